What follows belongs to an exercise in optimizing a design on an open flow for small area; a production flow would make more cautious choices.
In this exercise RTL edits were held to simulation tests only and were not proved equivalent to the original.
Runs are listed by start time; runs that overlapped did not see each other's results, and the first one shown may already differ from the original design.
Some runs may be left out. An edit can pass the tests and still lose a function that they never use.

==> flow/config.mk <==
export PLATFORM = sky130hd
export DESIGN_NAME = dcs_decoder
export DESIGN_NICKNAME = dcs_decoder
export VERILOG_FILES = /design/flow/design.v
export SDC_FILE = /design/flow/constraint.sdc
export NUM_CORES = 4
export LEC_CHECK = 0
export CAP_MARGIN = 20
export CORE_MARGIN = 2
export CORE_UTILIZATION = 30
export PLACE_DENSITY = 0.45
export SLEW_MARGIN = 20
export SYNTH_MEMORY_MAX_BITS = 65536
==> flow/constraint.sdc <==
create_clock -name core_clock -period 15.0 [get_ports {clk}]
set_input_delay 3.0000 -clock core_clock [delete_from_list [all_inputs] [get_ports {clk}]]
set_output_delay 3.0000 -clock core_clock [all_outputs]
set_load 0.01 [all_outputs]
==> flow/design.v <==
module dcs_syn_table (
    input  wire [10:0] syndrome,
    output reg  [22:0] pattern
);
    always @(*) begin
        case (syndrome)
            11'h000: pattern = 23'h000000;
            11'h001: pattern = 23'h000001;
            11'h002: pattern = 23'h000002;
            11'h003: pattern = 23'h000003;
            11'h004: pattern = 23'h000004;
            11'h005: pattern = 23'h000005;
            11'h006: pattern = 23'h000006;
            11'h007: pattern = 23'h000007;
            11'h008: pattern = 23'h000008;
            11'h009: pattern = 23'h000009;
            11'h00a: pattern = 23'h00000a;
            11'h00b: pattern = 23'h00000b;
            11'h00c: pattern = 23'h00000c;
            11'h00d: pattern = 23'h00000d;
            11'h00e: pattern = 23'h00000e;
            11'h00f: pattern = 23'h024020;
            11'h010: pattern = 23'h000010;
            11'h011: pattern = 23'h000011;
            11'h012: pattern = 23'h000012;
            11'h013: pattern = 23'h000013;
            11'h014: pattern = 23'h000014;
            11'h015: pattern = 23'h000015;
            11'h016: pattern = 23'h000016;
            11'h017: pattern = 23'h412000;
            11'h018: pattern = 23'h000018;
            11'h019: pattern = 23'h000019;
            11'h01a: pattern = 23'h00001a;
            11'h01b: pattern = 23'h180800;
            11'h01c: pattern = 23'h00001c;
            11'h01d: pattern = 23'h200300;
            11'h01e: pattern = 23'h048040;
            11'h01f: pattern = 23'h001480;
            11'h020: pattern = 23'h000020;
            11'h021: pattern = 23'h000021;
            11'h022: pattern = 23'h000022;
            11'h023: pattern = 23'h000023;
            11'h024: pattern = 23'h000024;
            11'h025: pattern = 23'h000025;
            11'h026: pattern = 23'h000026;
            11'h027: pattern = 23'h024008;
            11'h028: pattern = 23'h000028;
            11'h029: pattern = 23'h000029;
            11'h02a: pattern = 23'h00002a;
            11'h02b: pattern = 23'h024004;
            11'h02c: pattern = 23'h00002c;
            11'h02d: pattern = 23'h024002;
            11'h02e: pattern = 23'h024001;
            11'h02f: pattern = 23'h024000;
            11'h030: pattern = 23'h000030;
            11'h031: pattern = 23'h000031;
            11'h032: pattern = 23'h000032;
            11'h033: pattern = 23'h008180;
            11'h034: pattern = 23'h000034;
            11'h035: pattern = 23'h000c40;
            11'h036: pattern = 23'h301000;
            11'h037: pattern = 23'h0c0200;
            11'h038: pattern = 23'h000038;
            11'h039: pattern = 23'h043000;
            11'h03a: pattern = 23'h400600;
            11'h03b: pattern = 23'h210040;
            11'h03c: pattern = 23'h090080;
            11'h03d: pattern = 23'h508000;
            11'h03e: pattern = 23'h002900;
            11'h03f: pattern = 23'h024010;
            11'h040: pattern = 23'h000040;
            11'h041: pattern = 23'h000041;
            11'h042: pattern = 23'h000042;
            11'h043: pattern = 23'h000043;
            11'h044: pattern = 23'h000044;
            11'h045: pattern = 23'h000045;
            11'h046: pattern = 23'h000046;
            11'h047: pattern = 23'h280080;
            11'h048: pattern = 23'h000048;
            11'h049: pattern = 23'h000049;
            11'h04a: pattern = 23'h00004a;
            11'h04b: pattern = 23'h002500;
            11'h04c: pattern = 23'h00004c;
            11'h04d: pattern = 23'h111000;
            11'h04e: pattern = 23'h048010;
            11'h04f: pattern = 23'h400a00;
            11'h050: pattern = 23'h000050;
            11'h051: pattern = 23'h000051;
            11'h052: pattern = 23'h000052;
            11'h053: pattern = 23'h021200;
            11'h054: pattern = 23'h000054;
            11'h055: pattern = 23'h000c20;
            11'h056: pattern = 23'h048008;
            11'h057: pattern = 23'h104100;
            11'h058: pattern = 23'h000058;
            11'h059: pattern = 23'h404080;
            11'h05a: pattern = 23'h048004;
            11'h05b: pattern = 23'h210020;
            11'h05c: pattern = 23'h048002;
            11'h05d: pattern = 23'h0a2000;
            11'h05e: pattern = 23'h048000;
            11'h05f: pattern = 23'h048001;
            11'h060: pattern = 23'h000060;
            11'h061: pattern = 23'h000061;
            11'h062: pattern = 23'h000062;
            11'h063: pattern = 23'h540000;
            11'h064: pattern = 23'h000064;
            11'h065: pattern = 23'h000c10;
            11'h066: pattern = 23'h010300;
            11'h067: pattern = 23'h00b000;
            11'h068: pattern = 23'h000068;
            11'h069: pattern = 23'h088200;
            11'h06a: pattern = 23'h001880;
            11'h06b: pattern = 23'h210010;
            11'h06c: pattern = 23'h602000;
            11'h06d: pattern = 23'h040180;
            11'h06e: pattern = 23'h180400;
            11'h06f: pattern = 23'h024040;
            11'h070: pattern = 23'h000070;
            11'h071: pattern = 23'h000c04;
            11'h072: pattern = 23'h086000;
            11'h073: pattern = 23'h210008;
            11'h074: pattern = 23'h000c01;
            11'h075: pattern = 23'h000c00;
            11'h076: pattern = 23'h420080;
            11'h077: pattern = 23'h000c02;
            11'h078: pattern = 23'h120100;
            11'h079: pattern = 23'h210002;
            11'h07a: pattern = 23'h210001;
            11'h07b: pattern = 23'h210000;
            11'h07c: pattern = 23'h005200;
            11'h07d: pattern = 23'h000c08;
            11'h07e: pattern = 23'h048020;
            11'h07f: pattern = 23'h210004;
            11'h080: pattern = 23'h000080;
            11'h081: pattern = 23'h000081;
            11'h082: pattern = 23'h000082;
            11'h083: pattern = 23'h000083;
            11'h084: pattern = 23'h000084;
            11'h085: pattern = 23'h000085;
            11'h086: pattern = 23'h000086;
            11'h087: pattern = 23'h280040;
            11'h088: pattern = 23'h000088;
            11'h089: pattern = 23'h000089;
            11'h08a: pattern = 23'h00008a;
            11'h08b: pattern = 23'h050200;
            11'h08c: pattern = 23'h00008c;
            11'h08d: pattern = 23'h00a800;
            11'h08e: pattern = 23'h500100;
            11'h08f: pattern = 23'h001410;
            11'h090: pattern = 23'h000090;
            11'h091: pattern = 23'h000091;
            11'h092: pattern = 23'h000092;
            11'h093: pattern = 23'h008120;
            11'h094: pattern = 23'h000094;
            11'h095: pattern = 23'h160000;
            11'h096: pattern = 23'h004a00;
            11'h097: pattern = 23'h001408;
            11'h098: pattern = 23'h000098;
            11'h099: pattern = 23'h404040;
            11'h09a: pattern = 23'h222000;
            11'h09b: pattern = 23'h001404;
            11'h09c: pattern = 23'h090020;
            11'h09d: pattern = 23'h001402;
            11'h09e: pattern = 23'h001401;
            11'h09f: pattern = 23'h001400;
            11'h0a0: pattern = 23'h0000a0;
            11'h0a1: pattern = 23'h0000a1;
            11'h0a2: pattern = 23'h0000a2;
            11'h0a3: pattern = 23'h008110;
            11'h0a4: pattern = 23'h0000a4;
            11'h0a5: pattern = 23'h401200;
            11'h0a6: pattern = 23'h042400;
            11'h0a7: pattern = 23'h110800;
            11'h0a8: pattern = 23'h0000a8;
            11'h0a9: pattern = 23'h300400;
            11'h0aa: pattern = 23'h001840;
            11'h0ab: pattern = 23'h482000;
            11'h0ac: pattern = 23'h090010;
            11'h0ad: pattern = 23'h040140;
            11'h0ae: pattern = 23'h208200;
            11'h0af: pattern = 23'h024080;
            11'h0b0: pattern = 23'h0000b0;
            11'h0b1: pattern = 23'h008102;
            11'h0b2: pattern = 23'h008101;
            11'h0b3: pattern = 23'h008100;
            11'h0b4: pattern = 23'h090008;
            11'h0b5: pattern = 23'h206000;
            11'h0b6: pattern = 23'h420040;
            11'h0b7: pattern = 23'h008104;
            11'h0b8: pattern = 23'h090004;
            11'h0b9: pattern = 23'h020a00;
            11'h0ba: pattern = 23'h144000;
            11'h0bb: pattern = 23'h008108;
            11'h0bc: pattern = 23'h090000;
            11'h0bd: pattern = 23'h090001;
            11'h0be: pattern = 23'h090002;
            11'h0bf: pattern = 23'h001420;
            11'h0c0: pattern = 23'h0000c0;
            11'h0c1: pattern = 23'h0000c1;
            11'h0c2: pattern = 23'h0000c2;
            11'h0c3: pattern = 23'h280004;
            11'h0c4: pattern = 23'h0000c4;
            11'h0c5: pattern = 23'h280002;
            11'h0c6: pattern = 23'h280001;
            11'h0c7: pattern = 23'h280000;
            11'h0c8: pattern = 23'h0000c8;
            11'h0c9: pattern = 23'h404010;
            11'h0ca: pattern = 23'h001820;
            11'h0cb: pattern = 23'h128000;
            11'h0cc: pattern = 23'h020600;
            11'h0cd: pattern = 23'h040120;
            11'h0ce: pattern = 23'h016000;
            11'h0cf: pattern = 23'h280008;
            11'h0d0: pattern = 23'h0000d0;
            11'h0d1: pattern = 23'h404008;
            11'h0d2: pattern = 23'h110400;
            11'h0d3: pattern = 23'h042800;
            11'h0d4: pattern = 23'h003100;
            11'h0d5: pattern = 23'h018200;
            11'h0d6: pattern = 23'h420020;
            11'h0d7: pattern = 23'h280010;
            11'h0d8: pattern = 23'h404001;
            11'h0d9: pattern = 23'h404000;
            11'h0da: pattern = 23'h080300;
            11'h0db: pattern = 23'h404002;
            11'h0dc: pattern = 23'h300800;
            11'h0dd: pattern = 23'h404004;
            11'h0de: pattern = 23'h048080;
            11'h0df: pattern = 23'h001440;
            11'h0e0: pattern = 23'h0000e0;
            11'h0e1: pattern = 23'h032000;
            11'h0e2: pattern = 23'h001808;
            11'h0e3: pattern = 23'h004600;
            11'h0e4: pattern = 23'h10c000;
            11'h0e5: pattern = 23'h040108;
            11'h0e6: pattern = 23'h420010;
            11'h0e7: pattern = 23'h280020;
            11'h0e8: pattern = 23'h001802;
            11'h0e9: pattern = 23'h040104;
            11'h0ea: pattern = 23'h001800;
            11'h0eb: pattern = 23'h001801;
            11'h0ec: pattern = 23'h040101;
            11'h0ed: pattern = 23'h040100;
            11'h0ee: pattern = 23'h001804;
            11'h0ef: pattern = 23'h040102;
            11'h0f0: pattern = 23'h240200;
            11'h0f1: pattern = 23'h181000;
            11'h0f2: pattern = 23'h420004;
            11'h0f3: pattern = 23'h008140;
            11'h0f4: pattern = 23'h420002;
            11'h0f5: pattern = 23'h000c80;
            11'h0f6: pattern = 23'h420000;
            11'h0f7: pattern = 23'h420001;
            11'h0f8: pattern = 23'h00a400;
            11'h0f9: pattern = 23'h404020;
            11'h0fa: pattern = 23'h001810;
            11'h0fb: pattern = 23'h210080;
            11'h0fc: pattern = 23'h090040;
            11'h0fd: pattern = 23'h040110;
            11'h0fe: pattern = 23'h420008;
            11'h0ff: pattern = 23'h102200;
            11'h100: pattern = 23'h000100;
            11'h101: pattern = 23'h000101;
            11'h102: pattern = 23'h000102;
            11'h103: pattern = 23'h000103;
            11'h104: pattern = 23'h000104;
            11'h105: pattern = 23'h000105;
            11'h106: pattern = 23'h000106;
            11'h107: pattern = 23'h041800;
            11'h108: pattern = 23'h000108;
            11'h109: pattern = 23'h000109;
            11'h10a: pattern = 23'h00010a;
            11'h10b: pattern = 23'h002440;
            11'h10c: pattern = 23'h00010c;
            11'h10d: pattern = 23'h200210;
            11'h10e: pattern = 23'h500080;
            11'h10f: pattern = 23'h098000;
            11'h110: pattern = 23'h000110;
            11'h111: pattern = 23'h000111;
            11'h112: pattern = 23'h000112;
            11'h113: pattern = 23'h0080a0;
            11'h114: pattern = 23'h000114;
            11'h115: pattern = 23'h200208;
            11'h116: pattern = 23'h0a0400;
            11'h117: pattern = 23'h104040;
            11'h118: pattern = 23'h000118;
            11'h119: pattern = 23'h200204;
            11'h11a: pattern = 23'h015000;
            11'h11b: pattern = 23'h460000;
            11'h11c: pattern = 23'h200201;
            11'h11d: pattern = 23'h200200;
            11'h11e: pattern = 23'h002820;
            11'h11f: pattern = 23'h200202;
            11'h120: pattern = 23'h000120;
            11'h121: pattern = 23'h000121;
            11'h122: pattern = 23'h000122;
            11'h123: pattern = 23'h008090;
            11'h124: pattern = 23'h000124;
            11'h125: pattern = 23'h182000;
            11'h126: pattern = 23'h010240;
            11'h127: pattern = 23'h600400;
            11'h128: pattern = 23'h000128;
            11'h129: pattern = 23'h410800;
            11'h12a: pattern = 23'h2c0000;
            11'h12b: pattern = 23'h101200;
            11'h12c: pattern = 23'h009400;
            11'h12d: pattern = 23'h0400c0;
            11'h12e: pattern = 23'h002810;
            11'h12f: pattern = 23'h024100;
            11'h130: pattern = 23'h000130;
            11'h131: pattern = 23'h008082;
            11'h132: pattern = 23'h008081;
            11'h133: pattern = 23'h008080;
            11'h134: pattern = 23'h444000;
            11'h135: pattern = 23'h031000;
            11'h136: pattern = 23'h002808;
            11'h137: pattern = 23'h008084;
            11'h138: pattern = 23'h120040;
            11'h139: pattern = 23'h084400;
            11'h13a: pattern = 23'h002804;
            11'h13b: pattern = 23'h008088;
            11'h13c: pattern = 23'h002802;
            11'h13d: pattern = 23'h200220;
            11'h13e: pattern = 23'h002800;
            11'h13f: pattern = 23'h002801;
            11'h140: pattern = 23'h000140;
            11'h141: pattern = 23'h000141;
            11'h142: pattern = 23'h000142;
            11'h143: pattern = 23'h002408;
            11'h144: pattern = 23'h000144;
            11'h145: pattern = 23'h428000;
            11'h146: pattern = 23'h010220;
            11'h147: pattern = 23'h104010;
            11'h148: pattern = 23'h000148;
            11'h149: pattern = 23'h002402;
            11'h14a: pattern = 23'h002401;
            11'h14b: pattern = 23'h002400;
            11'h14c: pattern = 23'h084800;
            11'h14d: pattern = 23'h0400a0;
            11'h14e: pattern = 23'h221000;
            11'h14f: pattern = 23'h002404;
            11'h150: pattern = 23'h000150;
            11'h151: pattern = 23'h0d0000;
            11'h152: pattern = 23'h600800;
            11'h153: pattern = 23'h104004;
            11'h154: pattern = 23'h003080;
            11'h155: pattern = 23'h104002;
            11'h156: pattern = 23'h104001;
            11'h157: pattern = 23'h104000;
            11'h158: pattern = 23'h120020;
            11'h159: pattern = 23'h009800;
            11'h15a: pattern = 23'h080280;
            11'h15b: pattern = 23'h002410;
            11'h15c: pattern = 23'h410400;
            11'h15d: pattern = 23'h200240;
            11'h15e: pattern = 23'h048100;
            11'h15f: pattern = 23'h104008;
            11'h160: pattern = 23'h000160;
            11'h161: pattern = 23'h205000;
            11'h162: pattern = 23'h010204;
            11'h163: pattern = 23'h0a0800;
            11'h164: pattern = 23'h010202;
            11'h165: pattern = 23'h040088;
            11'h166: pattern = 23'h010200;
            11'h167: pattern = 23'h010201;
            11'h168: pattern = 23'h120010;
            11'h169: pattern = 23'h040084;
            11'h16a: pattern = 23'h40c000;
            11'h16b: pattern = 23'h002420;
            11'h16c: pattern = 23'h040081;
            11'h16d: pattern = 23'h040080;
            11'h16e: pattern = 23'h010208;
            11'h16f: pattern = 23'h040082;
            11'h170: pattern = 23'h120008;
            11'h171: pattern = 23'h402200;
            11'h172: pattern = 23'h041400;
            11'h173: pattern = 23'h0080c0;
            11'h174: pattern = 23'h288000;
            11'h175: pattern = 23'h000d00;
            11'h176: pattern = 23'h010210;
            11'h177: pattern = 23'h104020;
            11'h178: pattern = 23'h120000;
            11'h179: pattern = 23'h120001;
            11'h17a: pattern = 23'h120002;
            11'h17b: pattern = 23'h210100;
            11'h17c: pattern = 23'h120004;
            11'h17d: pattern = 23'h040090;
            11'h17e: pattern = 23'h002840;
            11'h17f: pattern = 23'h481000;
            11'h180: pattern = 23'h000180;
            11'h181: pattern = 23'h000181;
            11'h182: pattern = 23'h000182;
            11'h183: pattern = 23'h008030;
            11'h184: pattern = 23'h000184;
            11'h185: pattern = 23'h014400;
            11'h186: pattern = 23'h500008;
            11'h187: pattern = 23'h022200;
            11'h188: pattern = 23'h000188;
            11'h189: pattern = 23'h0a1000;
            11'h18a: pattern = 23'h500004;
            11'h18b: pattern = 23'h204800;
            11'h18c: pattern = 23'h500002;
            11'h18d: pattern = 23'h040060;
            11'h18e: pattern = 23'h500000;
            11'h18f: pattern = 23'h500001;
            11'h190: pattern = 23'h000190;
            11'h191: pattern = 23'h008022;
            11'h192: pattern = 23'h008021;
            11'h193: pattern = 23'h008020;
            11'h194: pattern = 23'h003040;
            11'h195: pattern = 23'h480800;
            11'h196: pattern = 23'h250000;
            11'h197: pattern = 23'h008024;
            11'h198: pattern = 23'h040c00;
            11'h199: pattern = 23'h112000;
            11'h19a: pattern = 23'h080240;
            11'h19b: pattern = 23'h008028;
            11'h19c: pattern = 23'h02c000;
            11'h19d: pattern = 23'h200280;
            11'h19e: pattern = 23'h500010;
            11'h19f: pattern = 23'h001500;
            11'h1a0: pattern = 23'h0001a0;
            11'h1a1: pattern = 23'h008012;
            11'h1a2: pattern = 23'h008011;
            11'h1a3: pattern = 23'h008010;
            11'h1a4: pattern = 23'h220800;
            11'h1a5: pattern = 23'h040048;
            11'h1a6: pattern = 23'h085000;
            11'h1a7: pattern = 23'h008014;
            11'h1a8: pattern = 23'h006200;
            11'h1a9: pattern = 23'h040044;
            11'h1aa: pattern = 23'h030400;
            11'h1ab: pattern = 23'h008018;
            11'h1ac: pattern = 23'h040041;
            11'h1ad: pattern = 23'h040040;
            11'h1ae: pattern = 23'h500020;
            11'h1af: pattern = 23'h040042;
            11'h1b0: pattern = 23'h008003;
            11'h1b1: pattern = 23'h008002;
            11'h1b2: pattern = 23'h008001;
            11'h1b3: pattern = 23'h008000;
            11'h1b4: pattern = 23'h100600;
            11'h1b5: pattern = 23'h008006;
            11'h1b6: pattern = 23'h008005;
            11'h1b7: pattern = 23'h008004;
            11'h1b8: pattern = 23'h601000;
            11'h1b9: pattern = 23'h00800a;
            11'h1ba: pattern = 23'h008009;
            11'h1bb: pattern = 23'h008008;
            11'h1bc: pattern = 23'h090100;
            11'h1bd: pattern = 23'h040050;
            11'h1be: pattern = 23'h002880;
            11'h1bf: pattern = 23'h00800c;
            11'h1c0: pattern = 23'h0001c0;
            11'h1c1: pattern = 23'h100a00;
            11'h1c2: pattern = 23'h064000;
            11'h1c3: pattern = 23'h411000;
            11'h1c4: pattern = 23'h003010;
            11'h1c5: pattern = 23'h040028;
            11'h1c6: pattern = 23'h008c00;
            11'h1c7: pattern = 23'h280100;
            11'h1c8: pattern = 23'h218000;
            11'h1c9: pattern = 23'h040024;
            11'h1ca: pattern = 23'h080210;
            11'h1cb: pattern = 23'h002480;
            11'h1cc: pattern = 23'h040021;
            11'h1cd: pattern = 23'h040020;
            11'h1ce: pattern = 23'h500040;
            11'h1cf: pattern = 23'h040022;
            11'h1d0: pattern = 23'h003004;
            11'h1d1: pattern = 23'h220400;
            11'h1d2: pattern = 23'h080208;
            11'h1d3: pattern = 23'h008060;
            11'h1d4: pattern = 23'h003000;
            11'h1d5: pattern = 23'h003001;
            11'h1d6: pattern = 23'h003002;
            11'h1d7: pattern = 23'h104080;
            11'h1d8: pattern = 23'h080202;
            11'h1d9: pattern = 23'h404100;
            11'h1da: pattern = 23'h080200;
            11'h1db: pattern = 23'h080201;
            11'h1dc: pattern = 23'h003008;
            11'h1dd: pattern = 23'h040030;
            11'h1de: pattern = 23'h080204;
            11'h1df: pattern = 23'h030800;
            11'h1e0: pattern = 23'h480400;
            11'h1e1: pattern = 23'h04000c;
            11'h1e2: pattern = 23'h302000;
            11'h1e3: pattern = 23'h008050;
            11'h1e4: pattern = 23'h040009;
            11'h1e5: pattern = 23'h040008;
            11'h1e6: pattern = 23'h010280;
            11'h1e7: pattern = 23'h04000a;
            11'h1e8: pattern = 23'h040005;
            11'h1e9: pattern = 23'h040004;
            11'h1ea: pattern = 23'h001900;
            11'h1eb: pattern = 23'h040006;
            11'h1ec: pattern = 23'h040001;
            11'h1ed: pattern = 23'h040000;
            11'h1ee: pattern = 23'h040003;
            11'h1ef: pattern = 23'h040002;
            11'h1f0: pattern = 23'h014800;
            11'h1f1: pattern = 23'h008042;
            11'h1f2: pattern = 23'h008041;
            11'h1f3: pattern = 23'h008040;
            11'h1f4: pattern = 23'h003020;
            11'h1f5: pattern = 23'h040018;
            11'h1f6: pattern = 23'h420100;
            11'h1f7: pattern = 23'h008044;
            11'h1f8: pattern = 23'h120080;
            11'h1f9: pattern = 23'h040014;
            11'h1fa: pattern = 23'h080220;
            11'h1fb: pattern = 23'h008048;
            11'h1fc: pattern = 23'h040011;
            11'h1fd: pattern = 23'h040010;
            11'h1fe: pattern = 23'h204400;
            11'h1ff: pattern = 23'h040012;
            11'h200: pattern = 23'h000200;
            11'h201: pattern = 23'h000201;
            11'h202: pattern = 23'h000202;
            11'h203: pattern = 23'h000203;
            11'h204: pattern = 23'h000204;
            11'h205: pattern = 23'h000205;
            11'h206: pattern = 23'h000206;
            11'h207: pattern = 23'h108400;
            11'h208: pattern = 23'h000208;
            11'h209: pattern = 23'h000209;
            11'h20a: pattern = 23'h00020a;
            11'h20b: pattern = 23'h050080;
            11'h20c: pattern = 23'h00020c;
            11'h20d: pattern = 23'h200110;
            11'h20e: pattern = 23'h083000;
            11'h20f: pattern = 23'h400840;
            11'h210: pattern = 23'h000210;
            11'h211: pattern = 23'h000211;
            11'h212: pattern = 23'h000212;
            11'h213: pattern = 23'h021040;
            11'h214: pattern = 23'h000214;
            11'h215: pattern = 23'h200108;
            11'h216: pattern = 23'h004880;
            11'h217: pattern = 23'h0c0020;
            11'h218: pattern = 23'h000218;
            11'h219: pattern = 23'h200104;
            11'h21a: pattern = 23'h400420;
            11'h21b: pattern = 23'h00e000;
            11'h21c: pattern = 23'h200101;
            11'h21d: pattern = 23'h200100;
            11'h21e: pattern = 23'h130000;
            11'h21f: pattern = 23'h200102;
            11'h220: pattern = 23'h000220;
            11'h221: pattern = 23'h000221;
            11'h222: pattern = 23'h000222;
            11'h223: pattern = 23'h202800;
            11'h224: pattern = 23'h000224;
            11'h225: pattern = 23'h401080;
            11'h226: pattern = 23'h010140;
            11'h227: pattern = 23'h0c0010;
            11'h228: pattern = 23'h000228;
            11'h229: pattern = 23'h088040;
            11'h22a: pattern = 23'h400410;
            11'h22b: pattern = 23'h101100;
            11'h22c: pattern = 23'h140800;
            11'h22d: pattern = 23'h012400;
            11'h22e: pattern = 23'h208080;
            11'h22f: pattern = 23'h024200;
            11'h230: pattern = 23'h000230;
            11'h231: pattern = 23'h114000;
            11'h232: pattern = 23'h400408;
            11'h233: pattern = 23'h0c0004;
            11'h234: pattern = 23'h02a000;
            11'h235: pattern = 23'h0c0002;
            11'h236: pattern = 23'h0c0001;
            11'h237: pattern = 23'h0c0000;
            11'h238: pattern = 23'h400402;
            11'h239: pattern = 23'h020880;
            11'h23a: pattern = 23'h400400;
            11'h23b: pattern = 23'h400401;
            11'h23c: pattern = 23'h005040;
            11'h23d: pattern = 23'h200120;
            11'h23e: pattern = 23'h400404;
            11'h23f: pattern = 23'h0c0008;
            11'h240: pattern = 23'h000240;
            11'h241: pattern = 23'h000241;
            11'h242: pattern = 23'h000242;
            11'h243: pattern = 23'h021010;
            11'h244: pattern = 23'h000244;
            11'h245: pattern = 23'h046000;
            11'h246: pattern = 23'h010120;
            11'h247: pattern = 23'h400808;
            11'h248: pattern = 23'h000248;
            11'h249: pattern = 23'h088020;
            11'h24a: pattern = 23'h304000;
            11'h24b: pattern = 23'h400804;
            11'h24c: pattern = 23'h020480;
            11'h24d: pattern = 23'h400802;
            11'h24e: pattern = 23'h400801;
            11'h24f: pattern = 23'h400800;
            11'h250: pattern = 23'h000250;
            11'h251: pattern = 23'h021002;
            11'h252: pattern = 23'h021001;
            11'h253: pattern = 23'h021000;
            11'h254: pattern = 23'h580000;
            11'h255: pattern = 23'h018080;
            11'h256: pattern = 23'h202400;
            11'h257: pattern = 23'h021004;
            11'h258: pattern = 23'h012800;
            11'h259: pattern = 23'h140400;
            11'h25a: pattern = 23'h080180;
            11'h25b: pattern = 23'h021008;
            11'h25c: pattern = 23'h005020;
            11'h25d: pattern = 23'h200140;
            11'h25e: pattern = 23'h048200;
            11'h25f: pattern = 23'h400810;
            11'h260: pattern = 23'h000260;
            11'h261: pattern = 23'h088008;
            11'h262: pattern = 23'h010104;
            11'h263: pattern = 23'h004480;
            11'h264: pattern = 23'h010102;
            11'h265: pattern = 23'h320000;
            11'h266: pattern = 23'h010100;
            11'h267: pattern = 23'h010101;
            11'h268: pattern = 23'h088001;
            11'h269: pattern = 23'h088000;
            11'h26a: pattern = 23'h062000;
            11'h26b: pattern = 23'h088002;
            11'h26c: pattern = 23'h005010;
            11'h26d: pattern = 23'h088004;
            11'h26e: pattern = 23'h010108;
            11'h26f: pattern = 23'h400820;
            11'h270: pattern = 23'h240080;
            11'h271: pattern = 23'h402100;
            11'h272: pattern = 23'h108800;
            11'h273: pattern = 23'h021020;
            11'h274: pattern = 23'h005008;
            11'h275: pattern = 23'h000e00;
            11'h276: pattern = 23'h010110;
            11'h277: pattern = 23'h0c0040;
            11'h278: pattern = 23'h005004;
            11'h279: pattern = 23'h088010;
            11'h27a: pattern = 23'h400440;
            11'h27b: pattern = 23'h210200;
            11'h27c: pattern = 23'h005000;
            11'h27d: pattern = 23'h005001;
            11'h27e: pattern = 23'h005002;
            11'h27f: pattern = 23'h102080;
            11'h280: pattern = 23'h000280;
            11'h281: pattern = 23'h000281;
            11'h282: pattern = 23'h000282;
            11'h283: pattern = 23'h050008;
            11'h284: pattern = 23'h000284;
            11'h285: pattern = 23'h401020;
            11'h286: pattern = 23'h004810;
            11'h287: pattern = 23'h022100;
            11'h288: pattern = 23'h000288;
            11'h289: pattern = 23'h050002;
            11'h28a: pattern = 23'h050001;
            11'h28b: pattern = 23'h050000;
            11'h28c: pattern = 23'h020440;
            11'h28d: pattern = 23'h184000;
            11'h28e: pattern = 23'h208020;
            11'h28f: pattern = 23'h050004;
            11'h290: pattern = 23'h000290;
            11'h291: pattern = 23'h082400;
            11'h292: pattern = 23'h004804;
            11'h293: pattern = 23'h700000;
            11'h294: pattern = 23'h004802;
            11'h295: pattern = 23'h018040;
            11'h296: pattern = 23'h004800;
            11'h297: pattern = 23'h004801;
            11'h298: pattern = 23'h109000;
            11'h299: pattern = 23'h020820;
            11'h29a: pattern = 23'h080140;
            11'h29b: pattern = 23'h050010;
            11'h29c: pattern = 23'h442000;
            11'h29d: pattern = 23'h200180;
            11'h29e: pattern = 23'h004808;
            11'h29f: pattern = 23'h001600;
            11'h2a0: pattern = 23'h0002a0;
            11'h2a1: pattern = 23'h401004;
            11'h2a2: pattern = 23'h1a0000;
            11'h2a3: pattern = 23'h004440;
            11'h2a4: pattern = 23'h401001;
            11'h2a5: pattern = 23'h401000;
            11'h2a6: pattern = 23'h208008;
            11'h2a7: pattern = 23'h401002;
            11'h2a8: pattern = 23'h006100;
            11'h2a9: pattern = 23'h020810;
            11'h2aa: pattern = 23'h208004;
            11'h2ab: pattern = 23'h050020;
            11'h2ac: pattern = 23'h208002;
            11'h2ad: pattern = 23'h401008;
            11'h2ae: pattern = 23'h208000;
            11'h2af: pattern = 23'h208001;
            11'h2b0: pattern = 23'h240040;
            11'h2b1: pattern = 23'h020808;
            11'h2b2: pattern = 23'h013000;
            11'h2b3: pattern = 23'h008300;
            11'h2b4: pattern = 23'h100500;
            11'h2b5: pattern = 23'h401010;
            11'h2b6: pattern = 23'h004820;
            11'h2b7: pattern = 23'h0c0080;
            11'h2b8: pattern = 23'h020801;
            11'h2b9: pattern = 23'h020800;
            11'h2ba: pattern = 23'h400480;
            11'h2bb: pattern = 23'h020802;
            11'h2bc: pattern = 23'h090200;
            11'h2bd: pattern = 23'h020804;
            11'h2be: pattern = 23'h208010;
            11'h2bf: pattern = 23'h102040;
            11'h2c0: pattern = 23'h0002c0;
            11'h2c1: pattern = 23'h100900;
            11'h2c2: pattern = 23'h40a000;
            11'h2c3: pattern = 23'h004420;
            11'h2c4: pattern = 23'h020408;
            11'h2c5: pattern = 23'h018010;
            11'h2c6: pattern = 23'h141000;
            11'h2c7: pattern = 23'h280200;
            11'h2c8: pattern = 23'h020404;
            11'h2c9: pattern = 23'h203000;
            11'h2ca: pattern = 23'h080110;
            11'h2cb: pattern = 23'h050040;
            11'h2cc: pattern = 23'h020400;
            11'h2cd: pattern = 23'h020401;
            11'h2ce: pattern = 23'h020402;
            11'h2cf: pattern = 23'h400880;
            11'h2d0: pattern = 23'h240020;
            11'h2d1: pattern = 23'h018004;
            11'h2d2: pattern = 23'h080108;
            11'h2d3: pattern = 23'h021080;
            11'h2d4: pattern = 23'h018001;
            11'h2d5: pattern = 23'h018000;
            11'h2d6: pattern = 23'h004840;
            11'h2d7: pattern = 23'h018002;
            11'h2d8: pattern = 23'h080102;
            11'h2d9: pattern = 23'h404200;
            11'h2da: pattern = 23'h080100;
            11'h2db: pattern = 23'h080101;
            11'h2dc: pattern = 23'h020410;
            11'h2dd: pattern = 23'h018008;
            11'h2de: pattern = 23'h080104;
            11'h2df: pattern = 23'h102020;
            11'h2e0: pattern = 23'h240010;
            11'h2e1: pattern = 23'h004402;
            11'h2e2: pattern = 23'h004401;
            11'h2e3: pattern = 23'h004400;
            11'h2e4: pattern = 23'h082800;
            11'h2e5: pattern = 23'h401040;
            11'h2e6: pattern = 23'h010180;
            11'h2e7: pattern = 23'h004404;
            11'h2e8: pattern = 23'h510000;
            11'h2e9: pattern = 23'h088080;
            11'h2ea: pattern = 23'h001a00;
            11'h2eb: pattern = 23'h004408;
            11'h2ec: pattern = 23'h020420;
            11'h2ed: pattern = 23'h040300;
            11'h2ee: pattern = 23'h208040;
            11'h2ef: pattern = 23'h102010;
            11'h2f0: pattern = 23'h240000;
            11'h2f1: pattern = 23'h240001;
            11'h2f2: pattern = 23'h240002;
            11'h2f3: pattern = 23'h004410;
            11'h2f4: pattern = 23'h240004;
            11'h2f5: pattern = 23'h018020;
            11'h2f6: pattern = 23'h420200;
            11'h2f7: pattern = 23'h102008;
            11'h2f8: pattern = 23'h240008;
            11'h2f9: pattern = 23'h020840;
            11'h2fa: pattern = 23'h080120;
            11'h2fb: pattern = 23'h102004;
            11'h2fc: pattern = 23'h005080;
            11'h2fd: pattern = 23'h102002;
            11'h2fe: pattern = 23'h102001;
            11'h2ff: pattern = 23'h102000;
            11'h300: pattern = 23'h000300;
            11'h301: pattern = 23'h000301;
            11'h302: pattern = 23'h000302;
            11'h303: pattern = 23'h484000;
            11'h304: pattern = 23'h000304;
            11'h305: pattern = 23'h200018;
            11'h306: pattern = 23'h010060;
            11'h307: pattern = 23'h022080;
            11'h308: pattern = 23'h000308;
            11'h309: pattern = 23'h200014;
            11'h30a: pattern = 23'h028800;
            11'h30b: pattern = 23'h101020;
            11'h30c: pattern = 23'h200011;
            11'h30d: pattern = 23'h200010;
            11'h30e: pattern = 23'h044400;
            11'h30f: pattern = 23'h200012;
            11'h310: pattern = 23'h000310;
            11'h311: pattern = 23'h20000c;
            11'h312: pattern = 23'h142000;
            11'h313: pattern = 23'h010c00;
            11'h314: pattern = 23'h200009;
            11'h315: pattern = 23'h200008;
            11'h316: pattern = 23'h409000;
            11'h317: pattern = 23'h20000a;
            11'h318: pattern = 23'h200005;
            11'h319: pattern = 23'h200004;
            11'h31a: pattern = 23'h0800c0;
            11'h31b: pattern = 23'h200006;
            11'h31c: pattern = 23'h200001;
            11'h31d: pattern = 23'h200000;
            11'h31e: pattern = 23'h200003;
            11'h31f: pattern = 23'h200002;
            11'h320: pattern = 23'h000320;
            11'h321: pattern = 23'h060400;
            11'h322: pattern = 23'h010044;
            11'h323: pattern = 23'h101008;
            11'h324: pattern = 23'h010042;
            11'h325: pattern = 23'h00c800;
            11'h326: pattern = 23'h010040;
            11'h327: pattern = 23'h010041;
            11'h328: pattern = 23'h006080;
            11'h329: pattern = 23'h101002;
            11'h32a: pattern = 23'h101001;
            11'h32b: pattern = 23'h101000;
            11'h32c: pattern = 23'h4a0000;
            11'h32d: pattern = 23'h200030;
            11'h32e: pattern = 23'h010048;
            11'h32f: pattern = 23'h101004;
            11'h330: pattern = 23'h081800;
            11'h331: pattern = 23'h402040;
            11'h332: pattern = 23'h224000;
            11'h333: pattern = 23'h008280;
            11'h334: pattern = 23'h100480;
            11'h335: pattern = 23'h200028;
            11'h336: pattern = 23'h010050;
            11'h337: pattern = 23'h0c0100;
            11'h338: pattern = 23'h058000;
            11'h339: pattern = 23'h200024;
            11'h33a: pattern = 23'h400500;
            11'h33b: pattern = 23'h101010;
            11'h33c: pattern = 23'h200021;
            11'h33d: pattern = 23'h200020;
            11'h33e: pattern = 23'h002a00;
            11'h33f: pattern = 23'h200022;
            11'h340: pattern = 23'h000340;
            11'h341: pattern = 23'h100880;
            11'h342: pattern = 23'h010024;
            11'h343: pattern = 23'h248000;
            11'h344: pattern = 23'h010022;
            11'h345: pattern = 23'h081400;
            11'h346: pattern = 23'h010020;
            11'h347: pattern = 23'h010021;
            11'h348: pattern = 23'h441000;
            11'h349: pattern = 23'h034000;
            11'h34a: pattern = 23'h080090;
            11'h34b: pattern = 23'h002600;
            11'h34c: pattern = 23'h10a000;
            11'h34d: pattern = 23'h200050;
            11'h34e: pattern = 23'h010028;
            11'h34f: pattern = 23'h400900;
            11'h350: pattern = 23'h00c400;
            11'h351: pattern = 23'h402020;
            11'h352: pattern = 23'h080088;
            11'h353: pattern = 23'h021100;
            11'h354: pattern = 23'h060800;
            11'h355: pattern = 23'h200048;
            11'h356: pattern = 23'h010030;
            11'h357: pattern = 23'h104200;
            11'h358: pattern = 23'h080082;
            11'h359: pattern = 23'h200044;
            11'h35a: pattern = 23'h080080;
            11'h35b: pattern = 23'h080081;
            11'h35c: pattern = 23'h200041;
            11'h35d: pattern = 23'h200040;
            11'h35e: pattern = 23'h080084;
            11'h35f: pattern = 23'h200042;
            11'h360: pattern = 23'h010006;
            11'h361: pattern = 23'h402010;
            11'h362: pattern = 23'h010004;
            11'h363: pattern = 23'h010005;
            11'h364: pattern = 23'h010002;
            11'h365: pattern = 23'h010003;
            11'h366: pattern = 23'h010000;
            11'h367: pattern = 23'h010001;
            11'h368: pattern = 23'h200c00;
            11'h369: pattern = 23'h088100;
            11'h36a: pattern = 23'h01000c;
            11'h36b: pattern = 23'h101040;
            11'h36c: pattern = 23'h01000a;
            11'h36d: pattern = 23'h040280;
            11'h36e: pattern = 23'h010008;
            11'h36f: pattern = 23'h010009;
            11'h370: pattern = 23'h402001;
            11'h371: pattern = 23'h402000;
            11'h372: pattern = 23'h010014;
            11'h373: pattern = 23'h402002;
            11'h374: pattern = 23'h010012;
            11'h375: pattern = 23'h402004;
            11'h376: pattern = 23'h010010;
            11'h377: pattern = 23'h010011;
            11'h378: pattern = 23'h120200;
            11'h379: pattern = 23'h402008;
            11'h37a: pattern = 23'h0800a0;
            11'h37b: pattern = 23'h044800;
            11'h37c: pattern = 23'h005100;
            11'h37d: pattern = 23'h200060;
            11'h37e: pattern = 23'h010018;
            11'h37f: pattern = 23'h028400;
            11'h380: pattern = 23'h000380;
            11'h381: pattern = 23'h100840;
            11'h382: pattern = 23'h201400;
            11'h383: pattern = 23'h022004;
            11'h384: pattern = 23'h0c8000;
            11'h385: pattern = 23'h022002;
            11'h386: pattern = 23'h022001;
            11'h387: pattern = 23'h022000;
            11'h388: pattern = 23'h006020;
            11'h389: pattern = 23'h408400;
            11'h38a: pattern = 23'h080050;
            11'h38b: pattern = 23'h050100;
            11'h38c: pattern = 23'h011800;
            11'h38d: pattern = 23'h200090;
            11'h38e: pattern = 23'h500200;
            11'h38f: pattern = 23'h022008;
            11'h390: pattern = 23'h430000;
            11'h391: pattern = 23'h045000;
            11'h392: pattern = 23'h080048;
            11'h393: pattern = 23'h008220;
            11'h394: pattern = 23'h100420;
            11'h395: pattern = 23'h200088;
            11'h396: pattern = 23'h004900;
            11'h397: pattern = 23'h022010;
            11'h398: pattern = 23'h080042;
            11'h399: pattern = 23'h200084;
            11'h39a: pattern = 23'h080040;
            11'h39b: pattern = 23'h080041;
            11'h39c: pattern = 23'h200081;
            11'h39d: pattern = 23'h200080;
            11'h39e: pattern = 23'h080044;
            11'h39f: pattern = 23'h200082;
            11'h3a0: pattern = 23'h006008;
            11'h3a1: pattern = 23'h290000;
            11'h3a2: pattern = 23'h440800;
            11'h3a3: pattern = 23'h008210;
            11'h3a4: pattern = 23'h100410;
            11'h3a5: pattern = 23'h401100;
            11'h3a6: pattern = 23'h0100c0;
            11'h3a7: pattern = 23'h022020;
            11'h3a8: pattern = 23'h006000;
            11'h3a9: pattern = 23'h006001;
            11'h3aa: pattern = 23'h006002;
            11'h3ab: pattern = 23'h101080;
            11'h3ac: pattern = 23'h006004;
            11'h3ad: pattern = 23'h040240;
            11'h3ae: pattern = 23'h208100;
            11'h3af: pattern = 23'h080c00;
            11'h3b0: pattern = 23'h100404;
            11'h3b1: pattern = 23'h008202;
            11'h3b2: pattern = 23'h008201;
            11'h3b3: pattern = 23'h008200;
            11'h3b4: pattern = 23'h100400;
            11'h3b5: pattern = 23'h100401;
            11'h3b6: pattern = 23'h100402;
            11'h3b7: pattern = 23'h008204;
            11'h3b8: pattern = 23'h006010;
            11'h3b9: pattern = 23'h020900;
            11'h3ba: pattern = 23'h080060;
            11'h3bb: pattern = 23'h008208;
            11'h3bc: pattern = 23'h100408;
            11'h3bd: pattern = 23'h2000a0;
            11'h3be: pattern = 23'h061000;
            11'h3bf: pattern = 23'h414000;
            11'h3c0: pattern = 23'h100801;
            11'h3c1: pattern = 23'h100800;
            11'h3c2: pattern = 23'h080018;
            11'h3c3: pattern = 23'h100802;
            11'h3c4: pattern = 23'h604000;
            11'h3c5: pattern = 23'h100804;
            11'h3c6: pattern = 23'h0100a0;
            11'h3c7: pattern = 23'h022040;
            11'h3c8: pattern = 23'h080012;
            11'h3c9: pattern = 23'h100808;
            11'h3ca: pattern = 23'h080010;
            11'h3cb: pattern = 23'h080011;
            11'h3cc: pattern = 23'h020500;
            11'h3cd: pattern = 23'h040220;
            11'h3ce: pattern = 23'h080014;
            11'h3cf: pattern = 23'h00d000;
            11'h3d0: pattern = 23'h08000a;
            11'h3d1: pattern = 23'h100810;
            11'h3d2: pattern = 23'h080008;
            11'h3d3: pattern = 23'h080009;
            11'h3d4: pattern = 23'h003200;
            11'h3d5: pattern = 23'h018100;
            11'h3d6: pattern = 23'h08000c;
            11'h3d7: pattern = 23'h440400;
            11'h3d8: pattern = 23'h080002;
            11'h3d9: pattern = 23'h080003;
            11'h3da: pattern = 23'h080000;
            11'h3db: pattern = 23'h080001;
            11'h3dc: pattern = 23'h080006;
            11'h3dd: pattern = 23'h2000c0;
            11'h3de: pattern = 23'h080004;
            11'h3df: pattern = 23'h080005;
            11'h3e0: pattern = 23'h029000;
            11'h3e1: pattern = 23'h100820;
            11'h3e2: pattern = 23'h010084;
            11'h3e3: pattern = 23'h004500;
            11'h3e4: pattern = 23'h010082;
            11'h3e5: pattern = 23'h040208;
            11'h3e6: pattern = 23'h010080;
            11'h3e7: pattern = 23'h010081;
            11'h3e8: pattern = 23'h006040;
            11'h3e9: pattern = 23'h040204;
            11'h3ea: pattern = 23'h080030;
            11'h3eb: pattern = 23'h620000;
            11'h3ec: pattern = 23'h040201;
            11'h3ed: pattern = 23'h040200;
            11'h3ee: pattern = 23'h010088;
            11'h3ef: pattern = 23'h040202;
            11'h3f0: pattern = 23'h240100;
            11'h3f1: pattern = 23'h402080;
            11'h3f2: pattern = 23'h080028;
            11'h3f3: pattern = 23'h008240;
            11'h3f4: pattern = 23'h100440;
            11'h3f5: pattern = 23'h0a4000;
            11'h3f6: pattern = 23'h010090;
            11'h3f7: pattern = 23'h201800;
            11'h3f8: pattern = 23'h080022;
            11'h3f9: pattern = 23'h011400;
            11'h3fa: pattern = 23'h080020;
            11'h3fb: pattern = 23'h080021;
            11'h3fc: pattern = 23'h408800;
            11'h3fd: pattern = 23'h040210;
            11'h3fe: pattern = 23'h080024;
            11'h3ff: pattern = 23'h102100;
            11'h400: pattern = 23'h000400;
            11'h401: pattern = 23'h000401;
            11'h402: pattern = 23'h000402;
            11'h403: pattern = 23'h000403;
            11'h404: pattern = 23'h000404;
            11'h405: pattern = 23'h000405;
            11'h406: pattern = 23'h000406;
            11'h407: pattern = 23'h108200;
            11'h408: pattern = 23'h000408;
            11'h409: pattern = 23'h000409;
            11'h40a: pattern = 23'h00040a;
            11'h40b: pattern = 23'h002140;
            11'h40c: pattern = 23'h00040c;
            11'h40d: pattern = 23'h4c0000;
            11'h40e: pattern = 23'h210800;
            11'h40f: pattern = 23'h001090;
            11'h410: pattern = 23'h000410;
            11'h411: pattern = 23'h000411;
            11'h412: pattern = 23'h000412;
            11'h413: pattern = 23'h244000;
            11'h414: pattern = 23'h000414;
            11'h415: pattern = 23'h000860;
            11'h416: pattern = 23'h0a0100;
            11'h417: pattern = 23'h001088;
            11'h418: pattern = 23'h000418;
            11'h419: pattern = 23'h038000;
            11'h41a: pattern = 23'h400220;
            11'h41b: pattern = 23'h001084;
            11'h41c: pattern = 23'h106000;
            11'h41d: pattern = 23'h001082;
            11'h41e: pattern = 23'h001081;
            11'h41f: pattern = 23'h001080;
            11'h420: pattern = 23'h000420;
            11'h421: pattern = 23'h000421;
            11'h422: pattern = 23'h000422;
            11'h423: pattern = 23'h091000;
            11'h424: pattern = 23'h000424;
            11'h425: pattern = 23'h000850;
            11'h426: pattern = 23'h042080;
            11'h427: pattern = 23'h600100;
            11'h428: pattern = 23'h000428;
            11'h429: pattern = 23'h300080;
            11'h42a: pattern = 23'h400210;
            11'h42b: pattern = 23'h048800;
            11'h42c: pattern = 23'h009100;
            11'h42d: pattern = 23'h012200;
            11'h42e: pattern = 23'h180040;
            11'h42f: pattern = 23'h024400;
            11'h430: pattern = 23'h000430;
            11'h431: pattern = 23'h000844;
            11'h432: pattern = 23'h400208;
            11'h433: pattern = 23'h122000;
            11'h434: pattern = 23'h000841;
            11'h435: pattern = 23'h000840;
            11'h436: pattern = 23'h01c000;
            11'h437: pattern = 23'h000842;
            11'h438: pattern = 23'h400202;
            11'h439: pattern = 23'h084100;
            11'h43a: pattern = 23'h400200;
            11'h43b: pattern = 23'h400201;
            11'h43c: pattern = 23'h260000;
            11'h43d: pattern = 23'h000848;
            11'h43e: pattern = 23'h400204;
            11'h43f: pattern = 23'h0010a0;
            11'h440: pattern = 23'h000440;
            11'h441: pattern = 23'h000441;
            11'h442: pattern = 23'h000442;
            11'h443: pattern = 23'h002108;
            11'h444: pattern = 23'h000444;
            11'h445: pattern = 23'h000830;
            11'h446: pattern = 23'h405000;
            11'h447: pattern = 23'h070000;
            11'h448: pattern = 23'h000448;
            11'h449: pattern = 23'h002102;
            11'h44a: pattern = 23'h002101;
            11'h44b: pattern = 23'h002100;
            11'h44c: pattern = 23'h020280;
            11'h44d: pattern = 23'h20c000;
            11'h44e: pattern = 23'h180020;
            11'h44f: pattern = 23'h002104;
            11'h450: pattern = 23'h000450;
            11'h451: pattern = 23'h000824;
            11'h452: pattern = 23'h110080;
            11'h453: pattern = 23'h488000;
            11'h454: pattern = 23'h000821;
            11'h455: pattern = 23'h000820;
            11'h456: pattern = 23'h202200;
            11'h457: pattern = 23'h000822;
            11'h458: pattern = 23'h281000;
            11'h459: pattern = 23'h140200;
            11'h45a: pattern = 23'h024800;
            11'h45b: pattern = 23'h002110;
            11'h45c: pattern = 23'h410100;
            11'h45d: pattern = 23'h000828;
            11'h45e: pattern = 23'h048400;
            11'h45f: pattern = 23'h0010c0;
            11'h460: pattern = 23'h000460;
            11'h461: pattern = 23'h000814;
            11'h462: pattern = 23'h228000;
            11'h463: pattern = 23'h004280;
            11'h464: pattern = 23'h000811;
            11'h465: pattern = 23'h000810;
            11'h466: pattern = 23'h180008;
            11'h467: pattern = 23'h000812;
            11'h468: pattern = 23'h054000;
            11'h469: pattern = 23'h421000;
            11'h46a: pattern = 23'h180004;
            11'h46b: pattern = 23'h002120;
            11'h46c: pattern = 23'h180002;
            11'h46d: pattern = 23'h000818;
            11'h46e: pattern = 23'h180000;
            11'h46f: pattern = 23'h180001;
            11'h470: pattern = 23'h000805;
            11'h471: pattern = 23'h000804;
            11'h472: pattern = 23'h041100;
            11'h473: pattern = 23'h000806;
            11'h474: pattern = 23'h000801;
            11'h475: pattern = 23'h000800;
            11'h476: pattern = 23'h000803;
            11'h477: pattern = 23'h000802;
            11'h478: pattern = 23'h00a080;
            11'h479: pattern = 23'h00080c;
            11'h47a: pattern = 23'h400240;
            11'h47b: pattern = 23'h210400;
            11'h47c: pattern = 23'h000809;
            11'h47d: pattern = 23'h000808;
            11'h47e: pattern = 23'h180010;
            11'h47f: pattern = 23'h00080a;
            11'h480: pattern = 23'h000480;
            11'h481: pattern = 23'h000481;
            11'h482: pattern = 23'h000482;
            11'h483: pattern = 23'h420800;
            11'h484: pattern = 23'h000484;
            11'h485: pattern = 23'h014100;
            11'h486: pattern = 23'h042020;
            11'h487: pattern = 23'h001018;
            11'h488: pattern = 23'h000488;
            11'h489: pattern = 23'h300020;
            11'h48a: pattern = 23'h08c000;
            11'h48b: pattern = 23'h001014;
            11'h48c: pattern = 23'h020240;
            11'h48d: pattern = 23'h001012;
            11'h48e: pattern = 23'h001011;
            11'h48f: pattern = 23'h001010;
            11'h490: pattern = 23'h000490;
            11'h491: pattern = 23'h082200;
            11'h492: pattern = 23'h110040;
            11'h493: pattern = 23'h00100c;
            11'h494: pattern = 23'h608000;
            11'h495: pattern = 23'h00100a;
            11'h496: pattern = 23'h001009;
            11'h497: pattern = 23'h001008;
            11'h498: pattern = 23'h040900;
            11'h499: pattern = 23'h001006;
            11'h49a: pattern = 23'h001005;
            11'h49b: pattern = 23'h001004;
            11'h49c: pattern = 23'h001003;
            11'h49d: pattern = 23'h001002;
            11'h49e: pattern = 23'h001001;
            11'h49f: pattern = 23'h001000;
            11'h4a0: pattern = 23'h0004a0;
            11'h4a1: pattern = 23'h300008;
            11'h4a2: pattern = 23'h042004;
            11'h4a3: pattern = 23'h004240;
            11'h4a4: pattern = 23'h042002;
            11'h4a5: pattern = 23'h0a8000;
            11'h4a6: pattern = 23'h042000;
            11'h4a7: pattern = 23'h042001;
            11'h4a8: pattern = 23'h300001;
            11'h4a9: pattern = 23'h300000;
            11'h4aa: pattern = 23'h030100;
            11'h4ab: pattern = 23'h300002;
            11'h4ac: pattern = 23'h404800;
            11'h4ad: pattern = 23'h300004;
            11'h4ae: pattern = 23'h042008;
            11'h4af: pattern = 23'h001030;
            11'h4b0: pattern = 23'h025000;
            11'h4b1: pattern = 23'h450000;
            11'h4b2: pattern = 23'h280800;
            11'h4b3: pattern = 23'h008500;
            11'h4b4: pattern = 23'h100300;
            11'h4b5: pattern = 23'h0008c0;
            11'h4b6: pattern = 23'h042010;
            11'h4b7: pattern = 23'h001028;
            11'h4b8: pattern = 23'h00a040;
            11'h4b9: pattern = 23'h300010;
            11'h4ba: pattern = 23'h400280;
            11'h4bb: pattern = 23'h001024;
            11'h4bc: pattern = 23'h090400;
            11'h4bd: pattern = 23'h001022;
            11'h4be: pattern = 23'h001021;
            11'h4bf: pattern = 23'h001020;
            11'h4c0: pattern = 23'h0004c0;
            11'h4c1: pattern = 23'h049000;
            11'h4c2: pattern = 23'h110010;
            11'h4c3: pattern = 23'h004220;
            11'h4c4: pattern = 23'h020208;
            11'h4c5: pattern = 23'h502000;
            11'h4c6: pattern = 23'h008900;
            11'h4c7: pattern = 23'h280400;
            11'h4c8: pattern = 23'h020204;
            11'h4c9: pattern = 23'h090800;
            11'h4ca: pattern = 23'h640000;
            11'h4cb: pattern = 23'h002180;
            11'h4cc: pattern = 23'h020200;
            11'h4cd: pattern = 23'h020201;
            11'h4ce: pattern = 23'h020202;
            11'h4cf: pattern = 23'h001050;
            11'h4d0: pattern = 23'h110002;
            11'h4d1: pattern = 23'h220100;
            11'h4d2: pattern = 23'h110000;
            11'h4d3: pattern = 23'h110001;
            11'h4d4: pattern = 23'h0c4000;
            11'h4d5: pattern = 23'h0008a0;
            11'h4d6: pattern = 23'h110004;
            11'h4d7: pattern = 23'h001048;
            11'h4d8: pattern = 23'h00a020;
            11'h4d9: pattern = 23'h404400;
            11'h4da: pattern = 23'h110008;
            11'h4db: pattern = 23'h001044;
            11'h4dc: pattern = 23'h020210;
            11'h4dd: pattern = 23'h001042;
            11'h4de: pattern = 23'h001041;
            11'h4df: pattern = 23'h001040;
            11'h4e0: pattern = 23'h480100;
            11'h4e1: pattern = 23'h004202;
            11'h4e2: pattern = 23'h004201;
            11'h4e3: pattern = 23'h004200;
            11'h4e4: pattern = 23'h211000;
            11'h4e5: pattern = 23'h000890;
            11'h4e6: pattern = 23'h042040;
            11'h4e7: pattern = 23'h004204;
            11'h4e8: pattern = 23'h00a010;
            11'h4e9: pattern = 23'h300040;
            11'h4ea: pattern = 23'h001c00;
            11'h4eb: pattern = 23'h004208;
            11'h4ec: pattern = 23'h020220;
            11'h4ed: pattern = 23'h040500;
            11'h4ee: pattern = 23'h180080;
            11'h4ef: pattern = 23'h418000;
            11'h4f0: pattern = 23'h00a008;
            11'h4f1: pattern = 23'h000884;
            11'h4f2: pattern = 23'h110020;
            11'h4f3: pattern = 23'h004210;
            11'h4f4: pattern = 23'h000881;
            11'h4f5: pattern = 23'h000880;
            11'h4f6: pattern = 23'h420400;
            11'h4f7: pattern = 23'h000882;
            11'h4f8: pattern = 23'h00a000;
            11'h4f9: pattern = 23'h00a001;
            11'h4fa: pattern = 23'h00a002;
            11'h4fb: pattern = 23'h0e0000;
            11'h4fc: pattern = 23'h00a004;
            11'h4fd: pattern = 23'h000888;
            11'h4fe: pattern = 23'h204100;
            11'h4ff: pattern = 23'h001060;
            11'h500: pattern = 23'h000500;
            11'h501: pattern = 23'h000501;
            11'h502: pattern = 23'h000502;
            11'h503: pattern = 23'h002048;
            11'h504: pattern = 23'h000504;
            11'h505: pattern = 23'h014080;
            11'h506: pattern = 23'h0a0010;
            11'h507: pattern = 23'h600020;
            11'h508: pattern = 23'h000508;
            11'h509: pattern = 23'h002042;
            11'h50a: pattern = 23'h002041;
            11'h50b: pattern = 23'h002040;
            11'h50c: pattern = 23'h009020;
            11'h50d: pattern = 23'h120800;
            11'h50e: pattern = 23'h044200;
            11'h50f: pattern = 23'h002044;
            11'h510: pattern = 23'h000510;
            11'h511: pattern = 23'h501000;
            11'h512: pattern = 23'h0a0004;
            11'h513: pattern = 23'h010a00;
            11'h514: pattern = 23'h0a0002;
            11'h515: pattern = 23'h04a000;
            11'h516: pattern = 23'h0a0000;
            11'h517: pattern = 23'h0a0001;
            11'h518: pattern = 23'h040880;
            11'h519: pattern = 23'h084020;
            11'h51a: pattern = 23'h308000;
            11'h51b: pattern = 23'h002050;
            11'h51c: pattern = 23'h410040;
            11'h51d: pattern = 23'h200600;
            11'h51e: pattern = 23'h0a0008;
            11'h51f: pattern = 23'h001180;
            11'h520: pattern = 23'h000520;
            11'h521: pattern = 23'h060200;
            11'h522: pattern = 23'h104800;
            11'h523: pattern = 23'h600004;
            11'h524: pattern = 23'h009008;
            11'h525: pattern = 23'h600002;
            11'h526: pattern = 23'h600001;
            11'h527: pattern = 23'h600000;
            11'h528: pattern = 23'h009004;
            11'h529: pattern = 23'h084010;
            11'h52a: pattern = 23'h030080;
            11'h52b: pattern = 23'h002060;
            11'h52c: pattern = 23'h009000;
            11'h52d: pattern = 23'h009001;
            11'h52e: pattern = 23'h009002;
            11'h52f: pattern = 23'h600008;
            11'h530: pattern = 23'h212000;
            11'h531: pattern = 23'h084008;
            11'h532: pattern = 23'h041040;
            11'h533: pattern = 23'h008480;
            11'h534: pattern = 23'h100280;
            11'h535: pattern = 23'h000940;
            11'h536: pattern = 23'h0a0020;
            11'h537: pattern = 23'h600010;
            11'h538: pattern = 23'h084001;
            11'h539: pattern = 23'h084000;
            11'h53a: pattern = 23'h400300;
            11'h53b: pattern = 23'h084002;
            11'h53c: pattern = 23'h009010;
            11'h53d: pattern = 23'h084004;
            11'h53e: pattern = 23'h002c00;
            11'h53f: pattern = 23'h150000;
            11'h540: pattern = 23'h000540;
            11'h541: pattern = 23'h00200a;
            11'h542: pattern = 23'h002009;
            11'h543: pattern = 23'h002008;
            11'h544: pattern = 23'h340000;
            11'h545: pattern = 23'h081200;
            11'h546: pattern = 23'h008880;
            11'h547: pattern = 23'h00200c;
            11'h548: pattern = 23'h002003;
            11'h549: pattern = 23'h002002;
            11'h54a: pattern = 23'h002001;
            11'h54b: pattern = 23'h002000;
            11'h54c: pattern = 23'h410010;
            11'h54d: pattern = 23'h002006;
            11'h54e: pattern = 23'h002005;
            11'h54f: pattern = 23'h002004;
            11'h550: pattern = 23'h00c200;
            11'h551: pattern = 23'h220080;
            11'h552: pattern = 23'h041020;
            11'h553: pattern = 23'h002018;
            11'h554: pattern = 23'h410008;
            11'h555: pattern = 23'h000920;
            11'h556: pattern = 23'h0a0040;
            11'h557: pattern = 23'h104400;
            11'h558: pattern = 23'h410004;
            11'h559: pattern = 23'h002012;
            11'h55a: pattern = 23'h002011;
            11'h55b: pattern = 23'h002010;
            11'h55c: pattern = 23'h410000;
            11'h55d: pattern = 23'h410001;
            11'h55e: pattern = 23'h410002;
            11'h55f: pattern = 23'h002014;
            11'h560: pattern = 23'h480080;
            11'h561: pattern = 23'h118000;
            11'h562: pattern = 23'h041010;
            11'h563: pattern = 23'h002028;
            11'h564: pattern = 23'h026000;
            11'h565: pattern = 23'h000910;
            11'h566: pattern = 23'h010600;
            11'h567: pattern = 23'h600040;
            11'h568: pattern = 23'h200a00;
            11'h569: pattern = 23'h002022;
            11'h56a: pattern = 23'h002021;
            11'h56b: pattern = 23'h002020;
            11'h56c: pattern = 23'h009040;
            11'h56d: pattern = 23'h040480;
            11'h56e: pattern = 23'h180100;
            11'h56f: pattern = 23'h002024;
            11'h570: pattern = 23'h041002;
            11'h571: pattern = 23'h000904;
            11'h572: pattern = 23'h041000;
            11'h573: pattern = 23'h041001;
            11'h574: pattern = 23'h000901;
            11'h575: pattern = 23'h000900;
            11'h576: pattern = 23'h041004;
            11'h577: pattern = 23'h000902;
            11'h578: pattern = 23'h120400;
            11'h579: pattern = 23'h084040;
            11'h57a: pattern = 23'h041008;
            11'h57b: pattern = 23'h002030;
            11'h57c: pattern = 23'h410020;
            11'h57d: pattern = 23'h000908;
            11'h57e: pattern = 23'h204080;
            11'h57f: pattern = 23'h028200;
            11'h580: pattern = 23'h000580;
            11'h581: pattern = 23'h014004;
            11'h582: pattern = 23'h201200;
            11'h583: pattern = 23'h1c0000;
            11'h584: pattern = 23'h014001;
            11'h585: pattern = 23'h014000;
            11'h586: pattern = 23'h008840;
            11'h587: pattern = 23'h014002;
            11'h588: pattern = 23'h040810;
            11'h589: pattern = 23'h408200;
            11'h58a: pattern = 23'h030020;
            11'h58b: pattern = 23'h0020c0;
            11'h58c: pattern = 23'h282000;
            11'h58d: pattern = 23'h014008;
            11'h58e: pattern = 23'h500400;
            11'h58f: pattern = 23'h001110;
            11'h590: pattern = 23'h040808;
            11'h591: pattern = 23'h220040;
            11'h592: pattern = 23'h406000;
            11'h593: pattern = 23'h008420;
            11'h594: pattern = 23'h100220;
            11'h595: pattern = 23'h014010;
            11'h596: pattern = 23'h0a0080;
            11'h597: pattern = 23'h001108;
            11'h598: pattern = 23'h040800;
            11'h599: pattern = 23'h040801;
            11'h59a: pattern = 23'h040802;
            11'h59b: pattern = 23'h001104;
            11'h59c: pattern = 23'h040804;
            11'h59d: pattern = 23'h001102;
            11'h59e: pattern = 23'h001101;
            11'h59f: pattern = 23'h001100;
            11'h5a0: pattern = 23'h480040;
            11'h5a1: pattern = 23'h003800;
            11'h5a2: pattern = 23'h030008;
            11'h5a3: pattern = 23'h008410;
            11'h5a4: pattern = 23'h100210;
            11'h5a5: pattern = 23'h014020;
            11'h5a6: pattern = 23'h042100;
            11'h5a7: pattern = 23'h600080;
            11'h5a8: pattern = 23'h030002;
            11'h5a9: pattern = 23'h300100;
            11'h5aa: pattern = 23'h030000;
            11'h5ab: pattern = 23'h030001;
            11'h5ac: pattern = 23'h009080;
            11'h5ad: pattern = 23'h040440;
            11'h5ae: pattern = 23'h030004;
            11'h5af: pattern = 23'h080a00;
            11'h5b0: pattern = 23'h100204;
            11'h5b1: pattern = 23'h008402;
            11'h5b2: pattern = 23'h008401;
            11'h5b3: pattern = 23'h008400;
            11'h5b4: pattern = 23'h100200;
            11'h5b5: pattern = 23'h100201;
            11'h5b6: pattern = 23'h100202;
            11'h5b7: pattern = 23'h008404;
            11'h5b8: pattern = 23'h040820;
            11'h5b9: pattern = 23'h084080;
            11'h5ba: pattern = 23'h030010;
            11'h5bb: pattern = 23'h008408;
            11'h5bc: pattern = 23'h100208;
            11'h5bd: pattern = 23'h422000;
            11'h5be: pattern = 23'h204040;
            11'h5bf: pattern = 23'h001120;
            11'h5c0: pattern = 23'h480020;
            11'h5c1: pattern = 23'h220010;
            11'h5c2: pattern = 23'h008804;
            11'h5c3: pattern = 23'h002088;
            11'h5c4: pattern = 23'h008802;
            11'h5c5: pattern = 23'h014040;
            11'h5c6: pattern = 23'h008800;
            11'h5c7: pattern = 23'h008801;
            11'h5c8: pattern = 23'h105000;
            11'h5c9: pattern = 23'h002082;
            11'h5ca: pattern = 23'h002081;
            11'h5cb: pattern = 23'h002080;
            11'h5cc: pattern = 23'h020300;
            11'h5cd: pattern = 23'h040420;
            11'h5ce: pattern = 23'h008808;
            11'h5cf: pattern = 23'h002084;
            11'h5d0: pattern = 23'h220001;
            11'h5d1: pattern = 23'h220000;
            11'h5d2: pattern = 23'h110100;
            11'h5d3: pattern = 23'h220002;
            11'h5d4: pattern = 23'h003400;
            11'h5d5: pattern = 23'h220004;
            11'h5d6: pattern = 23'h008810;
            11'h5d7: pattern = 23'h440200;
            11'h5d8: pattern = 23'h040840;
            11'h5d9: pattern = 23'h220008;
            11'h5da: pattern = 23'h080600;
            11'h5db: pattern = 23'h002090;
            11'h5dc: pattern = 23'h410080;
            11'h5dd: pattern = 23'h188000;
            11'h5de: pattern = 23'h204020;
            11'h5df: pattern = 23'h001140;
            11'h5e0: pattern = 23'h480000;
            11'h5e1: pattern = 23'h480001;
            11'h5e2: pattern = 23'h480002;
            11'h5e3: pattern = 23'h004300;
            11'h5e4: pattern = 23'h480004;
            11'h5e5: pattern = 23'h040408;
            11'h5e6: pattern = 23'h008820;
            11'h5e7: pattern = 23'h121000;
            11'h5e8: pattern = 23'h480008;
            11'h5e9: pattern = 23'h040404;
            11'h5ea: pattern = 23'h030040;
            11'h5eb: pattern = 23'h0020a0;
            11'h5ec: pattern = 23'h040401;
            11'h5ed: pattern = 23'h040400;
            11'h5ee: pattern = 23'h204010;
            11'h5ef: pattern = 23'h040402;
            11'h5f0: pattern = 23'h480010;
            11'h5f1: pattern = 23'h220020;
            11'h5f2: pattern = 23'h041080;
            11'h5f3: pattern = 23'h008440;
            11'h5f4: pattern = 23'h100240;
            11'h5f5: pattern = 23'h000980;
            11'h5f6: pattern = 23'h204008;
            11'h5f7: pattern = 23'h092000;
            11'h5f8: pattern = 23'h00a100;
            11'h5f9: pattern = 23'h011200;
            11'h5fa: pattern = 23'h204004;
            11'h5fb: pattern = 23'h500800;
            11'h5fc: pattern = 23'h204002;
            11'h5fd: pattern = 23'h040410;
            11'h5fe: pattern = 23'h204000;
            11'h5ff: pattern = 23'h204001;
            11'h600: pattern = 23'h000600;
            11'h601: pattern = 23'h000601;
            11'h602: pattern = 23'h000602;
            11'h603: pattern = 23'h108004;
            11'h604: pattern = 23'h000604;
            11'h605: pattern = 23'h108002;
            11'h606: pattern = 23'h108001;
            11'h607: pattern = 23'h108000;
            11'h608: pattern = 23'h000608;
            11'h609: pattern = 23'h005800;
            11'h60a: pattern = 23'h400030;
            11'h60b: pattern = 23'h2a0000;
            11'h60c: pattern = 23'h0200c0;
            11'h60d: pattern = 23'h012020;
            11'h60e: pattern = 23'h044100;
            11'h60f: pattern = 23'h108008;
            11'h610: pattern = 23'h000610;
            11'h611: pattern = 23'h082080;
            11'h612: pattern = 23'h400028;
            11'h613: pattern = 23'h010900;
            11'h614: pattern = 23'h051000;
            11'h615: pattern = 23'h424000;
            11'h616: pattern = 23'h202040;
            11'h617: pattern = 23'h108010;
            11'h618: pattern = 23'h400022;
            11'h619: pattern = 23'h140040;
            11'h61a: pattern = 23'h400020;
            11'h61b: pattern = 23'h400021;
            11'h61c: pattern = 23'h088800;
            11'h61d: pattern = 23'h200500;
            11'h61e: pattern = 23'h400024;
            11'h61f: pattern = 23'h001280;
            11'h620: pattern = 23'h000620;
            11'h621: pattern = 23'h060100;
            11'h622: pattern = 23'h400018;
            11'h623: pattern = 23'h0040c0;
            11'h624: pattern = 23'h284000;
            11'h625: pattern = 23'h012008;
            11'h626: pattern = 23'h021800;
            11'h627: pattern = 23'h108020;
            11'h628: pattern = 23'h400012;
            11'h629: pattern = 23'h012004;
            11'h62a: pattern = 23'h400010;
            11'h62b: pattern = 23'h400011;
            11'h62c: pattern = 23'h012001;
            11'h62d: pattern = 23'h012000;
            11'h62e: pattern = 23'h400014;
            11'h62f: pattern = 23'h012002;
            11'h630: pattern = 23'h40000a;
            11'h631: pattern = 23'h209000;
            11'h632: pattern = 23'h400008;
            11'h633: pattern = 23'h400009;
            11'h634: pattern = 23'h100180;
            11'h635: pattern = 23'h000a40;
            11'h636: pattern = 23'h40000c;
            11'h637: pattern = 23'h0c0400;
            11'h638: pattern = 23'h400002;
            11'h639: pattern = 23'h400003;
            11'h63a: pattern = 23'h400000;
            11'h63b: pattern = 23'h400001;
            11'h63c: pattern = 23'h400006;
            11'h63d: pattern = 23'h012010;
            11'h63e: pattern = 23'h400004;
            11'h63f: pattern = 23'h400005;
            11'h640: pattern = 23'h000640;
            11'h641: pattern = 23'h610000;
            11'h642: pattern = 23'h0c0800;
            11'h643: pattern = 23'h0040a0;
            11'h644: pattern = 23'h020088;
            11'h645: pattern = 23'h081100;
            11'h646: pattern = 23'h202010;
            11'h647: pattern = 23'h108040;
            11'h648: pattern = 23'h020084;
            11'h649: pattern = 23'h140010;
            11'h64a: pattern = 23'h019000;
            11'h64b: pattern = 23'h002300;
            11'h64c: pattern = 23'h020080;
            11'h64d: pattern = 23'h020081;
            11'h64e: pattern = 23'h020082;
            11'h64f: pattern = 23'h400c00;
            11'h650: pattern = 23'h00c100;
            11'h651: pattern = 23'h140008;
            11'h652: pattern = 23'h202004;
            11'h653: pattern = 23'h021400;
            11'h654: pattern = 23'h202002;
            11'h655: pattern = 23'h000a20;
            11'h656: pattern = 23'h202000;
            11'h657: pattern = 23'h202001;
            11'h658: pattern = 23'h140001;
            11'h659: pattern = 23'h140000;
            11'h65a: pattern = 23'h400060;
            11'h65b: pattern = 23'h140002;
            11'h65c: pattern = 23'h020090;
            11'h65d: pattern = 23'h140004;
            11'h65e: pattern = 23'h202008;
            11'h65f: pattern = 23'h094000;
            11'h660: pattern = 23'h103000;
            11'h661: pattern = 23'h004082;
            11'h662: pattern = 23'h004081;
            11'h663: pattern = 23'h004080;
            11'h664: pattern = 23'h448000;
            11'h665: pattern = 23'h000a10;
            11'h666: pattern = 23'h010500;
            11'h667: pattern = 23'h004084;
            11'h668: pattern = 23'h200900;
            11'h669: pattern = 23'h088400;
            11'h66a: pattern = 23'h400050;
            11'h66b: pattern = 23'h004088;
            11'h66c: pattern = 23'h0200a0;
            11'h66d: pattern = 23'h012040;
            11'h66e: pattern = 23'h180200;
            11'h66f: pattern = 23'h241000;
            11'h670: pattern = 23'h0b0000;
            11'h671: pattern = 23'h000a04;
            11'h672: pattern = 23'h400048;
            11'h673: pattern = 23'h004090;
            11'h674: pattern = 23'h000a01;
            11'h675: pattern = 23'h000a00;
            11'h676: pattern = 23'h202020;
            11'h677: pattern = 23'h000a02;
            11'h678: pattern = 23'h400042;
            11'h679: pattern = 23'h140020;
            11'h67a: pattern = 23'h400040;
            11'h67b: pattern = 23'h400041;
            11'h67c: pattern = 23'h005400;
            11'h67d: pattern = 23'h000a08;
            11'h67e: pattern = 23'h400044;
            11'h67f: pattern = 23'h028100;
            11'h680: pattern = 23'h000680;
            11'h681: pattern = 23'h082010;
            11'h682: pattern = 23'h201100;
            11'h683: pattern = 23'h004060;
            11'h684: pattern = 23'h020048;
            11'h685: pattern = 23'h240800;
            11'h686: pattern = 23'h490000;
            11'h687: pattern = 23'h108080;
            11'h688: pattern = 23'h020044;
            11'h689: pattern = 23'h408100;
            11'h68a: pattern = 23'h102800;
            11'h68b: pattern = 23'h050400;
            11'h68c: pattern = 23'h020040;
            11'h68d: pattern = 23'h020041;
            11'h68e: pattern = 23'h020042;
            11'h68f: pattern = 23'h001210;
            11'h690: pattern = 23'h082001;
            11'h691: pattern = 23'h082000;
            11'h692: pattern = 23'h068000;
            11'h693: pattern = 23'h082002;
            11'h694: pattern = 23'h100120;
            11'h695: pattern = 23'h082004;
            11'h696: pattern = 23'h004c00;
            11'h697: pattern = 23'h001208;
            11'h698: pattern = 23'h214000;
            11'h699: pattern = 23'h082008;
            11'h69a: pattern = 23'h4000a0;
            11'h69b: pattern = 23'h001204;
            11'h69c: pattern = 23'h020050;
            11'h69d: pattern = 23'h001202;
            11'h69e: pattern = 23'h001201;
            11'h69f: pattern = 23'h001200;
            11'h6a0: pattern = 23'h018800;
            11'h6a1: pattern = 23'h004042;
            11'h6a2: pattern = 23'h004041;
            11'h6a3: pattern = 23'h004040;
            11'h6a4: pattern = 23'h100110;
            11'h6a5: pattern = 23'h401400;
            11'h6a6: pattern = 23'h042200;
            11'h6a7: pattern = 23'h004044;
            11'h6a8: pattern = 23'h0c1000;
            11'h6a9: pattern = 23'h300200;
            11'h6aa: pattern = 23'h400090;
            11'h6ab: pattern = 23'h004048;
            11'h6ac: pattern = 23'h020060;
            11'h6ad: pattern = 23'h012080;
            11'h6ae: pattern = 23'h208400;
            11'h6af: pattern = 23'h080900;
            11'h6b0: pattern = 23'h100104;
            11'h6b1: pattern = 23'h082020;
            11'h6b2: pattern = 23'h400088;
            11'h6b3: pattern = 23'h004050;
            11'h6b4: pattern = 23'h100100;
            11'h6b5: pattern = 23'h100101;
            11'h6b6: pattern = 23'h100102;
            11'h6b7: pattern = 23'h230000;
            11'h6b8: pattern = 23'h400082;
            11'h6b9: pattern = 23'h020c00;
            11'h6ba: pattern = 23'h400080;
            11'h6bb: pattern = 23'h400081;
            11'h6bc: pattern = 23'h100108;
            11'h6bd: pattern = 23'h04c000;
            11'h6be: pattern = 23'h400084;
            11'h6bf: pattern = 23'h001220;
            11'h6c0: pattern = 23'h02000c;
            11'h6c1: pattern = 23'h004022;
            11'h6c2: pattern = 23'h004021;
            11'h6c3: pattern = 23'h004020;
            11'h6c4: pattern = 23'h020008;
            11'h6c5: pattern = 23'h020009;
            11'h6c6: pattern = 23'h02000a;
            11'h6c7: pattern = 23'h004024;
            11'h6c8: pattern = 23'h020004;
            11'h6c9: pattern = 23'h020005;
            11'h6ca: pattern = 23'h020006;
            11'h6cb: pattern = 23'h004028;
            11'h6cc: pattern = 23'h020000;
            11'h6cd: pattern = 23'h020001;
            11'h6ce: pattern = 23'h020002;
            11'h6cf: pattern = 23'h020003;
            11'h6d0: pattern = 23'h401800;
            11'h6d1: pattern = 23'h082040;
            11'h6d2: pattern = 23'h110200;
            11'h6d3: pattern = 23'h004030;
            11'h6d4: pattern = 23'h020018;
            11'h6d5: pattern = 23'h018400;
            11'h6d6: pattern = 23'h202080;
            11'h6d7: pattern = 23'h440100;
            11'h6d8: pattern = 23'h020014;
            11'h6d9: pattern = 23'h140080;
            11'h6da: pattern = 23'h080500;
            11'h6db: pattern = 23'h208800;
            11'h6dc: pattern = 23'h020010;
            11'h6dd: pattern = 23'h020011;
            11'h6de: pattern = 23'h020012;
            11'h6df: pattern = 23'h001240;
            11'h6e0: pattern = 23'h004003;
            11'h6e1: pattern = 23'h004002;
            11'h6e2: pattern = 23'h004001;
            11'h6e3: pattern = 23'h004000;
            11'h6e4: pattern = 23'h020028;
            11'h6e5: pattern = 23'h004006;
            11'h6e6: pattern = 23'h004005;
            11'h6e7: pattern = 23'h004004;
            11'h6e8: pattern = 23'h020024;
            11'h6e9: pattern = 23'h00400a;
            11'h6ea: pattern = 23'h004009;
            11'h6eb: pattern = 23'h004008;
            11'h6ec: pattern = 23'h020020;
            11'h6ed: pattern = 23'h020021;
            11'h6ee: pattern = 23'h020022;
            11'h6ef: pattern = 23'h00400c;
            11'h6f0: pattern = 23'h240400;
            11'h6f1: pattern = 23'h004012;
            11'h6f2: pattern = 23'h004011;
            11'h6f3: pattern = 23'h004010;
            11'h6f4: pattern = 23'h100140;
            11'h6f5: pattern = 23'h000a80;
            11'h6f6: pattern = 23'h089000;
            11'h6f7: pattern = 23'h004014;
            11'h6f8: pattern = 23'h00a200;
            11'h6f9: pattern = 23'h011100;
            11'h6fa: pattern = 23'h4000c0;
            11'h6fb: pattern = 23'h004018;
            11'h6fc: pattern = 23'h020030;
            11'h6fd: pattern = 23'h680000;
            11'h6fe: pattern = 23'h050800;
            11'h6ff: pattern = 23'h102400;
            11'h700: pattern = 23'h000700;
            11'h701: pattern = 23'h060020;
            11'h702: pattern = 23'h201080;
            11'h703: pattern = 23'h010810;
            11'h704: pattern = 23'h402800;
            11'h705: pattern = 23'h081040;
            11'h706: pattern = 23'h044008;
            11'h707: pattern = 23'h108100;
            11'h708: pattern = 23'h190000;
            11'h709: pattern = 23'h408080;
            11'h70a: pattern = 23'h044004;
            11'h70b: pattern = 23'h002240;
            11'h70c: pattern = 23'h044002;
            11'h70d: pattern = 23'h200410;
            11'h70e: pattern = 23'h044000;
            11'h70f: pattern = 23'h044001;
            11'h710: pattern = 23'h00c040;
            11'h711: pattern = 23'h010802;
            11'h712: pattern = 23'h010801;
            11'h713: pattern = 23'h010800;
            11'h714: pattern = 23'h1000a0;
            11'h715: pattern = 23'h200408;
            11'h716: pattern = 23'h0a0200;
            11'h717: pattern = 23'h010804;
            11'h718: pattern = 23'h023000;
            11'h719: pattern = 23'h200404;
            11'h71a: pattern = 23'h400120;
            11'h71b: pattern = 23'h010808;
            11'h71c: pattern = 23'h200401;
            11'h71d: pattern = 23'h200400;
            11'h71e: pattern = 23'h044010;
            11'h71f: pattern = 23'h200402;
            11'h720: pattern = 23'h060001;
            11'h721: pattern = 23'h060000;
            11'h722: pattern = 23'h08a000;
            11'h723: pattern = 23'h060002;
            11'h724: pattern = 23'h100090;
            11'h725: pattern = 23'h060004;
            11'h726: pattern = 23'h010440;
            11'h727: pattern = 23'h600200;
            11'h728: pattern = 23'h200840;
            11'h729: pattern = 23'h060008;
            11'h72a: pattern = 23'h400110;
            11'h72b: pattern = 23'h101400;
            11'h72c: pattern = 23'h009200;
            11'h72d: pattern = 23'h012100;
            11'h72e: pattern = 23'h044020;
            11'h72f: pattern = 23'h080880;
            11'h730: pattern = 23'h100084;
            11'h731: pattern = 23'h060010;
            11'h732: pattern = 23'h400108;
            11'h733: pattern = 23'h010820;
            11'h734: pattern = 23'h100080;
            11'h735: pattern = 23'h100081;
            11'h736: pattern = 23'h100082;
            11'h737: pattern = 23'h007000;
            11'h738: pattern = 23'h400102;
            11'h739: pattern = 23'h084200;
            11'h73a: pattern = 23'h400100;
            11'h73b: pattern = 23'h400101;
            11'h73c: pattern = 23'h100088;
            11'h73d: pattern = 23'h200420;
            11'h73e: pattern = 23'h400104;
            11'h73f: pattern = 23'h028040;
            11'h740: pattern = 23'h00c010;
            11'h741: pattern = 23'h081004;
            11'h742: pattern = 23'h520000;
            11'h743: pattern = 23'h002208;
            11'h744: pattern = 23'h081001;
            11'h745: pattern = 23'h081000;
            11'h746: pattern = 23'h010420;
            11'h747: pattern = 23'h081002;
            11'h748: pattern = 23'h200820;
            11'h749: pattern = 23'h002202;
            11'h74a: pattern = 23'h002201;
            11'h74b: pattern = 23'h002200;
            11'h74c: pattern = 23'h020180;
            11'h74d: pattern = 23'h081008;
            11'h74e: pattern = 23'h044040;
            11'h74f: pattern = 23'h002204;
            11'h750: pattern = 23'h00c000;
            11'h751: pattern = 23'h00c001;
            11'h752: pattern = 23'h00c002;
            11'h753: pattern = 23'h010840;
            11'h754: pattern = 23'h00c004;
            11'h755: pattern = 23'h081010;
            11'h756: pattern = 23'h202100;
            11'h757: pattern = 23'h440080;
            11'h758: pattern = 23'h00c008;
            11'h759: pattern = 23'h140100;
            11'h75a: pattern = 23'h080480;
            11'h75b: pattern = 23'h002210;
            11'h75c: pattern = 23'h410200;
            11'h75d: pattern = 23'h200440;
            11'h75e: pattern = 23'h101800;
            11'h75f: pattern = 23'h028020;
            11'h760: pattern = 23'h200808;
            11'h761: pattern = 23'h060040;
            11'h762: pattern = 23'h010404;
            11'h763: pattern = 23'h004180;
            11'h764: pattern = 23'h010402;
            11'h765: pattern = 23'h081020;
            11'h766: pattern = 23'h010400;
            11'h767: pattern = 23'h010401;
            11'h768: pattern = 23'h200800;
            11'h769: pattern = 23'h200801;
            11'h76a: pattern = 23'h200802;
            11'h76b: pattern = 23'h002220;
            11'h76c: pattern = 23'h200804;
            11'h76d: pattern = 23'h504000;
            11'h76e: pattern = 23'h010408;
            11'h76f: pattern = 23'h028010;
            11'h770: pattern = 23'h00c020;
            11'h771: pattern = 23'h402400;
            11'h772: pattern = 23'h041200;
            11'h773: pattern = 23'h380000;
            11'h774: pattern = 23'h1000c0;
            11'h775: pattern = 23'h000b00;
            11'h776: pattern = 23'h010410;
            11'h777: pattern = 23'h028008;
            11'h778: pattern = 23'h200810;
            11'h779: pattern = 23'h011080;
            11'h77a: pattern = 23'h400140;
            11'h77b: pattern = 23'h028004;
            11'h77c: pattern = 23'h0c2000;
            11'h77d: pattern = 23'h028002;
            11'h77e: pattern = 23'h028001;
            11'h77f: pattern = 23'h028000;
            11'h780: pattern = 23'h201002;
            11'h781: pattern = 23'h408008;
            11'h782: pattern = 23'h201000;
            11'h783: pattern = 23'h201001;
            11'h784: pattern = 23'h100030;
            11'h785: pattern = 23'h014200;
            11'h786: pattern = 23'h201004;
            11'h787: pattern = 23'h022400;
            11'h788: pattern = 23'h408001;
            11'h789: pattern = 23'h408000;
            11'h78a: pattern = 23'h201008;
            11'h78b: pattern = 23'h408002;
            11'h78c: pattern = 23'h020140;
            11'h78d: pattern = 23'h408004;
            11'h78e: pattern = 23'h044080;
            11'h78f: pattern = 23'h080820;
            11'h790: pattern = 23'h100024;
            11'h791: pattern = 23'h082100;
            11'h792: pattern = 23'h201010;
            11'h793: pattern = 23'h010880;
            11'h794: pattern = 23'h100020;
            11'h795: pattern = 23'h100021;
            11'h796: pattern = 23'h100022;
            11'h797: pattern = 23'h440040;
            11'h798: pattern = 23'h040a00;
            11'h799: pattern = 23'h408010;
            11'h79a: pattern = 23'h080440;
            11'h79b: pattern = 23'h124000;
            11'h79c: pattern = 23'h100028;
            11'h79d: pattern = 23'h200480;
            11'h79e: pattern = 23'h01a000;
            11'h79f: pattern = 23'h001300;
            11'h7a0: pattern = 23'h100014;
            11'h7a1: pattern = 23'h060080;
            11'h7a2: pattern = 23'h201020;
            11'h7a3: pattern = 23'h004140;
            11'h7a4: pattern = 23'h100010;
            11'h7a5: pattern = 23'h100011;
            11'h7a6: pattern = 23'h100012;
            11'h7a7: pattern = 23'h080808;
            11'h7a8: pattern = 23'h006400;
            11'h7a9: pattern = 23'h408020;
            11'h7aa: pattern = 23'h030200;
            11'h7ab: pattern = 23'h080804;
            11'h7ac: pattern = 23'h100018;
            11'h7ad: pattern = 23'h080802;
            11'h7ae: pattern = 23'h080801;
            11'h7af: pattern = 23'h080800;
            11'h7b0: pattern = 23'h100004;
            11'h7b1: pattern = 23'h100005;
            11'h7b2: pattern = 23'h100006;
            11'h7b3: pattern = 23'h008600;
            11'h7b4: pattern = 23'h100000;
            11'h7b5: pattern = 23'h100001;
            11'h7b6: pattern = 23'h100002;
            11'h7b7: pattern = 23'h100003;
            11'h7b8: pattern = 23'h10000c;
            11'h7b9: pattern = 23'h011040;
            11'h7ba: pattern = 23'h400180;
            11'h7bb: pattern = 23'h242000;
            11'h7bc: pattern = 23'h100008;
            11'h7bd: pattern = 23'h100009;
            11'h7be: pattern = 23'h10000a;
            11'h7bf: pattern = 23'h080810;
            11'h7c0: pattern = 23'h052000;
            11'h7c1: pattern = 23'h100c00;
            11'h7c2: pattern = 23'h201040;
            11'h7c3: pattern = 23'h004120;
            11'h7c4: pattern = 23'h020108;
            11'h7c5: pattern = 23'h081080;
            11'h7c6: pattern = 23'h008a00;
            11'h7c7: pattern = 23'h440010;
            11'h7c8: pattern = 23'h020104;
            11'h7c9: pattern = 23'h408040;
            11'h7ca: pattern = 23'h080410;
            11'h7cb: pattern = 23'h002280;
            11'h7cc: pattern = 23'h020100;
            11'h7cd: pattern = 23'h020101;
            11'h7ce: pattern = 23'h020102;
            11'h7cf: pattern = 23'h310000;
            11'h7d0: pattern = 23'h00c080;
            11'h7d1: pattern = 23'h220200;
            11'h7d2: pattern = 23'h080408;
            11'h7d3: pattern = 23'h440004;
            11'h7d4: pattern = 23'h100060;
            11'h7d5: pattern = 23'h440002;
            11'h7d6: pattern = 23'h440001;
            11'h7d7: pattern = 23'h440000;
            11'h7d8: pattern = 23'h080402;
            11'h7d9: pattern = 23'h011020;
            11'h7da: pattern = 23'h080400;
            11'h7db: pattern = 23'h080401;
            11'h7dc: pattern = 23'h020110;
            11'h7dd: pattern = 23'h006800;
            11'h7de: pattern = 23'h080404;
            11'h7df: pattern = 23'h440008;
            11'h7e0: pattern = 23'h480200;
            11'h7e1: pattern = 23'h004102;
            11'h7e2: pattern = 23'h004101;
            11'h7e3: pattern = 23'h004100;
            11'h7e4: pattern = 23'h100050;
            11'h7e5: pattern = 23'h20a000;
            11'h7e6: pattern = 23'h010480;
            11'h7e7: pattern = 23'h004104;
            11'h7e8: pattern = 23'h200880;
            11'h7e9: pattern = 23'h011010;
            11'h7ea: pattern = 23'h148000;
            11'h7eb: pattern = 23'h004108;
            11'h7ec: pattern = 23'h020120;
            11'h7ed: pattern = 23'h040600;
            11'h7ee: pattern = 23'h403000;
            11'h7ef: pattern = 23'h080840;
            11'h7f0: pattern = 23'h100044;
            11'h7f1: pattern = 23'h011008;
            11'h7f2: pattern = 23'h022800;
            11'h7f3: pattern = 23'h004110;
            11'h7f4: pattern = 23'h100040;
            11'h7f5: pattern = 23'h100041;
            11'h7f6: pattern = 23'h100042;
            11'h7f7: pattern = 23'h440020;
            11'h7f8: pattern = 23'h011001;
            11'h7f9: pattern = 23'h011000;
            11'h7fa: pattern = 23'h080420;
            11'h7fb: pattern = 23'h011002;
            11'h7fc: pattern = 23'h100048;
            11'h7fd: pattern = 23'h011004;
            11'h7fe: pattern = 23'h204200;
            11'h7ff: pattern = 23'h028080;
            default: pattern = 23'h000000;
        endcase
    end
endmodule
module dcs_code_rom (
    input  wire [8:0] code,
    output reg        known
);
    always @(*) begin
        case (code)
            9'd19, 9'd21, 9'd22, 9'd23, 9'd25, 9'd26, 9'd30, 9'd35,
            9'd39, 9'd41, 9'd43, 9'd44, 9'd53, 9'd57, 9'd58, 9'd59,
            9'd60, 9'd76, 9'd77, 9'd78, 9'd82, 9'd85, 9'd89, 9'd90,
            9'd92, 9'd99, 9'd101, 9'd106, 9'd109, 9'd110, 9'd114, 9'd117,
            9'd122, 9'd124, 9'd133, 9'd138, 9'd147, 9'd149, 9'd150, 9'd163,
            9'd164, 9'd165, 9'd166, 9'd169, 9'd170, 9'd173, 9'd177, 9'd179,
            9'd181, 9'd182, 9'd185, 9'd188, 9'd198, 9'd201, 9'd205, 9'd213,
            9'd217, 9'd218, 9'd227, 9'd230, 9'd233, 9'd238, 9'd244, 9'd245,
            9'd249, 9'd265, 9'd266, 9'd267, 9'd275, 9'd281, 9'd282, 9'd293,
            9'd294, 9'd298, 9'd300, 9'd301, 9'd306, 9'd308, 9'd309, 9'd310,
            9'd323, 9'd326, 9'd334, 9'd339, 9'd342, 9'd346, 9'd358, 9'd373,
            9'd390, 9'd394, 9'd404, 9'd407, 9'd409, 9'd410, 9'd428, 9'd434,
            9'd436, 9'd451, 9'd458, 9'd467, 9'd473, 9'd474, 9'd476, 9'd483,
            9'd492:
                known = 1'b1;
            default: known = 1'b0;
        endcase
    end
endmodule
module dcs_decoder (
    input  wire        clk,
    input  wire        rst_n,
    input  wire [15:0] cfg_alpha,
    input  wire [25:0] cfg_spb,
    input  wire        in_valid,
    output wire        in_ready,
    input  wire [15:0] in_sample,
    output reg         out_valid,
    output reg         out_bnd,
    output reg         out_bit,
    output reg         out_found,
    output reg  [8:0]  out_code,
    output reg         out_inv,
    output reg         out_event
);
    localparam [2:0] S_IDLE = 3'd0,
                     S_FILT = 3'd1,
                     S_CLK  = 3'd2,
                     S_CAND = 3'd3,
                     S_CONF = 3'd4;
    localparam [26:0] ONE = 27'h10000;    
    reg  [2:0]  state;
    reg  [15:0] x_reg;
    reg  signed [23:0] lpf_y;
    reg  signed [23:0] prev_y;        
    reg         [26:0] bit_phase;
    reg  signed [35:0] bit_acc;
    reg         [22:0] window_a;
    reg         [22:0] window_b;
    reg                cur_bit;
    reg         [1:0]  cand_idx;
    reg                dec_found;
    reg         [8:0]  dec_code;
    reg                dec_inv;
    reg                last_valid;
    reg         [8:0]  last_code;
    reg                last_inv;
    reg         [7:0]  counter;
    assign in_ready = (state == S_IDLE);
    wire signed [24:0] lpf_diff = {x_reg[15], x_reg, 8'h00} - {lpf_y[23], lpf_y};
    wire signed [41:0] lpf_prod = lpf_diff * $signed({1'b0, cfg_alpha});
    wire signed [24:0] lpf_sum  = {lpf_y[23], lpf_y} + lpf_prod[40:16];
    wire signed [23:0] lpf_next = lpf_sum[23:0];
    wire zc = (prev_y[23] && !lpf_y[23] && (lpf_y != 24'sd0)) ||
              (!prev_y[23] && (prev_y != 24'sd0) && lpf_y[23]);
    wire [26:0] spb     = {1'b0, cfg_spb};
    wire [26:0] half    = {2'b00, cfg_spb[25:1]};
    wire [38:0] nudge_p = cfg_spb * 13'd3277;             
    wire [26:0] nudge   = {4'b0000, nudge_p[38:16]};
    reg  [26:0] phase_nudged;
    always @(*) begin
        if (!zc)
            phase_nudged = bit_phase;
        else if (bit_phase < half)
            phase_nudged = bit_phase + nudge;
        else
            phase_nudged = bit_phase - nudge;
    end
    wire [26:0]        phase_inc = phase_nudged + ONE;
    wire signed [35:0] acc_next  = bit_acc + {{12{lpf_y[23]}}, lpf_y};
    wire               boundary  = (phase_inc >= spb);
    wire               sliced    = (acc_next > 36'sd0);
    reg  [22:0] cand;
    always @(*) begin
        case (cand_idx)
            2'd0:    cand = window_a;
            2'd1:    cand = ~window_a;
            2'd2:    cand = window_b;
            default: cand = ~window_b;
        endcase
    end
    wire cand_inv = cand_idx[0];
    reg  [22:0] rem;
    integer i;
    always @(*) begin
        rem = cand;
        for (i = 22; i >= 11; i = i - 1)
            if (rem[i])
                rem = rem ^ ({11'd0, 12'hC75} << (i - 11));
    end
    wire [10:0] syndrome = rem[10:0];
    wire [22:0] err_pattern;
    dcs_syn_table u_syn_table (
        .syndrome (syndrome),
        .pattern  (err_pattern)
    );
    wire [22:0] corrected = cand ^ err_pattern;
    wire [11:0] data      = corrected[22:11];
    wire [8:0]  code      = data[8:0];
    wire        known;
    dcs_code_rom u_code_rom (
        .code  (code),
        .known (known)
    );
    wire cand_valid = (data[11:9] == 3'b000) && known;
    wire       match       = dec_found && last_valid &&
                             (dec_code == last_code) && (dec_inv == last_inv);
    wire [7:0] counter_inc = (counter == 8'hFF) ? counter : counter + 8'd1;
    always @(posedge clk) begin
        if (!rst_n) begin
            state      <= S_IDLE;
            x_reg      <= 16'd0;
            lpf_y      <= 24'sd0;
            prev_y     <= 24'sd0;
            bit_phase  <= 27'd0;
            bit_acc    <= 36'sd0;
            window_a   <= 23'd0;
            window_b   <= 23'd0;
            cur_bit    <= 1'b0;
            cand_idx   <= 2'd0;
            dec_found  <= 1'b0;
            dec_code   <= 9'd0;
            dec_inv    <= 1'b0;
            last_valid <= 1'b0;
            last_code  <= 9'd0;
            last_inv   <= 1'b0;
            counter    <= 8'd0;
            out_valid  <= 1'b0;
            out_bnd    <= 1'b0;
            out_bit    <= 1'b0;
            out_found  <= 1'b0;
            out_code   <= 9'd0;
            out_inv    <= 1'b0;
            out_event  <= 1'b0;
        end else begin
            out_valid <= 1'b0;
            case (state)
                S_IDLE: begin
                    if (in_valid) begin
                        x_reg <= in_sample;
                        state <= S_FILT;
                    end
                end
                S_FILT: begin
                    prev_y <= lpf_y;
                    lpf_y  <= lpf_next;
                    state <= S_CLK;
                end
                S_CLK: begin
                    if (boundary) begin
                        bit_phase <= phase_inc - spb;
                        bit_acc   <= 36'sd0;
                        cur_bit   <= sliced;
                        window_a  <= {sliced, window_a[22:1]};
                        window_b  <= {window_b[21:0], sliced};
                        cand_idx  <= 2'd0;
                        state     <= S_CAND;
                    end else begin
                        bit_phase <= phase_inc;
                        bit_acc   <= acc_next;
                        out_valid <= 1'b1;
                        out_bnd   <= 1'b0;
                        out_bit   <= 1'b0;
                        out_found <= 1'b0;
                        out_event <= 1'b0;
                        state     <= S_IDLE;
                    end
                end
                S_CAND: begin
                    if (cand_valid) begin
                        dec_found <= 1'b1;
                        dec_code  <= code;
                        dec_inv   <= cand_inv;
                        state     <= S_CONF;
                    end else if (cand_idx == 2'd3) begin
                        dec_found <= 1'b0;
                        state     <= S_CONF;
                    end
                    cand_idx <= cand_idx + 2'd1;
                end
                S_CONF: begin
                    if (!dec_found) begin
                        if (counter != 8'd0)
                            counter <= counter - 8'd1;
                    end else if (!match) begin
                        last_valid <= 1'b1;
                        last_code  <= dec_code;
                        last_inv   <= dec_inv;
                        counter    <= 8'd1;
                    end else begin
                        counter <= counter_inc;
                    end
                    out_valid <= 1'b1;
                    out_bnd   <= 1'b1;
                    out_bit   <= cur_bit;
                    out_found <= dec_found;
                    out_code  <= dec_code;
                    out_inv   <= dec_inv;
                    out_event <= match && (counter_inc >= 8'd2);
                    state     <= S_IDLE;
                end
                default: state <= S_IDLE;
            endcase
        end
    end
endmodule
==> flow/run.sh <==
#!/bin/bash
# synth_recipe.tcl (not shown) runs the flow's synth.tcl, then flattens the netlist and writes it again
# the make line also repeats each setting of config.mk as NAME=value (left out here)
make -C /OpenROAD-flow-scripts/flow DESIGN_CONFIG=/design/flow/config.mk WORK_HOME=/design/flow/orfs CLKGATE_MAP_FILE= SYNTH_SCRIPT=/design/flow/synth_recipe.tcl finish
==> flow_metrics.py, run 1 <==
metrics = {
    "status": {
        "status": "timing/DRC/antenna clean",
    },
    "critical_path": {
        "crit_path_frequent_cell": "sky130_fd_sc_hd__ha_1",
        "crit_path_end": "out_found$_SDFFE_PN0P_",
        "r2r_start": "lpf_y[2]$_SDFFE_PN0P_",
        "cp_slowest_cell": "sky130_fd_sc_hd__clkdlybuf4s50_1",
        "worstPathMaxFanout": 24,
        "cp.arrival_ns": 14.51,
        "worstSetupPathType": "primary input to register",
        "worst_path_largest_cell_delay_ns": 0.55,
        "cp-end-kind": "register",
        "worstPathBufferInverterCount": 7,
        "worst_r2r_endpoint": "lpf_y[23]$_SDFFE_PN0P_",
        "critical_path.startpoint": "cfg_spb[1]",
        "cp.required_ns": 15.36,
        "cpLargestDelayFamily": "compound AO/OA/AOI/OAI gates",
        "start_kind": "primary input",
        "cp_num_cells": 49,
        "r2r_depth": 50,
        "ff2ff_setup_slack_ns": 2.40,
    },
    "route": {
        "routed_wire_length_per_instance_um": 34.6,
        "routed-via-count": 55047,
        "route.final.wire_length_um": 310000,
        "drt-vias-per-instance": 6.15,
        "detail-route-antenna-nets": 0,
        "drcViolationCount": 0,
        "dr.first_iter.drc_count": 6399,
        "firstDrtPassIters": 6,
    },
    "floorplanning": {
        "num_io_pins": 77,
        "floorplan.rows": 151,
        "initial_util_pct": 30.1,
        "overall_die_height_um": 416,
        "floorplan.core_area_um2": 169000,
        "floorplan.die.width_um": 416,
        "design.die.area_um2": 173000,
    },
    "layout": {
        "flow.area_growth_from_synthesis_pct": 9.88,
        "fillCellCount": 18221,
        "max_flop_register": "bit_acc",
        "largest_reg_flops": 36,
        "largestRegisters": "bit_acc: 36 flops, bit_phase: 27 flops",
        "drive_above_1_share_pct": 8.63,
        "layout.nets": 7661,
    },
    "sta": {
        "max_freq_mhz": 70.7,
        "timing.setup.tns_ns": 0,
        "grt_setup_unrepaired": "no",
        "clock-skew-final_ns": 0.0361,
        "tightestPinTransition_ns": 1.34,
        "timing.final.crit_share_pct": 94.3,
        "min_period_ns": 14.15,
        "relSlewSlack_pct": 10.0,
        "finalHoldViolations": 0,
        "slew_violations": 0,
        "final-setup-viol-count": 0,
    },
    "clock_tree": {
        "clk-insertion-delay-late_ns": 0.53,
        "numClockSinks": 200,
        "cts_tree": "done",
        "cts_max_path_buffers": 2,
        "post_cts_buffers": 0,
        "clkTransAtPathRegs_ns": 0.09,
        "cts.root.buffer_cell": "sky130_fd_sc_hd__clkbuf_16",
        "tritoncts.num_buffers": 17,
        "depth_of_the_cts_h_tree": 4,
    },
    "job": {
        "max_cap_viol_count": 0,
    },
    "synth": {
        "syn_avg_cell_area_um2": 7.56,
        "synth.distinct_cells": 123,
        "synth_most_common_cell": "sky130_fd_sc_hd__nand2_1",
        "synth.net_count": 7686,
        "synth_seq_cells": 200,
        "synth_warn": 3,
        "synth-main-ff-cell": "sky130_fd_sc_hd__dfxtp_1",
        "postSynthCellCount": 6731,
        "synth-seq-area-share_pct": 7.87,
        "synth.largest_area_cell": "sky130_fd_sc_hd__fa_1",
        "yosys.area.top_type_share_pct": 19.2,
        "synthesis.area_um2": 50900,
        "synth.top_cells.by_area": "sky130_fd_sc_hd__fa_1 (19%), sky130_fd_sc_hd__ha_1 (10%), sky130_fd_sc_hd__dfxtp_1 (7.9%)",
        "synthTopCellsByCount": "sky130_fd_sc_hd__nand2_1 (785), sky130_fd_sc_hd__inv_1 (683), sky130_fd_sc_hd__a21oi_1 (552), sky130_fd_sc_hd__fa_1 (487), sky130_fd_sc_hd__ha_1 (407)",
        "count_of_flip_flops_with_a_built_in_enable_after_synthesis": 0,
        "ys_async_sr_fraction_pct": 0,
    },
    "grt": {
        "pin_count_of_the_biggest_net_entering_global_routing": 105,
        "track_usage_pct": 35.1,
        "grt_pass1_wl_um": 433000,
        "globalRouteOverflowTotal": 0,
        "via_count_of_the_first_global_routing_pass": 53610,
        "initial_antenna_violation_count": 34,
    },
    "hold_path": {
        "hold_class": "register to register",
        "min_delay_path_depth": 2,
    },
    "place": {
        "portBuffers": 76,
        "globalplace.congestion": 1.08,
        "dp_hpwl_um": 237000,
    },
}
## layout by cell type (no fill, tap or decap), drive strengths merged, types with 75 or more instances in the layout
cell type,synthesis,final
a211oi,91,91
a21o,82,82
a21oi,558,558
a31oi,101,101
and2,202,202
buf,218,342
clkdlybuf4s50,0,75
dfxtp,200,200
fa,487,487
ha,407,407
inv,684,695
mux2i,76,76
nand2,787,787
nand3,295,295
nor2,380,380
nor3,173,173
o211ai,88,88
o21ai,427,427
xnor2,188,188
xor2,90,90
## tightest hold or removal path: cells and delay by family (launching register included)
| family | cells | cell delay, ns |
|---|---|---|
| AO/OA/AOI/OAI | 1 | 0.05 |
| buffers and inverters | 1 | 0.05 |
| flip-flops | 1 | 0.32 |
## final cells by class
class	count	area, µm²	share of cell area (%)
antenna	18	45.0	0.0806
clock buffer	17	425	0.761
clock inverter	15	218	0.390
inverter	684	2570	4.60
multi-input combinational	5386	42400	75.8
sequential	200	4000	7.16
tap	2218	2780	4.97
timing repair buffer	417	3460	6.19
## cell families (layout without fill, tap and decap cells)
family,count (synthesis),after routing,synth area share [%]
buf+inv,1145,1133,9.72
flops,200,200,7.87
mux,87,87,1.78
other cells,0,18,0
fa+ha+maj,900,900,29.3
xor+xnor,297,297,5.91
compound gates,1979,1979,25.9
simple gates,2123,2123,19.5
## worst min path at each step
stage	slack, ns	end	startpoint
3_3_place_gp	0.44	last_valid$_SDFFE_PN0P_	last_valid$_SDFFE_PN0P_
3_5_place_dp	0.45	prev_y[22]$_SDFFE_PN0P_	prev_y[22]$_SDFFE_PN0P_
4_1_cts	0.46	last_valid$_SDFFE_PN0P_	last_valid$_SDFFE_PN0P_
6_report	0.46	last_valid$_SDFFE_PN0P_	last_valid$_SDFFE_PN0P_
2_1_floorplan	0.43	last_valid$_SDFFE_PN0P_	last_valid$_SDFFE_PN0P_
5_1_grt	0.48	bit_acc[33]$_SDFFE_PN0N_	bit_acc[33]$_SDFFE_PN0N_
## metal layers
layer | wire, µm | vias to the layer above | GRT usage [%]
met5 | 225 | - | 0
met4 | 24000 | 32 | 22.4
met3 | 29900 | 875 | 10.1
met2 | 132000 | 3033 | 52.9
met1 | 123000 | 27387 | 43.9
li1 | - | 23720 | -
## stage by stage
step                setup WS [ns]  std cells  cell area (µm²)  utilization (%)  hold slack (ns)
floorplan                    1.34       6731            50900                -            0.426
CTS                         0.573       8934            55700             33.0            0.460
global route               0.0140       8938            55800             33.1            0.476
detailed placement         0.0938       8902            55100             32.6            0.446
global placement            0.218       8901            55100             32.6            0.438
finish                      0.851       8955            55900             33.1            0.459
## timing repair
action,CTS,global route
resized for setup,0,5
endpoints found under the setup margin,0,63
endpoints found under the hold margin,0,0
hold buffers,0,0
Power of run 1 is left out: the tool's default activity adds up to more than one toggle a clock period on the data nets, which glitch-free logic cannot reach.
==> run 2: changes to the inputs <==
==> flow/design.v (replaced) <==
module dcs_det_p11 (
    input  wire [10:0] s,
    output reg         d
);
    always @(*) begin
        case (s)
            11'h01b, 11'h035, 11'h03e, 11'h04f, 11'h055, 11'h065, 11'h06a, 11'h071,
            11'h074, 11'h075, 11'h077, 11'h07d, 11'h08d, 11'h096, 11'h0a7, 11'h0aa,
            11'h0b9, 11'h0ca, 11'h0d3, 11'h0dc, 11'h0e2, 11'h0e8, 11'h0ea, 11'h0eb,
            11'h0ee, 11'h0f5, 11'h0fa, 11'h107, 11'h11e, 11'h129, 11'h12e, 11'h136,
            11'h13a, 11'h13c, 11'h13e, 11'h13f, 11'h14c, 11'h152, 11'h159, 11'h163,
            11'h175, 11'h17e, 11'h18b, 11'h195, 11'h198, 11'h1a4, 11'h1be, 11'h1c1,
            11'h1c6, 11'h1df, 11'h1ea, 11'h1f0, 11'h20f, 11'h216, 11'h223, 11'h22c,
            11'h239, 11'h247, 11'h24b, 11'h24d, 11'h24e, 11'h24f, 11'h258, 11'h25f,
            11'h26f, 11'h272, 11'h275, 11'h286, 11'h292, 11'h294, 11'h296, 11'h297,
            11'h299, 11'h29e, 11'h2a9, 11'h2b1, 11'h2b6, 11'h2b8, 11'h2b9, 11'h2bb,
            11'h2bd, 11'h2c1, 11'h2cf, 11'h2d6, 11'h2e4, 11'h2ea, 11'h2f9, 11'h30a,
            11'h313, 11'h325, 11'h330, 11'h33e, 11'h341, 11'h34f, 11'h354, 11'h368,
            11'h37b, 11'h381, 11'h38c, 11'h396, 11'h3a2, 11'h3af, 11'h3b9, 11'h3c0,
            11'h3c1, 11'h3c3, 11'h3c5, 11'h3c9, 11'h3d1, 11'h3e1, 11'h3f7, 11'h3fc,
            11'h40e, 11'h415, 11'h425, 11'h42b, 11'h431, 11'h434, 11'h435, 11'h437,
            11'h43d, 11'h445, 11'h451, 11'h454, 11'h455, 11'h457, 11'h45a, 11'h45d,
            11'h461, 11'h464, 11'h465, 11'h467, 11'h46d, 11'h470, 11'h471, 11'h473,
            11'h474, 11'h475, 11'h476, 11'h477, 11'h479, 11'h47c, 11'h47d, 11'h47f,
            11'h483, 11'h498, 11'h4ac, 11'h4b2, 11'h4b5, 11'h4c6, 11'h4c9, 11'h4d5,
            11'h4e5, 11'h4ea, 11'h4f1, 11'h4f4, 11'h4f5, 11'h4f7, 11'h4fd, 11'h50d,
            11'h513, 11'h518, 11'h522, 11'h535, 11'h53e, 11'h546, 11'h555, 11'h565,
            11'h568, 11'h571, 11'h574, 11'h575, 11'h577, 11'h57d, 11'h586, 11'h588,
            11'h590, 11'h598, 11'h599, 11'h59a, 11'h59c, 11'h5a1, 11'h5af, 11'h5b8,
            11'h5c2, 11'h5c4, 11'h5c6, 11'h5c7, 11'h5ce, 11'h5d6, 11'h5d8, 11'h5e6,
            11'h5f5, 11'h5fb, 11'h609, 11'h613, 11'h61c, 11'h626, 11'h635, 11'h642,
            11'h64f, 11'h655, 11'h665, 11'h668, 11'h671, 11'h674, 11'h675, 11'h677,
            11'h67d, 11'h685, 11'h68a, 11'h696, 11'h6a0, 11'h6af, 11'h6b9, 11'h6d0,
            11'h6db, 11'h6f5, 11'h6fe, 11'h703, 11'h704, 11'h711, 11'h712, 11'h713,
            11'h717, 11'h71b, 11'h728, 11'h72f, 11'h733, 11'h748, 11'h753, 11'h75e,
            11'h760, 11'h768, 11'h769, 11'h76a, 11'h76c, 11'h775, 11'h778, 11'h78f,
            11'h793, 11'h798, 11'h7a7, 11'h7ab, 11'h7ad, 11'h7ae, 11'h7af, 11'h7bf,
            11'h7c1, 11'h7c6, 11'h7dd, 11'h7e8, 11'h7ef, 11'h7f2:
                d = 1'b1;
            default: d = 1'b0;
        endcase
    end
endmodule
module dcs_det_p22 (
    input  wire [10:0] s,
    output reg         d
);
    always @(*) begin
        case (s)
            11'h017, 11'h03a, 11'h03d, 11'h04f, 11'h059, 11'h063, 11'h06c, 11'h076,
            11'h08e, 11'h099, 11'h0a5, 11'h0ab, 11'h0b6, 11'h0c9, 11'h0d1, 11'h0d6,
            11'h0d8, 11'h0d9, 11'h0db, 11'h0dd, 11'h0e6, 11'h0f2, 11'h0f4, 11'h0f6,
            11'h0f7, 11'h0f9, 11'h0fe, 11'h10e, 11'h11b, 11'h127, 11'h129, 11'h134,
            11'h145, 11'h152, 11'h15c, 11'h16a, 11'h171, 11'h17f, 11'h186, 11'h18a,
            11'h18c, 11'h18e, 11'h18f, 11'h195, 11'h19e, 11'h1ae, 11'h1b8, 11'h1c3,
            11'h1ce, 11'h1d9, 11'h1e0, 11'h1f6, 11'h20f, 11'h21a, 11'h225, 11'h22a,
            11'h232, 11'h238, 11'h23a, 11'h23b, 11'h23e, 11'h247, 11'h24b, 11'h24d,
            11'h24e, 11'h24f, 11'h254, 11'h25f, 11'h26f, 11'h271, 11'h27a, 11'h285,
            11'h293, 11'h29c, 11'h2a1, 11'h2a4, 11'h2a5, 11'h2a7, 11'h2ad, 11'h2b5,
            11'h2ba, 11'h2c2, 11'h2cf, 11'h2d9, 11'h2e5, 11'h2e8, 11'h2f6, 11'h303,
            11'h316, 11'h32c, 11'h331, 11'h33a, 11'h348, 11'h34f, 11'h351, 11'h361,
            11'h370, 11'h371, 11'h373, 11'h375, 11'h379, 11'h389, 11'h38e, 11'h390,
            11'h3a2, 11'h3a5, 11'h3bf, 11'h3c4, 11'h3d7, 11'h3eb, 11'h3f1, 11'h3fc,
            11'h40d, 11'h41a, 11'h427, 11'h42a, 11'h432, 11'h438, 11'h43a, 11'h43b,
            11'h43e, 11'h446, 11'h453, 11'h45c, 11'h469, 11'h47a, 11'h483, 11'h494,
            11'h4ac, 11'h4b1, 11'h4ba, 11'h4c5, 11'h4ca, 11'h4d9, 11'h4e0, 11'h4ef,
            11'h4f6, 11'h507, 11'h511, 11'h51c, 11'h523, 11'h525, 11'h526, 11'h527,
            11'h52f, 11'h537, 11'h53a, 11'h54c, 11'h554, 11'h558, 11'h55c, 11'h55d,
            11'h55e, 11'h560, 11'h567, 11'h57c, 11'h589, 11'h58e, 11'h592, 11'h5a0,
            11'h5a7, 11'h5bd, 11'h5c0, 11'h5d7, 11'h5dc, 11'h5e0, 11'h5e1, 11'h5e2,
            11'h5e4, 11'h5e8, 11'h5f0, 11'h5fb, 11'h60a, 11'h612, 11'h615, 11'h618,
            11'h61a, 11'h61b, 11'h61e, 11'h622, 11'h628, 11'h62a, 11'h62b, 11'h62e,
            11'h630, 11'h632, 11'h633, 11'h636, 11'h638, 11'h639, 11'h63a, 11'h63b,
            11'h63c, 11'h63e, 11'h63f, 11'h641, 11'h64f, 11'h65a, 11'h664, 11'h66a,
            11'h672, 11'h678, 11'h67a, 11'h67b, 11'h67e, 11'h686, 11'h689, 11'h69a,
            11'h6a5, 11'h6aa, 11'h6b2, 11'h6b8, 11'h6ba, 11'h6bb, 11'h6be, 11'h6d0,
            11'h6d7, 11'h6fa, 11'h6fd, 11'h704, 11'h709, 11'h71a, 11'h727, 11'h72a,
            11'h732, 11'h738, 11'h73a, 11'h73b, 11'h73e, 11'h742, 11'h757, 11'h75c,
            11'h76d, 11'h771, 11'h77a, 11'h781, 11'h788, 11'h789, 11'h78b, 11'h78d,
            11'h797, 11'h799, 11'h7a9, 11'h7ba, 11'h7c7, 11'h7c9, 11'h7d3, 11'h7d5,
            11'h7d6, 11'h7d7, 11'h7df, 11'h7e0, 11'h7ee, 11'h7f7:
                d = 1'b1;
            default: d = 1'b0;
        endcase
    end
endmodule
module dcs_code_rom (
    input  wire [8:0] code,
    output reg        known
);
    always @(*) begin
        case (code)
            9'd19, 9'd21, 9'd22, 9'd23, 9'd25, 9'd26, 9'd30, 9'd35,
            9'd39, 9'd41, 9'd43, 9'd44, 9'd53, 9'd57, 9'd58, 9'd59,
            9'd60, 9'd76, 9'd77, 9'd78, 9'd82, 9'd85, 9'd89, 9'd90,
            9'd92, 9'd99, 9'd101, 9'd106, 9'd109, 9'd110, 9'd114, 9'd117,
            9'd122, 9'd124, 9'd133, 9'd138, 9'd147, 9'd149, 9'd150, 9'd163,
            9'd164, 9'd165, 9'd166, 9'd169, 9'd170, 9'd173, 9'd177, 9'd179,
            9'd181, 9'd182, 9'd185, 9'd188, 9'd198, 9'd201, 9'd205, 9'd213,
            9'd217, 9'd218, 9'd227, 9'd230, 9'd233, 9'd238, 9'd244, 9'd245,
            9'd249, 9'd265, 9'd266, 9'd267, 9'd275, 9'd281, 9'd282, 9'd293,
            9'd294, 9'd298, 9'd300, 9'd301, 9'd306, 9'd308, 9'd309, 9'd310,
            9'd323, 9'd326, 9'd334, 9'd339, 9'd342, 9'd346, 9'd358, 9'd373,
            9'd390, 9'd394, 9'd404, 9'd407, 9'd409, 9'd410, 9'd428, 9'd434,
            9'd436, 9'd451, 9'd458, 9'd467, 9'd473, 9'd474, 9'd476, 9'd483,
            9'd492:
                known = 1'b1;
            default: known = 1'b0;
        endcase
    end
endmodule
module dcs_decoder (
    input  wire        clk,
    input  wire        rst_n,
    input  wire [15:0] cfg_alpha,
    input  wire [25:0] cfg_spb,
    input  wire        in_valid,
    output wire        in_ready,
    input  wire [15:0] in_sample,
    output reg         out_valid,
    output wire        out_bnd,
    output wire        out_bit,
    output reg         out_found,
    output wire [8:0]  out_code,
    output wire        out_inv,
    output reg         out_event
);
    localparam [11:0] NUDGE_K = 12'd3277;
    reg  [4:0]         cnt;
    reg  [15:0]        x_reg;
    reg  signed [26:0] pacc;         
    reg  [21:0]        nudge;
    reg  signed [23:0] y;
    reg                prev_pos, prev_neg;
    reg  [25:0]        phase;
    reg  signed [35:0] acc;
    reg  [22:0]        win;           
    reg                bnd;
    reg  [10:0]        sa, sb;
    reg  [11:0]        ea, eb;
    reg  [8:0]         last_code;     
    reg                last_inv;
    reg  [7:0]         counter;
    assign in_ready = (cnt == 5'd0);
    assign out_bnd  = bnd;
    assign out_bit  = win[22];
    assign out_code = last_code;
    assign out_inv  = last_inv;
    wire signed [24:0] d = {x_reg[15], x_reg, 8'h00} - {y[23], y};
    wire [3:0]  aidx = cnt[3:0] - 4'd1;
    wire        abit = cfg_alpha[aidx];
    wire [4:0]  kidx = cnt - 5'd18;
    wire        kbit = (cnt >= 5'd18) && (cnt <= 5'd29) && NUDGE_K[kidx[3:0]];
    reg  signed [27:0] opnd;
    always @(*) begin
        if (cnt == 5'd17)
            opnd = {{4{y[23]}}, y};
        else if (cnt <= 5'd16)
            opnd = abit ? {{3{d[24]}}, d} : 28'sd0;
        else
            opnd = kbit ? {2'b00, cfg_spb} : 28'sd0;
    end
    wire signed [27:0] sum = {pacc[26], pacc} + opnd;
    wire        y_pos = !y[23] && (y != 24'sd0);
    wire        zc    = (prev_neg && y_pos) || (prev_pos && y[23]);
    wire        lt_half = phase < cfg_spb[25:1];
    reg  [26:0] pn;
    always @(*) begin
        if (!zc)
            pn = {1'b0, phase};
        else if (lt_half)
            pn = {1'b0, phase} + {5'd0, nudge};
        else
            pn = {1'b0, phase} - {5'd0, nudge};
    end
    wire [26:0] pi       = pn + 27'h10000;
    wire [27:0] pd       = {1'b0, pi} - {2'b00, cfg_spb};
    wire        bnd_n    = !pd[27];
    wire signed [35:0] acc_n = acc + {{12{y[23]}}, y};
    wire        bit_n    = !acc_n[35] && (acc_n != 36'sd0);
    function [10:0] mulx;         
        input [10:0] m;
        reg   [11:0] t;
        begin
            t = {m, 1'b0} ^ (m[10] ? 12'hC75 : 12'h000);
            mulx = t[10:0];
        end
    endfunction
    function [10:0] divx;         
        input [10:0] m;
        reg   [11:0] t;
        begin
            t = {1'b0, m} ^ (m[0] ? 12'hC75 : 12'h000);
            divx = t[11:1];
        end
    endfunction
    wire       cin  = win[0] ^ bit_n;      
    wire       rot  = bnd && (((cnt >= 5'd19) && (cnt <= 5'd31)) ||
                              ((cnt >= 5'd1) && (cnt <= 5'd10)));
    wire       da, db;
    dcs_det_p11 u_det_a (.s(sa), .d(da));    
    dcs_det_p22 u_det_b (.s(sb), .d(db));    
    wire [11:0] wa = win[22:11];
    wire [11:0] wb;                          
    wire [11:0] ea_r;
    genvar gi;
    generate
        for (gi = 0; gi < 12; gi = gi + 1) begin : g_rev
            assign wb[gi]   = win[11 - gi];
            assign ea_r[gi] = ea[11 - gi];
        end
    endgenerate
    wire [11:0] dA = wa ^ ea_r;
    wire [11:0] dB = wb ^ eb;
    wire [8:0]  cA = dA[8:0] ^ {9{dA[11]}};
    wire [8:0]  cB = dB[8:0] ^ {9{dB[11]}};
    wire        kA, kB;
    dcs_code_rom u_rom_a (.code(cA), .known(kA));
    dcs_code_rom u_rom_b (.code(cB), .known(kB));
    wire        vA = (dA[11] == dA[10]) && (dA[10] == dA[9]) && kA;
    wire        vB = (dB[11] == dB[10]) && (dB[10] == dB[9]) && kB;
    wire        found = vA || vB;
    wire [8:0]  code  = vA ? cA : cB;
    wire        inv   = vA ? dA[11] : dB[11];
    wire        match = (code == last_code) && (inv == last_inv);
    always @(posedge clk) begin
        pacc <= (cnt == 5'd0 || cnt == 5'd17) ? 27'sd0 : sum[27:1];
        ea   <= {ea[10:0], da};
        eb   <= {eb[10:0], db};
        if (cnt == 5'd0)
            x_reg <= in_sample;
        if (cnt == 5'd17) begin
            prev_pos <= !y[23] && (y != 24'sd0);
            prev_neg <= y[23];
        end
        if (cnt == 5'd30)
            nudge <= pacc[25:4];
        out_found <= found;
        out_event <= bnd && found && match && (counter != 8'd0);
        if (!rst_n) begin
            cnt       <= 5'd0;
            out_valid <= 1'b0;
            y         <= 24'sd0;
            phase     <= 26'd0;
            acc       <= 36'sd0;
            win       <= 23'd0;
            bnd       <= 1'b0;
            sa        <= 11'd0;
            sb        <= 11'd0;
            last_code <= 9'd0;
            last_inv  <= 1'b0;
            counter   <= 8'd0;
        end else begin
            out_valid <= (cnt == 5'd31);
            if (cnt == 5'd0)
                cnt <= in_valid ? 5'd1 : 5'd0;
            else
                cnt <= cnt + 5'd1;
            if (cnt == 5'd17)
                y <= sum[23:0];
            if (cnt == 5'd18) begin
                bnd <= bnd_n;
                if (bnd_n) begin
                    phase <= pd[25:0];
                    acc   <= 36'sd0;
                    win   <= {bit_n, win[22:1]};
                    sa    <= divx(sa ^ {10'd0, cin});
                    sb    <= mulx(sb) ^ {10'd0, cin};
                end else begin
                    phase <= pi[25:0];
                    acc   <= acc_n;
                end
            end else if (rot) begin
                sa <= divx(sa);
                sb <= mulx(sb);
            end
            if (cnt == 5'd31 && bnd) begin
                if (!found) begin
                    if (counter != 8'd0)
                        counter <= counter - 8'd1;
                end else if (!match) begin
                    last_code <= code;
                    last_inv  <= inv;
                    counter   <= 8'd1;
                end else if (counter != 8'hFF) begin
                    counter <= counter + 8'd1;
                end
            end
        end
    end
endmodule
==> run 2 against run 1 <==
  * Still clean
  * Cell count is 52% lower
  * Design area fell by 52%
  * Hold slack got worse by 0.095 ns
  * Maximum frequency grew 7.4%
  * Register-to-register slack gained 2.1 ns
  * Core utilization rose by 0.66 points
  * Via count decreased by 56%
==> flow_metrics.py, run 2 <==
metrics = {
    "status": {
        "status": "timing/DRC/antenna clean",
    },
    "synth": {
        "yosys.area.top_type_share_pct": 17.6,
        "synthTopCellsByCount": "sky130_fd_sc_hd__nor2_1 (347), sky130_fd_sc_hd__a21oi_1 (345), sky130_fd_sc_hd__nand2_1 (336), sky130_fd_sc_hd__dfxtp_1 (209), sky130_fd_sc_hd__ha_1 (185)",
        "synthXorXnorAreaFrac_pct": 8.14,
        "synth-seq-area-share_pct": 22.7,
        "synth_seq_cells": 249,
        "synth-adder-area-share_pct": 10.1,
        "synth_warn": 4,
        "synth_compound_gate_area_share_pct": 27.9,
        "ys_async_sr_fraction_pct": 0,
        "synth.distinct_cells": 105,
        "synth-main-ff-cell": "sky130_fd_sc_hd__dfxtp_1",
        "count_of_flip_flops_with_a_built_in_enable_after_synthesis": 40,
        "postSynthCellCount": 3219,
        "synth.net_count": 3469,
        "synthesis.area_um2": 23800,
        "combinational_family_with_the_most_area_after_synthesis": "compound AO/OA/AOI/OAI gates",
        "synth.largest_area_cell": "sky130_fd_sc_hd__dfxtp_1",
        "synth.area.mux_share_pct": 2.54,
        "synth_most_common_cell": "sky130_fd_sc_hd__nor2_1",
        "yosys.area_share.simple_pct": 23.5,
        "syn_avg_cell_area_um2": 7.38,
        "synth.top_cells.by_area": "sky130_fd_sc_hd__dfxtp_1 (18%), sky130_fd_sc_hd__ha_1 (9.7%), sky130_fd_sc_hd__a21oi_1 (7.3%)",
    },
    "layout": {
        "finish.instance_area_um2": 26600,
        "max_flop_register": "acc",
        "final_cell_mix": "sky130_fd_sc_hd__nor2_1 (347), sky130_fd_sc_hd__a21oi_1 (345), sky130_fd_sc_hd__nand2_1 (336)",
        "antenna_cells": 0,
        "fillCellCount": 8354,
        "layout.nets": 3443,
        "drive_above_1_share_pct": 5.41,
        "largest_reg_flops": 36,
        "largestRegisters": "acc: 36 flops, pacc: 27 flops, phase: 26 flops",
        "mostFrequentLayoutCell": "sky130_fd_sc_hd__nor2_1",
        "flow.area_growth_from_synthesis_pct": 11.9,
    },
    "route": {
        "drcViolationCount": 0,
        "dr.first_iter.drc_count": 2073,
        "detail-route-antenna-nets": 0,
        "routed_wire_length_per_instance_um": 19.5,
        "routed-via-count": 24156,
        "route.final.wire_length_um": 83300,
        "drt-vias-per-instance": 5.66,
        "firstDrtPassIters": 5,
    },
    "floorplanning": {
        "floorplan.rows": 103,
        "floorplan.core_area_um2": 78700,
        "overall_die_height_um": 285,
        "floorplan.die.width_um": 285,
        "initial_util_pct": 30.2,
        "design.die.area_um2": 81400,
        "num_io_pins": 77,
    },
    "clock_tree": {
        "post_cts_buffers": 0,
        "depth_of_the_cts_h_tree": 2,
        "cts_hold_buffers": 0,
        "post_cts.resized_instances": 0,
        "tritoncts.num_buffers": 34,
        "cts_max_path_buffers": 3,
        "clkTransAtPathRegs_ns": 0.05,
        "cts_tree": "done",
        "numClockSinks": 249,
        "cts.root.buffer_cell": "sky130_fd_sc_hd__clkbuf_16",
        "clk-insertion-delay-late_ns": 0.55,
    },
    "sta": {
        "tightestPinTransition_ns": 1.04,
        "min_period_ns": 13.18,
        "timing.final.crit_share_pct": 87.8,
        "timing.setup.tns_ns": 0,
        "slew_violations": 0,
        "grt_setup_unrepaired": "no",
        "final-setup-viol-count": 0,
        "clock-skew-final_ns": 0.0317,
        "relSlewSlack_pct": 30.4,
        "max_freq_mhz": 75.9,
        "finalHoldViolations": 0,
    },
    "critical_path": {
        "start_kind": "primary input",
        "cp.required_ns": 15.43,
        "cp-end-kind": "register",
        "worst_path_largest_cell_delay_ns": 0.85,
        "cp_slowest_cell": "sky130_fd_sc_hd__or4_1",
        "worstSetupPathType": "primary input to register",
        "worstPathMaxFanout": 85,
        "cp.arrival_ns": 13.61,
    },
    "place": {
        "portBuffers": 76,
        "globalplace.congestion": 0.925,
        "dp_hpwl_um": 61300,
        "post_dp_cell_area_um2": 25500,
    },
    "grt": {
        "via_count_of_the_first_global_routing_pass": 23074,
        "grt_pass1_wl_um": 131000,
        "initial_antenna_violation_count": 0,
        "pin_count_of_the_biggest_net_entering_global_routing": 86,
        "globalRouteOverflowTotal": 0,
        "track_usage_pct": 19.8,
    },
    "hold_path": {
        "hold_class": "register to register",
    },
    "job": {
        "max_cap_viol_count": 0,
    },
}
[run 2: cell count changes after synthesis, moves of 48 or more]
| cell | change |
|---|---|
| sky130_fd_sc_hd__a21oi_1 | -207 |
| sky130_fd_sc_hd__a31oi_1 | -51 |
| sky130_fd_sc_hd__and2_1 | -174 |
| sky130_fd_sc_hd__buf_2 | -89 |
| sky130_fd_sc_hd__buf_4 | -48 |
| sky130_fd_sc_hd__clkbuf_1 | -108 |
| sky130_fd_sc_hd__fa_1 | -483 |
| sky130_fd_sc_hd__ha_1 | -222 |
| sky130_fd_sc_hd__inv_1 | -563 |
| sky130_fd_sc_hd__nand2_1 | -449 |
| sky130_fd_sc_hd__nand3_1 | -174 |
| sky130_fd_sc_hd__nor3_1 | -55 |
| sky130_fd_sc_hd__o211ai_1 | -56 |
| sky130_fd_sc_hd__o21ai_0 | -235 |
[run 2: cells by family (layout without fill, tap and decap cells)]
kind of cell	count (synthesis)	count (layout)
AOI/OAI and AO/OA	1020	1020
xor gates and xnor gates	210	210
adders and majority gates	190	190
buffers and inverters	309	306
DFF	249	249
muxes	53	53
and+or+nand+nor	1188	1188
[run 2: area by class of cell]
cell class | count | area [µm²] | area share, %
clock buffer | 44 | 918 | 3.46
sequential | 249 | 5390 | 20.3
inverter | 124 | 468 | 1.76
clock inverter | 15 | 155 | 0.584
timing repair buffer | 123 | 1120 | 4.22
tap | 1050 | 1310 | 4.94
multi-input combinational | 2661 | 17200 | 64.8
[run 2: stage by stage]
stage	instances	util, %	setup WS, ns	hold slack, ns
6_report	4266	33.7	1.82	0.363
5_1_grt	4266	33.7	1.17	0.371
4_1_cts	4264	33.7	1.93	0.366
3_5_place_dp	4205	32.4	1.39	0.358
3_3_place_gp	4205	32.4	1.49	0.354
2_1_floorplan	3219	-	4.21	0.350
[run 2: worst paths after layout]
kind                                        startpoint              endpoint  slack [ns]  cells past startpoint
worst min-delay path                     ea[2]$_DFF_P_         ea[3]$_DFF_P_        0.36                      0
worst max-delay path                       cfg_spb[12]  win[15]$_SDFFE_PN0P_        1.82                     37
worst max register to register  phase[11]$_SDFFE_PN0P_  win[15]$_SDFFE_PN0P_        4.47                     35
worst min register to register           ea[2]$_DFF_P_         ea[3]$_DFF_P_        0.36                      0
[run 2: worst max-delay path, delay by kind of cell]
family                     cells  cell delay (ns)
and+or+nand+nor                5             2.25
xor gates and xnor gates       1             0.08
muxes                          2             0.66
AOI/OAI and AO/OA             22             5.55
adders and majority gates      3             0.88
buffers and inverters          4             0.98
[run 2: layer usage]
metal,GRT usage (%),share of wire [%],vias to the layer above
li1,-,-,11779
met1,27.0,46,11422
met2,32.7,46,799
met3,2.37,5.4,156
met4,5.55,2.5,0
met5,0,0,-
Power of run 2 is not shown: the default activity estimate is doubtful for this run.
==> run 3: changes to the inputs <==
==> flow/design.v (replaced) <==
module dcs_det_p11(s, d);
  input [10:0] s;
  wire [10:0] s;
  output d;
  wire d;
  wire _000_;
  wire _001_;
  wire _002_;
  wire _003_;
  wire _004_;
  wire _005_;
  wire _006_;
  wire _007_;
  wire _008_;
  wire _009_;
  wire _010_;
  wire _011_;
  wire _012_;
  wire _013_;
  wire _014_;
  wire _015_;
  wire _016_;
  wire _017_;
  wire _018_;
  wire _019_;
  wire _020_;
  wire _021_;
  wire _022_;
  wire _023_;
  wire _024_;
  wire _025_;
  wire _026_;
  wire _027_;
  wire _028_;
  wire _029_;
  wire _030_;
  wire _031_;
  wire _032_;
  wire _033_;
  wire _034_;
  wire _035_;
  wire _036_;
  wire _037_;
  wire _038_;
  wire _039_;
  wire _040_;
  wire _041_;
  wire _042_;
  wire _043_;
  wire _044_;
  wire _045_;
  wire _046_;
  wire _047_;
  wire _048_;
  wire _049_;
  wire _050_;
  wire _051_;
  wire _052_;
  wire _053_;
  wire _054_;
  wire _055_;
  wire _056_;
  wire _057_;
  wire _058_;
  wire _059_;
  wire _060_;
  wire _061_;
  wire _062_;
  wire _063_;
  wire _064_;
  wire _065_;
  wire _066_;
  wire _067_;
  wire _068_;
  wire _069_;
  wire _070_;
  wire _071_;
  wire _072_;
  wire _073_;
  wire _074_;
  wire _075_;
  wire _076_;
  wire _077_;
  wire _078_;
  wire _079_;
  wire _080_;
  wire _081_;
  wire _082_;
  wire _083_;
  wire _084_;
  wire _085_;
  wire _086_;
  wire _087_;
  wire _088_;
  wire _089_;
  wire _090_;
  wire _091_;
  wire _092_;
  wire _093_;
  wire _094_;
  wire _095_;
  wire _096_;
  wire _097_;
  wire _098_;
  wire _099_;
  wire _100_;
  wire _101_;
  wire _102_;
  wire _103_;
  wire _104_;
  wire _105_;
  wire _106_;
  wire _107_;
  wire _108_;
  wire _109_;
  wire _110_;
  wire _111_;
  wire _112_;
  wire _113_;
  wire _114_;
  wire _115_;
  wire _116_;
  wire _117_;
  wire _118_;
  wire _119_;
  wire _120_;
  wire _121_;
  wire _122_;
  wire _123_;
  wire _124_;
  wire _125_;
  wire _126_;
  wire _127_;
  wire _128_;
  wire _129_;
  wire _130_;
  wire _131_;
  wire _132_;
  wire _133_;
  wire _134_;
  wire _135_;
  wire _136_;
  wire _137_;
  wire _138_;
  wire _139_;
  wire _140_;
  wire _141_;
  wire _142_;
  wire _143_;
  wire _144_;
  wire _145_;
  wire _146_;
  wire _147_;
  wire _148_;
  wire _149_;
  wire _150_;
  wire _151_;
  wire _152_;
  wire _153_;
  wire _154_;
  wire _155_;
  wire _156_;
  wire _157_;
  wire _158_;
  wire _159_;
  wire _160_;
  wire _161_;
  wire _162_;
  wire _163_;
  wire _164_;
  wire _165_;
  wire _166_;
  wire _167_;
  wire _168_;
  wire _169_;
  wire _170_;
  wire _171_;
  wire _172_;
  wire _173_;
  wire _174_;
  wire _175_;
  wire _176_;
  wire _177_;
  wire _178_;
  wire _179_;
  wire _180_;
  wire _181_;
  wire _182_;
  wire _183_;
  wire _184_;
  wire _185_;
  wire _186_;
  wire _187_;
  wire _188_;
  wire _189_;
  wire _190_;
  wire _191_;
  wire _192_;
  wire _193_;
  wire _194_;
  wire _195_;
  wire _196_;
  wire _197_;
  wire _198_;
  wire _199_;
  wire _200_;
  wire _201_;
  wire _202_;
  wire _203_;
  wire _204_;
  wire _205_;
  wire _206_;
  wire _207_;
  wire _208_;
  wire _209_;
  wire _210_;
  wire _211_;
  wire _212_;
  wire _213_;
  wire _214_;
  wire _215_;
  wire _216_;
  wire _217_;
  wire _218_;
  wire _219_;
  wire _220_;
  wire _221_;
  wire _222_;
  wire _223_;
  wire _224_;
  wire _225_;
  wire _226_;
  wire _227_;
  wire _228_;
  wire _229_;
  wire _230_;
  wire _231_;
  wire _232_;
  wire _233_;
  wire _234_;
  wire _235_;
  wire _236_;
  wire _237_;
  wire _238_;
  wire _239_;
  wire _240_;
  wire _241_;
  wire _242_;
  wire _243_;
  wire _244_;
  wire _245_;
  wire _246_;
  wire _247_;
  wire _248_;
  wire _249_;
  wire _250_;
  wire _251_;
  wire _252_;
  wire _253_;
  wire _254_;
  wire _255_;
  wire _256_;
  wire _257_;
  wire _258_;
  wire _259_;
  wire _260_;
  wire _261_;
  wire _262_;
  wire _263_;
  wire _264_;
  wire _265_;
  wire _266_;
  wire _267_;
  wire _268_;
  wire _269_;
  wire _270_;
  wire _271_;
  wire _272_;
  wire _273_;
  wire _274_;
  wire _275_;
  wire _276_;
  wire _277_;
  wire _278_;
  wire _279_;
  wire _280_;
  wire _281_;
  wire _282_;
  wire _283_;
  wire _284_;
  wire _285_;
  wire _286_;
  wire _287_;
  wire _288_;
  wire _289_;
  wire _290_;
  wire _291_;
  wire _292_;
  wire _293_;
  wire _294_;
  wire _295_;
  wire _296_;
  wire _297_;
  wire _298_;
  wire _299_;
  wire _300_;
  wire _301_;
  wire _302_;
  wire _303_;
  wire _304_;
  wire _305_;
  wire _306_;
  wire _307_;
  wire _308_;
  wire _309_;
  wire _310_;
  wire _311_;
  wire _312_;
  wire _313_;
  wire _314_;
  wire _315_;
  assign _030_ = 4'h8 >> { s[7], s[5] };
  assign _041_ = 4'h8 >> { _030_, s[3] };
  assign _052_ = 4'h1 >> s[3:2];
  assign _063_ = 4'h1 >> s[1:0];
  assign _074_ = 4'h8 >> { _063_, _030_ };
  assign _085_ = 4'h4 >> s[1:0];
  assign _096_ = 4'h1 >> { s[7], s[5] };
  assign _107_ = 4'h8 >> { _096_, _085_ };
  assign _118_ = 4'h1 >> { _107_, _074_ };
  assign _129_ = 4'h8 >> s[1:0];
  assign _140_ = 4'h4 >> { _129_, s[4] };
  assign _151_ = 4'h2 >> { _140_, _118_ };
  assign _162_ = 4'h2 >> { _151_, _052_ };
  assign _173_ = 4'h4 >> { s[7], s[5] };
  assign _184_ = 4'h1 >> { s[6], s[4] };
  assign _195_ = 4'h1 >> { _184_, _173_ };
  assign _206_ = 4'h8 >> { s[6], s[4] };
  assign _217_ = 4'h2 >> { s[7], s[5] };
  assign _228_ = 4'h1 >> { _217_, _206_ };
  assign _239_ = 4'h2 >> { _228_, _195_ };
  assign _249_ = 4'h8 >> { _239_, _162_ };
  assign _250_ = 4'h2 >> s[1:0];
  assign _251_ = 4'h2 >> { s[6], s[4] };
  assign _252_ = 4'h8 >> s[3:2];
  assign _253_ = 4'h1 >> { _252_, _184_ };
  assign _254_ = 4'h2 >> { _052_, _030_ };
  assign _255_ = 4'h1 >> { _254_, _253_ };
  assign _256_ = 4'h8 >> { _255_, s[5] };
  assign _257_ = 4'h8 >> { _256_, _251_ };
  assign _258_ = 4'h4 >> { _257_, _250_ };
  assign _259_ = 4'h4 >> s[3:2];
  assign _260_ = 4'h8 >> { _259_, _251_ };
  assign _261_ = 4'h4 >> { _260_, _129_ };
  assign _262_ = 4'h2 >> s[3:2];
  assign _263_ = 4'h8 >> { _262_, _085_ };
  assign _264_ = 4'h4 >> { _263_, _251_ };
  assign _265_ = 4'h1 >> { _264_, _261_ };
  assign _266_ = 4'h2 >> { _265_, _173_ };
  assign _267_ = 4'h4 >> { s[6], s[4] };
  assign _268_ = 4'h2 >> { _259_, _085_ };
  assign _269_ = 4'h4 >> { _262_, _250_ };
  assign _270_ = 4'h1 >> { _269_, _268_ };
  assign _271_ = 4'h2 >> { _270_, _267_ };
  assign _272_ = 4'h1 >> { _251_, s[3] };
  assign _273_ = 4'h1 >> { _272_, _267_ };
  assign _274_ = 4'h2 >> { _251_, s[2] };
  assign _275_ = 4'h2 >> { _262_, _063_ };
  assign _276_ = 4'h4 >> { _275_, _274_ };
  assign _277_ = 4'h8 >> { _276_, _273_ };
  assign _278_ = 4'h1 >> { _277_, _271_ };
  assign _279_ = 4'h2 >> { _278_, _266_ };
  assign _280_ = 4'h1 >> { _279_, _258_ };
  assign _281_ = 4'h4 >> { _280_, _249_ };
  assign _282_ = 4'h1 >> { _252_, _129_ };
  assign _283_ = 4'h4 >> { _282_, _052_ };
  assign _284_ = 4'h1 >> { _283_, _063_ };
  assign _285_ = 4'h1 >> { _284_, _217_ };
  assign _286_ = 4'h8 >> { _206_, s[2] };
  assign _287_ = 4'h4 >> { _184_, s[2] };
  assign _288_ = 4'h1 >> { _287_, _286_ };
  assign _289_ = 4'h8 >> { _173_, s[0] };
  assign _290_ = 4'h4 >> { _289_, _288_ };
  assign _291_ = 4'h4 >> { _251_, s[0] };
  assign _292_ = 4'h4 >> { _291_, _173_ };
  assign _293_ = 4'h1 >> { _292_, _290_ };
  assign _294_ = 4'h8 >> { s[3], s[1] };
  assign _295_ = 4'h4 >> { _294_, _293_ };
  assign _296_ = 4'h4 >> { _295_, _285_ };
  assign _297_ = 4'h8 >> { _259_, _085_ };
  assign _298_ = 4'h8 >> { _252_, _063_ };
  assign _299_ = 4'h8 >> { _129_, _052_ };
  assign _300_ = 4'h1 >> { _299_, _298_ };
  assign _301_ = 4'h8 >> { _206_, _173_ };
  assign _302_ = 4'h4 >> { _301_, _300_ };
  assign _303_ = 4'h4 >> { _259_, _250_ };
  assign _304_ = 4'h2 >> { _262_, _085_ };
  assign _305_ = 4'h1 >> { _304_, _303_ };
  assign _306_ = 4'h8 >> { _267_, _030_ };
  assign _307_ = 4'h4 >> { _306_, _305_ };
  assign _308_ = 4'h1 >> { _307_, _302_ };
  assign _309_ = 4'h2 >> { _308_, _297_ };
  assign _310_ = 4'h1 >> { _309_, s[9] };
  assign _311_ = 4'h8 >> { _262_, _250_ };
  assign _312_ = 4'h8 >> { _311_, _173_ };
  assign _313_ = 4'h8 >> { _217_, _085_ };
  assign _314_ = 4'h1 >> { _313_, _297_ };
  assign _315_ = 4'h4 >> { _314_, _312_ };
  assign _000_ = 4'h8 >> { _273_, s[2] };
  assign _001_ = 4'h4 >> { _000_, _315_ };
  assign _002_ = 4'h8 >> { _267_, _052_ };
  assign _003_ = 4'h8 >> { _217_, _206_ };
  assign _004_ = 4'h1 >> { _003_, _002_ };
  assign _005_ = 4'h1 >> { _262_, _173_ };
  assign _006_ = 4'h2 >> { _005_, _250_ };
  assign _007_ = 4'h4 >> { _006_, _004_ };
  assign _008_ = 4'h1 >> { _007_, _001_ };
  assign _009_ = 4'h8 >> { _252_, _096_ };
  assign _010_ = 4'h8 >> { _262_, _184_ };
  assign _011_ = 4'h1 >> { _010_, _009_ };
  assign _012_ = 4'h1 >> { _267_, _030_ };
  assign _013_ = 4'h1 >> { _012_, _011_ };
  assign _014_ = 4'h8 >> { _013_, _063_ };
  assign _015_ = 4'h8 >> { _217_, _184_ };
  assign _016_ = 4'h8 >> { _206_, _096_ };
  assign _017_ = 4'h1 >> { _016_, _015_ };
  assign _018_ = 4'h2 >> { _017_, _259_ };
  assign _019_ = 4'h8 >> { _018_, _250_ };
  assign _020_ = 4'h1 >> { _019_, _014_ };
  assign _021_ = 4'h8 >> { _020_, _008_ };
  assign _022_ = 4'h8 >> { _021_, _310_ };
  assign _023_ = 4'h4 >> { _022_, _296_ };
  assign _024_ = 4'h8 >> { _023_, _281_ };
  assign _025_ = 4'h2 >> { _024_, s[8] };
  assign _026_ = 4'h4 >> { s[9], s[0] };
  assign _027_ = 4'h4 >> { s[8], s[2] };
  assign _028_ = 4'h1 >> { _027_, _026_ };
  assign _029_ = 4'h2 >> { _206_, _129_ };
  assign _031_ = 4'h8 >> { _029_, _028_ };
  assign _032_ = 4'h8 >> { _031_, _025_ };
  assign _033_ = 4'h2 >> { _028_, _206_ };
  assign _034_ = 4'h8 >> { _033_, _284_ };
  assign _035_ = 4'h4 >> { _034_, _025_ };
  assign _036_ = 4'h1 >> { _035_, _032_ };
  assign _037_ = 4'h2 >> { _036_, _041_ };
  assign _038_ = 4'h8 >> { _184_, _173_ };
  assign _039_ = 4'h8 >> { _038_, s[1] };
  assign _040_ = 4'h8 >> { _173_, s[3] };
  assign _042_ = 4'h8 >> { _040_, _267_ };
  assign _043_ = 4'h1 >> { _042_, _039_ };
  assign _044_ = 4'h1 >> { _043_, s[2] };
  assign _045_ = 4'h1 >> { _044_, _003_ };
  assign _046_ = 4'h2 >> { _045_, _305_ };
  assign _047_ = 4'h4 >> { _018_, _151_ };
  assign _048_ = 4'h4 >> { _228_, _195_ };
  assign _049_ = 4'h8 >> { _085_, _052_ };
  assign _050_ = 4'h2 >> { s[6], s[7] };
  assign _051_ = 4'h8 >> { _050_, _049_ };
  assign _053_ = 4'h1 >> { _051_, _311_ };
  assign _054_ = 4'h1 >> { _053_, _048_ };
  assign _055_ = 4'h8 >> { _252_, _184_ };
  assign _056_ = 4'h4 >> { _055_, _118_ };
  assign _057_ = 4'h4 >> { _262_, _085_ };
  assign _058_ = 4'h2 >> { _259_, _250_ };
  assign _059_ = 4'h1 >> { _058_, _057_ };
  assign _060_ = 4'h2 >> { _059_, _239_ };
  assign _061_ = 4'h1 >> { _060_, _056_ };
  assign _062_ = 4'h4 >> { _061_, _054_ };
  assign _064_ = 4'h4 >> { _062_, _047_ };
  assign _065_ = 4'h8 >> { _064_, _310_ };
  assign _066_ = 4'h4 >> { _065_, _046_ };
  assign _067_ = 4'h2 >> { _096_, s[4] };
  assign _068_ = 4'h1 >> { _067_, s[6] };
  assign _069_ = 4'h8 >> { _068_, _284_ };
  assign _070_ = 4'h4 >> { _069_, _255_ };
  assign _071_ = 4'h8 >> { _267_, _217_ };
  assign _072_ = 4'h4 >> { _071_, _262_ };
  assign _073_ = 4'h4 >> { _072_, _284_ };
  assign _075_ = 4'h1 >> { _073_, _070_ };
  assign _076_ = 4'h8 >> { _259_, _063_ };
  assign _077_ = 4'h8 >> { _040_, _250_ };
  assign _078_ = 4'h1 >> { _077_, _076_ };
  assign _079_ = 4'h2 >> { _251_, _217_ };
  assign _080_ = 4'h4 >> { _267_, _173_ };
  assign _081_ = 4'h1 >> { _080_, _286_ };
  assign _082_ = 4'h4 >> { _081_, _079_ };
  assign _083_ = 4'h1 >> { _082_, _078_ };
  assign _084_ = 4'h1 >> { _251_, _096_ };
  assign _086_ = 4'h2 >> { _267_, _052_ };
  assign _087_ = 4'h4 >> { _086_, _084_ };
  assign _088_ = 4'h1 >> { _087_, _055_ };
  assign _089_ = 4'h8 >> { _052_, _030_ };
  assign _090_ = 4'h1 >> { _089_, _009_ };
  assign _091_ = 4'h8 >> { _090_, _129_ };
  assign _092_ = 4'h4 >> { _091_, _088_ };
  assign _093_ = 4'h1 >> { _092_, _083_ };
  assign _094_ = 4'h8 >> { _262_, _063_ };
  assign _095_ = 4'h1 >> { _094_, _297_ };
  assign _097_ = 4'h2 >> { _095_, _096_ };
  assign _098_ = 4'h4 >> { _184_, s[1] };
  assign _099_ = 4'h8 >> { _098_, _097_ };
  assign _100_ = 4'h8 >> { _206_, _085_ };
  assign _101_ = 4'h4 >> { _100_, _090_ };
  assign _102_ = 4'h2 >> { _007_, s[8] };
  assign _103_ = 4'h4 >> { _102_, _101_ };
  assign _104_ = 4'h4 >> { _103_, _099_ };
  assign _105_ = 4'h8 >> { _104_, _093_ };
  assign _106_ = 4'h8 >> { _105_, _075_ };
  assign _108_ = 4'h1 >> { _106_, _066_ };
  assign _109_ = 4'h1 >> { _108_, _279_ };
  assign _110_ = 4'h8 >> { _251_, s[7] };
  assign _111_ = 4'h2 >> { _085_, s[5] };
  assign _112_ = 4'h8 >> { _111_, _259_ };
  assign _113_ = 4'h1 >> { _112_, _263_ };
  assign _114_ = 4'h1 >> { _270_, s[5] };
  assign _115_ = 4'h1 >> { _259_, s[5] };
  assign _116_ = 4'h2 >> { _262_, _250_ };
  assign _117_ = 4'h4 >> { _116_, _115_ };
  assign _119_ = 4'h1 >> { _117_, _114_ };
  assign _120_ = 4'h1 >> { _119_, _113_ };
  assign _121_ = 4'h8 >> { _120_, _110_ };
  assign _122_ = 4'h8 >> { _013_, _129_ };
  assign _123_ = 4'h1 >> { _122_, _121_ };
  assign _124_ = 4'h1 >> { _123_, _184_ };
  assign _125_ = 4'h1 >> { _093_, _075_ };
  assign _126_ = 4'h2 >> { _125_, s[9] };
  assign _127_ = 4'h4 >> { _126_, _124_ };
  assign _128_ = 4'h1 >> { _129_, _096_ };
  assign _130_ = 4'h1 >> { _128_, _063_ };
  assign _131_ = 4'h8 >> { _130_, _259_ };
  assign _132_ = 4'h1 >> { _131_, _162_ };
  assign _133_ = 4'h1 >> { _098_, _301_ };
  assign _134_ = 4'h1 >> { _133_, _132_ };
  assign _135_ = 4'h1 >> { _298_, _271_ };
  assign _136_ = 4'h2 >> { _274_, _096_ };
  assign _137_ = 4'h4 >> { _136_, _135_ };
  assign _138_ = 4'h2 >> { _005_, _184_ };
  assign _139_ = 4'h4 >> { _138_, _315_ };
  assign _141_ = 4'h1 >> { _003_, _311_ };
  assign _142_ = 4'h2 >> { _141_, _060_ };
  assign _143_ = 4'h8 >> { _063_, _052_ };
  assign _144_ = 4'h8 >> { _143_, _301_ };
  assign _145_ = 4'h1 >> { _144_, s[8] };
  assign _146_ = 4'h4 >> { _145_, _142_ };
  assign _147_ = 4'h4 >> { _146_, _139_ };
  assign _148_ = 4'h4 >> { _147_, _137_ };
  assign _149_ = 4'h4 >> { _148_, _134_ };
  assign _150_ = 4'h8 >> { _149_, _127_ };
  assign _152_ = 4'h1 >> { _150_, _109_ };
  assign _153_ = 4'h4 >> { _265_, _173_ };
  assign _154_ = 4'h1 >> { _278_, _217_ };
  assign _155_ = 4'h4 >> { _154_, _153_ };
  assign _156_ = 4'h8 >> { _257_, _085_ };
  assign _157_ = 4'h1 >> { _156_, _142_ };
  assign _158_ = 4'h2 >> { _090_, _250_ };
  assign _159_ = 4'h8 >> { _313_, _052_ };
  assign _160_ = 4'h1 >> { _159_, _158_ };
  assign _161_ = 4'h2 >> { _160_, _184_ };
  assign _163_ = 4'h1 >> { _161_, _266_ };
  assign _164_ = 4'h8 >> { _163_, _157_ };
  assign _165_ = 4'h4 >> { _164_, _155_ };
  assign _166_ = 4'h4 >> { _165_, _125_ };
  assign _167_ = 4'h2 >> s[9:8];
  assign _168_ = 4'h4 >> { _167_, _166_ };
  assign _169_ = 4'h1 >> { _168_, _152_ };
  assign _170_ = 4'h4 >> { _169_, _037_ };
  assign _171_ = 4'h2 >> { _170_, s[10] };
  assign _172_ = 4'h8 >> { _129_, _096_ };
  assign _174_ = 4'h2 >> { _095_, _030_ };
  assign _175_ = 4'h1 >> { _174_, _172_ };
  assign _176_ = 4'h4 >> { _267_, _052_ };
  assign _177_ = 4'h4 >> { _252_, _251_ };
  assign _178_ = 4'h1 >> { _177_, _176_ };
  assign _179_ = 4'h1 >> { _178_, _175_ };
  assign _180_ = 4'h8 >> { _267_, _255_ };
  assign _181_ = 4'h8 >> { _180_, _130_ };
  assign _182_ = 4'h4 >> { _015_, _300_ };
  assign _183_ = 4'h2 >> { _007_, s[9] };
  assign _185_ = 4'h4 >> { _183_, _182_ };
  assign _186_ = 4'h4 >> { _185_, _181_ };
  assign _187_ = 4'h4 >> { _186_, _179_ };
  assign _188_ = 4'h8 >> { _119_, _113_ };
  assign _189_ = 4'h1 >> { _076_, _049_ };
  assign _190_ = 4'h4 >> { _206_, s[7] };
  assign _191_ = 4'h4 >> { _190_, _189_ };
  assign _192_ = 4'h8 >> { _191_, _188_ };
  assign _193_ = 4'h1 >> { _251_, s[7] };
  assign _194_ = 4'h1 >> { _193_, _267_ };
  assign _196_ = 4'h8 >> { _194_, _120_ };
  assign _197_ = 4'h2 >> { _188_, _110_ };
  assign _198_ = 4'h1 >> { _197_, _196_ };
  assign _199_ = 4'h4 >> { _198_, _192_ };
  assign _200_ = 4'h8 >> { _199_, _187_ };
  assign _201_ = 4'h8 >> { _172_, _010_ };
  assign _202_ = 4'h2 >> { _201_, s[8] };
  assign _203_ = 4'h4 >> { _078_, _260_ };
  assign _204_ = 4'h2 >> { _203_, _069_ };
  assign _205_ = 4'h2 >> { _012_, _297_ };
  assign _207_ = 4'h8 >> { _205_, _084_ };
  assign _208_ = 4'h1 >> s[9:8];
  assign _209_ = 4'h4 >> { _208_, _207_ };
  assign _210_ = 4'h8 >> { _209_, _308_ };
  assign _211_ = 4'h4 >> { _210_, _204_ };
  assign _212_ = 4'h8 >> { _211_, _157_ };
  assign _213_ = 4'h8 >> { _212_, _123_ };
  assign _214_ = 4'h1 >> { _213_, _202_ };
  assign _215_ = 4'h4 >> { _214_, _200_ };
  assign _216_ = 4'h4 >> { _267_, _252_ };
  assign _218_ = 4'h2 >> { _251_, _052_ };
  assign _219_ = 4'h1 >> { _218_, _216_ };
  assign _220_ = 4'h8 >> { _250_, _173_ };
  assign _221_ = 4'h4 >> { _220_, _219_ };
  assign _222_ = 4'h4 >> { _173_, _085_ };
  assign _223_ = 4'h4 >> { _250_, _217_ };
  assign _224_ = 4'h1 >> { _223_, _222_ };
  assign _225_ = 4'h2 >> { _224_, _002_ };
  assign _226_ = 4'h8 >> { _251_, _217_ };
  assign _227_ = 4'h8 >> { _226_, _143_ };
  assign _229_ = 4'h1 >> { _227_, _225_ };
  assign _230_ = 4'h4 >> { _229_, _221_ };
  assign _231_ = 4'h4 >> { _097_, _288_ };
  assign _232_ = 4'h2 >> { _053_, _256_ };
  assign _233_ = 4'h1 >> { _232_, _231_ };
  assign _234_ = 4'h8 >> { _233_, _230_ };
  assign _235_ = 4'h1 >> { _259_, _254_ };
  assign _236_ = 4'h2 >> { _235_, _206_ };
  assign _237_ = 4'h1 >> { _236_, _038_ };
  assign _238_ = 4'h8 >> { _129_, s[5] };
  assign _240_ = 4'h4 >> { _238_, _041_ };
  assign _241_ = 4'h1 >> { _240_, _298_ };
  assign _242_ = 4'h1 >> { _241_, _237_ };
  assign _243_ = 4'h1 >> { _242_, _156_ };
  assign _244_ = 4'h8 >> { _243_, _234_ };
  assign _245_ = 4'h8 >> { _244_, _127_ };
  assign _246_ = 4'h2 >> { _245_, _025_ };
  assign _247_ = 4'h1 >> { _246_, _215_ };
  assign _248_ = 4'h1 >> { _247_, s[10] };
  assign d = 4'he >> { _248_, _171_ };
endmodule
module dcs_det_p22(s, d);
  input [10:0] s;
  wire [10:0] s;
  output d;
  wire d;
  wire _000_;
  wire _001_;
  wire _002_;
  wire _003_;
  wire _004_;
  wire _005_;
  wire _006_;
  wire _007_;
  wire _008_;
  wire _009_;
  wire _010_;
  wire _011_;
  wire _012_;
  wire _013_;
  wire _014_;
  wire _015_;
  wire _016_;
  wire _017_;
  wire _018_;
  wire _019_;
  wire _020_;
  wire _021_;
  wire _022_;
  wire _023_;
  wire _024_;
  wire _025_;
  wire _026_;
  wire _027_;
  wire _028_;
  wire _029_;
  wire _030_;
  wire _031_;
  wire _032_;
  wire _033_;
  wire _034_;
  wire _035_;
  wire _036_;
  wire _037_;
  wire _038_;
  wire _039_;
  wire _040_;
  wire _041_;
  wire _042_;
  wire _043_;
  wire _044_;
  wire _045_;
  wire _046_;
  wire _047_;
  wire _048_;
  wire _049_;
  wire _050_;
  wire _051_;
  wire _052_;
  wire _053_;
  wire _054_;
  wire _055_;
  wire _056_;
  wire _057_;
  wire _058_;
  wire _059_;
  wire _060_;
  wire _061_;
  wire _062_;
  wire _063_;
  wire _064_;
  wire _065_;
  wire _066_;
  wire _067_;
  wire _068_;
  wire _069_;
  wire _070_;
  wire _071_;
  wire _072_;
  wire _073_;
  wire _074_;
  wire _075_;
  wire _076_;
  wire _077_;
  wire _078_;
  wire _079_;
  wire _080_;
  wire _081_;
  wire _082_;
  wire _083_;
  wire _084_;
  wire _085_;
  wire _086_;
  wire _087_;
  wire _088_;
  wire _089_;
  wire _090_;
  wire _091_;
  wire _092_;
  wire _093_;
  wire _094_;
  wire _095_;
  wire _096_;
  wire _097_;
  wire _098_;
  wire _099_;
  wire _100_;
  wire _101_;
  wire _102_;
  wire _103_;
  wire _104_;
  wire _105_;
  wire _106_;
  wire _107_;
  wire _108_;
  wire _109_;
  wire _110_;
  wire _111_;
  wire _112_;
  wire _113_;
  wire _114_;
  wire _115_;
  wire _116_;
  wire _117_;
  wire _118_;
  wire _119_;
  wire _120_;
  wire _121_;
  wire _122_;
  wire _123_;
  wire _124_;
  wire _125_;
  wire _126_;
  wire _127_;
  wire _128_;
  wire _129_;
  wire _130_;
  wire _131_;
  wire _132_;
  wire _133_;
  wire _134_;
  wire _135_;
  wire _136_;
  wire _137_;
  wire _138_;
  wire _139_;
  wire _140_;
  wire _141_;
  wire _142_;
  wire _143_;
  wire _144_;
  wire _145_;
  wire _146_;
  wire _147_;
  wire _148_;
  wire _149_;
  wire _150_;
  wire _151_;
  wire _152_;
  wire _153_;
  wire _154_;
  wire _155_;
  wire _156_;
  wire _157_;
  wire _158_;
  wire _159_;
  wire _160_;
  wire _161_;
  wire _162_;
  wire _163_;
  wire _164_;
  wire _165_;
  wire _166_;
  wire _167_;
  wire _168_;
  wire _169_;
  wire _170_;
  wire _171_;
  wire _172_;
  wire _173_;
  wire _174_;
  wire _175_;
  wire _176_;
  wire _177_;
  wire _178_;
  wire _179_;
  wire _180_;
  wire _181_;
  wire _182_;
  wire _183_;
  wire _184_;
  wire _185_;
  wire _186_;
  wire _187_;
  wire _188_;
  wire _189_;
  wire _190_;
  wire _191_;
  wire _192_;
  wire _193_;
  wire _194_;
  wire _195_;
  wire _196_;
  wire _197_;
  wire _198_;
  wire _199_;
  wire _200_;
  wire _201_;
  wire _202_;
  wire _203_;
  wire _204_;
  wire _205_;
  wire _206_;
  wire _207_;
  wire _208_;
  wire _209_;
  wire _210_;
  wire _211_;
  wire _212_;
  wire _213_;
  wire _214_;
  wire _215_;
  wire _216_;
  wire _217_;
  wire _218_;
  wire _219_;
  wire _220_;
  wire _221_;
  wire _222_;
  wire _223_;
  wire _224_;
  wire _225_;
  wire _226_;
  wire _227_;
  wire _228_;
  wire _229_;
  wire _230_;
  wire _231_;
  wire _232_;
  wire _233_;
  wire _234_;
  wire _235_;
  wire _236_;
  wire _237_;
  wire _238_;
  wire _239_;
  wire _240_;
  wire _241_;
  wire _242_;
  wire _243_;
  wire _244_;
  wire _245_;
  wire _246_;
  wire _247_;
  wire _248_;
  wire _249_;
  wire _250_;
  wire _251_;
  wire _252_;
  wire _253_;
  wire _254_;
  wire _255_;
  wire _256_;
  wire _257_;
  wire _258_;
  wire _259_;
  wire _260_;
  wire _261_;
  wire _262_;
  wire _263_;
  wire _264_;
  wire _265_;
  wire _266_;
  wire _267_;
  wire _268_;
  wire _269_;
  wire _270_;
  wire _271_;
  wire _272_;
  wire _273_;
  wire _274_;
  wire _275_;
  wire _276_;
  wire _277_;
  wire _278_;
  wire _279_;
  wire _280_;
  wire _281_;
  wire _282_;
  wire _283_;
  wire _284_;
  wire _285_;
  wire _286_;
  wire _287_;
  wire _288_;
  wire _289_;
  wire _290_;
  wire _291_;
  wire _292_;
  wire _293_;
  wire _294_;
  wire _295_;
  wire _296_;
  wire _297_;
  wire _298_;
  wire _299_;
  wire _300_;
  wire _301_;
  wire _302_;
  wire _303_;
  wire _304_;
  wire _305_;
  wire _306_;
  wire _307_;
  wire _308_;
  assign _030_ = 4'h8 >> { s[9], s[10] };
  assign _041_ = 4'h1 >> { s[4], s[5] };
  assign _052_ = 4'h2 >> { s[2], s[3] };
  assign _063_ = 4'h4 >> { s[0], s[1] };
  assign _074_ = 4'h8 >> { _063_, _052_ };
  assign _085_ = 4'h4 >> { s[2], s[3] };
  assign _096_ = 4'h2 >> { s[0], s[1] };
  assign _107_ = 4'h8 >> { _096_, _085_ };
  assign _118_ = 4'h1 >> { _107_, _074_ };
  assign _129_ = 4'h1 >> { _096_, _052_ };
  assign _140_ = 4'h2 >> { _129_, _118_ };
  assign _151_ = 4'h4 >> { _140_, _041_ };
  assign _162_ = 4'h8 >> { s[6], s[7] };
  assign _173_ = 4'h1 >> { s[6], s[7] };
  assign _184_ = 4'h8 >> { s[4], s[5] };
  assign _195_ = 4'h8 >> { _096_, _052_ };
  assign _206_ = 4'h1 >> { _195_, _184_ };
  assign _217_ = 4'h4 >> { _206_, _173_ };
  assign _228_ = 4'h1 >> { _217_, _162_ };
  assign _239_ = 4'h8 >> { _228_, _151_ };
  assign _242_ = 4'h8 >> { s[2], s[3] };
  assign _243_ = 4'h8 >> { _242_, _063_ };
  assign _244_ = 4'h1 >> { _243_, _195_ };
  assign _245_ = 4'h8 >> { _162_, s[4] };
  assign _246_ = 4'h8 >> { _245_, s[5] };
  assign _247_ = 4'h4 >> { _246_, _244_ };
  assign _248_ = 4'h8 >> { s[0], s[1] };
  assign _249_ = 4'h8 >> { _248_, _085_ };
  assign _250_ = 4'h1 >> { s[0], s[1] };
  assign _251_ = 4'h1 >> { s[2], s[3] };
  assign _252_ = 4'h8 >> { _251_, _250_ };
  assign _253_ = 4'h1 >> { _252_, _249_ };
  assign _254_ = 4'h4 >> { _245_, s[5] };
  assign _255_ = 4'h4 >> { _254_, _253_ };
  assign _256_ = 4'h8 >> { _250_, _085_ };
  assign _257_ = 4'h2 >> { s[4], s[5] };
  assign _258_ = 4'h4 >> { s[6], s[7] };
  assign _259_ = 4'h8 >> { _258_, _257_ };
  assign _260_ = 4'h8 >> { _259_, _256_ };
  assign _261_ = 4'h1 >> { _260_, s[8] };
  assign _262_ = 4'h4 >> { _261_, _255_ };
  assign _263_ = 4'h4 >> { _262_, _247_ };
  assign _264_ = 4'h2 >> { s[6], s[7] };
  assign _265_ = 4'h8 >> { _264_, _041_ };
  assign _266_ = 4'h8 >> { _184_, _173_ };
  assign _267_ = 4'h1 >> { _266_, _265_ };
  assign _268_ = 4'h2 >> { _085_, s[5] };
  assign _269_ = 4'h4 >> { _268_, _063_ };
  assign _270_ = 4'h2 >> { _269_, _118_ };
  assign _271_ = 4'h1 >> { _270_, _267_ };
  assign _272_ = 4'h8 >> { _085_, _063_ };
  assign _273_ = 4'h8 >> { _264_, _257_ };
  assign _274_ = 4'h4 >> { s[4], s[5] };
  assign _275_ = 4'h8 >> { _274_, _173_ };
  assign _276_ = 4'h1 >> { _275_, _273_ };
  assign _277_ = 4'h2 >> { _276_, _272_ };
  assign _278_ = 4'h8 >> { _258_, _041_ };
  assign _279_ = 4'h8 >> { _251_, _063_ };
  assign _280_ = 4'h8 >> { _248_, _242_ };
  assign _281_ = 4'h1 >> { _280_, _279_ };
  assign _282_ = 4'h2 >> { _281_, _278_ };
  assign _283_ = 4'h1 >> { _282_, _277_ };
  assign _284_ = 4'h4 >> { _283_, _271_ };
  assign _285_ = 4'h8 >> { _284_, _263_ };
  assign _286_ = 4'h4 >> { _285_, _239_ };
  assign _287_ = 4'h8 >> { _249_, _173_ };
  assign _288_ = 4'h8 >> { _252_, _162_ };
  assign _289_ = 4'h1 >> { _288_, _287_ };
  assign _290_ = 4'h2 >> { _289_, _257_ };
  assign _291_ = 4'h8 >> { _250_, _242_ };
  assign _292_ = 4'h8 >> { _274_, _258_ };
  assign _293_ = 4'h8 >> { _292_, _291_ };
  assign _294_ = 4'h2 >> { _293_, s[8] };
  assign _295_ = 4'h4 >> { _294_, _290_ };
  assign _296_ = 4'h2 >> { _245_, s[5] };
  assign _297_ = 4'h1 >> { _162_, s[4] };
  assign _298_ = 4'h1 >> { _297_, _173_ };
  assign _299_ = 4'h8 >> { _298_, _249_ };
  assign _300_ = 4'h4 >> { _299_, _296_ };
  assign _301_ = 4'h1 >> { _272_, _195_ };
  assign _302_ = 4'h1 >> { _063_, _052_ };
  assign _303_ = 4'h2 >> { _302_, _301_ };
  assign _304_ = 4'h8 >> { _303_, _265_ };
  assign _305_ = 4'h8 >> { _251_, _096_ };
  assign _306_ = 4'h8 >> { _305_, _278_ };
  assign _307_ = 4'h8 >> { _242_, _096_ };
  assign _308_ = 4'h8 >> { _257_, _162_ };
  assign _000_ = 4'h8 >> { _308_, _307_ };
  assign _001_ = 4'h1 >> { _000_, _306_ };
  assign _002_ = 4'h8 >> { _259_, _243_ };
  assign _003_ = 4'h8 >> { _258_, _184_ };
  assign _004_ = 4'h8 >> { _003_, _279_ };
  assign _005_ = 4'h1 >> { _004_, _002_ };
  assign _006_ = 4'h8 >> { _005_, _001_ };
  assign _007_ = 4'h4 >> { _006_, _304_ };
  assign _008_ = 4'h4 >> { _007_, _300_ };
  assign _009_ = 4'h8 >> { _008_, _295_ };
  assign _010_ = 4'h4 >> { _184_, _162_ };
  assign _011_ = 4'h8 >> { _010_, _195_ };
  assign _012_ = 4'h2 >> { _206_, _173_ };
  assign _013_ = 4'h8 >> { _012_, _151_ };
  assign _014_ = 4'h1 >> { _013_, _011_ };
  assign _015_ = 4'h2 >> { _303_, s[0] };
  assign _016_ = 4'h1 >> { _015_, _107_ };
  assign _017_ = 4'h2 >> { _016_, _254_ };
  assign _018_ = 4'h4 >> { _258_, _257_ };
  assign _019_ = 4'h4 >> { _274_, _264_ };
  assign _020_ = 4'h1 >> { _019_, _018_ };
  assign _021_ = 4'h1 >> { _292_, _265_ };
  assign _022_ = 4'h4 >> { _021_, s[5] };
  assign _023_ = 4'h2 >> { _022_, _276_ };
  assign _024_ = 4'h2 >> { _023_, _020_ };
  assign _025_ = 4'h8 >> { _024_, _074_ };
  assign _026_ = 4'h1 >> { _025_, _017_ };
  assign _027_ = 4'h8 >> { _026_, _014_ };
  assign _028_ = 4'h8 >> { _027_, _009_ };
  assign _029_ = 4'h1 >> { _028_, _286_ };
  assign _031_ = 4'h2 >> { _256_, s[8] };
  assign _032_ = 4'h1 >> { _195_, s[8] };
  assign _033_ = 4'h8 >> { _173_, _041_ };
  assign _034_ = 4'h4 >> { _033_, _032_ };
  assign _035_ = 4'h4 >> { _034_, _031_ };
  assign _036_ = 4'h1 >> { _035_, _029_ };
  assign _037_ = 4'h2 >> { _036_, _030_ };
  assign _038_ = 4'h2 >> { _272_, s[2] };
  assign _039_ = 4'h1 >> { _038_, _140_ };
  assign _040_ = 4'h1 >> { _039_, s[3] };
  assign _042_ = 4'h1 >> { _040_, _074_ };
  assign _043_ = 4'h1 >> { _042_, s[10] };
  assign _044_ = 4'h8 >> { _248_, _052_ };
  assign _045_ = 4'h8 >> { _044_, s[8] };
  assign _046_ = 4'h1 >> { _045_, _043_ };
  assign _047_ = 4'h2 >> { _046_, _246_ };
  assign _048_ = 4'h8 >> { _257_, _173_ };
  assign _049_ = 4'h4 >> { _048_, _016_ };
  assign _050_ = 4'h1 >> { _289_, _274_ };
  assign _051_ = 4'h8 >> { _274_, _264_ };
  assign _053_ = 4'h8 >> { _051_, _305_ };
  assign _054_ = 4'h8 >> { _279_, _275_ };
  assign _055_ = 4'h8 >> { _264_, _184_ };
  assign _056_ = 4'h8 >> { _055_, _243_ };
  assign _057_ = 4'h1 >> { _056_, _054_ };
  assign _058_ = 4'h4 >> { _057_, _053_ };
  assign _059_ = 4'h1 >> { _273_, _259_ };
  assign _060_ = 4'h1 >> { _059_, _253_ };
  assign _061_ = 4'h2 >> { _020_, _291_ };
  assign _062_ = 4'h1 >> { _061_, _060_ };
  assign _064_ = 4'h8 >> { _062_, _058_ };
  assign _065_ = 4'h4 >> { _064_, _050_ };
  assign _066_ = 4'h1 >> { _307_, _074_ };
  assign _067_ = 4'h2 >> { _066_, _265_ };
  assign _068_ = 4'h8 >> { _266_, _195_ };
  assign _069_ = 4'h8 >> { _254_, _249_ };
  assign _070_ = 4'h1 >> { _069_, _068_ };
  assign _071_ = 4'h4 >> { _070_, _067_ };
  assign _072_ = 4'h4 >> { _292_, _251_ };
  assign _073_ = 4'h1 >> { _072_, _308_ };
  assign _075_ = 4'h2 >> { _292_, _242_ };
  assign _076_ = 4'h1 >> { _075_, _248_ };
  assign _077_ = 4'h8 >> { _301_, _118_ };
  assign _078_ = 4'h8 >> { _077_, _076_ };
  assign _079_ = 4'h4 >> { _078_, _073_ };
  assign _080_ = 4'h2 >> { _079_, _071_ };
  assign _081_ = 4'h8 >> { _080_, _065_ };
  assign _082_ = 4'h4 >> { _081_, _049_ };
  assign _083_ = 4'h2 >> { _082_, s[8] };
  assign _084_ = 4'h1 >> { _083_, _047_ };
  assign _086_ = 4'h4 >> { s[8], s[10] };
  assign _087_ = 4'h1 >> { _086_, s[9] };
  assign _088_ = 4'h4 >> { _087_, _084_ };
  assign _089_ = 4'h4 >> { _278_, _250_ };
  assign _090_ = 4'h4 >> { _089_, _076_ };
  assign _091_ = 4'h1 >> { _090_, _280_ };
  assign _092_ = 4'h4 >> { _258_, _041_ };
  assign _093_ = 4'h2 >> { _264_, _184_ };
  assign _094_ = 4'h1 >> { _093_, _092_ };
  assign _095_ = 4'h4 >> { _094_, _022_ };
  assign _097_ = 4'h1 >> { _251_, s[4] };
  assign _098_ = 4'h4 >> { _097_, _095_ };
  assign _099_ = 4'h4 >> { _098_, _091_ };
  assign _100_ = 4'h8 >> { _095_, _272_ };
  assign _101_ = 4'h8 >> { _273_, _270_ };
  assign _102_ = 4'h2 >> { _004_, s[9] };
  assign _103_ = 4'h8 >> { _250_, _052_ };
  assign _104_ = 4'h8 >> { _103_, _308_ };
  assign _105_ = 4'h8 >> { _162_, _041_ };
  assign _106_ = 4'h8 >> { _105_, _305_ };
  assign _108_ = 4'h1 >> { _106_, _104_ };
  assign _109_ = 4'h8 >> { _108_, _102_ };
  assign _110_ = 4'h1 >> { _280_, _256_ };
  assign _111_ = 4'h2 >> { _110_, _292_ };
  assign _112_ = 4'h8 >> { _251_, _248_ };
  assign _113_ = 4'h1 >> { _112_, _291_ };
  assign _114_ = 4'h2 >> { _113_, _051_ };
  assign _115_ = 4'h1 >> { _114_, _111_ };
  assign _116_ = 4'h8 >> { _115_, _109_ };
  assign _117_ = 4'h4 >> { _116_, _101_ };
  assign _119_ = 4'h4 >> { _117_, _100_ };
  assign _120_ = 4'h4 >> { _119_, _099_ };
  assign _121_ = 4'h4 >> { _105_, _301_ };
  assign _122_ = 4'h4 >> { _112_, _021_ };
  assign _123_ = 4'h1 >> { _293_, s[9] };
  assign _124_ = 4'h4 >> { _123_, _122_ };
  assign _125_ = 4'h4 >> { _124_, _121_ };
  assign _126_ = 4'h8 >> { _308_, _280_ };
  assign _127_ = 4'h8 >> { _291_, _273_ };
  assign _128_ = 4'h8 >> { _033_, _243_ };
  assign _130_ = 4'h1 >> { _128_, _127_ };
  assign _131_ = 4'h4 >> { _130_, _126_ };
  assign _132_ = 4'h8 >> { _278_, _107_ };
  assign _133_ = 4'h8 >> { _055_, _279_ };
  assign _134_ = 4'h1 >> { _133_, _132_ };
  assign _135_ = 4'h8 >> { _051_, _256_ };
  assign _136_ = 4'h8 >> { _259_, _074_ };
  assign _137_ = 4'h1 >> { _136_, _135_ };
  assign _138_ = 4'h8 >> { _137_, _134_ };
  assign _139_ = 4'h8 >> { _138_, _131_ };
  assign _141_ = 4'h4 >> { _139_, _290_ };
  assign _142_ = 4'h8 >> { _141_, _125_ };
  assign _143_ = 4'h1 >> { _142_, _120_ };
  assign _144_ = 4'h2 >> { _107_, s[5] };
  assign _145_ = 4'h1 >> { _074_, s[5] };
  assign _146_ = 4'h1 >> { _145_, _144_ };
  assign _147_ = 4'h8 >> { _146_, _245_ };
  assign _148_ = 4'h2 >> { _147_, _014_ };
  assign _149_ = 4'h4 >> { _148_, _143_ };
  assign _150_ = 4'h1 >> { s[9], s[10] };
  assign _152_ = 4'h1 >> { _030_, s[8] };
  assign _153_ = 4'h4 >> { _152_, _150_ };
  assign _154_ = 4'h4 >> { _153_, _149_ };
  assign _155_ = 4'h1 >> { _265_, s[8] };
  assign _156_ = 4'h4 >> { _155_, _246_ };
  assign _157_ = 4'h2 >> { _156_, _307_ };
  assign _158_ = 4'h8 >> { _146_, _298_ };
  assign _159_ = 4'h2 >> { _113_, _259_ };
  assign _160_ = 4'h8 >> { _266_, _243_ };
  assign _161_ = 4'h8 >> { _044_, _273_ };
  assign _163_ = 4'h1 >> { _161_, _160_ };
  assign _164_ = 4'h4 >> { _163_, _159_ };
  assign _165_ = 4'h4 >> { _164_, _158_ };
  assign _166_ = 4'h4 >> { _165_, _157_ };
  assign _167_ = 4'h2 >> { _074_, s[5] };
  assign _168_ = 4'h2 >> { _167_, _287_ };
  assign _169_ = 4'h1 >> { _068_, s[8] };
  assign _170_ = 4'h4 >> { _169_, _168_ };
  assign _171_ = 4'h1 >> { _170_, _033_ };
  assign _172_ = 4'h1 >> { _303_, _107_ };
  assign _174_ = 4'h2 >> { _172_, _254_ };
  assign _175_ = 4'h4 >> { _097_, _283_ };
  assign _176_ = 4'h1 >> { _175_, _174_ };
  assign _177_ = 4'h4 >> { _176_, _171_ };
  assign _178_ = 4'h8 >> { _177_, _166_ };
  assign _179_ = 4'h2 >> { _044_, s[4] };
  assign _180_ = 4'h2 >> { _167_, _173_ };
  assign _181_ = 4'h4 >> { _180_, _179_ };
  assign _182_ = 4'h8 >> { _259_, _195_ };
  assign _183_ = 4'h8 >> { _266_, _256_ };
  assign _185_ = 4'h8 >> { _305_, _292_ };
  assign _186_ = 4'h1 >> { _185_, _183_ };
  assign _187_ = 4'h4 >> { _186_, _182_ };
  assign _188_ = 4'h4 >> { _187_, _147_ };
  assign _189_ = 4'h4 >> { _188_, _181_ };
  assign _190_ = 4'h1 >> { _051_, _278_ };
  assign _191_ = 4'h2 >> { _190_, _272_ };
  assign _192_ = 4'h4 >> { _003_, _281_ };
  assign _193_ = 4'h8 >> { _103_, _055_ };
  assign _194_ = 4'h8 >> { _112_, _105_ };
  assign _196_ = 4'h1 >> { _194_, _193_ };
  assign _197_ = 4'h4 >> { _196_, _192_ };
  assign _198_ = 4'h4 >> { _197_, _191_ };
  assign _199_ = 4'h8 >> { _198_, _295_ };
  assign _200_ = 4'h8 >> { _199_, _189_ };
  assign _201_ = 4'h2 >> { _303_, s[3] };
  assign _202_ = 4'h1 >> { _201_, _107_ };
  assign _203_ = 4'h2 >> { _202_, _265_ };
  assign _204_ = 4'h8 >> { _024_, _307_ };
  assign _205_ = 4'h1 >> { _204_, _203_ };
  assign _207_ = 4'h8 >> { _205_, _200_ };
  assign _208_ = 4'h2 >> { _207_, _150_ };
  assign _209_ = 4'h4 >> { _208_, _178_ };
  assign _210_ = 4'h2 >> { _094_, _279_ };
  assign _211_ = 4'h8 >> { _305_, _273_ };
  assign _212_ = 4'h8 >> { _044_, _308_ };
  assign _213_ = 4'h1 >> { _212_, _211_ };
  assign _214_ = 4'h8 >> { _103_, _278_ };
  assign _215_ = 4'h8 >> { _055_, _280_ };
  assign _216_ = 4'h1 >> { _215_, _214_ };
  assign _218_ = 4'h8 >> { _216_, _213_ };
  assign _219_ = 4'h4 >> { _218_, _210_ };
  assign _220_ = 4'h1 >> { _048_, _246_ };
  assign _221_ = 4'h2 >> { _220_, _291_ };
  assign _222_ = 4'h8 >> { _275_, _107_ };
  assign _223_ = 4'h8 >> { _112_, _033_ };
  assign _224_ = 4'h1 >> { _223_, _222_ };
  assign _225_ = 4'h8 >> { _051_, _252_ };
  assign _226_ = 4'h8 >> { _105_, _256_ };
  assign _227_ = 4'h1 >> { _226_, _225_ };
  assign _229_ = 4'h8 >> { _227_, _224_ };
  assign _230_ = 4'h4 >> { _229_, _221_ };
  assign _231_ = 4'h8 >> { _230_, _219_ };
  assign _232_ = 4'h8 >> { _039_, _003_ };
  assign _233_ = 4'h2 >> { _175_, _071_ };
  assign _234_ = 4'h4 >> { _233_, _232_ };
  assign _235_ = 4'h8 >> { _234_, _231_ };
  assign _236_ = 4'h8 >> { _086_, s[9] };
  assign _237_ = 4'h4 >> { _236_, _235_ };
  assign _238_ = 4'h1 >> { _237_, _209_ };
  assign _240_ = 4'h4 >> { _238_, _154_ };
  assign _241_ = 4'h4 >> { _240_, _088_ };
  assign d = 4'hb >> { _241_, _037_ };
endmodule
module dcs_code_rom(code, known);
  input [8:0] code;
  wire [8:0] code;
  output known;
  wire known;
  wire _000_;
  wire _001_;
  wire _002_;
  wire _003_;
  wire _004_;
  wire _005_;
  wire _006_;
  wire _007_;
  wire _008_;
  wire _009_;
  wire _010_;
  wire _011_;
  wire _012_;
  wire _013_;
  wire _014_;
  wire _015_;
  wire _016_;
  wire _017_;
  wire _018_;
  wire _019_;
  wire _020_;
  wire _021_;
  wire _022_;
  wire _023_;
  wire _024_;
  wire _025_;
  wire _026_;
  wire _027_;
  wire _028_;
  wire _029_;
  wire _030_;
  wire _031_;
  wire _032_;
  wire _033_;
  wire _034_;
  wire _035_;
  wire _036_;
  wire _037_;
  wire _038_;
  wire _039_;
  wire _040_;
  wire _041_;
  wire _042_;
  wire _043_;
  wire _044_;
  wire _045_;
  wire _046_;
  wire _047_;
  wire _048_;
  wire _049_;
  wire _050_;
  wire _051_;
  wire _052_;
  wire _053_;
  wire _054_;
  wire _055_;
  wire _056_;
  wire _057_;
  wire _058_;
  wire _059_;
  wire _060_;
  wire _061_;
  wire _062_;
  wire _063_;
  wire _064_;
  wire _065_;
  wire _066_;
  wire _067_;
  wire _068_;
  wire _069_;
  wire _070_;
  wire _071_;
  wire _072_;
  wire _073_;
  wire _074_;
  wire _075_;
  wire _076_;
  wire _077_;
  wire _078_;
  wire _079_;
  wire _080_;
  wire _081_;
  wire _082_;
  wire _083_;
  wire _084_;
  wire _085_;
  wire _086_;
  wire _087_;
  wire _088_;
  wire _089_;
  wire _090_;
  wire _091_;
  wire _092_;
  wire _093_;
  wire _094_;
  wire _095_;
  wire _096_;
  wire _097_;
  wire _098_;
  wire _099_;
  wire _100_;
  wire _101_;
  wire _102_;
  wire _103_;
  wire _104_;
  wire _105_;
  wire _106_;
  wire _107_;
  wire _108_;
  wire _109_;
  wire _110_;
  wire _111_;
  wire _112_;
  wire _113_;
  wire _114_;
  wire _115_;
  assign _010_ = 4'h8 >> { code[3], code[0] };
  assign _021_ = 4'h4 >> { _010_, code[2] };
  assign _029_ = 4'h4 >> code[2:1];
  assign _030_ = 4'h8 >> { _029_, code[0] };
  assign _031_ = 4'h2 >> code[4:3];
  assign _032_ = 4'h4 >> { _031_, code[5] };
  assign _033_ = 4'h8 >> { _032_, _030_ };
  assign _034_ = 4'h8 >> { code[4], code[1] };
  assign _035_ = 4'h1 >> { code[2], code[0] };
  assign _036_ = 4'h8 >> { _035_, _034_ };
  assign _037_ = 4'h1 >> { _036_, _033_ };
  assign _038_ = 4'h4 >> { _037_, _021_ };
  assign _039_ = 4'h1 >> { _038_, code[1] };
  assign _040_ = 4'h1 >> { code[3], code[0] };
  assign _041_ = 4'h2 >> { _010_, code[1] };
  assign _042_ = 4'h4 >> { _041_, code[2] };
  assign _043_ = 4'h4 >> { _042_, _040_ };
  assign _044_ = 4'h4 >> { _043_, code[5] };
  assign _045_ = 4'h8 >> code[4:3];
  assign _046_ = 4'h8 >> { _045_, _044_ };
  assign _047_ = 4'h2 >> { _040_, _029_ };
  assign _048_ = 4'h2 >> { _045_, code[5] };
  assign _049_ = 4'h8 >> { _048_, _047_ };
  assign _050_ = 4'h8 >> { _049_, code[4] };
  assign _051_ = 4'h8 >> { _040_, code[2] };
  assign _052_ = 4'h2 >> { code[4], code[1] };
  assign _053_ = 4'h8 >> { _052_, _051_ };
  assign _054_ = 4'h2 >> { _053_, code[6] };
  assign _055_ = 4'h4 >> { _054_, _050_ };
  assign _056_ = 4'h4 >> { _055_, _046_ };
  assign _057_ = 4'h4 >> { _056_, _039_ };
  assign _058_ = 4'h2 >> { _057_, code[7] };
  assign _059_ = 4'h1 >> { code[4], code[1] };
  assign _060_ = 4'h1 >> { _059_, code[3] };
  assign _061_ = 4'h8 >> { _034_, code[5] };
  assign _062_ = 4'h1 >> { _061_, code[2] };
  assign _063_ = 4'h2 >> { _062_, _060_ };
  assign _064_ = 4'h4 >> { _041_, _035_ };
  assign _065_ = 4'h4 >> code[5:4];
  assign _066_ = 4'h8 >> { _065_, _064_ };
  assign _067_ = 4'h4 >> { _066_, _063_ };
  assign _068_ = 4'h8 >> { code[7], code[5] };
  assign _069_ = 4'h1 >> { _068_, code[0] };
  assign _070_ = 4'h8 >> { _060_, _029_ };
  assign _071_ = 4'h4 >> { _070_, _069_ };
  assign _072_ = 4'h1 >> { _071_, _067_ };
  assign _073_ = 4'h4 >> { _072_, _058_ };
  assign _074_ = 4'h8 >> { _042_, _031_ };
  assign _075_ = 4'h1 >> { _074_, code[6] };
  assign _076_ = 4'h1 >> { _065_, _034_ };
  assign _077_ = 4'h2 >> { _076_, _051_ };
  assign _078_ = 4'h2 >> { _077_, _075_ };
  assign _079_ = 4'h1 >> { code[5], code[2] };
  assign _080_ = 4'h4 >> { _079_, _034_ };
  assign _081_ = 4'h2 >> { code[2], code[0] };
  assign _082_ = 4'h8 >> { _081_, _060_ };
  assign _083_ = 4'h4 >> { _082_, _080_ };
  assign _084_ = 4'h2 >> { _065_, code[3] };
  assign _085_ = 4'h2 >> { _084_, _030_ };
  assign _086_ = 4'h1 >> { _085_, _083_ };
  assign _087_ = 4'h8 >> { _086_, _078_ };
  assign _088_ = 4'h1 >> { _087_, _073_ };
  assign _089_ = 4'h1 >> { code[4], code[0] };
  assign _090_ = 4'h8 >> { _089_, code[6] };
  assign _091_ = 4'h2 >> { _090_, _047_ };
  assign _092_ = 4'h1 >> { _091_, _032_ };
  assign _093_ = 4'h4 >> { _092_, _043_ };
  assign _094_ = 4'h8 >> { _044_, code[4] };
  assign _095_ = 4'h8 >> { _080_, _010_ };
  assign _096_ = 4'h1 >> { _095_, _049_ };
  assign _097_ = 4'h4 >> { _096_, _094_ };
  assign _098_ = 4'h2 >> { _097_, _093_ };
  assign _099_ = 4'h8 >> { _021_, code[5] };
  assign _100_ = 4'h1 >> { _076_, _061_ };
  assign _101_ = 4'h8 >> { _100_, _064_ };
  assign _102_ = 4'h1 >> { _101_, _099_ };
  assign _103_ = 4'h1 >> { _102_, code[6] };
  assign _104_ = 4'h1 >> { _103_, _098_ };
  assign _105_ = 4'h1 >> { code[4], code[2] };
  assign _106_ = 4'h1 >> { _105_, code[0] };
  assign _107_ = 4'h1 >> { _106_, _065_ };
  assign _108_ = 4'h2 >> { _107_, code[6] };
  assign _109_ = 4'h8 >> { _106_, code[5] };
  assign _110_ = 4'h1 >> { _109_, _108_ };
  assign _111_ = 4'h4 >> { _110_, _104_ };
  assign _112_ = 4'h1 >> { _110_, _093_ };
  assign _113_ = 4'h1 >> { _112_, _111_ };
  assign _114_ = 4'h8 >> { _097_, _075_ };
  assign _115_ = 4'h1 >> { _114_, _037_ };
  assign _000_ = 4'h2 >> { _115_, _113_ };
  assign _001_ = 4'h4 >> { _114_, code[1] };
  assign _002_ = 4'h2 >> { _001_, code[7] };
  assign _003_ = 4'h1 >> { _002_, _000_ };
  assign _004_ = 4'h1 >> { _003_, _088_ };
  assign _005_ = 4'h1 >> { _004_, code[8] };
  assign _006_ = 4'h8 >> { code[2], code[0] };
  assign _007_ = 4'h1 >> { _045_, code[5] };
  assign _008_ = 4'h4 >> { _007_, _006_ };
  assign _009_ = 4'h2 >> { _081_, code[5] };
  assign _011_ = 4'h1 >> { _009_, _008_ };
  assign _012_ = 4'h4 >> { _011_, _113_ };
  assign _013_ = 4'h4 >> { _097_, _078_ };
  assign _014_ = 4'h1 >> { _013_, code[0] };
  assign _015_ = 4'h2 >> { _078_, _044_ };
  assign _016_ = 4'h2 >> { _015_, code[7] };
  assign _017_ = 4'h4 >> { _016_, _014_ };
  assign _018_ = 4'h4 >> { _017_, _012_ };
  assign _019_ = 4'h4 >> { _110_, code[7] };
  assign _020_ = 4'h2 >> { _019_, _063_ };
  assign _022_ = 4'h2 >> { _020_, _114_ };
  assign _023_ = 4'h8 >> { _008_, _064_ };
  assign _024_ = 4'h1 >> { _023_, code[7] };
  assign _025_ = 4'h8 >> { _024_, _056_ };
  assign _026_ = 4'h2 >> { _025_, code[8] };
  assign _027_ = 4'h4 >> { _026_, _022_ };
  assign _028_ = 4'h4 >> { _027_, _018_ };
  assign known = 4'he >> { _028_, _005_ };
endmodule
module dcs_decoder (
    input  wire        clk,
    input  wire        rst_n,
    input  wire [15:0] cfg_alpha,
    input  wire [25:0] cfg_spb,
    input  wire        in_valid,
    output wire        in_ready,
    input  wire [15:0] in_sample,
    output reg         out_valid,
    output wire        out_bnd,
    output wire        out_bit,
    output reg         out_found,
    output wire [8:0]  out_code,
    output wire        out_inv,
    output reg         out_event
);
    localparam [11:0] NUDGE_K = 12'd3277;
    reg  [4:0]         cnt;
    reg  [15:0]        x_reg;
    reg  signed [26:0] pacc;         
    reg  [21:0]        nudge;
    reg  signed [23:0] y;
    reg                prev_pos, prev_neg;
    reg  [26:0]        phase;
    reg                lt;
    reg  [23:0]        acc_lo;       
    reg  [11:0]        acc_hi;
    reg  [22:0]        win;          
    reg                bnd;
    reg  [10:0]        sa, sb;
    reg  [10:0]        ea, eb;
    reg  [8:0]         last_code;    
    reg                last_inv;
    reg  [7:0]         counter;
    assign in_ready = (cnt == 5'd0);
    assign out_bnd  = bnd;
    assign out_bit  = win[22];
    assign out_code = last_code;
    assign out_inv  = last_inv;
    wire [24:0] d;                                    
    dcs_rca #(.W(25)) u_dsub (.a({x_reg[15], x_reg, 8'h00}), .b(~{y[23], y}),
                              .ci(1'b1), .s(d), .co());
    wire [15:0] alpha_r = {cfg_alpha[14:0], cfg_alpha[15]};   
    wire        abit    = alpha_r[cnt[3:0]];              
    wire [15:0] k_r     = {NUDGE_K, 4'd0};                
    wire        kbit    = k_r[cnt[3:0]];                  
    reg  signed [27:0] opnd;
    always @(*) begin
        if (cnt == 5'd17)
            opnd = {{4{y[23]}}, y};
        else if (cnt == 5'd18)
            opnd = {4'd0, acc_lo};
        else if (!cnt[4] || cnt == 5'd16)
            opnd = abit ? {{3{d[24]}}, d} : 28'sd0;
        else
            opnd = kbit ? {2'b00, cfg_spb} : 28'sd0;
    end
    wire [27:0] sum;
    dcs_rca #(.W(28)) u_main (.a({pacc[26], pacc}), .b(opnd), .ci(1'b0),
                              .s(sum), .co());
    wire        y_pos = !y[23] && (y != 24'sd0);
    wire        zc    = (prev_neg && y_pos) || (prev_pos && y[23]);
    reg  [26:0] pop;
    reg         pcin;
    always @(*) begin
        case (cnt)
            5'd1:    begin pop = ~{2'b00, cfg_spb[25:1]}; pcin = 1'b1; end
            5'd2:    begin pop = 27'h10000;                pcin = 1'b0; end
            5'd18:   begin pop = lt ? {5'd0, nudge} : ~{5'd0, nudge}; pcin = !lt; end
            default: begin pop = ~{1'b0, cfg_spb};         pcin = 1'b1; end
        endcase
    end
    wire [27:0] psum;
    dcs_rca #(.W(27)) u_phase (.a(phase), .b(pop), .ci(pcin),
                               .s(psum[26:0]), .co(psum[27]));
    wire        bnd_n = psum[27];                     
    wire        acc_nz = (acc_hi != 12'd0) || (acc_lo != 24'd0);
    wire        bit_n  = !acc_hi[11] && acc_nz;       
    function [10:0] mulx;         
        input [10:0] m;
        reg   [11:0] t;
        begin
            t = {m, 1'b0} ^ (m[10] ? 12'hC75 : 12'h000);
            mulx = t[10:0];
        end
    endfunction
    function [10:0] divx;         
        input [10:0] m;
        reg   [11:0] t;
        begin
            t = {1'b0, m} ^ (m[0] ? 12'hC75 : 12'h000);
            divx = t[11:1];
        end
    endfunction
    wire       cin = win[0] ^ bit_n;      
    wire       rot = bnd && ((cnt >= 5'd20) || ((cnt >= 5'd1) && (cnt <= 5'd11)));
    wire       da, db;
    dcs_det_p11 u_det_a (.s(sa), .d(da));    
    dcs_det_p22 u_det_b (.s(sb), .d(db));    
    wire [11:0] dA, dB;
    genvar gi;
    generate
        for (gi = 0; gi < 11; gi = gi + 1) begin : g_d
            assign dA[gi]      = win[11 + gi] ^ ea[10 - gi];
            assign dB[gi + 1]  = win[10 - gi] ^ eb[gi];
        end
    endgenerate
    assign dA[11] = win[22] ^ da;
    assign dB[0]  = win[11] ^ db;
    wire [8:0]  cA = dA[8:0] ^ {9{dA[11]}};
    wire [8:0]  cB = dB[8:0] ^ {9{dB[11]}};
    wire        kA, kB;
    dcs_code_rom u_rom_a (.code(cA), .known(kA));
    dcs_code_rom u_rom_b (.code(cB), .known(kB));
    wire        vA = (dA[11] == dA[10]) && (dA[10] == dA[9]) && kA;
    wire        vB = (dB[11] == dB[10]) && (dB[10] == dB[9]) && kB;
    wire        found = vA || vB;
    wire [8:0]  code  = vA ? cA : cB;
    wire        inv   = vA ? dA[11] : dB[11];
    wire        match = (code == last_code) && (inv == last_inv);
    wire [11:0] acc_hi_n;
    dcs_rca #(.W(12)) u_acch (.a(acc_hi), .b({{8{sum[27]}}, sum[27:24]}),
                              .ci(1'b0), .s(acc_hi_n), .co());
    wire [4:0]  cnt_inc;
    dcs_rca #(.W(5)) u_cnt (.a(cnt), .b(5'd0), .ci(1'b1), .s(cnt_inc), .co());
    wire [7:0]  counter_inc, counter_dec;
    dcs_rca #(.W(8)) u_cinc (.a(counter), .b(8'd0), .ci(1'b1), .s(counter_inc), .co());
    dcs_rca #(.W(8)) u_cdec (.a(counter), .b(8'hFF), .ci(1'b0), .s(counter_dec), .co());
    always @(posedge clk) begin
        if (cnt == 5'd0 || cnt == 5'd18 || cnt == 5'd19)
            pacc <= 27'sd0;
        else if (cnt == 5'd17)
            pacc <= sum[26:0];
        else
            pacc <= sum[27:1];
        ea <= {ea[9:0], da};
        eb <= {eb[9:0], db};
        if (cnt == 5'd0)
            x_reg <= in_sample;
        if (cnt == 5'd1)
            lt <= !psum[27];
        if (cnt == 5'd17) begin
            prev_pos <= y_pos;
            prev_neg <= y[23];
        end
        if (cnt == 5'd31)
            nudge <= sum[26:5];
        out_found <= found;
        out_event <= bnd && found && match && (counter != 8'd0);
        if (!rst_n) begin
            cnt       <= 5'd0;
            out_valid <= 1'b0;
            y         <= 24'sd0;
            phase     <= 27'd0;
            acc_lo    <= 24'd0;
            acc_hi    <= 12'd0;
            win       <= 23'd0;
            bnd       <= 1'b0;
            sa        <= 11'd0;
            sb        <= 11'd0;
            last_code <= 9'd0;
            last_inv  <= 1'b0;
            counter   <= 8'd0;
        end else begin
            out_valid <= (cnt == 5'd31);
            if (cnt == 5'd0)
                cnt <= in_valid ? 5'd1 : 5'd0;
            else
                cnt <= cnt_inc;
            if (cnt == 5'd17)
                y <= sum[23:0];
            if (cnt == 5'd18) begin
                acc_lo <= sum[23:0];
                acc_hi <= acc_hi_n;
            end
            if (cnt == 5'd2 || (cnt == 5'd18 && zc))
                phase <= psum[26:0];
            if (cnt == 5'd19) begin
                bnd <= bnd_n;
                if (bnd_n) begin
                    phase  <= psum[26:0];
                    acc_lo <= 24'd0;
                    acc_hi <= 12'd0;
                    win    <= {bit_n, win[22:1]};
                    sa     <= divx(sa ^ {10'd0, cin});
                    sb     <= mulx(sb) ^ {10'd0, cin};
                end
            end else if (rot) begin
                sa <= divx(sa);
                sb <= mulx(sb);
            end
            if (cnt == 5'd31 && bnd) begin
                if (!found) begin
                    if (counter != 8'd0)
                        counter <= counter_dec;
                end else if (!match) begin
                    last_code <= code;
                    last_inv  <= inv;
                    counter   <= 8'd1;
                end else if (counter != 8'hFF) begin
                    counter <= counter_inc;
                end
            end
        end
    end
endmodule
module dcs_rca #(
    parameter W = 8
) (
    input  wire [W-1:0] a,
    input  wire [W-1:0] b,
    input  wire         ci,
    output wire [W-1:0] s,
    output wire         co
);
    wire [W:0] c;
    assign c[0] = ci;
    genvar i;
    generate
        for (i = 0; i < W; i = i + 1) begin : g_bit
            assign s[i]   = a[i] ^ b[i] ^ c[i];
            assign c[i+1] = (a[i] & b[i]) | (a[i] & c[i]) | (b[i] & c[i]);
        end
    endgenerate
    assign co = c[W];
endmodule
--- a/flow/config.mk
+++ b/flow/config.mk
@@ -5,9 +5,11 @@
 export SDC_FILE = /design/flow/constraint.sdc
 export NUM_CORES = 4
 export LEC_CHECK = 0
+export ABC_AREA = 1
 export CAP_MARGIN = 20
 export CORE_MARGIN = 2
-export CORE_UTILIZATION = 30
-export PLACE_DENSITY = 0.45
+export CORE_UTILIZATION = 40
+export CTS_BUF_LIST = sky130_fd_sc_hd__clkbuf_8
+export PLACE_DENSITY = 0.55
 export SLEW_MARGIN = 20
 export SYNTH_MEMORY_MAX_BITS = 65536
==> run 3 against run 2 <==
  * Now fails the layout checks on setup timing
  * First-iteration DRC count shrank 38%
  * Worst setup slack lost 2.0 ns
  * Clock skew decreased by 0.0064 ns
  * Sequential cell count unchanged
  * Count of clock-buffer cells in the layout increased by 16
==> flow_metrics.py, run 3 <==
metrics = {
    "status": {
        "status": "finished with violations",
        "check-failures": "setup timing",
    },
    "synth": {
        "synth_seq_cells": 249,
        "synth_most_common_cell": "sky130_fd_sc_hd__nand2_1",
        "synth-seq-area-share_pct": 32.5,
        "synth-main-ff-cell": "sky130_fd_sc_hd__dfxtp_1",
        "postSynthCellCount": 2330,
        "synth.distinct_cells": 57,
        "ys_async_sr_fraction_pct": 0,
        "synth.net_count": 2501,
        "synthTopCellsByCount": "sky130_fd_sc_hd__nand2_1 (577), sky130_fd_sc_hd__inv_1 (297), sky130_fd_sc_hd__dfxtp_1 (208), sky130_fd_sc_hd__nor2_1 (197), sky130_fd_sc_hd__a21oi_1 (171)",
        "synth_warn": 1,
        "syn_avg_cell_area_um2": 7.11,
        "synthesis.area_um2": 16600,
        "synth.largest_area_cell": "sky130_fd_sc_hd__dfxtp_1",
        "synth.top_cells.by_area": "sky130_fd_sc_hd__dfxtp_1 (25%), sky130_fd_sc_hd__nand2_1 (13%), sky130_fd_sc_hd__fa_1 (9.5%)",
        "yosys.area.top_type_share_pct": 25.1,
        "count_of_flip_flops_with_a_built_in_enable_after_synthesis": 41,
    },
    "grt": {
        "globalRouteOverflowTotal": 0,
        "initial_antenna_violation_count": 0,
        "track_usage_pct": 24.5,
        "globalRouteMet2Util_pct": 40.3,
        "global_route.usage.met1_pct": 32.4,
        "pin_count_of_the_biggest_net_entering_global_routing": 71,
        "via_count_of_the_first_global_routing_pass": 15635,
        "grt_busiest_layer": "met2",
        "globalRouteMet3Util_pct": 3.81,
        "grt_pass1_wl_um": 85000,
    },
    "sta": {
        "final-setup-viol-count": 2,
        "finalHoldViolations": 0,
        "relSlewSlack_pct": 45.1,
        "tightestPinTransition_ns": 0.821,
        "hold_slack_ns": 0.355,
        "setup_slack_ns": -0.175,
        "clock-skew-final_ns": 0.0253,
        "min_period_ns": 15.17,
        "slew_violations": 0,
        "grt_setup_unrepaired": "yes",
        "timing.setup.tns_ns": -0.276,
        "timing.final.crit_share_pct": 101,
        "max_freq_mhz": 65.9,
    },
    "route": {
        "route.final.wire_length_um": 53000,
        "drt-vias-per-instance": 5.40,
        "dr.first_iter.drc_count": 1283,
        "drcViolationCount": 0,
        "routed-via-count": 16058,
        "firstDrtPassIters": 5,
        "routed_wire_length_per_instance_um": 17.8,
        "detail-route-antenna-nets": 0,
    },
    "place": {
        "detailedPlace.worstSlack_ns": -0.975,
        "dp_hpwl_um": 39200,
        "portBuffers": 76,
        "post_dp_cell_area_um2": 18100,
        "globalplace.congestion": 0.957,
    },
    "floorplanning": {
        "design.die.area_um2": 43100,
        "floorplan.core_area_um2": 40800,
        "initial_util_pct": 40.6,
        "floorplan.rows": 74,
        "num_io_pins": 77,
        "overall_die_height_um": 208,
        "floorplan.die.width_um": 208,
    },
    "critical_path": {
        "start_kind": "primary input",
        "cp_slowest_cell": "sky130_fd_sc_hd__fa_1",
        "worst_path_largest_cell_delay_ns": 0.44,
        "cp.arrival_ns": 15.67,
        "r2r_depth": 52,
        "cp.required_ns": 15.49,
        "cp-end-kind": "register",
        "worstPathMaxFanout": 3,
        "worstSetupPathType": "primary input to register",
        "crit_path_frequent_cell": "sky130_fd_sc_hd__fa_2",
    },
    "clock_tree": {
        "numClockSinks": 249,
        "depth_of_the_cts_h_tree": 2,
        "cts_max_path_buffers": 3,
        "tritoncts.num_buffers": 46,
        "cts.root.buffer_cell": "sky130_fd_sc_hd__clkbuf_8",
        "clk-insertion-delay-late_ns": 0.61,
        "cts_tree": "done",
        "clkTransAtPathRegs_ns": 0.06,
    },
    "layout": {
        "finish.instance_area_um2": 19200,
        "largestRegisters": "pacc: 27 flops, phase: 27 flops",
        "drive_above_1_share_pct": 11.0,
        "layout.nets": 2575,
        "flow.area_growth_from_synthesis_pct": 15.8,
        "area_occupied_by_multi_input_gates_um2": 9800,
        "fillCellCount": 4120,
        "final_cell_mix": "sky130_fd_sc_hd__nand2_1 (574), sky130_fd_sc_hd__inv_1 (300), sky130_fd_sc_hd__dfxtp_1 (208)",
        "mostFrequentLayoutCell": "sky130_fd_sc_hd__nand2_1",
        "antenna_cells": 0,
        "sequential_cell_area_um2": 5400,
    },
    "hold_path": {
        "hold_class": "register to register",
        "min_delay_path_depth": 0,
    },
    "job": {
        "max_cap_viol_count": 0,
    },
}
## run 3: final timing paths
check                                       start  slack [ns]                    end
worst min-delay path                ea[4]$_DFF_P_        0.36          ea[5]$_DFF_P_
worst max register to register  y[0]$_SDFFE_PN0P_        0.73  acc_hi[11]$_SDFF_PN0_
worst max-delay path                 cfg_alpha[4]       -0.17  acc_hi[11]$_SDFF_PN0_
worst min register to register      ea[4]$_DFF_P_        0.36          ea[5]$_DFF_P_
## run 3: kinds of logic after synthesis
| group | share of synthesized area, % |
|---|---|
| AND/OR/NAND/NOR | 25.7 |
| AO/OA/AOI/OAI | 17.9 |
| buffers and inverters | 9.64 |
| flip-flops | 32.5 |
| adder cells (fa/ha/maj) | 11.9 |
| XOR/XNOR | 2.27 |
| multiplexers | 0.0604 |
## run 3: critical path, delay by kind of cell
family,cells,cell delay [ns]
fa+ha+maj,36,10.89
compound gates,7,0.69
buf+inv,8,0.54
xor+xnor,1,0.11
simple gates,4,0.40
## run 3: per-layer routing
layer / routed length [µm] / share of wire, %
met5: 0 / 0
met4: 1820 / 3.4
met3: 2990 / 5.6
met2: 24500 / 46
met1: 23700 / 45
## run 3: repair_timing
action                     CTS  global route
hold endpoints to repair     0             0
setup endpoints to repair  109           107
pin swaps                   19            19
gates cloned                 2             0
gates resized for setup     46            25
setup buffers                4             1
hold buffers                 0             0
## run 3: cell type report
type	count	area share, %
sequential	249	28.1
inverter	313	6.14
clock inverter	26	0.874
clock buffer	60	4.30
multi-input combinational	1671	51.1
tap	532	3.47
timing repair buffer	123	6.02
## run 3: through the flow
| step | util (%) | instances |
|---|---|---|
| 4_1_cts | 47.0 | 2973 |
| 3_3_place_gp | 44.3 | 2881 |
| 5_1_grt | 47.0 | 2974 |
| 6_report | 47.0 | 2974 |
| 3_5_place_dp | 44.3 | 2881 |
| 2_1_floorplan | - | 2330 |
Power of run 3 is not shown: the default activity estimate is doubtful for this run.
==> run 4: changes to the inputs <==
==> flow/design.v (replaced) <==
module dcs_det_core(x00, x01, x02, x03, x04, x05, x06, x07, x08, x09, x10, z0);
  input x00;
  wire x00;
  input x01;
  wire x01;
  input x02;
  wire x02;
  input x03;
  wire x03;
  input x04;
  wire x04;
  input x05;
  wire x05;
  input x06;
  wire x06;
  input x07;
  wire x07;
  input x08;
  wire x08;
  input x09;
  wire x09;
  input x10;
  wire x10;
  output z0;
  wire z0;
  wire _000_;
  wire _001_;
  wire _002_;
  wire _003_;
  wire _004_;
  wire _005_;
  wire _006_;
  wire _007_;
  wire _008_;
  wire _009_;
  wire _010_;
  wire _011_;
  wire _012_;
  wire _013_;
  wire _014_;
  wire _015_;
  wire _016_;
  wire _017_;
  wire _018_;
  wire _019_;
  wire _020_;
  wire _021_;
  wire _022_;
  wire _023_;
  wire _024_;
  wire _025_;
  wire _026_;
  wire _027_;
  wire _028_;
  wire _029_;
  wire _030_;
  wire _031_;
  wire _032_;
  wire _033_;
  wire _034_;
  wire _035_;
  wire _036_;
  wire _037_;
  wire _038_;
  wire _039_;
  wire _040_;
  wire _041_;
  wire _042_;
  wire _043_;
  wire _044_;
  wire _045_;
  wire _046_;
  wire _047_;
  wire _048_;
  wire _049_;
  wire _050_;
  wire _051_;
  wire _052_;
  wire _053_;
  wire _054_;
  wire _055_;
  wire _056_;
  wire _057_;
  wire _058_;
  wire _059_;
  wire _060_;
  wire _061_;
  wire _062_;
  wire _063_;
  wire _064_;
  wire _065_;
  wire _066_;
  wire _067_;
  wire _068_;
  wire _069_;
  wire _070_;
  wire _071_;
  wire _072_;
  wire _073_;
  wire _074_;
  wire _075_;
  wire _076_;
  wire _077_;
  wire _078_;
  wire _079_;
  wire _080_;
  wire _081_;
  wire _082_;
  wire _083_;
  wire _084_;
  wire _085_;
  wire _086_;
  wire _087_;
  wire _088_;
  wire _089_;
  wire _090_;
  wire _091_;
  wire _092_;
  wire _093_;
  wire _094_;
  wire _095_;
  wire _096_;
  wire _097_;
  wire _098_;
  wire _099_;
  wire _100_;
  wire _101_;
  wire _102_;
  wire _103_;
  wire _104_;
  wire _105_;
  wire _106_;
  wire _107_;
  wire _108_;
  wire _109_;
  wire _110_;
  wire _111_;
  wire _112_;
  wire _113_;
  wire _114_;
  wire _115_;
  wire _116_;
  wire _117_;
  wire _118_;
  wire _119_;
  wire _120_;
  wire _121_;
  wire _122_;
  wire _123_;
  wire _124_;
  wire _125_;
  wire _126_;
  wire _127_;
  wire _128_;
  wire _129_;
  wire _130_;
  wire _131_;
  wire _132_;
  wire _133_;
  wire _134_;
  wire _135_;
  wire _136_;
  wire _137_;
  wire _138_;
  wire _139_;
  wire _140_;
  wire _141_;
  wire _142_;
  wire _143_;
  wire _144_;
  wire _145_;
  wire _146_;
  wire _147_;
  wire _148_;
  wire _149_;
  wire _150_;
  wire _151_;
  wire _152_;
  wire _153_;
  wire _154_;
  wire _155_;
  wire _156_;
  wire _157_;
  wire _158_;
  wire _159_;
  wire _160_;
  wire _161_;
  wire _162_;
  wire _163_;
  wire _164_;
  wire _165_;
  wire _166_;
  wire _167_;
  wire _168_;
  wire _169_;
  wire _170_;
  wire _171_;
  wire _172_;
  wire _173_;
  wire _174_;
  wire _175_;
  wire _176_;
  wire _177_;
  wire _178_;
  wire _179_;
  wire _180_;
  wire _181_;
  wire _182_;
  wire _183_;
  wire _184_;
  wire _185_;
  wire _186_;
  wire _187_;
  wire _188_;
  wire _189_;
  wire _190_;
  wire _191_;
  wire _192_;
  wire _193_;
  wire _194_;
  wire _195_;
  wire _196_;
  wire _197_;
  wire _198_;
  wire _199_;
  wire _200_;
  wire _201_;
  wire _202_;
  wire _203_;
  wire _204_;
  wire _205_;
  wire _206_;
  wire _207_;
  wire _208_;
  wire _209_;
  wire _210_;
  wire _211_;
  wire _212_;
  wire _213_;
  wire _214_;
  wire _215_;
  wire _216_;
  wire _217_;
  wire _218_;
  wire _219_;
  wire _220_;
  wire _221_;
  wire _222_;
  wire _223_;
  wire _224_;
  wire _225_;
  wire _226_;
  wire _227_;
  wire _228_;
  wire _229_;
  wire _230_;
  wire _231_;
  assign _030_ = ~x10;
  assign _041_ = x08 & x10;
  assign _052_ = ~(x04 & x01);
  assign _063_ = _041_ & ~(_052_);
  assign _074_ = ~(x05 | x09);
  assign _085_ = ~(x09 | x04);
  assign _096_ = _074_ & ~(x04);
  assign _107_ = x09 & x04;
  assign _118_ = x07 & x05;
  assign _129_ = _107_ & _118_;
  assign _140_ = ~(_096_ | _129_);
  assign _151_ = x01 & ~(x09);
  assign _157_ = x10 | _151_;
  assign _158_ = _140_ | _157_;
  assign _159_ = x07 | _158_;
  assign _160_ = x04 & ~(x09);
  assign _161_ = x08 & ~(x03);
  assign _162_ = _160_ & _161_;
  assign _163_ = ~(x03 | x01);
  assign _164_ = x05 & ~(x07);
  assign _165_ = _163_ & _164_;
  assign _166_ = ~(_162_ & _165_);
  assign _167_ = ~(x03 | x08);
  assign _168_ = x01 | ~(_167_);
  assign _169_ = x03 & x01;
  assign _170_ = x04 | ~(_169_);
  assign _171_ = _168_ & _170_;
  assign _172_ = x08 & ~(x10);
  assign _173_ = x07 & ~(x10);
  assign _174_ = x07 & _172_;
  assign _175_ = x10 & ~(x08);
  assign _176_ = x04 & ~(x05);
  assign _177_ = _175_ & _176_;
  assign _178_ = ~(_174_ | _177_);
  assign _179_ = _171_ | _178_;
  assign _180_ = _166_ & _179_;
  assign _181_ = x09 & _118_;
  assign _182_ = _063_ & _181_;
  assign _183_ = ~(x03 & _182_);
  assign _184_ = _180_ & _183_;
  assign _185_ = ~(_159_ & _184_);
  assign _186_ = ~(x00 & _185_);
  assign _187_ = _074_ & ~(x03);
  assign _188_ = x00 ? _185_ : _187_;
  assign _189_ = ~(_063_ & _188_);
  assign _190_ = x05 & ~(x03);
  assign _191_ = _190_ & ~(x04);
  assign _192_ = x05 | ~(x01);
  assign _193_ = x09 & x01;
  assign _194_ = _052_ & ~(_193_);
  assign _195_ = x01 ? _096_ : _191_;
  assign _196_ = ~(_174_ & _195_);
  assign _197_ = x09 & ~(x07);
  assign _198_ = _197_ & ~(x08);
  assign _199_ = _198_ & ~(x01);
  assign _200_ = ~(_176_ & _199_);
  assign _201_ = x09 & ~(x01);
  assign _202_ = x09 & ~(x04);
  assign _203_ = _201_ & ~(x04);
  assign _204_ = ~(x03 & _203_);
  assign _205_ = ~(_151_ & _161_);
  assign _206_ = ~(_204_ & _205_);
  assign _207_ = ~(_164_ & _206_);
  assign _208_ = ~(x00 & _207_);
  assign _209_ = ~(_030_ & _208_);
  assign _210_ = ~(_200_ & _209_);
  assign _211_ = x03 & ~(x08);
  assign _212_ = x07 & ~(x01);
  assign _213_ = _211_ & _212_;
  assign _214_ = _085_ & _213_;
  assign _215_ = x00 | _214_;
  assign _216_ = ~(_210_ & _215_);
  assign _217_ = _196_ & _216_;
  assign _218_ = _189_ & _217_;
  assign _219_ = x06 | _218_;
  assign _220_ = _085_ & ~(x01);
  assign _221_ = _164_ & _211_;
  assign _222_ = _220_ & _221_;
  assign _223_ = ~(_182_ | _222_);
  assign _224_ = x09 | ~(x07);
  assign _225_ = ~(_192_ & _224_);
  assign _226_ = _172_ & ~(_074_);
  assign _227_ = ~(_225_ & _226_);
  assign _228_ = _223_ & _227_;
  assign _229_ = _160_ & ~(x07);
  assign _230_ = _169_ & _229_;
  assign _231_ = ~(x10 & _230_);
  assign _000_ = _176_ & _212_;
  assign _001_ = _041_ & _000_;
  assign _002_ = ~(x00 | _001_);
  assign _003_ = _231_ & _002_;
  assign _004_ = x10 & _199_;
  assign _005_ = ~(x03 | _004_);
  assign _006_ = ~(_158_ & _005_);
  assign _007_ = ~(x03 & _228_);
  assign _008_ = ~(_006_ & _007_);
  assign _009_ = _003_ & _008_;
  assign _010_ = x06 | _009_;
  assign _011_ = x08 | _052_;
  assign _012_ = ~(_041_ & _202_);
  assign _013_ = ~(_011_ & _012_);
  assign _014_ = ~(_074_ & _173_);
  assign _015_ = ~(x03 | x06);
  assign _016_ = ~(_164_ & _015_);
  assign _017_ = ~(_014_ & _016_);
  assign _018_ = ~(_013_ & _017_);
  assign _019_ = _166_ & _018_;
  assign _020_ = ~(_009_ & _019_);
  assign _021_ = ~(x07 | x05);
  assign _022_ = _107_ & ~(_021_);
  assign _023_ = ~(_118_ | _022_);
  assign _024_ = ~(_194_ | _023_);
  assign _025_ = _024_ | ~(_140_);
  assign _026_ = ~(_107_ & _169_);
  assign _027_ = x09 | ~(_163_);
  assign _028_ = ~(_026_ & _027_);
  assign _029_ = _118_ & _028_;
  assign _031_ = x10 | _029_;
  assign _032_ = x03 & x08;
  assign _033_ = _031_ & _032_;
  assign _034_ = ~(_025_ & _033_);
  assign _035_ = _203_ | _229_;
  assign _036_ = _167_ & _035_;
  assign _037_ = _030_ ? _036_ : _029_;
  assign _038_ = x00 & _223_;
  assign _039_ = _038_ & ~(_037_);
  assign _040_ = ~(_034_ & _039_);
  assign _042_ = _020_ & _040_;
  assign _043_ = ~(_010_ & _042_);
  assign _044_ = x05 | _022_;
  assign _045_ = x10 & _044_;
  assign _046_ = x05 & x04;
  assign _047_ = _213_ & _046_;
  assign _048_ = ~(x00 & _047_);
  assign _049_ = _167_ & ~(x04);
  assign _050_ = _193_ & _049_;
  assign _051_ = ~(x07 & _050_);
  assign _053_ = _045_ ? _051_ : _048_;
  assign _054_ = x02 & _053_;
  assign _055_ = _043_ & _054_;
  assign _056_ = ~(_219_ & _055_);
  assign _057_ = ~(x07 | _171_);
  assign _058_ = x00 | ~(_057_);
  assign _059_ = ~(_051_ & _058_);
  assign _060_ = x05 & ~(x10);
  assign _061_ = ~(_059_ & _060_);
  assign _062_ = _186_ & _061_;
  assign _064_ = x10 ? _151_ : _107_;
  assign _065_ = _064_ ? _164_ : _195_;
  assign _066_ = ~(_211_ & _065_);
  assign _067_ = ~(_107_ & _165_);
  assign _068_ = ~(_162_ & _212_);
  assign _069_ = ~(_067_ & _068_);
  assign _070_ = ~(x10 & _069_);
  assign _071_ = x00 | _176_;
  assign _072_ = ~(_201_ & _071_);
  assign _073_ = ~(_085_ & _118_);
  assign _075_ = ~(_072_ & _073_);
  assign _076_ = _181_ | ~(x00);
  assign _077_ = _032_ & _076_;
  assign _078_ = ~(_075_ & _077_);
  assign _079_ = _070_ & _078_;
  assign _080_ = ~(x10 & _047_);
  assign _081_ = _050_ & ~(x07);
  assign _082_ = _080_ & ~(_081_);
  assign _083_ = x00 | _082_;
  assign _084_ = _079_ & _083_;
  assign _086_ = _066_ & _084_;
  assign _087_ = x06 ? _062_ : _086_;
  assign _088_ = _177_ | _191_;
  assign _089_ = x07 & _151_;
  assign _090_ = _089_ & ~(x06);
  assign _091_ = ~(x06 & _175_);
  assign _092_ = ~(x09 & _172_);
  assign _093_ = ~(_091_ & _092_);
  assign _094_ = _164_ & _093_;
  assign _095_ = _090_ | _094_;
  assign _097_ = ~(_088_ & _095_);
  assign _098_ = x06 & _198_;
  assign _099_ = _162_ | _098_;
  assign _100_ = _030_ & ~(_192_);
  assign _101_ = ~(_099_ & _100_);
  assign _102_ = ~(x10 & _214_);
  assign _103_ = x00 & _102_;
  assign _104_ = _101_ & _103_;
  assign _105_ = ~(_097_ & _104_);
  assign _106_ = x10 | _034_;
  assign _108_ = _030_ | _207_;
  assign _109_ = _174_ & _203_;
  assign _110_ = ~(x06 & _109_);
  assign _111_ = ~(_193_ & _046_);
  assign _112_ = ~(_085_ & _021_);
  assign _113_ = ~(_111_ & _112_);
  assign _114_ = _113_ & ~(_091_);
  assign _115_ = ~(x00 | _114_);
  assign _116_ = _110_ & _115_;
  assign _117_ = _108_ & _116_;
  assign _119_ = ~(_106_ & _117_);
  assign _120_ = ~(_105_ & _119_);
  assign _121_ = ~(_087_ & _120_);
  assign _122_ = x02 | _121_;
  assign _123_ = ~(_056_ & _122_);
  assign _124_ = ~(_172_ & _230_);
  assign _125_ = _220_ | ~(x05);
  assign _126_ = ~(_041_ & _057_);
  assign _127_ = ~(_167_ & _045_);
  assign _128_ = ~(_126_ & _127_);
  assign _130_ = x00 | _128_;
  assign _131_ = ~(_125_ & _130_);
  assign _132_ = ~(_124_ & _131_);
  assign _133_ = _204_ | ~(_004_);
  assign _134_ = ~(_049_ & _089_);
  assign _135_ = x06 & _134_;
  assign _136_ = ~(_133_ & _135_);
  assign _137_ = _074_ & ~(_168_);
  assign _138_ = _026_ & ~(_137_);
  assign _139_ = _138_ | ~(_173_);
  assign _141_ = ~(_041_ & _164_);
  assign _142_ = x00 & ~(x06);
  assign _143_ = _141_ & _142_;
  assign _144_ = ~(_139_ & _143_);
  assign _145_ = _136_ & _144_;
  assign _146_ = ~(_132_ & _145_);
  assign _147_ = _211_ & ~(x00);
  assign _148_ = x04 | _147_;
  assign _149_ = ~(x06 & _161_);
  assign _150_ = ~(x04 & _149_);
  assign _152_ = _030_ & _201_;
  assign _153_ = _021_ & _152_;
  assign _154_ = _150_ & _153_;
  assign _155_ = ~(_148_ & _154_);
  assign _156_ = _146_ & _155_;
  assign z0 = ~(_123_ & _156_);
endmodule
module dcs_det (
    input  wire [10:0] s,
    output wire        d
);
    dcs_det_core u_core (
        .x00(s[10]), .x01(s[9]), .x02(s[8]), .x03(s[7]), .x04(s[6]), .x05(s[5]),
        .x06(s[4]),  .x07(s[3]), .x08(s[2]), .x09(s[1]), .x10(s[0]), .z0(d)
    );
endmodule
module dcs_code_rom(code, known);
  input [8:0] code;
  wire [8:0] code;
  output known;
  wire known;
  wire _000_;
  wire _001_;
  wire _002_;
  wire _003_;
  wire _004_;
  wire _005_;
  wire _006_;
  wire _007_;
  wire _008_;
  wire _009_;
  wire _010_;
  wire _011_;
  wire _012_;
  wire _013_;
  wire _014_;
  wire _015_;
  wire _016_;
  wire _017_;
  wire _018_;
  wire _019_;
  wire _020_;
  wire _021_;
  wire _022_;
  wire _023_;
  wire _024_;
  wire _025_;
  wire _026_;
  wire _027_;
  wire _028_;
  wire _029_;
  wire _030_;
  wire _031_;
  wire _032_;
  wire _033_;
  wire _034_;
  wire _035_;
  wire _036_;
  wire _037_;
  wire _038_;
  wire _039_;
  wire _040_;
  wire _041_;
  wire _042_;
  wire _043_;
  wire _044_;
  wire _045_;
  wire _046_;
  wire _047_;
  wire _048_;
  wire _049_;
  wire _050_;
  wire _051_;
  wire _052_;
  wire _053_;
  wire _054_;
  wire _055_;
  wire _056_;
  wire _057_;
  wire _058_;
  wire _059_;
  wire _060_;
  wire _061_;
  wire _062_;
  wire _063_;
  wire _064_;
  wire _065_;
  wire _066_;
  wire _067_;
  wire _068_;
  wire _069_;
  wire _070_;
  wire _071_;
  wire _072_;
  wire _073_;
  wire _074_;
  wire _075_;
  wire _076_;
  wire _077_;
  wire _078_;
  wire _079_;
  wire _080_;
  wire _081_;
  wire _082_;
  wire _083_;
  wire _084_;
  wire _085_;
  wire _086_;
  wire _087_;
  wire _088_;
  wire _089_;
  wire _090_;
  wire _091_;
  wire _092_;
  wire _093_;
  wire _094_;
  wire _095_;
  wire _096_;
  wire _097_;
  wire _098_;
  wire _099_;
  wire _100_;
  wire _101_;
  wire _102_;
  wire _103_;
  wire _104_;
  wire _105_;
  wire _106_;
  wire _107_;
  wire _108_;
  wire _109_;
  wire _110_;
  wire _111_;
  wire _112_;
  wire _113_;
  wire _114_;
  wire _115_;
  assign _010_ = 4'h8 >> { code[3], code[0] };
  assign _021_ = 4'h4 >> { _010_, code[2] };
  assign _029_ = 4'h4 >> code[2:1];
  assign _030_ = 4'h8 >> { _029_, code[0] };
  assign _031_ = 4'h2 >> code[4:3];
  assign _032_ = 4'h4 >> { _031_, code[5] };
  assign _033_ = 4'h8 >> { _032_, _030_ };
  assign _034_ = 4'h8 >> { code[4], code[1] };
  assign _035_ = 4'h1 >> { code[2], code[0] };
  assign _036_ = 4'h8 >> { _035_, _034_ };
  assign _037_ = 4'h1 >> { _036_, _033_ };
  assign _038_ = 4'h4 >> { _037_, _021_ };
  assign _039_ = 4'h1 >> { _038_, code[1] };
  assign _040_ = 4'h1 >> { code[3], code[0] };
  assign _041_ = 4'h2 >> { _010_, code[1] };
  assign _042_ = 4'h4 >> { _041_, code[2] };
  assign _043_ = 4'h4 >> { _042_, _040_ };
  assign _044_ = 4'h4 >> { _043_, code[5] };
  assign _045_ = 4'h8 >> code[4:3];
  assign _046_ = 4'h8 >> { _045_, _044_ };
  assign _047_ = 4'h2 >> { _040_, _029_ };
  assign _048_ = 4'h2 >> { _045_, code[5] };
  assign _049_ = 4'h8 >> { _048_, _047_ };
  assign _050_ = 4'h8 >> { _049_, code[4] };
  assign _051_ = 4'h8 >> { _040_, code[2] };
  assign _052_ = 4'h2 >> { code[4], code[1] };
  assign _053_ = 4'h8 >> { _052_, _051_ };
  assign _054_ = 4'h2 >> { _053_, code[6] };
  assign _055_ = 4'h4 >> { _054_, _050_ };
  assign _056_ = 4'h4 >> { _055_, _046_ };
  assign _057_ = 4'h4 >> { _056_, _039_ };
  assign _058_ = 4'h2 >> { _057_, code[7] };
  assign _059_ = 4'h1 >> { code[4], code[1] };
  assign _060_ = 4'h1 >> { _059_, code[3] };
  assign _061_ = 4'h8 >> { _034_, code[5] };
  assign _062_ = 4'h1 >> { _061_, code[2] };
  assign _063_ = 4'h2 >> { _062_, _060_ };
  assign _064_ = 4'h4 >> { _041_, _035_ };
  assign _065_ = 4'h4 >> code[5:4];
  assign _066_ = 4'h8 >> { _065_, _064_ };
  assign _067_ = 4'h4 >> { _066_, _063_ };
  assign _068_ = 4'h8 >> { code[7], code[5] };
  assign _069_ = 4'h1 >> { _068_, code[0] };
  assign _070_ = 4'h8 >> { _060_, _029_ };
  assign _071_ = 4'h4 >> { _070_, _069_ };
  assign _072_ = 4'h1 >> { _071_, _067_ };
  assign _073_ = 4'h4 >> { _072_, _058_ };
  assign _074_ = 4'h8 >> { _042_, _031_ };
  assign _075_ = 4'h1 >> { _074_, code[6] };
  assign _076_ = 4'h1 >> { _065_, _034_ };
  assign _077_ = 4'h2 >> { _076_, _051_ };
  assign _078_ = 4'h2 >> { _077_, _075_ };
  assign _079_ = 4'h1 >> { code[5], code[2] };
  assign _080_ = 4'h4 >> { _079_, _034_ };
  assign _081_ = 4'h2 >> { code[2], code[0] };
  assign _082_ = 4'h8 >> { _081_, _060_ };
  assign _083_ = 4'h4 >> { _082_, _080_ };
  assign _084_ = 4'h2 >> { _065_, code[3] };
  assign _085_ = 4'h2 >> { _084_, _030_ };
  assign _086_ = 4'h1 >> { _085_, _083_ };
  assign _087_ = 4'h8 >> { _086_, _078_ };
  assign _088_ = 4'h1 >> { _087_, _073_ };
  assign _089_ = 4'h1 >> { code[4], code[0] };
  assign _090_ = 4'h8 >> { _089_, code[6] };
  assign _091_ = 4'h2 >> { _090_, _047_ };
  assign _092_ = 4'h1 >> { _091_, _032_ };
  assign _093_ = 4'h4 >> { _092_, _043_ };
  assign _094_ = 4'h8 >> { _044_, code[4] };
  assign _095_ = 4'h8 >> { _080_, _010_ };
  assign _096_ = 4'h1 >> { _095_, _049_ };
  assign _097_ = 4'h4 >> { _096_, _094_ };
  assign _098_ = 4'h2 >> { _097_, _093_ };
  assign _099_ = 4'h8 >> { _021_, code[5] };
  assign _100_ = 4'h1 >> { _076_, _061_ };
  assign _101_ = 4'h8 >> { _100_, _064_ };
  assign _102_ = 4'h1 >> { _101_, _099_ };
  assign _103_ = 4'h1 >> { _102_, code[6] };
  assign _104_ = 4'h1 >> { _103_, _098_ };
  assign _105_ = 4'h1 >> { code[4], code[2] };
  assign _106_ = 4'h1 >> { _105_, code[0] };
  assign _107_ = 4'h1 >> { _106_, _065_ };
  assign _108_ = 4'h2 >> { _107_, code[6] };
  assign _109_ = 4'h8 >> { _106_, code[5] };
  assign _110_ = 4'h1 >> { _109_, _108_ };
  assign _111_ = 4'h4 >> { _110_, _104_ };
  assign _112_ = 4'h1 >> { _110_, _093_ };
  assign _113_ = 4'h1 >> { _112_, _111_ };
  assign _114_ = 4'h8 >> { _097_, _075_ };
  assign _115_ = 4'h1 >> { _114_, _037_ };
  assign _000_ = 4'h2 >> { _115_, _113_ };
  assign _001_ = 4'h4 >> { _114_, code[1] };
  assign _002_ = 4'h2 >> { _001_, code[7] };
  assign _003_ = 4'h1 >> { _002_, _000_ };
  assign _004_ = 4'h1 >> { _003_, _088_ };
  assign _005_ = 4'h1 >> { _004_, code[8] };
  assign _006_ = 4'h8 >> { code[2], code[0] };
  assign _007_ = 4'h1 >> { _045_, code[5] };
  assign _008_ = 4'h4 >> { _007_, _006_ };
  assign _009_ = 4'h2 >> { _081_, code[5] };
  assign _011_ = 4'h1 >> { _009_, _008_ };
  assign _012_ = 4'h4 >> { _011_, _113_ };
  assign _013_ = 4'h4 >> { _097_, _078_ };
  assign _014_ = 4'h1 >> { _013_, code[0] };
  assign _015_ = 4'h2 >> { _078_, _044_ };
  assign _016_ = 4'h2 >> { _015_, code[7] };
  assign _017_ = 4'h4 >> { _016_, _014_ };
  assign _018_ = 4'h4 >> { _017_, _012_ };
  assign _019_ = 4'h4 >> { _110_, code[7] };
  assign _020_ = 4'h2 >> { _019_, _063_ };
  assign _022_ = 4'h2 >> { _020_, _114_ };
  assign _023_ = 4'h8 >> { _008_, _064_ };
  assign _024_ = 4'h1 >> { _023_, code[7] };
  assign _025_ = 4'h8 >> { _024_, _056_ };
  assign _026_ = 4'h2 >> { _025_, code[8] };
  assign _027_ = 4'h4 >> { _026_, _022_ };
  assign _028_ = 4'h4 >> { _027_, _018_ };
  assign known = 4'he >> { _028_, _005_ };
endmodule
module dcs_decoder (
    input  wire        clk,
    input  wire        rst_n,
    input  wire [15:0] cfg_alpha,
    input  wire [25:0] cfg_spb,
    input  wire        in_valid,
    output wire        in_ready,
    input  wire [15:0] in_sample,
    output reg         out_valid,
    output wire        out_bnd,
    output wire        out_bit,
    output reg         out_found,
    output wire [8:0]  out_code,
    output wire        out_inv,
    output reg         out_event
);
    localparam [11:0] NUDGE_K = 12'd3277;
    localparam [10:0] SC      = 11'h38a;    
    reg  [4:0]         mc;           
    reg  [4:0]         pc;           
    reg  [26:0]        pacc;         
    reg  [21:0]        nudge;
    reg  [23:0]        y;
    reg                prev_pos, prev_neg;
    reg  [26:0]        phase;
    reg                lt;
    reg  [23:0]        acc_lo;       
    reg  [11:0]        acc_hi;
    reg                acc_inc, acc_dec;
    reg  [22:0]        win;          
    reg                bnd;
    reg  [10:0]        sa, sb;
    reg  [23:0]        e;
    reg  [8:0]         last_code;    
    reg                last_inv;
    reg  [7:0]         counter;
    wire mstart = (mc == 5'd0) && in_valid && ((pc == 5'd0) || (pc >= 5'd13));
    wire accept = (mc == 5'd16);
    assign in_ready = accept;
    assign out_bnd  = bnd;
    assign out_bit  = win[22];
    assign out_code = last_code;
    assign out_inv  = last_inv;
    wire [15:0] alpha_r = {cfg_alpha[14:0], cfg_alpha[15]};   
    wire        abit    = alpha_r[mc[3:0]];               
    wire [15:0] k_r     = {2'b00, NUDGE_K, 2'b00};        
    wire        kbit    = k_r[pc[3:0]];                   
    reg  [27:0] opnd;
    always @(*) begin
        if (mc != 5'd0)
            opnd = abit ? {{4{in_sample[15]}}, in_sample, 8'h00} : {{4{y[23]}}, y};
        else if (pc == 5'd1)
            opnd = {4'd0, acc_lo};
        else
            opnd = kbit ? {2'b00, cfg_spb} : 28'd0;
    end
    wire [27:0] sum;
    dcs_rca #(.W(28)) u_main (.a({pacc[26], pacc}), .b(opnd), .ci(1'b0),
                              .s(sum), .co());
    wire        y_pos = !y[23] && (y != 24'd0);
    wire        zc    = (prev_neg && y_pos) || (prev_pos && y[23]);
    reg  [26:0] pop;
    reg         pcin;
    always @(*) begin
        case (pc)
            5'd1:    begin pop = lt ? {5'd0, nudge} : ~{5'd0, nudge}; pcin = !lt; end
            5'd3:    begin pop = ~{2'b00, cfg_spb[25:1]}; pcin = 1'b1; end
            5'd4:    begin pop = 27'h10000;                pcin = 1'b0; end
            default: begin pop = ~{1'b0, cfg_spb};         pcin = 1'b1; end
        endcase
    end
    wire [27:0] psum;
    dcs_rca #(.W(27)) u_phase (.a(phase), .b(pop), .ci(pcin),
                               .s(psum[26:0]), .co(psum[27]));
    wire        bnd_n = psum[27];                     
    wire [11:0] acc_hi_n;
    dcs_rca #(.W(12)) u_acch (.a(acc_hi), .b({{11{acc_dec}}, acc_inc | acc_dec}),
                              .ci(1'b0), .s(acc_hi_n), .co());
    wire        acc_nz = (acc_hi_n != 12'd0) || (acc_lo != 24'd0);
    wire        bit_n  = !acc_hi_n[11] && acc_nz;     
    function [10:0] mulx;         
        input [10:0] m;
        reg   [11:0] t;
        begin
            t = {m, 1'b0} ^ (m[10] ? 12'hC75 : 12'h000);
            mulx = t[10:0];
        end
    endfunction
    function [10:0] divx;         
        input [10:0] m;
        reg   [11:0] t;
        begin
            t = {1'b0, m} ^ (m[0] ? 12'hC75 : 12'h000);
            divx = t[11:1];
        end
    endfunction
    wire [10:0] cin = (win[0] ^ bit_n) ? SC : 11'd0;   
    wire        rot = bnd && (pc >= 5'd3) && (pc <= 5'd25);
    wire        det;
    dcs_det u_det (.s((pc <= 5'd14) ? sa : sb), .d(det));
    wire [11:0] dA, dB;
    genvar gi;
    generate
        for (gi = 0; gi < 12; gi = gi + 1) begin : g_d
            assign dA[gi] = win[11 + gi] ^ e[23 - gi];
            assign dB[gi] = win[11 - gi] ^ e[gi];
        end
    endgenerate
    wire [8:0]  cA = dA[8:0] ^ {9{dA[11]}};
    wire [8:0]  cB = dB[8:0] ^ {9{dB[11]}};
    wire        kA, kB;
    dcs_code_rom u_rom_a (.code(cA), .known(kA));
    dcs_code_rom u_rom_b (.code(cB), .known(kB));
    wire        vA = (dA[11] == dA[10]) && (dA[10] == dA[9]) && kA;
    wire        vB = (dB[11] == dB[10]) && (dB[10] == dB[9]) && kB;
    wire        found = vA || vB;
    wire [8:0]  code  = vA ? cA : cB;
    wire        inv   = vA ? dA[11] : dB[11];
    wire        match = (code == last_code) && (inv == last_inv);
    wire [4:0]  mc_inc, pc_inc;
    dcs_rca #(.W(5)) u_mc (.a(mc), .b(5'd0), .ci(1'b1), .s(mc_inc), .co());
    dcs_rca #(.W(5)) u_pc (.a(pc), .b(5'd0), .ci(1'b1), .s(pc_inc), .co());
    wire [7:0]  counter_inc, counter_dec;
    dcs_rca #(.W(8)) u_cinc (.a(counter), .b(8'd0), .ci(1'b1), .s(counter_inc), .co());
    dcs_rca #(.W(8)) u_cdec (.a(counter), .b(8'hFF), .ci(1'b0), .s(counter_dec), .co());
    always @(posedge clk) begin
        if (mstart)
            pacc <= {{3{y[23]}}, y};
        else if (pc == 5'd1)
            pacc <= 27'd0;
        else
            pacc <= sum[27:1];
        e <= {e[22:0], det};
        if (pc == 5'd1) begin
            acc_inc <= !sum[27] && sum[24];
            acc_dec <= sum[27];
        end
        if (pc == 5'd3)
            lt <= !psum[27];
        if (accept) begin
            prev_pos <= y_pos;
            prev_neg <= y[23];
        end
        if (pc == 5'd13)
            nudge <= sum[26:5];
        out_found <= found;
        out_event <= bnd && found && match && (counter != 8'd0);
        if (!rst_n) begin
            mc        <= 5'd0;
            pc        <= 5'd0;
            out_valid <= 1'b0;
            y         <= 24'd0;
            phase     <= 27'h10000;
            acc_lo    <= 24'd0;
            acc_hi    <= 12'd0;
            win       <= 23'd0;
            bnd       <= 1'b0;
            sa        <= 11'd0;
            sb        <= 11'd0;
            last_code <= 9'd0;
            last_inv  <= 1'b0;
            counter   <= 8'd0;
        end else begin
            out_valid <= (pc == 5'd27);
            if (mstart || (mc != 5'd0 && !accept))
                mc <= mc_inc;
            else if (accept)
                mc <= 5'd0;
            if (accept)
                pc <= 5'd1;
            else if (pc == 5'd27)
                pc <= 5'd0;
            else if (pc != 5'd0)
                pc <= pc_inc;
            if (accept)
                y <= sum[24:1];
            if (pc == 5'd1)
                acc_lo <= sum[23:0];
            if ((pc == 5'd1 && zc) || pc == 5'd4)
                phase <= psum[26:0];
            if (pc == 5'd2) begin
                bnd <= bnd_n;
                if (bnd_n) begin
                    phase  <= psum[26:0];
                    acc_lo <= 24'd0;
                    acc_hi <= 12'd0;
                    win    <= {bit_n, win[22:1]};
                    sa     <= divx(sa ^ cin);
                    sb     <= mulx(sb) ^ cin;
                end else begin
                    acc_hi <= acc_hi_n;
                end
            end else if (rot) begin
                sa <= divx(sa);
                sb <= mulx(sb);
            end
            if (pc == 5'd27 && bnd) begin
                if (!found) begin
                    if (counter != 8'd0)
                        counter <= counter_dec;
                end else if (!match) begin
                    last_code <= code;
                    last_inv  <= inv;
                    counter   <= 8'd1;
                end else if (counter != 8'hFF) begin
                    counter <= counter_inc;
                end
            end
        end
    end
endmodule
module dcs_rca #(
    parameter W = 8
) (
    input  wire [W-1:0] a,
    input  wire [W-1:0] b,
    input  wire         ci,
    output wire [W-1:0] s,
    output wire         co
);
    wire [W:0] c;
    assign c[0] = ci;
    genvar i;
    generate
        for (i = 0; i < W; i = i + 1) begin : g_bit
            assign s[i]   = a[i] ^ b[i] ^ c[i];
            assign c[i+1] = (a[i] & b[i]) | (a[i] & c[i]) | (b[i] & c[i]);
        end
    endgenerate
    assign co = c[W];
endmodule
--- a/flow/config.mk
+++ b/flow/config.mk
@@ -9,7 +9,6 @@
 export CAP_MARGIN = 20
 export CORE_MARGIN = 2
 export CORE_UTILIZATION = 40
-export CTS_BUF_LIST = sky130_fd_sc_hd__clkbuf_8
 export PLACE_DENSITY = 0.55
 export SLEW_MARGIN = 20
 export SYNTH_MEMORY_MAX_BITS = 65536
==> run 4 against run 3 <==
  * The run now finishes clean
  * Non-clock buffer count fell by 7
  * Cell count fell by 17%
  * Synthesized cell count fell by 17%
  * Register-to-register slack improved by 0.70 ns
  * Global-route usage fell by 2.7 points
  * Hold slack improved by 0.0030 ns
  * Area after synthesis fell by 12%
  * Via count fell by 17%
  * Clock skew barely moved
  * Routed wire length fell by 21%
  * Core utilization rose by 0.23 points
  * Highest routed layer is now met5
==> flow_metrics.py, run 4 <==
metrics = {
    "status": {
        "status": "timing/DRC/antenna clean",
    },
    "sta": {
        "slew_violations": 0,
        "timing.setup.tns_ns": 0,
        "timing.final.crit_share_pct": 96.6,
        "hold_slack_ns": 0.358,
        "setup_slack_ns": 0.511,
        "min_period_ns": 14.49,
        "max_freq_mhz": 69.0,
        "tightestPinTransition_ns": 0.914,
        "relSlewSlack_pct": 38.6,
        "final-setup-viol-count": 0,
        "finalHoldViolations": 0,
        "clock-skew-final_ns": 0.0251,
    },
    "route": {
        "detail-route-antenna-nets": 0,
        "drcViolationCount": 0,
        "dr.first_iter.drc_count": 1301,
        "routed-via-count": 13326,
        "drt-vias-per-instance": 5.38,
        "route.final.wire_length_um": 41700,
        "routed_wire_length_per_instance_um": 16.8,
        "firstDrtPassIters": 5,
    },
    "synth": {
        "count_of_flip_flops_with_a_built_in_enable_after_synthesis": 27,
        "synth.top_cells.by_area": "sky130_fd_sc_hd__dfxtp_1 (30%), sky130_fd_sc_hd__fa_1 (8.7%), sky130_fd_sc_hd__nand2_1 (8.1%)",
        "synthTopCellsByCount": "sky130_fd_sc_hd__nand2_1 (313), sky130_fd_sc_hd__inv_1 (265), sky130_fd_sc_hd__dfxtp_1 (215), sky130_fd_sc_hd__nor2_1 (195), sky130_fd_sc_hd__o21ai_0 (185)",
        "synth-seq-area-share_pct": 35.1,
        "yosys.area.top_type_share_pct": 29.6,
        "synth_seq_cells": 242,
        "synth.largest_area_cell": "sky130_fd_sc_hd__dfxtp_1",
        "synth.net_count": 2081,
        "synth-main-ff-cell": "sky130_fd_sc_hd__dfxtp_1",
        "ys_async_sr_fraction_pct": 0,
        "synthesis.area_um2": 14600,
        "synth_warn": 1,
        "postSynthCellCount": 1931,
        "synth_most_common_cell": "sky130_fd_sc_hd__nand2_1",
        "syn_avg_cell_area_um2": 7.54,
        "synth.distinct_cells": 60,
    },
    "hold_path": {
        "hold_class": "register to register",
    },
    "critical_path": {
        "cp-end-kind": "register",
        "worstSetupPathType": "primary input to register",
        "cp_slowest_cell": "sky130_fd_sc_hd__fa_1",
        "cp.required_ns": 15.47,
        "crit_path_frequent_cell": "sky130_fd_sc_hd__fa_1",
        "worstPathMaxFanout": 3,
        "start_kind": "primary input",
        "worst_path_largest_cell_delay_ns": 0.47,
        "cp.arrival_ns": 14.96,
    },
    "clock_tree": {
        "cts_tree": "done",
        "cts_max_path_buffers": 3,
        "cts.root.buffer_cell": "sky130_fd_sc_hd__clkbuf_16",
        "clkTransAtPathRegs_ns": 0.06,
        "post_cts_buffers": 0,
        "numClockSinks": 242,
        "depth_of_the_cts_h_tree": 1,
        "clk-insertion-delay-late_ns": 0.57,
        "tritoncts.num_buffers": 28,
    },
    "grt": {
        "grt_pass1_wl_um": 67300,
        "initial_antenna_violation_count": 1,
        "globalRouteOverflowTotal": 0,
        "pin_count_of_the_biggest_net_entering_global_routing": 63,
        "track_usage_pct": 21.8,
        "via_count_of_the_first_global_routing_pass": 12401,
    },
    "place": {
        "dp_hpwl_um": 29900,
        "portBuffers": 76,
        "detailedPlace.worstSlack_ns": -0.732,
        "globalplace.congestion": 0.895,
    },
    "layout": {
        "final_cell_mix": "sky130_fd_sc_hd__nand2_1 (312), sky130_fd_sc_hd__inv_1 (264), sky130_fd_sc_hd__dfxtp_1 (215)",
        "layout.nets": 2146,
        "flow.area_growth_from_synthesis_pct": 15.9,
        "utilization_pct": 47.2,
        "mostFrequentLayoutCell": "sky130_fd_sc_hd__nand2_1",
        "drive_above_1_share_pct": 7.79,
        "largestRegisters": "pacc: 27 flops, phase: 27 flops",
        "antenna_cells": 0,
    },
    "floorplanning": {
        "num_io_pins": 77,
        "floorplan.rows": 69,
        "design.die.area_um2": 37900,
        "floorplan.die.width_um": 195,
        "overall_die_height_um": 195,
        "floorplan.core_area_um2": 35700,
        "initial_util_pct": 40.7,
    },
    "job": {
        "max_cap_viol_count": 0,
    },
}
-- run 4: cell types whose count changed after synthesis, moves of 10 or more --
| cell | previous run | this run |
|---|---|---|
| sky130_fd_sc_hd__a211oi_1 | 0 | 30 |
| sky130_fd_sc_hd__o32ai_1 | 18 | 1 |
| sky130_fd_sc_hd__o21ai_0 | 168 | 185 |
| sky130_fd_sc_hd__inv_1 | 297 | 265 |
| sky130_fd_sc_hd__a31oi_1 | 19 | 8 |
| sky130_fd_sc_hd__nand3_1 | 132 | 118 |
| sky130_fd_sc_hd__a21oi_1 | 171 | 99 |
| sky130_fd_sc_hd__fa_1 | 79 | 63 |
| sky130_fd_sc_hd__nand2_1 | 577 | 313 |
| sky130_fd_sc_hd__edfxtp_1 | 41 | 27 |
| sky130_fd_sc_hd__nand4_1 | 34 | 24 |
-- run 4: what timing repair did --
action                     in CTS  in global routing
hold endpoints to repair        0                  0
hold buffers                    0                  0
resized for setup               5                 13
setup endpoints to repair      71                103
pin swaps                       0                  1
gates cloned                    1                  0
-- run 4: kinds of logic after synthesis --
logic type | share of synthesized area, %
adder cells (fa/ha/maj) | 10.9
AO/OA/AOI/OAI | 19.1
buffers and inverters | 9.54
flip-flops | 35.1
XOR/XNOR | 3.41
AND/OR/NAND/NOR | 21.9
multiplexers | 0.0687
-- run 4: worst max-delay path: cells and delay by family --
| kind | cells | cell delay (ns) |
|---|---|---|
| AO/OA/AOI/OAI | 4 | 0.63 |
| buffers and inverters | 4 | 0.69 |
| AND/OR/NAND/NOR | 2 | 0.24 |
| adder cells (fa/ha/maj) | 27 | 10.39 |
-- run 4: cell type report --
| type | instances | area (µm²) |
|---|---|---|
| clock buffers | 41 | 821 |
| fillers | 3613 | 18900 |
| repair buffers | 116 | 1140 |
| multi-input cells | 1332 | 8110 |
| well taps | 461 | 577 |
| flip-flops and latches | 242 | 5110 |
| clock inverters | 9 | 72.6 |
| inverters | 276 | 1040 |
-- run 4: worst paths after layout --
kind	from	cells after the start	slack [ns]	to
min	e[6]$_DFF_P_	0	0.36	e[7]$_DFF_P_
max	cfg_alpha[5]	37	0.51	pacc[25]$_DFF_P_
max reg2reg	mc[0]$_SDFFE_PN0P_	41	1.43	pacc[25]$_DFF_P_
min reg2reg	e[6]$_DFF_P_	0	0.36	e[7]$_DFF_P_
-- run 4: stage by stage --
step | instance area [µm²] | cells
after global placement | 15900 | 2426
after global routing | 16900 | 2477
after floorplan | 14600 | 1931
after detailed placement | 15900 | 2426
after CTS | 16800 | 2477
final | 16900 | 2477
-- run 4: routing by layer --
metal / GRT usage, % / wire length (µm)
met3: 3.42 / 2670
met5: 0 / 13
met2: 33.3 / 18100
met4: 4.30 / 703
met1: 32.6 / 20200
Power of run 4 is not shown: the default activity estimate is doubtful for this run.
==> run 5: changes to the inputs <==
--- a/flow/config.mk
+++ b/flow/config.mk
@@ -9,6 +9,9 @@
 export CAP_MARGIN = 20
 export CORE_MARGIN = 2
 export CORE_UTILIZATION = 40
+export CTS_BUF_LIST = sky130_fd_sc_hd__clkbuf_8
+export CTS_CLUSTER_DIAMETER = 80
+export CTS_CLUSTER_SIZE = 16
 export PLACE_DENSITY = 0.55
 export SLEW_MARGIN = 20
 export SYNTH_MEMORY_MAX_BITS = 65536
==> run 5 against run 4 <==
  * Still clean on timing, DRC and antenna
  * Non-clock buffer count increased by 2
  * Critical path depth unchanged
  * Worst setup slack improved by 0.014 ns
  * Area after synthesis unchanged
  * Sequential share of layout area increased by 0.93 points
  * Global-route usage decreased by 0.32 points
  * Register-to-register slack improved by 0.04 ns
  * Count of clock-buffer cells in the layout decreased by 19
  * Maximum frequency about the same
  * Design area decreased by 3.0%
  * Core utilization decreased by 1.4 points
==> flow_metrics.py, run 5 <==
metrics = {
    "status": {
        "status": "timing/DRC/antenna clean",
    },
    "sta": {
        "hold_slack_ns": 0.368,
        "relSlewSlack_pct": 37.6,
        "finalHoldViolations": 0,
        "slew_violations": 0,
        "grt_setup_unrepaired": "no",
        "min_period_ns": 14.47,
        "timing.final.crit_share_pct": 96.5,
        "timing.setup.tns_ns": 0,
        "clock-skew-final_ns": 0.0182,
        "final-setup-viol-count": 0,
        "max_freq_mhz": 69.1,
        "tightestPinTransition_ns": 0.929,
    },
    "critical_path": {
        "ff2ff_setup_slack_ns": 1.47,
        "cp_slowest_cell": "sky130_fd_sc_hd__clkdlybuf4s50_1",
        "cp.arrival_ns": 14.96,
        "worst_r2r_endpoint": "pacc[25]$_DFF_P_",
        "worst_path_largest_cell_delay_ns": 0.47,
        "critical_path.startpoint": "cfg_alpha[9]",
        "crit_path_end": "pacc[25]$_DFF_P_",
        "start_kind": "primary input",
        "cp.required_ns": 15.48,
        "worstSetupPathType": "primary input to register",
        "cp-end-kind": "register",
        "r2r_start": "mc[0]$_SDFFE_PN0P_",
        "r2r_depth": 41,
        "worstPathMaxFanout": 3,
        "crit_path_frequent_cell": "sky130_fd_sc_hd__fa_1",
    },
    "synth": {
        "synth.largest_area_cell": "sky130_fd_sc_hd__dfxtp_1",
        "synth_warn": 1,
        "synth_seq_cells": 242,
        "ys_async_sr_fraction_pct": 0,
        "synth-main-ff-cell": "sky130_fd_sc_hd__dfxtp_1",
        "synthesis.area_um2": 14600,
        "synth.top_cells.by_area": "sky130_fd_sc_hd__dfxtp_1 (30%), sky130_fd_sc_hd__fa_1 (8.7%), sky130_fd_sc_hd__nand2_1 (8.1%)",
        "synthTopCellsByCount": "sky130_fd_sc_hd__nand2_1 (313), sky130_fd_sc_hd__inv_1 (265), sky130_fd_sc_hd__dfxtp_1 (215), sky130_fd_sc_hd__nor2_1 (195), sky130_fd_sc_hd__o21ai_0 (185)",
        "synth-seq-area-share_pct": 35.1,
        "postSynthCellCount": 1931,
        "yosys.area.top_type_share_pct": 29.6,
        "synth.net_count": 2081,
        "syn_avg_cell_area_um2": 7.54,
        "synth.distinct_cells": 60,
        "count_of_flip_flops_with_a_built_in_enable_after_synthesis": 27,
        "synth_most_common_cell": "sky130_fd_sc_hd__nand2_1",
    },
    "route": {
        "dr.first_iter.drc_count": 1150,
        "wl_met3_um": 2520,
        "met1_length_um": 20100,
        "highest_routed_layer": "met5",
        "detail-route-antenna-nets": 0,
        "route.final.wire_length_um": 41400,
        "drt-vias-per-instance": 5.36,
        "drcViolationCount": 0,
        "routed_wire_length_per_instance_um": 16.8,
        "firstDrtPassIters": 6,
        "detailroute.wirelength.met2_um": 18000,
        "routed-via-count": 13195,
    },
    "clock_tree": {
        "numClockSinks": 242,
        "cts.root.buffer_cell": "sky130_fd_sc_hd__clkbuf_8",
        "clkTransAtPathRegs_ns": 0.10,
        "tritoncts.num_buffers": 20,
        "cts_max_path_buffers": 3,
        "cts_tree": "done",
        "depth_of_the_cts_h_tree": 1,
        "clk-insertion-delay-late_ns": 0.56,
    },
    "floorplanning": {
        "design.die.area_um2": 37900,
        "initial_util_pct": 40.7,
        "num_io_pins": 77,
        "floorplan.rows": 69,
        "overall_die_height_um": 195,
        "floorplan.die.width_um": 195,
        "floorplan.core_area_um2": 35700,
    },
    "layout": {
        "largestRegisters": "pacc: 27 flops, phase: 27 flops",
        "utilization_pct": 45.8,
        "mostFrequentLayoutCell": "sky130_fd_sc_hd__nand2_1",
        "fillCellCount": 3668,
        "drive_above_1_share_pct": 7.15,
        "layout.nets": 2140,
        "sequential_cell_area_um2": 5110,
        "flow.area_growth_from_synthesis_pct": 12.5,
        "antenna_cells": 0,
        "area_occupied_by_multi_input_gates_um2": 8110,
        "final_cell_mix": "sky130_fd_sc_hd__nand2_1 (312), sky130_fd_sc_hd__inv_1 (268), sky130_fd_sc_hd__dfxtp_1 (215)",
    },
    "grt": {
        "track_usage_pct": 21.5,
        "via_count_of_the_first_global_routing_pass": 12272,
        "globalRouteOverflowTotal": 0,
        "pin_count_of_the_biggest_net_entering_global_routing": 63,
        "initial_antenna_violation_count": 2,
        "grt_pass1_wl_um": 66400,
    },
    "place": {
        "portBuffers": 76,
        "globalplace.congestion": 0.895,
        "dp_hpwl_um": 29900,
    },
    "job": {
        "max_cap_viol_count": 0,
    },
    "hold_path": {
        "hold_class": "register to register",
    },
}
run 5: cell count changes in the layout (fill, tap and decap cells not counted):
cell                         change
sky130_fd_sc_hd__inv_6           +2
sky130_fd_sc_hd__clkbuf_16      -28
sky130_fd_sc_hd__bufbuf_16       -1
sky130_fd_sc_hd__inv_1           +4
sky130_fd_sc_hd__inv_4           +1
sky130_fd_sc_hd__buf_16          +1
sky130_fd_sc_hd__clkinv_2        -5
sky130_fd_sc_hd__clkbuf_1        -7
sky130_fd_sc_hd__bufinv_16       -1
sky130_fd_sc_hd__clkinvlp_4      -1
sky130_fd_sc_hd__buf_12          +1
sky130_fd_sc_hd__clkbuf_8       +17
run 5: area by class of cell:
cell class	instances	share of cell area (%)
Clock buffer	22	1.85
Clock inverter	9	0.298
Inverter	276	6.33
Multi-Input combinational cell	1332	49.5
Sequential cell	242	31.2
Tap cell	461	3.52
Timing Repair Buffer	118	7.23
run 5: worst min path at each step:
| stage | start | cells past startpoint | end |
|---|---|---|---|
| global route | e[15]$_DFF_P_ | 0 | e[16]$_DFF_P_ |
| CTS | e[9]$_DFF_P_ | 0 | e[10]$_DFF_P_ |
| finish | e[15]$_DFF_P_ | 0 | e[16]$_DFF_P_ |
| detailed placement | e[13]$_DFF_P_ | 0 | e[14]$_DFF_P_ |
| floorplan | e[13]$_DFF_P_ | 0 | e[14]$_DFF_P_ |
| global placement | e[13]$_DFF_P_ | 0 | e[14]$_DFF_P_ |
run 5: routing by layer:
| metal | vias to the layer above | global-route usage, % |
|---|---|---|
| li1 | 6550 | - |
| met3 | 63 | 3.45 |
| met4 | 4 | 4.16 |
| met1 | 6158 | 31.9 |
| met2 | 420 | 33.1 |
| met5 | - | 0 |
run 5: kinds of logic (layout without fill, tap and decap cells):
kind of cell	count (synthesis)	after routing	synth area share, %
buf+inv	357	425	9.54
flops	242	242	35.1
compound gates	465	465	19.1
xor+xnor	55	55	3.41
fa+ha+maj	89	89	10.9
mux	1	1	0.0687
simple gates	722	722	21.9
run 5: per-stage QoR:
step	setup slack, ns	std cells	area (µm²)
2_1_floorplan	-0.0345	1931	14600
3_3_place_gp	-0.629	2426	15900
3_5_place_dp	-0.732	2426	15900
4_1_cts	0.0211	2458	16300
5_1_grt	0.0239	2460	16400
6_report	0.525	2460	16400
run 5: what timing repair did:
item,in CTS,in global routing
endpoints found under the setup margin,32,103
hold buffers,0,0
gates resized for setup,4,15
pin swaps,0,1
gates cloned,1,1
setup buffers,0,1
run 5: critical path, delay by kind of cell:
kind / cells / cell delay [ns]
adder cells (fa/ha/maj): 27 / 10.40
buffers and inverters: 4 / 0.70
AO/OA/AOI/OAI: 5 / 0.70
AND/OR/NAND/NOR: 1 / 0.15
Power of run 5 is not shown: the default activity estimate is doubtful for this run.
==> run 6: changes to the inputs <==
--- a/flow/config.mk
+++ b/flow/config.mk
@@ -6,12 +6,12 @@
 export NUM_CORES = 4
 export LEC_CHECK = 0
 export ABC_AREA = 1
-export CAP_MARGIN = 20
+export CAP_MARGIN = 0
 export CORE_MARGIN = 2
 export CORE_UTILIZATION = 40
 export CTS_BUF_LIST = sky130_fd_sc_hd__clkbuf_8
 export CTS_CLUSTER_DIAMETER = 80
 export CTS_CLUSTER_SIZE = 16
 export PLACE_DENSITY = 0.55
-export SLEW_MARGIN = 20
+export SLEW_MARGIN = 0
 export SYNTH_MEMORY_MAX_BITS = 65536
==> run 6 against run 5 <==
  * Critical endpoint unchanged
  * Still clean on timing, DRC and antenna
  * Worst setup slack hardly changed
  * Synthesized cell count stayed put
  * First-iteration DRC count stayed put
  * Critical path type unchanged
  * Design area hardly changed
  * Cell count stayed put
==> flow_metrics.py, run 6 <==
metrics = {
    "synth": {
        "postSynthCellCount": 1931,
        "synth_compound_gate_area_share_pct": 19.1,
        "synthXorXnorAreaFrac_pct": 3.41,
        "synth_warn": 1,
        "synth.area.mux_share_pct": 0.0687,
        "synth.net_count": 2081,
        "synth-seq-area-share_pct": 35.1,
        "synth.top_cells.by_area": "sky130_fd_sc_hd__dfxtp_1 (30%), sky130_fd_sc_hd__fa_1 (8.7%), sky130_fd_sc_hd__nand2_1 (8.1%)",
        "syn_avg_cell_area_um2": 7.54,
        "yosys.area_share.simple_pct": 21.9,
        "synth.distinct_cells": 60,
        "synth-adder-area-share_pct": 10.9,
        "synth-main-ff-cell": "sky130_fd_sc_hd__dfxtp_1",
        "synth_most_common_cell": "sky130_fd_sc_hd__nand2_1",
        "count_of_flip_flops_with_a_built_in_enable_after_synthesis": 27,
        "synthesis.area_um2": 14600,
        "ys_async_sr_fraction_pct": 0,
        "synth.largest_area_cell": "sky130_fd_sc_hd__dfxtp_1",
        "yosys.area.top_type_share_pct": 29.6,
        "combinational_family_with_the_most_area_after_synthesis": "simple AND/OR/NAND/NOR gates",
        "synth_seq_cells": 242,
        "synthTopCellsByCount": "sky130_fd_sc_hd__nand2_1 (313), sky130_fd_sc_hd__inv_1 (265), sky130_fd_sc_hd__dfxtp_1 (215), sky130_fd_sc_hd__nor2_1 (195), sky130_fd_sc_hd__o21ai_0 (185)",
    },
    "floorplanning": {
        "num_io_pins": 77,
        "design.die.area_um2": 37900,
        "initial_util_pct": 40.7,
        "floorplan.rows": 69,
        "overall_die_height_um": 195,
        "floorplan.core_area_um2": 35700,
        "floorplan.die.width_um": 195,
    },
    "layout": {
        "sequential_cell_area_um2": 5110,
        "final_cell_mix": "sky130_fd_sc_hd__nand2_1 (312), sky130_fd_sc_hd__inv_1 (268), sky130_fd_sc_hd__dfxtp_1 (215)",
        "mostFrequentLayoutCell": "sky130_fd_sc_hd__nand2_1",
        "antenna_cells": 0,
        "fillCellCount": 3667,
        "layout.nets": 2140,
        "area_occupied_by_multi_input_gates_um2": 8110,
        "flow.area_growth_from_synthesis_pct": 12.5,
        "finish.instance_area_um2": 16400,
        "utilization_pct": 45.8,
        "largestRegisters": "pacc: 27 flops, phase: 27 flops",
        "drive_above_1_share_pct": 7.10,
    },
    "place": {
        "dp_hpwl_um": 29900,
        "portBuffers": 76,
        "detailedPlace.worstSlack_ns": -0.732,
        "globalplace.congestion": 0.895,
        "post_dp_cell_area_um2": 15900,
    },
    "clock_tree": {
        "tritoncts.num_buffers": 20,
        "clk-insertion-delay-late_ns": 0.56,
        "cts_max_path_buffers": 3,
        "depth_of_the_cts_h_tree": 1,
        "clkTransAtPathRegs_ns": 0.10,
        "cts_tree": "done",
        "cts.root.buffer_cell": "sky130_fd_sc_hd__clkbuf_8",
        "numClockSinks": 242,
    },
    "critical_path": {
        "crit_path_frequent_cell": "sky130_fd_sc_hd__fa_1",
        "worstPathMaxFanout": 3,
        "worstSetupPathType": "primary input to register",
        "cp.required_ns": 15.48,
        "cp.arrival_ns": 14.96,
        "worst_path_largest_cell_delay_ns": 0.47,
        "cpLargestDelayFamily": "adder cells",
        "cp-end-kind": "register",
        "start_kind": "primary input",
        "cp_slowest_cell": "sky130_fd_sc_hd__clkdlybuf4s50_1",
        "worstPathBufferInverterCount": 4,
    },
    "sta": {
        "max_freq_mhz": 69.1,
        "tightestPinTransition_ns": 1.11,
        "finalHoldViolations": 0,
        "timing.setup.tns_ns": 0,
        "min_period_ns": 14.48,
        "final-setup-viol-count": 0,
        "setup_slack_ns": 0.525,
        "clock-skew-final_ns": 0.0182,
        "grt_setup_unrepaired": "no",
        "relSlewSlack_pct": 25.4,
        "timing.final.crit_share_pct": 96.5,
        "slew_violations": 0,
    },
    "grt": {
        "pin_count_of_the_biggest_net_entering_global_routing": 63,
        "globalRouteOverflowTotal": 0,
        "grt_pass1_wl_um": 66400,
        "track_usage_pct": 21.5,
        "via_count_of_the_first_global_routing_pass": 12272,
        "initial_antenna_violation_count": 2,
    },
    "job": {
        "max_cap_viol_count": 0,
    },
    "hold_path": {
        "hold_class": "register to register",
    },
    "route": {
        "route.final.wire_length_um": 41400,
        "detail-route-antenna-nets": 0,
        "firstDrtPassIters": 6,
        "routed_wire_length_per_instance_um": 16.8,
        "routed-via-count": 13195,
        "drt-vias-per-instance": 5.36,
        "dr.first_iter.drc_count": 1150,
        "drcViolationCount": 0,
    },
    "status": {
        "status": "timing/DRC/antenna clean",
    },
}
==> run 6: cell count changes in the layout (fill, tap and decap cells not counted) <==
cell / delta
sky130_fd_sc_hd__o21ai_2: -1
sky130_fd_sc_hd__o21ai_1: +1
==> run 6: final cells by class <==
type                    instances  area share [%]
repair buffers                118            7.23
clock buffers                  22            1.85
flip-flops and latches        242            31.2
well taps                     461            3.52
inverters                     276            6.33
multi-input cells            1332            49.5
clock inverters                 9           0.298
==> run 6: final timing paths <==
kind,startpoint,endpoint,slack [ns],cells after the start
max reg2reg,mc[0]$_SDFFE_PN0P_,pacc[25]$_DFF_P_,1.47,41
min,e[15]$_DFF_P_,e[16]$_DFF_P_,0.37,0
min reg2reg,e[15]$_DFF_P_,e[16]$_DFF_P_,0.37,0
max,cfg_alpha[9],pacc[25]$_DFF_P_,0.52,37
==> run 6: per-stage QoR <==
step,hold slack [ns],std cells
floorplan,0.349,1931
global placement,0.355,2426
detailed placement,0.355,2426
CTS,0.365,2458
global route,0.378,2460
finish,0.368,2460
==> run 6: what timing repair did <==
item	4_1_cts	5_1_grt
setup buffers	0	1
endpoints found under the hold margin	0	0
setup endpoints to repair	32	103
cloned	1	1
hold buffers	0	0
pin swaps	0	1
resized for setup	4	15
==> run 6: metal layers <==
layer / GRT usage (%) / vias up / share of wire (%)
met3: 3.45 / 63 / 6.1
met5: 0 / - / 0.063
met1: 31.9 / 6158 / 49
li1: - / 6549 / -
met2: 33.1 / 421 / 43
met4: 4.16 / 4 / 1.8
==> run 6: kinds of logic (layout without fill, tap and decap cells) <==
family	count (synthesis)	after routing
compound gates	465	465
xor+xnor	55	55
fa+ha+maj	89	89
buf+inv	357	425
flops	242	242
mux	1	1
simple gates	722	722
Power of run 6 is not shown: the default activity estimate is doubtful for this run.
==> run 7: changes to the inputs <==
==> flow/flow/run.sh (new file) <==
#!/bin/bash
# Layout flow: the standard flow (standard.sh, the standard synthesis and
# ORFS steps) with one change: the port buffers that global placement inserts
# on every input and output are the platform's smallest buffer (buf_1)
# instead of the cell buffer_ports picks by default. The full make output is
# in flow_make.log; each ORFS step's log is under orfs/logs/.
set -euo pipefail
bash standard.sh "BUFFER_PORTS_ARGS=-buffer_cell sky130_fd_sc_hd__buf_1" finish > flow_make.log 2>&1
==> flow/standard.sh (new file) <==
#!/bin/bash
# synth_recipe.tcl (not shown) runs the flow's synth.tcl, then flattens the netlist and writes it again
# the make line also repeats each setting of config.mk as NAME=value (left out here)
make -C /OpenROAD-flow-scripts/flow DESIGN_CONFIG=/design/flow/config.mk WORK_HOME=/design/flow/orfs CLKGATE_MAP_FILE= SYNTH_SCRIPT=/design/flow/synth_recipe.tcl "${@:-finish}"
--- a/flow/config.mk
+++ b/flow/config.mk
@@ -6,12 +6,12 @@
 export NUM_CORES = 4
 export LEC_CHECK = 0
 export ABC_AREA = 1
-export CAP_MARGIN = 0
+export CAP_MARGIN = 20
 export CORE_MARGIN = 2
 export CORE_UTILIZATION = 40
 export CTS_BUF_LIST = sky130_fd_sc_hd__clkbuf_8
 export CTS_CLUSTER_DIAMETER = 80
 export CTS_CLUSTER_SIZE = 16
 export PLACE_DENSITY = 0.55
-export SLEW_MARGIN = 0
+export SLEW_MARGIN = 20
 export SYNTH_MEMORY_MAX_BITS = 65536
removed: flow/run.sh
==> run 7 against run 6 <==
  * Core utilization down 1.3 points
  * First-iteration DRC count down 5.1%
  * Count of clock-buffer cells in the layout unchanged
  * Maximum frequency up 0.93%
  * Routed wire length down 2.1%
  * Area after synthesis unchanged
==> flow_metrics.py, run 7 <==
metrics = {
    "synth": {
        "synthesis.area_um2": 14600,
        "synth_warn": 1,
        "count_of_flip_flops_with_a_built_in_enable_after_synthesis": 27,
        "synth-seq-area-share_pct": 35.1,
        "synthXorXnorAreaFrac_pct": 3.41,
        "synth-main-ff-cell": "sky130_fd_sc_hd__dfxtp_1",
        "synth.net_count": 2081,
        "yosys.area_share.simple_pct": 21.9,
        "synth_compound_gate_area_share_pct": 19.1,
        "synth_seq_cells": 242,
        "yosys.area.top_type_share_pct": 29.6,
        "combinational_family_with_the_most_area_after_synthesis": "simple AND/OR/NAND/NOR gates",
        "ys_async_sr_fraction_pct": 0,
        "postSynthCellCount": 1931,
        "synth.top_cells.by_area": "sky130_fd_sc_hd__dfxtp_1 (30%), sky130_fd_sc_hd__fa_1 (8.7%), sky130_fd_sc_hd__nand2_1 (8.1%)",
        "synth-adder-area-share_pct": 10.9,
        "synth_most_common_cell": "sky130_fd_sc_hd__nand2_1",
        "synthTopCellsByCount": "sky130_fd_sc_hd__nand2_1 (313), sky130_fd_sc_hd__inv_1 (265), sky130_fd_sc_hd__dfxtp_1 (215), sky130_fd_sc_hd__nor2_1 (195), sky130_fd_sc_hd__o21ai_0 (185)",
        "synth.largest_area_cell": "sky130_fd_sc_hd__dfxtp_1",
        "synth.distinct_cells": 60,
        "syn_avg_cell_area_um2": 7.54,
        "synth.area.mux_share_pct": 0.0687,
    },
    "sta": {
        "final-setup-viol-count": 0,
        "max_freq_mhz": 69.7,
        "slew_violations": 0,
        "timing.final.crit_share_pct": 95.6,
        "finalHoldViolations": 0,
        "relSlewSlack_pct": 42.8,
        "clock-skew-final_ns": 0.0285,
        "min_period_ns": 14.34,
        "grt_setup_unrepaired": "no",
        "timing.setup.tns_ns": 0,
        "setup_slack_ns": 0.659,
        "tightestPinTransition_ns": 0.853,
    },
    "layout": {
        "utilization_pct": 44.5,
        "largestRegisters": "pacc: 27 flops, phase: 27 flops",
        "drive_above_1_share_pct": 6.75,
        "flow.area_growth_from_synthesis_pct": 9.29,
        "mostFrequentLayoutCell": "sky130_fd_sc_hd__nand2_1",
        "final_cell_mix": "sky130_fd_sc_hd__nand2_1 (312), sky130_fd_sc_hd__inv_1 (267), sky130_fd_sc_hd__dfxtp_1 (215)",
        "layout.nets": 2139,
        "antenna_cells": 0,
    },
    "floorplanning": {
        "floorplan.rows": 69,
        "initial_util_pct": 40.7,
        "floorplan.core_area_um2": 35700,
        "overall_die_height_um": 195,
        "design.die.area_um2": 37900,
        "num_io_pins": 77,
        "floorplan.die.width_um": 195,
    },
    "clock_tree": {
        "cts_tree": "done",
        "numClockSinks": 242,
        "cts.root.buffer_cell": "sky130_fd_sc_hd__clkbuf_8",
        "cts_max_path_buffers": 3,
        "clkTransAtPathRegs_ns": 0.11,
        "depth_of_the_cts_h_tree": 1,
        "tritoncts.num_buffers": 21,
        "clk-insertion-delay-late_ns": 0.57,
    },
    "grt": {
        "track_usage_pct": 20.9,
        "grt_pass1_wl_um": 65100,
        "pin_count_of_the_biggest_net_entering_global_routing": 71,
        "initial_antenna_violation_count": 3,
        "globalRouteOverflowTotal": 0,
        "via_count_of_the_first_global_routing_pass": 12211,
    },
    "hold_path": {
        "min_delay_path_depth": 0,
        "whs_endpoint": "e[5]$_DFF_P_",
        "timing.hold.worst.start": "e[4]$_DFF_P_",
        "hold_class": "register to register",
    },
    "place": {
        "globalplace.congestion": 0.937,
        "portBuffers": 76,
        "dp_hpwl_um": 29400,
        "detailedPlace.worstSlack_ns": -0.335,
    },
    "critical_path": {
        "worstSetupPathType": "primary input to register",
        "r2r_depth": 47,
        "cp.required_ns": 15.50,
        "worst_r2r_endpoint": "phase[26]$_SDFF_PN0_",
        "ff2ff_setup_slack_ns": 1.39,
        "cp_slowest_cell": "sky130_fd_sc_hd__fa_1",
        "crit_path_frequent_cell": "sky130_fd_sc_hd__fa_1",
        "start_kind": "primary input",
        "worst_path_largest_cell_delay_ns": 0.43,
        "worstPathMaxFanout": 24,
        "cp.arrival_ns": 14.84,
        "cp-end-kind": "register",
        "r2r_start": "pc[0]$_SDFFE_PN0P_",
        "critical_path.startpoint": "cfg_spb[1]",
    },
    "route": {
        "routed-via-count": 13190,
        "drt-vias-per-instance": 5.36,
        "routed_wire_length_per_instance_um": 16.5,
        "drcViolationCount": 0,
        "route.final.wire_length_um": 40500,
        "dr.first_iter.drc_count": 1091,
        "detail-route-antenna-nets": 0,
        "firstDrtPassIters": 5,
    },
    "status": {
        "status": "timing/DRC/antenna clean",
    },
    "job": {
        "max_cap_viol_count": 0,
    },
}
[run 7: cell counts after synthesis]
Identical to the previous run, type by type.
[run 7: area by class of cell]
type | instances | area, µm²
Fill cell | 3688 | 19800
Multi-Input combinational cell | 1332 | 8090
Sequential cell | 242 | 5110
Inverter | 276 | 1040
Timing Repair Buffer | 115 | 672
Tap cell | 461 | 577
Clock buffer | 22 | 303
Clock inverter | 12 | 109
Timing Repair inverter | 1 | 7.51
[run 7: cells by family (layout without fill, tap and decap cells)]
| kind of cell | Yosys count | count (layout) |
|---|---|---|
| buf+inv | 357 | 426 |
| mux | 1 | 1 |
| simple gates | 722 | 722 |
| fa+ha+maj | 89 | 89 |
| compound gates | 465 | 465 |
| flops | 242 | 242 |
| xor+xnor | 55 | 55 |
[run 7: metrics by stage]
| step | hold WS (ns) | area [µm²] | instances |
|---|---|---|---|
| after floorplan | 0.349 | 14600 | 1931 |
| after global placement | 0.353 | 15400 | 2423 |
| after detailed placement | 0.357 | 15400 | 2423 |
| after CTS | 0.367 | 15800 | 2457 |
| after global routing | 0.378 | 15900 | 2461 |
| final | 0.358 | 15900 | 2461 |
[run 7: worst max-delay path by stage]
stage                     slack [ns]                   end  cells past startpoint
after global placement         -0.24   sb[10]$_SDFFE_PN0P_                     38
final                           0.66  phase[26]$_SDFF_PN0_                     42
after global routing            0.02  phase[20]$_SDFF_PN0_                     41
after detailed placement       -0.33    sb[2]$_SDFFE_PN0P_                     38
after floorplan                -0.03  phase[10]$_SDFF_PN0_                     39
after CTS                       0.21    sb[2]$_SDFFE_PN0P_                     38
[run 7: what timing repair did]
item | 4_1_cts | 5_1_grt
endpoints found under the hold margin | 0 | 0
setup buffers | 0 | 2
hold buffers | 0 | 0
endpoints found under the setup margin | 0 | 91
gates resized for setup | 0 | 12
[run 7: per-layer routing]
layer	track usage [%]	wire length, µm	up-vias
met5	0	43	-
met4	4.92	913	6
met3	3.05	2370	65
met2	32.4	17600	406
met1	30.7	19600	6159
li1	-	-	6554
[run 7: critical path: cells and delay by family]
kind / cells / cell delay (ns)
fa+ha+maj: 27 / 10.38
buf+inv: 9 / 0.89
simple gates: 4 / 0.34
compound gates: 2 / 0.20
Power of run 7 is not shown: the default activity estimate is doubtful for this run.
==> run 8: changes to the inputs <==
==> flow/run.sh (new file) <==
#!/bin/bash
# synth_recipe.tcl (not shown) runs the flow's synth.tcl, then flattens the netlist and writes it again
# the make line also repeats each setting of config.mk as NAME=value (left out here)
make -C /OpenROAD-flow-scripts/flow DESIGN_CONFIG=/design/flow/config.mk WORK_HOME=/design/flow/orfs CLKGATE_MAP_FILE= SYNTH_SCRIPT=/design/flow/synth_recipe.tcl finish
--- a/flow/config.mk
+++ b/flow/config.mk
@@ -8,10 +8,10 @@
 export ABC_AREA = 1
 export CAP_MARGIN = 20
 export CORE_MARGIN = 2
-export CORE_UTILIZATION = 40
+export CORE_UTILIZATION = 65
 export CTS_BUF_LIST = sky130_fd_sc_hd__clkbuf_8
 export CTS_CLUSTER_DIAMETER = 80
 export CTS_CLUSTER_SIZE = 16
-export PLACE_DENSITY = 0.55
+export PLACE_DENSITY = 0.75
 export SLEW_MARGIN = 20
 export SYNTH_MEMORY_MAX_BITS = 65536
removed: flow/flow/run.sh
removed: flow/standard.sh
==> run 8 against run 7 <==
  * Sequential cell count did not move
  * Routed wire length shrank 5.0%
  * Critical endpoint is now pacc[25]$_DFF_P_
  * Critical path depth fell by 4
  * Sequential share of layout area fell by 0.38 points
  * Via count is 2.8% higher
  * Highest routed layer is now met4
  * Count of clock-buffer cells in the layout down 1
==> flow_metrics.py, run 8 <==
metrics = {
    "place": {
        "portBuffers": 76,
        "post_dp_cell_area_um2": 15600,
        "globalplace.congestion": 0.986,
        "dp_hpwl_um": 27700,
    },
    "critical_path": {
        "crit_path_frequent_cell": "sky130_fd_sc_hd__fa_1",
        "r2r_start": "pc[1]$_SDFFE_PP0P_",
        "cp-end-kind": "register",
        "worst_path_largest_cell_delay_ns": 0.46,
        "worstSetupPathType": "primary input to register",
        "ff2ff_setup_slack_ns": 1.56,
        "cp.required_ns": 15.45,
        "critical_path.startpoint": "cfg_alpha[5]",
        "worstPathMaxFanout": 3,
        "cp_slowest_cell": "sky130_fd_sc_hd__clkdlybuf4s50_1",
        "cp.arrival_ns": 15.07,
        "start_kind": "primary input",
    },
    "synth": {
        "synthTopCellsByCount": "sky130_fd_sc_hd__nand2_1 (313), sky130_fd_sc_hd__inv_1 (265), sky130_fd_sc_hd__dfxtp_1 (215), sky130_fd_sc_hd__nor2_1 (195), sky130_fd_sc_hd__o21ai_0 (185)",
        "synth_most_common_cell": "sky130_fd_sc_hd__nand2_1",
        "synth_warn": 1,
        "synth.distinct_cells": 60,
        "synth.top_cells.by_area": "sky130_fd_sc_hd__dfxtp_1 (30%), sky130_fd_sc_hd__fa_1 (8.7%), sky130_fd_sc_hd__nand2_1 (8.1%)",
        "syn_avg_cell_area_um2": 7.54,
        "count_of_flip_flops_with_a_built_in_enable_after_synthesis": 27,
        "yosys.area.top_type_share_pct": 29.6,
        "synth.largest_area_cell": "sky130_fd_sc_hd__dfxtp_1",
        "synth-main-ff-cell": "sky130_fd_sc_hd__dfxtp_1",
        "synthesis.area_um2": 14600,
        "synth-seq-area-share_pct": 35.1,
        "ys_async_sr_fraction_pct": 0,
        "synth_seq_cells": 242,
        "postSynthCellCount": 1931,
        "synth.net_count": 2081,
    },
    "route": {
        "routed_wire_length_per_instance_um": 16.9,
        "detail-route-antenna-nets": 0,
        "drt-vias-per-instance": 5.97,
        "drcViolationCount": 0,
        "routed-via-count": 13564,
        "firstDrtPassIters": 7,
        "dr.first_iter.drc_count": 1328,
        "route.final.wire_length_um": 38500,
    },
    "sta": {
        "timing.final.crit_share_pct": 97.5,
        "max_freq_mhz": 68.4,
        "slew_violations": 0,
        "grt_setup_unrepaired": "no",
        "clock-skew-final_ns": 0.0278,
        "relSlewSlack_pct": 34.2,
        "tightestPinTransition_ns": 0.981,
        "final-setup-viol-count": 0,
        "finalHoldViolations": 0,
        "min_period_ns": 14.62,
    },
    "layout": {
        "drive_above_1_share_pct": 6.72,
        "fillCellCount": 1732,
        "final_cell_mix": "sky130_fd_sc_hd__nand2_1 (312), sky130_fd_sc_hd__inv_1 (269), sky130_fd_sc_hd__dfxtp_1 (215)",
        "sequential_cell_area_um2": 5110,
        "antenna_cells": 0,
        "flow.area_growth_from_synthesis_pct": 10.6,
        "area_occupied_by_multi_input_gates_um2": 8110,
        "largestRegisters": "pacc: 27 flops, phase: 27 flops",
        "layout.nets": 2135,
        "mostFrequentLayoutCell": "sky130_fd_sc_hd__nand2_1",
        "finish.instance_area_um2": 16100,
    },
    "hold_path": {
        "hold_class": "register to register",
        "timing.hold.worst.start": "e[3]$_DFF_P_",
    },
    "grt": {
        "grt_pass1_wl_um": 62900,
        "track_usage_pct": 32.1,
        "via_count_of_the_first_global_routing_pass": 12816,
        "pin_count_of_the_biggest_net_entering_global_routing": 92,
        "initial_antenna_violation_count": 0,
        "globalRouteOverflowTotal": 0,
    },
    "floorplanning": {
        "initial_util_pct": 66.5,
        "design.die.area_um2": 23600,
        "num_io_pins": 77,
        "floorplan.rows": 54,
        "floorplan.core_area_um2": 21900,
        "floorplan.die.width_um": 154,
        "overall_die_height_um": 154,
    },
    "clock_tree": {
        "cts.root.buffer_cell": "sky130_fd_sc_hd__clkbuf_8",
        "clkTransAtPathRegs_ns": 0.10,
        "depth_of_the_cts_h_tree": 1,
        "cts_max_path_buffers": 3,
        "clk-insertion-delay-late_ns": 0.55,
        "cts_tree": "done",
        "numClockSinks": 242,
        "cts_hold_buffers": 0,
        "tritoncts.num_buffers": 20,
    },
    "status": {
        "status": "timing/DRC/antenna clean",
    },
    "job": {
        "max_cap_viol_count": 0,
    },
}
[run 8: path summary, 6_finish.rpt]
| kind | to | cells after the start |
|---|---|---|
| setup / recovery | pacc[25]$_DFF_P_ | 38 |
| hold / removal | e[4]$_DFF_P_ | 0 |
| setup reg to reg | pacc[25]$_DFF_P_ | 40 |
| hold reg to reg | e[4]$_DFF_P_ | 0 |
[run 8: critical path, delay by kind of cell]
| family | cells | cell delay [ns] |
|---|---|---|
| AO/OA/AOI/OAI | 4 | 0.67 |
| adder cells (fa/ha/maj) | 26 | 10.36 |
| buffers and inverters | 5 | 0.76 |
| AND/OR/NAND/NOR | 3 | 0.29 |
[run 8: cell type report]
class / count / area share [%]
timing repair buffer: 113 / 6.95
clock buffer: 21 / 1.79
sequential: 242 / 31.8
multi-input combinational: 1332 / 50.4
clock inverter: 9 / 0.513
inverter: 276 / 6.44
tap: 280 / 2.18
[run 8: what timing repair did]
action / CTS / global route
setup buffers: 1 / 0
gates resized for setup: 9 / 10
cloned: 1 / 0
pin swaps: 1 / 1
endpoints found under the setup margin: 68 / 107
[run 8: cells by family (layout without fill, tap and decap cells)]
logic type | count (synthesis) | after routing | synth area share [%]
simple gates | 722 | 722 | 21.9
compound gates | 465 | 465 | 19.1
buf+inv | 357 | 419 | 9.54
flops | 242 | 242 | 35.1
fa+ha+maj | 89 | 89 | 10.9
xor+xnor | 55 | 55 | 3.41
mux | 1 | 1 | 0.0687
[run 8: per-layer routing]
layer | share of wire, % | GRT usage, % | vias up
met2 | 44 | 48.7 | 695
met1 | 43 | 46.5 | 6239
met3 | 11 | 7.44 | 82
li1 | - | - | 6548
met5 | 0 | 0 | -
met4 | 2.0 | 8.39 | 0
[run 8: through the flow]
step                      util (%)  cells  setup TNS [ns]  setup slack, ns  hold slack, ns
after CTS                     73.4   2273               0           0.0480           0.368
after global placement        71.4   2241          -45.20           -0.576           0.355
after global routing          73.6   2273               0           0.0123           0.376
after detailed placement      71.4   2241          -56.19           -0.694           0.356
after floorplan                  -   1931          -0.689          -0.0345           0.349
final                         73.6   2273               0            0.378           0.367
Power of run 8 is not shown: the default activity estimate is doubtful for this run.
==> run 9: changes to the inputs <==
--- a/flow/design.v
+++ b/flow/design.v
@@ -769,7 +769,8 @@
     reg  [22:0]        win;          
     reg                bnd;
     reg  [10:0]        sa, sb;
-    reg  [23:0]        e;
+    reg  [11:0]        e;            
+    reg                va;           
     reg  [8:0]         last_code;    
     reg                last_inv;
     reg  [7:0]         counter;
@@ -837,24 +838,13 @@
     wire        rot = bnd && (pc >= 5'd3) && (pc <= 5'd25);
     wire        det;
     dcs_det u_det (.s((pc <= 5'd14) ? sa : sb), .d(det));
-    wire [11:0] dA, dB;
-    genvar gi;
-    generate
-        for (gi = 0; gi < 12; gi = gi + 1) begin : g_d
-            assign dA[gi] = win[11 + gi] ^ e[23 - gi];
-            assign dB[gi] = win[11 - gi] ^ e[gi];
-        end
-    endgenerate
-    wire [8:0]  cA = dA[8:0] ^ {9{dA[11]}};
-    wire [8:0]  cB = dB[8:0] ^ {9{dB[11]}};
-    wire        kA, kB;
-    dcs_code_rom u_rom_a (.code(cA), .known(kA));
-    dcs_code_rom u_rom_b (.code(cB), .known(kB));
-    wire        vA = (dA[11] == dA[10]) && (dA[10] == dA[9]) && kA;
-    wire        vB = (dB[11] == dB[10]) && (dB[10] == dB[9]) && kB;
-    wire        found = vA || vB;
-    wire [8:0]  code  = vA ? cA : cB;
-    wire        inv   = vA ? dA[11] : dB[11];
+    wire [8:0]  code  = e[8:0] ^ {9{e[11]}};
+    wire        inv   = e[11];
+    wire        known;
+    dcs_code_rom u_rom (.code(code), .known(known));
+    wire        ve    = (e[11] == e[10]) && (e[10] == e[9]) && known;
+    wire        found = va || ve;
+    wire        e_b   = (pc == 5'd15) ? !ve : !va;   
     wire        match = (code == last_code) && (inv == last_inv);
     wire [4:0]  mc_inc, pc_inc;
     dcs_rca #(.W(5)) u_mc (.a(mc), .b(5'd0), .ci(1'b1), .s(mc_inc), .co());
@@ -869,7 +859,14 @@
             pacc <= 27'd0;
         else
             pacc <= sum[27:1];
-        e <= {e[22:0], det};
+        if (pc >= 5'd15 && pc <= 5'd26) begin
+            if (e_b)
+                e <= {e[10:0], det ^ win[11]};
+        end else begin
+            e <= {det ^ win[11], e[11:1]};
+        end
+        if (pc == 5'd15)
+            va <= ve;
         if (pc == 5'd1) begin
             acc_inc <= !sum[27] && sum[24];
             acc_dec <= sum[27];
@@ -930,8 +927,9 @@
                     acc_hi <= acc_hi_n;
                 end
             end else if (rot) begin
-                sa <= divx(sa);
-                sb <= mulx(sb);
+                sa  <= divx(sa);
+                sb  <= mulx(sb);
+                win <= {win[0], win[22:1]};
             end
             if (pc == 5'd27 && bnd) begin
                 if (!found) begin
--- a/flow/config.mk
+++ b/flow/config.mk
@@ -8,10 +8,10 @@
 export ABC_AREA = 1
 export CAP_MARGIN = 20
 export CORE_MARGIN = 2
-export CORE_UTILIZATION = 65
+export CORE_UTILIZATION = 40
 export CTS_BUF_LIST = sky130_fd_sc_hd__clkbuf_8
 export CTS_CLUSTER_DIAMETER = 80
 export CTS_CLUSTER_SIZE = 16
-export PLACE_DENSITY = 0.75
+export PLACE_DENSITY = 0.55
 export SLEW_MARGIN = 20
 export SYNTH_MEMORY_MAX_BITS = 65536
==> run 9 against run 8 <==
  * Still clean on timing, DRC and antenna
  * Clock skew increased by 0.013 ns
  * Die area rose by 53%
  * First-iteration DRC count shrank 33%
  * Global-route usage decreased by 10 points
  * Worst setup slack better by 0.19 ns
  * Core utilization is 28 points lower
  * Routed wire length is 3.1% higher
  * Synthesized cell count decreased by 6.1%
  * Non-clock buffer count increased by 1
  * Count of clock-buffer cells in the layout decreased by 1
  * Register-to-register slack better by 0.36 ns
  * Via count down 8.5%
==> flow_metrics.py, run 9 <==
metrics = {
    "layout": {
        "mostFrequentLayoutCell": "sky130_fd_sc_hd__nand2_1",
        "largestRegisters": "pacc: 27 flops, phase: 27 flops",
        "final_cell_mix": "sky130_fd_sc_hd__nand2_1 (299), sky130_fd_sc_hd__inv_1 (230), sky130_fd_sc_hd__o21ai_0 (208)",
        "finish.instance_area_um2": 15500,
        "flow.area_growth_from_synthesis_pct": 12.4,
        "layout.nets": 2005,
        "sequential_cell_area_um2": 5020,
        "antenna_cells": 0,
        "drive_above_1_share_pct": 6.38,
        "area_occupied_by_multi_input_gates_um2": 7560,
        "fillCellCount": 3404,
    },
    "synth": {
        "synth_seq_cells": 231,
        "synth-main-ff-cell": "sky130_fd_sc_hd__dfxtp_1",
        "count_of_flip_flops_with_a_built_in_enable_after_synthesis": 40,
        "ys_async_sr_fraction_pct": 0,
        "synth-seq-area-share_pct": 36.4,
        "synth.net_count": 1963,
        "postSynthCellCount": 1813,
        "synth.distinct_cells": 53,
        "synth_most_common_cell": "sky130_fd_sc_hd__nand2_1",
        "synthesis.area_um2": 13800,
        "synthTopCellsByCount": "sky130_fd_sc_hd__nand2_1 (301), sky130_fd_sc_hd__inv_1 (226), sky130_fd_sc_hd__o21ai_0 (209), sky130_fd_sc_hd__dfxtp_1 (191), sky130_fd_sc_hd__nor2_1 (177)",
        "synth.largest_area_cell": "sky130_fd_sc_hd__dfxtp_1",
        "synth.top_cells.by_area": "sky130_fd_sc_hd__dfxtp_1 (28%), sky130_fd_sc_hd__fa_1 (9.1%), sky130_fd_sc_hd__edfxtp_1 (8.7%)",
        "yosys.area.top_type_share_pct": 27.7,
        "synth_warn": 1,
        "syn_avg_cell_area_um2": 7.62,
    },
    "clock_tree": {
        "clk-insertion-delay-late_ns": 0.57,
        "cts.root.buffer_cell": "sky130_fd_sc_hd__clkbuf_8",
        "tritoncts.num_buffers": 19,
        "depth_of_the_cts_h_tree": 1,
        "clkTransAtPathRegs_ns": 0.11,
        "numClockSinks": 231,
        "post_cts_buffers": 0,
        "cts_max_path_buffers": 3,
        "cts_hold_buffers": 0,
        "cts_tree": "done",
    },
    "floorplanning": {
        "overall_die_height_um": 190,
        "floorplan.rows": 68,
        "design.die.area_um2": 36000,
        "initial_util_pct": 40.3,
        "floorplan.die.width_um": 190,
        "floorplan.core_area_um2": 34300,
        "num_io_pins": 77,
    },
    "place": {
        "post_dp_cell_area_um2": 15100,
        "portBuffers": 76,
        "dp_hpwl_um": 28400,
        "globalplace.congestion": 0.945,
    },
    "route": {
        "detail-route-antenna-nets": 0,
        "routed_wire_length_per_instance_um": 17.1,
        "route.final.wire_length_um": 39700,
        "drcViolationCount": 0,
        "routed-via-count": 12415,
        "firstDrtPassIters": 5,
        "drt-vias-per-instance": 5.35,
        "dr.first_iter.drc_count": 889,
    },
    "sta": {
        "tightestPinTransition_ns": 1.08,
        "timing.final.crit_share_pct": 96.2,
        "clock-skew-final_ns": 0.0408,
        "min_period_ns": 14.44,
        "finalHoldViolations": 0,
        "max_freq_mhz": 69.3,
        "hold_slack_ns": 0.458,
        "relSlewSlack_pct": 28.1,
        "slew_violations": 0,
        "final-setup-viol-count": 0,
        "grt_setup_unrepaired": "no",
    },
    "job": {
        "max_cap_viol_count": 0,
    },
    "critical_path": {
        "worstPathMaxFanout": 7,
        "cp.arrival_ns": 14.90,
        "cp.required_ns": 15.47,
        "worst_path_largest_cell_delay_ns": 0.43,
        "start_kind": "primary input",
        "crit_path_frequent_cell": "sky130_fd_sc_hd__fa_1",
        "cp_slowest_cell": "sky130_fd_sc_hd__fa_1",
        "cp-end-kind": "register",
        "worstSetupPathType": "primary input to register",
    },
    "hold_path": {
        "hold_class": "register to register",
    },
    "status": {
        "status": "timing/DRC/antenna clean",
    },
    "grt": {
        "grt_pass1_wl_um": 63800,
        "initial_antenna_violation_count": 0,
        "track_usage_pct": 21.9,
        "pin_count_of_the_biggest_net_entering_global_routing": 81,
        "globalRouteOverflowTotal": 0,
        "via_count_of_the_first_global_routing_pass": 11701,
    },
}
==> run 9: cell types whose count changed after synthesis, sizes merged, moves of 14 or more <==
cell,change
o22ai,-23
dfxtp,-24
nand2,-26
o21ai,+14
nor2,-19
inv,-40
a21oi,+15
==> run 9: per-stage QoR <==
stage,setup TNS [ns],utilization (%),worst slack (ns),instances
after detailed placement,-65.06,44.0,-0.791,2288
after global placement,-48.14,44.0,-0.663,2287
final,0,45.3,0.564,2321
after global routing,0,45.3,0.00644,2321
after floorplan,0,-,0.151,1813
after CTS,0,45.2,0.0590,2320
==> run 9: worst paths after layout <==
path,start,end,slack (ns),depth (start not counted)
worst min-delay path,win[5]$_SDFFE_PN0P_,win[4]$_SDFFE_PN0P_,0.46,2
worst min register to register,win[5]$_SDFFE_PN0P_,win[4]$_SDFFE_PN0P_,0.46,2
worst max-delay path,cfg_spb[1],sb[10]$_SDFFE_PN0P_,0.56,42
worst max register to register,pc[0]$_SDFFE_PN0P_,sb[10]$_SDFFE_PN0P_,1.92,45
==> run 9: kinds of logic (layout without fill, tap and decap cells) <==
family          count (synthesis)  count (layout)  share of synthesized area, %
flops                         231             231                          36.4
simple gates                  675             675                          21.0
compound gates                449             449                          18.8
xor+xnor                       40              40                          2.97
fa+ha+maj                      89              89                          11.5
buf+inv                       328             381                          9.38
mux                             1               1                        0.0815
==> run 9: repair_timing <==
action                                  CTS  global route
gates cloned                              0             1
endpoints found under the setup margin   72           105
gates resized for setup                   9            10
==> run 9: worst max-delay path: cells and delay by family <==
| kind | cells | cell delay [ns] |
|---|---|---|
| and+or+nand+nor | 3 | 0.31 |
| AOI/OAI and AO/OA | 4 | 0.49 |
| buffers and inverters | 8 | 1.05 |
| adders and majority gates | 27 | 10.03 |
==> run 9: area by class of cell <==
cell class	count	share of cell area [%]
timing repair buffer	114	7.31
multi-input combinational	1254	48.7
clock inverter	12	0.572
clock buffer	20	1.77
inverter	235	5.68
sequential	231	32.3
tap	455	3.66
==> run 9: layer usage <==
layer | wire length (µm) | GRT usage, % | vias up
li1 | - | - | 6140
met1 | 18400 | 29.9 | 5906
met2 | 18400 | 36.5 | 310
met3 | 1710 | 2.75 | 59
met4 | 1140 | 6.50 | 0
met5 | 0 | 0 | -
Power of run 9 is not shown: the default activity estimate is doubtful for this run.
==> run 10: changes to the inputs <==
==> flow/flow/run.sh (new file) <==
#!/bin/bash
# Layout flow: the standard flow (standard.sh, the standard synthesis and
# ORFS steps) with one change: the port buffers that global placement inserts
# on every input and output are the platform's smallest buffer (buf_1)
# instead of the cell buffer_ports picks by default. The full make output is
# in flow_make.log; each ORFS step's log is under orfs/logs/.
set -euo pipefail
bash standard.sh "BUFFER_PORTS_ARGS=-buffer_cell sky130_fd_sc_hd__buf_1" finish > flow_make.log 2>&1
==> flow/standard.sh (new file) <==
#!/bin/bash
# synth_recipe.tcl (not shown) runs the flow's synth.tcl, then flattens the netlist and writes it again
# the make line also repeats each setting of config.mk as NAME=value (left out here)
make -C /OpenROAD-flow-scripts/flow DESIGN_CONFIG=/design/flow/config.mk WORK_HOME=/design/flow/orfs CLKGATE_MAP_FILE= SYNTH_SCRIPT=/design/flow/synth_recipe.tcl "${@:-finish}"
--- a/flow/config.mk
+++ b/flow/config.mk
@@ -8,10 +8,10 @@
 export ABC_AREA = 1
 export CAP_MARGIN = 20
 export CORE_MARGIN = 2
-export CORE_UTILIZATION = 40
+export CORE_UTILIZATION = 50
 export CTS_BUF_LIST = sky130_fd_sc_hd__clkbuf_8
 export CTS_CLUSTER_DIAMETER = 80
 export CTS_CLUSTER_SIZE = 16
-export PLACE_DENSITY = 0.55
+export PLACE_DENSITY = 0.6
 export SLEW_MARGIN = 20
 export SYNTH_MEMORY_MAX_BITS = 65536
removed: flow/run.sh
==> run 10 against run 9 <==
  * Highest routed layer unchanged
  * Core utilization up 9.4 points
  * Global-route usage up 4.9 points
  * Clock skew down 0.0060 ns
  * Count of clock-buffer cells in the layout down 1
==> flow_metrics.py, run 10 <==
metrics = {
    "status": {
        "status": "timing/DRC/antenna clean",
    },
    "synth": {
        "postSynthCellCount": 1813,
        "synth.net_count": 1963,
        "synth-main-ff-cell": "sky130_fd_sc_hd__dfxtp_1",
        "ys_async_sr_fraction_pct": 0,
        "synth-seq-area-share_pct": 36.4,
        "synth.distinct_cells": 53,
        "synth_seq_cells": 231,
        "synthesis.area_um2": 13800,
        "synthTopCellsByCount": "sky130_fd_sc_hd__nand2_1 (301), sky130_fd_sc_hd__inv_1 (226), sky130_fd_sc_hd__o21ai_0 (209), sky130_fd_sc_hd__dfxtp_1 (191), sky130_fd_sc_hd__nor2_1 (177)",
        "synth_warn": 1,
        "synth.largest_area_cell": "sky130_fd_sc_hd__dfxtp_1",
        "syn_avg_cell_area_um2": 7.62,
        "synth_most_common_cell": "sky130_fd_sc_hd__nand2_1",
        "count_of_flip_flops_with_a_built_in_enable_after_synthesis": 40,
        "synth.top_cells.by_area": "sky130_fd_sc_hd__dfxtp_1 (28%), sky130_fd_sc_hd__fa_1 (9.1%), sky130_fd_sc_hd__edfxtp_1 (8.7%)",
        "yosys.area.top_type_share_pct": 27.7,
    },
    "sta": {
        "grt_setup_unrepaired": "no",
        "clock-skew-final_ns": 0.0349,
        "timing.setup.tns_ns": 0,
        "tightestPinTransition_ns": 1.04,
        "slew_violations": 0,
        "timing.final.crit_share_pct": 95.9,
        "finalHoldViolations": 0,
        "max_freq_mhz": 69.5,
        "hold_slack_ns": 0.462,
        "final-setup-viol-count": 0,
        "relSlewSlack_pct": 30.3,
        "min_period_ns": 14.39,
    },
    "floorplanning": {
        "initial_util_pct": 51.1,
        "floorplan.core_area_um2": 27000,
        "overall_die_height_um": 170,
        "floorplan.die.width_um": 170,
        "floorplan.rows": 60,
        "num_io_pins": 77,
        "design.die.area_um2": 29000,
    },
    "clock_tree": {
        "post_cts.resized_instances": 0,
        "tritoncts.num_buffers": 18,
        "clkTransAtPathRegs_ns": 0.10,
        "cts_hold_buffers": 0,
        "post_cts_buffers": 0,
        "clk-insertion-delay-late_ns": 0.55,
        "cts_max_path_buffers": 3,
        "cts.root.buffer_cell": "sky130_fd_sc_hd__clkbuf_8",
        "numClockSinks": 231,
        "depth_of_the_cts_h_tree": 1,
        "cts_tree": "done",
    },
    "grt": {
        "globalRouteOverflowTotal": 0,
        "pin_count_of_the_biggest_net_entering_global_routing": 86,
        "initial_antenna_violation_count": 0,
        "grt_pass1_wl_um": 61800,
        "via_count_of_the_first_global_routing_pass": 11610,
        "track_usage_pct": 26.8,
    },
    "critical_path": {
        "start_kind": "primary input",
        "cpLargestDelayFamily": "adder cells",
        "cp_slowest_cell": "sky130_fd_sc_hd__fa_1",
        "cp.arrival_ns": 14.83,
        "crit_path_frequent_cell": "sky130_fd_sc_hd__fa_1",
        "worstSetupPathType": "primary input to register",
        "worstPathBufferInverterCount": 9,
        "worstPathMaxFanout": 22,
        "worst_path_largest_cell_delay_ns": 0.44,
        "ff2ff_setup_slack_ns": 1.56,
        "cp-end-kind": "register",
        "cp.required_ns": 15.44,
    },
    "hold_path": {
        "hold_class": "register to register",
    },
    "layout": {
        "antenna_cells": 0,
        "mostFrequentLayoutCell": "sky130_fd_sc_hd__nand2_1",
        "final_cells": 2198,
        "largestRegisters": "pacc: 27 flops, phase: 27 flops",
        "flow.area_growth_from_synthesis_pct": 7.04,
        "layout.nets": 1999,
        "drive_above_1_share_pct": 5.28,
        "final_cell_mix": "sky130_fd_sc_hd__nand2_1 (300), sky130_fd_sc_hd__inv_1 (233), sky130_fd_sc_hd__o21ai_0 (208)",
    },
    "job": {
        "max_cap_viol_count": 0,
    },
    "route": {
        "route.final.wire_length_um": 38600,
        "drt-vias-per-instance": 5.61,
        "detail-route-antenna-nets": 0,
        "dr.first_iter.drc_count": 1086,
        "firstDrtPassIters": 6,
        "drcViolationCount": 0,
        "routed_wire_length_per_instance_um": 17.6,
        "routed-via-count": 12336,
    },
    "place": {
        "globalplace.congestion": 0.945,
        "numPlacedInstances": 2169,
        "portBuffers": 76,
        "dp_hpwl_um": 27700,
    },
}
## run 10: path summary, 6_finish.rpt
kind,to,depth (start not counted),from
max,win[22]$_SDFFE_PN0P_,41,cfg_spb[1]
min,win[6]$_SDFFE_PN0P_,2,win[7]$_SDFFE_PN0P_
max reg2reg,win[22]$_SDFFE_PN0P_,44,pc[0]$_SDFFE_PN0P_
min reg2reg,win[6]$_SDFFE_PN0P_,2,win[7]$_SDFFE_PN0P_
## run 10: cell families (layout without fill, tap and decap cells)
group	Yosys count	after routing	share of synthesized area, %
AO/OA/AOI/OAI	449	449	18.8
XOR/XNOR	40	40	2.97
adder cells (fa/ha/maj)	89	89	11.5
buffers and inverters	328	372	9.38
flip-flops	231	231	36.4
multiplexers	1	1	0.0815
AND/OR/NAND/NOR	675	675	21.0
## run 10: area by class of cell
type,instances,area [µm²]
Inverter,235,882
Tap cell,341,427
Sequential cell,231,5020
Fill cell,2679,12200
Clock buffer,19,262
Multi-Input combinational cell,1254,7530
Clock inverter,9,38.8
Timing Repair Buffer,109,627
## run 10: metal layers
layer	up-vias	track usage, %	wire length, µm
li1	6128	-	-
met1	5761	34.4	16500
met2	363	46.0	18500
met3	84	3.02	1880
met4	0	11.4	1740
met5	-	0	0
## run 10: per-stage QoR
stage | area, µm² | util [%] | worst slack [ns]
final | 14800 | 54.7 | 0.615
after global routing | 14800 | 54.7 | 0.0107
after CTS | 14800 | 54.6 | 0.290
after detailed placement | 14500 | 53.5 | -0.216
after global placement | 14400 | 53.4 | -0.156
after floorplan | 13800 | - | 0.151
## run 10: worst min-delay path, cell delays in order, from the launching register on
cell                      delay, ns
sky130_fd_sc_hd__dfxtp_1       0.31
sky130_fd_sc_hd__inv_1         0.06
sky130_fd_sc_hd__a21oi_1       0.05
Power of run 10 is not shown: the default activity estimate is doubtful for this run.
==> run 11: changes to the inputs <==
--- a/flow/design.v
+++ b/flow/design.v
@@ -775,8 +775,8 @@
     reg                last_inv;
     reg  [7:0]         counter;
     wire mstart = (mc == 5'd0) && in_valid && ((pc == 5'd0) || (pc >= 5'd13));
-    wire accept = (mc == 5'd16);
-    assign in_ready = accept;
+    wire accept = (mc == 5'd16) && in_valid;
+    assign in_ready = (mc == 5'd16);
     assign out_bnd  = bnd;
     assign out_bit  = win[22];
     assign out_code = last_code;
@@ -898,9 +898,9 @@
             counter   <= 8'd0;
         end else begin
             out_valid <= (pc == 5'd27);
-            if (mstart || (mc != 5'd0 && !accept))
+            if (mstart || (mc != 5'd0 && mc != 5'd16))
                 mc <= mc_inc;
-            else if (accept)
+            else
                 mc <= 5'd0;
             if (accept)
                 pc <= 5'd1;
==> run 11 against run 10 <==
  * Still clean
  * Core utilization decreased by 0.051 points
  * Register-to-register slack worse by 0.52 ns
  * Non-clock buffer count fell by 1
  * Global-route usage down 0.95 points
  * Critical path depth down 2
  * Clock skew down 0.015 ns
  * Synthesized cell count decreased by 0.28%
  * Sequential share of layout area is essentially flat
  * Hold slack better by 0.021 ns
  * Maximum frequency about the same
  * Die area fell by 0.14%
  * Critical endpoint is now sa[9]$_SDFFE_PN0P_
  * Largest cell class unchanged
==> flow_metrics.py, run 11 <==
metrics = {
    "status": {
        "status": "timing/DRC/antenna clean",
    },
    "synth": {
        "synthXorXnorAreaFrac_pct": 2.48,
        "synth-main-ff-cell": "sky130_fd_sc_hd__dfxtp_1",
        "synth.distinct_cells": 55,
        "yosys.area_share.simple_pct": 20.7,
        "synthesis.area_um2": 13800,
        "synth.net_count": 1958,
        "synth_seq_cells": 231,
        "ys_async_sr_fraction_pct": 0,
        "synth_compound_gate_area_share_pct": 19.4,
        "combinational_family_with_the_most_area_after_synthesis": "simple AND/OR/NAND/NOR gates",
        "synth.largest_area_cell": "sky130_fd_sc_hd__dfxtp_1",
        "synthTopCellsByCount": "sky130_fd_sc_hd__nand2_1 (296), sky130_fd_sc_hd__inv_1 (222), sky130_fd_sc_hd__o21ai_0 (217), sky130_fd_sc_hd__nor2_1 (193), sky130_fd_sc_hd__dfxtp_1 (191)",
        "yosys.area.top_type_share_pct": 27.7,
        "synth-adder-area-share_pct": 11.5,
        "synth-seq-area-share_pct": 36.4,
        "syn_avg_cell_area_um2": 7.63,
        "synth_warn": 1,
        "postSynthCellCount": 1808,
        "count_of_flip_flops_with_a_built_in_enable_after_synthesis": 40,
        "synth_most_common_cell": "sky130_fd_sc_hd__nand2_1",
        "synth.top_cells.by_area": "sky130_fd_sc_hd__dfxtp_1 (28%), sky130_fd_sc_hd__fa_1 (9.1%), sky130_fd_sc_hd__edfxtp_1 (8.7%)",
        "synth.area.mux_share_pct": 0.0816,
    },
    "critical_path": {
        "cp.arrival_ns": 14.85,
        "r2r_start": "pc[1]$_SDFFE_PP0P_",
        "worst_path_largest_cell_delay_ns": 0.44,
        "critical_path.startpoint": "cfg_spb[1]",
        "crit_path_frequent_cell": "sky130_fd_sc_hd__fa_1",
        "cp.required_ns": 15.47,
        "cpLargestDelayFamily": "adder cells",
        "worstPathMaxFanout": 40,
        "worstPathBufferInverterCount": 8,
        "start_kind": "primary input",
        "cp-end-kind": "register",
        "worstSetupPathType": "primary input to register",
        "cp_slowest_cell": "sky130_fd_sc_hd__fa_1",
    },
    "layout": {
        "antenna_cells": 0,
        "largestRegisters": "pacc: 27 flops, phase: 27 flops",
        "mostFrequentLayoutCell": "sky130_fd_sc_hd__nand2_1",
        "layout.nets": 1996,
        "finish.instance_area_um2": 14800,
        "flow.area_growth_from_synthesis_pct": 7.09,
        "drive_above_1_share_pct": 6.25,
        "final_cell_mix": "sky130_fd_sc_hd__nand2_1 (296), sky130_fd_sc_hd__inv_1 (231), sky130_fd_sc_hd__o21ai_0 (215)",
    },
    "grt": {
        "grt_pass1_wl_um": 60300,
        "initial_antenna_violation_count": 0,
        "via_count_of_the_first_global_routing_pass": 11742,
        "track_usage_pct": 25.9,
        "pin_count_of_the_biggest_net_entering_global_routing": 88,
        "globalRouteOverflowTotal": 0,
    },
    "place": {
        "detailedPlace.worstSlack_ns": -0.298,
        "globalplace.congestion": 0.949,
        "portBuffers": 76,
        "post_dp_cell_area_um2": 14400,
        "dp_hpwl_um": 26900,
    },
    "floorplanning": {
        "num_io_pins": 77,
        "initial_util_pct": 51.1,
        "design.die.area_um2": 28900,
        "floorplan.core_area_um2": 27000,
        "overall_die_height_um": 170,
        "floorplan.die.width_um": 170,
        "floorplan.rows": 60,
    },
    "clock_tree": {
        "post_cts_buffers": 0,
        "cts.root.buffer_cell": "sky130_fd_sc_hd__clkbuf_8",
        "numClockSinks": 231,
        "tritoncts.num_buffers": 18,
        "clk-insertion-delay-late_ns": 0.54,
        "depth_of_the_cts_h_tree": 1,
        "clkTransAtPathRegs_ns": 0.11,
        "cts_hold_buffers": 0,
        "cts_tree": "done",
        "post_cts.resized_instances": 0,
        "cts_max_path_buffers": 3,
    },
    "route": {
        "dr.first_iter.drc_count": 1005,
        "detailroute.wirelength.met2_um": 17400,
        "highest_routed_layer": "met4",
        "drcViolationCount": 0,
        "met1_length_um": 17100,
        "wl_met3_um": 1860,
        "routed-via-count": 12321,
        "route.final.wire_length_um": 37300,
        "drt-vias-per-instance": 5.61,
        "detail-route-antenna-nets": 0,
        "firstDrtPassIters": 6,
        "routed_wire_length_per_instance_um": 17.0,
    },
    "sta": {
        "clock-skew-final_ns": 0.0197,
        "grt_setup_unrepaired": "no",
        "final-setup-viol-count": 0,
        "max_freq_mhz": 69.5,
        "slew_violations": 0,
        "tightestPinTransition_ns": 0.977,
        "timing.setup.tns_ns": 0,
        "setup_slack_ns": 0.612,
        "relSlewSlack_pct": 34.8,
        "finalHoldViolations": 0,
        "min_period_ns": 14.39,
        "timing.final.crit_share_pct": 95.9,
    },
    "hold_path": {
        "timing.hold.worst.start": "acc_lo[11]$_SDFF_PN0_",
        "hold_class": "register to register",
    },
    "job": {
        "max_cap_viol_count": 0,
    },
}
## run 11: changes by cell type after synthesis, sizes merged, moves of 7 or more
cell and delta:
nand3 -19, a211oi -12, a21oi -10, xor2 +9, nand3b -7, nor2 +18
xnor2 -13, o21ai +29
## run 11: final cells by class
type,instances,area (µm²)
clock inverter,12,75.1
inverter,235,886
sequential,231,5020
clock buffer,19,262
fill,2730,12200
tap,341,427
multi-input combinational,1252,7520
timing repair buffer,108,583
## run 11: logic make-up (layout without fill, tap and decap cells)
| kind of cell | after synthesis | count (layout) |
|---|---|---|
| buffers and inverters | 325 | 374 |
| adders and majority gates | 89 | 89 |
| and+or+nand+nor | 665 | 665 |
| muxes | 1 | 1 |
| DFF | 231 | 231 |
| AOI/OAI and AO/OA | 461 | 461 |
| xor gates and xnor gates | 36 | 36 |
## run 11: worst paths after layout
check,endpoint,slack [ns],depth (start not counted)
setup / recovery,sa[9]$_SDFFE_PN0P_,0.61,39
setup reg to reg,sa[9]$_SDFFE_PN0P_,1.04,46
hold / removal,acc_lo[11]$_SDFF_PN0_,0.48,2
hold reg to reg,acc_lo[11]$_SDFF_PN0_,0.48,2
## run 11: worst register-to-register path: cells and delay by family (launching register included)
| kind | cells | cell delay (ns) |
|---|---|---|
| adder cells (fa/ha/maj) | 28 | 10.65 |
| flip-flops | 1 | 0.48 |
| buffers and inverters | 11 | 1.56 |
| AND/OR/NAND/NOR | 5 | 0.82 |
| AO/OA/AOI/OAI | 2 | 0.37 |
## run 11: per-layer routing
| metal | up-vias | global-route usage (%) |
|---|---|---|
| li1 | 6089 | - |
| met5 | - | 0 |
| met2 | 365 | 43.5 |
| met1 | 5794 | 35.5 |
| met3 | 73 | 2.88 |
| met4 | 0 | 7.13 |
## run 11: metrics by stage
step | utilization (%) | hold slack, ns | std cells
floorplan | - | 0.446 | 1808
global placement | 53.3 | 0.459 | 2166
detailed placement | 53.3 | 0.464 | 2167
CTS | 54.6 | 0.481 | 2198
global route | 54.7 | 0.510 | 2198
finish | 54.7 | 0.483 | 2198
Power of run 11 is not shown: the default activity estimate is doubtful for this run.
==> run 12: changes to the inputs <==
--- a/flow/config.mk
+++ b/flow/config.mk
@@ -12,6 +12,7 @@
 export CTS_BUF_LIST = sky130_fd_sc_hd__clkbuf_8
 export CTS_CLUSTER_DIAMETER = 80
 export CTS_CLUSTER_SIZE = 16
+export GPL_TIMING_DRIVEN = 0
 export PLACE_DENSITY = 0.6
 export SLEW_MARGIN = 20
 export SYNTH_MEMORY_MAX_BITS = 65536
==> run 12 against run 11 <==
  * Register-to-register slack better by 0.06 ns
  * Area after synthesis unchanged
  * Die area unchanged
  * Largest cell class unchanged
==> flow_metrics.py, run 12 <==
metrics = {
    "status": {
        "status": "timing/DRC/antenna clean",
    },
    "synth": {
        "synth.distinct_cells": 55,
        "synth.top_cells.by_area": "sky130_fd_sc_hd__dfxtp_1 (28%), sky130_fd_sc_hd__fa_1 (9.1%), sky130_fd_sc_hd__edfxtp_1 (8.7%)",
        "postSynthCellCount": 1808,
        "syn_avg_cell_area_um2": 7.63,
        "synth_warn": 1,
        "synth-main-ff-cell": "sky130_fd_sc_hd__dfxtp_1",
        "synth.net_count": 1958,
        "synth_seq_cells": 231,
        "synth_most_common_cell": "sky130_fd_sc_hd__nand2_1",
        "ys_async_sr_fraction_pct": 0,
        "count_of_flip_flops_with_a_built_in_enable_after_synthesis": 40,
        "yosys.area.top_type_share_pct": 27.7,
        "synthesis.area_um2": 13800,
        "synth-seq-area-share_pct": 36.4,
        "synthTopCellsByCount": "sky130_fd_sc_hd__nand2_1 (296), sky130_fd_sc_hd__inv_1 (222), sky130_fd_sc_hd__o21ai_0 (217), sky130_fd_sc_hd__nor2_1 (193), sky130_fd_sc_hd__dfxtp_1 (191)",
        "synth.largest_area_cell": "sky130_fd_sc_hd__dfxtp_1",
    },
    "route": {
        "wl_met3_um": 2230,
        "detailroute.wirelength.met2_um": 18700,
        "drt-vias-per-instance": 5.63,
        "dr.first_iter.drc_count": 1098,
        "route.final.wire_length_um": 40400,
        "firstDrtPassIters": 6,
        "drcViolationCount": 0,
        "detail-route-antenna-nets": 0,
        "routed_wire_length_per_instance_um": 17.9,
        "highest_routed_layer": "met4",
        "met1_length_um": 18200,
        "routed-via-count": 12714,
    },
    "clock_tree": {
        "cts.root.buffer_cell": "sky130_fd_sc_hd__clkbuf_8",
        "clkTransAtPathRegs_ns": 0.11,
        "cts_tree": "done",
        "clk-insertion-delay-late_ns": 0.58,
        "depth_of_the_cts_h_tree": 1,
        "numClockSinks": 231,
        "cts_hold_buffers": 0,
        "cts_max_path_buffers": 3,
        "tritoncts.num_buffers": 18,
    },
    "critical_path": {
        "r2r_start": "pc[1]$_SDFFE_PP0P_",
        "cp_num_cells": 38,
        "worstPathBufferInverterCount": 5,
        "ff2ff_setup_slack_ns": 1.10,
        "crit_path_end": "pacc[25]$_DFF_P_",
        "critical_path.startpoint": "cfg_alpha[5]",
        "cp_slowest_cell": "sky130_fd_sc_hd__fa_1",
        "cp.arrival_ns": 15.13,
        "r2r_depth": 47,
        "worstSetupPathType": "primary input to register",
        "crit_path_frequent_cell": "sky130_fd_sc_hd__fa_1",
        "cp-end-kind": "register",
        "start_kind": "primary input",
        "worst_r2r_endpoint": "phase[0]$_SDFF_PN0_",
        "worst_path_largest_cell_delay_ns": 0.47,
        "cpLargestDelayFamily": "adder cells",
        "worstPathMaxFanout": 10,
        "cp.required_ns": 15.50,
    },
    "sta": {
        "relSlewSlack_pct": 39.8,
        "timing.final.crit_share_pct": 97.5,
        "max_freq_mhz": 68.4,
        "finalHoldViolations": 0,
        "grt_setup_unrepaired": "no",
        "slew_violations": 0,
        "min_period_ns": 14.63,
        "clock-skew-final_ns": 0.0559,
        "final-setup-viol-count": 0,
        "tightestPinTransition_ns": 0.894,
    },
    "floorplanning": {
        "floorplan.die.width_um": 170,
        "floorplan.rows": 60,
        "floorplan.core_area_um2": 27000,
        "overall_die_height_um": 170,
        "num_io_pins": 77,
        "design.die.area_um2": 28900,
        "initial_util_pct": 51.1,
    },
    "place": {
        "globalplace.congestion": 0.916,
        "dp_hpwl_um": 31100,
        "portBuffers": 76,
    },
    "layout": {
        "utilization_pct": 55.2,
        "final_cell_mix": "sky130_fd_sc_hd__nand2_1 (293), sky130_fd_sc_hd__inv_1 (229), sky130_fd_sc_hd__o21ai_0 (215)",
        "drive_above_1_share_pct": 6.16,
        "layout.nets": 2058,
        "mostFrequentLayoutCell": "sky130_fd_sc_hd__nand2_1",
        "flow.area_growth_from_synthesis_pct": 8.19,
        "fillCellCount": 2684,
        "largestRegisters": "pacc: 27 flops, phase: 27 flops",
    },
    "grt": {
        "pin_count_of_the_biggest_net_entering_global_routing": 18,
        "track_usage_pct": 28.1,
        "via_count_of_the_first_global_routing_pass": 12134,
        "initial_antenna_violation_count": 2,
        "globalRouteOverflowTotal": 0,
        "grt_pass1_wl_um": 64100,
    },
    "job": {
        "max_cap_viol_count": 0,
    },
    "hold_path": {
        "hold_class": "register to register",
    },
}
==> run 12: cell types whose count changed in the layout (fill, tap and decap cells not counted), moves of 3 or more <==
cell,change
sky130_fd_sc_hd__clkbuf_1,+59
sky130_fd_sc_hd__buf_4,-19
sky130_fd_sc_hd__clkbuf_2,+8
sky130_fd_sc_hd__buf_6,+6
sky130_fd_sc_hd__buf_2,+5
sky130_fd_sc_hd__buf_12,-4
sky130_fd_sc_hd__clkbuf_4,+4
sky130_fd_sc_hd__buf_1,+3
sky130_fd_sc_hd__fa_1,-3
sky130_fd_sc_hd__fa_2,+3
sky130_fd_sc_hd__nand2_1,-3
sky130_fd_sc_hd__nand2_2,+3
sky130_fd_sc_hd__nor2_2,-3
==> run 12: worst min path at each step <==
stage / startpoint / slack (ns) / end / depth (start not counted)
3_3_place_gp: win[4]$_SDFFE_PN0P_ / 0.46 / win[3]$_SDFFE_PN0P_ / 2
5_1_grt: acc_lo[11]$_SDFF_PN0_ / 0.51 / acc_lo[11]$_SDFF_PN0_ / 2
3_5_place_dp: win[8]$_SDFFE_PN0P_ / 0.46 / win[7]$_SDFFE_PN0P_ / 2
2_1_floorplan: phase[16]$_SDFF_PN1_ / 0.45 / phase[16]$_SDFF_PN1_ / 2
6_report: win[18]$_SDFFE_PN0P_ / 0.46 / win[17]$_SDFFE_PN0P_ / 2
4_1_cts: win[18]$_SDFFE_PN0P_ / 0.45 / win[17]$_SDFFE_PN0P_ / 2
==> run 12: through the flow <==
step	hold WS [ns]	cells	setup TNS, ns	area (µm²)	setup WS (ns)
floorplan	0.446	1808	0	13800	0.0788
global placement	0.456	2225	-105.36	14500	-1.43
detailed placement	0.464	2227	-106.82	14500	-1.47
CTS	0.447	2257	0	14900	0.0947
global route	0.506	2259	0	14900	0.00777
finish	0.463	2260	0	14900	0.373
==> run 12: logic make-up after synthesis <==
family	Yosys count	synth area share [%]
xor gates and xnor gates	36	2.48
and+or+nand+nor	665	20.7
muxes	1	0.0816
DFF	231	36.4
AOI/OAI and AO/OA	461	19.4
buffers and inverters	325	9.39
adders and majority gates	89	11.5
==> run 12: worst register-to-register path: cells and delay by family (launching register included) <==
| kind | cells | cell delay (ns) |
|---|---|---|
| AOI/OAI and AO/OA | 1 | 0.26 |
| adders and majority gates | 28 | 10.68 |
| buffers and inverters | 11 | 1.50 |
| DFF | 1 | 0.45 |
| and+or+nand+nor | 7 | 0.86 |
==> run 12: what timing repair did <==
item	4_1_cts	5_1_grt
gates cloned	0	0
endpoints found under the setup margin	92	95
setup buffers	1	0
pin swaps	1	1
gates resized for setup	24	17
==> run 12: cell type report <==
type	count	area (µm²)	share of cell area, %
Clock buffer	18	248	1.66
Antenna cell	2	5.00	0.0335
Inverter	235	886	5.93
Clock inverter	11	58.8	0.394
Timing Repair Buffer	80	315	2.11
Buffer	90	440	2.95
Multi-Input combinational cell	1252	7520	50.4
Sequential cell	231	5020	33.7
Tap cell	341	427	2.86
==> run 12: routing by layer <==
layer  up-vias  GRT usage [%]
li1       6223              -
met1      5981           38.5
met2       440           46.7
met3        70           3.09
met4         0           8.84
met5         -              0
Power of run 12 is not shown: the default activity estimate is doubtful for this run.
==> run 13: changes to the inputs <==
--- a/flow/config.mk
+++ b/flow/config.mk
@@ -9,10 +9,9 @@
 export CAP_MARGIN = 20
 export CORE_MARGIN = 2
 export CORE_UTILIZATION = 50
-export CTS_BUF_LIST = sky130_fd_sc_hd__clkbuf_8
-export CTS_CLUSTER_DIAMETER = 80
-export CTS_CLUSTER_SIZE = 16
-export GPL_TIMING_DRIVEN = 0
+export CTS_BUF_LIST = sky130_fd_sc_hd__clkbuf_16
+export CTS_CLUSTER_DIAMETER = 100
+export CTS_CLUSTER_SIZE = 30
 export PLACE_DENSITY = 0.6
 export SLEW_MARGIN = 20
 export SYNTH_MEMORY_MAX_BITS = 65536
==> run 13 against run 12 <==
  * Still clean
  * Count of clock-buffer cells in the layout fell by 3
  * Clock skew is 0.026 ns lower
  * Maximum frequency increased by 1.2%
  * Hold slack improved by 0.024 ns
  * Sequential cell count did not move
  * Die area unchanged
  * Design area fell by 0.11%
  * Via count decreased by 2.6%
  * Critical endpoint is now sa[8]$_SDFFE_PN0P_
  * Highest routed layer unchanged
==> flow_metrics.py, run 13 <==
metrics = {
    "layout": {
        "layout.nets": 1991,
        "finish.instance_area_um2": 14900,
        "drive_above_1_share_pct": 6.28,
        "flow.area_growth_from_synthesis_pct": 8.07,
        "mostFrequentLayoutCell": "sky130_fd_sc_hd__nand2_1",
        "final_cells": 2188,
        "antenna_cells": 0,
        "largestRegisters": "pacc: 27 flops, phase: 27 flops",
        "final_cell_mix": "sky130_fd_sc_hd__nand2_1 (294), sky130_fd_sc_hd__inv_1 (222), sky130_fd_sc_hd__o21ai_0 (216)",
    },
    "grt": {
        "globalRouteOverflowTotal": 0,
        "pin_count_of_the_biggest_net_entering_global_routing": 88,
        "track_usage_pct": 25.8,
        "grt_pass1_wl_um": 60100,
        "grt_busiest_layer": "met2",
        "global_route.usage.met1_pct": 35.4,
        "initial_antenna_violation_count": 0,
        "globalRouteMet3Util_pct": 2.77,
        "via_count_of_the_first_global_routing_pass": 11701,
        "globalRouteMet2Util_pct": 43.2,
    },
    "place": {
        "globalplace.congestion": 0.949,
        "post_dp_cell_area_um2": 14400,
        "portBuffers": 76,
        "detailedPlace.worstSlack_ns": -0.298,
        "dp_hpwl_um": 26900,
        "numPlacedInstances": 2167,
    },
    "sta": {
        "tightestPinTransition_ns": 0.961,
        "max_freq_mhz": 69.2,
        "grt_setup_unrepaired": "no",
        "timing.final.crit_share_pct": 96.4,
        "finalHoldViolations": 0,
        "final-setup-viol-count": 0,
        "slew_violations": 0,
        "hold_slack_ns": 0.487,
        "min_period_ns": 14.46,
        "relSlewSlack_pct": 35.9,
        "clock-skew-final_ns": 0.0303,
        "setup_slack_ns": 0.541,
    },
    "floorplanning": {
        "overall_die_height_um": 170,
        "design.die.area_um2": 28900,
        "floorplan.core_area_um2": 27000,
        "initial_util_pct": 51.1,
        "floorplan.rows": 60,
        "floorplan.die.width_um": 170,
        "num_io_pins": 77,
    },
    "route": {
        "routed_wire_length_per_instance_um": 17.1,
        "drcViolationCount": 0,
        "routed-via-count": 12389,
        "dr.first_iter.drc_count": 1041,
        "route.final.wire_length_um": 37400,
        "firstDrtPassIters": 5,
        "drt-vias-per-instance": 5.66,
        "detail-route-antenna-nets": 0,
    },
    "synth": {
        "synth.net_count": 1958,
        "synth_seq_cells": 231,
        "synth-seq-area-share_pct": 36.4,
        "synthTopCellsByCount": "sky130_fd_sc_hd__nand2_1 (296), sky130_fd_sc_hd__inv_1 (222), sky130_fd_sc_hd__o21ai_0 (217), sky130_fd_sc_hd__nor2_1 (193), sky130_fd_sc_hd__dfxtp_1 (191)",
        "synth.largest_area_cell": "sky130_fd_sc_hd__dfxtp_1",
        "synth.top_cells.by_area": "sky130_fd_sc_hd__dfxtp_1 (28%), sky130_fd_sc_hd__fa_1 (9.1%), sky130_fd_sc_hd__edfxtp_1 (8.7%)",
        "postSynthCellCount": 1808,
        "synth_most_common_cell": "sky130_fd_sc_hd__nand2_1",
        "synthesis.area_um2": 13800,
        "synth-main-ff-cell": "sky130_fd_sc_hd__dfxtp_1",
        "synth_warn": 1,
        "ys_async_sr_fraction_pct": 0,
        "count_of_flip_flops_with_a_built_in_enable_after_synthesis": 40,
        "synth.distinct_cells": 55,
        "syn_avg_cell_area_um2": 7.63,
        "yosys.area.top_type_share_pct": 27.7,
    },
    "clock_tree": {
        "cts.root.buffer_cell": "sky130_fd_sc_hd__clkbuf_16",
        "cts_tree": "done",
        "depth_of_the_cts_h_tree": 1,
        "tritoncts.num_buffers": 12,
        "cts_hold_buffers": 0,
        "post_cts.resized_instances": 0,
        "clk-insertion-delay-late_ns": 0.50,
        "post_cts_buffers": 0,
        "numClockSinks": 231,
        "cts_max_path_buffers": 3,
        "clkTransAtPathRegs_ns": 0.11,
    },
    "critical_path": {
        "critical_path.startpoint": "cfg_spb[1]",
        "worst_path_largest_cell_delay_ns": 0.44,
        "cp_slowest_cell": "sky130_fd_sc_hd__fa_1",
        "r2r_start": "pc[1]$_SDFFE_PP0P_",
        "start_kind": "primary input",
        "cpLargestDelayFamily": "adder cells",
        "cp-end-kind": "register",
        "cp.arrival_ns": 14.87,
        "worstSetupPathType": "primary input to register",
        "cp.required_ns": 15.41,
        "worstPathMaxFanout": 31,
        "worstPathBufferInverterCount": 6,
        "crit_path_frequent_cell": "sky130_fd_sc_hd__fa_1",
    },
    "job": {
        "max_cap_viol_count": 0,
    },
    "hold_path": {
        "hold_class": "register to register",
        "timing.hold.worst.start": "acc_lo[11]$_SDFF_PN0_",
    },
    "status": {
        "status": "timing/DRC/antenna clean",
    },
}
==> run 13: cell types whose count changed in the layout (fill, tap and decap cells not counted), moves of 4 or more <==
cell                        previous run  this run
sky130_fd_sc_hd__buf_2                 5         0
sky130_fd_sc_hd__clkbuf_2              8         0
sky130_fd_sc_hd__clkbuf_4              5         1
sky130_fd_sc_hd__clkbuf_8             18         0
sky130_fd_sc_hd__buf_12                0         4
sky130_fd_sc_hd__inv_1               229       222
sky130_fd_sc_hd__clkbuf_1             59         0
sky130_fd_sc_hd__clkbuf_16             0        16
sky130_fd_sc_hd__buf_6                 7         1
sky130_fd_sc_hd__buf_4                 8        27
==> run 13: routing by layer <==
| metal | wire length [µm] | vias up |
|---|---|---|
| met5 | 0 | - |
| met4 | 954 | 0 |
| met3 | 1680 | 66 |
| met2 | 17600 | 336 |
| met1 | 17200 | 5903 |
| li1 | - | 6084 |
==> run 13: path summary, 6_finish.rpt <==
kind / slack [ns] / cells after the start / endpoint
setup / recovery: 0.54 / 38 / sa[8]$_SDFFE_PN0P_
hold / removal: 0.49 / 2 / acc_lo[11]$_SDFF_PN0_
setup reg to reg: 1.02 / 45 / sa[8]$_SDFFE_PN0P_
hold reg to reg: 0.49 / 2 / acc_lo[11]$_SDFF_PN0_
==> run 13: layout make-up <==
class                   instances  area (µm²)
clock inverters                 5        66.3
repair buffers                109         608
flip-flops and latches        231        5020
well taps                     341         427
fillers                      2717       12100
clock buffers                  15         375
inverters                     235         886
multi-input cells            1252        7520
==> run 13: tightest hold or removal path: stages, from the launching register on <==
cell and delay [ns]:
sky130_fd_sc_hd__dfxtp_1 0.32, sky130_fd_sc_hd__inv_1 0.06, sky130_fd_sc_hd__a211oi_1 0.06
==> run 13: cells by family (layout without fill, tap and decap cells) <==
group                    Yosys count  count (layout)  synth area share [%]
flip-flops                       231             231                  36.4
AO/OA/AOI/OAI                    461             461                  19.4
XOR/XNOR                          36              36                  2.48
multiplexers                       1               1                0.0816
AND/OR/NAND/NOR                  665             665                  20.7
adder cells (fa/ha/maj)           89              89                  11.5
buffers and inverters            325             364                  9.39
==> run 13: stage by stage <==
stage / setup TNS [ns] / util (%)
after global routing: 0 / 55.2
after CTS: 0 / 54.9
after global placement: -16.13 / 53.3
after floorplan: 0 / -
after detailed placement: -19.85 / 53.3
final: 0 / 55.2
Power of run 13 is not shown: the default activity estimate is doubtful for this run.
==> run 14: changes to the inputs <==
--- a/flow/config.mk
+++ b/flow/config.mk
@@ -9,9 +9,9 @@
 export CAP_MARGIN = 20
 export CORE_MARGIN = 2
 export CORE_UTILIZATION = 50
-export CTS_BUF_LIST = sky130_fd_sc_hd__clkbuf_16
-export CTS_CLUSTER_DIAMETER = 100
-export CTS_CLUSTER_SIZE = 30
+export CTS_BUF_LIST = sky130_fd_sc_hd__clkbuf_8
+export CTS_CLUSTER_DIAMETER = 60
+export CTS_CLUSTER_SIZE = 20
 export PLACE_DENSITY = 0.6
 export SLEW_MARGIN = 20
 export SYNTH_MEMORY_MAX_BITS = 65536
==> run 14 against run 13 <==
  * Still clean on timing, DRC and antenna
  * Critical path depth is 1 higher
  * Die area is the same
  * Count of clock-buffer cells in the layout grew 11
  * Critical path type unchanged
  * Critical endpoint is now win[0]$_SDFFE_PN0P_
  * Largest cell class unchanged
==> flow_metrics.py, run 14 <==
metrics = {
    "floorplanning": {
        "overall_die_height_um": 170,
        "initial_util_pct": 51.1,
        "design.die.area_um2": 28900,
        "floorplan.rows": 60,
        "floorplan.die.width_um": 170,
        "num_io_pins": 77,
        "floorplan.core_area_um2": 27000,
    },
    "layout": {
        "layout.nets": 2004,
        "largestRegisters": "pacc: 27 flops, phase: 27 flops",
        "fillCellCount": 2693,
        "mostFrequentLayoutCell": "sky130_fd_sc_hd__nand2_1",
        "final_cell_mix": "sky130_fd_sc_hd__nand2_1 (294), sky130_fd_sc_hd__inv_1 (223), sky130_fd_sc_hd__o21ai_0 (214)",
        "antenna_cells": 0,
        "flow.area_growth_from_synthesis_pct": 9.09,
        "drive_above_1_share_pct": 7.42,
    },
    "status": {
        "status": "timing/DRC/antenna clean",
    },
    "critical_path": {
        "cp.arrival_ns": 14.91,
        "worstSetupPathType": "primary input to register",
        "worst_r2r_endpoint": "win[0]$_SDFFE_PN0P_",
        "cp.required_ns": 15.48,
        "ff2ff_setup_slack_ns": 0.96,
        "cp-end-kind": "register",
        "start_kind": "primary input",
        "crit_path_frequent_cell": "sky130_fd_sc_hd__fa_1",
        "worstPathMaxFanout": 40,
        "r2r_start": "pc[1]$_SDFFE_PP0P_",
        "cp_slowest_cell": "sky130_fd_sc_hd__fa_1",
        "r2r_depth": 46,
        "worst_path_largest_cell_delay_ns": 0.45,
    },
    "grt": {
        "track_usage_pct": 25.9,
        "initial_antenna_violation_count": 0,
        "globalRouteOverflowTotal": 0,
        "grt_pass1_wl_um": 60400,
        "via_count_of_the_first_global_routing_pass": 11820,
        "pin_count_of_the_biggest_net_entering_global_routing": 88,
    },
    "sta": {
        "final-setup-viol-count": 0,
        "finalHoldViolations": 0,
        "slew_violations": 0,
        "tightestPinTransition_ns": 0.989,
        "max_freq_mhz": 69.3,
        "min_period_ns": 14.43,
        "timing.final.crit_share_pct": 96.2,
        "grt_setup_unrepaired": "no",
        "timing.setup.tns_ns": 0,
        "clock-skew-final_ns": 0.0363,
        "relSlewSlack_pct": 34.0,
    },
    "synth": {
        "yosys.area.top_type_share_pct": 27.7,
        "synth_most_common_cell": "sky130_fd_sc_hd__nand2_1",
        "synth_seq_cells": 231,
        "ys_async_sr_fraction_pct": 0,
        "synth.net_count": 1958,
        "synth.distinct_cells": 55,
        "synthTopCellsByCount": "sky130_fd_sc_hd__nand2_1 (296), sky130_fd_sc_hd__inv_1 (222), sky130_fd_sc_hd__o21ai_0 (217), sky130_fd_sc_hd__nor2_1 (193), sky130_fd_sc_hd__dfxtp_1 (191)",
        "synth-seq-area-share_pct": 36.4,
        "synth.top_cells.by_area": "sky130_fd_sc_hd__dfxtp_1 (28%), sky130_fd_sc_hd__fa_1 (9.1%), sky130_fd_sc_hd__edfxtp_1 (8.7%)",
        "synth-main-ff-cell": "sky130_fd_sc_hd__dfxtp_1",
        "syn_avg_cell_area_um2": 7.63,
        "count_of_flip_flops_with_a_built_in_enable_after_synthesis": 40,
        "synthesis.area_um2": 13800,
        "postSynthCellCount": 1808,
        "synth.largest_area_cell": "sky130_fd_sc_hd__dfxtp_1",
        "synth_warn": 1,
    },
    "hold_path": {
        "timing.hold.worst.start": "win[19]$_SDFFE_PN0P_",
        "whs_endpoint": "win[18]$_SDFFE_PN0P_",
        "min_delay_path_depth": 2,
        "hold_class": "register to register",
    },
    "clock_tree": {
        "cts.root.buffer_cell": "sky130_fd_sc_hd__clkbuf_8",
        "clkTransAtPathRegs_ns": 0.10,
        "cts_max_path_buffers": 3,
        "post_cts_buffers": 0,
        "numClockSinks": 231,
        "tritoncts.num_buffers": 25,
        "post_cts.resized_instances": 0,
        "clk-insertion-delay-late_ns": 0.59,
        "cts_tree": "done",
        "cts_hold_buffers": 0,
        "depth_of_the_cts_h_tree": 1,
    },
    "route": {
        "dr.first_iter.drc_count": 1149,
        "drcViolationCount": 0,
        "firstDrtPassIters": 5,
        "detail-route-antenna-nets": 0,
        "highest_routed_layer": "met4",
        "route.final.wire_length_um": 37600,
        "routed_wire_length_per_instance_um": 17.0,
        "routed-via-count": 12419,
        "met1_length_um": 17200,
        "detailroute.wirelength.met2_um": 17600,
        "drt-vias-per-instance": 5.61,
        "wl_met3_um": 1880,
    },
    "place": {
        "dp_hpwl_um": 26900,
        "globalplace.congestion": 0.949,
        "portBuffers": 76,
    },
    "job": {
        "max_cap_viol_count": 0,
    },
}
run 14: changes by cell type in the layout (fill, tap and decap cells not counted), moves of 3 or more:
cell / before / now
sky130_fd_sc_hd__clkinv_4: 0 / 3
sky130_fd_sc_hd__clkbuf_16: 16 / 1
sky130_fd_sc_hd__inv_8: 0 / 4
sky130_fd_sc_hd__clkbuf_8: 0 / 26
sky130_fd_sc_hd__inv_6: 1 / 4
run 14: layout make-up:
type | instances | area, µm² | share of cell area [%]
clock buffer | 26 | 358 | 2.38
clock inverter | 20 | 225 | 1.50
inverter | 235 | 886 | 5.89
multi-input combinational | 1252 | 7520 | 50.0
sequential | 231 | 5020 | 33.4
tap | 341 | 427 | 2.83
timing repair buffer | 109 | 612 | 4.06
run 14: routing by layer:
| metal | GRT usage, % | vias to the layer above |
|---|---|---|
| met2 | 43.0 | 371 |
| met3 | 3.05 | 70 |
| met4 | 8.62 | 0 |
| li1 | - | 6112 |
| met1 | 35.3 | 5866 |
| met5 | 0 | - |
run 14: logic make-up after synthesis:
| logic type | synth area share [%] |
|---|---|
| compound gates | 19.4 |
| xor+xnor | 2.48 |
| fa+ha+maj | 11.5 |
| buf+inv | 9.39 |
| flops | 36.4 |
| mux | 0.0816 |
| simple gates | 20.7 |
run 14: metrics by stage:
stage	hold slack [ns]	cells	cell area (µm²)	setup slack [ns]	util (%)
global placement	0.459	2166	14400	-0.263	53.3
detailed placement	0.464	2167	14400	-0.298	53.3
finish	0.475	2214	15100	0.566	55.7
global route	0.493	2214	15100	0.00738	55.7
CTS	0.481	2213	15000	0.272	55.5
floorplan	0.446	1808	13800	0.0788	-
run 14: worst max-delay path by stage:
stage                          start             endpoint  slack (ns)  cells past startpoint
after floorplan           cfg_spb[1]   sa[0]$_SDFFE_PN0P_        0.08                     37
after global placement    cfg_spb[1]  sb[10]$_SDFFE_PN0P_       -0.26                     38
after detailed placement  cfg_spb[1]   sa[8]$_SDFFE_PN0P_       -0.30                     38
after CTS                 cfg_spb[1]   sa[8]$_SDFFE_PN0P_        0.27                     38
after global routing      cfg_spb[1]   sa[9]$_SDFFE_PN0P_       0.007                     39
final                     cfg_spb[1]  win[0]$_SDFFE_PN0P_        0.57                     39
run 14: critical path: cells and delay by family:
kind                     cells  cell delay, ns
adder cells (fa/ha/maj)     27           10.52
buffers and inverters        7            0.65
AO/OA/AOI/OAI                3            0.44
AND/OR/NAND/NOR              2            0.25
Power of run 14 is not shown: the default activity estimate is doubtful for this run.
==> run 15: changes to the inputs <==
--- a/flow/config.mk
+++ b/flow/config.mk
@@ -9,9 +9,9 @@
 export CAP_MARGIN = 20
 export CORE_MARGIN = 2
 export CORE_UTILIZATION = 50
-export CTS_BUF_LIST = sky130_fd_sc_hd__clkbuf_8
-export CTS_CLUSTER_DIAMETER = 60
-export CTS_CLUSTER_SIZE = 20
+export CTS_BUF_LIST = sky130_fd_sc_hd__clkbuf_4 sky130_fd_sc_hd__clkbuf_8 sky130_fd_sc_hd__clkbuf_16
+export CTS_CLUSTER_DIAMETER = 80
+export CTS_CLUSTER_SIZE = 16
 export PLACE_DENSITY = 0.6
 export SLEW_MARGIN = 20
 export SYNTH_MEMORY_MAX_BITS = 65536
==> run 15 against run 14 <==
  * Sequential share of layout area grew 0.053 points
  * Core utilization shrank 0.088 points
  * Design area shrank 0.16%
  * Hold slack gained 0.0032 ns
  * Non-clock buffer count shrank 1
  * Clock skew shrank 0.022 ns
  * Worst setup slack gained 0.020 ns
  * Still clean on timing, DRC and antenna
  * Synthesized cell count is the same
  * Highest routed layer unchanged
  * Die area is the same
  * Register-to-register slack gained 0.11 ns
==> flow_metrics.py, run 15 <==
metrics = {
    "sta": {
        "relSlewSlack_pct": 34.4,
        "hold_slack_ns": 0.478,
        "clock-skew-final_ns": 0.0139,
        "finalHoldViolations": 0,
        "slew_violations": 0,
        "max_freq_mhz": 69.4,
        "tightestPinTransition_ns": 0.983,
        "final-setup-viol-count": 0,
        "timing.setup.tns_ns": 0,
        "timing.final.crit_share_pct": 96.1,
        "grt_setup_unrepaired": "no",
        "min_period_ns": 14.41,
    },
    "critical_path": {
        "cp.arrival_ns": 14.80,
        "worstPathMaxFanout": 40,
        "start_kind": "primary input",
        "crit_path_frequent_cell": "sky130_fd_sc_hd__fa_1",
        "cp-end-kind": "register",
        "worstSetupPathType": "primary input to register",
        "worst_path_largest_cell_delay_ns": 0.44,
        "cp_slowest_cell": "sky130_fd_sc_hd__fa_1",
        "cp.required_ns": 15.39,
    },
    "synth": {
        "synth_seq_cells": 231,
        "synth.largest_area_cell": "sky130_fd_sc_hd__dfxtp_1",
        "synth.top_cells.by_area": "sky130_fd_sc_hd__dfxtp_1 (28%), sky130_fd_sc_hd__fa_1 (9.1%), sky130_fd_sc_hd__edfxtp_1 (8.7%)",
        "synth-seq-area-share_pct": 36.4,
        "synth.distinct_cells": 55,
        "synth-main-ff-cell": "sky130_fd_sc_hd__dfxtp_1",
        "ys_async_sr_fraction_pct": 0,
        "syn_avg_cell_area_um2": 7.63,
        "synth.net_count": 1958,
        "count_of_flip_flops_with_a_built_in_enable_after_synthesis": 40,
        "synth_warn": 1,
        "synth_most_common_cell": "sky130_fd_sc_hd__nand2_1",
        "synthesis.area_um2": 13800,
        "yosys.area.top_type_share_pct": 27.7,
        "postSynthCellCount": 1808,
        "synthTopCellsByCount": "sky130_fd_sc_hd__nand2_1 (296), sky130_fd_sc_hd__inv_1 (222), sky130_fd_sc_hd__o21ai_0 (217), sky130_fd_sc_hd__nor2_1 (193), sky130_fd_sc_hd__dfxtp_1 (191)",
    },
    "layout": {
        "mostFrequentLayoutCell": "sky130_fd_sc_hd__nand2_1",
        "layout.nets": 1996,
        "antenna_cells": 0,
        "utilization_pct": 55.6,
        "largestRegisters": "pacc: 27 flops, phase: 27 flops",
        "finish.instance_area_um2": 15000,
        "final_cell_mix": "sky130_fd_sc_hd__nand2_1 (296), sky130_fd_sc_hd__inv_1 (221), sky130_fd_sc_hd__o21ai_0 (215)",
        "flow.area_growth_from_synthesis_pct": 8.91,
        "drive_above_1_share_pct": 6.79,
    },
    "place": {
        "post_dp_cell_area_um2": 14400,
        "dp_hpwl_um": 26900,
        "portBuffers": 76,
        "globalplace.congestion": 0.949,
    },
    "route": {
        "drcViolationCount": 0,
        "dr.first_iter.drc_count": 994,
        "route.final.wire_length_um": 37300,
        "detail-route-antenna-nets": 0,
        "drt-vias-per-instance": 5.59,
        "routed_wire_length_per_instance_um": 17.0,
        "firstDrtPassIters": 6,
        "routed-via-count": 12285,
    },
    "clock_tree": {
        "cts_max_path_buffers": 3,
        "numClockSinks": 231,
        "cts_tree": "done",
        "clk-insertion-delay-late_ns": 0.51,
        "cts.root.buffer_cell": "sky130_fd_sc_hd__clkbuf_16",
        "clkTransAtPathRegs_ns": 0.07,
        "tritoncts.num_buffers": 18,
        "depth_of_the_cts_h_tree": 1,
        "post_cts_buffers": 0,
    },
    "job": {
        "max_cap_viol_count": 0,
    },
    "floorplanning": {
        "floorplan.core_area_um2": 27000,
        "initial_util_pct": 51.1,
        "design.die.area_um2": 28900,
        "floorplan.die.width_um": 170,
        "floorplan.rows": 60,
        "num_io_pins": 77,
        "overall_die_height_um": 170,
    },
    "hold_path": {
        "hold_class": "register to register",
    },
    "grt": {
        "pin_count_of_the_biggest_net_entering_global_routing": 88,
        "grt_pass1_wl_um": 60400,
        "track_usage_pct": 25.9,
        "initial_antenna_violation_count": 0,
        "via_count_of_the_first_global_routing_pass": 11794,
        "globalRouteOverflowTotal": 0,
    },
    "status": {
        "status": "timing/DRC/antenna clean",
    },
}
[run 15: per-stage QoR]
stage,setup slack (ns),cells
floorplan,0.0788,1808
global placement,-0.263,2166
finish,0.587,2198
global route,0.00722,2198
CTS,0.158,2198
detailed placement,-0.298,2167
[run 15: area by class of cell]
type / count / area (µm²)
clock buffers: 29 / 551
clock inverters: 2 / 37.5
fillers: 2689 / 12000
inverters: 235 / 886
multi-input cells: 1252 / 7520
flip-flops and latches: 231 / 5020
well taps: 341 / 427
repair buffers: 108 / 583
[run 15: cells by family after synthesis]
family / Yosys count / share of synthesized area [%]
simple gates: 665 / 20.7
compound gates: 461 / 19.4
buf+inv: 325 / 9.39
flops: 231 / 36.4
fa+ha+maj: 89 / 11.5
xor+xnor: 36 / 2.48
mux: 1 / 0.0816
[run 15: final timing paths]
kind                                             from               endpoint  slack [ns]  cells past startpoint
worst min-delay path            acc_lo[11]$_SDFF_PN0_  acc_lo[11]$_SDFF_PN0_        0.48                      2
worst max register to register     pc[1]$_SDFFE_PP0P_    win[0]$_SDFFE_PN0P_        1.07                     46
worst max-delay path                       cfg_spb[1]    win[0]$_SDFFE_PN0P_        0.59                     39
worst min register to register  acc_lo[11]$_SDFF_PN0_  acc_lo[11]$_SDFF_PN0_        0.48                      2
[run 15: routing by layer]
metal / track usage [%] / vias up / wire length, µm
met1: 35.3 / 5772 / 17200
met5: 0 / - / 0
met3: 3.09 / 68 / 1780
li1: - / 6090 / -
met4: 7.95 / 0 / 1020
met2: 43.2 / 355 / 17300
[run 15: timing repair]
item	in CTS	in global routing
hold buffers	0	0
gates resized for setup	0	11
setup endpoints to repair	0	100
[run 15: worst max-delay path: cells and delay by family]
kind | cells | cell delay, ns
fa+ha+maj | 27 | 10.41
compound gates | 3 | 0.45
simple gates | 2 | 0.26
buf+inv | 7 | 0.65
Power of run 15 is not shown: the default activity estimate is doubtful for this run.
==> run 16: changes to the inputs <==
--- a/flow/config.mk
+++ b/flow/config.mk
@@ -9,9 +9,7 @@
 export CAP_MARGIN = 20
 export CORE_MARGIN = 2
 export CORE_UTILIZATION = 50
-export CTS_BUF_LIST = sky130_fd_sc_hd__clkbuf_4 sky130_fd_sc_hd__clkbuf_8 sky130_fd_sc_hd__clkbuf_16
-export CTS_CLUSTER_DIAMETER = 80
-export CTS_CLUSTER_SIZE = 16
+export CTS_BUF_LIST = sky130_fd_sc_hd__clkbuf_8
 export PLACE_DENSITY = 0.6
 export SLEW_MARGIN = 20
 export SYNTH_MEMORY_MAX_BITS = 65536
==> run 16 against run 15 <==
  * First-iteration DRC count is 12% lower
  * Critical path depth unchanged
  * Hold slack lost 0.0026 ns
  * Clock skew increased by 0.0093 ns
  * Critical path type unchanged
  * Design area is 1.9% higher
  * Highest routed layer unchanged
  * Count of clock-buffer cells in the layout grew 23
  * Non-clock buffer count unchanged
  * Register-to-register slack worse by 0.02 ns
  * Core utilization increased by 1.1 points
==> flow_metrics.py, run 16 <==
metrics = {
    "status": {
        "status": "timing/DRC/antenna clean",
    },
    "sta": {
        "grt_setup_unrepaired": "no",
        "finalHoldViolations": 0,
        "max_freq_mhz": 69.6,
        "tightestPinTransition_ns": 0.971,
        "slew_violations": 0,
        "clock-skew-final_ns": 0.0232,
        "min_period_ns": 14.37,
        "timing.final.crit_share_pct": 95.8,
        "setup_slack_ns": 0.631,
        "final-setup-viol-count": 0,
        "relSlewSlack_pct": 35.2,
    },
    "clock_tree": {
        "post_cts.resized_instances": 0,
        "tritoncts.num_buffers": 42,
        "clk-insertion-delay-late_ns": 0.56,
        "cts_max_path_buffers": 3,
        "numClockSinks": 231,
        "post_cts_buffers": 0,
        "cts_hold_buffers": 0,
        "cts.root.buffer_cell": "sky130_fd_sc_hd__clkbuf_8",
        "clkTransAtPathRegs_ns": 0.06,
        "cts_tree": "done",
        "depth_of_the_cts_h_tree": 2,
    },
    "critical_path": {
        "cp_slowest_cell": "sky130_fd_sc_hd__fa_1",
        "cp.arrival_ns": 14.84,
        "worst_r2r_endpoint": "sa[9]$_SDFFE_PN0P_",
        "cp.required_ns": 15.47,
        "start_kind": "primary input",
        "worst_path_largest_cell_delay_ns": 0.44,
        "critical_path.startpoint": "cfg_spb[1]",
        "ff2ff_setup_slack_ns": 1.05,
        "crit_path_end": "sa[9]$_SDFFE_PN0P_",
        "r2r_start": "pc[1]$_SDFFE_PP0P_",
        "cp-end-kind": "register",
        "r2r_depth": 46,
        "crit_path_frequent_cell": "sky130_fd_sc_hd__fa_1",
        "worstSetupPathType": "primary input to register",
        "worstPathMaxFanout": 40,
    },
    "place": {
        "post_dp_cell_area_um2": 14400,
        "dp_hpwl_um": 26900,
        "globalplace.congestion": 0.949,
        "portBuffers": 76,
        "detailedPlace.worstSlack_ns": -0.298,
    },
    "synth": {
        "synth-seq-area-share_pct": 36.4,
        "postSynthCellCount": 1808,
        "synth_warn": 1,
        "count_of_flip_flops_with_a_built_in_enable_after_synthesis": 40,
        "syn_avg_cell_area_um2": 7.63,
        "synthesis.area_um2": 13800,
        "synthTopCellsByCount": "sky130_fd_sc_hd__nand2_1 (296), sky130_fd_sc_hd__inv_1 (222), sky130_fd_sc_hd__o21ai_0 (217), sky130_fd_sc_hd__nor2_1 (193), sky130_fd_sc_hd__dfxtp_1 (191)",
        "ys_async_sr_fraction_pct": 0,
        "synth_most_common_cell": "sky130_fd_sc_hd__nand2_1",
        "synth.top_cells.by_area": "sky130_fd_sc_hd__dfxtp_1 (28%), sky130_fd_sc_hd__fa_1 (9.1%), sky130_fd_sc_hd__edfxtp_1 (8.7%)",
        "synth.distinct_cells": 55,
        "synth_seq_cells": 231,
        "synth.net_count": 1958,
        "yosys.area.top_type_share_pct": 27.7,
        "synth.largest_area_cell": "sky130_fd_sc_hd__dfxtp_1",
        "synth-main-ff-cell": "sky130_fd_sc_hd__dfxtp_1",
    },
    "route": {
        "drcViolationCount": 0,
        "drt-vias-per-instance": 5.57,
        "detail-route-antenna-nets": 0,
        "routed-via-count": 12508,
        "dr.first_iter.drc_count": 877,
        "route.final.wire_length_um": 37800,
        "routed_wire_length_per_instance_um": 16.9,
        "firstDrtPassIters": 6,
    },
    "layout": {
        "layout.nets": 2020,
        "drive_above_1_share_pct": 7.93,
        "final_cell_mix": "sky130_fd_sc_hd__nand2_1 (296), sky130_fd_sc_hd__inv_1 (240), sky130_fd_sc_hd__o21ai_0 (216)",
        "fillCellCount": 2694,
        "mostFrequentLayoutCell": "sky130_fd_sc_hd__nand2_1",
        "antenna_cells": 0,
        "finish.instance_area_um2": 15300,
        "utilization_pct": 56.7,
        "flow.area_growth_from_synthesis_pct": 11.0,
        "largestRegisters": "pacc: 27 flops, phase: 27 flops",
    },
    "floorplanning": {
        "num_io_pins": 77,
        "floorplan.core_area_um2": 27000,
        "initial_util_pct": 51.1,
        "design.die.area_um2": 28900,
        "overall_die_height_um": 170,
        "floorplan.die.width_um": 170,
        "floorplan.rows": 60,
    },
    "grt": {
        "globalRouteOverflowTotal": 0,
        "initial_antenna_violation_count": 0,
        "track_usage_pct": 26.4,
        "pin_count_of_the_biggest_net_entering_global_routing": 88,
        "via_count_of_the_first_global_routing_pass": 12022,
        "grt_pass1_wl_um": 61100,
    },
    "job": {
        "max_cap_viol_count": 0,
    },
    "hold_path": {
        "hold_class": "register to register",
    },
}
[run 16: cell counts after synthesis]
Identical to the previous run, type by type.
[run 16: cells by family after synthesis]
group           share of synthesized area, %
xor+xnor                                2.48
simple gates                            20.7
mux                                   0.0816
compound gates                          19.4
buf+inv                                 9.39
fa+ha+maj                               11.5
flops                                   36.4
[run 16: worst min-delay path by stage]
stage	depth (start not counted)	endpoint	slack (ns)	startpoint
after floorplan	2	phase[16]$_SDFF_PN1_	0.45	phase[16]$_SDFF_PN1_
after global placement	2	win[20]$_SDFFE_PN0P_	0.46	win[21]$_SDFFE_PN0P_
after detailed placement	2	acc_lo[11]$_SDFF_PN0_	0.46	acc_lo[11]$_SDFF_PN0_
after CTS	2	acc_lo[11]$_SDFF_PN0_	0.47	acc_lo[11]$_SDFF_PN0_
after global routing	2	phase[16]$_SDFF_PN1_	0.50	phase[16]$_SDFF_PN1_
final	2	acc_lo[11]$_SDFF_PN0_	0.48	acc_lo[11]$_SDFF_PN0_
[run 16: routing by layer]
layer  GRT usage [%]  vias up  routed length (µm)
met5               0        -                   0
met4            9.66        0                1160
met3            3.93      100                2260
met2            43.2      404               17400
met1            35.5     5839               17000
li1                -     6165                   -
[run 16: metrics by stage]
| stage | setup TNS, ns | cells | hold WS (ns) |
|---|---|---|---|
| after global routing | 0 | 2244 | 0.502 |
| after CTS | 0 | 2244 | 0.474 |
| after detailed placement | -19.85 | 2167 | 0.464 |
| after global placement | -16.13 | 2166 | 0.459 |
| after floorplan | 0 | 1808 | 0.446 |
| final | 0 | 2244 | 0.476 |
[run 16: worst max-delay path, delay by kind of cell]
family                     cells  cell delay, ns
AOI/OAI and AO/OA              2            0.35
adders and majority gates     27           10.41
buffers and inverters          8            0.80
and+or+nand+nor                2            0.25
[run 16: area by class of cell]
type	instances	area [µm²]	share of cell area, %
repair buffers	108	583	3.81
clock inverters	25	158	1.03
inverters	235	886	5.78
clock buffers	52	716	4.67
multi-input cells	1252	7520	49.1
well taps	341	427	2.79
flip-flops and latches	231	5020	32.8
Power of run 16 is not shown: the default activity estimate is doubtful for this run.
==> run 17: changes to the inputs <==
--- a/flow/config.mk
+++ b/flow/config.mk
@@ -8,8 +8,10 @@
 export ABC_AREA = 1
 export CAP_MARGIN = 20
 export CORE_MARGIN = 2
-export CORE_UTILIZATION = 50
+export CORE_UTILIZATION = 65
 export CTS_BUF_LIST = sky130_fd_sc_hd__clkbuf_8
-export PLACE_DENSITY = 0.6
+export CTS_CLUSTER_DIAMETER = 80
+export CTS_CLUSTER_SIZE = 16
+export PLACE_DENSITY = 0.75
 export SLEW_MARGIN = 20
 export SYNTH_MEMORY_MAX_BITS = 65536
==> run 17 against run 16 <==
  * Synthesized cell count is the same
  * Via count grew 0.50%
  * Global-route usage grew 6.2 points
  * Core utilization grew 13 points
  * Die area shrank 23%
  * Area after synthesis is the same
  * Maximum frequency shrank 0.68%
  * Worst setup slack lost 0.099 ns
==> flow_metrics.py, run 17 <==
metrics = {
    "synth": {
        "synth_warn": 1,
        "synth-main-ff-cell": "sky130_fd_sc_hd__dfxtp_1",
        "synth.area.mux_share_pct": 0.0816,
        "synth_most_common_cell": "sky130_fd_sc_hd__nand2_1",
        "postSynthCellCount": 1808,
        "synth_compound_gate_area_share_pct": 19.4,
        "synth.distinct_cells": 55,
        "synth_seq_cells": 231,
        "syn_avg_cell_area_um2": 7.63,
        "synthesis.area_um2": 13800,
        "ys_async_sr_fraction_pct": 0,
        "count_of_flip_flops_with_a_built_in_enable_after_synthesis": 40,
        "synth.net_count": 1958,
        "synthXorXnorAreaFrac_pct": 2.48,
        "synth-seq-area-share_pct": 36.4,
        "synth-adder-area-share_pct": 11.5,
        "yosys.area_share.simple_pct": 20.7,
        "synth.largest_area_cell": "sky130_fd_sc_hd__dfxtp_1",
        "combinational_family_with_the_most_area_after_synthesis": "simple AND/OR/NAND/NOR gates",
        "yosys.area.top_type_share_pct": 27.7,
        "synthTopCellsByCount": "sky130_fd_sc_hd__nand2_1 (296), sky130_fd_sc_hd__inv_1 (222), sky130_fd_sc_hd__o21ai_0 (217), sky130_fd_sc_hd__nor2_1 (193), sky130_fd_sc_hd__dfxtp_1 (191)",
        "synth.top_cells.by_area": "sky130_fd_sc_hd__dfxtp_1 (28%), sky130_fd_sc_hd__fa_1 (9.1%), sky130_fd_sc_hd__edfxtp_1 (8.7%)",
    },
    "clock_tree": {
        "depth_of_the_cts_h_tree": 1,
        "tritoncts.num_buffers": 18,
        "post_cts_buffers": 0,
        "post_cts.resized_instances": 0,
        "numClockSinks": 231,
        "cts.root.buffer_cell": "sky130_fd_sc_hd__clkbuf_8",
        "cts_tree": "done",
        "clkTransAtPathRegs_ns": 0.10,
        "clk-insertion-delay-late_ns": 0.56,
        "cts_max_path_buffers": 3,
        "cts_hold_buffers": 0,
    },
    "place": {
        "globalplace.congestion": 0.934,
        "post_dp_cell_area_um2": 14300,
        "portBuffers": 76,
        "detailedPlace.worstSlack_ns": -0.436,
        "dp_hpwl_um": 25800,
    },
    "grt": {
        "initial_antenna_violation_count": 0,
        "grt_pass1_wl_um": 59200,
        "track_usage_pct": 32.5,
        "pin_count_of_the_biggest_net_entering_global_routing": 85,
        "globalRouteOverflowTotal": 0,
        "via_count_of_the_first_global_routing_pass": 12047,
    },
    "critical_path": {
        "worstSetupPathType": "primary input to register",
        "cp_slowest_cell": "sky130_fd_sc_hd__fa_1",
        "start_kind": "primary input",
        "cp-end-kind": "register",
        "worst_path_largest_cell_delay_ns": 0.45,
        "worstPathMaxFanout": 41,
        "crit_path_frequent_cell": "sky130_fd_sc_hd__fa_1",
        "cp.required_ns": 15.36,
        "cp.arrival_ns": 14.83,
    },
    "floorplanning": {
        "floorplan.core_area_um2": 21000,
        "floorplan.rows": 53,
        "overall_die_height_um": 150,
        "design.die.area_um2": 22400,
        "num_io_pins": 77,
        "initial_util_pct": 65.8,
        "floorplan.die.width_um": 150,
    },
    "sta": {
        "min_period_ns": 14.47,
        "max_freq_mhz": 69.1,
        "final-setup-viol-count": 0,
        "clock-skew-final_ns": 0.0606,
        "finalHoldViolations": 0,
        "hold_slack_ns": 0.485,
        "slew_violations": 0,
        "tightestPinTransition_ns": 1.05,
        "grt_setup_unrepaired": "no",
        "setup_slack_ns": 0.532,
        "relSlewSlack_pct": 29.8,
        "timing.final.crit_share_pct": 96.5,
    },
    "layout": {
        "finish.instance_area_um2": 14700,
        "drive_above_1_share_pct": 6.24,
        "largestRegisters": "pacc: 27 flops, phase: 27 flops",
        "mostFrequentLayoutCell": "sky130_fd_sc_hd__nand2_1",
        "utilization_pct": 70.0,
        "antenna_cells": 0,
        "layout.nets": 1998,
        "flow.area_growth_from_synthesis_pct": 6.24,
        "final_cell_mix": "sky130_fd_sc_hd__nand2_1 (295), sky130_fd_sc_hd__inv_1 (232), sky130_fd_sc_hd__o21ai_0 (215)",
    },
    "route": {
        "drcViolationCount": 0,
        "route.final.wire_length_um": 36100,
        "dr.first_iter.drc_count": 1027,
        "drt-vias-per-instance": 5.89,
        "firstDrtPassIters": 6,
        "routed-via-count": 12571,
        "detail-route-antenna-nets": 0,
        "routed_wire_length_per_instance_um": 16.9,
    },
    "job": {
        "max_cap_viol_count": 0,
    },
    "hold_path": {
        "hold_class": "register to register",
    },
    "status": {
        "status": "timing/DRC/antenna clean",
    },
}
## run 17: cell count changes in the layout (fill, tap and decap cells not counted), sizes merged
cell      previous run  this run
buf                107       109
inv                249       242
clkbuf              53        19
clkinv               8         6
clkinvlp             1         0
bufinv               2         0
## run 17: cell type report
| class | count | area [µm²] |
|---|---|---|
| timing repair buffer | 110 | 587 |
| fill | 1719 | 6300 |
| multi-input combinational | 1252 | 7510 |
| tap | 275 | 344 |
| clock buffer | 18 | 248 |
| clock inverter | 13 | 58.8 |
| inverter | 235 | 886 |
| sequential | 231 | 5020 |
## run 17: worst paths after layout
kind                         start                     to  slack (ns)  cells past startpoint
max                     cfg_spb[0]    sb[10]$_SDFFE_PN0P_        0.53                     39
min          acc_lo[19]$_SDFF_PN0_  acc_lo[19]$_SDFF_PN0_        0.49                      2
max reg2reg     pc[1]$_SDFFE_PP0P_    sb[10]$_SDFFE_PN0P_        1.07                     46
min reg2reg  acc_lo[19]$_SDFF_PN0_  acc_lo[19]$_SDFF_PN0_        0.49                      2
## run 17: critical path, delay by kind of cell
kind            cells  cell delay (ns)
compound gates      1             0.24
fa+ha+maj          27            10.47
buf+inv             7             0.65
simple gates        4             0.45
## run 17: logic make-up after synthesis
| logic type | count (synthesis) |
|---|---|
| flops | 231 |
| buf+inv | 325 |
| mux | 1 |
| xor+xnor | 36 |
| fa+ha+maj | 89 |
| simple gates | 665 |
| compound gates | 461 |
## run 17: metal layers
metal / up-vias / part of all wire [%] / GRT usage [%]
li1: 6091 / - / -
met1: 5857 / 43 / 44.3
met5: - / 0 / 0
met3: 109 / 7.0 / 4.21
met4: 0 / 3.3 / 11.6
met2: 514 / 47 / 53.6
## run 17: per-stage QoR
stage	TNS, ns	cells
6_report	0	2134
5_1_grt	0	2134
4_1_cts	0	2133
3_5_place_dp	-29.01	2102
3_3_place_gp	-16.81	2102
2_1_floorplan	0	1808
Power of run 17 is not shown: the default activity estimate is doubtful for this run.
==> run 18: changes to the inputs <==
--- a/flow/config.mk
+++ b/flow/config.mk
@@ -8,10 +8,10 @@
 export ABC_AREA = 1
 export CAP_MARGIN = 20
 export CORE_MARGIN = 2
-export CORE_UTILIZATION = 65
+export CORE_UTILIZATION = 80
 export CTS_BUF_LIST = sky130_fd_sc_hd__clkbuf_8
 export CTS_CLUSTER_DIAMETER = 80
 export CTS_CLUSTER_SIZE = 16
-export PLACE_DENSITY = 0.75
+export PLACE_DENSITY = 0.88
 export SLEW_MARGIN = 20
 export SYNTH_MEMORY_MAX_BITS = 65536
==> run 18 against run 17 <==
  * Count of clock-buffer cells in the layout up 1
  * Hold slack better by 0.0040 ns
  * Sequential cell count did not move
  * Via count is 8.4% higher
  * First-iteration DRC count is 85% higher
  * Critical path depth stayed put
  * Die area shrank 18%
  * Design area down 0.42%
  * Core utilization is 16 points higher
  * Still clean
  * Sequential share of layout area increased by 0.14 points
  * Non-clock buffer count down 2
==> flow_metrics.py, run 18 <==
metrics = {
    "status": {
        "status": "timing/DRC/antenna clean",
    },
    "route": {
        "firstDrtPassIters": 7,
        "routed-via-count": 13625,
        "route.final.wire_length_um": 39500,
        "drt-vias-per-instance": 6.54,
        "drcViolationCount": 0,
        "dr.first_iter.drc_count": 1902,
        "routed_wire_length_per_instance_um": 19.0,
        "detail-route-antenna-nets": 0,
    },
    "clock_tree": {
        "clkTransAtPathRegs_ns": 0.11,
        "cts_max_path_buffers": 3,
        "cts.root.buffer_cell": "sky130_fd_sc_hd__clkbuf_8",
        "tritoncts.num_buffers": 18,
        "depth_of_the_cts_h_tree": 1,
        "cts_tree": "done",
        "clk-insertion-delay-late_ns": 0.58,
        "numClockSinks": 231,
        "post_cts_buffers": 0,
    },
    "synth": {
        "synth-adder-area-share_pct": 11.5,
        "synth.net_count": 1958,
        "postSynthCellCount": 1808,
        "synthTopCellsByCount": "sky130_fd_sc_hd__nand2_1 (296), sky130_fd_sc_hd__inv_1 (222), sky130_fd_sc_hd__o21ai_0 (217), sky130_fd_sc_hd__nor2_1 (193), sky130_fd_sc_hd__dfxtp_1 (191)",
        "synth_most_common_cell": "sky130_fd_sc_hd__nand2_1",
        "synthesis.area_um2": 13800,
        "combinational_family_with_the_most_area_after_synthesis": "simple AND/OR/NAND/NOR gates",
        "synthXorXnorAreaFrac_pct": 2.48,
        "synth.top_cells.by_area": "sky130_fd_sc_hd__dfxtp_1 (28%), sky130_fd_sc_hd__fa_1 (9.1%), sky130_fd_sc_hd__edfxtp_1 (8.7%)",
        "ys_async_sr_fraction_pct": 0,
        "synth_seq_cells": 231,
        "synth-main-ff-cell": "sky130_fd_sc_hd__dfxtp_1",
        "synth_compound_gate_area_share_pct": 19.4,
        "syn_avg_cell_area_um2": 7.63,
        "synth.area.mux_share_pct": 0.0816,
        "synth-seq-area-share_pct": 36.4,
        "yosys.area_share.simple_pct": 20.7,
        "synth.distinct_cells": 55,
        "yosys.area.top_type_share_pct": 27.7,
        "synth_warn": 1,
        "synth.largest_area_cell": "sky130_fd_sc_hd__dfxtp_1",
        "count_of_flip_flops_with_a_built_in_enable_after_synthesis": 40,
    },
    "sta": {
        "slew_violations": 0,
        "tightestPinTransition_ns": 1.01,
        "finalHoldViolations": 0,
        "final-setup-viol-count": 0,
        "max_freq_mhz": 68.6,
        "clock-skew-final_ns": 0.0581,
        "min_period_ns": 14.58,
        "timing.final.crit_share_pct": 97.2,
        "grt_setup_unrepaired": "no",
        "relSlewSlack_pct": 32.8,
        "hold_slack_ns": 0.489,
    },
    "floorplanning": {
        "initial_util_pct": 80.9,
        "floorplan.core_area_um2": 17100,
        "overall_die_height_um": 135,
        "floorplan.die.width_um": 135,
        "design.die.area_um2": 18300,
        "num_io_pins": 77,
        "floorplan.rows": 48,
    },
    "layout": {
        "fillCellCount": 893,
        "final_cell_mix": "sky130_fd_sc_hd__nand2_1 (295), sky130_fd_sc_hd__inv_1 (231), sky130_fd_sc_hd__o21ai_0 (214)",
        "mostFrequentLayoutCell": "sky130_fd_sc_hd__nand2_1",
        "layout.nets": 1996,
        "largestRegisters": "pacc: 27 flops, phase: 27 flops",
        "flow.area_growth_from_synthesis_pct": 5.79,
        "drive_above_1_share_pct": 6.30,
        "finish.instance_area_um2": 14600,
    },
    "critical_path": {
        "start_kind": "primary input",
        "cp.required_ns": 15.46,
        "worstPathMaxFanout": 25,
        "worstSetupPathType": "primary input to register",
        "cp-end-kind": "register",
        "worst_path_largest_cell_delay_ns": 0.45,
        "cp.arrival_ns": 15.04,
        "cp_slowest_cell": "sky130_fd_sc_hd__fa_1",
        "crit_path_frequent_cell": "sky130_fd_sc_hd__fa_1",
    },
    "grt": {
        "via_count_of_the_first_global_routing_pass": 12949,
        "globalRouteOverflowTotal": 0,
        "pin_count_of_the_biggest_net_entering_global_routing": 64,
        "initial_antenna_violation_count": 0,
        "track_usage_pct": 42.9,
        "grt_pass1_wl_um": 63000,
    },
    "place": {
        "dp_hpwl_um": 26800,
        "globalplace.congestion": 0.999,
        "portBuffers": 76,
        "post_dp_cell_area_um2": 14200,
    },
    "hold_path": {
        "hold_class": "register to register",
    },
    "job": {
        "max_cap_viol_count": 0,
    },
}
## run 18: cell counts after synthesis
No cell type changed its count.
## run 18: cells by family (layout without fill, tap and decap cells)
| kind of cell | after synthesis | count (layout) |
|---|---|---|
| AOI/OAI and AO/OA | 461 | 461 |
| buffers and inverters | 325 | 374 |
| xor gates and xnor gates | 36 | 36 |
| and+or+nand+nor | 665 | 665 |
| adders and majority gates | 89 | 89 |
| DFF | 231 | 231 |
| other | 0 | 1 |
| muxes | 1 | 1 |
## run 18: repair_timing
action | 4_1_cts | 5_1_grt
setup endpoints to repair | 3 | 102
cloned | 0 | 0
hold buffers | 0 | 0
gates resized for setup | 1 | 14
## run 18: final timing paths
kind | start | end | slack [ns] | depth (start not counted)
max | cfg_spb[1] | win[7]$_SDFFE_PN0P_ | 0.42 | 39
min | acc_lo[11]$_SDFF_PN0_ | acc_lo[11]$_SDFF_PN0_ | 0.49 | 2
max reg2reg | pc[1]$_SDFFE_PP0P_ | win[7]$_SDFFE_PN0P_ | 1.03 | 45
min reg2reg | acc_lo[11]$_SDFF_PN0_ | acc_lo[11]$_SDFF_PN0_ | 0.49 | 2
## run 18: layout make-up
| type | count | area [µm²] | area share [%] |
|---|---|---|---|
| sequential | 231 | 5020 | 34.4 |
| clock buffer | 19 | 262 | 1.79 |
| inverter | 235 | 886 | 6.07 |
| timing repair buffer | 108 | 572 | 3.92 |
| clock inverter | 12 | 55.1 | 0.377 |
| multi-input combinational | 1252 | 7510 | 51.5 |
| tap | 225 | 282 | 1.93 |
| antenna | 1 | 2.50 | 0.0171 |
## run 18: through the flow
stage / util (%) / std cells / TNS (ns) / worst slack (ns)
after detailed placement: 83.5 / 2050 / -22.37 / -0.351
after floorplan: - / 1808 / 0 / 0.0788
after global routing: 85.6 / 2082 / 0 / 0.0201
after global placement: 83.5 / 2050 / -8.26 / -0.180
final: 85.6 / 2083 / 0 / 0.421
after CTS: 85.3 / 2081 / 0 / 0.00637
## run 18: per-layer routing
metal | vias up | global-route usage (%) | wire, µm | share of wire, %
li1 | 6098 | - | - | -
met1 | 6254 | 54.8 | 14100 | 36
met2 | 1025 | 69.5 | 18200 | 46
met3 | 248 | 8.68 | 4740 | 12
met4 | 0 | 22.8 | 2380 | 6.0
met5 | - | 0 | 0 | 0
## run 18: worst max-delay path: cells and delay by family
kind	cells	cell delay, ns
buffers and inverters	7	0.81
AOI/OAI and AO/OA	2	0.38
and+or+nand+nor	3	0.49
adders and majority gates	27	10.34
Power of run 18 is not shown: the default activity estimate is doubtful for this run.

port drivers added, routing unchanged:
Ports are ideal in the flow. The routed layouts listed here were re-timed in OpenROAD.
Step 1 sets driving cells, clkbuf_16 on the clock port and buf_2 on the other inputs (assumed; they add their load-dependent delay and slew).
Step 2 adds t to the input delays and takes it off the output delays; t is the mean of the earliest and latest rising clock arrival at the registers after step 1. Input paths then give back, and output paths get back, about the clock's delay inside the block.
Slacks: ideal ports / drivers / drivers and shift; pairs: ideal ports / drivers.
run | t (ns) | setup WS [ns] | hold WS [ns] | worst slew at a driven data input, ns | pins driven straight from the clock port
run 1 | 0.593 | 0.851 / 0.911 / 0.318 | 0.459 / 0.459 / 0.459 | 0.12 | 1
run 2 | 0.589 | 1.823 / 1.852 / 1.263 | 0.363 / 0.363 / 0.363 | 0.04 | 1
run 3 | 0.649 | -0.175 / -0.146 / -0.796 | 0.355 / 0.355 / 0.355 | 0.04 | 1
run 4 | 0.608 | 0.511 / 0.540 / -0.068 | 0.358 / 0.358 / 0.358 | 0.07 | 1
run 5 | 0.597 | 0.525 / 0.544 / -0.052 | 0.368 / 0.368 / 0.368 | 0.07 | 1
run 6 | 0.597 | 0.525 / 0.544 / -0.053 | 0.368 / 0.368 / 0.368 | 0.07 | 1
run 7 | 0.604 | 0.659 / 0.687 / 0.083 | 0.358 / 0.358 / 0.358 | 0.06 | 1
run 8 | 0.582 | 0.378 / 0.398 / -0.184 | 0.367 / 0.367 / 0.367 | 0.05 | 1
run 9 | 0.597 | 0.564 / 0.593 / -0.004 | 0.458 / 0.458 / 0.458 | 0.05 | 1
run 10 | 0.580 | 0.615 / 0.642 / 0.062 | 0.462 / 0.462 / 0.462 | 0.06 | 1
run 11 | 0.574 | 0.612 / 0.637 / 0.063 | 0.483 / 0.483 / 0.483 | 0.07 | 1
run 12 | 0.601 | 0.373 / 0.395 / -0.205 | 0.463 / 0.463 / 0.463 | 0.08 | 1
run 13 | 0.534 | 0.541 / 0.569 / 0.035 | 0.487 / 0.487 / 0.487 | 0.06 | 1
run 14 | 0.615 | 0.566 / 0.591 / -0.024 | 0.475 / 0.475 / 0.475 | 0.07 | 1
run 15 | 0.550 | 0.587 / 0.616 / 0.066 | 0.478 / 0.478 / 0.478 | 0.07 | 1
run 16 | 0.595 | 0.631 / 0.656 / 0.061 | 0.476 / 0.476 / 0.476 | 0.06 | 1
run 17 | 0.562 | 0.532 / 0.542 / -0.020 | 0.485 / 0.485 / 0.485 | 0.07 | 1
run 18 | 0.589 | 0.421 / 0.443 / -0.146 | 0.489 / 0.489 / 0.489 | 0.08 | 1
With both steps, setup timing fails in 9 of these runs, where it was met with ideal ports. For run 3, which loses most, drivers alone change the setup slack by +0.029 ns; drivers and shift together by -0.621 ns.
